Source: an optimization exercise on an open RTL-to-GDS flow (aim: small area, a short achievable clock period and few clock cycles). Production flows keep margins and buffers that such runs may drop. At most, simulation tests tie the RTL to the original design; equivalence was not proved. Runs are listed by start time; runs that overlapped did not see each other's results, and the first one shown may already differ from the original design. Some runs may be left out. An edit can pass the tests and still lose a function that they never use. Function not checked in runs 2 to 6, 8 to 14, 18, 22, 31, 32, 34 and 37: the RTL went through the layout flow alone.

### flow/run.sh
#!/bin/bash
# synth_recipe.tcl (not shown) runs the flow's synth.tcl, then flattens the netlist and writes it again
# the make line also repeats each setting of config.mk as NAME=value (left out here)
make -C /OpenROAD-flow-scripts/flow DESIGN_CONFIG=/design/flow/config.mk WORK_HOME=/design/flow/orfs CLKGATE_MAP_FILE= SYNTH_SCRIPT=/design/flow/synth_recipe.tcl finish
### flow/config.mk
export PLATFORM = sky130hd
export DESIGN_NAME = nes_bankbus
export DESIGN_NICKNAME = nes_bankbus
export VERILOG_FILES = /design/flow/design.v
export SDC_FILE = /design/flow/constraint.sdc
export NUM_CORES = 4
export LEC_CHECK = 0
export CAP_MARGIN = 20
export CORE_MARGIN = 2
export CORE_UTILIZATION = 40
export PLACE_DENSITY = 0.6
export SLEW_MARGIN = 20
### flow/constraint.sdc
create_clock -name core_clock -period 12.0 [get_ports {clk}]
set_input_delay 2.4000 -clock core_clock [delete_from_list [all_inputs] [get_ports {clk}]]
set_output_delay 2.4000 -clock core_clock [all_outputs]
set_load 0.01 [all_outputs]
### flow/design.v
module nes_bankbus (
    input             clk,
    input             rst,
    input      [7:0]  cfg_song,
    input      [7:0]  cfg_region,
    input      [15:0] cfg_init_addr,
    input      [15:0] cfg_play_addr,
    input      [15:0] cfg_load_addr,
    input      [15:0] cfg_vec_nmi,
    input      [15:0] cfg_vec_irq,
    input      [63:0] cfg_bank_init,
    input      [20:0] cfg_file_len,
    input             req_valid,
    output            req_ready,
    input      [1:0]  req_op,       
    input      [15:0] req_addr,
    input      [7:0]  req_wdata,
    output reg        resp_valid,
    output reg [7:0]  resp_rdata,
    output reg        resp_err,
    output reg        fault,
    output reg        fault_io,
    output reg        apu_valid,
    output reg [15:0] apu_addr,
    output reg [7:0]  apu_data,
    output reg        mem_en,
    output reg        mem_we,
    output reg [16:0] mem_addr,
    output reg [7:0]  mem_wdata,
    input      [7:0]  mem_rdata,
    output reg        file_en,
    output reg [20:0] file_addr,
    input      [7:0]  file_rdata,
    input             file_bad
);
    localparam C = 10;
    localparam OP_RD   = 2'd0;
    localparam OP_WR   = 2'd1;
    localparam W_UNMAP = 2'd0;
    localparam W_CACHE = 2'd1;
    localparam W_FLAT  = 2'd2;
    localparam S_IDLE  = 4'd0;
    localparam S_EXEC  = 4'd1;
    localparam S_MEMRD = 4'd2;
    localparam S_ZERO  = 4'd3;
    localparam S_LB    = 4'd4;
    localparam S_FRD   = 4'd5;
    localparam S_FWR   = 4'd6;
    localparam S_INST  = 4'd7;
    localparam S_CRD   = 4'd8;
    localparam S_CWR   = 4'd9;
    localparam S_CEND  = 4'd10;
    reg [3:0]  state;
    reg [1:0]  op_q;
    reg [15:0] addr_q;
    reg [7:0]  wdata_q;
    reg [14:0] cnt;
    reg [7:0]  apu_regs  [0:23];
    reg [7:0]  bank_regs [0:7];
    reg [1:0]  win_kind  [0:7];
    reg [3:0]  win_slot  [0:7];
    reg        slot_loaded [0:C-1];
    reg [7:0]  slot_bank   [0:C-1];
    reg        lru_v [0:C-1];
    reg [7:0]  lru_b [0:C-1];
    reg [2:0]  lb_r;
    reg [7:0]  lb_b;
    reg [3:0]  lb_v;
    reg        lb_init;
    reg        io_err;
    integer i;
    assign req_ready = (state == S_IDLE);
    wire is_ram  = (addr_q < 16'h0800);
    wire is_shim = (addr_q >= 16'h1000) && (addr_q <= 16'h107F);
    wire is_apu  = (addr_q >= 16'h4000) && (addr_q <= 16'h4017);
    wire is_bank = (addr_q >= 16'h5FF8);
    wire is_rom  = (addr_q >= 16'h8000) && (addr_q <= 16'hFFF9);
    wire is_vec  = (addr_q >= 16'hFFFA);
    wire is_bankreg = is_bank && (addr_q <= 16'h5FFF);
    wire [2:0] rom_k    = addr_q[14:12];
    wire [1:0] rom_kind = win_kind[rom_k];
    wire [3:0] rom_slot = win_slot[rom_k];
    reg [7:0] shim_byte;
    always @* begin
        case (addr_q[6:0])
            7'h00: shim_byte = 8'hA9;
            7'h01: shim_byte = cfg_song;
            7'h02: shim_byte = 8'hA2;
            7'h03: shim_byte = cfg_region;
            7'h04: shim_byte = 8'h20;
            7'h05: shim_byte = cfg_init_addr[7:0];
            7'h06: shim_byte = cfg_init_addr[15:8];
            7'h07: shim_byte = 8'h20;
            7'h08: shim_byte = cfg_play_addr[7:0];
            7'h09: shim_byte = cfg_play_addr[15:8];
            7'h0A: shim_byte = 8'h4C;
            7'h0B: shim_byte = 8'h07;
            7'h0C: shim_byte = 8'h10;
            7'h0D: shim_byte = 8'hEA;
            7'h0E: shim_byte = 8'hEA;
            7'h0F: shim_byte = 8'hEA;
            7'h10: shim_byte = 8'hEA;
            default: shim_byte = 8'h00;
        endcase
    end
    reg [7:0] vec_byte;
    always @* begin
        case (addr_q[2:0])
            3'd2: vec_byte = cfg_vec_nmi[7:0];
            3'd3: vec_byte = cfg_vec_nmi[15:8];
            3'd4: vec_byte = 8'h00;
            3'd5: vec_byte = 8'h10;
            3'd6: vec_byte = cfg_vec_irq[7:0];
            default: vec_byte = cfg_vec_irq[15:8];
        endcase
    end
    reg [7:0] reg_rdata;
    always @* begin
        if (is_shim)         reg_rdata = shim_byte;
        else if (is_apu)     reg_rdata = apu_regs[addr_q[4:0]];
        else if (is_bankreg) reg_rdata = bank_regs[addr_q[2:0]];
        else if (is_vec)     reg_rdata = vec_byte;
        else                 reg_rdata = 8'h00;
    end
    reg       hit;
    reg [3:0] hit_slot;
    reg       free_any;
    reg [3:0] free_slot;
    reg [3:0] tail_slot;
    always @* begin
        hit = 1'b0;
        hit_slot = 4'd0;
        free_any = 1'b0;
        free_slot = 4'd0;
        tail_slot = 4'd0;
        for (i = C - 1; i >= 0; i = i - 1) begin
            if (slot_loaded[i] && slot_bank[i] == lb_b) begin
                hit = 1'b1;
                hit_slot = i[3:0];
            end
            if (!slot_loaded[i]) begin
                free_any = 1'b1;
                free_slot = i[3:0];
            end
            if (slot_loaded[i] && slot_bank[i] == lru_b[C-1])
                tail_slot = i[3:0];
        end
    end
    wire [3:0] victim = free_any ? free_slot : tail_slot;
    reg       touch_en;
    reg [7:0] touch_b;
    reg       lru_match [0:C-1];
    reg       shift_at  [0:C-1];
    reg       found;
    always @* begin
        for (i = 0; i < C; i = i + 1)
            lru_match[i] = lru_v[i] && lru_b[i] == touch_b;
        found = 1'b0;
        for (i = C - 1; i >= 0; i = i - 1) begin
            found = found | lru_match[i];
            shift_at[i] = found;    
        end
    end
    wire [11:0] pad = cfg_load_addr[11:0];
    wire [19:0] bank_pos  = {lb_b, cnt[11:0]};
    wire [20:0] fill_off  = 21'h80 + {1'b0, bank_pos} - {9'd0, pad};
    wire        fill_ok   = (bank_pos >= {8'd0, pad}) && (fill_off < cfg_file_len);
    wire [14:0] flat_base = cfg_load_addr[14:0];
    wire [20:0] cont_off  = 21'h80 + {6'd0, cnt} - {6'd0, flat_base};
    wire        cont_ok   = (cnt >= flat_base) && (cnt != 15'h7FFF) && (cont_off < cfg_file_len);
    wire        banked = |cfg_bank_init;
    wire [7:0]  init_bank_next = cfg_bank_init[{lb_r + 3'd1, 3'b000} +: 8];
    always @* begin
        mem_en = 1'b0;
        mem_we = 1'b0;
        mem_addr = 17'd0;
        mem_wdata = 8'h00;
        file_en = 1'b0;
        file_addr = 21'd0;
        case (state)
            S_EXEC: begin
                if (op_q == OP_RD && is_ram) begin
                    mem_en = 1'b1;
                    mem_addr = {6'd0, addr_q[10:0]};
                end else if (op_q == OP_RD && is_rom && rom_kind == W_CACHE) begin
                    mem_en = 1'b1;
                    mem_addr = {1'b0, rom_slot + 4'd1, addr_q[11:0]};
                end else if (op_q == OP_RD && is_rom && rom_kind == W_FLAT) begin
                    mem_en = 1'b1;
                    mem_addr = {1'b1, 1'b0, addr_q[14:0]};
                end else if (op_q == OP_WR && is_ram) begin
                    mem_en = 1'b1;
                    mem_we = 1'b1;
                    mem_addr = {6'd0, addr_q[10:0]};
                    mem_wdata = wdata_q;
                end
            end
            S_ZERO: begin
                mem_en = 1'b1;
                mem_we = 1'b1;
                mem_addr = {6'd0, cnt[10:0]};
            end
            S_FRD: begin
                file_en = 1'b1;
                file_addr = fill_off;
            end
            S_FWR: begin
                mem_en = 1'b1;
                mem_we = 1'b1;
                mem_addr = {1'b0, lb_v + 4'd1, cnt[11:0]};
                mem_wdata = fill_ok ? file_rdata : 8'h00;
            end
            S_CRD: begin
                file_en = 1'b1;
                file_addr = cont_off;
            end
            S_CWR: begin
                mem_en = 1'b1;
                mem_we = 1'b1;
                mem_addr = {2'b10, cnt};
                mem_wdata = cont_ok ? file_rdata : 8'h00;
            end
            default: ;
        endcase
    end
    always @* begin
        touch_en = 1'b0;
        touch_b = lb_b;
        if (state == S_EXEC && op_q == OP_RD && is_rom && rom_kind == W_CACHE) begin
            touch_en = 1'b1;
            touch_b = slot_bank[rom_slot];
        end else if (state == S_LB && hit) begin
            touch_en = 1'b1;
        end else if (state == S_INST && !io_err) begin
            touch_en = 1'b1;
        end
    end
    always @(posedge clk) begin
        if (rst) begin
            state <= S_IDLE;
            resp_valid <= 1'b0;
            resp_rdata <= 8'h00;
            resp_err <= 1'b0;
            fault <= 1'b0;
            fault_io <= 1'b0;
            apu_valid <= 1'b0;
            for (i = 0; i < C; i = i + 1) begin
                slot_loaded[i] <= 1'b0;
                slot_bank[i] <= 8'h00;
                lru_v[i] <= 1'b0;
                lru_b[i] <= 8'h00;
            end
            for (i = 0; i < 8; i = i + 1) begin
                win_kind[i] <= W_UNMAP;
                win_slot[i] <= 4'd0;
            end
        end else begin
            resp_valid <= 1'b0;
            apu_valid <= 1'b0;
            if (touch_en) begin
                for (i = 1; i < C; i = i + 1) begin
                    if (shift_at[i] || !found) begin
                        lru_v[i] <= lru_v[i-1];
                        lru_b[i] <= lru_b[i-1];
                    end
                end
                lru_v[0] <= 1'b1;
                lru_b[0] <= touch_b;
            end
            case (state)
                S_IDLE: begin
                    if (req_valid) begin
                        op_q <= req_op;
                        addr_q <= req_addr;
                        wdata_q <= req_wdata;
                        if (fault) begin
                            resp_valid <= 1'b1;
                            resp_rdata <= 8'h00;
                            resp_err <= 1'b1;
                        end else begin
                            state <= S_EXEC;
                        end
                    end
                end
                S_EXEC: begin
                    if (op_q == OP_RD) begin
                        if (is_ram || (is_rom && rom_kind != W_UNMAP)) begin
                            state <= S_MEMRD;
                        end else begin
                            resp_valid <= 1'b1;
                            resp_rdata <= reg_rdata;
                            resp_err <= 1'b0;
                            state <= S_IDLE;
                        end
                    end else if (op_q == OP_WR) begin
                        if (is_apu) begin
                            apu_regs[addr_q[4:0]] <= wdata_q;
                            if (addr_q != 16'h4016) begin
                                apu_valid <= 1'b1;
                                apu_addr <= addr_q;
                                apu_data <= wdata_q;
                            end
                        end
                        if (is_bankreg && wdata_q != bank_regs[addr_q[2:0]]) begin
                            bank_regs[addr_q[2:0]] <= wdata_q;
                            lb_r <= addr_q[2:0];
                            lb_b <= wdata_q;
                            lb_init <= 1'b0;
                            state <= S_LB;
                        end else begin
                            resp_valid <= 1'b1;
                            resp_rdata <= 8'h00;
                            resp_err <= 1'b0;
                            state <= S_IDLE;
                        end
                    end else begin
                        if (cfg_load_addr < 16'h8000) begin
                            fault <= 1'b1;
                            fault_io <= 1'b0;
                            resp_valid <= 1'b1;
                            resp_rdata <= 8'h00;
                            resp_err <= 1'b1;
                            state <= S_IDLE;
                        end else begin
                            for (i = 0; i < 24; i = i + 1)
                                apu_regs[i] <= 8'h00;
                            apu_regs[23] <= 8'h40;
                            for (i = 0; i < 8; i = i + 1)
                                bank_regs[i] <= 8'h00;
                            cnt <= 15'd0;
                            state <= S_ZERO;
                        end
                    end
                end
                S_MEMRD: begin
                    resp_valid <= 1'b1;
                    resp_rdata <= mem_rdata;
                    resp_err <= 1'b0;
                    state <= S_IDLE;
                end
                S_ZERO: begin
                    cnt <= cnt + 15'd1;
                    if (cnt[10:0] == 11'h7FF) begin
                        cnt <= 15'd0;
                        io_err <= 1'b0;
                        if (banked) begin
                            for (i = 0; i < C; i = i + 1) begin
                                slot_loaded[i] <= 1'b0;
                                slot_bank[i] <= 8'h00;
                                lru_v[i] <= 1'b0;
                                lru_b[i] <= 8'h00;
                            end
                            for (i = 0; i < 8; i = i + 1) begin
                                win_kind[i] <= W_UNMAP;
                                win_slot[i] <= 4'd0;
                            end
                            lb_r <= 3'd0;
                            lb_b <= cfg_bank_init[7:0];
                            lb_init <= 1'b1;
                            state <= S_LB;
                        end else begin
                            state <= S_CRD;
                        end
                    end
                end
                S_LB: begin
                    if (hit) begin
                        win_kind[lb_r] <= W_CACHE;
                        win_slot[lb_r] <= hit_slot;
                        if (lb_init && lb_r != 3'd7) begin
                            lb_r <= lb_r + 3'd1;
                            lb_b <= init_bank_next;
                        end else begin
                            resp_valid <= 1'b1;
                            resp_rdata <= 8'h00;
                            resp_err <= 1'b0;
                            state <= S_IDLE;
                        end
                    end else begin
                        if (!free_any) begin
                            lru_v[C-1] <= 1'b0;
                            lru_b[C-1] <= 8'h00;
                            slot_loaded[tail_slot] <= 1'b0;
                            slot_bank[tail_slot] <= 8'h00;
                            for (i = 0; i < 8; i = i + 1) begin
                                if (win_kind[i] == W_CACHE && win_slot[i] == tail_slot) begin
                                    win_kind[i] <= W_UNMAP;
                                    win_slot[i] <= 4'd0;
                                end
                            end
                        end
                        lb_v <= victim;
                        cnt <= 15'd0;
                        io_err <= 1'b0;
                        state <= S_FRD;
                    end
                end
                S_FRD: begin
                    state <= S_FWR;
                end
                S_FWR: begin
                    if (fill_ok && file_bad)
                        io_err <= 1'b1;
                    cnt <= cnt + 15'd1;
                    if (cnt[11:0] == 12'hFFF)
                        state <= S_INST;
                    else
                        state <= S_FRD;
                end
                S_INST: begin
                    if (io_err) begin
                        fault <= 1'b1;
                        fault_io <= 1'b1;
                        resp_valid <= 1'b1;
                        resp_rdata <= 8'h00;
                        resp_err <= 1'b1;
                        state <= S_IDLE;
                    end else begin
                        slot_loaded[lb_v] <= 1'b1;
                        slot_bank[lb_v] <= lb_b;
                        win_kind[lb_r] <= W_CACHE;
                        win_slot[lb_r] <= lb_v;
                        if (lb_init && lb_r != 3'd7) begin
                            lb_r <= lb_r + 3'd1;
                            lb_b <= init_bank_next;
                            state <= S_LB;
                        end else begin
                            resp_valid <= 1'b1;
                            resp_rdata <= 8'h00;
                            resp_err <= 1'b0;
                            state <= S_IDLE;
                        end
                    end
                end
                S_CRD: begin
                    state <= S_CWR;
                end
                S_CWR: begin
                    if (cont_ok && file_bad)
                        io_err <= 1'b1;
                    cnt <= cnt + 15'd1;
                    if (cnt == 15'h7FFF)
                        state <= S_CEND;
                    else
                        state <= S_CRD;
                end
                S_CEND: begin
                    if (io_err) begin
                        fault <= 1'b1;
                        fault_io <= 1'b1;
                        resp_valid <= 1'b1;
                        resp_rdata <= 8'h00;
                        resp_err <= 1'b1;
                    end else begin
                        for (i = 0; i < 8; i = i + 1) begin
                            win_kind[i] <= W_FLAT;
                            win_slot[i] <= 4'd0;
                        end
                        resp_valid <= 1'b1;
                        resp_rdata <= 8'h00;
                        resp_err <= 1'b0;
                    end
                    state <= S_IDLE;
                end
                default: state <= S_IDLE;
            endcase
        end
    end
endmodule
==> summary.txt, run 1 <==
Core ar. = 98600 um2
# IOs = 314
placed wire-length estimate = 97400 um
Hold WC Path Type = register to register
die height = 320 um
Slew Limit Fails = 0
DRT antenna net count = 0
Clock Latency Late Sink = 0.66 ns
die width = 320 um
Hold Startpoint = apu_regs[6][3]
Setup Fix Bufs, Post-CTS = 0
post_cts resized = 0
Compound-Gate Fraction of Synth Area = 0.105
# hold bufs at CTS = 0
min Tclk post-route = 11.05 ns
layout cell share with drive strength beyond 1 = 0.104
CP startpoint kind = primary input
GRT Overall Usage = 0.265
Fmax = 90.5 MHz
post-synth cell types = 107
initial antenna violation count = 8
die area = 102000 um2
hold path endpoint = apu_regs[6][3]
Critical Path End Type = output pin
# DRC = 0
drt initial violations = 3781
First-pass DRT Iterations = 5
worst slew pin tran = 1.23 ns
Reg2Reg Depth = 14
syn avg cell area = 10.1 um2
WHS Path Cells = 2
DR vias/cell = 5.86
CTS root buf = clkbuf_16
Final setup viols = 0
Worst Path Required = 9.60 ns
Seq/Total Area, Yosys = 0.429
first-pass GRT wire length = 206000 um
clk_skew = 0.0467 ns
clock buffer depth = 3
Worst-path clk slew = 0.06 ns
Async SR Flop Fraction = 0
final wirelength = 139000 um
fill count = 9192
vias after detailed routing = 32700
WP data arrival = 8.65 ns
post-synthesis adder-cell area fraction = 0.0310
Synth area leader = edfxtp_1
top cell type's share of synthesized area = 0.229
H-Tree Depth = 3
Starting Density = 0.404
FF+latch count, synth = 703
WS Path Type = primary input to output pin
count of flip-flops with a built-in enable after synthesis = 304
max cap viols = 0
Synth Instances = 3964
period utilization = 0.921
Nets = 4543
row count = 115
worst hold slack = 0.453 ns
Placed Area = 44400 um2
critical path peak fanout = 9
largest net degree at the start of global routing = 256
run status = no timing/DRC/antenna violations
RSZ-0062 raised after global routing = no
CTS tree = built
largest family of logic cells by synthesized area = multiplexers
Placer Congestion = 0.948
vias in the first global route = 31500
Simple-Gate Fraction of Synth Area = 0.156
Wirelength per Cell = 24.9 um
Register Area = 17100 um2
top cells by area, synth = edfxtp_1, dfxtp_1, mux4_2
Slew HR = 0.175
I/O Buffers = 313
area occupied by multi-input gates = 21300 um2
R2R setup slack = 5.61 ns
Area Growth Syn to Fin = 18.3%
Ys Warns = 5
Mapped Area = 39900 um2
clock sink total = 703
Final Cell Area = 47100 um2
post-synthesis mux area share = 0.162
fraction of synthesized cell area in xor and xnor cells = 0.0710
Most used DFF post-synth = dfxtp_1
Final Hold Fails = 0
Setup TNS = 0 ns
total CTS buffers = 80
GRT Residual Overflow = 0
r2r endpoint = lru_b[2][0]
## cells in the final DEF (no fill, tap or decap), types with 110 or more instances in the layout
master / instances
a21oi_1: 197
clkdlybuf4s50_1: 313
dfxtp_1: 396
edfxtp_1: 304
inv_1: 110
mux2i_1: 279
mux4_2: 143
nand2_1: 342
nand3_1: 194
nor2_1: 407
nor3_1: 139
o21ai_0: 129
xnor2_1: 187
xor2_1: 136
## sequential cells by signal, indices dropped and copies added (netlist names), 4 cells and up, named ones only
signal,count
apu_regs,256
slot_bank,128
lru_b,80
bank_regs,64
win_slot,32
addr_q,16
apu_addr,16
win_kind,16
cnt,15
lru_v,10
slot_loaded,10
apu_data,8
lb_b,8
resp_rdata,8
wdata_q,8
lb_v,4
state,4
## cell usage after synthesis, drive strengths merged (78+ instances only)
master	n
ha	78
nor2	413
nor3	145
xnor2	187
nand3	194
mux2i	284
buf	81
a21oi	199
nand2	342
mux4	152
clkbuf	219
xor2	136
o21ai	138
edfxtp	304
inv	111
dfxtp	399
## critical path, stage by stage
cell and delay (ns):
clkdlybuf4s50_1 0.46, inv_1 0.07, ha_1 0.22, inv_1 0.12, fa_1 0.41, nand2b_1 0.15
a21oi_1 0.19, o21ai_0 0.11, a21oi_1 0.20, o21ai_0 0.15, a2111oi_0 0.64, nor4b_1 0.13
a221o_1 0.39, o21bai_1 0.17, a21o_1 0.17, a31oi_1 0.29, ha_1 0.40, a21oi_1 0.15
nor2b_1 0.05, o21ai_0 0.15, o211ai_1 0.13, a21oi_1 0.13, o221ai_1 0.21, o32ai_2 0.15
buf_4 0.27, a22o_1 0.18, clkdlybuf4s50_1 0.54
## kinds of logic (layout without fill, tap and decap cells)
group,count (synthesis),after routing
other,1,72
AO/OA/AOI/OAI,636,636
AND/OR/NAND/NOR,1348,1348
multiplexers,448,448
XOR/XNOR,323,323
flip-flops,703,703
adder cells (fa/ha/maj),91,91
buffers and inverters,414,676
## through the flow
step / instances / worst slack [ns] / utilization
global placement: 5428 / 0.992 / 0.450
global route: 5583 / 0.378 / 0.478
detailed placement: 5428 / 1.01 / 0.450
floorplan: 4027 / 2.59 / -
finish: 5584 / 0.946 / 0.478
CTS: 5574 / 0.974 / 0.478
## per-layer routing
layer	global-route usage	up-vias	share of wire
li1	-	14900	-
met1	0.353	16200	0.42
met2	0.431	1370	0.47
met3	0.0487	260	0.075
met4	0.0972	0	0.035
met5	0	-	0
## worst max-delay path by stage
stage                      from      endpoint
2_1_floorplan  cfg_load_addr[1]  mem_wdata[0]
3_3_place_gp   cfg_load_addr[1]  mem_wdata[3]
3_5_place_dp   cfg_load_addr[1]  mem_wdata[1]
4_1_cts        cfg_load_addr[1]  mem_wdata[0]
5_1_grt        cfg_load_addr[1]  mem_wdata[4]
6_report       cfg_load_addr[1]  mem_wdata[0]
## area by class of cell
cell class / count / area share
repair buffers: 418 / 0.0839
flip-flops and latches: 703 / 0.363
inverters: 112 / 0.00892
clock inverters: 30 / 0.00892
clock buffers: 116 / 0.0482
well taps: 1287 / 0.0342
diodes: 8 / 0.000425
multi-input cells: 2910 / 0.452
Testbench counts, summed over its fixed seeds: cycles 1,406,072.
Power of run 1 is not shown: the default activity estimate is doubtful for this run.
==> run 2, diff against run 1 <==
==> flow/design.v (replaced) <==
module nes_bankbus (
    input             clk,
    input             rst,
    input      [7:0]  cfg_song,
    input      [7:0]  cfg_region,
    input      [15:0] cfg_init_addr,
    input      [15:0] cfg_play_addr,
    input      [15:0] cfg_load_addr,
    input      [15:0] cfg_vec_nmi,
    input      [15:0] cfg_vec_irq,
    input      [63:0] cfg_bank_init,
    input      [20:0] cfg_file_len,
    input             req_valid,
    output            req_ready,
    input      [1:0]  req_op,       
    input      [15:0] req_addr,
    input      [7:0]  req_wdata,
    output reg        resp_valid,
    output reg [7:0]  resp_rdata,
    output reg        resp_err,
    output reg        fault,
    output reg        fault_io,
    output reg        apu_valid,
    output     [15:0] apu_addr,
    output     [7:0]  apu_data,
    output reg        mem_en,
    output reg        mem_we,
    output reg [16:0] mem_addr,
    output reg [7:0]  mem_wdata,
    input      [7:0]  mem_rdata,
    output reg        file_en,
    output reg [20:0] file_addr,
    input      [7:0]  file_rdata,
    input             file_bad
);
    localparam S_IDLE = 4'd0;
    localparam S_RD1  = 4'd1;    
    localparam S_RD2  = 4'd2;    
    localparam S_NR   = 4'd3;    
    localparam S_BW1  = 4'd4;    
    localparam S_BW2  = 4'd5;    
    localparam S_BW3  = 4'd6;    
    localparam S_ZERO = 4'd7;    
    localparam S_LBS  = 4'd8;    
    localparam S_SRCH = 4'd9;    
    localparam S_FILL = 4'd10;   
    localparam S_FEND = 4'd11;   
    reg [3:0]  state;
    reg [15:0] addr_q;           
    reg [7:0]  wdata_q;          
    reg        lb_init;          
    reg        flat;             
    reg        ffirst;           
    reg        ok_d;             
    reg        err;              
    reg        sgn;              
    reg [3:0]  cs;               
    reg        touch_q;
    reg [3:0]  count;            
    reg [3:0]  win [0:7];
    reg [14:0] lq;
    reg [20:0] lenq;
    always @(posedge clk) begin
        lq   <= cfg_load_addr[14:0];
        lenq <= cfg_file_len;
    end
    assign req_ready = (state == S_IDLE);
    assign apu_addr  = addr_q;
    assign apu_data  = wdata_q;
    integer i;
    reg [255:0] age;
    reg [10:1]  is_tail;
    reg [3:0]   tail;
    integer u, t;
    always @* begin
        for (t = 1; t <= 10; t = t + 1) begin
            is_tail[t] = 1'b1;
            for (u = 1; u <= 10; u = u + 1) begin
                if (u < t) is_tail[t] = is_tail[t] & age[u*16+t];
                if (u > t) is_tail[t] = is_tail[t] & ~age[t*16+u];
            end
        end
        tail = 4'd0;
        for (t = 1; t <= 10; t = t + 1)
            if (is_tail[t]) tail = tail | t[3:0];
    end
    always @(posedge clk) begin
        if (touch_q) begin
            for (u = 1; u <= 10; u = u + 1)
                for (t = u + 1; t <= 10; t = t + 1) begin
                    if (cs == u[3:0]) age[u*16+t] <= 1'b1;
                    if (cs == t[3:0]) age[u*16+t] <= 1'b0;
                end
        end
    end
    wire       full   = (count == 4'd10);
    wire [3:0] victim = full ? tail : count + 4'd1;
    wire [15:0] a       = req_addr;
    wire        a_ram   = (a[15:11] == 5'd0);
    wire        a_apu   = (a[15:5] == 11'h200) && !(a[4] && a[3]);
    wire        a_bank  = (a[15:3] == 13'h0BFF);
    wire        a_vec   = (a[15:3] == 13'h1FFF) && (a[2] || a[1]);
    wire        a_rom   = a[15] && !a_vec;
    wire [3:0]  a_code  = win[a[14:12]];
    wire        a_flat  = (a_code == 4'd15);
    wire        a_cache = a_rom && !a_flat && (a_code != 4'd0);
    wire        a_mrd   = a_ram || a_apu || a_bank || (a_rom && a_code != 4'd0);
    wire [4:0]  a_frame = !a_rom ? 5'd0 : a_flat ? {2'b10, a[14:12]} : {1'b0, a_code};
    wire [16:0] a_maddr = {a_frame, a[11] | a_apu, a_bank ? 8'h03 : a[10:3], a[2:0]};
    wire q_shim = (addr_q[15:7] == 9'h020);
    wire q_vec  = (addr_q[15:3] == 13'h1FFF) && (addr_q[2] || addr_q[1]);
    reg [7:0] shim_byte;
    always @* begin
        case (addr_q[6:0])
            7'h00: shim_byte = 8'hA9;
            7'h01: shim_byte = cfg_song;
            7'h02: shim_byte = 8'hA2;
            7'h03: shim_byte = cfg_region;
            7'h04: shim_byte = 8'h20;
            7'h05: shim_byte = cfg_init_addr[7:0];
            7'h06: shim_byte = cfg_init_addr[15:8];
            7'h07: shim_byte = 8'h20;
            7'h08: shim_byte = cfg_play_addr[7:0];
            7'h09: shim_byte = cfg_play_addr[15:8];
            7'h0A: shim_byte = 8'h4C;
            7'h0B: shim_byte = 8'h07;
            7'h0C: shim_byte = 8'h10;
            7'h0D: shim_byte = 8'hEA;
            7'h0E: shim_byte = 8'hEA;
            7'h0F: shim_byte = 8'hEA;
            7'h10: shim_byte = 8'hEA;
            default: shim_byte = 8'h00;
        endcase
    end
    reg [7:0] vec_byte;
    always @* begin
        case (addr_q[2:0])
            3'd2: vec_byte = cfg_vec_nmi[7:0];
            3'd3: vec_byte = cfg_vec_nmi[15:8];
            3'd4: vec_byte = 8'h00;
            3'd5: vec_byte = 8'h10;
            3'd6: vec_byte = cfg_vec_irq[7:0];
            default: vec_byte = cfg_vec_irq[15:8];
        endcase
    end
    wire [7:0] nr_byte = q_shim ? shim_byte : q_vec ? vec_byte : 8'h00;
    wire [21:0] f0_bank = {2'b00, wdata_q, 12'h080} - {10'd0, lq[11:0]};
    wire [21:0] f0_flat = 22'h80 - {7'd0, lq};
    wire        f_ok    = !sgn && (file_addr[20:7] != 14'd0) && (file_addr < lenq);
    wire [14:0] jn      = mem_addr[14:0] + 15'd1;
    wire        f_last  = flat ? (jn == 15'h7FFF) : (jn[11:0] == 12'hFFF);
    wire        b_ok    = ok_d && !(flat && jn == 15'h7FFF);
    wire [2:0]  lb_k     = addr_q[2:0];
    wire [7:0]  next_init_bank = cfg_bank_init[{lb_k + 3'd1, 3'b000} +: 8];
    always @(posedge clk) begin
        if (rst) begin
            state <= S_IDLE;
            resp_valid <= 1'b0;
            resp_err <= 1'b0;
            fault <= 1'b0;
            fault_io <= 1'b0;
            apu_valid <= 1'b0;
            mem_en <= 1'b0;
            mem_we <= 1'b0;
            file_en <= 1'b0;
            touch_q <= 1'b0;
            count <= 4'd0;
        end else begin
            resp_valid <= 1'b0;
            resp_rdata <= 8'h00;
            apu_valid <= 1'b0;
            touch_q <= 1'b0;
            case (state)
                S_IDLE: begin
                    mem_en <= 1'b0;
                    addr_q <= req_addr;
                    wdata_q <= req_wdata;
                    if (req_valid) begin
                        mem_addr <= a_maddr;
                        mem_wdata <= req_wdata;
                        cs <= a_code;
                        if (fault) begin
                            resp_valid <= 1'b1;
                            resp_err <= 1'b1;
                        end else if (req_op[1]) begin
                            if (!cfg_load_addr[15]) begin
                                fault <= 1'b1;
                                fault_io <= 1'b0;
                                resp_valid <= 1'b1;
                                resp_err <= 1'b1;
                            end else begin
                                mem_en <= 1'b1;
                                mem_we <= 1'b1;
                                mem_addr <= 17'd0;
                                mem_wdata <= 8'h00;
                                state <= S_ZERO;
                            end
                        end else if (!req_op[0]) begin
                            if (a_mrd) begin
                                mem_en <= 1'b1;
                                mem_we <= 1'b0;
                                touch_q <= a_cache;
                                state <= S_RD1;
                            end else begin
                                state <= S_NR;
                            end
                        end else begin
                            if (a_bank) begin
                                mem_en <= 1'b1;
                                mem_we <= 1'b0;
                                state <= S_BW1;
                            end else begin
                                mem_en <= a_ram || a_apu;
                                mem_we <= 1'b1;
                                apu_valid <= a_apu && (a[4:0] != 5'h16);
                                resp_valid <= 1'b1;
                                resp_err <= 1'b0;
                            end
                        end
                    end
                end
                S_RD1: begin
                    mem_en <= 1'b0;
                    state <= S_RD2;
                end
                S_RD2: begin
                    resp_rdata <= mem_rdata;
                    resp_valid <= 1'b1;
                    resp_err <= 1'b0;
                    state <= S_IDLE;
                end
                S_NR: begin
                    resp_rdata <= nr_byte;
                    resp_valid <= 1'b1;
                    resp_err <= 1'b0;
                    state <= S_IDLE;
                end
                S_BW1: begin
                    mem_en <= 1'b0;
                    state <= S_BW2;
                end
                S_BW2: begin
                    resp_rdata <= mem_rdata;
                    state <= S_BW3;
                end
                S_BW3: begin
                    if (resp_rdata == wdata_q) begin
                        resp_valid <= 1'b1;
                        resp_err <= 1'b0;
                        state <= S_IDLE;
                    end else begin
                        mem_en <= 1'b1;
                        mem_we <= 1'b1;
                        mem_wdata <= wdata_q;
                        lb_init <= 1'b0;
                        state <= S_LBS;
                    end
                end
                S_ZERO: begin
                    mem_addr[11:0] <= mem_addr[11:0] + 12'd1;
                    mem_wdata <= (mem_addr[11:0] == 12'h816) ? 8'h40 : 8'h00;
                    if (mem_addr[11:0] == 12'h81F) begin
                        mem_en <= 1'b0;
                        if (|cfg_bank_init) begin
                            count <= 4'd0;
                            for (i = 0; i < 8; i = i + 1)
                                win[i] <= 4'd0;
                            addr_q[2:0] <= 3'd0;
                            wdata_q <= cfg_bank_init[7:0];
                            lb_init <= 1'b1;
                            state <= S_LBS;
                        end else begin
                            {sgn, file_addr} <= f0_flat;
                            file_en <= 1'b1;
                            err <= 1'b0;
                            ffirst <= 1'b1;
                            flat <= 1'b1;
                            state <= S_FILL;
                        end
                    end
                end
                S_LBS: begin
                    cs <= 4'd15;
                    mem_addr <= 17'h00821;
                    mem_en <= 1'b1;
                    mem_we <= 1'b0;
                    state <= S_SRCH;
                    if (count == 4'd0) begin
                        mem_we <= 1'b1;
                        mem_wdata <= wdata_q;
                        cs <= 4'd1;
                        {sgn, file_addr} <= f0_bank;
                        file_en <= 1'b1;
                        err <= 1'b0;
                        ffirst <= 1'b1;
                        flat <= 1'b0;
                        state <= S_FILL;
                    end
                end
                S_SRCH: begin
                    mem_addr[3:0] <= mem_addr[3:0] + 4'd1;
                    resp_rdata <= mem_rdata;
                    cs <= cs + 4'd1;
                    if (cs != 4'd15 && cs != 4'd0) begin
                        if (resp_rdata == wdata_q) begin
                            cs <= cs;
                            resp_rdata <= 8'h00;
                            mem_en <= 1'b0;
                            win[lb_k] <= cs;
                            touch_q <= 1'b1;
                            if (lb_init && lb_k != 3'd7) begin
                                addr_q[2:0] <= lb_k + 3'd1;
                                wdata_q <= next_init_bank;
                                state <= S_LBS;
                            end else begin
                                resp_valid <= 1'b1;
                                resp_err <= 1'b0;
                                state <= S_IDLE;
                            end
                        end else if (cs == count) begin
                            if (full) begin
                                for (i = 0; i < 8; i = i + 1)
                                    if (win[i] == victim)
                                        win[i] <= 4'd0;
                            end
                            mem_addr <= {13'h0082, victim};
                            mem_en <= 1'b1;
                            mem_we <= 1'b1;
                            mem_wdata <= wdata_q;
                            cs <= victim;
                            {sgn, file_addr} <= f0_bank;
                            file_en <= 1'b1;
                            err <= 1'b0;
                            ffirst <= 1'b1;
                            flat <= 1'b0;
                            state <= S_FILL;
                        end
                    end
                end
                S_FILL: begin
                    {sgn, file_addr} <= {sgn, file_addr} + 22'd1;
                    ok_d <= f_ok;
                    ffirst <= 1'b0;
                    if (ffirst) begin
                        mem_en <= 1'b0;
                        mem_addr[14:0] <= 15'h7FFF;
                    end else begin
                        mem_en <= 1'b1;
                        mem_we <= 1'b1;
                        mem_addr <= flat ? {2'b10, jn} : {1'b0, cs, jn[11:0]};
                        mem_wdata <= b_ok ? file_rdata : 8'h00;
                        if (b_ok && file_bad)
                            err <= 1'b1;
                        if (f_last) begin
                            file_en <= 1'b0;
                            state <= S_FEND;
                        end
                    end
                end
                S_FEND: begin
                    mem_en <= 1'b0;
                    if (err) begin
                        fault <= 1'b1;
                        fault_io <= 1'b1;
                        resp_valid <= 1'b1;
                        resp_err <= 1'b1;
                        state <= S_IDLE;
                    end else if (flat) begin
                        for (i = 0; i < 8; i = i + 1)
                            win[i] <= 4'd15;
                        resp_valid <= 1'b1;
                        resp_err <= 1'b0;
                        state <= S_IDLE;
                    end else begin
                        win[lb_k] <= cs;
                        touch_q <= 1'b1;
                        if (!full)
                            count <= count + 4'd1;
                        if (lb_init && lb_k != 3'd7) begin
                            addr_q[2:0] <= lb_k + 3'd1;
                            wdata_q <= next_init_bank;
                            state <= S_LBS;
                        end else begin
                            resp_valid <= 1'b1;
                            resp_err <= 1'b0;
                            state <= S_IDLE;
                        end
                    end
                end
                default: state <= S_IDLE;
            endcase
        end
    end
endmodule
==> run 2 against run 1 <==
  * Synthesized cell count down 65%
  * Setup slack better by 5.4 ns
  * First-iteration DRC count fell by 72%
  * Routed wire length fell by 64%
  * Die area down 65%
  * Core utilization is 5.8 points higher
  * Flip-flop and latch count shrank 485
  * Cell count decreased by 62%
  * Critical endpoint is now win[0][2]
==> summary.txt, run 2 <==
WHS Path Cells = 2 (unchanged)
count of flip-flops with a built-in enable after synthesis = 165 (was 304)
CTS tree = built (unchanged)
clk_skew = 0.0268 ns (was 0.0467 ns)
CP startpoint kind = primary input (unchanged)
Async SR Flop Fraction = 0 (unchanged)
First-pass DRT Iterations = 5 (unchanged)
initial antenna violation count = 0 (was 8)
H-Tree Depth = 1 (was 3)
I/O Buffers = 313 (unchanged)
most common cell after layout, fill and taps aside = clkdlybuf4s50_1 (was nor2_1)
Most used DFF post-synth = edfxtp_1 (was dfxtp_1)
M1 wire length = 22400 um (was 58100 um)
non-filler cells, final = 2123 (was 5584)
CP cell instances = clkdlybuf4s50_1 -> nor4_1 -> nand4_1 -> nor4_1 -> nor2_1 -> a21oi_1 -> or3b_2
Starting Density = 0.408 (was 0.404)
Placer Congestion = 0.946 (was 0.948)
GRT Overall Usage = 0.276 (was 0.265)
Worst Path Required = 12.27 ns (was 9.60 ns)
max cap viols = 0 (unchanged)
critical path peak fanout = 8 (was 9)
CTS root buf = clkbuf_16 (unchanged)
Crit-path slowest cell = nor4_1 (was a2111oi_0)
drt initial violations = 1042 (was 3781)
met2 WL = 23300 um (was 65700 um)
antenna cell count = 0 (was 8)
top cells by area, synth = edfxtp_1, dfxtp_1, ha_1 (was edfxtp_1, dfxtp_1, mux4_2)
Buffers & Inverters on Critical Path = 1 (was 5)
Slew Limit Fails = 0 (unchanged)
Setup TNS = 0 ns (unchanged)
Critical Path End Type = register (was output pin)
RSZ-0062 raised after global routing = no (unchanged)
period utilization = 0.470 (was 0.921)
layout cell share with drive strength beyond 1 = 0.0669 (was 0.104)
top cell family by delay on the critical path = simple AND/OR/NAND/NOR gates (was compound AO/OA/AOI/OAI gates)
top cell type's share of synthesized area = 0.360 (was 0.229)
final wirelength = 50700 um (was 139000 um)
metal3 WL = 3780 um (was 10400 um)
DRT antenna net count = 0 (unchanged)
WP data arrival = 5.91 ns (was 8.65 ns)
Worst-path clk slew = 0.06 ns (about the same)
most frequent cell after synthesis = edfxtp_1 (was nor2_1)
min Tclk post-route = 5.63 ns (was 11.05 ns)
Core ar. = 33700 um2 (was 98600 um2)
post_cts resized = 0 (unchanged)
Reg with most FFs = age (was apu_regs)
Fmax = 177 MHz (was 90.5 MHz)
Mapped Area = 13700 um2 (was 39900 um2)
die height = 189 um (was 320 um)
Critical Path Stages = 7 (was 27)
Placed Cells = 2076 (was 5428)
die width = 189 um (was 320 um)
most frequent cells in the layout = clkdlybuf4s50_1, edfxtp_1, nand2_1, nor2_1, a21oi_1 (was nor2_1, dfxtp_1, nand2_1, clkdlybuf4s50_1, edfxtp_1)
# IOs = 314 (unchanged)
row count = 67 (was 115)
CP peak stage delay = 0.88 ns (was 0.64 ns)
GRT Residual Overflow = 0 (unchanged)
# DRC = 0 (unchanged)
total CTS buffers = 26 (was 80)
Hold WC Path Type = register to register (unchanged)
Synth Instances = 1379 (was 3964)
Final Hold Fails = 0 (unchanged)
Wirelength per Cell = 23.9 um (was 24.9 um)
vias in the first global route = 12500 (was 31500)
Area Growth Syn to Fin = 31.5% (was 18.3%)
WS Path Type = primary input to register (was primary input to output pin)
clock buffer depth = 3 (unchanged)
Reg2Reg Depth = 7 (was 14)
Final setup viols = 0 (unchanged)
Slew HR = 0.298 (was 0.175)
Synth area leader = edfxtp_1 (unchanged)
uppermost layer routed = met4 (unchanged)
Clock Latency Late Sink = 0.54 ns (was 0.66 ns)
Ys Warns = 1 (was 5)
most frequent cells after synthesis = edfxtp_1, nand2_1, nor2_1 (was nor2_1, dfxtp_1, nand2_1)
post-synth cell types = 87 (was 107)
run status = no timing/DRC/antenna violations (unchanged)
CP most frequent cell = nor4_1 (was a21oi_1)
number of flip-flops in the largest register = 45 (was 256)
FF+latch count, synth = 218 (was 703)
syn avg cell area = 9.97 um2 (was 10.1 um2)
placed wire-length estimate = 38200 um (was 97400 um)
DR vias/cell = 5.98 (was 5.86)
Setup Fix Bufs, Post-CTS = 0 (unchanged)
Seq/Total Area, Yosys = 0.438 (was 0.429)
worst slew pin tran = 1.04 ns (was 1.23 ns)
vias after detailed routing = 12700 (was 32700)
Nets = 1924 (was 4543)
largest net degree at the start of global routing = 42 (was 256)
clock sink total = 218 (was 703)
die area = 35900 um2 (was 102000 um2)
first-pass GRT wire length = 76500 um (was 206000 um)
# hold bufs at CTS = 0 (unchanged)
-- run 2: metrics by stage --
stage | utilization | worst slack (ns) | cell area (um2) | hold slack (ns)
floorplan | - | 4.51 | 13700 | 0.455
global placement | 0.512 | 5.97 | 17200 | 0.472
detailed placement | 0.512 | 5.96 | 17200 | 0.483
CTS | 0.536 | 6.51 | 18100 | 0.489
global route | 0.537 | 6.32 | 18100 | 0.527
finish | 0.537 | 6.37 | 18100 | 0.481
-- run 2: layout make-up --
cell class	instances	area, um2
clock buffer	33	708
clock inverter	14	115
fill	3078	15600
inverter	57	214
multi-input combinational	1022	7200
sequential	218	6020
tap	448	561
timing repair buffer	331	3270
-- run 2: worst paths after layout --
kind	start	endpoint	slack, ns
setup / recovery	cfg_bank_init[59]	win[0][2]	6.37
hold / removal	state[2]	state[2]	0.48
setup reg to reg	wdata_q[0]	wdata_q[1]	8.28
hold reg to reg	state[2]	state[2]	0.48
-- run 2: kinds of logic after synthesis --
group | share of synthesized area
compound gates | 0.184
xor+xnor | 0.0631
fa+ha+maj | 0.0373
buf+inv | 0.0414
flops | 0.438
mux | 0.0612
simple gates | 0.176
-- run 2: metal layers --
metal	GRT usage	up-vias
li1	-	5836
met1	0.385	6225
met2	0.450	544
met3	0.0471	96
met4	0.0650	0
met5	0	-
-- run 2: worst register-to-register path: stages, from the launching register on --
cell and delay (ns):
edfxtp_1 0.54, xor2_1 0.22, nor4_1 0.54, and2_1 0.57, nor2_1 0.19, or4_1 0.55, nor3_1 0.52, buf_4 0.29
Power of run 2 is not shown: the default activity estimate is doubtful for this run.
==> run 3, diff against run 2 <==
--- a/flow/design.v
+++ b/flow/design.v
@@ -46,27 +46,22 @@
     localparam S_FILL = 4'd10;   
     localparam S_FEND = 4'd11;   
     reg [3:0]  state;
-    reg [15:0] addr_q;           
-    reg [7:0]  wdata_q;          
+    reg [2:0]  kreg;             
     reg        lb_init;          
+    reg        banked;           
     reg        flat;             
     reg        ffirst;           
-    reg        ok_d;             
     reg        err;              
     reg        sgn;              
     reg [3:0]  cs;               
+    reg [3:0]  vreg;             
     reg        touch_q;
+    reg        in_q, hlt_q, heq_q, llt_q;
     reg [3:0]  count;            
     reg [3:0]  win [0:7];
-    reg [14:0] lq;
-    reg [20:0] lenq;
-    always @(posedge clk) begin
-        lq   <= cfg_load_addr[14:0];
-        lenq <= cfg_file_len;
-    end
     assign req_ready = (state == S_IDLE);
-    assign apu_addr  = addr_q;
-    assign apu_data  = wdata_q;
+    assign apu_addr  = {11'h200, mem_addr[4:0]};
+    assign apu_data  = mem_wdata;
     integer i;
     reg [255:0] age;
     reg [10:1]  is_tail;
@@ -93,25 +88,31 @@
                 end
         end
     end
-    wire       full   = (count == 4'd10);
-    wire [3:0] victim = full ? tail : count + 4'd1;
+    wire       full    = (count == 4'd10);
+    wire [3:0] count_1 = count + 4'd1;
+    always @(posedge clk)
+        vreg <= full ? tail : count_1;
     wire [15:0] a       = req_addr;
     wire        a_ram   = (a[15:11] == 5'd0);
     wire        a_apu   = (a[15:5] == 11'h200) && !(a[4] && a[3]);
     wire        a_bank  = (a[15:3] == 13'h0BFF);
+    wire        a_shim  = (a[15:7] == 9'h020);
     wire        a_vec   = (a[15:3] == 13'h1FFF) && (a[2] || a[1]);
     wire        a_rom   = a[15] && !a_vec;
     wire [3:0]  a_code  = win[a[14:12]];
     wire        a_flat  = (a_code == 4'd15);
-    wire        a_cache = a_rom && !a_flat && (a_code != 4'd0);
-    wire        a_mrd   = a_ram || a_apu || a_bank || (a_rom && a_code != 4'd0);
-    wire [4:0]  a_frame = !a_rom ? 5'd0 : a_flat ? {2'b10, a[14:12]} : {1'b0, a_code};
+    wire        a_map   = (a_code != 4'd0);
+    wire        a_cache = a_rom && !a_flat && a_map;
+    wire        a_mrd   = a_ram || a_apu || a_bank || (a_rom && a_map);
+    wire        a_mwr   = a_ram || a_apu;
+    wire [4:0]  a_frame = !a_rom ? {3'b000, a_shim, a_vec} :
+                          a_flat ? {2'b10, a[14:12]} : {1'b0, a_code};
     wire [16:0] a_maddr = {a_frame, a[11] | a_apu, a_bank ? 8'h03 : a[10:3], a[2:0]};
-    wire q_shim = (addr_q[15:7] == 9'h020);
-    wire q_vec  = (addr_q[15:3] == 13'h1FFF) && (addr_q[2] || addr_q[1]);
+    wire q_shim = mem_addr[13];
+    wire q_vec  = mem_addr[12];
     reg [7:0] shim_byte;
     always @* begin
-        case (addr_q[6:0])
+        case (mem_addr[6:0])
             7'h00: shim_byte = 8'hA9;
             7'h01: shim_byte = cfg_song;
             7'h02: shim_byte = 8'hA2;
@@ -134,7 +135,7 @@
     end
     reg [7:0] vec_byte;
     always @* begin
-        case (addr_q[2:0])
+        case (mem_addr[2:0])
             3'd2: vec_byte = cfg_vec_nmi[7:0];
             3'd3: vec_byte = cfg_vec_nmi[15:8];
             3'd4: vec_byte = 8'h00;
@@ -144,14 +145,24 @@
         endcase
     end
     wire [7:0] nr_byte = q_shim ? shim_byte : q_vec ? vec_byte : 8'h00;
-    wire [21:0] f0_bank = {2'b00, wdata_q, 12'h080} - {10'd0, lq[11:0]};
-    wire [21:0] f0_flat = 22'h80 - {7'd0, lq};
-    wire        f_ok    = !sgn && (file_addr[20:7] != 14'd0) && (file_addr < lenq);
+    wire        in_fill = (state == S_FILL);
+    wire [21:0] f_add   = in_fill ? 22'd1 : (state == S_ZERO) ? 22'h81 : {2'b00, mem_wdata, 12'h081};
+    wire [21:0] f_sum   = {sgn, file_addr} + f_add;
+    wire        f_ok    = in_q && (hlt_q || (heq_q && llt_q));
     wire [14:0] jn      = mem_addr[14:0] + 15'd1;
     wire        f_last  = flat ? (jn == 15'h7FFF) : (jn[11:0] == 12'hFFF);
-    wire        b_ok    = ok_d && !(flat && jn == 15'h7FFF);
-    wire [2:0]  lb_k     = addr_q[2:0];
-    wire [7:0]  next_init_bank = cfg_bank_init[{lb_k + 3'd1, 3'b000} +: 8];
+    wire        b_ok    = f_ok && !(flat && jn == 15'h7FFF);
+    wire [2:0]  k_1      = kreg + 3'd1;
+    wire [7:0]  next_init_bank = cfg_bank_init[{k_1, 3'b000} +: 8];
+    wire        more_init = lb_init && kreg != 3'd7;
+    always @(posedge clk)
+        banked <= |cfg_bank_init;
+    always @(posedge clk) begin
+        in_q  <= !sgn && (file_addr[20:7] != 14'd0);
+        hlt_q <= file_addr[20:10] < cfg_file_len[20:10];
+        heq_q <= file_addr[20:10] == cfg_file_len[20:10];
+        llt_q <= file_addr[9:0] < cfg_file_len[9:0];
+    end
     always @(posedge clk) begin
         if (rst) begin
             state <= S_IDLE;
@@ -173,12 +184,11 @@
             case (state)
                 S_IDLE: begin
                     mem_en <= 1'b0;
-                    addr_q <= req_addr;
-                    wdata_q <= req_wdata;
+                    mem_addr <= a_maddr;
+                    mem_wdata <= req_wdata;
+                    cs <= a_code;
+                    kreg <= a[2:0];
                     if (req_valid) begin
-                        mem_addr <= a_maddr;
-                        mem_wdata <= req_wdata;
-                        cs <= a_code;
                         if (fault) begin
                             resp_valid <= 1'b1;
                             resp_err <= 1'b1;
@@ -210,7 +220,7 @@
                                 mem_we <= 1'b0;
                                 state <= S_BW1;
                             end else begin
-                                mem_en <= a_ram || a_apu;
+                                mem_en <= a_mwr;
                                 mem_we <= 1'b1;
                                 apu_valid <= a_apu && (a[4:0] != 5'h16);
                                 resp_valid <= 1'b1;
@@ -244,37 +254,38 @@
                     state <= S_BW3;
                 end
                 S_BW3: begin
-                    if (resp_rdata == wdata_q) begin
+                    if (resp_rdata == mem_wdata) begin
                         resp_valid <= 1'b1;
                         resp_err <= 1'b0;
                         state <= S_IDLE;
                     end else begin
                         mem_en <= 1'b1;
                         mem_we <= 1'b1;
-                        mem_wdata <= wdata_q;
                         lb_init <= 1'b0;
+                        flat <= 1'b0;
                         state <= S_LBS;
                     end
                 end
                 S_ZERO: begin
-                    mem_addr[11:0] <= mem_addr[11:0] + 12'd1;
+                    mem_addr[11:0] <= jn[11:0];
                     mem_wdata <= (mem_addr[11:0] == 12'h816) ? 8'h40 : 8'h00;
+                    {sgn, file_addr} <= {7'h7F, ~cfg_load_addr[14:0]};
                     if (mem_addr[11:0] == 12'h81F) begin
                         mem_en <= 1'b0;
-                        if (|cfg_bank_init) begin
+                        flat <= !banked;
+                        if (banked) begin
                             count <= 4'd0;
                             for (i = 0; i < 8; i = i + 1)
                                 win[i] <= 4'd0;
-                            addr_q[2:0] <= 3'd0;
-                            wdata_q <= cfg_bank_init[7:0];
+                            kreg <= 3'd0;
+                            mem_wdata <= cfg_bank_init[7:0];
                             lb_init <= 1'b1;
                             state <= S_LBS;
                         end else begin
-                            {sgn, file_addr} <= f0_flat;
+                            {sgn, file_addr} <= f_sum;
                             file_en <= 1'b1;
                             err <= 1'b0;
                             ffirst <= 1'b1;
-                            flat <= 1'b1;
                             state <= S_FILL;
                         end
                     end
@@ -284,62 +295,47 @@
                     mem_addr <= 17'h00821;
                     mem_en <= 1'b1;
                     mem_we <= 1'b0;
+                    {sgn, file_addr} <= {10'h3FF, ~cfg_load_addr[11:0]};
                     state <= S_SRCH;
-                    if (count == 4'd0) begin
-                        mem_we <= 1'b1;
-                        mem_wdata <= wdata_q;
-                        cs <= 4'd1;
-                        {sgn, file_addr} <= f0_bank;
-                        file_en <= 1'b1;
-                        err <= 1'b0;
-                        ffirst <= 1'b1;
-                        flat <= 1'b0;
-                        state <= S_FILL;
-                    end
                 end
                 S_SRCH: begin
-                    mem_addr[3:0] <= mem_addr[3:0] + 4'd1;
+                    mem_addr[3:0] <= jn[3:0];
                     resp_rdata <= mem_rdata;
                     cs <= cs + 4'd1;
-                    if (cs != 4'd15 && cs != 4'd0) begin
-                        if (resp_rdata == wdata_q) begin
-                            cs <= cs;
-                            resp_rdata <= 8'h00;
-                            mem_en <= 1'b0;
-                            win[lb_k] <= cs;
-                            touch_q <= 1'b1;
-                            if (lb_init && lb_k != 3'd7) begin
-                                addr_q[2:0] <= lb_k + 3'd1;
-                                wdata_q <= next_init_bank;
-                                state <= S_LBS;
-                            end else begin
-                                resp_valid <= 1'b1;
-                                resp_err <= 1'b0;
-                                state <= S_IDLE;
-                            end
-                        end else if (cs == count) begin
-                            if (full) begin
-                                for (i = 0; i < 8; i = i + 1)
-                                    if (win[i] == victim)
-                                        win[i] <= 4'd0;
-                            end
-                            mem_addr <= {13'h0082, victim};
-                            mem_en <= 1'b1;
-                            mem_we <= 1'b1;
-                            mem_wdata <= wdata_q;
-                            cs <= victim;
-                            {sgn, file_addr} <= f0_bank;
-                            file_en <= 1'b1;
-                            err <= 1'b0;
-                            ffirst <= 1'b1;
-                            flat <= 1'b0;
-                            state <= S_FILL;
+                    if (cs != 4'd15 && cs != 4'd0 && resp_rdata == mem_wdata) begin
+                        cs <= cs;
+                        resp_rdata <= 8'h00;
+                        mem_en <= 1'b0;
+                        win[kreg] <= cs;
+                        touch_q <= 1'b1;
+                        if (more_init) begin
+                            kreg <= k_1;
+                            mem_wdata <= next_init_bank;
+                            state <= S_LBS;
+                        end else begin
+                            resp_valid <= 1'b1;
+                            resp_err <= 1'b0;
+                            state <= S_IDLE;
                         end
+                    end else if (cs == count) begin
+                        if (full) begin
+                            for (i = 0; i < 8; i = i + 1)
+                                if (win[i] == vreg)
+                                    win[i] <= 4'd0;
+                        end
+                        mem_addr <= {13'h0082, vreg};
+                        mem_en <= 1'b1;
+                        mem_we <= 1'b1;
+                        cs <= vreg;
+                        {sgn, file_addr} <= f_sum;
+                        file_en <= 1'b1;
+                        err <= 1'b0;
+                        ffirst <= 1'b1;
+                        state <= S_FILL;
                     end
                 end
                 S_FILL: begin
-                    {sgn, file_addr} <= {sgn, file_addr} + 22'd1;
-                    ok_d <= f_ok;
+                    {sgn, file_addr} <= f_sum;
                     ffirst <= 1'b0;
                     if (ffirst) begin
                         mem_en <= 1'b0;
@@ -372,13 +368,13 @@
                         resp_err <= 1'b0;
                         state <= S_IDLE;
                     end else begin
-                        win[lb_k] <= cs;
+                        win[kreg] <= cs;
                         touch_q <= 1'b1;
                         if (!full)
-                            count <= count + 4'd1;
-                        if (lb_init && lb_k != 3'd7) begin
-                            addr_q[2:0] <= lb_k + 3'd1;
-                            wdata_q <= next_init_bank;
+                            count <= count_1;
+                        if (more_init) begin
+                            kreg <= k_1;
+                            mem_wdata <= next_init_bank;
                             state <= S_LBS;
                         end else begin
                             resp_valid <= 1'b1;
==> run 3 against run 2 <==
  * Design area fell by 11%
  * Via count fell by 8.3%
  * Core utilization fell by 1.1 points
  * Critical endpoint is now req_ready
  * Die area fell by 11%
  * Still clean
  * Synthesized cell count fell by 4.6%
  * Clock skew fell by 0.0062 ns
  * Hold slack improved by 0.015 ns
  * Highest routed layer unchanged
  * Register-to-register slack got worse by 0.64 ns
  * Critical path type is now register to output pin
  * Cell count fell by 7.7%
==> summary.txt, run 3 <==
RSZ-0062 raised after global routing = no (unchanged)
CTS root buf = clkbuf_16 (unchanged)
Setup crit start = state[2] (was cfg_bank_init[59])
max cap viols = 0 (unchanged)
I/O Buffers = 302 (was 313)
Reg with most FFs = age (unchanged)
vias after detailed routing = 11700 (was 12700)
vias in the first global route = 11200 (was 12500)
Wirelength per Cell = 23.0 um (was 23.9 um)
WP data arrival = 2.67 ns (was 5.91 ns)
Hold Startpoint = mem_we (was state[2])
Worst Path Required = 9.60 ns (was 12.27 ns)
initial antenna violation count = 0 (unchanged)
Ys Warns = 1 (unchanged)
row count = 64 (was 67)
FF+latch count, synth = 169 (was 218)
Core ar. = 30400 um2 (was 33700 um2)
run status = no timing/DRC/antenna violations (unchanged)
Starting Density = 0.403 (was 0.408)
clk_skew = 0.0206 ns (was 0.0268 ns)
critical path peak fanout = 7 (was 8)
antenna cell count = 0 (unchanged)
most frequent cells after synthesis = edfxtp_1, nand2_1, a21oi_1 (was edfxtp_1, nand2_1, nor2_1)
WS Path Type = register to output pin (was primary input to register)
CP most frequent cell = inv_1 (was nor4_1)
drt initial violations = 1068 (was 1042)
Fmax = 197 MHz (was 177 MHz)
die area = 32100 um2 (was 35900 um2)
Synth Instances = 1315 (was 1379)
DR vias/cell = 5.95 (was 5.98)
die height = 179 um (was 189 um)
top cell type's share of synthesized area = 0.350 (was 0.360)
Slew HR = 0.262 (was 0.298)
Mapped Area = 12300 um2 (was 13700 um2)
WHS Path Cells = 2 (unchanged)
final wirelength = 45100 um (was 50700 um)
Seq/Total Area, Yosys = 0.393 (was 0.438)
top cell family by delay on the critical path = buffers and inverters (was simple AND/OR/NAND/NOR gates)
layout cell share with drive strength beyond 1 = 0.0582 (was 0.0669)
total CTS buffers = 17 (was 26)
Nets = 1825 (was 1924)
Worst-path clk slew = 0.07 ns (was 0.06 ns)
# hold bufs at CTS = 0 (unchanged)
CP cell instances = inv_1 -> ha_1 -> nor2b_1 -> nand2b_1 -> inv_1 -> clkdlybuf4s50_1 (was clkdlybuf4s50_1 -> nor4_1 -> nand4_1 -> nor4_1 -> nor2_1 -> a21oi_1 -> or3b_2)
First-pass DRT Iterations = 5 (unchanged)
Final Hold Fails = 0 (unchanged)
min Tclk post-route = 5.07 ns (was 5.63 ns)
post_cts resized = 0 (unchanged)
Critical Path Stages = 6 (was 7)
period utilization = 0.422 (was 0.470)
Placer Congestion = 0.954 (was 0.946)
count of flip-flops with a built-in enable after synthesis = 143 (was 165)
post-synth cell types = 79 (was 87)
Reg2Reg Depth = 14 (was 7)
H-Tree Depth = 4 (was 1)
Most used DFF post-synth = edfxtp_1 (unchanged)
Final Cell Area = 16000 um2 (was 18100 um2)
syn avg cell area = 9.33 um2 (was 9.97 um2)
Synth area leader = edfxtp_1 (unchanged)
Area Growth Syn to Fin = 30.5% (was 31.5%)
most common cell after layout, fill and taps aside = clkdlybuf4s50_1 (unchanged)
clock sink total = 169 (was 218)
Slew Limit Fails = 0 (unchanged)
CTS tree = built (unchanged)
CP peak stage delay = 0.65 ns (was 0.88 ns)
Buffers & Inverters on Critical Path = 3 (was 1)
top cells by area, synth = edfxtp_1, ha_1, a21oi_1 (was edfxtp_1, dfxtp_1, ha_1)
Critical Path End Type = output pin (was register)
number of flip-flops in the largest register = 45 (unchanged)
die width = 179 um (was 189 um)
largest net degree at the start of global routing = 36 (was 42)
Critical R2R Launch = state[2] (was wdata_q[0])
clock buffer depth = 2 (was 3)
Placed Area = 15400 um2 (was 17200 um2)
Setup Fix Bufs, Post-CTS = 0 (unchanged)
CP startpoint kind = register (was primary input)
Hold WC Path Type = register to register (unchanged)
GRT Overall Usage = 0.273 (was 0.276)
# IOs = 314 (unchanged)
Crit-path slowest cell = clkdlybuf4s50_1 (was nor4_1)
Final setup viols = 0 (unchanged)
GRT Residual Overflow = 0 (unchanged)
most frequent cells in the layout = clkdlybuf4s50_1, edfxtp_1, nand2_1, a21oi_1, nor2_1 (was clkdlybuf4s50_1, edfxtp_1, nand2_1, nor2_1, a21oi_1)
first-pass GRT wire length = 66200 um (was 76500 um)
worst hold slack = 0.496 ns (was 0.481 ns)
# DRC = 0 (unchanged)
Setup TNS = 0 ns (unchanged)
Clock Latency Late Sink = 0.45 ns (was 0.54 ns)
DRT antenna net count = 0 (unchanged)
Async SR Flop Fraction = 0 (unchanged)
most frequent cell after synthesis = edfxtp_1 (unchanged)
worst slew pin tran = 1.10 ns (was 1.04 ns)
placed wire-length estimate = 35000 um (was 38200 um)
==> run 3: changes by cell type in the layout (fill, tap and decap cells not counted), sizes merged, moves of 12 or more <==
cell / change
mux2i: -15
xor2: -34
a22o: -15
nand2b: +12
clkbuf: -16
a21oi: +24
edfxtp: -22
nand4: +16
o211ai: +28
a21o: -31
dfxtp: -27
nand2: +18
==> run 3: layer usage <==
layer	GRT usage	vias up	routed length, um
met4	0.0800	0	1080
met3	0.0416	63	3580
met2	0.493	549	22600
li1	-	5431	-
met1	0.336	5610	17800
met5	0	-	0
==> run 3: metrics by stage <==
stage	setup slack (ns)	cells	utilization
after floorplan	7.65	1324	-
after global placement	6.66	1928	0.505
after detailed placement	6.63	1928	0.505
after CTS	6.99	1960	0.526
after global routing	6.83	1960	0.526
final	6.93	1960	0.526
==> run 3: cell families (layout without fill, tap and decap cells) <==
logic type / Yosys count / in the layout / synth area share
simple gates: 469 / 469 / 0.196
compound gates: 356 / 356 / 0.188
flops: 169 / 169 / 0.393
buf+inv: 148 / 388 / 0.0555
xor+xnor: 76 / 76 / 0.0543
mux: 48 / 48 / 0.0646
fa+ha+maj: 47 / 47 / 0.0479
other cells: 2 / 11 / 0.000612
==> run 3: final timing paths <==
path / endpoint / slack (ns)
setup / recovery: req_ready / 6.93
setup reg to reg: file_addr[19] / 7.64
hold reg to reg: mem_we / 0.50
hold / removal: mem_we / 0.50
==> run 3: final cells by class <==
cell class	count	area [um2]
tap	396	495
clock buffer	17	425
timing repair buffer	310	3080
multi-input combinational	1007	6810
inverter	46	173
clock inverter	15	210
sequential	169	4810
fill	2790	14400
==> run 3: tightest hold or removal path, cell delays in order, from the launching register on <==
cell and delay (ns):
dfxtp_1 0.33, inv_1 0.06, a211oi_1 0.05
Power of run 3 is not shown: the default activity estimate is doubtful for this run.
==> run 4, diff against run 3 <==
==> flow/design.v (replaced) <==
module nes_bankbus (
    input             clk,
    input             rst,
    input      [7:0]  cfg_song,
    input      [7:0]  cfg_region,
    input      [15:0] cfg_init_addr,
    input      [15:0] cfg_play_addr,
    input      [15:0] cfg_load_addr,
    input      [15:0] cfg_vec_nmi,
    input      [15:0] cfg_vec_irq,
    input      [63:0] cfg_bank_init,
    input      [20:0] cfg_file_len,
    input             req_valid,
    output reg        req_ready,
    input      [1:0]  req_op,       
    input      [15:0] req_addr,
    input      [7:0]  req_wdata,
    output reg        resp_valid,
    output reg [7:0]  resp_rdata,
    output reg        resp_err,
    output reg        fault,
    output reg        fault_io,
    output reg        apu_valid,
    output     [15:0] apu_addr,
    output     [7:0]  apu_data,
    output reg        mem_en,
    output reg        mem_we,
    output reg [16:0] mem_addr,
    output reg [7:0]  mem_wdata,
    input      [7:0]  mem_rdata,
    output reg        file_en,
    output reg [20:0] file_addr,
    input      [7:0]  file_rdata,
    input             file_bad
);
    localparam S_IDLE = 4'd0;
    localparam S_ROM  = 4'd1;    
    localparam S_RD1  = 4'd2;    
    localparam S_RD2  = 4'd3;    
    localparam S_BW1  = 4'd4;    
    localparam S_BW2  = 4'd5;    
    localparam S_BW3  = 4'd6;    
    localparam S_ZERO = 4'd7;    
    localparam S_LBS  = 4'd8;    
    localparam S_SRCH = 4'd9;    
    localparam S_FILL = 4'd10;   
    localparam S_FEND = 4'd11;   
    reg [3:0]  state;
    reg [3:0]  nst;
    reg        rst_q;            
    reg [2:0]  kreg;             
    reg        lb_init;          
    reg        banked;           
    reg        flat;             
    reg        ffirst;           
    reg        err;              
    reg        sgn;              
    reg [3:0]  cs;               
    reg [3:0]  vreg;             
    reg        touch_q;
    reg        rsel;             
    reg        shim_q, vec_q;    
    reg        varsel;           
    reg        in_q, hlt_q, heq_q, llt_q;
    reg [3:0]  count;            
    reg [3:0]  win [0:7];
    assign apu_addr  = {11'h200, mem_addr[4:0]};
    assign apu_data  = mem_wdata;
    integer i;
    reg [255:0] age;
    reg [10:1]  is_tail;
    reg [3:0]   tail;
    integer u, t;
    always @* begin
        for (t = 1; t <= 10; t = t + 1) begin
            is_tail[t] = 1'b1;
            for (u = 1; u <= 10; u = u + 1) begin
                if (u < t) is_tail[t] = is_tail[t] & age[u*16+t];
                if (u > t) is_tail[t] = is_tail[t] & ~age[t*16+u];
            end
        end
        tail = 4'd0;
        for (t = 1; t <= 10; t = t + 1)
            if (is_tail[t]) tail = tail | t[3:0];
    end
    always @(posedge clk) begin
        if (touch_q) begin
            for (u = 1; u <= 10; u = u + 1)
                for (t = u + 1; t <= 10; t = t + 1) begin
                    if (cs == u[3:0]) age[u*16+t] <= 1'b1;
                    if (cs == t[3:0]) age[u*16+t] <= 1'b0;
                end
        end
    end
    wire       full    = (count == 4'd10);
    wire [3:0] count_1 = count + 4'd1;
    always @(posedge clk)
        vreg <= full ? tail : count_1;
    wire [15:0] a       = req_addr;
    wire        a_ram   = (a[15:11] == 5'd0);
    wire        a_apu   = (a[15:5] == 11'h200) && !(a[4] && a[3]);
    wire        a_bank  = (a[15:3] == 13'h0BFF);
    wire        a_shim  = (a[15:7] == 9'h020);
    wire        a_vec   = (a[14:3] == 12'hFFF) && (a[2] || a[1]);
    wire [16:0] a_maddr = {2'b00, a[14:12] & {3{a[15]}}, a[11] | (a[14] & !a[15]), a[10:0]};
    wire [3:0]  w_code  = win[mem_addr[14:12]];
    wire        w_flat  = (w_code == 4'd15);
    wire        w_map   = (w_code != 4'd0);
    wire [4:0]  w_frame = w_flat ? {2'b10, mem_addr[14:12]} : {1'b0, w_code};
    reg [7:0] var_byte;
    reg       var_hit;
    always @* begin
        var_byte = 8'h00;
        var_hit = 1'b1;
        if (vec_q) begin
            case (mem_addr[2:0])
                3'd2: var_byte = cfg_vec_nmi[7:0];
                3'd3: var_byte = cfg_vec_nmi[15:8];
                3'd6: var_byte = cfg_vec_irq[7:0];
                3'd7: var_byte = cfg_vec_irq[15:8];
                default: var_hit = 1'b0;
            endcase
        end else if (shim_q) begin
            case (mem_addr[6:0])
                7'h01: var_byte = cfg_song;
                7'h03: var_byte = cfg_region;
                7'h05: var_byte = cfg_init_addr[7:0];
                7'h06: var_byte = cfg_init_addr[15:8];
                7'h08: var_byte = cfg_play_addr[7:0];
                7'h09: var_byte = cfg_play_addr[15:8];
                default: var_hit = 1'b0;
            endcase
        end else begin
            var_hit = 1'b0;
        end
    end
    reg [7:0] const_byte;
    always @* begin
        const_byte = 8'h00;
        if (vec_q) begin
            if (mem_addr[2:0] == 3'd5) const_byte = 8'h10;
        end else if (shim_q) begin
            case (mem_addr[6:0])
                7'h00: const_byte = 8'hA9;
                7'h02: const_byte = 8'hA2;
                7'h04: const_byte = 8'h20;
                7'h07: const_byte = 8'h20;
                7'h0A: const_byte = 8'h4C;
                7'h0B: const_byte = 8'h07;
                7'h0C: const_byte = 8'h10;
                7'h0D: const_byte = 8'hEA;
                7'h0E: const_byte = 8'hEA;
                7'h0F: const_byte = 8'hEA;
                7'h10: const_byte = 8'hEA;
                default: const_byte = 8'h00;
            endcase
        end
    end
    wire        in_fill = (state == S_FILL);
    wire [21:0] f_add   = in_fill ? 22'd1 : (state == S_ZERO) ? 22'h81 : {2'b00, mem_wdata, 12'h081};
    wire [21:0] f_sum   = {sgn, file_addr} + f_add;
    wire        f_ok    = in_q && (hlt_q || (heq_q && llt_q));
    wire [14:0] jn      = mem_addr[14:0] + 15'd1;
    wire        f_last  = flat ? (jn == 15'h7FFF) : (jn[11:0] == 12'hFFF);
    wire        b_ok    = f_ok && !(flat && jn == 15'h7FFF);
    wire [2:0]  k_1      = kreg + 3'd1;
    wire        more_init = lb_init && kreg != 3'd7;
    always @(posedge clk) begin
        rst_q  <= rst;
        banked <= |cfg_bank_init;
        in_q   <= !sgn && (file_addr[20:7] != 14'd0);
        hlt_q  <= file_addr[20:10] < cfg_file_len[20:10];
        heq_q  <= file_addr[20:10] == cfg_file_len[20:10];
        llt_q  <= file_addr[9:0] < cfg_file_len[9:0];
    end
    always @(posedge clk) begin
        nst = state;
        resp_valid <= 1'b0;
        resp_rdata <= 8'h00;
        apu_valid <= 1'b0;
        touch_q <= 1'b0;
        case (state)
            S_IDLE: begin
                mem_en <= 1'b0;
                mem_addr <= a_maddr;
                mem_wdata <= req_wdata;
                kreg <= a[2:0];
                shim_q <= a_shim;
                vec_q <= a_vec;
                rsel <= a_ram || a_apu || a_bank;
                if (req_valid && req_ready) begin
                    if (fault) begin
                        resp_valid <= 1'b1;
                        resp_err <= 1'b1;
                    end else if (req_op[1]) begin
                        if (!cfg_load_addr[15]) begin
                            fault <= 1'b1;
                            fault_io <= 1'b0;
                            resp_valid <= 1'b1;
                            resp_err <= 1'b1;
                        end else begin
                            mem_en <= 1'b1;
                            mem_we <= 1'b1;
                            mem_addr <= 17'd0;
                            mem_wdata <= 8'h00;
                            nst = S_ZERO;
                        end
                    end else if (!req_op[0]) begin
                        mem_we <= 1'b0;
                        if (a[15]) begin
                            nst = S_ROM;
                        end else begin
                            mem_en <= 1'b1;
                            nst = S_RD1;
                        end
                    end else begin
                        if (a_bank) begin
                            mem_en <= 1'b1;
                            mem_we <= 1'b0;
                            nst = S_BW1;
                        end else begin
                            mem_en <= a_ram || a_apu;
                            mem_we <= 1'b1;
                            apu_valid <= a_apu && (a[4:0] != 5'h16);
                            resp_valid <= 1'b1;
                            resp_err <= 1'b0;
                        end
                    end
                end
            end
            S_ROM: begin
                mem_addr[16:12] <= w_frame;
                mem_en <= 1'b1;
                cs <= w_code;
                touch_q <= w_map && !w_flat && !vec_q;
                rsel <= w_map && !vec_q;
                nst = S_RD1;
            end
            S_RD1: begin
                mem_en <= 1'b0;
                resp_rdata <= var_byte;
                varsel <= var_hit;
                nst = S_RD2;
            end
            S_RD2: begin
                resp_rdata <= rsel ? mem_rdata : varsel ? resp_rdata : const_byte;
                resp_valid <= 1'b1;
                resp_err <= 1'b0;
                nst = S_IDLE;
            end
            S_BW1: begin
                mem_en <= 1'b0;
                nst = S_BW2;
            end
            S_BW2: begin
                resp_rdata <= mem_rdata;
                nst = S_BW3;
            end
            S_BW3: begin
                if (resp_rdata == mem_wdata) begin
                    resp_valid <= 1'b1;
                    resp_err <= 1'b0;
                    nst = S_IDLE;
                end else begin
                    mem_en <= 1'b1;
                    mem_we <= 1'b1;
                    lb_init <= 1'b0;
                    flat <= 1'b0;
                    nst = S_LBS;
                end
            end
            S_ZERO: begin
                mem_addr[11:0] <= (mem_addr[11:0] == 12'h817) ? 12'hFF8 : jn[11:0];
                mem_wdata <= (mem_addr[11:0] == 12'h816) ? 8'h40 : 8'h00;
                {sgn, file_addr} <= {7'h7F, ~cfg_load_addr[14:0]};
                if (mem_addr[11:0] == 12'hFFF) begin
                    mem_en <= 1'b0;
                    flat <= !banked;
                    if (banked) begin
                        count <= 4'd0;
                        for (i = 0; i < 8; i = i + 1)
                            win[i] <= 4'd0;
                        kreg <= 3'd0;
                        mem_wdata <= cfg_bank_init[7:0];
                        lb_init <= 1'b1;
                        nst = S_LBS;
                    end else begin
                        {sgn, file_addr} <= f_sum;
                        file_en <= 1'b1;
                        err <= 1'b0;
                        ffirst <= 1'b1;
                        nst = S_FILL;
                    end
                end
            end
            S_LBS: begin
                cs <= 4'd15;
                mem_addr <= 17'h00821;
                mem_en <= 1'b1;
                mem_we <= 1'b0;
                {sgn, file_addr} <= {10'h3FF, ~cfg_load_addr[11:0]};
                nst = S_SRCH;
            end
            S_SRCH: begin
                mem_addr[3:0] <= jn[3:0];
                resp_rdata <= mem_rdata;
                cs <= cs + 4'd1;
                if (cs != 4'd15 && cs != 4'd0 && resp_rdata == mem_wdata) begin
                    cs <= cs;
                    resp_rdata <= 8'h00;
                    mem_en <= 1'b0;
                    win[kreg] <= cs;
                    touch_q <= 1'b1;
                    if (more_init) begin
                        kreg <= k_1;
                        mem_wdata <= cfg_bank_init[{k_1, 3'b000} +: 8];
                        nst = S_LBS;
                    end else begin
                        resp_valid <= 1'b1;
                        resp_err <= 1'b0;
                        nst = S_IDLE;
                    end
                end else if (cs == count) begin
                    if (full) begin
                        for (i = 0; i < 8; i = i + 1)
                            if (win[i] == vreg)
                                win[i] <= 4'd0;
                    end
                    mem_addr <= {13'h0082, vreg};
                    mem_en <= 1'b1;
                    mem_we <= 1'b1;
                    cs <= vreg;
                    {sgn, file_addr} <= f_sum;
                    file_en <= 1'b1;
                    err <= 1'b0;
                    ffirst <= 1'b1;
                    nst = S_FILL;
                end
            end
            S_FILL: begin
                {sgn, file_addr} <= f_sum;
                ffirst <= 1'b0;
                if (ffirst) begin
                    mem_en <= 1'b0;
                    mem_addr[14:0] <= 15'h7FFF;
                end else begin
                    mem_en <= 1'b1;
                    mem_we <= 1'b1;
                    mem_addr <= flat ? {2'b10, jn} : {1'b0, cs, jn[11:0]};
                    mem_wdata <= b_ok ? file_rdata : 8'h00;
                    if (b_ok && file_bad)
                        err <= 1'b1;
                    if (f_last) begin
                        file_en <= 1'b0;
                        nst = S_FEND;
                    end
                end
            end
            S_FEND: begin
                mem_en <= 1'b0;
                if (err) begin
                    fault <= 1'b1;
                    fault_io <= 1'b1;
                    resp_valid <= 1'b1;
                    resp_err <= 1'b1;
                    nst = S_IDLE;
                end else if (flat) begin
                    for (i = 0; i < 8; i = i + 1)
                        win[i] <= 4'd15;
                    resp_valid <= 1'b1;
                    resp_err <= 1'b0;
                    nst = S_IDLE;
                end else begin
                    win[kreg] <= cs;
                    touch_q <= 1'b1;
                    if (!full)
                        count <= count_1;
                    if (more_init) begin
                        kreg <= k_1;
                        mem_wdata <= cfg_bank_init[{k_1, 3'b000} +: 8];
                        nst = S_LBS;
                    end else begin
                        resp_valid <= 1'b1;
                        resp_err <= 1'b0;
                        nst = S_IDLE;
                    end
                end
            end
            default: nst = S_IDLE;
        endcase
        if (rst_q)
            nst = S_IDLE;
        state <= nst;
        req_ready <= !rst && (nst == S_IDLE);
        if (rst) begin
            resp_valid <= 1'b0;
            apu_valid <= 1'b0;
            mem_en <= 1'b0;
            file_en <= 1'b0;
        end
        if (rst_q) begin
            state <= S_IDLE;
            resp_valid <= 1'b0;
            fault <= 1'b0;
            fault_io <= 1'b0;
            apu_valid <= 1'b0;
            mem_en <= 1'b0;
            file_en <= 1'b0;
            touch_q <= 1'b0;
            count <= 4'd0;
        end
    end
endmodule
==> run 4 against run 3 <==
  * Cell count up 1.2%
  * Synthesized cell count unchanged
  * Sequential share of layout area up 0.66 points
  * Design area up 2.8%
  * Die area up 2.5%
==> summary.txt, run 4 <==
Nets = 1844 (was 1825)
Worst Path Required = 12.18 ns (was 9.60 ns)
# DRC = 0 (unchanged)
Setup crit start = state[2] (unchanged)
# hold bufs at CTS = 0 (unchanged)
first-pass GRT wire length = 71200 um (was 66200 um)
Placed Area = 15800 um2 (was 15400 um2)
Crit-path slowest cell = ha_1 (was clkdlybuf4s50_1)
Setup Fix Bufs, Post-CTS = 0 (unchanged)
initial antenna violation count = 8 (was 0)
Synth area leader = edfxtp_1 (unchanged)
total CTS buffers = 17 (unchanged)
Area Growth Syn to Fin = 30.8% (was 30.5%)
placed wire-length estimate = 36800 um (was 35000 um)
Wirelength per Cell = 23.9 um (was 23.0 um)
post-synth cell types = 78 (was 79)
most frequent cells in the layout = clkdlybuf4s50_1, edfxtp_1, a21oi_1, nand2_1, nor2_1 (was clkdlybuf4s50_1, edfxtp_1, nand2_1, a21oi_1, nor2_1)
CP startpoint kind = register (unchanged)
WS Path Type = register to register (was register to output pin)
CP most frequent cell = nand2_1 (was inv_1)
vias in the first global route = 11500 (was 11200)
I/O Buffers = 302 (unchanged)
Starting Density = 0.409 (was 0.403)
final core occ = 0.535 (was 0.526)
Ys Warns = 1 (unchanged)
most frequent cells after synthesis = edfxtp_1, a21oi_1, nand2_1 (was edfxtp_1, nand2_1, a21oi_1)
GRT met2 Usage = 0.478 (was 0.493)
Buffers & Inverters on Critical Path = 1 (was 3)
Synth Instances = 1315 (unchanged)
Core ar. = 30700 um2 (was 30400 um2)
die height = 181 um (was 179 um)
Hold WC Path Type = register to register (unchanged)
die area = 32900 um2 (was 32100 um2)
top cells by area, synth = edfxtp_1, ha_1, a21oi_1 (unchanged)
Reg with most FFs = age (unchanged)
period utilization = 0.362 (was 0.422)
Fmax = 230 MHz (was 197 MHz)
GRT Residual Overflow = 0 (unchanged)
vias after detailed routing = 11800 (was 11700)
post_cts resized = 0 (unchanged)
clock buffer depth = 2 (unchanged)
run status = no timing/DRC/antenna violations (unchanged)
Slew HR = 0.262 (about the same)
row count = 64 (unchanged)
Final setup viols = 0 (unchanged)
clock sink total = 178 (was 169)
largest net degree at the start of global routing = 38 (was 36)
H-Tree Depth = 4 (unchanged)
DRT antenna net count = 0 (unchanged)
met3 Use GR = 0.0643 (was 0.0416)
max cap viols = 0 (unchanged)
Setup TNS = 0 ns (unchanged)
Seq/Total Area, Yosys = 0.402 (was 0.393)
busiest grt layer = met2 (unchanged)
Worst-path clk slew = 0.08 ns (was 0.07 ns)
met1 GRT Util = 0.350 (was 0.336)
Critical R2R Launch = state[2] (unchanged)
top cell family by delay on the critical path = simple AND/OR/NAND/NOR gates (was buffers and inverters)
# IOs = 314 (unchanged)
GRT Overall Usage = 0.284 (was 0.273)
drt initial violations = 1279 (was 1068)
syn avg cell area = 9.56 um2 (was 9.33 um2)
die width = 181 um (was 179 um)
Async SR Flop Fraction = 0 (unchanged)
FF+latch count, synth = 178 (was 169)
most frequent cell after synthesis = edfxtp_1 (unchanged)
Final Cell Area = 16400 um2 (was 16000 um2)
most common cell after layout, fill and taps aside = clkdlybuf4s50_1 (unchanged)
First-pass DRT Iterations = 6 (was 5)
Critical Path End Type = register (was output pin)
Final Hold Fails = 0 (unchanged)
RSZ-0062 raised after global routing = no (unchanged)
clk_skew = 0.0239 ns (was 0.0206 ns)
top cell type's share of synthesized area = 0.356 (was 0.350)
Slew Limit Fails = 0 (unchanged)
worst slew pin tran = 1.10 ns (about the same)
min Tclk post-route = 4.35 ns (was 5.07 ns)
WP data arrival = 4.53 ns (was 2.67 ns)
Hold Startpoint = count[3] (was mem_we)
CP peak stage delay = 0.58 ns (was 0.65 ns)
CTS tree = built (unchanged)
DR vias/cell = 5.96 (was 5.95)
Mapped Area = 12600 um2 (was 12300 um2)
number of flip-flops in the largest register = 45 (unchanged)
count of flip-flops with a built-in enable after synthesis = 149 (was 143)
critical path peak fanout = 18 (was 7)
CTS root buf = clkbuf_16 (unchanged)
Most used DFF post-synth = edfxtp_1 (unchanged)
final wirelength = 47400 um (was 45100 um)
Placer Congestion = 0.975 (was 0.954)
CP cell instances = inv_1 -> ha_1 -> nand2_1 -> nand2_1 -> nand2_1 -> and2_1 -> ha_1 -> and4_1 -> and3_1 -> a31o_2 -> a21oi_1 -> o2111ai_1 -> a21oi_1 -> xor2_1 -> nand2_1 (was inv_1 -> ha_1 -> nor2b_1 -> nand2b_1 -> inv_1 -> clkdlybuf4s50_1)
Clock Latency Late Sink = 0.46 ns (was 0.45 ns)
layout cell share with drive strength beyond 1 = 0.0664 (was 0.0582)
run 4: cell count changes in the layout (fill, tap and decap cells not counted), sizes merged, moves of 14 or more:
cell	delta
a21o	+37
a222oi	+16
a22oi	-16
nand2	-14
nand4	-15
o211ai	-16
xnor2	-24
xor2	+26
run 4: worst reg2reg max path, stage by stage (launching register included):
cell,delay (ns)
dfxtp_1,0.36
inv_1,0.09
ha_1,0.58
nand2_1,0.31
nand2_1,0.12
nand2_1,0.38
and2_1,0.37
ha_1,0.30
and4_1,0.19
and3_1,0.20
a31o_2,0.25
a21oi_1,0.30
o2111ai_1,0.17
a21oi_1,0.21
xor2_1,0.17
nand2_1,0.07
run 4: final cells by class:
type                       instances  area, um2
antenna                            6       15.0
inverter                          52        195
clock buffer                      17        425
clock inverter                    15        225
timing repair buffer             310       3080
sequential                       178       5050
multi-input combinational       1009       6950
tap                              396        495
fill                            2848      14300
run 4: metrics by stage:
stage | instances | hold WS, ns | worst slack, ns
final | 1983 | 0.525 | 7.65
after global routing | 1983 | 0.536 | 7.42
after CTS | 1977 | 0.523 | 7.76
after detailed placement | 1945 | 0.506 | 7.30
after global placement | 1945 | 0.495 | 7.37
after floorplan | 1324 | 0.421 | 8.06
run 4: worst paths after layout:
path / endpoint / slack [ns] / depth (start not counted)
worst max-delay path: file_addr[20] / 7.65 / 15
worst min-delay path: count[3] / 0.53 / 2
worst max register to register: file_addr[20] / 7.65 / 15
worst min register to register: count[3] / 0.53 / 2
run 4: logic make-up (layout without fill, tap and decap cells):
logic type / after synthesis / in the layout / synth area share
and+or+nand+nor: 455 / 455 / 0.186
AOI/OAI and AO/OA: 354 / 354 / 0.185
DFF: 178 / 178 / 0.402
buffers and inverters: 137 / 394 / 0.0485
xor gates and xnor gates: 78 / 78 / 0.0543
muxes: 62 / 62 / 0.0747
adders and majority gates: 49 / 49 / 0.0488
other: 2 / 17 / 0.000597
run 4: per-layer routing:
metal / routed length (um) / share of wire
met3: 3630 / 0.077
met5: 27 / 0.00057
met2: 23400 / 0.49
met4: 1660 / 0.035
met1: 18700 / 0.39
Power of run 4 is not shown: the default activity estimate is doubtful for this run.
==> run 5, diff against run 4 <==
==> flow/flow/run.sh (new file) <==
#!/bin/bash
# Standard ORFS layout, but the input and output port buffers are buf_2 cells
# instead of the default delay buffers. Each tool's output goes to a log here.
set -o pipefail
bash standard.sh "BUFFER_PORTS_ARGS=-buffer_cell sky130_fd_sc_hd__buf_2" finish > standard.log 2>&1
==> flow/standard.sh (new file) <==
#!/bin/bash
# synth_recipe.tcl (not shown) runs the flow's synth.tcl, then flattens the netlist and writes it again
# the make line also repeats each setting of config.mk as NAME=value (left out here)
make -C /OpenROAD-flow-scripts/flow DESIGN_CONFIG=/design/flow/config.mk WORK_HOME=/design/flow/orfs CLKGATE_MAP_FILE= SYNTH_SCRIPT=/design/flow/synth_recipe.tcl "${@:-finish}"
removed: flow/run.sh
==> run 5 against run 4 <==
  * Still clean on timing, DRC and antenna
  * First-iteration DRC count shrank 11%
  * Flip-flop and latch count unchanged
  * Core utilization is 4.9 points lower
  * Register-to-register slack gained 0.19 ns
  * Critical path type unchanged
  * Highest routed layer unchanged
==> summary.txt, run 5 <==
post-synthesis mux area share = 0.0747 (unchanged)
run status = no timing/DRC/antenna violations (unchanged)
Slew Limit Fails = 0 (unchanged)
initial antenna violation count = 11 (was 8)
die area = 32900 um2 (unchanged)
Slew HR = 0.291 (was 0.262)
Core ar. = 30700 um2 (unchanged)
DRT antenna net count = 0 (unchanged)
most frequent cells in the layout = buf_2, edfxtp_1, a21oi_1, nand2_1, nor2_1 (was clkdlybuf4s50_1, edfxtp_1, a21oi_1, nand2_1, nor2_1)
first-pass GRT wire length = 67600 um (was 71200 um)
GRT Overall Usage = 0.268 (was 0.284)
min Tclk post-route = 4.16 ns (was 4.35 ns)
most common cell after layout, fill and taps aside = buf_2 (was clkdlybuf4s50_1)
most frequent cell after synthesis = edfxtp_1 (unchanged)
clock buffer depth = 2 (unchanged)
Fmax = 240 MHz (was 230 MHz)
R2R setup slack = 7.84 ns (was 7.65 ns)
Ys Warns = 1 (unchanged)
count of flip-flops with a built-in enable after synthesis = 149 (unchanged)
top cell type's share of synthesized area = 0.356 (unchanged)
vias in the first global route = 11600 (was 11500)
FF+latch count, synth = 178 (unchanged)
critical path peak fanout = 18 (unchanged)
Hold WC Path Type = register to register (unchanged)
Hold Startpoint = count[3] (unchanged)
M1 wire length = 17900 um (was 18700 um)
Area Growth Syn to Fin = 18.8% (was 30.8%)
Simple-Gate Fraction of Synth Area = 0.186 (unchanged)
Reg2Reg Depth = 15 (unchanged)
top cells by area, synth = edfxtp_1, ha_1, a21oi_1 (unchanged)
Mapped Area = 12600 um2 (unchanged)
CTS root buf = clkbuf_16 (unchanged)
Synth Instances = 1315 (unchanged)
max cap viols = 0 (unchanged)
met2 WL = 22200 um (was 23400 um)
# hold bufs at CTS = 0 (unchanged)
post-synth cell types = 78 (unchanged)
Critical R2R Launch = state[2] (unchanged)
period utilization = 0.347 (was 0.362)
most frequent cells after synthesis = edfxtp_1, a21oi_1, nand2_1 (unchanged)
WS Path Type = register to register (unchanged)
Most used DFF post-synth = edfxtp_1 (unchanged)
die height = 181 um (unchanged)
First-pass DRT Iterations = 6 (unchanged)
total CTS buffers = 17 (unchanged)
H-Tree Depth = 4 (unchanged)
clock sink total = 178 (unchanged)
Placer Congestion = 0.969 (was 0.975)
Compound-Gate Fraction of Synth Area = 0.185 (unchanged)
largest family of logic cells by synthesized area = simple AND/OR/NAND/NOR gates (unchanged)
Clock Latency Late Sink = 0.45 ns (was 0.46 ns)
# DRC = 0 (unchanged)
Final Hold Fails = 0 (unchanged)
Wirelength per Cell = 22.6 um (was 23.9 um)
final wirelength = 44900 um (was 47400 um)
Reg with most FFs = age (unchanged)
Setup TNS = 0 ns (unchanged)
Worst Path Required = 12.18 ns (about the same)
GRT Residual Overflow = 0 (unchanged)
worst slew pin tran = 1.06 ns (was 1.10 ns)
Critical path destination = file_addr[20] (unchanged)
drt initial violations = 1142 (was 1279)
Synth area leader = edfxtp_1 (unchanged)
Starting Density = 0.409 (unchanged)
Setup Fix Bufs, Post-CTS = 0 (unchanged)
number of flip-flops in the largest register = 45 (unchanged)
Seq/Total Area, Yosys = 0.402 (unchanged)
CTS tree = built (unchanged)
layout cell share with drive strength beyond 1 = 0.259 (was 0.0664)
fraction of synthesized cell area in xor and xnor cells = 0.0543 (unchanged)
r2r endpoint = file_addr[20] (unchanged)
Nets = 1845 (was 1844)
placed wire-length estimate = 35100 um (was 36800 um)
uppermost layer routed = met5 (unchanged)
# IOs = 314 (unchanged)
syn avg cell area = 9.56 um2 (unchanged)
post-synthesis adder-cell area fraction = 0.0488 (unchanged)
row count = 64 (unchanged)
CP startpoint kind = register (unchanged)
die width = 181 um (unchanged)
RSZ-0062 raised after global routing = no (unchanged)
Setup crit start = state[2] (unchanged)
WP data arrival = 4.35 ns (was 4.53 ns)
clk_skew = 0.0224 ns (was 0.0239 ns)
Final setup viols = 0 (unchanged)
largest net degree at the start of global routing = 38 (unchanged)
Worst-path clk slew = 0.08 ns (about the same)
Async SR Flop Fraction = 0 (unchanged)
I/O Buffers = 302 (unchanged)
Critical Path End Type = register (unchanged)
DR vias/cell = 5.89 (was 5.96)
post_cts resized = 0 (unchanged)
vias after detailed routing = 11700 (was 11800)
metal3 WL = 3040 um (was 3630 um)
==> run 5: through the flow <==
step | setup slack [ns] | instances | cell area (um2) | hold WS (ns) | utilization
after CTS | 7.91 | 1978 | 14900 | 0.519 | 0.485
after floorplan | 8.06 | 1324 | 12600 | 0.421 | -
final | 7.84 | 1988 | 14900 | 0.521 | 0.486
after global placement | 7.68 | 1946 | 14300 | 0.501 | 0.464
after detailed placement | 7.57 | 1946 | 14300 | 0.505 | 0.464
after global routing | 7.61 | 1986 | 14900 | 0.540 | 0.486
==> run 5: worst min path at each step <==
stage	to	slack, ns	cells past startpoint
floorplan	in_q	0.42	1
global placement	count[3]	0.50	2
CTS	count[3]	0.52	2
detailed placement	count[3]	0.51	2
finish	count[3]	0.52	2
global route	count[3]	0.54	2
==> run 5: worst max-delay path, stage by stage (launching register included) <==
cell	delay, ns
dfxtp_1	0.36
inv_1	0.11
ha_1	0.54
nand2_1	0.24
nand2_1	0.10
nand2_1	0.40
and2_1	0.37
ha_1	0.29
and4_1	0.19
and3_1	0.20
a31o_2	0.24
a21oi_1	0.28
o2111ai_1	0.17
a21oi_1	0.19
xor2_1	0.15
nand2_1	0.06
==> run 5: layout make-up <==
type / instances / area [um2]
Sequential cell: 178 / 5050
Tap cell: 396 / 495
Multi-Input combinational cell: 1009 / 6960
Clock inverter: 15 / 206
Timing Repair Buffer: 311 / 1580
Inverter: 52 / 195
Clock buffer: 17 / 425
Antenna cell: 10 / 25.0
Fill cell: 3005 / 15800
==> run 5: logic make-up after synthesis <==
family / Yosys count
and+or+nand+nor: 455
AOI/OAI and AO/OA: 354
DFF: 178
buffers and inverters: 137
xor gates and xnor gates: 78
muxes: 62
adders and majority gates: 49
other: 2
==> run 5: metal layers <==
metal  track usage  up-vias
li1              -     5475
met1         0.328     5592
met2         0.459      529
met3        0.0482      103
met4         0.125        2
met5             0        -
Power of run 5 is not shown: the default activity estimate is doubtful for this run.
==> run 6, diff against run 5 <==
--- a/flow/design.v
+++ b/flow/design.v
@@ -45,6 +45,7 @@
     localparam S_SRCH = 4'd9;    
     localparam S_FILL = 4'd10;   
     localparam S_FEND = 4'd11;   
+    localparam S_ZST  = 4'd12;   
     reg [3:0]  state;
     reg [3:0]  nst;
     reg        rst_q;            
@@ -157,8 +158,10 @@
         end
     end
     wire        in_fill = (state == S_FILL);
-    wire [21:0] f_add   = in_fill ? 22'd1 : (state == S_ZERO) ? 22'h81 : {2'b00, mem_wdata, 12'h081};
-    wire [21:0] f_sum   = {sgn, file_addr} + f_add;
+    wire [12:0] l_sum   = {1'b0, file_addr[11:0]} + (in_fill ? 13'd1 : 13'h081);
+    wire        l_wrap  = (file_addr[11:0] == 12'hFFF);
+    wire [7:0]  h_op    = (state == S_SRCH) ? mem_wdata : 8'h00;
+    wire [9:0]  h_sum   = {sgn, file_addr[20:12]} + {2'b00, h_op} + {9'd0, in_fill ? l_wrap : err};
     wire        f_ok    = in_q && (hlt_q || (heq_q && llt_q));
     wire [14:0] jn      = mem_addr[14:0] + 15'd1;
     wire        f_last  = flat ? (jn == 15'h7FFF) : (jn[11:0] == 12'hFFF);
@@ -199,11 +202,7 @@
                             resp_valid <= 1'b1;
                             resp_err <= 1'b1;
                         end else begin
-                            mem_en <= 1'b1;
-                            mem_we <= 1'b1;
-                            mem_addr <= 17'd0;
-                            mem_wdata <= 8'h00;
-                            nst = S_ZERO;
+                            nst = S_ZST;
                         end
                     end else if (!req_op[0]) begin
                         mem_we <= 1'b0;
@@ -269,10 +268,22 @@
                     nst = S_LBS;
                 end
             end
+            S_ZST: begin
+                mem_en <= 1'b1;
+                mem_we <= 1'b1;
+                mem_addr <= 17'd0;
+                mem_wdata <= 8'h00;
+                nst = S_ZERO;
+            end
             S_ZERO: begin
                 mem_addr[11:0] <= (mem_addr[11:0] == 12'h817) ? 12'hFF8 : jn[11:0];
                 mem_wdata <= (mem_addr[11:0] == 12'h816) ? 8'h40 : 8'h00;
-                {sgn, file_addr} <= {7'h7F, ~cfg_load_addr[14:0]};
+                if (mem_addr[11:0] == 12'hFFE) begin
+                    file_addr[11:0] <= l_sum[11:0];
+                    err <= l_sum[12];
+                end else if (mem_addr[11:0] != 12'hFFF) begin
+                    {sgn, file_addr} <= {7'h7F, ~cfg_load_addr[14:0]};
+                end
                 if (mem_addr[11:0] == 12'hFFF) begin
                     mem_en <= 1'b0;
                     flat <= !banked;
@@ -285,7 +296,7 @@
                         lb_init <= 1'b1;
                         nst = S_LBS;
                     end else begin
-                        {sgn, file_addr} <= f_sum;
+                        {sgn, file_addr[20:12]} <= h_sum;
                         file_en <= 1'b1;
                         err <= 1'b0;
                         ffirst <= 1'b1;
@@ -305,6 +316,10 @@
                 mem_addr[3:0] <= jn[3:0];
                 resp_rdata <= mem_rdata;
                 cs <= cs + 4'd1;
+                if (cs == 4'd15) begin
+                    file_addr[11:0] <= l_sum[11:0];
+                    err <= l_sum[12];
+                end
                 if (cs != 4'd15 && cs != 4'd0 && resp_rdata == mem_wdata) begin
                     cs <= cs;
                     resp_rdata <= 8'h00;
@@ -330,7 +345,7 @@
                     mem_en <= 1'b1;
                     mem_we <= 1'b1;
                     cs <= vreg;
-                    {sgn, file_addr} <= f_sum;
+                    {sgn, file_addr[20:12]} <= h_sum;
                     file_en <= 1'b1;
                     err <= 1'b0;
                     ffirst <= 1'b1;
@@ -338,7 +353,8 @@
                 end
             end
             S_FILL: begin
-                {sgn, file_addr} <= f_sum;
+                file_addr[11:0] <= l_sum[11:0];
+                {sgn, file_addr[20:12]} <= h_sum;
                 ffirst <= 1'b0;
                 if (ffirst) begin
                     mem_en <= 1'b0;
==> run 6 against run 5 <==
  * Die area rose by 4.4%
  * Via count up 7.3%
  * Synthesized area grew 4.5%
  * Clock-buffer cell count increased by 1
  * Routed wire length grew 1.4%
  * Sequential share of layout area is 1.1 points lower
  * Clock skew shrank 0.0061 ns
  * Critical path type unchanged
==> summary.txt, run 6 <==
run status = no timing/DRC/antenna violations (unchanged)
I/O Buffers = 302 (unchanged)
post-synth cell types = 88 (was 78)
largest net degree at the start of global routing = 43 (was 38)
die width = 185 um (was 181 um)
Placer Congestion = 0.968 (was 0.969)
Final setup viols = 0 (unchanged)
initial antenna violation count = 1 (was 11)
Core ar. = 32500 um2 (was 30700 um2)
fill count = 3176 (was 3005)
DR vias/cell = 6.01 (was 5.89)
M1 wire length = 19900 um (was 17900 um)
Area Growth Syn to Fin = 17.5% (was 18.8%)
Synth Instances = 1395 (was 1315)
area occupied by multi-input gates = 7430 um2 (was 6960 um2)
Async SR Flop Fraction = 0 (unchanged)
CP startpoint kind = register (unchanged)
# DRC = 0 (unchanged)
most frequent cells in the layout = buf_2, edfxtp_1, nand2_1, nor2_1, o21ai_0 (was buf_2, edfxtp_1, a21oi_1, nand2_1, nor2_1)
R2R setup slack = 6.87 ns (was 7.84 ns)
Critical Path End Type = register (unchanged)
uppermost layer routed = met4 (was met5)
H-Tree Depth = 4 (unchanged)
RSZ-0062 raised after global routing = no (unchanged)
max cap viols = 0 (unchanged)
WS Path Type = register to register (unchanged)
most common cell after layout, fill and taps aside = buf_2 (unchanged)
Nets = 1907 (was 1845)
post_cts resized = 0 (unchanged)
first-pass GRT wire length = 69200 um (was 67600 um)
top cells by area, synth = edfxtp_1, dfxtp_1, ha_1 (was edfxtp_1, ha_1, a21oi_1)
vias in the first global route = 12000 (was 11600)
clock sink total = 178 (unchanged)
Slew HR = 0.302 (was 0.291)
final wirelength = 45500 um (was 44900 um)
Setup crit start = state[3] (was state[2])
vias after detailed routing = 12600 (was 11700)
Reg2Reg Depth = 14 (was 15)
r2r endpoint = file_addr[20] (unchanged)
Setup TNS = 0 ns (unchanged)
Worst-path clk slew = 0.08 ns (about the same)
CP cell instances = nand2b_1 -> nor2_1 -> inv_1 -> nor4_1 -> a21oi_1 -> fa_1 -> fa_1 -> nor2b_1 -> o21ai_0 -> a21boi_0 -> o311ai_0 -> a211oi_1 -> mux2_2 -> nand2_1 (was inv_1 -> ha_1 -> nand2_1 -> nand2_1 -> nand2_1 -> and2_1 -> ha_1 -> and4_1 -> and3_1 -> a31o_2 -> a21oi_1 -> o2111ai_1 -> a21oi_1 -> xor2_1 -> nand2_1)
Final Hold Fails = 0 (unchanged)
worst slew pin tran = 1.05 ns (was 1.06 ns)
GRT Residual Overflow = 0 (unchanged)
GRT Overall Usage = 0.263 (was 0.268)
most frequent cell after synthesis = edfxtp_1 (unchanged)
Slew Limit Fails = 0 (unchanged)
Synth area leader = edfxtp_1 (unchanged)
clk_skew = 0.0163 ns (was 0.0224 ns)
Clock Latency Late Sink = 0.45 ns (about the same)
CTS tree = built (unchanged)
count of flip-flops with a built-in enable after synthesis = 149 (unchanged)
row count = 66 (was 64)
Crit-path slowest cell = dfxtp_1 (was ha_1)
Critical path destination = file_addr[20] (unchanged)
First-pass DRT Iterations = 10 (was 6)
Fmax = 195 MHz (was 240 MHz)
Wirelength per Cell = 21.8 um (was 22.6 um)
Reg with most FFs = age (unchanged)
Critical R2R Launch = state[3] (was state[2])
top cell type's share of synthesized area = 0.340 (was 0.356)
min Tclk post-route = 5.13 ns (was 4.16 ns)
critical path peak fanout = 24 (was 18)
syn avg cell area = 9.42 um2 (was 9.56 um2)
clock buffer depth = 2 (unchanged)
drt initial violations = 1490 (was 1142)
FF+latch count, synth = 178 (unchanged)
metal3 WL = 4180 um (was 3040 um)
Worst Path Required = 12.31 ns (was 12.18 ns)
die height = 185 um (was 181 um)
# hold bufs at CTS = 0 (unchanged)
# IOs = 314 (unchanged)
placed wire-length estimate = 35100 um (about the same)
Register Area = 5060 um2 (was 5050 um2)
CTS root buf = clkbuf_16 (unchanged)
period utilization = 0.428 (was 0.347)
layout cell share with drive strength beyond 1 = 0.248 (was 0.259)
most frequent cells after synthesis = edfxtp_1, nand2_1, nor2_1 (was edfxtp_1, a21oi_1, nand2_1)
Seq/Total Area, Yosys = 0.384 (was 0.402)
CP peak stage delay = 0.84 ns (was 0.54 ns)
DRT antenna net count = 0 (unchanged)
number of flip-flops in the largest register = 45 (unchanged)
die area = 34300 um2 (was 32900 um2)
met2 WL = 20200 um (was 22200 um)
Starting Density = 0.405 (was 0.409)
Setup Fix Bufs, Post-CTS = 0 (unchanged)
total CTS buffers = 17 (unchanged)
Mapped Area = 13100 um2 (was 12600 um2)
Most used DFF post-synth = edfxtp_1 (unchanged)
WP data arrival = 5.45 ns (was 4.35 ns)
Hold WC Path Type = register to register (unchanged)
Ys Warns = 1 (unchanged)
CP most frequent cell = fa_1 (was nand2_1)
## run 6: cell count changes after synthesis, sizes merged, moves of 16 or more
cell and change:
mux2i +17, a21o -24, a31oi +16, a21oi -50
nand2 +21, a21boi +38, buf +23, nor2 +16
## run 6: kinds of logic after synthesis
family	Yosys count	synth area share
DFF	178	0.384
other	2	0.000571
xor gates and xnor gates	73	0.0486
muxes	78	0.0836
and+or+nand+nor	505	0.198
buffers and inverters	152	0.0531
AOI/OAI and AO/OA	355	0.182
adders and majority gates	52	0.0497
## run 6: worst min path at each step
stage	startpoint	to	cells past startpoint
after floorplan	sgn	in_q	1
after global placement	sgn	in_q	1
after detailed placement	sgn	in_q	1
after CTS	sgn	in_q	1
after global routing	sgn	in_q	1
final	sgn	in_q	1
## run 6: metal layers
metal	track usage	vias up
met5	0	-
met4	0.0819	0
met3	0.0619	92
met2	0.407	660
met1	0.364	6048
li1	-	5752
## run 6: through the flow
stage | setup WS (ns) | instance area, um2 | hold WS (ns) | utilization | instances
2_1_floorplan | 8.20 | 13200 | 0.420 | - | 1404
5_1_grt | 6.46 | 15400 | 0.500 | 0.476 | 2088
4_1_cts | 6.98 | 15400 | 0.471 | 0.476 | 2088
6_report | 6.87 | 15400 | 0.470 | 0.476 | 2089
3_5_place_dp | 7.00 | 14800 | 0.464 | 0.457 | 2056
3_3_place_gp | 7.19 | 14800 | 0.450 | 0.457 | 2056
## run 6: area by class of cell
cell class	count	area share
Clock inverter	14	0.0122
Multi-Input combinational cell	1074	0.481
Sequential cell	178	0.327
Inverter	48	0.0117
Antenna cell	1	0.000162
Timing Repair Buffer	314	0.104
Clock buffer	18	0.0278
Tap cell	442	0.0358
## run 6: critical path, delay by kind of cell, from the launching register on
family | cells | cell delay (ns)
multiplexers | 1 | 0.36
AND/OR/NAND/NOR | 5 | 1.64
buffers and inverters | 1 | 0.31
adder cells (fa/ha/maj) | 2 | 0.89
flip-flops | 1 | 0.84
AO/OA/AOI/OAI | 5 | 0.95
Power of run 6 is not shown: the default activity estimate is doubtful for this run.
==> run 7, diff against run 6 <==
--- a/flow/design.v
+++ b/flow/design.v
@@ -45,7 +45,6 @@
     localparam S_SRCH = 4'd9;    
     localparam S_FILL = 4'd10;   
     localparam S_FEND = 4'd11;   
-    localparam S_ZST  = 4'd12;   
     reg [3:0]  state;
     reg [3:0]  nst;
     reg        rst_q;            
@@ -102,7 +101,7 @@
     wire        a_apu   = (a[15:5] == 11'h200) && !(a[4] && a[3]);
     wire        a_bank  = (a[15:3] == 13'h0BFF);
     wire        a_shim  = (a[15:7] == 9'h020);
-    wire        a_vec   = (a[14:3] == 12'hFFF) && (a[2] || a[1]);
+    wire        a_vec   = a[15] && (a[14:3] == 12'hFFF) && (a[2] || a[1]);
     wire [16:0] a_maddr = {2'b00, a[14:12] & {3{a[15]}}, a[11] | (a[14] & !a[15]), a[10:0]};
     wire [3:0]  w_code  = win[mem_addr[14:12]];
     wire        w_flat  = (w_code == 4'd15);
@@ -158,10 +157,8 @@
         end
     end
     wire        in_fill = (state == S_FILL);
-    wire [12:0] l_sum   = {1'b0, file_addr[11:0]} + (in_fill ? 13'd1 : 13'h081);
-    wire        l_wrap  = (file_addr[11:0] == 12'hFFF);
-    wire [7:0]  h_op    = (state == S_SRCH) ? mem_wdata : 8'h00;
-    wire [9:0]  h_sum   = {sgn, file_addr[20:12]} + {2'b00, h_op} + {9'd0, in_fill ? l_wrap : err};
+    wire [21:0] f_add   = in_fill ? 22'd1 : (state == S_ZERO) ? 22'h81 : {2'b00, mem_wdata, 12'h081};
+    wire [21:0] f_sum   = {sgn, file_addr} + f_add;
     wire        f_ok    = in_q && (hlt_q || (heq_q && llt_q));
     wire [14:0] jn      = mem_addr[14:0] + 15'd1;
     wire        f_last  = flat ? (jn == 15'h7FFF) : (jn[11:0] == 12'hFFF);
@@ -202,7 +199,11 @@
                             resp_valid <= 1'b1;
                             resp_err <= 1'b1;
                         end else begin
-                            nst = S_ZST;
+                            mem_en <= 1'b1;
+                            mem_we <= 1'b1;
+                            mem_addr <= 17'd0;
+                            mem_wdata <= 8'h00;
+                            nst = S_ZERO;
                         end
                     end else if (!req_op[0]) begin
                         mem_we <= 1'b0;
@@ -268,22 +269,10 @@
                     nst = S_LBS;
                 end
             end
-            S_ZST: begin
-                mem_en <= 1'b1;
-                mem_we <= 1'b1;
-                mem_addr <= 17'd0;
-                mem_wdata <= 8'h00;
-                nst = S_ZERO;
-            end
             S_ZERO: begin
                 mem_addr[11:0] <= (mem_addr[11:0] == 12'h817) ? 12'hFF8 : jn[11:0];
                 mem_wdata <= (mem_addr[11:0] == 12'h816) ? 8'h40 : 8'h00;
-                if (mem_addr[11:0] == 12'hFFE) begin
-                    file_addr[11:0] <= l_sum[11:0];
-                    err <= l_sum[12];
-                end else if (mem_addr[11:0] != 12'hFFF) begin
-                    {sgn, file_addr} <= {7'h7F, ~cfg_load_addr[14:0]};
-                end
+                {sgn, file_addr} <= {7'h7F, ~cfg_load_addr[14:0]};
                 if (mem_addr[11:0] == 12'hFFF) begin
                     mem_en <= 1'b0;
                     flat <= !banked;
@@ -296,7 +285,7 @@
                         lb_init <= 1'b1;
                         nst = S_LBS;
                     end else begin
-                        {sgn, file_addr[20:12]} <= h_sum;
+                        {sgn, file_addr} <= f_sum;
                         file_en <= 1'b1;
                         err <= 1'b0;
                         ffirst <= 1'b1;
@@ -316,10 +305,6 @@
                 mem_addr[3:0] <= jn[3:0];
                 resp_rdata <= mem_rdata;
                 cs <= cs + 4'd1;
-                if (cs == 4'd15) begin
-                    file_addr[11:0] <= l_sum[11:0];
-                    err <= l_sum[12];
-                end
                 if (cs != 4'd15 && cs != 4'd0 && resp_rdata == mem_wdata) begin
                     cs <= cs;
                     resp_rdata <= 8'h00;
@@ -345,7 +330,7 @@
                     mem_en <= 1'b1;
                     mem_we <= 1'b1;
                     cs <= vreg;
-                    {sgn, file_addr[20:12]} <= h_sum;
+                    {sgn, file_addr} <= f_sum;
                     file_en <= 1'b1;
                     err <= 1'b0;
                     ffirst <= 1'b1;
@@ -353,8 +338,7 @@
                 end
             end
             S_FILL: begin
-                file_addr[11:0] <= l_sum[11:0];
-                {sgn, file_addr[20:12]} <= h_sum;
+                {sgn, file_addr} <= f_sum;
                 ffirst <= 1'b0;
                 if (ffirst) begin
                     mem_en <= 1'b0;
==> run 7 against run 6 <==
  * Clock-buffer cell count decreased by 1
  * Hold slack better by 0.023 ns
  * Still clean
  * Clock skew fell by 0.0038 ns
==> summary.txt, run 7 <==
run status = no timing/DRC/antenna violations (unchanged)
clock sink total = 178 (unchanged)
syn avg cell area = 9.60 um2 (was 9.42 um2)
die area = 33400 um2 (was 34300 um2)
Most used DFF post-synth = edfxtp_1 (unchanged)
Setup Fix Bufs, Post-CTS = 0 (unchanged)
Slew HR = 0.286 (was 0.302)
number of flip-flops in the largest register = 45 (unchanged)
fill count = 3000 (was 3176)
Nets = 1855 (was 1907)
final core occ = 0.478 (was 0.476)
initial antenna violation count = 2 (was 1)
Mapped Area = 12800 um2 (was 13100 um2)
Async SR Flop Fraction = 0 (unchanged)
layout cell share with drive strength beyond 1 = 0.259 (was 0.248)
total CTS buffers = 17 (unchanged)
WS Path Type = register to register (unchanged)
vias after detailed routing = 12000 (was 12600)
largest net degree at the start of global routing = 37 (was 43)
Wirelength per Cell = 21.8 um (about the same)
post-synthesis mux area share = 0.0729 (was 0.0836)
clock buffer depth = 2 (unchanged)
I/O Buffers = 302 (unchanged)
Reg with most FFs = age (unchanged)
GRT Overall Usage = 0.256 (was 0.263)
Slew Limit Fails = 0 (unchanged)
vias in the first global route = 11300 (was 12000)
CP cell instances = inv_1 -> ha_1 -> nand2b_1 -> a21oi_1 -> nor2b_1 -> ha_1 -> a21oi_1 -> o21bai_1 -> a221oi_1 -> o2111ai_1 -> a21oi_1 -> xor2_1 -> nand2_1 (was nand2b_1 -> nor2_1 -> inv_1 -> nor4_1 -> a21oi_1 -> fa_1 -> fa_1 -> nor2b_1 -> o21ai_0 -> a21boi_0 -> o311ai_0 -> a211oi_1 -> mux2_2 -> nand2_1)
# hold bufs at CTS = 0 (unchanged)
die width = 183 um (was 185 um)
H-Tree Depth = 4 (unchanged)
Hold WC Path Type = register to register (unchanged)
first-pass GRT wire length = 65700 um (was 69200 um)
most common cell after layout, fill and taps aside = buf_2 (unchanged)
Buffers & Inverters on Critical Path = 1 (unchanged)
count of flip-flops with a built-in enable after synthesis = 149 (unchanged)
GRT Residual Overflow = 0 (unchanged)
top cell type's share of synthesized area = 0.350 (was 0.340)
Final Hold Fails = 0 (unchanged)
critical path peak fanout = 18 (was 24)
Clock Latency Late Sink = 0.44 ns (was 0.45 ns)
Seq/Total Area, Yosys = 0.396 (was 0.384)
die height = 183 um (was 185 um)
R2R setup slack = 7.57 ns (was 6.87 ns)
CTS root buf = clkbuf_16 (unchanged)
Placer Congestion = 0.960 (was 0.968)
WP data arrival = 4.60 ns (was 5.45 ns)
First-pass DRT Iterations = 6 (was 10)
min Tclk post-route = 4.43 ns (was 5.13 ns)
max cap viols = 0 (unchanged)
Ys Warns = 1 (unchanged)
DRT antenna net count = 0 (unchanged)
CTS tree = built (unchanged)
worst slew pin tran = 1.07 ns (was 1.05 ns)
Worst-path clk slew = 0.08 ns (about the same)
Area Growth Syn to Fin = 17.7% (was 17.5%)
DR vias/cell = 6.03 (was 6.01)
FF+latch count, synth = 178 (unchanged)
drt initial violations = 1484 (was 1490)
Critical Path End Type = register (unchanged)
Synth Instances = 1331 (was 1395)
post_cts resized = 0 (unchanged)
Fmax = 226 MHz (was 195 MHz)
top cell family by delay on the critical path = compound AO/OA/AOI/OAI gates (was simple AND/OR/NAND/NOR gates)
Starting Density = 0.406 (was 0.405)
final wirelength = 43400 um (was 45500 um)
Crit-path slowest cell = a21oi_1 (was dfxtp_1)
top cells by area, synth = edfxtp_1, a21oi_1, ha_1 (was edfxtp_1, dfxtp_1, ha_1)
Worst Path Required = 12.18 ns (was 12.31 ns)
CP most frequent cell = a21oi_1 (was fa_1)
fraction of synthesized cell area in xor and xnor cells = 0.0542 (was 0.0486)
most frequent cells in the layout = buf_2, edfxtp_1, a21oi_1, nor2_1, nand2_1 (was buf_2, edfxtp_1, nand2_1, nor2_1, o21ai_0)
Final setup viols = 0 (unchanged)
Setup TNS = 0 ns (unchanged)
row count = 65 (was 66)
Compound-Gate Fraction of Synth Area = 0.188 (was 0.182)
CP startpoint kind = register (unchanged)
post-synth cell types = 83 (was 88)
largest family of logic cells by synthesized area = compound AO/OA/AOI/OAI gates (was simple AND/OR/NAND/NOR gates)
clk_skew = 0.0125 ns (was 0.0163 ns)
RSZ-0062 raised after global routing = no (unchanged)
Simple-Gate Fraction of Synth Area = 0.188 (was 0.198)
Core ar. = 31500 um2 (was 32500 um2)
Synth area leader = edfxtp_1 (unchanged)
# DRC = 0 (unchanged)
most frequent cells after synthesis = edfxtp_1, a21oi_1, nor2_1 (was edfxtp_1, nand2_1, nor2_1)
placed wire-length estimate = 33900 um (was 35100 um)
CP peak stage delay = 0.84 ns (about the same)
post-synthesis adder-cell area fraction = 0.0480 (was 0.0497)
most frequent cell after synthesis = edfxtp_1 (unchanged)
period utilization = 0.369 (was 0.428)
# IOs = 314 (unchanged)
## run 7: cell types whose count changed after synthesis, moves of 11 or more
cell      before  now
a21boi_0      40    1
a21o_1        24   46
a21oi_1       70  125
a31oi_1       22   11
and3_1        25   12
mux2i_1       40   21
nand2_1      135  105
nor2_1       123  106
o21ai_0       75   61
xor2_1        52   64
## run 7: area by class of cell
class | instances | area, um2 | area share
sequential | 178 | 5050 | 0.336
clock buffer | 17 | 425 | 0.0283
tap | 402 | 503 | 0.0334
antenna | 1 | 2.50 | 0.000166
multi-input combinational | 1019 | 7100 | 0.472
clock inverter | 15 | 189 | 0.0126
timing repair buffer | 309 | 1560 | 0.104
inverter | 54 | 203 | 0.0135
## run 7: worst paths after layout
check,endpoint,cells past startpoint,startpoint
hold reg to reg,fault_io,2,fault_io
hold / removal,fault_io,2,fault_io
setup reg to reg,file_addr[20],13,state[2]
setup / recovery,file_addr[20],13,state[2]
## run 7: kinds of logic after synthesis
| group | Yosys count |
|---|---|
| DFF | 178 |
| other | 2 |
| xor gates and xnor gates | 79 |
| buffers and inverters | 143 |
| muxes | 61 |
| and+or+nand+nor | 454 |
| AOI/OAI and AO/OA | 365 |
| adders and majority gates | 49 |
## run 7: tightest hold or removal path, cell delays in order (launching register included)
cell,delay [ns]
dfxtp_1,0.31
o21ai_0,0.07
a21oi_1,0.07
## run 7: per-stage QoR
step / hold WS [ns] / instances / setup slack (ns) / instance area [um2]
after floorplan: 0.433 / 1340 / 7.99 / 12800
after global placement: 0.464 / 1962 / 7.62 / 14400
after detailed placement: 0.483 / 1962 / 7.55 / 14400
after CTS: 0.494 / 1994 / 7.70 / 15000
after global routing: 0.510 / 1994 / 7.22 / 15000
final: 0.493 / 1995 / 7.57 / 15000
## run 7: per-layer routing
metal | global-route usage | wire length, um
met1 | 0.363 | 18800
met2 | 0.396 | 19300
met3 | 0.0651 | 4480
met4 | 0.0532 | 773
met5 | 0 | 0
Testbench counts for the RTL of run 7, summed over its fixed seeds: cycles 802,077.
Power of run 7 is not shown: the default activity estimate is doubtful for this run.
==> run 8, diff against run 7 <==
==> flow/design.v (replaced) <==
module nes_bankbus (
    input             clk,
    input             rst,
    input      [7:0]  cfg_song,
    input      [7:0]  cfg_region,
    input      [15:0] cfg_init_addr,
    input      [15:0] cfg_play_addr,
    input      [15:0] cfg_load_addr,
    input      [15:0] cfg_vec_nmi,
    input      [15:0] cfg_vec_irq,
    input      [63:0] cfg_bank_init,
    input      [20:0] cfg_file_len,
    input             req_valid,
    output reg        req_ready,
    input      [1:0]  req_op,       
    input      [15:0] req_addr,
    input      [7:0]  req_wdata,
    output reg        resp_valid,
    output reg [7:0]  resp_rdata,
    output reg        resp_err,
    output reg        fault,
    output reg        fault_io,
    output reg        apu_valid,
    output     [15:0] apu_addr,
    output     [7:0]  apu_data,
    output reg        mem_en,
    output reg        mem_we,
    output reg [16:0] mem_addr,
    output reg [7:0]  mem_wdata,
    input      [7:0]  mem_rdata,
    output reg        file_en,
    output reg [20:0] file_addr,
    input      [7:0]  file_rdata,
    input             file_bad
);
    localparam S_IDLE = 0;    
    localparam S_ROM  = 1;    
    localparam S_BRD  = 2;    
    localparam S_RD1  = 3;    
    localparam S_RD2  = 4;    
    localparam S_BW0  = 5;    
    localparam S_BW1  = 6;    
    localparam S_BW2  = 7;    
    localparam S_BW3  = 8;    
    localparam S_ZST  = 9;    
    localparam S_ZERO = 10;   
    localparam S_LBS  = 11;   
    localparam S_SRCH = 12;   
    localparam S_FILL = 13;   
    localparam S_FEND = 14;   
    localparam NS = 15;
    reg [NS-1:0] st;
    reg [NS-1:0] nst;
    reg        rst_q;            
    reg [2:0]  kreg;             
    reg        lb_init;          
    reg        banked;           
    reg        flat;             
    reg        ffirst;           
    reg        err;              
    reg        sgn;              
    reg [3:0]  cs;               
    reg        touch_q;
    reg        rom_q;            
    reg        rsel;             
    reg        shim_q, vec_q;    
    reg        varsel;           
    reg        in_q, hlt_q, heq_q, llt_q;
    reg [3:0]  count;            
    reg [3:0]  win [0:7];
    reg [3:0]  lru [0:9];        
    always @* req_ready = st[S_IDLE];
    assign apu_addr  = {11'h200, mem_addr[4:0]};
    assign apu_data  = mem_wdata;
    integer i;
    reg [9:0] below;
    always @* begin
        below[0] = 1'b0;
        for (i = 1; i < 10; i = i + 1)
            below[i] = below[i-1] | (lru[i-1] == cs);
    end
    always @(posedge clk) begin
        if (touch_q) begin
            lru[0] <= cs;
            for (i = 1; i < 10; i = i + 1)
                if (!below[i])
                    lru[i] <= lru[i-1];
        end
    end
    wire       full    = (count == 4'd10);
    wire [3:0] count_1 = count + 4'd1;
    wire [3:0] victim  = full ? lru[9] : count_1;
    wire [15:0] a       = req_addr;
    wire        accept  = req_valid && st[S_IDLE];
    wire        a_apu   = (a[15:5] == 11'h200) && !(a[4] && a[3]);
    wire        a_bank  = (a[15:3] == 13'h0BFF);
    wire        q_ram   = (mem_addr[15:11] == 5'd0);
    wire        q_apu   = (mem_addr[15:5] == 11'h200) && !(mem_addr[4] && mem_addr[3]);
    wire        q_shim  = (mem_addr[15:7] == 9'h020);
    wire        q_vec   = (mem_addr[14:3] == 12'hFFF) && (mem_addr[2] || mem_addr[1]);
    wire [3:0]  w_code  = win[mem_addr[14:12]];
    wire        w_flat  = (w_code == 4'd15);
    wire        w_map   = (w_code != 4'd0);
    wire      shim_now = !rom_q && q_shim;
    reg [7:0] var_byte;
    reg       var_hit;
    always @* begin
        var_byte = 8'h00;
        var_hit = 1'b1;
        if (vec_q) begin
            case (mem_addr[2:0])
                3'd2: var_byte = cfg_vec_nmi[7:0];
                3'd3: var_byte = cfg_vec_nmi[15:8];
                3'd6: var_byte = cfg_vec_irq[7:0];
                3'd7: var_byte = cfg_vec_irq[15:8];
                default: var_hit = 1'b0;
            endcase
        end else if (shim_now) begin
            case (mem_addr[6:0])
                7'h01: var_byte = cfg_song;
                7'h03: var_byte = cfg_region;
                7'h05: var_byte = cfg_init_addr[7:0];
                7'h06: var_byte = cfg_init_addr[15:8];
                7'h08: var_byte = cfg_play_addr[7:0];
                7'h09: var_byte = cfg_play_addr[15:8];
                default: var_hit = 1'b0;
            endcase
        end else begin
            var_hit = 1'b0;
        end
    end
    reg [7:0] const_byte;
    always @* begin
        const_byte = 8'h00;
        if (vec_q) begin
            if (mem_addr[2:0] == 3'd5) const_byte = 8'h10;
        end else if (shim_q) begin
            case (mem_addr[6:0])
                7'h00: const_byte = 8'hA9;
                7'h02: const_byte = 8'hA2;
                7'h04: const_byte = 8'h20;
                7'h07: const_byte = 8'h20;
                7'h0A: const_byte = 8'h4C;
                7'h0B: const_byte = 8'h07;
                7'h0C: const_byte = 8'h10;
                7'h0D: const_byte = 8'hEA;
                7'h0E: const_byte = 8'hEA;
                7'h0F: const_byte = 8'hEA;
                7'h10: const_byte = 8'hEA;
                default: const_byte = 8'h00;
            endcase
        end
    end
    wire        filling = st[S_FILL];
    wire [12:0] l_add   = {1'b0, file_addr[11:0]} + {5'd0, !filling, 6'd0, 1'b1};
    wire        l_wrap  = (file_addr[11:0] == 12'hFFF);
    wire [9:0]  h_inc   = {sgn, file_addr[20:12]} + {9'd0, filling ? l_wrap : err};
    wire [9:0]  h_bank  = {2'b00, mem_wdata} - {9'd0, !err};
    wire        f_ok    = in_q && (hlt_q || (heq_q && llt_q));
    wire [14:0] jn      = mem_addr[14:0] + 15'd1;
    wire        f_last  = flat ? (mem_addr[14:0] == 15'h7FFE) : (mem_addr[11:0] == 12'hFFE);
    wire        b_ok    = f_ok && !(flat && mem_addr[14:0] == 15'h7FFE);
    wire [2:0]  k_1      = kreg + 3'd1;
    wire        more_init = lb_init && kreg != 3'd7;
    always @(posedge clk) begin
        rst_q  <= rst;
        banked <= |cfg_bank_init;
        in_q   <= !sgn && (file_addr[20:7] != 14'd0);
        hlt_q  <= file_addr[20:10] < cfg_file_len[20:10];
        heq_q  <= file_addr[20:10] == cfg_file_len[20:10];
        llt_q  <= file_addr[9:0] < cfg_file_len[9:0];
    end
    always @(posedge clk) begin
        nst = st;
        resp_valid <= 1'b0;
        resp_rdata <= 8'h00;
        apu_valid <= 1'b0;
        touch_q <= 1'b0;
        if (st[S_IDLE]) begin
            mem_addr <= {1'b0, a};
            mem_wdata <= req_wdata;
            mem_en <= accept && !fault && !req_op[1] && !a[15];
            mem_we <= req_op[0];
            rom_q <= 1'b0;
            vec_q <= 1'b0;
            if (accept) begin
                if (fault) begin
                    resp_valid <= 1'b1;
                    resp_err <= 1'b1;
                end else if (req_op[1]) begin
                    if (!cfg_load_addr[15]) begin
                        fault <= 1'b1;
                        fault_io <= 1'b0;
                        resp_valid <= 1'b1;
                        resp_err <= 1'b1;
                    end else begin
                        nst = 1 << S_ZST;
                    end
                end else if (!req_op[0]) begin
                    nst = a[15] ? (1 << S_ROM) : a_bank ? (1 << S_BRD) : (1 << S_RD1);
                end else begin
                    if (a_bank) begin
                        nst = 1 << S_BW0;
                    end else begin
                        apu_valid <= a_apu && (a[4:0] != 5'h16);
                        resp_valid <= 1'b1;
                        resp_err <= 1'b0;
                    end
                end
            end
        end
        if (st[S_ROM]) begin
            if (!w_flat)
                mem_addr[16:12] <= {1'b1, w_code};
            mem_en <= 1'b1;
            cs <= w_code;
            touch_q <= w_map && !w_flat && !q_vec;
            rsel <= w_map && !q_vec;
            vec_q <= q_vec;
            shim_q <= 1'b0;
            rom_q <= 1'b1;
            nst = 1 << S_RD1;
        end
        if (st[S_BRD]) begin
            mem_addr <= {14'h2000, mem_addr[2:0]};
            mem_en <= 1'b1;
            rsel <= 1'b1;
            rom_q <= 1'b1;
            nst = 1 << S_RD1;
        end
        if (st[S_RD1]) begin
            mem_en <= 1'b0;
            resp_rdata <= var_byte;
            varsel <= var_hit;
            if (!rom_q) begin
                rsel <= q_ram || q_apu;
                shim_q <= q_shim;
            end
            nst = 1 << S_RD2;
        end
        if (st[S_RD2]) begin
            resp_rdata <= rsel ? mem_rdata : varsel ? resp_rdata : const_byte;
            resp_valid <= 1'b1;
            resp_err <= 1'b0;
            nst = 1 << S_IDLE;
        end
        if (st[S_BW0]) begin
            mem_addr <= {14'h2000, mem_addr[2:0]};
            kreg <= mem_addr[2:0];
            mem_en <= 1'b1;
            mem_we <= 1'b0;
            nst = 1 << S_BW1;
        end
        if (st[S_BW1]) begin
            mem_en <= 1'b0;
            nst = 1 << S_BW2;
        end
        if (st[S_BW2]) begin
            resp_rdata <= mem_rdata;
            nst = 1 << S_BW3;
        end
        if (st[S_BW3]) begin
            if (resp_rdata == mem_wdata) begin
                resp_valid <= 1'b1;
                resp_err <= 1'b0;
                nst = 1 << S_IDLE;
            end else begin
                mem_en <= 1'b1;
                mem_we <= 1'b1;
                lb_init <= 1'b0;
                flat <= 1'b0;
                nst = 1 << S_LBS;
            end
        end
        if (st[S_ZST]) begin
            mem_en <= 1'b1;
            mem_we <= 1'b1;
            mem_addr <= 17'd0;
            mem_wdata <= 8'h00;
            nst = 1 << S_ZERO;
        end
        if (st[S_ZERO]) begin
            if (mem_addr[15:0] == 16'h07FF)
                mem_addr <= 17'h04000;
            else if (mem_addr[15:0] == 16'h4017)
                mem_addr <= 17'h10000;
            else
                mem_addr[11:0] <= jn[11:0];
            mem_wdata <= (mem_addr[15:0] == 16'h4016) ? 8'h40 : 8'h00;
            if (mem_addr[16] && mem_addr[2:0] == 3'd6) begin
                file_addr[11:0] <= l_add[11:0];
                err <= l_add[12];
            end else if (!(mem_addr[16] && mem_addr[2:0] == 3'd7)) begin
                {sgn, file_addr} <= {7'h7F, ~cfg_load_addr[14:0]};
            end
            if (mem_addr[16] && mem_addr[2:0] == 3'd7) begin
                mem_en <= 1'b0;
                flat <= !banked;
                if (banked) begin
                    count <= 4'd0;
                    for (i = 0; i < 8; i = i + 1)
                        win[i] <= 4'd0;
                    kreg <= 3'd0;
                    mem_wdata <= cfg_bank_init[7:0];
                    lb_init <= 1'b1;
                    nst = 1 << S_LBS;
                end else begin
                    {sgn, file_addr[20:12]} <= h_inc;
                    file_en <= 1'b1;
                    err <= 1'b0;
                    ffirst <= 1'b1;
                    nst = 1 << S_FILL;
                end
            end
        end
        if (st[S_LBS]) begin
            cs <= 4'd15;
            mem_addr <= 17'h10011;
            mem_en <= 1'b1;
            mem_we <= 1'b0;
            {sgn, file_addr} <= {10'h3FF, ~cfg_load_addr[11:0]};
            nst = 1 << S_SRCH;
        end
        if (st[S_SRCH]) begin
            mem_addr[3:0] <= jn[3:0];
            resp_rdata <= mem_rdata;
            cs <= cs + 4'd1;
            if (cs == 4'd15) begin
                file_addr[11:0] <= l_add[11:0];
                err <= l_add[12];
            end
            if (cs != 4'd15 && cs != 4'd0 && resp_rdata == mem_wdata) begin
                cs <= cs;
                resp_rdata <= 8'h00;
                mem_en <= 1'b0;
                win[kreg] <= cs;
                touch_q <= 1'b1;
                if (more_init) begin
                    kreg <= k_1;
                    mem_wdata <= cfg_bank_init[{k_1, 3'b000} +: 8];
                    nst = 1 << S_LBS;
                end else begin
                    resp_valid <= 1'b1;
                    resp_err <= 1'b0;
                    nst = 1 << S_IDLE;
                end
            end else if (cs == count) begin
                if (full) begin
                    for (i = 0; i < 8; i = i + 1)
                        if (win[i] == victim)
                            win[i] <= 4'd0;
                end
                mem_addr <= {13'h1001, victim};
                mem_en <= 1'b1;
                mem_we <= 1'b1;
                cs <= victim;
                {sgn, file_addr[20:12]} <= h_bank;
                file_en <= 1'b1;
                err <= 1'b0;
                ffirst <= 1'b1;
                nst = 1 << S_FILL;
            end
        end
        if (st[S_FILL]) begin
            file_addr[11:0] <= l_add[11:0];
            {sgn, file_addr[20:12]} <= h_inc;
            ffirst <= 1'b0;
            if (ffirst) begin
                mem_en <= 1'b0;
                mem_addr[14:0] <= 15'h7FFF;
            end else begin
                mem_en <= 1'b1;
                mem_we <= 1'b1;
                mem_addr <= flat ? {2'b01, jn} : {1'b1, cs, jn[11:0]};
                mem_wdata <= b_ok ? file_rdata : 8'h00;
                if (b_ok && file_bad)
                    err <= 1'b1;
                if (f_last) begin
                    file_en <= 1'b0;
                    nst = 1 << S_FEND;
                end
            end
        end
        if (st[S_FEND]) begin
            mem_en <= 1'b0;
            if (err) begin
                fault <= 1'b1;
                fault_io <= 1'b1;
                resp_valid <= 1'b1;
                resp_err <= 1'b1;
                nst = 1 << S_IDLE;
            end else if (flat) begin
                for (i = 0; i < 8; i = i + 1)
                    win[i] <= 4'd15;
                resp_valid <= 1'b1;
                resp_err <= 1'b0;
                nst = 1 << S_IDLE;
            end else begin
                win[kreg] <= cs;
                touch_q <= 1'b1;
                if (!full)
                    count <= count_1;
                if (more_init) begin
                    kreg <= k_1;
                    mem_wdata <= cfg_bank_init[{k_1, 3'b000} +: 8];
                    nst = 1 << S_LBS;
                end else begin
                    resp_valid <= 1'b1;
                    resp_err <= 1'b0;
                    nst = 1 << S_IDLE;
                end
            end
        end
        if (rst_q)
            nst = 1 << S_IDLE;
        st <= rst ? {NS{1'b0}} : nst;
        if (rst) begin
            resp_valid <= 1'b0;
            apu_valid <= 1'b0;
            mem_en <= 1'b0;
            file_en <= 1'b0;
            touch_q <= 1'b0;
            fault <= 1'b0;
            fault_io <= 1'b0;
            count <= 4'd0;
        end
    end
endmodule
==> run 8 against run 7 <==
  * Flip-flop and latch count fell by 1
  * Sequential share of layout area fell by 4.5 points
  * Clock skew increased by 0.0040 ns
  * Core utilization rose by 0.25 points
  * Largest cell class unchanged
==> summary.txt, run 8 <==
# hold bufs at CTS = 0 (unchanged)
die width = 184 um (was 183 um)
Wirelength per Cell = 22.2 um (was 21.8 um)
top cells by area, synth = edfxtp_1, dfxtp_1, ha_1 (was edfxtp_1, a21oi_1, ha_1)
Setup TNS = 0 ns (unchanged)
Worst-path clk slew = 0.07 ns (was 0.08 ns)
RSZ-0062 raised after global routing = no (unchanged)
# DRC = 0 (unchanged)
most frequent cells after synthesis = edfxtp_1, dfxtp_1, nand2_1 (was edfxtp_1, a21oi_1, nor2_1)
Worst Path Required = 12.30 ns (was 12.18 ns)
clock buffer depth = 2 (unchanged)
run status = no timing/DRC/antenna violations (unchanged)
CTS root buf = clkbuf_16 (unchanged)
GRT Residual Overflow = 0 (unchanged)
worst slew pin tran = 1.13 ns (was 1.07 ns)
Synth area leader = edfxtp_1 (unchanged)
Synth Instances = 1411 (was 1331)
number of flip-flops in the largest register = 40 (was 45)
Reg with most FFs = lru (was age)
vias after detailed routing = 12600 (was 12000)
period utilization = 0.383 (was 0.369)
First-pass DRT Iterations = 8 (was 6)
die area = 33900 um2 (was 33400 um2)
total CTS buffers = 17 (unchanged)
clock sink total = 177 (was 178)
syn avg cell area = 9.21 um2 (was 9.60 um2)
first-pass GRT wire length = 68500 um (was 65700 um)
Area Growth Syn to Fin = 17.6% (was 17.7%)
I/O Buffers = 302 (unchanged)
max cap viols = 0 (unchanged)
H-Tree Depth = 4 (unchanged)
Slew Limit Fails = 0 (unchanged)
Setup Fix Bufs, Post-CTS = 0 (unchanged)
largest net degree at the start of global routing = 34 (was 37)
most frequent cells in the layout = buf_2, edfxtp_1, nand2_1, dfxtp_1, nor2_1 (was buf_2, edfxtp_1, a21oi_1, nor2_1, nand2_1)
WS Path Type = primary input to register (was register to register)
count of flip-flops with a built-in enable after synthesis = 90 (was 149)
drt initial violations = 1255 (was 1484)
WP data arrival = 4.90 ns (was 4.60 ns)
row count = 65 (unchanged)
vias in the first global route = 11800 (was 11300)
CP startpoint kind = primary input (was register)
Critical Path End Type = register (unchanged)
Mapped Area = 13000 um2 (was 12800 um2)
min Tclk post-route = 4.60 ns (was 4.43 ns)
FF+latch count, synth = 177 (was 178)
clk_skew = 0.0164 ns (was 0.0125 ns)
CTS tree = built (unchanged)
Placer Congestion = 0.920 (was 0.960)
Seq/Total Area, Yosys = 0.342 (was 0.396)
final wirelength = 46600 um (was 43400 um)
GRT Overall Usage = 0.265 (was 0.256)
DRT antenna net count = 0 (unchanged)
Fmax = 217 MHz (was 226 MHz)
Core ar. = 31800 um2 (was 31500 um2)
most common cell after layout, fill and taps aside = buf_2 (unchanged)
top cell type's share of synthesized area = 0.208 (was 0.350)
Clock Latency Late Sink = 0.44 ns (about the same)
Slew HR = 0.233 (was 0.286)
post_cts resized = 0 (unchanged)
critical path peak fanout = 5 (was 18)
Async SR Flop Fraction = 0 (unchanged)
initial antenna violation count = 2 (unchanged)
fill count = 3096 (was 3000)
Nets = 1918 (was 1855)
# IOs = 314 (unchanged)
Hold WC Path Type = register to register (unchanged)
Final Hold Fails = 0 (unchanged)
Final setup viols = 0 (unchanged)
die height = 184 um (was 183 um)
most frequent cell after synthesis = edfxtp_1 (unchanged)
Ys Warns = 2 (was 1)
DR vias/cell = 6.01 (was 6.03)
Most used DFF post-synth = edfxtp_1 (unchanged)
post-synth cell types = 84 (was 83)
layout cell share with drive strength beyond 1 = 0.257 (was 0.259)
placed wire-length estimate = 35600 um (was 33900 um)
Starting Density = 0.409 (was 0.406)
==> run 8: changes by cell type after synthesis, moves of 14 or more <==
cell      change
a21o_1       -14
a21oi_1      -54
dfxtp_1      +58
edfxtp_1     -59
nand2_1      -19
nor2_1       -26
xnor2_1      +41
==> run 8: per-stage QoR <==
| step | cell area (um2) | cells | hold slack, ns | setup WS [ns] | util |
|---|---|---|---|---|---|
| 3_5_place_dp | 14700 | 2064 | 0.455 | 7.08 | 0.461 |
| 2_1_floorplan | 13000 | 1420 | 0.418 | 7.98 | - |
| 3_3_place_gp | 14700 | 2064 | 0.450 | 7.14 | 0.461 |
| 6_report | 15300 | 2097 | 0.467 | 7.40 | 0.480 |
| 4_1_cts | 15300 | 2096 | 0.468 | 7.52 | 0.480 |
| 5_1_grt | 15300 | 2096 | 0.476 | 7.39 | 0.480 |
==> run 8: final cells by class <==
cell class | instances | area, um2 | area share
Antenna cell | 1 | 2.50 | 0.000164
Clock buffer | 17 | 425 | 0.0279
Clock inverter | 15 | 171 | 0.0112
Inverter | 59 | 221 | 0.0145
Multi-Input combinational cell | 1069 | 7790 | 0.510
Sequential cell | 177 | 4450 | 0.291
Tap cell | 435 | 544 | 0.0356
Timing Repair Buffer | 324 | 1680 | 0.110
==> run 8: kinds of logic after synthesis <==
logic type               count (synthesis)  share of synthesized area
AND/OR/NAND/NOR                        427                      0.172
AO/OA/AOI/OAI                          389                      0.213
flip-flops                             177                      0.342
buffers and inverters                  174                     0.0625
XOR/XNOR                               116                     0.0782
multiplexers                            83                     0.0905
adder cells (fa/ha/maj)                 43                     0.0414
other                                    2                   0.000578
==> run 8: worst max-delay path: stages <==
cell and delay [ns]:
buf_2 0.17, or3b_2 0.54, o41ai_1 0.97, a211o_1 0.30
nor4_1 0.07, nor4_1 0.30, o22ai_1 0.14
==> run 8: worst paths after layout <==
| path | from | end | slack (ns) | cells past startpoint |
|---|---|---|---|---|
| min | lru[5][3] | lru[6][3] | 0.47 | 0 |
| min reg2reg | lru[5][3] | lru[6][3] | 0.47 | 0 |
| max reg2reg | cs[3] | lru[9][2] | 8.15 | 7 |
| max | req_addr[15] | st[0] | 7.40 | 7 |
==> run 8: metal layers <==
layer / wire, um / vias up / track usage / share of wire
li1: - / 5820 / - / -
met1: 19400 / 6061 / 0.353 / 0.42
met2: 21600 / 653 / 0.426 / 0.46
met3: 4470 / 68 / 0.0613 / 0.096
met4: 1080 / 2 / 0.0842 / 0.023
met5: 11 / - / 0 / 0.00024
Power of run 8 is not shown: the default activity estimate is doubtful for this run.
==> run 9, diff against run 8 <==
--- a/flow/config.mk
+++ b/flow/config.mk
@@ -5,6 +5,7 @@
 export SDC_FILE = /design/flow/constraint.sdc
 export NUM_CORES = 4
 export LEC_CHECK = 0
+export ABC_AREA = 1
 export CAP_MARGIN = 20
 export CORE_MARGIN = 2
 export CORE_UTILIZATION = 40
==> run 9 against run 8 <==
  * Hold slack worse by 0.035 ns
  * Core utilization is 0.21 points lower
  * Via count is 18% higher
  * Flip-flop and latch count stayed put
  * Cell count is 24% higher
  * Still clean
  * Synthesized area is 2.4% higher
  * Routed wire length is 9.4% higher
  * Synthesized cell count is 34% higher
==> summary.txt, run 9 <==
Area Growth Syn to Fin = 17.2% (was 17.6%)
number of flip-flops in the largest register = 40 (unchanged)
GRT Overall Usage = 0.284 (was 0.265)
Register Area = 4440 um2 (was 4450 um2)
Setup TNS = 0 ns (unchanged)
First-pass DRT Iterations = 6 (was 8)
top cell type's share of synthesized area = 0.203 (was 0.208)
first-pass GRT wire length = 77500 um (was 68500 um)
most frequent cell after synthesis = nand2_1 (was edfxtp_1)
Reg with most FFs = lru (unchanged)
Core ar. = 32600 um2 (was 31800 um2)
die height = 186 um (was 184 um)
WS Path Type = register to register (was primary input to register)
H-Tree Depth = 4 (unchanged)
# IOs = 314 (unchanged)
post_cts resized = 0 (unchanged)
vias after detailed routing = 14900 (was 12600)
period utilization = 0.331 (was 0.383)
CP startpoint kind = register (was primary input)
top cell family by delay on the critical path = simple AND/OR/NAND/NOR gates (was compound AO/OA/AOI/OAI gates)
largest net degree at the start of global routing = 49 (was 34)
die area = 34700 um2 (was 33900 um2)
Most used DFF post-synth = edfxtp_1 (unchanged)
post-synth cell types = 58 (was 84)
final wirelength = 51000 um (was 46600 um)
Async SR Flop Fraction = 0 (unchanged)
most frequent cells after synthesis = nand2_1, inv_1, nand3_1 (was edfxtp_1, dfxtp_1, nand2_1)
Critical Path End Type = register (unchanged)
Fmax = 252 MHz (was 217 MHz)
CTS root buf = clkbuf_16 (unchanged)
initial antenna violation count = 4 (was 2)
Starting Density = 0.408 (was 0.409)
GRT Residual Overflow = 0 (unchanged)
clock buffer depth = 2 (unchanged)
FF+latch count, synth = 177 (unchanged)
layout cell share with drive strength beyond 1 = 0.178 (was 0.257)
Nets = 2419 (was 1918)
vias in the first global route = 13700 (was 11800)
most common cell after layout, fill and taps aside = nand2_1 (was buf_2)
Setup Fix Bufs, Post-CTS = 0 (unchanged)
count of flip-flops with a built-in enable after synthesis = 90 (unchanged)
# DRC = 0 (unchanged)
Worst-path clk slew = 0.07 ns (about the same)
RSZ-0062 raised after global routing = no (unchanged)
top cells by area, synth = edfxtp_1, dfxtp_1, nand2_1 (was edfxtp_1, dfxtp_1, ha_1)
Placer Congestion = 0.985 (was 0.920)
row count = 66 (was 65)
WP data arrival = 4.09 ns (was 4.90 ns)
clk_skew = 0.0120 ns (was 0.0164 ns)
die width = 186 um (was 184 um)
Mapped Area = 13300 um2 (was 13000 um2)
Synth Instances = 1897 (was 1411)
fill count = 3338 (was 3096)
Final setup viols = 0 (unchanged)
I/O Buffers = 302 (unchanged)
CP peak stage delay = 0.69 ns (was 0.97 ns)
CP cell instances = ha_1 -> ha_1 -> nand2_1 -> nor2_1 -> nand2_1 -> inv_1 -> nor2_1 -> nand3_1 (was buf_2 -> or3b_2 -> o41ai_1 -> a211o_1 -> nor4_1 -> nor4_1 -> o22ai_1)
Slew Limit Fails = 0 (unchanged)
drt initial violations = 1543 (was 1255)
syn avg cell area = 7.01 um2 (was 9.21 um2)
# hold bufs at CTS = 0 (unchanged)
Ys Warns = 2 (unchanged)
Worst Path Required = 12.12 ns (was 12.30 ns)
Clock Latency Late Sink = 0.45 ns (was 0.44 ns)
Hold WC Path Type = register to register (unchanged)
Slew HR = 0.317 (was 0.233)
Final Hold Fails = 0 (unchanged)
total CTS buffers = 17 (unchanged)
run status = no timing/DRC/antenna violations (unchanged)
area occupied by multi-input gates = 7630 um2 (was 7790 um2)
DR vias/cell = 5.72 (was 6.01)
DRT antenna net count = 0 (unchanged)
placed wire-length estimate = 39600 um (was 35600 um)
most frequent cells in the layout = nand2_1, buf_2, inv_1, nand3_1, nor2_1 (was buf_2, edfxtp_1, nand2_1, dfxtp_1, nor2_1)
Buffers & Inverters on Critical Path = 1 (unchanged)
max cap viols = 0 (unchanged)
Seq/Total Area, Yosys = 0.334 (was 0.342)
Wirelength per Cell = 19.6 um (was 22.2 um)
Crit-path slowest cell = nor2_1 (was o41ai_1)
clock sink total = 177 (unchanged)
min Tclk post-route = 3.97 ns (was 4.60 ns)
Synth area leader = edfxtp_1 (unchanged)
critical path peak fanout = 15 (was 5)
CTS tree = built (unchanged)
worst slew pin tran = 1.02 ns (was 1.13 ns)
==> run 9: area by class of cell <==
type,count,share of cell area
antenna,3,0.000481
clock buffer,21,0.0295
clock inverter,11,0.00505
inverter,214,0.0515
multi-input combinational,1422,0.489
sequential,177,0.285
tap,442,0.0355
timing repair buffer,317,0.104
==> run 9: path summary, 6_finish.rpt <==
path	start	end	slack, ns	depth (start not counted)
hold / removal	sgn	in_q	0.43	1
hold reg to reg	sgn	in_q	0.43	1
setup / recovery	mem_addr[1]	win[5][1]	8.03	8
setup reg to reg	mem_addr[1]	win[5][1]	8.03	8
==> run 9: per-layer routing <==
layer	part of all wire	global-route usage	up-vias	wire length (um)
met5	0.00026	0	-	13
met4	0.038	0.117	2	1960
met3	0.11	0.0626	129	5640
met2	0.42	0.425	908	21600
met1	0.43	0.395	6856	21800
li1	-	-	7021	-
==> run 9: logic make-up (layout without fill, tap and decap cells) <==
group	Yosys count	after routing	synth area share
xor gates and xnor gates	86	86	0.0566
adders and majority gates	43	43	0.0404
and+or+nand+nor	869	869	0.289
muxes	7	7	0.00527
other	2	14	0.000564
AOI/OAI and AO/OA	406	406	0.178
DFF	177	177	0.334
buffers and inverters	307	563	0.0955
==> run 9: through the flow <==
| stage | setup WS (ns) | hold slack, ns | cell area, um2 | utilization | cells |
|---|---|---|---|---|---|
| floorplan | 8.47 | 0.393 | 13300 | - | 1906 |
| global placement | 7.97 | 0.428 | 15000 | 0.461 | 2572 |
| detailed placement | 7.91 | 0.415 | 15000 | 0.461 | 2572 |
| CTS | 8.19 | 0.421 | 15600 | 0.478 | 2604 |
| global route | 7.94 | 0.458 | 15600 | 0.478 | 2606 |
| finish | 8.03 | 0.432 | 15600 | 0.478 | 2607 |
Power of run 9 is not shown: the default activity estimate is doubtful for this run.
==> run 10, diff against run 9 <==
--- a/flow/config.mk
+++ b/flow/config.mk
@@ -5,7 +5,7 @@
 export SDC_FILE = /design/flow/constraint.sdc
 export NUM_CORES = 4
 export LEC_CHECK = 0
-export ABC_AREA = 1
+export ABC_CLOCK_PERIOD_IN_PS = 3000
 export CAP_MARGIN = 20
 export CORE_MARGIN = 2
 export CORE_UTILIZATION = 40
==> run 10 against run 9 <==
  * Still clean on timing, DRC and antenna
  * First-iteration DRC count down 19%
  * Global-route usage down 1.9 points
  * Routed wire length down 8.6%
  * Critical endpoint is now st[0]
  * Highest routed layer unchanged
==> summary.txt, run 10 <==
# IOs = 314 (unchanged)
clk_skew = 0.0164 ns (was 0.0120 ns)
top cells by area, synth = edfxtp_1, dfxtp_1, ha_1 (was edfxtp_1, dfxtp_1, nand2_1)
Core ar. = 31800 um2 (was 32600 um2)
post_cts resized = 0 (unchanged)
I/O Buffers = 302 (unchanged)
Fmax = 217 MHz (was 252 MHz)
vias after detailed routing = 12600 (was 14900)
post-synthesis adder-cell area fraction = 0.0414 (was 0.0404)
First-pass DRT Iterations = 8 (was 6)
DRT antenna net count = 0 (unchanged)
Reg with most FFs = lru (unchanged)
Placed Cells = 2064 (was 2572)
Slew Limit Fails = 0 (unchanged)
Slew HR = 0.233 (was 0.317)
Critical Path Stages = 7 (was 8)
clock buffer depth = 2 (unchanged)
# hold bufs at CTS = 0 (unchanged)
syn avg cell area = 9.21 um2 (was 7.01 um2)
Critical R2R Launch = cs[3] (was mem_addr[1])
most frequent cells in the layout = buf_2, edfxtp_1, nand2_1, dfxtp_1, nor2_1 (was nand2_1, buf_2, inv_1, nand3_1, nor2_1)
Simple-Gate Fraction of Synth Area = 0.172 (was 0.289)
Clock Latency Late Sink = 0.44 ns (was 0.45 ns)
Worst-path clk slew = 0.07 ns (about the same)
initial antenna violation count = 2 (was 4)
die height = 184 um (was 186 um)
CP peak stage delay = 0.97 ns (was 0.69 ns)
fill count = 3096 (was 3338)
r2r endpoint = lru[9][2] (was win[5][1])
post-synthesis mux area share = 0.0905 (was 0.00527)
most frequent cells after synthesis = edfxtp_1, dfxtp_1, nand2_1 (was nand2_1, inv_1, nand3_1)
Buffers & Inverters on Critical Path = 1 (unchanged)
placed wire-length estimate = 35600 um (was 39600 um)
Hold WC Path Type = register to register (unchanged)
min Tclk post-route = 4.60 ns (was 3.97 ns)
Final Hold Fails = 0 (unchanged)
FF+latch count, synth = 177 (unchanged)
largest family of logic cells by synthesized area = compound AO/OA/AOI/OAI gates (was simple AND/OR/NAND/NOR gates)
die width = 184 um (was 186 um)
Seq/Total Area, Yosys = 0.342 (was 0.334)
period utilization = 0.383 (was 0.331)
Wirelength per Cell = 22.2 um (was 19.6 um)
Nets = 1918 (was 2419)
# DRC = 0 (unchanged)
Starting Density = 0.409 (was 0.408)
fraction of synthesized cell area in xor and xnor cells = 0.0782 (was 0.0566)
layout cell share with drive strength beyond 1 = 0.257 (was 0.178)
Setup crit start = req_addr[15] (was mem_addr[1])
R2R setup slack = 8.15 ns (was 8.03 ns)
RSZ-0062 raised after global routing = no (unchanged)
Critical Path End Type = register (unchanged)
total CTS buffers = 17 (unchanged)
Synth area leader = edfxtp_1 (unchanged)
Compound-Gate Fraction of Synth Area = 0.213 (was 0.178)
Critical path destination = st[0] (was win[5][1])
post-synth cell types = 84 (was 58)
H-Tree Depth = 4 (unchanged)
Setup TNS = 0 ns (unchanged)
CP startpoint kind = primary input (was register)
GRT Overall Usage = 0.265 (was 0.284)
Most used DFF post-synth = edfxtp_1 (unchanged)
most frequent cell after synthesis = edfxtp_1 (was nand2_1)
non-filler cells, final = 2097 (was 2607)
most common cell after layout, fill and taps aside = buf_2 (was nand2_1)
Worst Path Required = 12.30 ns (was 12.12 ns)
CTS root buf = clkbuf_16 (unchanged)
row count = 65 (was 66)
GRT Residual Overflow = 0 (unchanged)
critical path peak fanout = 5 (was 15)
drt initial violations = 1255 (was 1543)
first-pass GRT wire length = 68500 um (was 77500 um)
Area Growth Syn to Fin = 17.6% (was 17.2%)
Synth Instances = 1411 (was 1897)
Async SR Flop Fraction = 0 (unchanged)
top cell type's share of synthesized area = 0.208 (was 0.203)
max cap viols = 0 (unchanged)
CP cell instances = buf_2 -> or3b_2 -> o41ai_1 -> a211o_1 -> nor4_1 -> nor4_1 -> o22ai_1 (was ha_1 -> ha_1 -> nand2_1 -> nor2_1 -> nand2_1 -> inv_1 -> nor2_1 -> nand3_1)
run status = no timing/DRC/antenna violations (unchanged)
largest net degree at the start of global routing = 34 (was 49)
Setup Fix Bufs, Post-CTS = 0 (unchanged)
DR vias/cell = 6.01 (was 5.72)
vias in the first global route = 11800 (was 13700)
Final setup viols = 0 (unchanged)
Placer Congestion = 0.920 (was 0.985)
CTS tree = built (unchanged)
Reg2Reg Depth = 7 (was 8)
CP most frequent cell = nor4_1
worst slew pin tran = 1.13 ns (was 1.02 ns)
clock sink total = 177 (unchanged)
final wirelength = 46600 um (was 51000 um)
count of flip-flops with a built-in enable after synthesis = 90 (unchanged)
number of flip-flops in the largest register = 40 (unchanged)
top cell family by delay on the critical path = compound AO/OA/AOI/OAI gates (was simple AND/OR/NAND/NOR gates)
WS Path Type = primary input to register (was register to register)
Ys Warns = 2 (unchanged)
die area = 33900 um2 (was 34700 um2)
Mapped Area = 13000 um2 (was 13300 um2)
WP data arrival = 4.90 ns (was 4.09 ns)
Crit-path slowest cell = o41ai_1 (was nor2_1)
## run 10: metrics by stage
| stage | util | worst slack, ns | cell area, um2 | hold WS (ns) |
|---|---|---|---|---|
| finish | 0.480 | 7.40 | 15300 | 0.467 |
| global route | 0.480 | 7.39 | 15300 | 0.476 |
| CTS | 0.480 | 7.52 | 15300 | 0.468 |
| detailed placement | 0.461 | 7.08 | 14700 | 0.455 |
| global placement | 0.461 | 7.14 | 14700 | 0.450 |
| floorplan | - | 7.98 | 13000 | 0.418 |
## run 10: logic make-up after synthesis
family / count (synthesis)
other: 2
AND/OR/NAND/NOR: 427
XOR/XNOR: 116
buffers and inverters: 174
flip-flops: 177
multiplexers: 83
adder cells (fa/ha/maj): 43
AO/OA/AOI/OAI: 389
## run 10: worst min path at each step
| stage | endpoint | slack (ns) | startpoint | depth (start not counted) |
|---|---|---|---|---|
| floorplan | st[11] | 0.42 | rst_q | 1 |
| global route | lru[3][0] | 0.48 | lru[2][0] | 0 |
| global placement | lru[5][1] | 0.45 | lru[4][1] | 0 |
| CTS | in_q | 0.47 | sgn | 1 |
| detailed placement | lru[3][0] | 0.45 | lru[2][0] | 0 |
| finish | lru[6][3] | 0.47 | lru[5][3] | 0 |
## run 10: metal layers
metal	track usage	up-vias	part of all wire
li1	-	5820	-
met1	0.353	6061	0.42
met2	0.426	653	0.46
met3	0.0613	68	0.096
met4	0.0842	2	0.023
met5	0	-	0.00024
## run 10: layout make-up
class	count	area (um2)	area share
diodes	1	2.50	0.000164
clock buffers	17	425	0.0279
clock inverters	15	171	0.0112
inverters	59	221	0.0145
multi-input cells	1069	7790	0.510
flip-flops and latches	177	4450	0.291
well taps	435	544	0.0356
repair buffers	324	1680	0.110
Power of run 10 is not shown: the default activity estimate is doubtful for this run.
==> run 11, diff against run 10 <==
--- a/flow/design.v
+++ b/flow/design.v
@@ -93,11 +93,12 @@
     wire [15:0] a       = req_addr;
     wire        accept  = req_valid && st[S_IDLE];
     wire        a_apu   = (a[15:5] == 11'h200) && !(a[4] && a[3]);
-    wire        a_bank  = (a[15:3] == 13'h0BFF);
+    wire        a_5xxx  = (a[15:12] == 4'h5);
     wire        q_ram   = (mem_addr[15:11] == 5'd0);
     wire        q_apu   = (mem_addr[15:5] == 11'h200) && !(mem_addr[4] && mem_addr[3]);
     wire        q_shim  = (mem_addr[15:7] == 9'h020);
     wire        q_vec   = (mem_addr[14:3] == 12'hFFF) && (mem_addr[2] || mem_addr[1]);
+    wire        q_bank  = (mem_addr[11:3] == 9'h1FF);    
     wire [3:0]  w_code  = win[mem_addr[14:12]];
     wire        w_flat  = (w_code == 4'd15);
     wire        w_map   = (w_code != 4'd0);
@@ -197,9 +198,9 @@
                         nst = 1 << S_ZST;
                     end
                 end else if (!req_op[0]) begin
-                    nst = a[15] ? (1 << S_ROM) : a_bank ? (1 << S_BRD) : (1 << S_RD1);
+                    nst = a[15] ? (1 << S_ROM) : a_5xxx ? (1 << S_BRD) : (1 << S_RD1);
                 end else begin
-                    if (a_bank) begin
+                    if (a_5xxx) begin
                         nst = 1 << S_BW0;
                     end else begin
                         apu_valid <= a_apu && (a[4:0] != 5'h16);
@@ -222,10 +223,12 @@
             nst = 1 << S_RD1;
         end
         if (st[S_BRD]) begin
-            mem_addr <= {14'h2000, mem_addr[2:0]};
+            if (q_bank) begin
+                mem_addr <= {14'h2000, mem_addr[2:0]};
+                rsel <= 1'b1;
+                rom_q <= 1'b1;
+            end
             mem_en <= 1'b1;
-            rsel <= 1'b1;
-            rom_q <= 1'b1;
             nst = 1 << S_RD1;
         end
         if (st[S_RD1]) begin
@@ -247,9 +250,16 @@
         if (st[S_BW0]) begin
             mem_addr <= {14'h2000, mem_addr[2:0]};
             kreg <= mem_addr[2:0];
-            mem_en <= 1'b1;
-            mem_we <= 1'b0;
-            nst = 1 << S_BW1;
+            if (q_bank) begin
+                mem_en <= 1'b1;
+                mem_we <= 1'b0;
+                nst = 1 << S_BW1;
+            end else begin
+                mem_en <= 1'b0;
+                resp_valid <= 1'b1;
+                resp_err <= 1'b0;
+                nst = 1 << S_IDLE;
+            end
         end
         if (st[S_BW1]) begin
             mem_en <= 1'b0;
--- a/flow/config.mk
+++ b/flow/config.mk
@@ -5,7 +5,7 @@
 export SDC_FILE = /design/flow/constraint.sdc
 export NUM_CORES = 4
 export LEC_CHECK = 0
-export ABC_CLOCK_PERIOD_IN_PS = 3000
+export ABC_AREA = 1
 export CAP_MARGIN = 20
 export CORE_MARGIN = 2
 export CORE_UTILIZATION = 40
==> run 11 against run 10 <==
  * Still clean
  * Non-clock buffer count shrank 10
  * Flip-flop and latch count did not move
  * Clock skew barely moved
  * Global-route usage up 1.8 points
  * Clock-buffer cell count is the same
  * Synthesized cell count rose by 39%
  * Critical path depth decreased by 6
  * Via count increased by 18%
  * Register-to-register slack improved by 0.10 ns
  * Routed wire length is 12% higher
  * Maximum frequency increased by 21%
  * Largest cell class unchanged
==> summary.txt, run 11 <==
most frequent cell after synthesis = nand2_1 (was edfxtp_1)
GRT met2 Usage = 0.461 (was 0.426)
drt initial violations = 1409 (was 1255)
Slew HR = 0.302 (was 0.233)
syn avg cell area = 6.98 um2 (was 9.21 um2)
fill count = 3495 (was 3096)
final wirelength = 52200 um (was 46600 um)
run status = no timing/DRC/antenna violations (unchanged)
Reg with most FFs = lru (unchanged)
Async SR Flop Fraction = 0 (unchanged)
DRT antenna net count = 0 (unchanged)
Nets = 2488 (was 1918)
clk_skew = 0.0165 ns (was 0.0164 ns)
final core occ = 0.476 (was 0.480)
CP cell instances = buf_2 (was buf_2 -> or3b_2 -> o41ai_1 -> a211o_1 -> nor4_1 -> nor4_1 -> o22ai_1)
Critical Path End Type = output pin (was register)
post_cts resized = 0 (unchanged)
top cell family by delay on the critical path = flip-flops (was compound AO/OA/AOI/OAI gates)
die width = 189 um (was 184 um)
WS Path Type = register to output pin (was primary input to register)
Mapped Area = 13700 um2 (was 13000 um2)
Slew Limit Fails = 0 (unchanged)
most common cell after layout, fill and taps aside = nand2_1 (was buf_2)
number of flip-flops in the largest register = 40 (unchanged)
Seq/Total Area, Yosys = 0.323 (was 0.342)
WP data arrival = 1.39 ns (was 4.90 ns)
layout cell share with drive strength beyond 1 = 0.190 (was 0.257)
RSZ-0062 raised after global routing = no (unchanged)
Setup Fix Bufs, Post-CTS = 0 (unchanged)
CP startpoint kind = register (was primary input)
max cap viols = 0 (unchanged)
Synth Instances = 1967 (was 1411)
period utilization = 0.316 (was 0.383)
die area = 35800 um2 (was 33900 um2)
# DRC = 0 (unchanged)
FF+latch count, synth = 177 (unchanged)
non-filler cells, final = 2679 (was 2097)
# hold bufs at CTS = 0 (unchanged)
Ys Warns = 2 (unchanged)
CTS tree = built (unchanged)
Final Hold Fails = 0 (unchanged)
# IOs = 314 (unchanged)
row count = 67 (was 65)
clock sink total = 177 (unchanged)
placed wire-length estimate = 41200 um (was 35600 um)
Area Growth Syn to Fin = 17.0% (was 17.6%)
clock buffer depth = 2 (unchanged)
met3 Use GR = 0.0703 (was 0.0613)
Placer Congestion = 0.962 (was 0.920)
vias after detailed routing = 14800 (was 12600)
Buffers & Inverters on Critical Path = 1 (unchanged)
Starting Density = 0.407 (was 0.409)
critical path peak fanout = 13 (was 5)
Most used DFF post-synth = edfxtp_1 (unchanged)
most frequent cells after synthesis = nand2_1, inv_1, nand3_1, nor2_1, o21ai_0 (was edfxtp_1, dfxtp_1, nand2_1)
total CTS buffers = 17 (unchanged)
first-pass GRT wire length = 78500 um (was 68500 um)
die height = 189 um (was 184 um)
vias in the first global route = 14000 (was 11800)
count of flip-flops with a built-in enable after synthesis = 89 (was 90)
post-synth cell types = 63 (was 84)
antenna cell count = 0 (was 1)
largest net degree at the start of global routing = 48 (was 34)
top cells by area, synth = edfxtp_1, dfxtp_1, nand2_1 (was edfxtp_1, dfxtp_1, ha_1)
busiest grt layer = met2 (unchanged)
Wirelength per Cell = 19.5 um (was 22.2 um)
met1 GRT Util = 0.371 (was 0.353)
worst slew pin tran = 1.04 ns (was 1.13 ns)
Fmax = 264 MHz (was 217 MHz)
worst hold slack = 0.460 ns (was 0.467 ns)
top cell type's share of synthesized area = 0.195 (was 0.208)
min Tclk post-route = 3.79 ns (was 4.60 ns)
First-pass DRT Iterations = 8 (unchanged)
H-Tree Depth = 4 (unchanged)
CTS root buf = clkbuf_16 (unchanged)
Setup TNS = 0 ns (unchanged)
CP peak stage delay = 0.70 ns (was 0.97 ns)
Final setup viols = 0 (unchanged)
GRT Overall Usage = 0.283 (was 0.265)
Worst-path clk slew = 0.08 ns (was 0.07 ns)
GRT Residual Overflow = 0 (unchanged)
Hold WC Path Type = register to register (unchanged)
I/O Buffers = 302 (unchanged)
DR vias/cell = 5.53 (was 6.01)
most frequent cells in the layout = nand2_1, buf_2, inv_1, nand3_1, nor2_1 (was buf_2, edfxtp_1, nand2_1, dfxtp_1, nor2_1)
Crit-path slowest cell = dfxtp_1 (was o41ai_1)
Core ar. = 33700 um2 (was 31800 um2)
Clock Latency Late Sink = 0.46 ns (was 0.44 ns)
initial antenna violation count = 4 (was 2)
Synth area leader = edfxtp_1 (unchanged)
Placed Cells = 2647 (was 2064)
Worst Path Required = 9.60 ns (was 12.30 ns)
==> run 11: cell types whose count changed in the layout (fill, tap and decap cells not counted), sizes merged, moves of 24 or more <==
cell,change
xnor2,-33
a21o,-29
mux2,-24
nor2,+97
a21oi,+58
mux4,-24
nand2,+376
inv,+155
mux2i,-29
nand3,+141
o21ai,+77
==> run 11: stage by stage <==
step,cell area (um2),setup WS (ns)
floorplan,13800,8.36
global placement,15400,8.13
detailed placement,15400,8.01
CTS,16100,8.23
global route,16100,8.07
finish,16100,8.21
==> run 11: worst paths after layout <==
check / start / endpoint / slack (ns) / cells past startpoint
max: mem_addr[3] / apu_addr[3] / 8.21 / 1
min: lb_init / lb_init / 0.46 / 2
max reg2reg: mem_addr[0] / win[7][2] / 8.25 / 10
min reg2reg: lb_init / lb_init / 0.46 / 2
==> run 11: logic make-up after synthesis <==
group,share of synthesized area
xor gates and xnor gates,0.0504
AOI/OAI and AO/OA,0.169
and+or+nand+nor,0.316
buffers and inverters,0.0977
muxes,0.00438
DFF,0.323
other,0.000547
adders and majority gates,0.0392
==> run 11: final cells by class <==
type	instances	area (um2)	share of cell area
Sequential cell	177	4430	0.276
Tap cell	448	561	0.0349
Multi-Input combinational cell	1485	7990	0.498
Clock inverter	15	200	0.0125
Inverter	223	843	0.0525
Clock buffer	17	425	0.0265
Timing Repair Buffer	314	1600	0.0997
==> run 11: routing by layer <==
metal  vias up  part of all wire
li1       7178                 -
met1      6913              0.43
met2       646              0.46
met3        76             0.088
met4         8             0.022
met5         -           0.00092
Power of run 11 is not shown: the default activity estimate is doubtful for this run.
==> run 12, diff against run 11 <==
==> flow/flow/run.sh (replaced) <==
#!/bin/bash
# Standard ORFS layout, but the input and output port buffers are buf_2 cells
# instead of the default delay buffers, and the clock tree uses clkbuf_8
# buffers without dummy loads. Each tool's output goes to a log here.
set -o pipefail
bash standard.sh "BUFFER_PORTS_ARGS=-buffer_cell sky130_fd_sc_hd__buf_2" \
  "CTS_ARGS=-sink_clustering_enable -repair_clock_nets -buf_list sky130_fd_sc_hd__clkbuf_8 -root_buf sky130_fd_sc_hd__clkbuf_8 -dont_use_dummy_load" \
  finish > standard.log 2>&1
==> run 12 against run 11 <==
  * Still clean on timing, DRC and antenna
  * Cell count fell by 0.56%
  * Core utilization fell by 1.2 points
  * Clock skew rose by 0.038 ns
  * First-iteration DRC count fell by 10%
  * Synthesized cell count did not move
  * Design area fell by 2.4%
  * Register-to-register slack barely moved
  * Largest cell class unchanged
==> summary.txt, run 12 <==
clock buffer depth = 2 (unchanged)
WS Path Type = register to output pin (unchanged)
vias after detailed routing = 14900 (was 14800)
Placed Cells = 2647 (unchanged)
Mapped Area = 13700 um2 (unchanged)
final core occ = 0.465 (was 0.476)
most common cell after layout, fill and taps aside = nand2_1 (unchanged)
FF+latch count, synth = 177 (unchanged)
top cells by area, synth = edfxtp_1, dfxtp_1, nand2_1 (unchanged)
worst slew pin tran = 1.01 ns (was 1.04 ns)
DRT antenna net count = 0 (unchanged)
most frequent cell after synthesis = nand2_1 (unchanged)
CP startpoint kind = register (unchanged)
Hold Startpoint = lb_init (unchanged)
Nets = 2488 (unchanged)
R2R setup slack = 8.26 ns (was 8.25 ns)
vias in the first global route = 13900 (was 14000)
r2r endpoint = win[7][1] (was win[7][2])
Synth area leader = edfxtp_1 (unchanged)
DR vias/cell = 5.59 (was 5.53)
CTS root buf = clkbuf_8 (was clkbuf_16)
Wirelength per Cell = 19.5 um (about the same)
CP peak stage delay = 0.71 ns (was 0.70 ns)
count of flip-flops with a built-in enable after synthesis = 89 (unchanged)
First-pass DRT Iterations = 6 (was 8)
top cell family by delay on the critical path = flip-flops (unchanged)
Slew HR = 0.323 (was 0.302)
antenna cell count = 0 (unchanged)
H-Tree Depth = 4 (unchanged)
period utilization = 0.320 (was 0.316)
Critical Path End Type = output pin (unchanged)
Setup TNS = 0 ns (unchanged)
Hold WC Path Type = register to register (unchanged)
number of flip-flops in the largest register = 40 (unchanged)
drt initial violations = 1264 (was 1409)
Slew Limit Fails = 0 (unchanged)
GRT met2 Usage = 0.465 (was 0.461)
Core ar. = 33700 um2 (unchanged)
CP cell instances = buf_2 (unchanged)
Area Growth Syn to Fin = 14.1% (was 17.0%)
non-filler cells, final = 2664 (was 2679)
Reg with most FFs = lru (unchanged)
Synth Instances = 1967 (unchanged)
Async SR Flop Fraction = 0 (unchanged)
min Tclk post-route = 3.84 ns (was 3.79 ns)
Setup Fix Bufs, Post-CTS = 0 (unchanged)
Crit-path slowest cell = dfxtp_1 (unchanged)
Clock Latency Late Sink = 0.52 ns (was 0.46 ns)
most frequent cells after synthesis = nand2_1, inv_1, nand3_1, nor2_1, o21ai_0 (unchanged)
critical path peak fanout = 13 (unchanged)
Worst Path Required = 9.60 ns (about the same)
# hold bufs at CTS = 0 (unchanged)
post-synth cell types = 63 (unchanged)
WP data arrival = 1.44 ns (was 1.39 ns)
most frequent cells in the layout = nand2_1, buf_2, inv_1, nand3_1, nor2_1 (unchanged)
I/O Buffers = 302 (unchanged)
first-pass GRT wire length = 78500 um (about the same)
GRT Overall Usage = 0.282 (was 0.283)
row count = 67 (unchanged)
largest net degree at the start of global routing = 48 (unchanged)
Buffers & Inverters on Critical Path = 1 (unchanged)
layout cell share with drive strength beyond 1 = 0.184 (was 0.190)
total CTS buffers = 17 (unchanged)
hold path endpoint = lb_init (unchanged)
WHS Path Cells = 2 (unchanged)
Final setup viols = 0 (unchanged)
placed wire-length estimate = 41200 um (unchanged)
clk_skew = 0.0546 ns (was 0.0165 ns)
Placer Congestion = 0.962 (unchanged)
die width = 189 um (unchanged)
die height = 189 um (unchanged)
run status = no timing/DRC/antenna violations (unchanged)
Worst-path clk slew = 0.08 ns (about the same)
Ys Warns = 2 (unchanged)
initial antenna violation count = 4 (unchanged)
Critical R2R Launch = mem_addr[0] (unchanged)
post_cts resized = 0 (unchanged)
Fmax = 261 MHz (was 264 MHz)
die area = 35800 um2 (unchanged)
# IOs = 314 (unchanged)
clock sink total = 177 (unchanged)
met1 GRT Util = 0.376 (was 0.371)
GRT Residual Overflow = 0 (unchanged)
max cap viols = 0 (unchanged)
Seq/Total Area, Yosys = 0.323 (unchanged)
final wirelength = 52100 um (was 52200 um)
RSZ-0062 raised after global routing = no (unchanged)
top cell type's share of synthesized area = 0.195 (unchanged)
Most used DFF post-synth = edfxtp_1 (unchanged)
worst hold slack = 0.459 ns (was 0.460 ns)
busiest grt layer = met2 (unchanged)
met3 Use GR = 0.0643 (was 0.0703)
CTS tree = built (unchanged)
# DRC = 0 (unchanged)
Reg2Reg Depth = 10 (unchanged)
Final Hold Fails = 0 (unchanged)
Starting Density = 0.407 (unchanged)
syn avg cell area = 6.98 um2 (unchanged)
==> run 12: changes by cell type in the layout (fill, tap and decap cells not counted) <==
| cell | delta |
|---|---|
| clkinv_8 | -6 |
| clkinv_2 | -1 |
| inv_8 | -5 |
| clkinv_4 | -1 |
| clkbuf_8 | +17 |
| inv_12 | -2 |
| clkbuf_16 | -17 |
==> run 12: layout make-up <==
type,instances,area (um2)
fillers,3524,18000
multi-input cells,1485,7990
flip-flops and latches,177,4430
repair buffers,314,1600
clock buffers,17,234
inverters,223,843
well taps,448,561
==> run 12: cell families after synthesis <==
group | share of synthesized area
multiplexers | 0.00438
other | 0.000547
AND/OR/NAND/NOR | 0.316
buffers and inverters | 0.0977
flip-flops | 0.323
AO/OA/AOI/OAI | 0.169
adder cells (fa/ha/maj) | 0.0392
XOR/XNOR | 0.0504
==> run 12: metal layers <==
layer  wire, um  share of wire
met5         48        0.00092
met4        903          0.017
met3       4680          0.090
met2      24000           0.46
met1      22400           0.43
==> run 12: metrics by stage <==
step / setup WS (ns) / area [um2]
floorplan: 8.36 / 13800
global placement: 8.13 / 15400
detailed placement: 8.01 / 15400
CTS: 8.19 / 15700
global route: 8.07 / 15700
finish: 8.16 / 15700
==> run 12: how the worst max path moves through the flow <==
stage            startpoint      endpoint  slack (ns)  cells past startpoint
6_report        mem_addr[3]   apu_addr[3]        8.16                      1
5_1_grt             kreg[0]  mem_wdata[2]        8.07                     10
4_1_cts        mem_addr[13]  mem_addr[13]        8.19                      1
3_5_place_dp            rst         st[9]        8.01                      8
3_3_place_gp            rst         st[2]        8.13                      8
2_1_floorplan           rst         st[2]        8.36                      8
Power of run 12 is not shown: the default activity estimate is doubtful for this run.
==> run 13, diff against run 12 <==
--- a/flow/design.v
+++ b/flow/design.v
@@ -99,7 +99,8 @@
     wire        q_shim  = (mem_addr[15:7] == 9'h020);
     wire        q_vec   = (mem_addr[14:3] == 12'hFFF) && (mem_addr[2] || mem_addr[1]);
     wire        q_bank  = (mem_addr[11:3] == 9'h1FF);    
-    wire [3:0]  w_code  = win[mem_addr[14:12]];
+    wire [2:0]  w_sel   = st[S_FILL] ? mem_addr[2:0] : mem_addr[14:12];
+    wire [3:0]  w_code  = win[w_sel];
     wire        w_flat  = (w_code == 4'd15);
     wire        w_map   = (w_code != 4'd0);
     wire      shim_now = !rom_q && q_shim;
@@ -290,13 +291,13 @@
             nst = 1 << S_ZERO;
         end
         if (st[S_ZERO]) begin
-            if (mem_addr[15:0] == 16'h07FF)
+            if (!mem_addr[14] && mem_addr[10:0] == 11'h7FF)
                 mem_addr <= 17'h04000;
-            else if (mem_addr[15:0] == 16'h4017)
+            else if (mem_addr[14] && mem_addr[4:0] == 5'h17)
                 mem_addr <= 17'h10000;
             else
                 mem_addr[11:0] <= jn[11:0];
-            mem_wdata <= (mem_addr[15:0] == 16'h4016) ? 8'h40 : 8'h00;
+            mem_wdata <= (mem_addr[14] && mem_addr[4:0] == 5'h16) ? 8'h40 : 8'h00;
             if (mem_addr[16] && mem_addr[2:0] == 3'd6) begin
                 file_addr[11:0] <= l_add[11:0];
                 err <= l_add[12];
@@ -355,11 +356,6 @@
                     nst = 1 << S_IDLE;
                 end
             end else if (cs == count) begin
-                if (full) begin
-                    for (i = 0; i < 8; i = i + 1)
-                        if (win[i] == victim)
-                            win[i] <= 4'd0;
-                end
                 mem_addr <= {13'h1001, victim};
                 mem_en <= 1'b1;
                 mem_we <= 1'b1;
@@ -372,6 +368,8 @@
             end
         end
         if (st[S_FILL]) begin
+            if (w_code == cs)
+                win[w_sel] <= 4'd0;
             file_addr[11:0] <= l_add[11:0];
             {sgn, file_addr[20:12]} <= h_inc;
             ffirst <= 1'b0;
==> flow/flow/run.sh (replaced) <==
#!/bin/bash
# Standard ORFS layout, but the input and output port buffers are buf_2 cells
# instead of the default delay buffers, the clock tree uses clkbuf_8 buffers
# in small clusters without dummy loads, and timing repair aims for 8.6 ns of
# setup slack at the design's 12 ns clock. Each tool's output goes to a log
# here.
set -o pipefail
bash standard.sh "BUFFER_PORTS_ARGS=-buffer_cell sky130_fd_sc_hd__buf_2" \
  "CTS_ARGS=-sink_clustering_enable -repair_clock_nets -buf_list sky130_fd_sc_hd__clkbuf_8 -root_buf sky130_fd_sc_hd__clkbuf_8 -dont_use_dummy_load -sink_clustering_size 12" \
  "SETUP_SLACK_MARGIN=8.6" \
  finish > standard.log 2>&1
==> run 13 against run 12 <==
  * Die area fell by 3.9%
  * Clock-buffer cell count did not move
  * Core utilization rose by 3.3 points
  * Clock skew fell by 0.014 ns
  * Sequential share of layout area fell by 1.8 points
  * Maximum frequency rose by 8.1%
  * Non-clock buffer count rose by 66
  * Flip-flop and latch count did not move
  * Design area rose by 3.1%
  * Still clean on timing, DRC and antenna
  * Synthesized area fell by 4.0%
  * Setup slack improved by 0.29 ns
  * Critical endpoint is now apu_addr[1]
==> summary.txt, run 13 <==
most frequent cell after synthesis = nand2_1 (unchanged)
Slew HR = 0.314 (was 0.323)
WS Path Type = register to output pin (unchanged)
CTS tree = built (unchanged)
Setup TNS = 0 ns (unchanged)
top cell type's share of synthesized area = 0.182 (was 0.195)
worst slew pin tran = 1.02 ns (was 1.01 ns)
Mapped Area = 13200 um2 (was 13700 um2)
vias in the first global route = 14300 (was 13900)
min Tclk post-route = 3.55 ns (was 3.84 ns)
syn avg cell area = 6.72 um2 (was 6.98 um2)
# IOs = 314 (unchanged)
Worst-path clk slew = 0.09 ns (was 0.08 ns)
R2R setup slack = 8.73 ns (was 8.26 ns)
die height = 185 um (was 189 um)
Starting Density = 0.406 (was 0.407)
Slew Limit Fails = 0 (unchanged)
post-synthesis mux area share = 0 (was 0.00438)
FF+latch count, synth = 177 (unchanged)
largest net degree at the start of global routing = 50 (was 48)
most common cell after layout, fill and taps aside = nand2_1 (unchanged)
largest family of logic cells by synthesized area = simple AND/OR/NAND/NOR gates (unchanged)
clock buffer depth = 2 (unchanged)
Placer Congestion = 0.965 (was 0.962)
First-pass DRT Iterations = 6 (unchanged)
Most used DFF post-synth = dfxtp_1 (was edfxtp_1)
run status = no timing/DRC/antenna violations (unchanged)
Final setup viols = 0 (unchanged)
DR vias/cell = 5.54 (was 5.59)
Fmax = 282 MHz (was 261 MHz)
Final Hold Fails = 0 (unchanged)
# DRC = 0 (unchanged)
post-synthesis adder-cell area fraction = 0.0408 (was 0.0392)
Synth area leader = dfxtp_1 (was edfxtp_1)
CP startpoint kind = register (unchanged)
most frequent cells after synthesis = nand2_1, nor2_1, inv_1 (was nand2_1, inv_1, nand3_1, nor2_1, o21ai_0)
clock sink total = 177 (unchanged)
Critical Path End Type = output pin (unchanged)
top cells by area, synth = dfxtp_1, edfxtp_1, nand2_1 (was edfxtp_1, dfxtp_1, nand2_1)
Crit-path slowest cell = edfxtp_1 (was dfxtp_1)
number of flip-flops in the largest register = 40 (unchanged)
CTS root buf = clkbuf_8 (unchanged)
post-synth cell types = 64 (was 63)
top cell family by delay on the critical path = flip-flops (unchanged)
row count = 66 (was 67)
GRT Overall Usage = 0.304 (was 0.282)
final wirelength = 52600 um (was 52100 um)
die width = 185 um (was 189 um)
Compound-Gate Fraction of Synth Area = 0.178 (was 0.169)
Hold WC Path Type = register to register (unchanged)
die area = 34400 um2 (was 35800 um2)
drt initial violations = 1277 (was 1264)
GRT Residual Overflow = 0 (unchanged)
WP data arrival = 1.15 ns (was 1.44 ns)
DRT antenna net count = 0 (unchanged)
Reg with most FFs = lru (unchanged)
layout cell share with drive strength beyond 1 = 0.238 (was 0.184)
Core ar. = 32500 um2 (was 33700 um2)
count of flip-flops with a built-in enable after synthesis = 57 (was 89)
Synth Instances = 1961 (was 1967)
Simple-Gate Fraction of Synth Area = 0.320 (was 0.316)
CP cell instances = buf_2 (unchanged)
RSZ-0062 raised after global routing = yes (was no)
most frequent cells in the layout = nand2_1, buf_2, nor2_1, inv_1, o21ai_0 (was nand2_1, buf_2, inv_1, nand3_1, nor2_1)
fraction of synthesized cell area in xor and xnor cells = 0.0459 (was 0.0504)
Seq/Total Area, Yosys = 0.312 (was 0.323)
Async SR Flop Fraction = 0 (unchanged)
clk_skew = 0.0405 ns (was 0.0546 ns)
Buffers & Inverters on Critical Path = 1 (unchanged)
I/O Buffers = 302 (unchanged)
H-Tree Depth = 4 (unchanged)
# hold bufs at CTS = 0 (unchanged)
max cap viols = 0 (unchanged)
initial antenna violation count = 1 (was 4)
first-pass GRT wire length = 80200 um (was 78500 um)
Area Growth Syn to Fin = 22.6% (was 14.1%)
critical path peak fanout = 3 (was 13)
vias after detailed routing = 15100 (was 14900)
Ys Warns = 2 (unchanged)
Worst Path Required = 9.60 ns (about the same)
period utilization = 0.296 (was 0.320)
placed wire-length estimate = 39100 um (was 41200 um)
total CTS buffers = 17 (unchanged)
CP peak stage delay = 0.49 ns (was 0.71 ns)
Wirelength per Cell = 19.3 um (was 19.5 um)
Clock Latency Late Sink = 0.48 ns (was 0.52 ns)
Nets = 2547 (was 2488)
-- run 13: final timing paths --
kind | to | from | cells past startpoint
hold / removal | lb_init | lb_init | 2
hold reg to reg | lb_init | lb_init | 2
setup reg to reg | win[4][3] | mem_addr[1] | 15
setup / recovery | apu_addr[1] | mem_addr[1] | 1
-- run 13: repair_timing --
action                     4_1_cts  5_1_grt
setup buffers                   53       16
setup endpoints to repair      131      111
cloned                           1        0
pin swaps                        1        2
gates resized for setup        117       33
-- run 13: per-stage QoR --
step | std cells | util | area (um2) | worst slack (ns) | hold slack [ns]
floorplan | 1970 | - | 13300 | 8.53 | 0.419
global placement | 2630 | 0.460 | 14900 | 8.01 | 0.436
detailed placement | 2630 | 0.460 | 14900 | 7.92 | 0.443
CTS | 2701 | 0.490 | 15900 | 8.45 | 0.458
global route | 2717 | 0.498 | 16200 | 8.42 | 0.467
finish | 2719 | 0.498 | 16200 | 8.45 | 0.458
-- run 13: worst reg2reg max path, stage by stage, from the launching register on --
cell        delay (ns)
edfxtp_1          0.49
buf_4             0.20
buf_4             0.17
inv_1             0.25
nand2_1           0.16
o21ai_4           0.21
clkinvlp_4        0.16
buf_4             0.19
nand2_1           0.08
nand3_1           0.08
nand2_1           0.26
xor2_1            0.17
nor3_4            0.21
nand3_4           0.24
nor2_4            0.24
nor2_2            0.06
-- run 13: kinds of logic (layout without fill, tap and decap cells) --
| family | Yosys count | count (layout) |
|---|---|---|
| XOR/XNOR | 69 | 69 |
| AND/OR/NAND/NOR | 949 | 949 |
| AO/OA/AOI/OAI | 398 | 398 |
| other | 2 | 13 |
| adder cells (fa/ha/maj) | 43 | 43 |
| flip-flops | 177 | 177 |
| buffers and inverters | 323 | 628 |
-- run 13: layout make-up --
class	count	area (um2)
fillers	3409	16300
inverters	231	877
diodes	2	5.00
clock buffers	17	234
flip-flops and latches	177	4280
multi-input cells	1470	7860
repair buffers	380	2350
well taps	442	553
-- run 13: layer usage --
layer | GRT usage | vias to the layer above | part of all wire
met2 | 0.489 | 754 | 0.45
met4 | 0.0933 | 0 | 0.027
li1 | - | 7217 | -
met3 | 0.0581 | 80 | 0.087
met5 | 0 | - | 0
met1 | 0.414 | 7021 | 0.44
Power of run 13 is not shown: the default activity estimate is doubtful for this run.
==> run 14, diff against run 13 <==
==> flow/flow/run.sh (replaced) <==
#!/bin/bash
# Standard ORFS layout, but the input and output port buffers are buf_2 cells
# instead of the default delay buffers, the clock tree uses clkbuf_8 buffers
# in small clusters without dummy loads, and timing repair aims for 9.0 ns of
# setup slack at the design's 12 ns clock. Each tool's output goes to a log
# here.
set -o pipefail
bash standard.sh "BUFFER_PORTS_ARGS=-buffer_cell sky130_fd_sc_hd__buf_2" \
  "CTS_ARGS=-sink_clustering_enable -repair_clock_nets -buf_list sky130_fd_sc_hd__clkbuf_8 -root_buf sky130_fd_sc_hd__clkbuf_8 -dont_use_dummy_load -sink_clustering_size 12" \
  "SETUP_SLACK_MARGIN=9.0" \
  finish > standard.log 2>&1
==> run 14 against run 13 <==
  * Synthesized area stayed put
  * Critical path depth stayed put
  * Register-to-register slack gained 0.20 ns
  * Non-clock buffer count is 34 higher
  * Highest routed layer unchanged
  * Still clean on timing, DRC and antenna
==> summary.txt, run 14 <==
run status = no timing/DRC/antenna violations (unchanged)
# IOs = 314 (unchanged)
Slew HR = 0.278 (was 0.314)
Hold WC Path Type = register to register (unchanged)
Starting Density = 0.406 (unchanged)
Worst-path clk slew = 0.10 ns (was 0.09 ns)
Worst Path Required = 9.60 ns (about the same)
die area = 34400 um2 (unchanged)
Reg with most FFs = lru (unchanged)
WP data arrival = 1.16 ns (was 1.15 ns)
H-Tree Depth = 4 (unchanged)
most frequent cells in the layout = nand2_1, buf_2, nor2_1, inv_1, o21ai_0 (unchanged)
CP cell instances = buf_2 (unchanged)
area occupied by multi-input gates = 8540 um2 (was 7860 um2)
placed wire-length estimate = 39300 um (was 39100 um)
die height = 185 um (unchanged)
most frequent cell after synthesis = nand2_1 (unchanged)
# hold bufs at CTS = 0 (unchanged)
row count = 66 (unchanged)
# DRC = 0 (unchanged)
Crit-path slowest cell = edfxtp_1 (unchanged)
Buffers & Inverters on Critical Path = 1 (unchanged)
Reg2Reg Depth = 16 (was 15)
Critical Path Stages = 1 (unchanged)
Wirelength per Cell = 19.5 um (was 19.3 um)
post-synth cell types = 64 (unchanged)
Mapped Area = 13200 um2 (unchanged)
total CTS buffers = 17 (unchanged)
Area Growth Syn to Fin = 33.3% (was 22.6%)
I/O Buffers = 302 (unchanged)
Critical Path End Type = output pin (unchanged)
DRT antenna net count = 0 (unchanged)
first-pass GRT wire length = 80800 um (was 80200 um)
top cells by area, synth = dfxtp_1, edfxtp_1, nand2_1 (unchanged)
vias in the first global route = 14700 (was 14300)
Most used DFF post-synth = dfxtp_1 (unchanged)
layout cell share with drive strength beyond 1 = 0.304 (was 0.238)
Synth Instances = 1961 (unchanged)
DR vias/cell = 5.60 (was 5.54)
Placer Congestion = 1.03 (was 0.965)
clk_skew = 0.0280 ns (was 0.0405 ns)
Clock Latency Late Sink = 0.49 ns (was 0.48 ns)
die width = 185 um (unchanged)
CTS root buf = clkbuf_8 (unchanged)
Hold Startpoint = lru[5][3] (was lb_init)
worst slew pin tran = 1.08 ns (was 1.02 ns)
CTS tree = built (unchanged)
min Tclk post-route = 3.56 ns (was 3.55 ns)
Slew Limit Fails = 0 (unchanged)
most frequent cells after synthesis = nand2_1, nor2_1, inv_1 (unchanged)
FF+latch count, synth = 177 (unchanged)
Nets = 2581 (was 2547)
Setup TNS = 0 ns (unchanged)
top cell family by delay on the critical path = flip-flops (unchanged)
Register Area = 4290 um2 (was 4280 um2)
Ys Warns = 2 (unchanged)
clock buffer depth = 2 (unchanged)
Setup crit start = mem_addr[0] (was mem_addr[1])
Seq/Total Area, Yosys = 0.312 (unchanged)
GRT Residual Overflow = 0 (unchanged)
Async SR Flop Fraction = 0 (unchanged)
WHS Path Cells = 0 (was 2)
final wirelength = 53700 um (was 52600 um)
CP peak stage delay = 0.48 ns (was 0.49 ns)
clock sink total = 177 (unchanged)
critical path peak fanout = 4 (was 3)
vias after detailed routing = 15400 (was 15100)
Critical R2R Launch = mem_addr[1] (unchanged)
count of flip-flops with a built-in enable after synthesis = 57 (unchanged)
top cell type's share of synthesized area = 0.182 (unchanged)
fill count = 3232 (was 3409)
Fmax = 281 MHz (was 282 MHz)
Final setup viols = 0 (unchanged)
WS Path Type = register to output pin (unchanged)
First-pass DRT Iterations = 5 (was 6)
Final Hold Fails = 0 (unchanged)
max cap viols = 0 (unchanged)
largest net degree at the start of global routing = 50 (unchanged)
RSZ-0062 raised after global routing = yes (unchanged)
Core ar. = 32500 um2 (unchanged)
Synth area leader = dfxtp_1 (unchanged)
initial antenna violation count = 1 (unchanged)
CP startpoint kind = register (unchanged)
most common cell after layout, fill and taps aside = nand2_1 (unchanged)
GRT Overall Usage = 0.306 (was 0.304)
drt initial violations = 1610 (was 1277)
number of flip-flops in the largest register = 40 (unchanged)
period utilization = 0.296 (about the same)
syn avg cell area = 6.72 um2 (unchanged)
-- run 14: cell counts after synthesis --
No cell type changed its count.
-- run 14: area by class of cell --
type                            count  share of cell area
Sequential cell                   177               0.244
Clock buffer                       17              0.0133
Timing Repair Buffer              414               0.171
Tap cell                          442              0.0315
Inverter                          231              0.0538
Antenna cell                        1            0.000142
Multi-Input combinational cell   1470               0.486
-- run 14: stage by stage --
stage          utilization  std cells  area, um2  worst slack (ns)  hold WS (ns)
5_1_grt              0.541       2752      17600              8.43         0.476
3_5_place_dp         0.468       2630      15200              8.19         0.445
3_3_place_gp         0.468       2630      15200              8.23         0.443
2_1_floorplan            -       1970      13600              8.53         0.419
6_report             0.541       2752      17600              8.44         0.467
4_1_cts              0.521       2730      16900              8.44         0.465
-- run 14: path summary, 6_finish.rpt --
path,to,slack (ns)
worst min register to register,lru[6][3],0.47
worst max register to register,st[13],8.93
worst min-delay path,lru[6][3],0.47
worst max-delay path,mem_addr[0],8.44
-- run 14: cell families after synthesis --
| family | Yosys count | synth area share |
|---|---|---|
| compound gates | 398 | 0.178 |
| flops | 177 | 0.312 |
| xor+xnor | 69 | 0.0459 |
| simple gates | 949 | 0.320 |
| fa+ha+maj | 43 | 0.0408 |
| buf+inv | 323 | 0.103 |
| other cells | 2 | 0.000570 |
-- run 14: layer usage --
layer	vias to the layer above	wire length [um]	GRT usage
met5	-	0	0
met1	7147	22500	0.408
met4	0	2020	0.119
li1	7293	-	-
met2	842	24400	0.492
met3	126	4760	0.0532
-- run 14: timing repair --
item,4_1_cts,5_1_grt
pin swaps,42,53
cloned,0,0
gates resized for setup,230,123
setup buffers,83,21
endpoints found under the setup margin,187,164
Power of run 14 is not shown: the default activity estimate is doubtful for this run.
==> run 15, diff against run 14 <==
--- a/flow/design.v
+++ b/flow/design.v
@@ -421,10 +421,13 @@
         end
         if (rst_q)
             nst = 1 << S_IDLE;
-        st <= rst ? {NS{1'b0}} : nst;
+        st <= nst;
         if (rst) begin
+            st[S_IDLE] <= 1'b0;
             resp_valid <= 1'b0;
             apu_valid <= 1'b0;
+        end
+        if (rst_q) begin
             mem_en <= 1'b0;
             file_en <= 1'b0;
             touch_q <= 1'b0;
==> flow/flow/run.sh (replaced) <==
#!/bin/bash
# Standard ORFS layout, but the input and output port buffers are buf_2 cells
# instead of the default delay buffers, the clock tree uses clkbuf_8 buffers
# in clusters of 12 sinks without dummy loads, and timing repair aims for
# 8.9 ns of setup slack at the design's 12 ns clock. Each tool's output goes
# to a log here.
set -o pipefail
bash standard.sh "BUFFER_PORTS_ARGS=-buffer_cell sky130_fd_sc_hd__buf_2" \
  "CTS_ARGS=-sink_clustering_enable -repair_clock_nets -buf_list sky130_fd_sc_hd__clkbuf_8 -root_buf sky130_fd_sc_hd__clkbuf_8 -dont_use_dummy_load -sink_clustering_size 12" \
  "SETUP_SLACK_MARGIN=8.9" \
  finish > standard.log 2>&1
==> run 15 against run 14 <==
  * First-iteration DRC count is 18% lower
  * Clock-buffer cell count stayed put
  * Cell count down 0.33%
  * Die area fell by 0.23%
  * Core utilization shrank 1.4 points
  * Sequential share of layout area is 0.65 points higher
  * Synthesized cell count fell by 0.82%
  * Critical endpoint is now apu_addr[0]
  * Critical path type unchanged
  * Hold slack lost 0.0038 ns
  * Clock skew rose by 0.0089 ns
  * Synthesized area shrank 0.24%
  * Non-clock buffer count increased by 3
==> summary.txt, run 15 <==
period utilization = 0.301 (was 0.296)
Slew HR = 0.297 (was 0.278)
layout cell share with drive strength beyond 1 = 0.270 (was 0.304)
Final Hold Fails = 0 (unchanged)
FF+latch count, synth = 177 (unchanged)
most common cell after layout, fill and taps aside = nand2_1 (unchanged)
DR vias/cell = 5.46 (was 5.60)
initial antenna violation count = 1 (unchanged)
syn avg cell area = 6.76 um2 (was 6.72 um2)
min Tclk post-route = 3.61 ns (was 3.56 ns)
vias in the first global route = 14100 (was 14700)
# IOs = 314 (unchanged)
WHS Path Cells = 0 (unchanged)
count of flip-flops with a built-in enable after synthesis = 57 (unchanged)
Starting Density = 0.405 (was 0.406)
clock buffer depth = 2 (unchanged)
Buffers & Inverters on Critical Path = 2 (was 1)
Most used DFF post-synth = dfxtp_1 (unchanged)
RSZ-0062 raised after global routing = yes (unchanged)
Reg with most FFs = lru (unchanged)
top cells by area, synth = dfxtp_1, edfxtp_1, nand2_1 (unchanged)
max cap viols = 0 (unchanged)
Critical Path End Type = output pin (unchanged)
clock sink total = 177 (unchanged)
Core ar. = 32500 um2 (unchanged)
Final setup viols = 0 (unchanged)
pre-CTS WS = 8.08 ns (was 8.19 ns)
top cell family by delay on the critical path = flip-flops (unchanged)
Placer Congestion = 0.986 (was 1.03)
GRT Overall Usage = 0.292 (was 0.306)
Slew Limit Fails = 0 (unchanged)
run status = no timing/DRC/antenna violations (unchanged)
Seq/Total Area, Yosys = 0.313 (was 0.312)
largest net degree at the start of global routing = 49 (was 50)
I/O Buffers = 302 (unchanged)
R2R setup slack = 8.93 ns (about the same)
Nets = 2572 (was 2581)
Synth area leader = dfxtp_1 (unchanged)
Async SR Flop Fraction = 0 (unchanged)
H-Tree Depth = 4 (unchanged)
CTS tree = built (unchanged)
Wirelength per Cell = 18.8 um (was 19.5 um)
Mapped Area = 13100 um2 (was 13200 um2)
Critical Path Stages = 2 (was 1)
die height = 185 um (about the same)
# DRC = 0 (unchanged)
Setup WS post-layout = 8.39 ns (was 8.44 ns)
clk_skew = 0.0369 ns (was 0.0280 ns)
number of flip-flops in the largest register = 40 (unchanged)
critical path peak fanout = 3 (was 4)
GRT Residual Overflow = 0 (unchanged)
CP startpoint kind = register (unchanged)
DRT antenna net count = 0 (unchanged)
post-synth cell types = 62 (was 64)
fill count = 3237 (was 3232)
Clock Latency Late Sink = 0.50 ns (was 0.49 ns)
Area Growth Syn to Fin = 30.1% (was 33.3%)
Synth Instances = 1945 (was 1961)
Worst Path Required = 9.60 ns (about the same)
Setup TNS = 0 ns (unchanged)
CP cell instances = buf_12 -> buf_6 (was buf_2)
die area = 34300 um2 (was 34400 um2)
Placed Cells = 2620 (was 2630)
non-filler cells, final = 2743 (was 2752)
Reg2Reg Depth = 12 (was 16)
die width = 185 um (about the same)
most frequent cells in the layout = nand2_1, buf_2, nor2_1, inv_1, o21ai_0 (unchanged)
top cell type's share of synthesized area = 0.183 (was 0.182)
placed wire-length estimate = 38400 um (was 39300 um)
final wirelength = 51500 um (was 53700 um)
row count = 66 (unchanged)
Worst-path clk slew = 0.10 ns (about the same)
Crit-path slowest cell = edfxtp_1 (unchanged)
worst hold slack = 0.463 ns (was 0.467 ns)
# hold bufs at CTS = 0 (unchanged)
first-pass GRT wire length = 77000 um (was 80800 um)
worst slew pin tran = 1.05 ns (was 1.08 ns)
drt initial violations = 1324 (was 1610)
most frequent cell after synthesis = nand2_1 (unchanged)
CTS root buf = clkbuf_8 (unchanged)
Ys Warns = 2 (unchanged)
CP peak stage delay = 0.43 ns (was 0.48 ns)
Hold WC Path Type = register to register (unchanged)
WP data arrival = 1.21 ns (was 1.16 ns)
Fmax = 277 MHz (was 281 MHz)
First-pass DRT Iterations = 6 (was 5)
WS Path Type = register to output pin (unchanged)
most frequent cells after synthesis = nand2_1, nor2_1, inv_1 (unchanged)
total CTS buffers = 17 (unchanged)
vias after detailed routing = 15000 (was 15400)
-- run 15: layout make-up --
| cell class | instances | area, um2 | area share |
|---|---|---|---|
| multi-input combinational | 1451 | 8140 | 0.476 |
| sequential | 177 | 4290 | 0.251 |
| clock buffer | 17 | 234 | 0.0137 |
| inverter | 237 | 957 | 0.0560 |
| tap | 442 | 553 | 0.0323 |
| timing repair inverter | 1 | 7.51 | 0.000439 |
| antenna | 1 | 2.50 | 0.000146 |
| timing repair buffer | 417 | 2920 | 0.170 |
-- run 15: logic make-up after synthesis --
logic type,synth area share
AO/OA/AOI/OAI,0.179
XOR/XNOR,0.0526
adder cells (fa/ha/maj),0.0409
buffers and inverters,0.104
flip-flops,0.313
multiplexers,0.00609
other,0.000571
AND/OR/NAND/NOR,0.304
-- run 15: final timing paths --
path	start	to
max	mem_addr[0]	apu_addr[0]
min	lru[5][3]	lru[6][3]
max reg2reg	mem_addr[0]	file_addr[2]
min reg2reg	lru[5][3]	lru[6][3]
-- run 15: stage by stage --
stage / utilization / cell area (um2)
2_1_floorplan: - / 13500
3_3_place_gp: 0.466 / 15100
3_5_place_dp: 0.466 / 15100
5_1_grt: 0.527 / 17100
4_1_cts: 0.513 / 16700
6_report: 0.527 / 17100
-- run 15: worst register-to-register path: cells and delay by family, from the launching register on --
family | cells | cell delay, ns
AOI/OAI and AO/OA | 3 | 0.95
DFF | 1 | 0.39
and+or+nand+nor | 2 | 0.31
adders and majority gates | 1 | 0.24
buffers and inverters | 6 | 1.03
-- run 15: metal layers --
| metal | track usage | up-vias | part of all wire |
|---|---|---|---|
| li1 | - | 7205 | - |
| met1 | 0.360 | 6936 | 0.40 |
| met2 | 0.508 | 744 | 0.49 |
| met3 | 0.0494 | 102 | 0.074 |
| met4 | 0.109 | 0 | 0.032 |
| met5 | 0 | - | 0 |
-- run 15: what timing repair did --
action | in CTS | in global routing
setup endpoints to repair | 126 | 160
gates resized for setup | 195 | 52
cloned | 0 | 1
pin swaps | 11 | 22
setup buffers | 79 | 25
Testbench counts for the RTL of run 15, summed over its fixed seeds: cycles 803,648.
Power of run 15 is not shown: the default activity estimate is doubtful for this run.
==> run 16, diff against run 15 <==
==> flow/flow/run.sh (replaced) <==
#!/bin/bash
# Standard ORFS layout, but the input and output port buffers are buf_2 cells
# instead of the default delay buffers, the clock tree uses clkbuf_8 buffers
# in clusters of 12 sinks without dummy loads, and timing repair aims for
# 8.6 ns of setup slack at the design's 12 ns clock. Each tool's output goes
# to a log here.
set -o pipefail
bash standard.sh "BUFFER_PORTS_ARGS=-buffer_cell sky130_fd_sc_hd__buf_2" \
  "CTS_ARGS=-sink_clustering_enable -repair_clock_nets -buf_list sky130_fd_sc_hd__clkbuf_8 -root_buf sky130_fd_sc_hd__clkbuf_8 -dont_use_dummy_load -sink_clustering_size 12" \
  "SETUP_SLACK_MARGIN=8.6" \
  finish > standard.log 2>&1
==> run 16 against run 15 <==
  * Sequential share of layout area increased by 1.6 points
  * Maximum frequency rose by 1.3%
  * Cell count shrank 1.5%
  * Still clean
  * Critical path depth shrank 1
  * First-iteration DRC count fell by 2.5%
  * Critical endpoint is now apu_addr[1]
  * Clock skew increased by 0.0010 ns
  * Via count decreased by 1.2%
  * Register-to-register slack worse by 0.13 ns
  * Routed wire length is 1.4% lower
  * Synthesized area is the same
==> summary.txt, run 16 <==
run status = no timing/DRC/antenna violations (unchanged)
Starting Density = 0.405 (unchanged)
CTS tree = built (unchanged)
area occupied by multi-input gates = 7780 um2 (was 8140 um2)
Async SR Flop Fraction = 0 (unchanged)
count of flip-flops with a built-in enable after synthesis = 57 (unchanged)
Synth Instances = 1945 (unchanged)
drt initial violations = 1291 (was 1324)
WP data arrival = 1.17 ns (was 1.21 ns)
# DRC = 0 (unchanged)
die area = 34300 um2 (unchanged)
worst slew pin tran = 0.989 ns (was 1.05 ns)
clock buffer depth = 2 (unchanged)
Critical R2R Launch = mem_addr[2] (was mem_addr[0])
row count = 66 (unchanged)
largest net degree at the start of global routing = 49 (unchanged)
die width = 185 um (unchanged)
number of flip-flops in the largest register = 40 (unchanged)
Buffers & Inverters on Critical Path = 1 (was 2)
first-pass GRT wire length = 76200 um (was 77000 um)
busiest grt layer = met2 (unchanged)
First-pass DRT Iterations = 7 (was 6)
H-Tree Depth = 4 (unchanged)
syn avg cell area = 6.76 um2 (unchanged)
Setup crit start = mem_addr[1] (was mem_addr[0])
WS Path Type = register to output pin (unchanged)
Core ar. = 32500 um2 (unchanged)
Critical Path End Type = output pin (unchanged)
Slew Limit Fails = 0 (unchanged)
final core occ = 0.494 (was 0.527)
most frequent cells after synthesis = nand2_1, nor2_1, inv_1 (unchanged)
period utilization = 0.297 (was 0.301)
most common cell after layout, fill and taps aside = nand2_1 (unchanged)
clock sink total = 177 (unchanged)
most frequent cell after synthesis = nand2_1 (unchanged)
FF+latch count, synth = 177 (unchanged)
initial antenna violation count = 1 (unchanged)
GRT met2 Usage = 0.494 (was 0.508)
Area Growth Syn to Fin = 21.9% (was 30.1%)
Mapped Area = 13100 um2 (unchanged)
top cell type's share of synthesized area = 0.183 (unchanged)
GRT Residual Overflow = 0 (unchanged)
DR vias/cell = 5.48 (was 5.46)
vias in the first global route = 13800 (was 14100)
die height = 185 um (unchanged)
fill count = 3346 (was 3237)
Most used DFF post-synth = dfxtp_1 (unchanged)
top cell family by delay on the critical path = flip-flops (unchanged)
Register Area = 4280 um2 (was 4290 um2)
Seq/Total Area, Yosys = 0.313 (unchanged)
Fmax = 280 MHz (was 277 MHz)
most frequent cells in the layout = nand2_1, buf_2, nor2_1, inv_1, o21ai_0 (unchanged)
Setup TNS = 0 ns (unchanged)
Nets = 2531 (was 2572)
Wirelength per Cell = 18.8 um (about the same)
Clock Latency Late Sink = 0.48 ns (was 0.50 ns)
min Tclk post-route = 3.57 ns (was 3.61 ns)
Ys Warns = 2 (unchanged)
met1 GRT Util = 0.366 (was 0.360)
Worst-path clk slew = 0.10 ns (about the same)
Reg with most FFs = lru (unchanged)
top cells by area, synth = dfxtp_1, edfxtp_1, nand2_1 (unchanged)
placed wire-length estimate = 38400 um (about the same)
RSZ-0062 raised after global routing = yes (unchanged)
total CTS buffers = 17 (unchanged)
layout cell share with drive strength beyond 1 = 0.229 (was 0.270)
I/O Buffers = 302 (unchanged)
Final setup viols = 0 (unchanged)
Slew HR = 0.337 (was 0.297)
Synth area leader = dfxtp_1 (unchanged)
Placer Congestion = 0.964 (was 0.986)
# IOs = 314 (unchanged)
Final Hold Fails = 0 (unchanged)
Worst Path Required = 9.60 ns (about the same)
clk_skew = 0.0380 ns (was 0.0369 ns)
final wirelength = 50900 um (was 51500 um)
Hold WC Path Type = register to register (unchanged)
post-synth cell types = 62 (unchanged)
CP cell instances = buf_2 (was buf_12 -> buf_6)
Hold Startpoint = lru[1][1] (was lru[5][3])
Crit-path slowest cell = edfxtp_1 (unchanged)
DRT antenna net count = 0 (unchanged)
CP startpoint kind = register (unchanged)
vias after detailed routing = 14800 (was 15000)
met3 Use GR = 0.0423 (was 0.0494)
max cap viols = 0 (unchanged)
critical path peak fanout = 4 (was 3)
CP peak stage delay = 0.51 ns (was 0.43 ns)
CTS root buf = clkbuf_8 (unchanged)
GRT Overall Usage = 0.289 (was 0.292)
[run 16: cell counts after synthesis]
Identical to the previous run, type by type.
[run 16: final cells by class]
type / count / area share
Inverter: 237 / 0.0563
Sequential cell: 177 / 0.267
Timing Repair Buffer: 377 / 0.142
Clock buffer: 17 / 0.0146
Tap cell: 442 / 0.0345
Multi-Input combinational cell: 1451 / 0.486
Antenna cell: 1 / 0.000156
[run 16: kinds of logic after synthesis]
group                    share of synthesized area
buffers and inverters                        0.104
XOR/XNOR                                    0.0526
AND/OR/NAND/NOR                              0.304
flip-flops                                   0.313
other                                     0.000571
adder cells (fa/ha/maj)                     0.0409
multiplexers                               0.00609
AO/OA/AOI/OAI                                0.179
[run 16: through the flow]
| stage | instances | hold WS [ns] | worst slack (ns) | cell area (um2) |
|---|---|---|---|---|
| final | 2702 | 0.473 | 8.43 | 16000 |
| after global routing | 2702 | 0.479 | 8.40 | 16000 |
| after CTS | 2684 | 0.475 | 8.40 | 15800 |
| after detailed placement | 2617 | 0.455 | 8.15 | 14900 |
| after global placement | 2617 | 0.448 | 8.17 | 14900 |
| after floorplan | 1954 | 0.421 | 8.60 | 13200 |
[run 16: final timing paths]
path	end	slack, ns	depth (start not counted)
max	apu_addr[1]	8.43	1
min reg2reg	lru[2][1]	0.47	0
min	lru[2][1]	0.47	0
max reg2reg	resp_rdata[0]	8.80	11
[run 16: what timing repair did]
| item | in CTS | in global routing |
|---|---|---|
| setup endpoints to repair | 107 | 84 |
| hold buffers | 0 | 0 |
| pin swaps | 0 | 7 |
| resized for setup | 109 | 31 |
| setup buffers | 50 | 17 |
| hold endpoints to repair | 0 | 0 |
[run 16: routing by layer]
metal  share of wire  vias to the layer above
li1                -                     7125
met3           0.072                      103
met1            0.41                     6897
met5               0                        -
met4           0.036                        0
met2            0.48                      676
Power of run 16 is not shown: the default activity estimate is doubtful for this run.
==> run 17, diff against run 16 <==
--- a/flow/config.mk
+++ b/flow/config.mk
@@ -8,6 +8,6 @@
 export ABC_AREA = 1
 export CAP_MARGIN = 20
 export CORE_MARGIN = 2
-export CORE_UTILIZATION = 40
-export PLACE_DENSITY = 0.6
+export CORE_UTILIZATION = 60
+export PLACE_DENSITY = 0.75
 export SLEW_MARGIN = 20
==> run 17 against run 16 <==
  * Still clean
  * Setup slack worse by 0.022 ns
  * Non-clock buffer count up 5
  * Routed wire length down 0.31%
  * Clock-buffer cell count unchanged
  * First-iteration DRC count up 55%
  * Sequential share of layout area up 0.23 points
  * Flip-flop and latch count unchanged
  * Critical path depth up 1
  * Register-to-register slack worse by 0.36 ns
  * Critical path type unchanged
  * Largest cell class unchanged
==> summary.txt, run 17 <==
run status = no timing/DRC/antenna violations (unchanged)
most frequent cells in the layout = nand2_1, buf_2, nor2_1, inv_1, o21ai_0 (unchanged)
most frequent cell after synthesis = nand2_1 (unchanged)
most common cell after layout, fill and taps aside = nand2_1 (unchanged)
I/O Buffers = 302 (unchanged)
row count = 54 (was 66)
vias in the first global route = 14300 (was 13800)
clock buffer depth = 2 (unchanged)
post-synth cell types = 62 (unchanged)
# IOs = 314 (unchanged)
H-Tree Depth = 4 (unchanged)
CP cell instances = buf_6 -> buf_6 (was buf_2)
# DRC = 0 (unchanged)
Mapped Area = 13100 um2 (unchanged)
drt initial violations = 2005 (was 1291)
Most used DFF post-synth = dfxtp_1 (unchanged)
Synth Instances = 1945 (unchanged)
clk_skew = 0.0338 ns (was 0.0380 ns)
Wirelength per Cell = 19.9 um (was 18.8 um)
die width = 152 um (was 185 um)
Slew Limit Fails = 0 (unchanged)
# hold bufs at CTS = 0 (unchanged)
Setup TNS = 0 ns (unchanged)
GRT Residual Overflow = 0 (unchanged)
DR vias/cell = 6.19 (was 5.48)
most frequent cells after synthesis = nand2_1, nor2_1, inv_1 (unchanged)
Worst Path Required = 9.60 ns (about the same)
placed wire-length estimate = 36300 um (was 38400 um)
Async SR Flop Fraction = 0 (unchanged)
max cap viols = 0 (unchanged)
Setup WS post-layout = 8.41 ns (was 8.43 ns)
WS Path Type = register to output pin (unchanged)
Synth area leader = dfxtp_1 (unchanged)
total CTS buffers = 17 (unchanged)
syn avg cell area = 6.76 um2 (unchanged)
Area Growth Syn to Fin = 20.7% (was 21.9%)
worst slew pin tran = 1.08 ns (was 0.989 ns)
Clock Latency Late Sink = 0.51 ns (was 0.48 ns)
count of flip-flops with a built-in enable after synthesis = 57 (unchanged)
Reg with most FFs = lru (unchanged)
First-pass DRT Iterations = 8 (was 7)
CP startpoint kind = register (unchanged)
Seq/Total Area, Yosys = 0.313 (unchanged)
pre-CTS WS = 8.21 ns (was 8.15 ns)
DRT antenna net count = 0 (unchanged)
vias after detailed routing = 15800 (was 14800)
CP peak stage delay = 0.43 ns (was 0.51 ns)
Final Cell Area = 15900 um2 (was 16000 um2)
clock sink total = 177 (unchanged)
Final Hold Fails = 0 (unchanged)
top cell type's share of synthesized area = 0.183 (unchanged)
CP most frequent cell = buf_6
initial antenna violation count = 1 (unchanged)
CTS tree = built (unchanged)
die area = 23100 um2 (was 34300 um2)
GRT Overall Usage = 0.408 (was 0.289)
Setup crit start = mem_addr[0] (was mem_addr[1])
Nets = 2536 (was 2531)
Core ar. = 21700 um2 (was 32500 um2)
FF+latch count, synth = 177 (unchanged)
period utilization = 0.299 (was 0.297)
Final setup viols = 0 (unchanged)
Slew HR = 0.280 (was 0.337)
final wirelength = 50700 um (was 50900 um)
Hold WC Path Type = register to register (unchanged)
critical path peak fanout = 3 (was 4)
first-pass GRT wire length = 75600 um (was 76200 um)
min Tclk post-route = 3.59 ns (was 3.57 ns)
Critical R2R Launch = mem_addr[1] (was mem_addr[2])
RSZ-0062 raised after global routing = yes (unchanged)
Critical Path End Type = output pin (unchanged)
CTS root buf = clkbuf_8 (unchanged)
WP data arrival = 1.19 ns (was 1.17 ns)
Ys Warns = 2 (unchanged)
Placed Area = 14600 um2 (was 14900 um2)
number of flip-flops in the largest register = 40 (unchanged)
die height = 152 um (was 185 um)
layout cell share with drive strength beyond 1 = 0.228 (was 0.229)
Placer Congestion = 1.04 (was 0.964)
Hold Startpoint = lru[7][0] (was lru[1][1])
Worst-path clk slew = 0.11 ns (was 0.10 ns)
Starting Density = 0.606 (was 0.405)
Fmax = 279 MHz (was 280 MHz)
Crit-path slowest cell = edfxtp_1 (unchanged)
top cells by area, synth = dfxtp_1, edfxtp_1, nand2_1 (unchanged)
fill count = 1741 (was 3346)
largest net degree at the start of global routing = 49 (unchanged)
-- run 17: cell counts after synthesis --
No cell type changed its count.
-- run 17: per-layer routing --
layer	vias up	wire (um)	track usage
met2	1245	23100	0.654
met3	228	6520	0.0947
met5	-	0	0
li1	7147	-	-
met4	0	2750	0.202
met1	7146	18400	0.517
-- run 17: path summary, 6_finish.rpt --
check,end,slack [ns],depth (start not counted)
worst min register to register,lru[8][0],0.47,0
worst max-delay path,apu_addr[0],8.41,2
worst max register to register,file_addr[14],8.44,13
worst min-delay path,lru[8][0],0.47,0
-- run 17: timing repair --
action | 4_1_cts | 5_1_grt
setup buffers | 57 | 18
resized for setup | 98 | 43
pin swaps | 0 | 1
setup endpoints to repair | 123 | 102
-- run 17: layout make-up --
cell class | count | area (um2) | share of cell area
Clock buffer | 17 | 234 | 0.0147
Antenna cell | 1 | 2.50 | 0.000158
Tap cell | 280 | 350 | 0.0221
Multi-Input combinational cell | 1451 | 7760 | 0.489
Sequential cell | 177 | 4270 | 0.269
Inverter | 237 | 892 | 0.0562
Timing Repair Buffer | 382 | 2350 | 0.148
-- run 17: stage by stage --
stage                     hold slack (ns)  std cells  utilization
after floorplan                     0.421       1954            -
after global placement              0.448       2452        0.675
after detailed placement            0.456       2452        0.675
after CTS                           0.467       2526        0.716
after global routing                0.485       2545        0.732
final                               0.465       2545        0.732
-- run 17: worst max-delay path: cells and delay by family, from the launching register on --
kind,cells,cell delay [ns]
DFF,1,0.43
buffers and inverters,2,0.28
-- run 17: cells by family (layout without fill, tap and decap cells) --
family | count (synthesis) | after routing | share of synthesized area
muxes | 8 | 8 | 0.00609
xor gates and xnor gates | 79 | 79 | 0.0526
adders and majority gates | 43 | 43 | 0.0409
AOI/OAI and AO/OA | 402 | 402 | 0.179
buffers and inverters | 326 | 636 | 0.104
DFF | 177 | 177 | 0.313
and+or+nand+nor | 908 | 908 | 0.304
other | 2 | 12 | 0.000571
Power of run 17 is not shown: the default activity estimate is doubtful for this run.
==> run 18, diff against run 17 <==
--- a/flow/design.v
+++ b/flow/design.v
@@ -34,21 +34,20 @@
     input             file_bad
 );
     localparam S_IDLE = 0;    
-    localparam S_ROM  = 1;    
-    localparam S_BRD  = 2;    
-    localparam S_RD1  = 3;    
-    localparam S_RD2  = 4;    
-    localparam S_BW0  = 5;    
-    localparam S_BW1  = 6;    
-    localparam S_BW2  = 7;    
-    localparam S_BW3  = 8;    
-    localparam S_ZST  = 9;    
-    localparam S_ZERO = 10;   
-    localparam S_LBS  = 11;   
-    localparam S_SRCH = 12;   
-    localparam S_FILL = 13;   
-    localparam S_FEND = 14;   
-    localparam NS = 15;
+    localparam S_BRD  = 1;    
+    localparam S_RD1  = 2;    
+    localparam S_RD2  = 3;    
+    localparam S_BW0  = 4;    
+    localparam S_BW1  = 5;    
+    localparam S_BW2  = 6;    
+    localparam S_BW3  = 7;    
+    localparam S_ZST  = 8;    
+    localparam S_ZERO = 9;    
+    localparam S_LBS  = 10;   
+    localparam S_SRCH = 11;   
+    localparam S_FILL = 12;   
+    localparam S_FEND = 13;   
+    localparam NS = 14;
     reg [NS-1:0] st;
     reg [NS-1:0] nst;
     reg        rst_q;            
@@ -97,19 +96,22 @@
     wire        q_ram   = (mem_addr[15:11] == 5'd0);
     wire        q_apu   = (mem_addr[15:5] == 11'h200) && !(mem_addr[4] && mem_addr[3]);
     wire        q_shim  = (mem_addr[15:7] == 9'h020);
-    wire        q_vec   = (mem_addr[14:3] == 12'hFFF) && (mem_addr[2] || mem_addr[1]);
+    wire        q_vec   = (kreg == 3'd7) && (mem_addr[11:3] == 9'h1FF) && (mem_addr[2] || mem_addr[1]);
+    wire        q_cache = mem_addr[16] && (mem_addr[15:12] != 4'd0);
+    wire        q_map   = !(mem_addr[16] && (mem_addr[15:12] == 4'd0));
     wire        q_bank  = (mem_addr[11:3] == 9'h1FF);    
-    wire [2:0]  w_sel   = st[S_FILL] ? mem_addr[2:0] : mem_addr[14:12];
+    wire [3:0]  a_code  = win[a[14:12]];
+    wire        a_slot  = a[15] && (a_code != 4'd15);
+    wire [2:0]  w_sel   = mem_addr[2:0];
     wire [3:0]  w_code  = win[w_sel];
-    wire        w_flat  = (w_code == 4'd15);
-    wire        w_map   = (w_code != 4'd0);
     wire      shim_now = !rom_q && q_shim;
+    wire      vec_now  = rom_q && q_vec;
     reg [7:0] var_byte;
     reg       var_hit;
     always @* begin
         var_byte = 8'h00;
         var_hit = 1'b1;
-        if (vec_q) begin
+        if (vec_now) begin
             case (mem_addr[2:0])
                 3'd2: var_byte = cfg_vec_nmi[7:0];
                 3'd3: var_byte = cfg_vec_nmi[15:8];
@@ -179,12 +181,12 @@
         apu_valid <= 1'b0;
         touch_q <= 1'b0;
         if (st[S_IDLE]) begin
-            mem_addr <= {1'b0, a};
+            mem_addr <= {a_slot, a_slot ? a_code : a[15:12], a[11:0]};
             mem_wdata <= req_wdata;
-            mem_en <= accept && !fault && !req_op[1] && !a[15];
+            mem_en <= accept && !fault && !req_op[1] && !(req_op[0] && a[15]);
             mem_we <= req_op[0];
-            rom_q <= 1'b0;
-            vec_q <= 1'b0;
+            kreg <= a[14:12];
+            rom_q <= a[15];
             if (accept) begin
                 if (fault) begin
                     resp_valid <= 1'b1;
@@ -199,7 +201,7 @@
                         nst = 1 << S_ZST;
                     end
                 end else if (!req_op[0]) begin
-                    nst = a[15] ? (1 << S_ROM) : a_5xxx ? (1 << S_BRD) : (1 << S_RD1);
+                    nst = a_5xxx ? (1 << S_BRD) : (1 << S_RD1);
                 end else begin
                     if (a_5xxx) begin
                         nst = 1 << S_BW0;
@@ -211,24 +213,9 @@
                 end
             end
         end
-        if (st[S_ROM]) begin
-            if (!w_flat)
-                mem_addr[16:12] <= {1'b1, w_code};
-            mem_en <= 1'b1;
-            cs <= w_code;
-            touch_q <= w_map && !w_flat && !q_vec;
-            rsel <= w_map && !q_vec;
-            vec_q <= q_vec;
-            shim_q <= 1'b0;
-            rom_q <= 1'b1;
-            nst = 1 << S_RD1;
-        end
         if (st[S_BRD]) begin
-            if (q_bank) begin
+            if (q_bank)
                 mem_addr <= {14'h2000, mem_addr[2:0]};
-                rsel <= 1'b1;
-                rom_q <= 1'b1;
-            end
             mem_en <= 1'b1;
             nst = 1 << S_RD1;
         end
@@ -236,9 +223,16 @@
             mem_en <= 1'b0;
             resp_rdata <= var_byte;
             varsel <= var_hit;
-            if (!rom_q) begin
+            if (rom_q) begin
+                cs <= mem_addr[15:12];
+                touch_q <= q_cache && !q_vec;
+                rsel <= q_map && !q_vec;
+                vec_q <= q_vec;
+                shim_q <= 1'b0;
+            end else begin
                 rsel <= q_ram || q_apu;
                 shim_q <= q_shim;
+                vec_q <= 1'b0;
             end
             nst = 1 << S_RD2;
         end
==> flow/flow/run.sh (replaced) <==
#!/bin/bash
# Standard ORFS layout, but the input and output port buffers are buf_1 cells
# instead of the default delay buffers, the clock tree uses clkbuf_8 buffers
# in clusters of 12 sinks without dummy loads, and timing repair aims for
# 8.6 ns of setup slack at the design's 12 ns clock. Each tool's output goes
# to a log here.
set -o pipefail
bash standard.sh "BUFFER_PORTS_ARGS=-buffer_cell sky130_fd_sc_hd__buf_1" \
  "CTS_ARGS=-sink_clustering_enable -repair_clock_nets -buf_list sky130_fd_sc_hd__clkbuf_8 -root_buf sky130_fd_sc_hd__clkbuf_8 -dont_use_dummy_load -sink_clustering_size 12" \
  "SETUP_SLACK_MARGIN=8.6" \
  finish > standard.log 2>&1
--- a/flow/config.mk
+++ b/flow/config.mk
@@ -8,6 +8,6 @@
 export ABC_AREA = 1
 export CAP_MARGIN = 20
 export CORE_MARGIN = 2
-export CORE_UTILIZATION = 60
-export PLACE_DENSITY = 0.75
+export CORE_UTILIZATION = 40
+export PLACE_DENSITY = 0.6
 export SLEW_MARGIN = 20
==> run 18 against run 17 <==
  * Cell count up 14%
  * Routed wire length up 8.0%
  * Die area up 58%
  * Critical path depth down 1
  * Hold slack worse by 0.028 ns
  * Setup slack better by 0.075 ns
  * Synthesized area up 6.3%
  * Design area up 4.5%
  * Synthesized cell count up 9.8%
==> summary.txt, run 18 <==
First-pass DRT Iterations = 6 (was 8)
most frequent cells after synthesis = nand2_1, nor2_1, inv_1 (unchanged)
RSZ-0062 raised after global routing = yes (unchanged)
Synth area leader = dfxtp_1 (unchanged)
clk_skew = 0.0433 ns (was 0.0338 ns)
Reg2Reg Depth = 13 (unchanged)
Most used DFF post-synth = dfxtp_1 (unchanged)
CTS root buf = clkbuf_8 (unchanged)
Fmax = 284 MHz (was 279 MHz)
critical path peak fanout = 3 (unchanged)
fill count = 3702 (was 1741)
Starting Density = 0.405 (was 0.606)
Seq/Total Area, Yosys = 0.299 (was 0.313)
CP peak stage delay = 0.47 ns (was 0.43 ns)
Hold Startpoint = lru[0][0] (was lru[7][0])
layout cell share with drive strength beyond 1 = 0.123 (was 0.228)
Core ar. = 34500 um2 (was 21700 um2)
Nets = 2710 (was 2536)
period utilization = 0.293 (was 0.299)
run status = no timing/DRC/antenna violations (unchanged)
met2 WL = 26300 um (was 23100 um)
Placed Area = 15300 um2 (was 14600 um2)
die height = 191 um (was 152 um)
number of flip-flops in the largest register = 40 (unchanged)
Worst Path Required = 9.60 ns (about the same)
H-Tree Depth = 4 (unchanged)
Crit-path slowest cell = edfxtp_1 (unchanged)
Area Growth Syn to Fin = 18.6% (was 20.7%)
Slew HR = 0.285 (was 0.280)
CTS tree = built (unchanged)
placed wire-length estimate = 41500 um (was 36300 um)
hold path endpoint = lru[1][0] (was lru[8][0])
# hold bufs at CTS = 0 (unchanged)
Async SR Flop Fraction = 0 (unchanged)
GRT Overall Usage = 0.290 (was 0.408)
Reg with most FFs = lru (unchanged)
drt initial violations = 1422 (was 2005)
top cell family by delay on the critical path = flip-flops (unchanged)
first-pass GRT wire length = 81500 um (was 75600 um)
Synth Instances = 2135 (was 1945)
Ys Warns = 2 (unchanged)
post-synth cell types = 62 (unchanged)
final wirelength = 54700 um (was 50700 um)
Critical Path End Type = output pin (unchanged)
WHS Path Cells = 0 (unchanged)
top cells by area, synth = dfxtp_1, nand2_1, edfxtp_1 (was dfxtp_1, edfxtp_1, nand2_1)
CP startpoint kind = register (unchanged)
count of flip-flops with a built-in enable after synthesis = 60 (was 57)
FF+latch count, synth = 179 (was 177)
Final setup viols = 0 (unchanged)
Hold WC Path Type = register to register (unchanged)
clock sink total = 179 (was 177)
I/O Buffers = 302 (unchanged)
min Tclk post-route = 3.52 ns (was 3.59 ns)
die area = 36400 um2 (was 23100 um2)
worst slew pin tran = 1.07 ns (was 1.08 ns)
uppermost layer routed = met4 (unchanged)
r2r endpoint = mem_wdata[2] (was file_addr[14])
vias after detailed routing = 15900 (was 15800)
Mapped Area = 14000 um2 (was 13100 um2)
metal3 WL = 4060 um (was 6520 um)
R2R setup slack = 8.80 ns (was 8.44 ns)
Clock Latency Late Sink = 0.49 ns (was 0.51 ns)
Slew Limit Fails = 0 (unchanged)
most frequent cell after synthesis = nand2_1 (unchanged)
row count = 68 (was 54)
most frequent cells in the layout = nand2_1, nor2_1, buf_1, inv_1, o21ai_0 (was nand2_1, buf_2, nor2_1, inv_1, o21ai_0)
most common cell after layout, fill and taps aside = nand2_1 (unchanged)
initial antenna violation count = 1 (unchanged)
max cap viols = 0 (unchanged)
Wirelength per Cell = 18.9 um (was 19.9 um)
Placer Congestion = 1.00 (was 1.04)
Worst-path clk slew = 0.11 ns (about the same)
WP data arrival = 1.12 ns (was 1.19 ns)
Setup TNS = 0 ns (unchanged)
top cell type's share of synthesized area = 0.171 (was 0.183)
DRT antenna net count = 0 (unchanged)
clock buffer depth = 2 (unchanged)
M1 wire length = 22100 um (was 18400 um)
vias in the first global route = 14900 (was 14300)
Final Cell Area = 16600 um2 (was 15900 um2)
WS Path Type = register to output pin (unchanged)
Critical R2R Launch = mem_addr[0] (was mem_addr[1])
CP cell instances = clkbuf_2 (was buf_6 -> buf_6)
DR vias/cell = 5.51 (was 6.19)
total CTS buffers = 17 (unchanged)
syn avg cell area = 6.54 um2 (was 6.76 um2)
GRT Residual Overflow = 0 (unchanged)
# IOs = 314 (unchanged)
die width = 191 um (was 152 um)
# DRC = 0 (unchanged)
Final Hold Fails = 0 (unchanged)
Buffers & Inverters on Critical Path = 1 (was 2)
largest net degree at the start of global routing = 48 (was 49)
run 18: area by class of cell:
| class | instances | area [um2] | area share |
|---|---|---|---|
| timing repair buffer | 377 | 2110 | 0.127 |
| tap | 455 | 569 | 0.0343 |
| antenna | 1 | 2.50 | 0.000151 |
| inverter | 240 | 925 | 0.0558 |
| multi-input combinational | 1625 | 8390 | 0.506 |
| sequential | 179 | 4350 | 0.262 |
| clock buffer | 17 | 234 | 0.0141 |
run 18: cell families after synthesis:
kind of cell / Yosys count / synth area share
adders and majority gates: 43 / 0.0385
AOI/OAI and AO/OA: 383 / 0.157
DFF: 179 / 0.299
xor gates and xnor gates: 68 / 0.0426
and+or+nand+nor: 1113 / 0.351
other: 2 / 0.000538
muxes: 7 / 0.00502
buffers and inverters: 340 / 0.105
run 18: routing by layer:
metal,global-route usage,vias to the layer above
met5,0,-
met4,0.136,0
met3,0.0463,128
met2,0.496,708
met1,0.357,7402
li1,-,7710
run 18: metrics by stage:
stage / hold WS (ns) / setup slack, ns / utilization / std cells
after global placement: 0.432 / 7.54 / 0.444 / 2816
final: 0.437 / 8.48 / 0.481 / 2894
after CTS: 0.432 / 8.45 / 0.473 / 2888
after floorplan: 0.419 / 8.51 / - / 2144
after detailed placement: 0.433 / 7.45 / 0.444 / 2816
after global routing: 0.461 / 8.43 / 0.481 / 2894
run 18: worst max path at each step:
stage                 start      endpoint  cells past startpoint
2_1_floorplan  req_addr[12]  mem_addr[14]                     15
3_3_place_gp   req_addr[12]  mem_addr[14]                     15
3_5_place_dp   req_addr[12]  mem_addr[14]                     15
4_1_cts         mem_addr[2]   apu_addr[2]                      1
5_1_grt         mem_addr[1]   apu_addr[1]                      1
6_report        mem_addr[2]   apu_addr[2]                      1
run 18: repair_timing:
item / 4_1_cts / 5_1_grt
cloned: 0 / 0
setup buffers: 55 / 5
hold endpoints to repair: 0 / 0
resized for setup: 178 / 58
setup endpoints to repair: 89 / 88
Power of run 18 is not shown: the default activity estimate is doubtful for this run.
==> run 19, diff against run 18 <==
==> flow/design.v: back to that of run 15 <==
--- a/flow/config.mk
+++ b/flow/config.mk
@@ -5,7 +5,6 @@
 export SDC_FILE = /design/flow/constraint.sdc
 export NUM_CORES = 4
 export LEC_CHECK = 0
-export ABC_AREA = 1
 export CAP_MARGIN = 20
 export CORE_MARGIN = 2
 export CORE_UTILIZATION = 40
==> run 19 against run 18 <==
  * Synthesized area shrank 7.0%
  * Critical path type is now primary input to register
  * Synthesized cell count shrank 28%
  * Clock skew shrank 0.0028 ns
  * Largest cell class unchanged
  * Non-clock buffer count grew 17
  * Routed wire length shrank 11%
==> summary.txt, run 19 <==
worst slew pin tran = 1.01 ns (was 1.07 ns)
most common cell after layout, fill and taps aside = buf_1 (was nand2_1)
GRT Overall Usage = 0.278 (was 0.290)
Critical R2R Launch = mem_addr[0] (unchanged)
critical path peak fanout = 5 (was 3)
Placer Congestion = 0.930 (was 1.00)
antenna cell count = 0 (was 1)
Reg2Reg Depth = 11 (was 13)
First-pass DRT Iterations = 6 (unchanged)
CTS root buf = clkbuf_8 (unchanged)
Ys Warns = 2 (unchanged)
clock sink total = 177 (was 179)
Slew Limit Fails = 0 (unchanged)
clock buffer depth = 2 (unchanged)
Critical Path End Type = register (was output pin)
Wirelength per Cell = 21.5 um (was 18.9 um)
Most used DFF post-synth = dfxtp_1 (unchanged)
max cap viols = 0 (unchanged)
Final Hold Fails = 0 (unchanged)
Async SR Flop Fraction = 0 (unchanged)
CTS tree = built (unchanged)
top cells by area, synth = dfxtp_1, edfxtp_1, nand2_1 (was dfxtp_1, nand2_1, edfxtp_1)
Clock Latency Late Sink = 0.49 ns (about the same)
row count = 65 (was 68)
Starting Density = 0.408 (was 0.405)
count of flip-flops with a built-in enable after synthesis = 57 (was 60)
vias in the first global route = 12500 (was 14900)
number of flip-flops in the largest register = 40 (unchanged)
Reg with most FFs = lru (unchanged)
run status = no timing/DRC/antenna violations (unchanged)
top cell type's share of synthesized area = 0.185 (was 0.171)
Synth area leader = dfxtp_1 (unchanged)
initial antenna violation count = 0 (was 1)
die area = 33900 um2 (was 36400 um2)
layout cell share with drive strength beyond 1 = 0.179 (was 0.123)
R2R setup slack = 8.71 ns (was 8.80 ns)
Worst-path clk slew = 0.09 ns (was 0.11 ns)
clk_skew = 0.0405 ns (was 0.0433 ns)
drt initial violations = 1517 (was 1422)
Slew HR = 0.318 (was 0.285)
first-pass GRT wire length = 72900 um (was 81500 um)
Worst Path Required = 12.34 ns (was 9.60 ns)
die width = 184 um (was 191 um)
WP data arrival = 3.98 ns (was 1.12 ns)
I/O Buffers = 302 (unchanged)
vias after detailed routing = 13600 (was 15900)
most frequent cells in the layout = buf_1, nand2_1, a21oi_1, buf_4, nor2_1 (was nand2_1, nor2_1, buf_1, inv_1, o21ai_0)
Seq/Total Area, Yosys = 0.317 (was 0.299)
Setup TNS = 0 ns (unchanged)
die height = 184 um (was 191 um)
Fmax = 275 MHz (was 284 MHz)
# IOs = 314 (unchanged)
most frequent cells after synthesis = nand2_1, dfxtp_1, a21oi_1 (was nand2_1, nor2_1, inv_1)
final wirelength = 48600 um (was 54700 um)
H-Tree Depth = 4 (unchanged)
min Tclk post-route = 3.64 ns (was 3.52 ns)
post-synth cell types = 83 (was 62)
placed wire-length estimate = 35200 um (was 41500 um)
Mapped Area = 13000 um2 (was 14000 um2)
syn avg cell area = 8.48 um2 (was 6.54 um2)
Area Growth Syn to Fin = 21.0% (was 18.6%)
WS Path Type = primary input to register (was register to output pin)
WHS Path Cells = 2 (was 0)
total CTS buffers = 17 (unchanged)
RSZ-0062 raised after global routing = yes (unchanged)
Nets = 2096 (was 2710)
Hold WC Path Type = register to register (unchanged)
GRT Residual Overflow = 0 (unchanged)
most frequent cell after synthesis = nand2_1 (unchanged)
# hold bufs at CTS = 0 (unchanged)
Hold Startpoint = lb_init (was lru[0][0])
r2r endpoint = resp_rdata[6] (was mem_wdata[2])
Core ar. = 31800 um2 (was 34500 um2)
# DRC = 0 (unchanged)
hold path endpoint = lb_init (was lru[1][0])
period utilization = 0.303 (was 0.293)
DRT antenna net count = 0 (unchanged)
Final setup viols = 0 (unchanged)
Synth Instances = 1531 (was 2135)
CP startpoint kind = primary input (was register)
DR vias/cell = 6.03 (was 5.51)
largest net degree at the start of global routing = 64 (was 48)
FF+latch count, synth = 177 (was 179)
## run 19: changes by cell type after synthesis, sizes merged, moves of 21 or more
cell | previous run | this run
a21o | 0 | 21
nand2 | 572 | 175
clkbuf | 35 | 69
nand3 | 135 | 40
nand4 | 76 | 33
xnor2 | 24 | 49
mux2 | 0 | 21
o211ai | 36 | 9
mux2i | 7 | 64
nor2 | 258 | 79
inv | 235 | 59
o21ai | 153 | 89
## run 19: final cells by class
class | count | area, um2
sequential | 177 | 4290
inverter | 61 | 236
timing repair buffer | 394 | 2210
tap | 435 | 544
fill | 3086 | 16100
multi-input combinational | 1175 | 8210
clock buffer | 17 | 234
## run 19: kinds of logic after synthesis
group	after synthesis	share of synthesized area
AND/OR/NAND/NOR	512	0.201
flip-flops	177	0.317
other	2	0.000578
AO/OA/AOI/OAI	417	0.218
XOR/XNOR	91	0.0614
multiplexers	101	0.0953
adder cells (fa/ha/maj)	43	0.0414
buffers and inverters	188	0.0657
## run 19: metrics by stage
step / instances / worst slack [ns] / util / hold slack, ns / cell area (um2)
floorplan: 1540 / 8.18 / - / 0.421 / 13000
global placement: 2167 / 7.87 / 0.447 / 0.443 / 14200
detailed placement: 2167 / 7.84 / 0.447 / 0.446 / 14200
CTS: 2240 / 8.40 / 0.482 / 0.457 / 15300
global route: 2259 / 8.34 / 0.494 / 0.477 / 15700
finish: 2259 / 8.36 / 0.494 / 0.461 / 15700
## run 19: worst max path at each step
stage	from	end	slack, ns
after floorplan	req_valid	mem_en	8.18
final	req_addr[15]	st[0]	8.36
after global routing	req_addr[15]	st[0]	8.34
after CTS	mem_addr[0]	apu_addr[0]	8.40
after global placement	req_addr[12]	st[0]	7.87
after detailed placement	req_addr[12]	st[0]	7.84
## run 19: timing repair
| action | in CTS | in global routing |
|---|---|---|
| gates cloned | 1 | 0 |
| setup endpoints to repair | 107 | 128 |
| resized for setup | 184 | 69 |
| pin swaps | 9 | 10 |
| setup buffers | 55 | 19 |
## run 19: worst max-delay path: stages
cell	delay (ns)
clkbuf_2	0.15
nand4bb_1	0.26
a311o_1	0.35
a311o_1	0.33
a32oi_1	0.21
o41ai_1	0.09
nand4b_1	0.11
a21oi_1	0.08
## run 19: layer usage
layer  global-route usage  share of wire
met5                    0              0
met4               0.0774          0.022
met3               0.0532          0.087
met2                0.449           0.46
met1                0.380           0.43
Testbench counts for the RTL of run 19, summed over its fixed seeds: cycles 803,648.
Power of run 19 is not shown: the default activity estimate is doubtful for this run.
==> run 20, diff against run 19 <==
--- a/flow/config.mk
+++ b/flow/config.mk
@@ -5,6 +5,7 @@
 export SDC_FILE = /design/flow/constraint.sdc
 export NUM_CORES = 4
 export LEC_CHECK = 0
+export ABC_AREA = 1
 export CAP_MARGIN = 20
 export CORE_MARGIN = 2
 export CORE_UTILIZATION = 40
==> run 20 against run 19 <==
  * Core utilization fell by 0.66 points
  * Clock-buffer cell count unchanged
  * Cell count grew 20%
  * Clock skew rose by 0.0091 ns
  * Hold slack lost 0.014 ns
  * Critical path depth shrank 7
  * First-iteration DRC count decreased by 20%
  * Register-to-register slack improved by 0.06 ns
  * Sequential share of layout area down 0.26 points
  * Setup slack better by 0.083 ns
  * Critical endpoint is now mem_addr[2]
==> summary.txt, run 20 <==
run status = no timing/DRC/antenna violations (unchanged)
Synth area leader = dfxtp_1 (unchanged)
die area = 34300 um2 (was 33900 um2)
Placer Congestion = 0.955 (was 0.930)
Worst-path clk slew = 0.12 ns (was 0.09 ns)
uppermost layer routed = met4 (unchanged)
final wirelength = 51200 um (was 48600 um)
CP cell instances = clkbuf_2 (was clkbuf_2 -> nand4bb_1 -> a311o_1 -> a311o_1 -> a32oi_1 -> o41ai_1 -> nand4b_1 -> a21oi_1)
Critical Path End Type = output pin (was register)
metal3 WL = 3760 um (was 4250 um)
Core ar. = 32500 um2 (was 31800 um2)
min Tclk post-route = 3.56 ns (was 3.64 ns)
GRT Residual Overflow = 0 (unchanged)
RSZ-0062 raised after global routing = yes (unchanged)
post-synth cell types = 62 (was 83)
M1 wire length = 20800 um (was 21200 um)
worst hold slack = 0.446 ns (was 0.461 ns)
DRT antenna net count = 0 (unchanged)
most frequent cells in the layout = nand2_1, buf_1, nor2_1, inv_1, o21ai_0 (was buf_1, nand2_1, a21oi_1, buf_4, nor2_1)
drt initial violations = 1209 (was 1517)
Final setup viols = 0 (unchanged)
largest net degree at the start of global routing = 49 (was 64)
total CTS buffers = 17 (unchanged)
FF+latch count, synth = 177 (unchanged)
H-Tree Depth = 4 (unchanged)
clk_skew = 0.0496 ns (was 0.0405 ns)
WS Path Type = register to output pin (was primary input to register)
count of flip-flops with a built-in enable after synthesis = 57 (unchanged)
Slew Limit Fails = 0 (unchanged)
top cells by area, synth = dfxtp_1, edfxtp_1, nand2_1 (unchanged)
Clock Latency Late Sink = 0.50 ns (was 0.49 ns)
CTS root buf = clkbuf_8 (unchanged)
Ys Warns = 2 (unchanged)
Hold WC Path Type = register to register (unchanged)
CP peak stage delay = 0.50 ns (was 0.35 ns)
top cell type's share of synthesized area = 0.183 (was 0.185)
first-pass GRT wire length = 76900 um (was 72900 um)
vias after detailed routing = 14900 (was 13600)
Buffers & Inverters on Critical Path = 1 (unchanged)
I/O Buffers = 302 (unchanged)
Seq/Total Area, Yosys = 0.313 (was 0.317)
Crit-path slowest cell = edfxtp_1 (was a311o_1)
Most used DFF post-synth = dfxtp_1 (unchanged)
Mapped Area = 13100 um2 (was 13000 um2)
vias in the first global route = 13900 (was 12500)
most common cell after layout, fill and taps aside = nand2_1 (was buf_1)
clock sink total = 177 (unchanged)
Reg with most FFs = lru (unchanged)
Area Growth Syn to Fin = 20.4% (was 21.0%)
Final Hold Fails = 0 (unchanged)
Async SR Flop Fraction = 0 (unchanged)
# DRC = 0 (unchanged)
largest family of logic cells by synthesized area = simple AND/OR/NAND/NOR gates (was compound AO/OA/AOI/OAI gates)
Wirelength per Cell = 18.9 um (was 21.5 um)
GRT Overall Usage = 0.292 (was 0.278)
First-pass DRT Iterations = 6 (unchanged)
Worst Path Required = 9.60 ns (was 12.34 ns)
top cell family by delay on the critical path = flip-flops (was compound AO/OA/AOI/OAI gates)
number of flip-flops in the largest register = 40 (unchanged)
die width = 185 um (was 184 um)
row count = 66 (was 65)
Fmax = 281 MHz (was 275 MHz)
WP data arrival = 1.16 ns (was 3.98 ns)
Slew HR = 0.309 (was 0.318)
met2 WL = 25000 um (was 22200 um)
# IOs = 314 (unchanged)
most frequent cells after synthesis = nand2_1, nor2_1, inv_1 (was nand2_1, dfxtp_1, a21oi_1)
Simple-Gate Fraction of Synth Area = 0.304 (was 0.201)
CTS tree = built (unchanged)
post-synthesis adder-cell area fraction = 0.0409 (was 0.0414)
Starting Density = 0.405 (was 0.408)
Compound-Gate Fraction of Synth Area = 0.179 (was 0.218)
clock buffer depth = 2 (unchanged)
initial antenna violation count = 0 (unchanged)
final core occ = 0.488 (was 0.494)
fraction of synthesized cell area in xor and xnor cells = 0.0526 (was 0.0614)
max cap viols = 0 (unchanged)
post-synthesis mux area share = 0.00609 (was 0.0953)
syn avg cell area = 6.76 um2 (was 8.48 um2)
Nets = 2533 (was 2096)
Synth Instances = 1945 (was 1531)
CP startpoint kind = register (was primary input)
layout cell share with drive strength beyond 1 = 0.131 (was 0.179)
die height = 185 um (was 184 um)
most frequent cell after synthesis = nand2_1 (unchanged)
worst slew pin tran = 1.03 ns (was 1.01 ns)
period utilization = 0.296 (was 0.303)
placed wire-length estimate = 38100 um (was 35200 um)
Setup TNS = 0 ns (unchanged)
critical path peak fanout = 3 (was 5)
DR vias/cell = 5.52 (was 6.03)
-- run 20: per-layer routing --
metal  global-route usage  up-vias
met2                0.506      702
met3               0.0482      116
met4                0.110        0
met1                0.362     6963
met5                    0        -
li1                     -     7143
-- run 20: final cells by class --
type                    instances  area (um2)
flip-flops and latches        177        4280
diodes                          1        2.50
clock buffers                  17         234
repair buffers                379        2090
well taps                     442         553
multi-input cells            1451        7770
fillers                      3419       16600
inverters                     237         903
-- run 20: path summary, 6_finish.rpt --
path / slack, ns / depth (start not counted) / from / to
worst min register to register: 0.45 / 0 / lru[1][0] / lru[2][0]
worst min-delay path: 0.45 / 0 / lru[1][0] / lru[2][0]
worst max register to register: 8.77 / 14 / mem_addr[0] / mem_wdata[4]
worst max-delay path: 8.44 / 1 / mem_addr[2] / mem_addr[2]
-- run 20: cell families after synthesis --
kind of cell             count (synthesis)
AO/OA/AOI/OAI                          402
other                                    2
AND/OR/NAND/NOR                        908
buffers and inverters                  326
XOR/XNOR                                79
adder cells (fa/ha/maj)                 43
multiplexers                             8
flip-flops                             177
-- run 20: stage by stage --
step / setup slack [ns] / cells / instance area, um2
after global routing: 8.40 / 2703 / 15800
after floorplan: 8.60 / 1954 / 13200
after detailed placement: 8.08 / 2619 / 14500
after CTS: 8.43 / 2692 / 15500
after global placement: 8.12 / 2619 / 14500
final: 8.44 / 2704 / 15800
-- run 20: what timing repair did --
| action | CTS | global route |
|---|---|---|
| resized for setup | 174 | 60 |
| setup buffers | 56 | 11 |
| hold buffers | 0 | 0 |
| cloned | 0 | 0 |
| setup endpoints to repair | 87 | 100 |
| pin swaps | 1 | 1 |
Power of run 20 is not shown: the default activity estimate is doubtful for this run.
==> run 21, diff against run 20 <==
--- a/flow/design.v
+++ b/flow/design.v
@@ -48,7 +48,9 @@
     localparam S_SRCH = 12;   
     localparam S_FILL = 13;   
     localparam S_FEND = 14;   
-    localparam NS = 15;
+    localparam S_DEC  = 15;   
+    localparam S_EVS  = 16;   
+    localparam NS = 17;
     reg [NS-1:0] st;
     reg [NS-1:0] nst;
     reg        rst_q;            
@@ -69,6 +71,11 @@
     reg [3:0]  count;            
     reg [3:0]  win [0:7];
     reg [3:0]  lru [0:9];        
+    reg [14:1] valid;            
+    reg [3:0]  fnd;              
+    reg        fres;             
+    reg [3:0]  ffree;            
+    reg [3:0]  fcach;            
     always @* req_ready = st[S_IDLE];
     assign apu_addr  = {11'h200, mem_addr[4:0]};
     assign apu_data  = mem_wdata;
@@ -89,7 +96,15 @@
     end
     wire       full    = (count == 4'd10);
     wire [3:0] count_1 = count + 4'd1;
-    wire [3:0] victim  = full ? lru[9] : count_1;
+    reg        res_cs;
+    always @* begin
+        res_cs = 1'b0;
+        for (i = 0; i < 10; i = i + 1)
+            if (lru[i] == cs && i < count)
+                res_cs = 1'b1;
+    end
+    wire       val_cs  = valid[cs];
+    wire [3:0] evf     = full ? lru[9] : 4'd0;
     wire [15:0] a       = req_addr;
     wire        accept  = req_valid && st[S_IDLE];
     wire        a_apu   = (a[15:5] == 11'h200) && !(a[4] && a[3]);
@@ -99,7 +114,7 @@
     wire        q_shim  = (mem_addr[15:7] == 9'h020);
     wire        q_vec   = (mem_addr[14:3] == 12'hFFF) && (mem_addr[2] || mem_addr[1]);
     wire        q_bank  = (mem_addr[11:3] == 9'h1FF);    
-    wire [2:0]  w_sel   = st[S_FILL] ? mem_addr[2:0] : mem_addr[14:12];
+    wire [2:0]  w_sel   = (st[S_FILL] || st[S_EVS]) ? mem_addr[2:0] : mem_addr[14:12];
     wire [3:0]  w_code  = win[w_sel];
     wire        w_flat  = (w_code == 4'd15);
     wire        w_map   = (w_code != 4'd0);
@@ -307,6 +322,7 @@
             if (mem_addr[16] && mem_addr[2:0] == 3'd7) begin
                 mem_en <= 1'b0;
                 flat <= !banked;
+                valid <= 14'd0;
                 if (banked) begin
                     count <= 4'd0;
                     for (i = 0; i < 8; i = i + 1)
@@ -326,6 +342,9 @@
         end
         if (st[S_LBS]) begin
             cs <= 4'd15;
+            fnd <= 4'd0;
+            ffree <= 4'd0;
+            fcach <= 4'd0;
             mem_addr <= 17'h10011;
             mem_en <= 1'b1;
             mem_we <= 1'b0;
@@ -340,11 +359,27 @@
                 file_addr[11:0] <= l_add[11:0];
                 err <= l_add[12];
             end
-            if (cs != 4'd15 && cs != 4'd0 && resp_rdata == mem_wdata) begin
-                cs <= cs;
-                resp_rdata <= 8'h00;
+            if (cs != 4'd15 && cs != 4'd0) begin
+                if ((val_cs || res_cs) && resp_rdata == mem_wdata) begin
+                    fnd <= cs;
+                    fres <= res_cs;
+                end
+                if (!val_cs && !res_cs && ffree == 4'd0)
+                    ffree <= cs;
+                if (val_cs && !res_cs && fcach == 4'd0)
+                    fcach <= cs;
+            end
+            if (cs == 4'd14) begin
                 mem_en <= 1'b0;
-                win[kreg] <= cs;
+                nst = 1 << S_DEC;
+            end
+        end
+        if (st[S_DEC]) begin
+            resp_rdata <= 8'h00;
+            mem_addr[2:0] <= 3'd0;
+            if (fnd != 4'd0 && fres) begin
+                cs <= fnd;
+                win[kreg] <= fnd;
                 touch_q <= 1'b1;
                 if (more_init) begin
                     kreg <= k_1;
@@ -355,11 +390,15 @@
                     resp_err <= 1'b0;
                     nst = 1 << S_IDLE;
                 end
-            end else if (cs == count) begin
-                mem_addr <= {13'h1001, victim};
+            end else if (fnd != 4'd0) begin
+                cs <= fnd;
+                err <= 1'b0;
+                nst = 1 << S_EVS;
+            end else begin
+                mem_addr <= {13'h1001, (ffree != 4'd0) ? ffree : fcach};
                 mem_en <= 1'b1;
                 mem_we <= 1'b1;
-                cs <= victim;
+                cs <= (ffree != 4'd0) ? ffree : fcach;
                 {sgn, file_addr[20:12]} <= h_bank;
                 file_en <= 1'b1;
                 err <= 1'b0;
@@ -367,8 +406,15 @@
                 nst = 1 << S_FILL;
             end
         end
+        if (st[S_EVS]) begin
+            if (w_code == evf)
+                win[w_sel] <= 4'd0;
+            mem_addr[2:0] <= jn[2:0];
+            if (mem_addr[2:0] == 3'd7)
+                nst = 1 << S_FEND;
+        end
         if (st[S_FILL]) begin
-            if (w_code == cs)
+            if (w_code == evf)
                 win[w_sel] <= 4'd0;
             file_addr[11:0] <= l_add[11:0];
             {sgn, file_addr[20:12]} <= h_inc;
@@ -405,6 +451,7 @@
                 nst = 1 << S_IDLE;
             end else begin
                 win[kreg] <= cs;
+                valid[cs] <= 1'b1;
                 touch_q <= 1'b1;
                 if (!full)
                     count <= count_1;
==> run 21 against run 20 <==
  * Still clean
  * Clock skew rose by 0.0023 ns
  * Register-to-register slack barely moved
  * Routed wire length rose by 17%
  * Core utilization rose by 0.69 points
  * Synthesized cell count rose by 9.7%
  * Setup slack got worse by 0.11 ns
  * Sequential share of layout area fell by 0.24 points
  * Global-route usage rose by 1.4 points
  * Critical path type unchanged
  * Largest cell class unchanged
==> summary.txt, run 21 <==
run status = no timing/DRC/antenna violations (unchanged)
top cells by area, synth = dfxtp_1, nand2_1, edfxtp_1 (was dfxtp_1, edfxtp_1, nand2_1)
most frequent cells in the layout = nand2_1, inv_1, buf_1, o21ai_0, nor2_1 (was nand2_1, buf_1, nor2_1, inv_1, o21ai_0)
Starting Density = 0.404 (was 0.405)
First-pass DRT Iterations = 7 (was 6)
die height = 196 um (was 185 um)
most common cell after layout, fill and taps aside = nand2_1 (unchanged)
Most used DFF post-synth = dfxtp_1 (unchanged)
Seq/Total Area, Yosys = 0.315 (was 0.313)
placed wire-length estimate = 44500 um (was 38100 um)
final wirelength = 59900 um (was 51200 um)
Mapped Area = 14700 um2 (was 13100 um2)
top cell type's share of synthesized area = 0.213 (was 0.183)
Synth Instances = 2134 (was 1945)
critical path peak fanout = 3 (unchanged)
Core ar. = 36300 um2 (was 32500 um2)
DR vias/cell = 5.76 (was 5.52)
Ys Warns = 2 (unchanged)
clk_skew = 0.0518 ns (was 0.0496 ns)
Simple-Gate Fraction of Synth Area = 0.291 (was 0.304)
CP startpoint kind = register (unchanged)
period utilization = 0.306 (was 0.296)
WHS Path Cells = 2 (was 0)
total CTS buffers = 39 (was 17)
antenna cell count = 0 (was 1)
FF+latch count, synth = 206 (was 177)
Compound-Gate Fraction of Synth Area = 0.201 (was 0.179)
syn avg cell area = 6.88 um2 (was 6.76 um2)
Fmax = 273 MHz (was 281 MHz)
I/O Buffers = 302 (unchanged)
clock buffer depth = 3 (was 2)
fill count = 3779 (was 3419)
post-synth cell types = 64 (was 62)
final core occ = 0.495 (was 0.488)
Slew HR = 0.243 (was 0.309)
initial antenna violation count = 0 (unchanged)
Async SR Flop Fraction = 0 (unchanged)
RSZ-0062 raised after global routing = yes (unchanged)
most frequent cell after synthesis = nand2_1 (unchanged)
Final Hold Fails = 0 (unchanged)
# IOs = 314 (unchanged)
worst slew pin tran = 1.13 ns (was 1.03 ns)
GRT Overall Usage = 0.305 (was 0.292)
Wirelength per Cell = 20.4 um (was 18.9 um)
Setup TNS = 0 ns (unchanged)
Worst-path clk slew = 0.05 ns (was 0.12 ns)
count of flip-flops with a built-in enable after synthesis = 50 (was 57)
die area = 38200 um2 (was 34300 um2)
vias after detailed routing = 16900 (was 14900)
die width = 196 um (was 185 um)
most frequent cells after synthesis = nand2_1, inv_1, o21ai_0 (was nand2_1, nor2_1, inv_1)
WP data arrival = 1.27 ns (was 1.16 ns)
# DRC = 0 (unchanged)
Reg with most FFs = lru (unchanged)
drt initial violations = 1462 (was 1209)
min Tclk post-route = 3.67 ns (was 3.56 ns)
Area Growth Syn to Fin = 22.5% (was 20.4%)
Clock Latency Late Sink = 0.58 ns (was 0.50 ns)
area occupied by multi-input gates = 8700 um2 (was 7770 um2)
Hold WC Path Type = register to register (unchanged)
post-synthesis adder-cell area fraction = 0.0452 (was 0.0409)
WS Path Type = register to output pin (unchanged)
Nets = 2753 (was 2533)
worst hold slack = 0.450 ns (was 0.446 ns)
Synth area leader = dfxtp_1 (unchanged)
fraction of synthesized cell area in xor and xnor cells = 0.0424 (was 0.0526)
Reg2Reg Depth = 7 (was 14)
Final setup viols = 0 (unchanged)
max cap viols = 0 (unchanged)
post-synthesis mux area share = 0.00478 (was 0.00609)
CTS tree = built (unchanged)
Worst Path Required = 9.60 ns (about the same)
Slew Limit Fails = 0 (unchanged)
number of flip-flops in the largest register = 40 (unchanged)
Critical Path End Type = output pin (unchanged)
largest family of logic cells by synthesized area = simple AND/OR/NAND/NOR gates (unchanged)
CTS root buf = clkbuf_8 (unchanged)
DRT antenna net count = 0 (unchanged)
clock sink total = 206 (was 177)
row count = 70 (was 66)
largest net degree at the start of global routing = 49 (unchanged)
vias in the first global route = 16000 (was 13900)
GRT Residual Overflow = 0 (unchanged)
first-pass GRT wire length = 91300 um (was 76900 um)
Placer Congestion = 0.984 (was 0.955)
layout cell share with drive strength beyond 1 = 0.139 (was 0.131)
Register Area = 4820 um2 (was 4280 um2)
H-Tree Depth = 2 (was 4)
[run 21: cell families after synthesis]
group,Yosys count
other,2
AND/OR/NAND/NOR,950
buffers and inverters,349
flip-flops,206
adder cells (fa/ha/maj),53
AO/OA/AOI/OAI,496
multiplexers,7
XOR/XNOR,71
[run 21: path summary, 6_finish.rpt]
| check | start | end | slack [ns] |
|---|---|---|---|
| hold reg to reg | ffree[1] | ffree[1] | 0.45 |
| setup / recovery | mem_addr[1] | apu_addr[1] | 8.33 |
| setup reg to reg | st[15] | mem_addr[6] | 8.77 |
| hold / removal | ffree[1] | ffree[1] | 0.45 |
[run 21: worst max-delay path: stages, from the launching register on]
cell and delay, ns:
edfxtp_1 0.42, buf_12 0.18, buf_6 0.12
[run 21: layout make-up]
class                      count  share of cell area
multi-input combinational   1588               0.484
sequential                   206               0.268
timing repair buffer         387               0.132
inverter                     251              0.0539
tap                          468              0.0326
clock buffer                  39              0.0299
[run 21: stage by stage]
stage / std cells / setup slack (ns) / instance area [um2]
final: 2939 / 8.33 / 18000
after global routing: 2939 / 8.30 / 18000
after CTS: 2929 / 8.32 / 17800
after detailed placement: 2830 / 7.72 / 16000
after global placement: 2830 / 7.90 / 16000
after floorplan: 2143 / 8.59 / 14700
[run 21: metal layers]
layer	wire (um)	vias up	GRT usage
li1	-	7973	-
met3	5460	149	0.0603
met5	0	-	0
met1	25700	7886	0.407
met2	26500	921	0.486
met4	2300	0	0.119
[run 21: timing repair]
action | 4_1_cts | 5_1_grt
setup buffers | 60 | 10
pin swaps | 1 | 8
hold buffers | 0 | 0
gates resized for setup | 282 | 33
setup endpoints to repair | 149 | 148
Testbench counts for the RTL of run 21, summed over its fixed seeds: cycles 571,916.
Power of run 21 is not shown: the default activity estimate is doubtful for this run.
==> run 22, diff against run 21 <==
--- a/flow/design.v
+++ b/flow/design.v
@@ -34,23 +34,22 @@
     input             file_bad
 );
     localparam S_IDLE = 0;    
-    localparam S_ROM  = 1;    
-    localparam S_BRD  = 2;    
-    localparam S_RD1  = 3;    
-    localparam S_RD2  = 4;    
-    localparam S_BW0  = 5;    
-    localparam S_BW1  = 6;    
-    localparam S_BW2  = 7;    
-    localparam S_BW3  = 8;    
-    localparam S_ZST  = 9;    
-    localparam S_ZERO = 10;   
-    localparam S_LBS  = 11;   
-    localparam S_SRCH = 12;   
-    localparam S_FILL = 13;   
-    localparam S_FEND = 14;   
-    localparam S_DEC  = 15;   
-    localparam S_EVS  = 16;   
-    localparam NS = 17;
+    localparam S_BRD  = 1;    
+    localparam S_RD1  = 2;    
+    localparam S_RD2  = 3;    
+    localparam S_BW0  = 4;    
+    localparam S_BW1  = 5;    
+    localparam S_BW2  = 6;    
+    localparam S_BW3  = 7;    
+    localparam S_ZST  = 8;    
+    localparam S_ZERO = 9;    
+    localparam S_LBS  = 10;   
+    localparam S_SRCH = 11;   
+    localparam S_FILL = 12;   
+    localparam S_FEND = 13;   
+    localparam S_DEC  = 14;   
+    localparam S_EVS  = 15;   
+    localparam NS = 16;
     reg [NS-1:0] st;
     reg [NS-1:0] nst;
     reg        rst_q;            
@@ -112,19 +111,22 @@
     wire        q_ram   = (mem_addr[15:11] == 5'd0);
     wire        q_apu   = (mem_addr[15:5] == 11'h200) && !(mem_addr[4] && mem_addr[3]);
     wire        q_shim  = (mem_addr[15:7] == 9'h020);
-    wire        q_vec   = (mem_addr[14:3] == 12'hFFF) && (mem_addr[2] || mem_addr[1]);
+    wire        q_vec   = (kreg == 3'd7) && (mem_addr[11:3] == 9'h1FF) && (mem_addr[2] || mem_addr[1]);
+    wire        q_cache = mem_addr[16] && (mem_addr[15:12] != 4'd0);
+    wire        q_map   = !(mem_addr[16] && (mem_addr[15:12] == 4'd0));
     wire        q_bank  = (mem_addr[11:3] == 9'h1FF);    
-    wire [2:0]  w_sel   = (st[S_FILL] || st[S_EVS]) ? mem_addr[2:0] : mem_addr[14:12];
+    wire [3:0]  a_code  = win[a[14:12]];
+    wire        a_slot  = a[15] && (a_code != 4'd15);
+    wire [2:0]  w_sel   = mem_addr[2:0];
     wire [3:0]  w_code  = win[w_sel];
-    wire        w_flat  = (w_code == 4'd15);
-    wire        w_map   = (w_code != 4'd0);
     wire      shim_now = !rom_q && q_shim;
+    wire      vec_now  = rom_q && q_vec;
     reg [7:0] var_byte;
     reg       var_hit;
     always @* begin
         var_byte = 8'h00;
         var_hit = 1'b1;
-        if (vec_q) begin
+        if (vec_now) begin
             case (mem_addr[2:0])
                 3'd2: var_byte = cfg_vec_nmi[7:0];
                 3'd3: var_byte = cfg_vec_nmi[15:8];
@@ -194,12 +196,12 @@
         apu_valid <= 1'b0;
         touch_q <= 1'b0;
         if (st[S_IDLE]) begin
-            mem_addr <= {1'b0, a};
+            mem_addr <= {a_slot, a_slot ? a_code : a[15:12], a[11:0]};
             mem_wdata <= req_wdata;
-            mem_en <= accept && !fault && !req_op[1] && !a[15];
+            mem_en <= accept && !fault && !req_op[1] && !(req_op[0] && a[15]);
             mem_we <= req_op[0];
-            rom_q <= 1'b0;
-            vec_q <= 1'b0;
+            kreg <= a[14:12];
+            rom_q <= a[15];
             if (accept) begin
                 if (fault) begin
                     resp_valid <= 1'b1;
@@ -214,7 +216,7 @@
                         nst = 1 << S_ZST;
                     end
                 end else if (!req_op[0]) begin
-                    nst = a[15] ? (1 << S_ROM) : a_5xxx ? (1 << S_BRD) : (1 << S_RD1);
+                    nst = a_5xxx ? (1 << S_BRD) : (1 << S_RD1);
                 end else begin
                     if (a_5xxx) begin
                         nst = 1 << S_BW0;
@@ -226,24 +228,9 @@
                 end
             end
         end
-        if (st[S_ROM]) begin
-            if (!w_flat)
-                mem_addr[16:12] <= {1'b1, w_code};
-            mem_en <= 1'b1;
-            cs <= w_code;
-            touch_q <= w_map && !w_flat && !q_vec;
-            rsel <= w_map && !q_vec;
-            vec_q <= q_vec;
-            shim_q <= 1'b0;
-            rom_q <= 1'b1;
-            nst = 1 << S_RD1;
-        end
         if (st[S_BRD]) begin
-            if (q_bank) begin
+            if (q_bank)
                 mem_addr <= {14'h2000, mem_addr[2:0]};
-                rsel <= 1'b1;
-                rom_q <= 1'b1;
-            end
             mem_en <= 1'b1;
             nst = 1 << S_RD1;
         end
@@ -251,9 +238,16 @@
             mem_en <= 1'b0;
             resp_rdata <= var_byte;
             varsel <= var_hit;
-            if (!rom_q) begin
+            if (rom_q) begin
+                cs <= mem_addr[15:12];
+                touch_q <= q_cache && !q_vec;
+                rsel <= q_map && !q_vec;
+                vec_q <= q_vec;
+                shim_q <= 1'b0;
+            end else begin
                 rsel <= q_ram || q_apu;
                 shim_q <= q_shim;
+                vec_q <= 1'b0;
             end
             nst = 1 << S_RD2;
         end
==> run 22 against run 21 <==
  * Still clean on timing, DRC and antenna
  * Global-route usage shrank 0.21 points
  * Via count grew 4.4%
  * Critical path depth down 1
  * Synthesized area grew 6.1%
==> summary.txt, run 22 <==
Worst Path Required = 9.60 ns (about the same)
DR vias/cell = 5.63 (was 5.76)
top cell type's share of synthesized area = 0.199 (was 0.213)
period utilization = 0.306 (about the same)
Seq/Total Area, Yosys = 0.302 (was 0.315)
R2R setup slack = 8.77 ns (about the same)
GRT Overall Usage = 0.303 (was 0.305)
Setup TNS = 0 ns (unchanged)
min Tclk post-route = 3.67 ns (about the same)
Compound-Gate Fraction of Synth Area = 0.186 (was 0.201)
Worst-path clk slew = 0.06 ns (was 0.05 ns)
most common cell after layout, fill and taps aside = nand2_1 (unchanged)
Critical path destination = apu_addr[1] (unchanged)
Crit-path slowest cell = edfxtp_1 (unchanged)
largest net degree at the start of global routing = 48 (was 49)
number of flip-flops in the largest register = 40 (unchanged)
Final setup viols = 0 (unchanged)
Core ar. = 38600 um2 (was 36300 um2)
Mapped Area = 15600 um2 (was 14700 um2)
Placer Congestion = 0.961 (was 0.984)
FF+latch count, synth = 208 (was 206)
post-synthesis mux area share = 0.00514 (was 0.00478)
CP startpoint kind = register (unchanged)
clock sink total = 208 (was 206)
run status = no timing/DRC/antenna violations (unchanged)
Buffers & Inverters on Critical Path = 1 (was 2)
most frequent cells in the layout = nand2_1, nor2_1, inv_1, buf_1, o21ai_0 (was nand2_1, inv_1, buf_1, o21ai_0, nor2_1)
top cell family by delay on the critical path = flip-flops (unchanged)
most frequent cell after synthesis = nand2_1 (unchanged)
count of flip-flops with a built-in enable after synthesis = 53 (was 50)
fraction of synthesized cell area in xor and xnor cells = 0.0398 (was 0.0424)
critical path peak fanout = 4 (was 3)
layout cell share with drive strength beyond 1 = 0.153 (was 0.139)
# DRC = 0 (unchanged)
CTS tree = built (unchanged)
clock buffer depth = 3 (unchanged)
die width = 201 um (was 196 um)
initial antenna violation count = 0 (unchanged)
final wirelength = 63400 um (was 59900 um)
Critical R2R Launch = mem_addr[0] (was st[15])
Final Hold Fails = 0 (unchanged)
r2r endpoint = file_addr[18] (was mem_addr[6])
Slew HR = 0.343 (was 0.243)
largest family of logic cells by synthesized area = simple AND/OR/NAND/NOR gates (unchanged)
RSZ-0062 raised after global routing = yes (unchanged)
fill count = 4064 (was 3779)
Critical Path End Type = output pin (unchanged)
post-synthesis adder-cell area fraction = 0.0426 (was 0.0452)
row count = 72 (was 70)
antenna cell count = 0 (unchanged)
Async SR Flop Fraction = 0 (unchanged)
GRT Residual Overflow = 0 (unchanged)
Starting Density = 0.404 (about the same)
Synth Instances = 2288 (was 2134)
Clock Latency Late Sink = 0.59 ns (was 0.58 ns)
post-synth cell types = 76 (was 64)
top cells by area, synth = dfxtp_1, nand2_1, edfxtp_1 (unchanged)
first-pass GRT wire length = 95600 um (was 91300 um)
H-Tree Depth = 2 (unchanged)
syn avg cell area = 6.80 um2 (was 6.88 um2)
die height = 201 um (was 196 um)
Wirelength per Cell = 20.2 um (was 20.4 um)
I/O Buffers = 302 (unchanged)
Hold WC Path Type = register to register (unchanged)
max cap viols = 0 (unchanged)
Setup crit start = mem_addr[1] (unchanged)
Fmax = 272 MHz (was 273 MHz)
WS Path Type = register to output pin (unchanged)
Synth area leader = dfxtp_1 (unchanged)
total CTS buffers = 41 (was 39)
First-pass DRT Iterations = 6 (was 7)
Critical Path Stages = 1 (was 2)
DRT antenna net count = 0 (unchanged)
Simple-Gate Fraction of Synth Area = 0.319 (was 0.291)
CP peak stage delay = 0.52 ns (was 0.42 ns)
Ys Warns = 2 (unchanged)
vias after detailed routing = 17700 (was 16900)
Nets = 2905 (was 2753)
worst slew pin tran = 0.986 ns (was 1.13 ns)
CTS root buf = clkbuf_8 (unchanged)
Slew Limit Fails = 0 (unchanged)
# IOs = 314 (unchanged)
vias in the first global route = 16800 (was 16000)
drt initial violations = 1537 (was 1462)
area occupied by multi-input gates = 9380 um2 (was 8700 um2)
CP cell instances = buf_6 (was buf_12 -> buf_6)
die area = 40500 um2 (was 38200 um2)
placed wire-length estimate = 48000 um (was 44500 um)
Reg2Reg Depth = 14 (was 7)
WP data arrival = 1.27 ns (about the same)
Most used DFF post-synth = dfxtp_1 (unchanged)
Register Area = 4890 um2 (was 4820 um2)
Area Growth Syn to Fin = 21.9% (was 22.5%)
most frequent cells after synthesis = nand2_1, nor2_1, inv_1 (was nand2_1, inv_1, o21ai_0)
Reg with most FFs = lru (unchanged)
clk_skew = 0.0398 ns (was 0.0518 ns)
-- run 22: cell count changes after synthesis, moves of 11 or more --
cell,delta
a22o_1,+11
o22ai_1,-18
a21oi_1,+26
nand2_1,+51
inv_2,+14
nor2_1,+48
buf_2,+17
o21ai_1,+27
a31oi_1,-33
nor3_1,-23
clkbuf_1,-23
nand3_1,+37
-- run 22: cells by family after synthesis --
group	after synthesis
muxes	8
DFF	208
buffers and inverters	375
AOI/OAI and AO/OA	491
other	2
adders and majority gates	53
and+or+nand+nor	1085
xor gates and xnor gates	66
-- run 22: final cells by class --
cell class	count	area share
flip-flops and latches	208	0.258
repair buffers	386	0.128
multi-input cells	1714	0.494
clock buffers	41	0.0297
well taps	518	0.0342
inverters	274	0.0561
-- run 22: routing by layer --
| layer | GRT usage | vias to the layer above | part of all wire |
|---|---|---|---|
| met2 | 0.476 | 852 | 0.45 |
| met4 | 0.157 | 0 | 0.052 |
| met1 | 0.396 | 8284 | 0.42 |
| met5 | 0 | - | 0 |
| met3 | 0.0593 | 176 | 0.082 |
| li1 | - | 8359 | - |
-- run 22: worst min-delay path by stage --
stage	from	endpoint	slack, ns	cells past startpoint
floorplan	lb_init	lb_init	0.42	2
global placement	lb_init	lb_init	0.44	2
detailed placement	valid[11]	valid[11]	0.44	2
CTS	valid[11]	valid[11]	0.45	2
global route	ffree[2]	ffree[2]	0.47	2
finish	valid[11]	valid[11]	0.45	2
-- run 22: repair_timing --
| item | in CTS | in global routing |
|---|---|---|
| pin swaps | 0 | 4 |
| hold buffers | 0 | 0 |
| resized for setup | 281 | 38 |
| cloned | 0 | 2 |
| setup buffers | 63 | 3 |
| endpoints found under the setup margin | 117 | 129 |
-- run 22: metrics by stage --
| stage | cells | setup WS, ns | hold WS, ns | utilization | cell area [um2] |
|---|---|---|---|---|---|
| floorplan | 2297 | 8.52 | 0.419 | - | 15700 |
| global placement | 3031 | 7.87 | 0.438 | 0.439 | 16900 |
| detailed placement | 3032 | 7.87 | 0.439 | 0.439 | 16900 |
| CTS | 3136 | 8.32 | 0.452 | 0.487 | 18800 |
| global route | 3141 | 8.31 | 0.470 | 0.492 | 19000 |
| finish | 3141 | 8.33 | 0.450 | 0.492 | 19000 |
Power of run 22 is not shown: the default activity estimate is doubtful for this run.
==> run 23, diff against run 22 <==
--- a/flow/design.v
+++ b/flow/design.v
@@ -117,7 +117,7 @@
     wire        q_bank  = (mem_addr[11:3] == 9'h1FF);    
     wire [3:0]  a_code  = win[a[14:12]];
     wire        a_slot  = a[15] && (a_code != 4'd15);
-    wire [2:0]  w_sel   = mem_addr[2:0];
+    wire [2:0]  w_sel   = mem_addr[5:3];
     wire [3:0]  w_code  = win[w_sel];
     wire      shim_now = !rom_q && q_shim;
     wire      vec_now  = rom_q && q_vec;
@@ -370,7 +370,7 @@
         end
         if (st[S_DEC]) begin
             resp_rdata <= 8'h00;
-            mem_addr[2:0] <= 3'd0;
+            mem_addr[5:0] <= 6'h07;
             if (fnd != 4'd0 && fres) begin
                 cs <= fnd;
                 win[kreg] <= fnd;
@@ -403,8 +403,8 @@
         if (st[S_EVS]) begin
             if (w_code == evf)
                 win[w_sel] <= 4'd0;
-            mem_addr[2:0] <= jn[2:0];
-            if (mem_addr[2:0] == 3'd7)
+            mem_addr[5:3] <= jn[5:3];
+            if (mem_addr[5:3] == 3'd7)
                 nst = 1 << S_FEND;
         end
         if (st[S_FILL]) begin
==> run 23 against run 22 <==
  * Setup slack better by 0.031 ns
  * Via count decreased by 3.5%
  * Largest cell class unchanged
  * Clock skew up 0.024 ns
  * Synthesized cell count decreased by 3.6%
==> summary.txt, run 23 <==
run status = no timing/DRC/antenna violations (unchanged)
fill count = 3774 (was 4064)
CTS root buf = clkbuf_8 (unchanged)
Starting Density = 0.405 (was 0.404)
die width = 196 um (was 201 um)
vias after detailed routing = 17100 (was 17700)
antenna cell count = 0 (unchanged)
CP startpoint kind = register (unchanged)
clock buffer depth = 3 (unchanged)
Nets = 2826 (was 2905)
CP peak stage delay = 0.51 ns (was 0.52 ns)
Final setup viols = 0 (unchanged)
most frequent cell after synthesis = nand2_1 (unchanged)
initial antenna violation count = 0 (unchanged)
Crit-path slowest cell = edfxtp_1 (unchanged)
post-synthesis mux area share = 0.00611 (was 0.00514)
largest family of logic cells by synthesized area = simple AND/OR/NAND/NOR gates (unchanged)
Placer Congestion = 0.962 (was 0.961)
vias in the first global route = 15800 (was 16800)
post-synth cell types = 55 (was 76)
WS Path Type = register to output pin (unchanged)
Async SR Flop Fraction = 0 (unchanged)
WP data arrival = 1.24 ns (was 1.27 ns)
Reg with most FFs = lru (unchanged)
first-pass GRT wire length = 89900 um (was 95600 um)
Synth Instances = 2205 (was 2288)
Ys Warns = 2 (unchanged)
row count = 70 (was 72)
die area = 38400 um2 (was 40500 um2)
clk_skew = 0.0641 ns (was 0.0398 ns)
Slew HR = 0.274 (was 0.343)
CTS tree = built (unchanged)
GRT Residual Overflow = 0 (unchanged)
number of flip-flops in the largest register = 40 (unchanged)
drt initial violations = 1752 (was 1537)
H-Tree Depth = 2 (unchanged)
Clock Latency Late Sink = 0.59 ns (about the same)
Core ar. = 36400 um2 (was 38600 um2)
top cell family by delay on the critical path = flip-flops (unchanged)
First-pass DRT Iterations = 6 (unchanged)
Area Growth Syn to Fin = 22.3% (was 21.9%)
Setup TNS = 0 ns (unchanged)
min Tclk post-route = 3.64 ns (was 3.67 ns)
Worst-path clk slew = 0.05 ns (was 0.06 ns)
DR vias/cell = 5.66 (was 5.63)
top cell type's share of synthesized area = 0.206 (was 0.199)
Mapped Area = 14700 um2 (was 15600 um2)
Seq/Total Area, Yosys = 0.314 (was 0.302)
die height = 196 um (was 201 um)
Worst Path Required = 9.60 ns (about the same)
Buffers & Inverters on Critical Path = 1 (unchanged)
top cells by area, synth = dfxtp_1, nand2_1, edfxtp_1 (unchanged)
Wirelength per Cell = 19.8 um (was 20.2 um)
largest net degree at the start of global routing = 50 (was 48)
I/O Buffers = 302 (unchanged)
Synth area leader = dfxtp_1 (unchanged)
post-synthesis adder-cell area fraction = 0.0450 (was 0.0426)
Simple-Gate Fraction of Synth Area = 0.299 (was 0.319)
Fmax = 275 MHz (was 272 MHz)
layout cell share with drive strength beyond 1 = 0.121 (was 0.153)
Most used DFF post-synth = dfxtp_1 (unchanged)
Critical Path End Type = output pin (unchanged)
total CTS buffers = 40 (was 41)
Slew Limit Fails = 0 (unchanged)
clock sink total = 205 (was 208)
worst slew pin tran = 1.08 ns (was 0.986 ns)
CP cell instances = clkbuf_2 (was buf_6)
critical path peak fanout = 4 (unchanged)
GRT Overall Usage = 0.299 (was 0.303)
final core occ = 0.495 (was 0.492)
# hold bufs at CTS = 0 (unchanged)
Setup WS post-layout = 8.36 ns (was 8.33 ns)
count of flip-flops with a built-in enable after synthesis = 53 (unchanged)
most frequent cells in the layout = nand2_1, nor2_1, inv_1, buf_1, o21ai_0 (unchanged)
most common cell after layout, fill and taps aside = nand2_1 (unchanged)
DRT antenna net count = 0 (unchanged)
most frequent cells after synthesis = nand2_1, nor2_1, inv_1 (unchanged)
syn avg cell area = 6.69 um2 (was 6.80 um2)
final wirelength = 59600 um (was 63400 um)
# DRC = 0 (unchanged)
fraction of synthesized cell area in xor and xnor cells = 0.0445 (was 0.0398)
period utilization = 0.303 (was 0.306)
RSZ-0062 raised after global routing = yes (unchanged)
max cap viols = 0 (unchanged)
FF+latch count, synth = 205 (was 208)
Final Hold Fails = 0 (unchanged)
pre-CTS WS = 7.47 ns (was 7.87 ns)
Compound-Gate Fraction of Synth Area = 0.189 (was 0.186)
# IOs = 314 (unchanged)
placed wire-length estimate = 44400 um (was 48000 um)
Hold WC Path Type = register to register (unchanged)
run 23: area by class of cell:
| class | instances | area, um2 | area share |
|---|---|---|---|
| clock buffer | 40 | 551 | 0.0305 |
| multi-input combinational | 1651 | 8750 | 0.485 |
| tap | 468 | 586 | 0.0325 |
| inverter | 266 | 1020 | 0.0566 |
| timing repair inverter | 1 | 5.00 | 0.000278 |
| timing repair buffer | 381 | 2290 | 0.127 |
| sequential | 205 | 4830 | 0.268 |
run 23: worst register-to-register path: stages (launching register included):
cell and delay, ns:
edfxtp_1 0.37, buf_12 0.21, clkinvlp_4 0.21, ha_2 0.28
xnor2_4 0.22, inv_1 0.07, nor2_1 0.08, inv_1 0.06
nor2_2 0.15, ha_1 0.35, nor4_2 0.32, nand3_1 0.10
a21o_1 0.23, nor2_4 0.16, nand3_1 0.11, o21ai_0 0.16
run 23: kinds of logic (layout without fill, tap and decap cells):
kind of cell | after synthesis | in the layout
xor gates and xnor gates | 74 | 74
other | 2 | 11
DFF | 205 | 205
adders and majority gates | 53 | 53
buffers and inverters | 358 | 688
and+or+nand+nor | 1029 | 1029
muxes | 9 | 9
AOI/OAI and AO/OA | 475 | 475
run 23: routing by layer:
metal	GRT usage	part of all wire	vias to the layer above
met1	0.405	0.42	7948
met3	0.0595	0.097	112
met4	0.0839	0.027	0
met2	0.483	0.45	893
li1	-	-	8107
met5	0	0	-
run 23: final timing paths:
path,start,to,slack [ns],cells after the start
worst min-delay path,valid[10],valid[10],0.46,2
worst min register to register,valid[10],valid[10],0.46,2
worst max register to register,cs[0],valid[13],8.83,15
worst max-delay path,mem_addr[0],mem_addr[0],8.36,1
run 23: what timing repair did:
action,CTS,global route
pin swaps,0,3
resized for setup,266,30
setup buffers,63,7
endpoints found under the setup margin,116,127
gates cloned,1,0
run 23: stage by stage:
step / area, um2 / hold slack [ns] / cells
final: 18000 / 0.456 / 3012
after global routing: 18000 / 0.470 / 3012
after CTS: 17900 / 0.457 / 3005
after detailed placement: 16100 / 0.442 / 2901
after global placement: 16100 / 0.433 / 2901
after floorplan: 14800 / 0.419 / 2214
Testbench counts for the RTL of run 23, summed over its fixed seeds: cycles 545,789.
Power of run 23 is not shown: the default activity estimate is doubtful for this run.
==> run 24, diff against run 23 <==
==> flow/flow/run.sh (replaced) <==
#!/bin/bash
# Standard ORFS layout, but the input and output port buffers are buf_1 cells
# instead of the default delay buffers, the clock tree uses clkbuf_8 buffers
# in clusters of 20 sinks without dummy loads, and timing repair aims for
# 8.6 ns of setup slack at the design's 12 ns clock. Each tool's output goes
# to a log here.
set -o pipefail
bash standard.sh "BUFFER_PORTS_ARGS=-buffer_cell sky130_fd_sc_hd__buf_1" \
  "CTS_ARGS=-sink_clustering_enable -repair_clock_nets -buf_list sky130_fd_sc_hd__clkbuf_8 -root_buf sky130_fd_sc_hd__clkbuf_8 -dont_use_dummy_load -sink_clustering_size 20" \
  "SETUP_SLACK_MARGIN=8.6" \
  finish > standard.log 2>&1
==> run 24 against run 23 <==
  * Still clean on timing, DRC and antenna
  * Core utilization is essentially flat
  * Setup slack gained 0.0077 ns
  * Synthesized cell count is the same
  * Clock skew shrank 0.0011 ns
  * Largest cell class unchanged
==> summary.txt, run 24 <==
Hold Startpoint = lb_init (was valid[10])
clock buffer depth = 3 (unchanged)
top cell family by delay on the critical path = flip-flops (unchanged)
run status = no timing/DRC/antenna violations (unchanged)
count of flip-flops with a built-in enable after synthesis = 53 (unchanged)
worst hold slack = 0.456 ns (about the same)
most frequent cells in the layout = nand2_1, nor2_1, inv_1, buf_1, o21ai_0 (unchanged)
die width = 196 um (unchanged)
Wirelength per Cell = 19.8 um (about the same)
Worst-path clk slew = 0.05 ns (about the same)
placed wire-length estimate = 44400 um (unchanged)
DRT antenna net count = 0 (unchanged)
Seq/Total Area, Yosys = 0.314 (unchanged)
top cells by area, synth = dfxtp_1, nand2_1, edfxtp_1 (unchanged)
clk_skew = 0.0630 ns (was 0.0641 ns)
layout cell share with drive strength beyond 1 = 0.121 (unchanged)
Hold WC Path Type = register to register (unchanged)
Reg with most FFs = lru (unchanged)
WS Path Type = register to output pin (unchanged)
syn avg cell area = 6.69 um2 (unchanged)
Synth Instances = 2205 (unchanged)
Setup TNS = 0 ns (unchanged)
Worst Path Required = 9.60 ns (about the same)
# DRC = 0 (unchanged)
Most used DFF post-synth = dfxtp_1 (unchanged)
row count = 70 (unchanged)
total CTS buffers = 40 (unchanged)
Slew HR = 0.268 (was 0.274)
DR vias/cell = 5.69 (was 5.66)
I/O Buffers = 302 (unchanged)
# IOs = 314 (unchanged)
Synth area leader = dfxtp_1 (unchanged)
max cap viols = 0 (unchanged)
CP startpoint kind = register (unchanged)
Critical Path End Type = output pin (unchanged)
RSZ-0062 raised after global routing = yes (unchanged)
Fmax = 275 MHz (about the same)
period utilization = 0.303 (about the same)
critical path peak fanout = 4 (unchanged)
vias in the first global route = 15800 (about the same)
die area = 38400 um2 (unchanged)
number of flip-flops in the largest register = 40 (unchanged)
CTS tree = built (unchanged)
CP cell instances = clkbuf_2 (unchanged)
Mapped Area = 14700 um2 (unchanged)
Area Growth Syn to Fin = 22.3% (about the same)
WP data arrival = 1.23 ns (was 1.24 ns)
top cell type's share of synthesized area = 0.206 (unchanged)
Buffers & Inverters on Critical Path = 1 (unchanged)
Placer Congestion = 0.962 (unchanged)
Ys Warns = 2 (unchanged)
vias after detailed routing = 17100 (about the same)
most frequent cells after synthesis = nand2_1, nor2_1, inv_1 (unchanged)
most common cell after layout, fill and taps aside = nand2_1 (unchanged)
Final Hold Fails = 0 (unchanged)
CTS root buf = clkbuf_8 (unchanged)
Clock Latency Late Sink = 0.58 ns (was 0.59 ns)
First-pass DRT Iterations = 6 (unchanged)
Nets = 2826 (unchanged)
GRT Overall Usage = 0.298 (was 0.299)
Slew Limit Fails = 0 (unchanged)
Final setup viols = 0 (unchanged)
Critical R2R Launch = cs[0] (unchanged)
drt initial violations = 1759 (was 1752)
H-Tree Depth = 2 (unchanged)
die height = 196 um (unchanged)
Starting Density = 0.405 (unchanged)
fill count = 3775 (was 3774)
GRT Residual Overflow = 0 (unchanged)
min Tclk post-route = 3.63 ns (was 3.64 ns)
FF+latch count, synth = 205 (unchanged)
antenna cell count = 0 (unchanged)
Setup crit start = mem_addr[0] (unchanged)
final wirelength = 59500 um (was 59600 um)
clock sink total = 205 (unchanged)
most frequent cell after synthesis = nand2_1 (unchanged)
largest net degree at the start of global routing = 50 (unchanged)
Async SR Flop Fraction = 0 (unchanged)
worst slew pin tran = 1.09 ns (was 1.08 ns)
Final Cell Area = 18000 um2 (about the same)
Placed Area = 16100 um2 (unchanged)
Core ar. = 36400 um2 (unchanged)
post-synth cell types = 55 (unchanged)
initial antenna violation count = 0 (unchanged)
CP peak stage delay = 0.51 ns (about the same)
first-pass GRT wire length = 89800 um (was 89900 um)
Crit-path slowest cell = edfxtp_1 (unchanged)
[run 24: cells by family after synthesis]
| logic type | share of synthesized area |
|---|---|
| AOI/OAI and AO/OA | 0.189 |
| xor gates and xnor gates | 0.0445 |
| adders and majority gates | 0.0450 |
| buffers and inverters | 0.101 |
| DFF | 0.314 |
| muxes | 0.00611 |
| other | 0.000509 |
| and+or+nand+nor | 0.299 |
[run 24: cell type report]
type / count / area (um2) / share of cell area
inverters: 266 / 1020 / 0.0566
well taps: 468 / 586 / 0.0325
repair buffers: 381 / 2290 / 0.127
flip-flops and latches: 205 / 4830 / 0.268
multi-input cells: 1651 / 8740 / 0.485
repair inverters: 1 / 5.00 / 0.000278
clock buffers: 40 / 551 / 0.0305
[run 24: path summary, 6_finish.rpt]
| path | depth (start not counted) | endpoint | slack, ns |
|---|---|---|---|
| min | 2 | lb_init | 0.46 |
| min reg2reg | 2 | lb_init | 0.46 |
| max | 1 | mem_addr[0] | 8.37 |
| max reg2reg | 15 | valid[4] | 8.77 |
[run 24: metrics by stage]
| stage | cells | util | worst slack [ns] |
|---|---|---|---|
| after global placement | 2901 | 0.442 | 7.52 |
| after CTS | 3005 | 0.490 | 8.34 |
| after floorplan | 2214 | - | 8.50 |
| after global routing | 3012 | 0.495 | 8.32 |
| after detailed placement | 2901 | 0.442 | 7.47 |
| final | 3012 | 0.495 | 8.37 |
[run 24: layer usage]
metal | wire (um) | global-route usage | up-vias | share of wire
met5 | 0 | 0 | - | 0
met4 | 1520 | 0.0828 | 0 | 0.026
met3 | 5740 | 0.0576 | 114 | 0.096
met2 | 27000 | 0.482 | 918 | 0.45
met1 | 25200 | 0.406 | 7995 | 0.42
li1 | - | - | 8121 | -
[run 24: what timing repair did]
item,4_1_cts,5_1_grt
setup buffers,63,7
cloned,1,0
gates resized for setup,266,30
setup endpoints to repair,116,127
pin swaps,0,3
hold buffers,0,0
Power of run 24 is not shown: the default activity estimate is doubtful for this run.
==> run 25, diff against run 24 <==
==> flow/flow/run.sh (replaced) <==
#!/bin/bash
# Standard ORFS layout, but the input and output port buffers are buf_1 cells
# instead of the default delay buffers, the clock tree uses clkbuf_8 buffers
# in clusters of 12 sinks without dummy loads, and timing repair aims for
# 8.0 ns of setup slack at the design's 12 ns clock. Each tool's output goes
# to a log here.
set -o pipefail
bash standard.sh "BUFFER_PORTS_ARGS=-buffer_cell sky130_fd_sc_hd__buf_1" \
  "CTS_ARGS=-sink_clustering_enable -repair_clock_nets -buf_list sky130_fd_sc_hd__clkbuf_8 -root_buf sky130_fd_sc_hd__clkbuf_8 -dont_use_dummy_load -sink_clustering_size 12" \
  "SETUP_SLACK_MARGIN=8.0" \
  finish > standard.log 2>&1
==> run 25 against run 24 <==
  * Clock skew is 0.014 ns lower
  * First-iteration DRC count is 24% lower
  * Core utilization is 3.7 points lower
  * Highest routed layer is now met5
  * Hold slack worse by 0.0033 ns
  * Register-to-register slack worse by 0.42 ns
  * Critical endpoint is now mem_addr[4]
  * Design area is 7.6% lower
  * Setup slack worse by 0.28 ns
==> summary.txt, run 25 <==
run status = no timing/DRC/antenna violations (unchanged)
die area = 38400 um2 (unchanged)
syn avg cell area = 6.69 um2 (unchanged)
Final setup viols = 0 (unchanged)
top cell family by delay on the critical path = flip-flops (unchanged)
Worst-path clk slew = 0.06 ns (was 0.05 ns)
CTS tree = built (unchanged)
most frequent cells in the layout = nand2_1, buf_1, nor2_1, inv_1, o21ai_0 (was nand2_1, nor2_1, inv_1, buf_1, o21ai_0)
# DRC = 0 (unchanged)
Setup WS post-layout = 8.08 ns (was 8.37 ns)
Ys Warns = 2 (unchanged)
count of flip-flops with a built-in enable after synthesis = 53 (unchanged)
placed wire-length estimate = 44000 um (was 44400 um)
GRT Residual Overflow = 0 (unchanged)
Seq/Total Area, Yosys = 0.314 (unchanged)
Setup TNS = 0 ns (unchanged)
Nets = 2758 (was 2826)
Crit-path slowest cell = dfxtp_1 (was edfxtp_1)
Mapped Area = 14700 um2 (unchanged)
# hold bufs at CTS = 0 (unchanged)
Final Hold Fails = 0 (unchanged)
Synth Instances = 2205 (unchanged)
drt initial violations = 1345 (was 1759)
Async SR Flop Fraction = 0 (unchanged)
Slew Limit Fails = 0 (unchanged)
WS Path Type = register to output pin (unchanged)
RSZ-0062 raised after global routing = no (was yes)
most frequent cell after synthesis = nand2_1 (unchanged)
FF+latch count, synth = 205 (unchanged)
Wirelength per Cell = 19.3 um (was 19.8 um)
number of flip-flops in the largest register = 40 (unchanged)
most frequent cells after synthesis = nand2_1, nor2_1, inv_1 (unchanged)
most common cell after layout, fill and taps aside = nand2_1 (unchanged)
non-filler cells, final = 2944 (was 3012)
Most used DFF post-synth = dfxtp_1 (unchanged)
Critical Path End Type = output pin (unchanged)
die height = 196 um (unchanged)
max cap viols = 0 (unchanged)
layout cell share with drive strength beyond 1 = 0.0355 (was 0.121)
Reg with most FFs = lru (unchanged)
clock buffer depth = 3 (unchanged)
antenna cell count = 0 (unchanged)
worst hold slack = 0.453 ns (was 0.456 ns)
Clock Latency Late Sink = 0.56 ns (was 0.58 ns)
Starting Density = 0.405 (unchanged)
CP cell instances = buf_1 (was clkbuf_2)
total CTS buffers = 40 (unchanged)
largest net degree at the start of global routing = 48 (was 50)
final wirelength = 56700 um (was 59500 um)
Synth area leader = dfxtp_1 (unchanged)
DR vias/cell = 5.63 (was 5.69)
row count = 70 (unchanged)
# IOs = 314 (unchanged)
First-pass DRT Iterations = 6 (unchanged)
period utilization = 0.326 (was 0.303)
I/O Buffers = 302 (unchanged)
min Tclk post-route = 3.92 ns (was 3.63 ns)
Buffers & Inverters on Critical Path = 1 (unchanged)
worst slew pin tran = 1.08 ns (was 1.09 ns)
critical path peak fanout = 13 (was 4)
H-Tree Depth = 2 (unchanged)
top cell type's share of synthesized area = 0.206 (unchanged)
DRT antenna net count = 0 (unchanged)
vias in the first global route = 15400 (was 15800)
Fmax = 255 MHz (was 275 MHz)
post-synth cell types = 55 (unchanged)
first-pass GRT wire length = 86300 um (was 89800 um)
pre-CTS WS = 7.10 ns (was 7.47 ns)
top cells by area, synth = dfxtp_1, nand2_1, edfxtp_1 (unchanged)
Area Growth Syn to Fin = 13.0% (was 22.3%)
Slew HR = 0.279 (was 0.268)
Placed Cells = 2902 (was 2901)
Worst Path Required = 9.60 ns (about the same)
GRT Overall Usage = 0.286 (was 0.298)
Hold WC Path Type = register to register (unchanged)
clock sink total = 205 (unchanged)
clk_skew = 0.0491 ns (was 0.0630 ns)
vias after detailed routing = 16600 (was 17100)
CP startpoint kind = register (unchanged)
CTS root buf = clkbuf_8 (unchanged)
Core ar. = 36400 um2 (unchanged)
die width = 196 um (unchanged)
CP peak stage delay = 0.78 ns (was 0.51 ns)
WP data arrival = 1.52 ns (was 1.23 ns)
initial antenna violation count = 2 (was 0)
Placer Congestion = 0.937 (was 0.962)
[run 25: cell types whose count changed in the layout (fill, tap and decap cells not counted), sizes merged]
cell           change
clkinv             -1
clkbuf             -4
buf               -64
clkdlybuf4s15      +1
clkinvlp           -1
inv                +1
[run 25: area by class of cell]
type,count,area (um2)
fill,3900,19800
multi-input combinational,1651,8650
sequential,205,4640
timing repair buffer,314,1230
inverter,266,1010
tap,468,586
clock buffer,40,551
[run 25: cell families after synthesis]
family,count (synthesis),share of synthesized area
AND/OR/NAND/NOR,1029,0.299
AO/OA/AOI/OAI,475,0.189
buffers and inverters,358,0.101
flip-flops,205,0.314
XOR/XNOR,74,0.0445
adder cells (fa/ha/maj),53,0.0450
multiplexers,9,0.00611
other,2,0.000509
[run 25: final timing paths]
path	startpoint	end	slack [ns]	cells after the start
worst max-delay path	mem_addr[4]	mem_addr[4]	8.08	1
worst min-delay path	valid[6]	valid[6]	0.45	2
worst max register to register	mem_addr[0]	mem_wdata[3]	8.35	12
worst min register to register	valid[6]	valid[6]	0.45	2
[run 25: through the flow]
stage / cell area [um2] / utilization
3_5_place_dp: 16100 / 0.441
4_1_cts: 16600 / 0.457
2_1_floorplan: 14800 / -
6_report: 16700 / 0.457
3_3_place_gp: 16100 / 0.441
5_1_grt: 16700 / 0.457
[run 25: layer usage]
layer | global-route usage | part of all wire | up-vias
met3 | 0.0504 | 0.089 | 97
li1 | - | - | 7959
met4 | 0.0850 | 0.023 | 4
met2 | 0.453 | 0.45 | 781
met1 | 0.397 | 0.44 | 7740
met5 | 0 | 0.00056 | -
[run 25: repair_timing]
item | 4_1_cts | 5_1_grt
setup endpoints to repair | 5 | 22
cloned | 0 | 0
setup buffers | 0 | 2
gates resized for setup | 3 | 5
Power of run 25 is not shown: the default activity estimate is doubtful for this run.
==> run 26, diff against run 25 <==
==> flow/flow/run.sh (replaced) <==
#!/bin/bash
# Standard ORFS layout, but the input and output port buffers are buf_1 cells
# instead of the default delay buffers, the clock tree uses clkbuf_8 buffers
# in clusters of 12 sinks without dummy loads, and timing repair aims for
# 7.0 ns of setup slack at the design's 12 ns clock. Each tool's output goes
# to a log here.
set -o pipefail
bash standard.sh "BUFFER_PORTS_ARGS=-buffer_cell sky130_fd_sc_hd__buf_1" \
  "CTS_ARGS=-sink_clustering_enable -repair_clock_nets -buf_list sky130_fd_sc_hd__clkbuf_8 -root_buf sky130_fd_sc_hd__clkbuf_8 -dont_use_dummy_load -sink_clustering_size 12" \
  "SETUP_SLACK_MARGIN=7.0" \
  finish > standard.log 2>&1
==> run 26 against run 25 <==
  * Flip-flop and latch count is the same
  * Non-clock buffer count shrank 2
  * Core utilization shrank 0.10 points
==> summary.txt, run 26 <==
post-synth cell types = 55 (unchanged)
die height = 196 um (unchanged)
CTS root buf = clkbuf_8 (unchanged)
most common cell after layout, fill and taps aside = nand2_1 (unchanged)
CP startpoint kind = primary input (was register)
Hold WC Path Type = register to register (unchanged)
Most used DFF post-synth = dfxtp_1 (unchanged)
drt initial violations = 1427 (was 1345)
largest net degree at the start of global routing = 48 (unchanged)
total CTS buffers = 40 (unchanged)
clock sink total = 205 (unchanged)
Setup TNS = 0 ns (unchanged)
DR vias/cell = 5.66 (was 5.63)
Worst-path clk slew = 0.06 ns (about the same)
WS Path Type = primary input to register (was register to output pin)
final wirelength = 56700 um (about the same)
Wirelength per Cell = 19.3 um (about the same)
clock buffer depth = 3 (unchanged)
Seq/Total Area, Yosys = 0.314 (unchanged)
# IOs = 314 (unchanged)
worst hold slack = 0.452 ns (was 0.453 ns)
Synth Instances = 2205 (unchanged)
Clock Latency Late Sink = 0.55 ns (was 0.56 ns)
RSZ-0062 raised after global routing = no (unchanged)
Slew HR = 0.266 (was 0.279)
die width = 196 um (unchanged)
initial antenna violation count = 2 (unchanged)
area occupied by multi-input gates = 8650 um2 (about the same)
worst slew pin tran = 1.10 ns (was 1.08 ns)
clk_skew = 0.0431 ns (was 0.0491 ns)
critical path peak fanout = 20 (was 13)
Area Growth Syn to Fin = 12.8% (was 13.0%)
Async SR Flop Fraction = 0 (unchanged)
Mapped Area = 14700 um2 (unchanged)
I/O Buffers = 302 (unchanged)
Core ar. = 36400 um2 (unchanged)
First-pass DRT Iterations = 6 (unchanged)
Reg with most FFs = lru (unchanged)
top cell type's share of synthesized area = 0.206 (unchanged)
Register Area = 4640 um2 (unchanged)
count of flip-flops with a built-in enable after synthesis = 53 (unchanged)
row count = 70 (unchanged)
layout cell share with drive strength beyond 1 = 0.0323 (was 0.0355)
Critical Path End Type = register (was output pin)
DRT antenna net count = 0 (unchanged)
Ys Warns = 2 (unchanged)
Final Hold Fails = 0 (unchanged)
min Tclk post-route = 4.41 ns (was 3.92 ns)
most frequent cells in the layout = nand2_1, buf_1, nor2_1, inv_1, o21ai_0 (unchanged)
most frequent cell after synthesis = nand2_1 (unchanged)
post_cts resized = 0 (was 3)
Slew Limit Fails = 0 (unchanged)
vias in the first global route = 15400 (about the same)
max cap viols = 0 (unchanged)
number of flip-flops in the largest register = 40 (unchanged)
CTS tree = built (unchanged)
run status = no timing/DRC/antenna violations (unchanged)
period utilization = 0.367 (was 0.326)
syn avg cell area = 6.69 um2 (unchanged)
GRT Residual Overflow = 0 (unchanged)
fill count = 3905 (was 3900)
WP data arrival = 4.88 ns (was 1.52 ns)
Worst Path Required = 12.47 ns (was 9.60 ns)
first-pass GRT wire length = 86200 um (was 86300 um)
Setup Fix Bufs, Post-CTS = 0 (unchanged)
vias after detailed routing = 16600 (about the same)
# hold bufs at CTS = 0 (unchanged)
Final setup viols = 0 (unchanged)
most frequent cells after synthesis = nand2_1, nor2_1, inv_1 (unchanged)
# DRC = 0 (unchanged)
placed wire-length estimate = 44000 um (unchanged)
Placer Congestion = 0.937 (unchanged)
die area = 38400 um2 (unchanged)
Nets = 2756 (was 2758)
Synth area leader = dfxtp_1 (unchanged)
FF+latch count, synth = 205 (unchanged)
Fmax = 227 MHz (was 255 MHz)
GRT Overall Usage = 0.286 (about the same)
Starting Density = 0.405 (unchanged)
H-Tree Depth = 2 (unchanged)
top cells by area, synth = dfxtp_1, nand2_1, edfxtp_1 (unchanged)
antenna cell count = 0 (unchanged)
==> run 26: logic make-up (layout without fill, tap and decap cells) <==
logic type                 after synthesis  in the layout  share of synthesized area
xor gates and xnor gates                74             74                     0.0445
AOI/OAI and AO/OA                      475            475                      0.189
muxes                                    9              9                    0.00611
DFF                                    205            205                      0.314
buffers and inverters                  358            618                      0.101
adders and majority gates               53             53                     0.0450
and+or+nand+nor                       1029           1029                      0.299
other                                    2             11                   0.000509
==> run 26: worst max-delay path: stages <==
cell	delay, ns
buf_1	0.61
clkinv_1	0.64
nand2_1	0.20
nand3_1	0.10
nand3_1	0.11
nand2_1	0.08
nor2_1	0.10
nand2_1	0.08
nand3_1	0.15
o21ai_0	0.11
o21ai_0	0.12
nand4_1	0.10
nand2_1	0.08
==> run 26: layer usage <==
| layer | routed length [um] | track usage | vias up | part of all wire |
|---|---|---|---|---|
| li1 | - | - | 7962 | - |
| met1 | 24900 | 0.396 | 7795 | 0.44 |
| met2 | 25500 | 0.454 | 783 | 0.45 |
| met3 | 5010 | 0.0504 | 104 | 0.088 |
| met4 | 1340 | 0.0833 | 4 | 0.024 |
| met5 | 32 | 0 | - | 0.00056 |
==> run 26: layout make-up <==
type / count / area share
Timing Repair Buffer: 312 / 0.0727
Inverter: 266 / 0.0601
Sequential cell: 205 / 0.279
Multi-Input combinational cell: 1651 / 0.520
Clock buffer: 40 / 0.0331
Tap cell: 468 / 0.0352
==> run 26: path summary, 6_finish.rpt <==
path	startpoint	end	slack, ns	cells past startpoint
min	valid[6]	valid[6]	0.45	2
min reg2reg	valid[6]	valid[6]	0.45	2
max	req_addr[12]	mem_addr[12]	7.59	13
max reg2reg	cs[0]	valid[12]	8.12	14
==> run 26: through the flow <==
stage                     instance area [um2]  cells   util  worst slack (ns)
final                                   16600   2942  0.456              7.59
after global routing                    16600   2942  0.456              7.24
after CTS                               16600   2942  0.456              7.63
after detailed placement                16100   2902  0.441              7.10
after global placement                  16100   2902  0.441              7.22
after floorplan                         14800   2214      -              8.30
Power of run 26 is not shown: the default activity estimate is doubtful for this run.
==> run 27, diff against run 26 <==
==> flow/flow/run.sh (replaced) <==
#!/bin/bash
# Standard ORFS layout, but the input and output port buffers are buf_1 cells
# instead of the default delay buffers, the clock tree uses clkbuf_8 buffers
# in clusters of 12 sinks without dummy loads, and timing repair aims for
# 8.5 ns of setup slack at the design's 12 ns clock. Each tool's output goes
# to a log here.
set -o pipefail
bash standard.sh "BUFFER_PORTS_ARGS=-buffer_cell sky130_fd_sc_hd__buf_1" \
  "CTS_ARGS=-sink_clustering_enable -repair_clock_nets -buf_list sky130_fd_sc_hd__clkbuf_8 -root_buf sky130_fd_sc_hd__clkbuf_8 -dont_use_dummy_load -sink_clustering_size 12" \
  "SETUP_SLACK_MARGIN=8.5" \
  finish > standard.log 2>&1
==> run 27 against run 26 <==
  * Still clean on timing, DRC and antenna
  * Routed wire length up 3.2%
  * Clock skew up 0.0018 ns
  * Clock-buffer cell count unchanged
  * Synthesized area unchanged
  * Sequential share of layout area down 0.27 points
  * Non-clock buffer count up 40
  * Register-to-register slack better by 0.62 ns
  * Design area up 4.5%
  * Maximum frequency up 20%
  * Setup slack better by 0.73 ns
  * Critical path type is now register to output pin
==> summary.txt, run 27 <==
Setup crit start = mem_addr[0] (was req_addr[12])
I/O Buffers = 302 (unchanged)
clk_skew = 0.0449 ns (was 0.0431 ns)
first-pass GRT wire length = 87800 um (was 86200 um)
WS Path Type = register to output pin (was primary input to register)
r2r endpoint = mem_wdata[2] (was valid[12])
min Tclk post-route = 3.67 ns (was 4.41 ns)
Final setup viols = 0 (unchanged)
Wirelength per Cell = 19.6 um (was 19.3 um)
vias in the first global route = 15400 (about the same)
Clock Latency Late Sink = 0.57 ns (was 0.55 ns)
Crit-path slowest cell = edfxtp_1 (was clkinv_1)
Worst-path clk slew = 0.06 ns (about the same)
largest net degree at the start of global routing = 50 (was 48)
GRT Overall Usage = 0.293 (was 0.286)
Setup WS post-layout = 8.33 ns (was 7.59 ns)
period utilization = 0.306 (was 0.367)
Starting Density = 0.405 (unchanged)
Critical path destination = mem_addr[0] (was mem_addr[12])
Final Hold Fails = 0 (unchanged)
total CTS buffers = 40 (unchanged)
pre-CTS WS = 7.47 ns (was 7.10 ns)
most frequent cells in the layout = nand2_1, nor2_1, inv_1, buf_1, o21ai_0 (was nand2_1, buf_1, nor2_1, inv_1, o21ai_0)
most common cell after layout, fill and taps aside = nand2_1 (unchanged)
Reg with most FFs = lru (unchanged)
WP data arrival = 1.27 ns (was 4.88 ns)
critical path peak fanout = 5 (was 20)
DRT antenna net count = 0 (unchanged)
FF+latch count, synth = 205 (unchanged)
Worst Path Required = 9.60 ns (was 12.47 ns)
post-synth cell types = 55 (unchanged)
antenna cell count = 0 (unchanged)
clock buffer depth = 3 (unchanged)
Seq/Total Area, Yosys = 0.314 (unchanged)
syn avg cell area = 6.69 um2 (unchanged)
DR vias/cell = 5.65 (was 5.66)
Slew Limit Fails = 0 (unchanged)
CP cell instances = buf_2 (was buf_1 -> clkinv_1 -> nand2_1 -> nand3_1 -> nand3_1 -> nand2_1 -> nor2_1 -> nand2_1 -> nand3_1 -> o21ai_0 -> o21ai_0 -> nand4_1 -> nand2_1)
drt initial violations = 1534 (was 1427)
First-pass DRT Iterations = 6 (unchanged)
initial antenna violation count = 0 (was 2)
Placer Congestion = 0.967 (was 0.937)
GRT Residual Overflow = 0 (unchanged)
worst hold slack = 0.447 ns (was 0.452 ns)
H-Tree Depth = 2 (unchanged)
die area = 38400 um2 (unchanged)
clock sink total = 205 (unchanged)
Nets = 2797 (was 2756)
Slew HR = 0.202 (was 0.266)
CTS root buf = clkbuf_8 (unchanged)
Critical R2R Launch = kreg[0] (was cs[0])
Core ar. = 36400 um2 (unchanged)
CP peak stage delay = 0.53 ns (was 0.64 ns)
RSZ-0062 raised after global routing = yes (was no)
Buffers & Inverters on Critical Path = 1 (was 2)
run status = no timing/DRC/antenna violations (unchanged)
die width = 196 um (unchanged)
CTS tree = built (unchanged)
Area Growth Syn to Fin = 17.9% (was 12.8%)
top cells by area, synth = dfxtp_1, nand2_1, edfxtp_1 (unchanged)
CP startpoint kind = register (was primary input)
count of flip-flops with a built-in enable after synthesis = 53 (unchanged)
Async SR Flop Fraction = 0 (unchanged)
Reg2Reg Depth = 7 (was 14)
Critical Path End Type = output pin (was register)
Synth Instances = 2205 (unchanged)
Fmax = 272 MHz (was 227 MHz)
most frequent cell after synthesis = nand2_1 (unchanged)
Hold WC Path Type = register to register (unchanged)
number of flip-flops in the largest register = 40 (unchanged)
top cell type's share of synthesized area = 0.206 (unchanged)
vias after detailed routing = 16900 (was 16600)
most frequent cells after synthesis = nand2_1, nor2_1, inv_1 (unchanged)
Mapped Area = 14700 um2 (unchanged)
final core occ = 0.477 (was 0.456)
layout cell share with drive strength beyond 1 = 0.101 (was 0.0323)
R2R setup slack = 8.74 ns (was 8.12 ns)
Ys Warns = 2 (unchanged)
Most used DFF post-synth = dfxtp_1 (unchanged)
worst slew pin tran = 1.19 ns (was 1.10 ns)
final wirelength = 58500 um (was 56700 um)
top cell family by delay on the critical path = flip-flops (was buffers and inverters)
Synth area leader = dfxtp_1 (unchanged)
Critical Path Stages = 1 (was 13)
row count = 70 (unchanged)
max cap viols = 0 (unchanged)
Setup TNS = 0 ns (unchanged)
die height = 196 um (unchanged)
# DRC = 0 (unchanged)
placed wire-length estimate = 44500 um (was 44000 um)
# IOs = 314 (unchanged)
==> run 27: cell counts after synthesis <==
No cell type changed its count.
==> run 27: area by class of cell <==
cell class / count / area, um2
fill: 3797 / 19100
timing repair buffer: 352 / 1730
inverter: 266 / 1010
multi-input combinational: 1651 / 8690
sequential: 205 / 4800
timing repair inverter: 1 / 5.00
tap: 468 / 586
clock buffer: 40 / 551
==> run 27: through the flow <==
| stage | instances | area, um2 |
|---|---|---|
| 6_report | 2983 | 17400 |
| 5_1_grt | 2983 | 17400 |
| 4_1_cts | 2971 | 17200 |
| 3_5_place_dp | 2903 | 16100 |
| 2_1_floorplan | 2214 | 14800 |
| 3_3_place_gp | 2903 | 16100 |
==> run 27: layer usage <==
metal	routed length (um)	global-route usage
met1	25100	0.395
met5	0	0
met3	5730	0.0715
met2	25500	0.457
met4	2160	0.106
==> run 27: cells by family after synthesis <==
kind of cell | after synthesis | share of synthesized area
simple gates | 1029 | 0.299
compound gates | 475 | 0.189
buf+inv | 358 | 0.101
flops | 205 | 0.314
xor+xnor | 74 | 0.0445
fa+ha+maj | 53 | 0.0450
mux | 9 | 0.00611
other cells | 2 | 0.000509
==> run 27: timing repair <==
item,CTS,global route
endpoints found under the hold margin,0,0
setup endpoints to repair,106,68
pin swaps,0,2
gates resized for setup,156,43
hold buffers,0,0
cloned,2,0
setup buffers,26,12
==> run 27: tightest hold or removal path, delay by kind of cell (launching register included) <==
kind / cells / cell delay (ns)
and+or+nand+nor: 2 / 0.09
DFF: 1 / 0.32
==> run 27: how the worst min path moves through the flow <==
stage                        from  endpoint  slack, ns  depth (start not counted)
after floorplan           lb_init   lb_init       0.42                          2
after global placement    lb_init   lb_init       0.43                          2
after detailed placement  lb_init   lb_init       0.44                          2
after CTS                 lb_init   lb_init       0.45                          2
after global routing      lb_init   lb_init       0.47                          2
final                     lb_init   lb_init       0.45                          2
Power of run 27 is not shown: the default activity estimate is doubtful for this run.
==> run 28, diff against run 27 <==
==> flow/flow/run.sh (replaced) <==
#!/bin/bash
# Standard ORFS layout, but the input and output port buffers are buf_1 cells
# instead of the default delay buffers, the clock tree uses clkbuf_8 buffers
# in clusters of 16 sinks without dummy loads, and timing repair aims for
# 8.4 ns of setup slack at the design's 12 ns clock. Each tool's output goes
# to a log here.
set -o pipefail
bash standard.sh "BUFFER_PORTS_ARGS=-buffer_cell sky130_fd_sc_hd__buf_1" \
  "CTS_ARGS=-sink_clustering_enable -repair_clock_nets -buf_list sky130_fd_sc_hd__clkbuf_8 -root_buf sky130_fd_sc_hd__clkbuf_8 -dont_use_dummy_load -sink_clustering_size 16 -sink_clustering_max_diameter 80" \
  "SETUP_SLACK_MARGIN=8.4" \
  finish > standard.log 2>&1
==> run 28 against run 27 <==
  * Still clean on timing, DRC and antenna
  * Clock-buffer cell count is 23 lower
  * First-iteration DRC count down 2.9%
  * Core utilization fell by 2.1 points
  * Critical path depth did not move
  * Clock skew is 0.0069 ns lower
==> summary.txt, run 28 <==
pre-CTS WS = 7.30 ns (was 7.47 ns)
Slew HR = 0.270 (was 0.202)
Setup TNS = 0 ns (unchanged)
Final setup viols = 0 (unchanged)
largest net degree at the start of global routing = 48 (was 50)
I/O Buffers = 302 (unchanged)
Crit-path slowest cell = edfxtp_1 (unchanged)
most common cell after layout, fill and taps aside = nand2_1 (unchanged)
CP peak stage delay = 0.53 ns (about the same)
Worst Path Required = 9.60 ns (about the same)
DR vias/cell = 5.68 (was 5.65)
drt initial violations = 1490 (was 1534)
period utilization = 0.304 (was 0.306)
count of flip-flops with a built-in enable after synthesis = 53 (unchanged)
top cell family by delay on the critical path = flip-flops (unchanged)
die width = 196 um (unchanged)
clk_skew = 0.0380 ns (was 0.0449 ns)
Hold Startpoint = lru[1][0] (was lb_init)
top cells by area, synth = dfxtp_1, nand2_1, edfxtp_1 (unchanged)
Setup WS post-layout = 8.36 ns (was 8.33 ns)
Wirelength per Cell = 19.3 um (was 19.6 um)
Critical Path End Type = output pin (unchanged)
Buffers & Inverters on Critical Path = 1 (unchanged)
Most used DFF post-synth = dfxtp_1 (unchanged)
total CTS buffers = 17 (was 40)
Async SR Flop Fraction = 0 (unchanged)
initial antenna violation count = 2 (was 0)
Area Growth Syn to Fin = 12.8% (was 17.9%)
placed wire-length estimate = 43600 um (was 44500 um)
vias after detailed routing = 16700 (was 16900)
Placed Area = 16100 um2 (about the same)
clock buffer depth = 3 (unchanged)
Mapped Area = 14700 um2 (unchanged)
Slew Limit Fails = 0 (unchanged)
Hold WC Path Type = register to register (unchanged)
die area = 38400 um2 (unchanged)
clock sink total = 205 (unchanged)
final wirelength = 56600 um (was 58500 um)
syn avg cell area = 6.69 um2 (unchanged)
Critical R2R Launch = mem_addr[0] (was kreg[0])
Fmax = 274 MHz (was 272 MHz)
top cell type's share of synthesized area = 0.206 (unchanged)
CTS tree = built (unchanged)
Nets = 2749 (was 2797)
CP cell instances = buf_1 (was buf_2)
First-pass DRT Iterations = 6 (unchanged)
GRT Residual Overflow = 0 (unchanged)
Synth area leader = dfxtp_1 (unchanged)
critical path peak fanout = 4 (was 5)
Worst-path clk slew = 0.11 ns (was 0.06 ns)
post-synth cell types = 55 (unchanged)
Clock Latency Late Sink = 0.56 ns (was 0.57 ns)
most frequent cell after synthesis = nand2_1 (unchanged)
CTS root buf = clkbuf_8 (unchanged)
Placer Congestion = 0.946 (was 0.967)
# hold bufs at CTS = 0 (unchanged)
most frequent cells after synthesis = nand2_1, nor2_1, inv_1 (unchanged)
antenna cell count = 0 (unchanged)
Starting Density = 0.405 (unchanged)
Final Hold Fails = 0 (unchanged)
WP data arrival = 1.24 ns (was 1.27 ns)
Core ar. = 36400 um2 (unchanged)
row count = 70 (unchanged)
FF+latch count, synth = 205 (unchanged)
first-pass GRT wire length = 85600 um (was 87800 um)
WS Path Type = register to output pin (unchanged)
# DRC = 0 (unchanged)
most frequent cells in the layout = nand2_1, buf_1, nor2_1, inv_1, o21ai_0 (was nand2_1, nor2_1, inv_1, buf_1, o21ai_0)
Reg with most FFs = lru (unchanged)
layout cell share with drive strength beyond 1 = 0.0523 (was 0.101)
number of flip-flops in the largest register = 40 (unchanged)
Setup crit start = mem_addr[0] (unchanged)
run status = no timing/DRC/antenna violations (unchanged)
Final Cell Area = 16600 um2 (was 17400 um2)
Seq/Total Area, Yosys = 0.314 (unchanged)
H-Tree Depth = 1 (was 2)
GRT Overall Usage = 0.283 (was 0.293)
# IOs = 314 (unchanged)
min Tclk post-route = 3.64 ns (was 3.67 ns)
die height = 196 um (unchanged)
RSZ-0062 raised after global routing = yes (unchanged)
vias in the first global route = 15300 (was 15400)
DRT antenna net count = 0 (unchanged)
worst slew pin tran = 1.09 ns (was 1.19 ns)
CP startpoint kind = register (unchanged)
Synth Instances = 2205 (unchanged)
max cap viols = 0 (unchanged)
Ys Warns = 2 (unchanged)
==> run 28: cell counts after synthesis <==
No cell type changed its count.
==> run 28: layout make-up <==
| type | count | area (um2) |
|---|---|---|
| multi-input cells | 1651 | 8680 |
| fillers | 3900 | 19800 |
| inverters | 266 | 1010 |
| clock buffers | 17 | 234 |
| repair buffers | 328 | 1390 |
| well taps | 468 | 586 |
| flip-flops and latches | 205 | 4720 |
==> run 28: path summary, 6_finish.rpt <==
check | depth (start not counted) | slack [ns] | endpoint
worst min register to register | 0 | 0.43 | lru[2][0]
worst min-delay path | 0 | 0.43 | lru[2][0]
worst max register to register | 14 | 8.74 | mem_wdata[0]
worst max-delay path | 1 | 8.36 | apu_addr[0]
==> run 28: through the flow <==
stage,hold slack [ns],util,std cells
3_5_place_dp,0.439,0.441,2902
6_report,0.435,0.456,2935
4_1_cts,0.443,0.454,2933
5_1_grt,0.459,0.456,2935
3_3_place_gp,0.434,0.441,2902
2_1_floorplan,0.419,-,2214
==> run 28: logic make-up after synthesis <==
logic type,synth area share
xor+xnor,0.0445
compound gates,0.189
simple gates,0.299
mux,0.00611
flops,0.314
fa+ha+maj,0.0450
buf+inv,0.101
other cells,0.000509
==> run 28: timing repair <==
action | in CTS | in global routing
setup buffers | 13 | 2
gates cloned | 1 | 0
setup endpoints to repair | 79 | 41
pin swaps | 0 | 0
gates resized for setup | 61 | 25
==> run 28: routing by layer <==
layer	vias to the layer above	share of wire	GRT usage
met3	98	0.090	0.0452
met5	-	0.00025	0
met1	7812	0.43	0.390
li1	7960	-	-
met4	2	0.025	0.0766
met2	811	0.46	0.461
Power of run 28 is not shown: the default activity estimate is doubtful for this run.
==> run 29, diff against run 28 <==
==> flow/flow/run.sh (replaced) <==
#!/bin/bash
# Standard ORFS layout, but the input and output port buffers are buf_1 cells
# instead of the default delay buffers, the clock tree uses clkbuf_8 buffers
# in clusters of 12 sinks without dummy loads, and timing repair aims for
# 8.4 ns of setup slack at the design's 12 ns clock. Each tool's output goes
# to a log here.
set -o pipefail
bash standard.sh "BUFFER_PORTS_ARGS=-buffer_cell sky130_fd_sc_hd__buf_1" \
  "CTS_ARGS=-sink_clustering_enable -repair_clock_nets -buf_list sky130_fd_sc_hd__clkbuf_8 -root_buf sky130_fd_sc_hd__clkbuf_8 -dont_use_dummy_load -sink_clustering_size 12" \
  "SETUP_SLACK_MARGIN=8.4" \
  finish > standard.log 2>&1
==> run 29 against run 28 <==
  * Design area rose by 1.8%
  * Register-to-register slack barely moved
  * Die area did not move
  * Highest routed layer unchanged
  * Still clean
  * Sequential share of layout area fell by 0.64 points
  * Largest cell class unchanged
  * Synthesized area did not move
  * Hold slack improved by 0.016 ns
  * Critical path depth did not move
  * Core utilization rose by 0.83 points
  * Critical path type unchanged
  * Via count rose by 0.77%
==> summary.txt, run 29 <==
Synth Instances = 2205 (unchanged)
non-filler cells, final = 2960 (was 2935)
First-pass DRT Iterations = 6 (unchanged)
Crit-path slowest cell = edfxtp_1 (unchanged)
Placed Cells = 2902 (unchanged)
RSZ-0062 raised after global routing = yes (unchanged)
WS Path Type = register to output pin (unchanged)
Worst Path Required = 9.60 ns (about the same)
number of flip-flops in the largest register = 40 (unchanged)
most common cell after layout, fill and taps aside = nand2_1 (unchanged)
Buffers & Inverters on Critical Path = 1 (unchanged)
area occupied by multi-input gates = 8680 um2 (unchanged)
run status = no timing/DRC/antenna violations (unchanged)
Placer Congestion = 0.946 (unchanged)
GRT Overall Usage = 0.285 (was 0.283)
most frequent cells after synthesis = nand2_1, nor2_1, inv_1 (unchanged)
Nets = 2774 (was 2749)
CP peak stage delay = 0.52 ns (was 0.53 ns)
row count = 70 (unchanged)
# IOs = 314 (unchanged)
max cap viols = 0 (unchanged)
clk_skew = 0.0298 ns (was 0.0380 ns)
top cells by area, synth = dfxtp_1, nand2_1, edfxtp_1 (unchanged)
first-pass GRT wire length = 86000 um (was 85600 um)
I/O Buffers = 302 (unchanged)
Setup TNS = 0 ns (unchanged)
Synth area leader = dfxtp_1 (unchanged)
pre-CTS WS = 7.30 ns (unchanged)
drt initial violations = 1616 (was 1490)
critical path peak fanout = 4 (unchanged)
top cell family by delay on the critical path = flip-flops (unchanged)
Fmax = 275 MHz (was 274 MHz)
Reg with most FFs = lru (unchanged)
count of flip-flops with a built-in enable after synthesis = 53 (unchanged)
Hold WC Path Type = register to register (unchanged)
H-Tree Depth = 2 (was 1)
initial antenna violation count = 2 (unchanged)
antenna cell count = 0 (unchanged)
Wirelength per Cell = 19.2 um (was 19.3 um)
vias in the first global route = 15500 (was 15300)
CP cell instances = buf_1 (unchanged)
die width = 196 um (unchanged)
clock sink total = 205 (unchanged)
final core occ = 0.465 (was 0.456)
CP startpoint kind = register (unchanged)
Core ar. = 36400 um2 (unchanged)
GRT Residual Overflow = 0 (unchanged)
top cell type's share of synthesized area = 0.206 (unchanged)
fill count = 3880 (was 3900)
layout cell share with drive strength beyond 1 = 0.0594 (was 0.0523)
Worst-path clk slew = 0.06 ns (was 0.11 ns)
CTS tree = built (unchanged)
Final setup viols = 0 (unchanged)
Ys Warns = 2 (unchanged)
Async SR Flop Fraction = 0 (unchanged)
die height = 196 um (unchanged)
FF+latch count, synth = 205 (unchanged)
period utilization = 0.303 (was 0.304)
post-synth cell types = 55 (unchanged)
Critical Path End Type = output pin (unchanged)
Most used DFF post-synth = dfxtp_1 (unchanged)
Starting Density = 0.405 (unchanged)
Area Growth Syn to Fin = 14.9% (was 12.8%)
min Tclk post-route = 3.63 ns (was 3.64 ns)
syn avg cell area = 6.69 um2 (unchanged)
Seq/Total Area, Yosys = 0.314 (unchanged)
DR vias/cell = 5.68 (about the same)
Clock Latency Late Sink = 0.54 ns (was 0.56 ns)
CTS root buf = clkbuf_8 (unchanged)
Setup WS post-layout = 8.37 ns (was 8.36 ns)
clock buffer depth = 3 (unchanged)
Slew Limit Fails = 0 (unchanged)
total CTS buffers = 39 (was 17)
Final Hold Fails = 0 (unchanged)
worst slew pin tran = 1.08 ns (was 1.09 ns)
placed wire-length estimate = 43600 um (unchanged)
Register Area = 4700 um2 (was 4720 um2)
# DRC = 0 (unchanged)
most frequent cell after synthesis = nand2_1 (unchanged)
Mapped Area = 14700 um2 (unchanged)
die area = 38400 um2 (unchanged)
WP data arrival = 1.23 ns (was 1.24 ns)
vias after detailed routing = 16800 (was 16700)
DRT antenna net count = 0 (unchanged)
Slew HR = 0.276 (was 0.270)
largest net degree at the start of global routing = 48 (unchanged)
most frequent cells in the layout = nand2_1, buf_1, nor2_1, inv_1, o21ai_0 (unchanged)
final wirelength = 56900 um (was 56600 um)
## run 29: changes by cell type in the layout (fill, tap and decap cells not counted)
cell / change
dfxtp_1: +6
dfxtp_4: -6
buf_4: +3
clkbuf_8: +22
## run 29: worst paths after layout
check | from | slack [ns] | depth (start not counted) | to
worst max-delay path | mem_addr[0] | 8.37 | 1 | apu_addr[0]
worst min-delay path | lb_init | 0.45 | 2 | lb_init
worst max register to register | mem_addr[0] | 8.75 | 14 | mem_wdata[7]
worst min register to register | lb_init | 0.45 | 2 | lb_init
## run 29: layer usage
metal  share of wire  wire [um]  global-route usage
met5         0.00056         32                   0
met1            0.42      24000               0.389
met4           0.028       1610              0.0831
met2            0.45      25700               0.460
met3            0.10       5690              0.0529
## run 29: what timing repair did
action	CTS	global route
setup buffers	9	9
hold buffers	0	0
gates resized for setup	51	23
gates cloned	1	0
endpoints found under the setup margin	71	80
## run 29: through the flow
step	instance area, um2	hold slack [ns]
final	16900	0.451
after global placement	16100	0.434
after floorplan	14800	0.419
after detailed placement	16100	0.439
after CTS	16800	0.453
after global routing	16900	0.473
## run 29: final cells by class
| type | instances | area share |
|---|---|---|
| inverter | 266 | 0.0598 |
| sequential | 205 | 0.278 |
| timing repair buffer | 331 | 0.0836 |
| tap | 468 | 0.0346 |
| multi-input combinational | 1651 | 0.513 |
| clock buffer | 39 | 0.0317 |
## run 29: cell families (layout without fill, tap and decap cells)
| group | Yosys count | count (layout) | synth area share |
|---|---|---|---|
| other cells | 2 | 11 | 0.000509 |
| compound gates | 475 | 475 | 0.189 |
| buf+inv | 358 | 636 | 0.101 |
| xor+xnor | 74 | 74 | 0.0445 |
| simple gates | 1029 | 1029 | 0.299 |
| mux | 9 | 9 | 0.00611 |
| flops | 205 | 205 | 0.314 |
| fa+ha+maj | 53 | 53 | 0.0450 |
Power of run 29 is not shown: the default activity estimate is doubtful for this run.
==> run 30, diff against run 29 <==
==> flow/flow/run.sh (replaced) <==
#!/bin/bash
# Standard ORFS layout, but the input and output port buffers are buf_1 cells
# instead of the default delay buffers, the clock tree uses clkbuf_8 buffers
# in clusters of 14 sinks without dummy loads, and timing repair aims for
# 8.4 ns of setup slack at the design's 12 ns clock. Each tool's output goes
# to a log here.
set -o pipefail
bash standard.sh "BUFFER_PORTS_ARGS=-buffer_cell sky130_fd_sc_hd__buf_1" \
  "CTS_ARGS=-sink_clustering_enable -repair_clock_nets -buf_list sky130_fd_sc_hd__clkbuf_8 -root_buf sky130_fd_sc_hd__clkbuf_8 -dont_use_dummy_load -sink_clustering_size 14 -sink_clustering_max_diameter 70" \
  "SETUP_SLACK_MARGIN=8.4" \
  finish > standard.log 2>&1
==> run 30 against run 29 <==
  * Design area down 1.6%
  * Synthesized area unchanged
  * Die area unchanged
  * Non-clock buffer count down 4
  * Hold slack worse by 0.0064 ns
  * Via count down 0.43%
  * Register-to-register slack worse by 0.18 ns
  * Clock skew up 0.024 ns
  * Maximum frequency down 0.46%
  * Sequential share of layout area up 0.66 points
==> summary.txt, run 30 <==
run status = no timing/DRC/antenna violations (unchanged)
die height = 196 um (unchanged)
clk_skew = 0.0541 ns (was 0.0298 ns)
Most used DFF post-synth = dfxtp_1 (unchanged)
syn avg cell area = 6.69 um2 (unchanged)
most frequent cells in the layout = nand2_1, buf_1, nor2_1, inv_1, o21ai_0 (unchanged)
Buffers & Inverters on Critical Path = 1 (unchanged)
largest net degree at the start of global routing = 48 (unchanged)
most frequent cell after synthesis = nand2_1 (unchanged)
top cell family by delay on the critical path = flip-flops (unchanged)
Async SR Flop Fraction = 0 (unchanged)
placed wire-length estimate = 43600 um (unchanged)
CP peak stage delay = 0.52 ns (about the same)
RSZ-0062 raised after global routing = yes (unchanged)
GRT Residual Overflow = 0 (unchanged)
CP cell instances = buf_1 (unchanged)
WP data arrival = 1.25 ns (was 1.23 ns)
layout cell share with drive strength beyond 1 = 0.0543 (was 0.0594)
die area = 38400 um2 (unchanged)
CP startpoint kind = register (unchanged)
Core ar. = 36400 um2 (unchanged)
Slew Limit Fails = 0 (unchanged)
count of flip-flops with a built-in enable after synthesis = 53 (unchanged)
clock sink total = 205 (unchanged)
DRT antenna net count = 0 (unchanged)
vias in the first global route = 15300 (was 15500)
most common cell after layout, fill and taps aside = nand2_1 (unchanged)
Final Hold Fails = 0 (unchanged)
FF+latch count, synth = 205 (unchanged)
met2 WL = 25500 um (was 25700 um)
number of flip-flops in the largest register = 40 (unchanged)
Reg with most FFs = lru (unchanged)
drt initial violations = 1522 (was 1616)
CTS tree = built (unchanged)
# DRC = 0 (unchanged)
period utilization = 0.304 (was 0.303)
initial antenna violation count = 2 (unchanged)
Final setup viols = 0 (unchanged)
H-Tree Depth = 1 (was 2)
Seq/Total Area, Yosys = 0.314 (unchanged)
Synth area leader = dfxtp_1 (unchanged)
final core occ = 0.457 (was 0.465)
antenna cell count = 0 (unchanged)
First-pass DRT Iterations = 6 (unchanged)
Worst-path clk slew = 0.09 ns (was 0.06 ns)
clock buffer depth = 3 (unchanged)
GRT Overall Usage = 0.284 (was 0.285)
vias after detailed routing = 16700 (was 16800)
final wirelength = 56800 um (was 56900 um)
uppermost layer routed = met5 (unchanged)
Critical Path End Type = output pin (unchanged)
Nets = 2751 (was 2774)
metal3 WL = 5280 um (was 5690 um)
post-synth cell types = 55 (unchanged)
I/O Buffers = 302 (unchanged)
CTS root buf = clkbuf_8 (unchanged)
Hold WC Path Type = register to register (unchanged)
Ys Warns = 2 (unchanged)
Synth Instances = 2205 (unchanged)
Clock Latency Late Sink = 0.56 ns (was 0.54 ns)
# IOs = 314 (unchanged)
# hold bufs at CTS = 0 (unchanged)
Worst Path Required = 9.60 ns (about the same)
top cells by area, synth = dfxtp_1, nand2_1, edfxtp_1 (unchanged)
DR vias/cell = 5.70 (was 5.68)
row count = 70 (unchanged)
Wirelength per Cell = 19.3 um (was 19.2 um)
critical path peak fanout = 3 (was 4)
max cap viols = 0 (unchanged)
Area Growth Syn to Fin = 13.1% (was 14.9%)
Placer Congestion = 0.946 (unchanged)
Setup TNS = 0 ns (unchanged)
min Tclk post-route = 3.65 ns (was 3.63 ns)
die width = 196 um (unchanged)
most frequent cells after synthesis = nand2_1, nor2_1, inv_1 (unchanged)
Slew HR = 0.266 (was 0.276)
Fmax = 274 MHz (was 275 MHz)
worst slew pin tran = 1.10 ns (was 1.08 ns)
first-pass GRT wire length = 85500 um (was 86000 um)
top cell type's share of synthesized area = 0.206 (unchanged)
Mapped Area = 14700 um2 (unchanged)
M1 wire length = 24000 um (about the same)
Crit-path slowest cell = edfxtp_1 (unchanged)
WS Path Type = register to output pin (unchanged)
total CTS buffers = 20 (was 39)
Starting Density = 0.405 (unchanged)
[run 30: cell types whose count changed in the layout (fill, tap and decap cells not counted), sizes merged]
| cell | before | now |
|---|---|---|
| clkinvlp | 2 | 1 |
| clkbuf | 40 | 22 |
| clkinv | 6 | 7 |
| buf | 329 | 324 |
[run 30: path summary, 6_finish.rpt]
check | from | endpoint | slack (ns) | cells past startpoint
worst max-delay path | mem_addr[0] | apu_addr[0] | 8.35 | 1
worst min-delay path | lru[1][0] | lru[2][0] | 0.44 | 0
worst max register to register | mem_addr[0] | mem_wdata[0] | 8.57 | 13
worst min register to register | lru[1][0] | lru[2][0] | 0.44 | 0
[run 30: layer usage]
layer	vias up	global-route usage
met2	819	0.454
li1	7968	-
met3	134	0.0579
met5	-	0
met1	7815	0.382
met4	4	0.0968
[run 30: cell type report]
| cell class | count | area, um2 |
|---|---|---|
| fill | 3914 | 19800 |
| multi-input combinational | 1651 | 8680 |
| sequential | 205 | 4740 |
| timing repair buffer | 327 | 1380 |
| inverter | 266 | 1010 |
| tap | 468 | 586 |
| clock buffer | 20 | 275 |
[run 30: what timing repair did]
action                                  4_1_cts  5_1_grt
gates cloned                                  1        0
resized for setup                            70       21
endpoints found under the setup margin       82       80
setup buffers                                12        2
[run 30: cell families after synthesis]
group,count (synthesis),synth area share
XOR/XNOR,74,0.0445
flip-flops,205,0.314
buffers and inverters,358,0.101
AO/OA/AOI/OAI,475,0.189
AND/OR/NAND/NOR,1029,0.299
adder cells (fa/ha/maj),53,0.0450
multiplexers,9,0.00611
other,2,0.000509
[run 30: metrics by stage]
| step | hold slack (ns) | worst slack [ns] | cells | instance area (um2) |
|---|---|---|---|---|
| after global placement | 0.434 | 7.38 | 2902 | 16100 |
| after floorplan | 0.419 | 8.40 | 2214 | 14800 |
| after CTS | 0.449 | 8.34 | 2935 | 16600 |
| after global routing | 0.465 | 8.32 | 2937 | 16700 |
| final | 0.445 | 8.35 | 2937 | 16700 |
| after detailed placement | 0.439 | 7.30 | 2902 | 16100 |
Power of run 30 is not shown: the default activity estimate is doubtful for this run.
==> run 31, diff against run 30 <==
--- a/flow/design.v
+++ b/flow/design.v
@@ -76,7 +76,10 @@
     reg [3:0]  ffree;            
     reg [3:0]  fcach;            
     always @* req_ready = st[S_IDLE];
-    assign apu_addr  = {11'h200, mem_addr[4:0]};
+    reg [4:0] apu_a;
+    always @(posedge clk)
+        apu_a <= req_addr[4:0];
+    assign apu_addr  = {11'h200, apu_a};
     assign apu_data  = mem_wdata;
     integer i;
     reg [9:0] below;
==> run 31 against run 30 <==
  * Core utilization rose by 0.13 points
  * Highest routed layer is now met4
  * Clock skew fell by 0.0013 ns
  * Critical path depth did not move
  * Synthesized cell count rose by 1.5%
  * Design area rose by 3.0%
  * Via count rose by 0.82%
  * Maximum frequency rose by 1.4%
  * Clock-buffer cell count rose by 1
  * Synthesized area rose by 2.1%
  * Flip-flop and latch count rose by 5
==> summary.txt, run 31 <==
run status = no timing/DRC/antenna violations (unchanged)
die width = 198 um (was 196 um)
CP startpoint kind = register (unchanged)
Critical Path Stages = 1 (unchanged)
most frequent cells in the layout = nand2_1, buf_1, inv_1, nand3_1, nor2_1 (was nand2_1, buf_1, nor2_1, inv_1, o21ai_0)
CP peak stage delay = 0.48 ns (was 0.52 ns)
placed wire-length estimate = 44900 um (was 43600 um)
period utilization = 0.300 (was 0.304)
Final setup viols = 0 (unchanged)
clock buffer depth = 3 (unchanged)
syn avg cell area = 6.73 um2 (was 6.69 um2)
max cap viols = 0 (unchanged)
FF+latch count, synth = 210 (was 205)
total CTS buffers = 21 (was 20)
Critical path destination = mem_addr[1] (was apu_addr[0])
Mapped Area = 15100 um2 (was 14700 um2)
Most used DFF post-synth = dfxtp_1 (unchanged)
layout cell share with drive strength beyond 1 = 0.0717 (was 0.0543)
clock sink total = 210 (was 205)
fill count = 4024 (was 3914)
Area Growth Syn to Fin = 14.0% (was 13.1%)
initial antenna violation count = 0 (was 2)
Register Area = 4820 um2 (was 4740 um2)
# DRC = 0 (unchanged)
Clock Latency Late Sink = 0.58 ns (was 0.56 ns)
worst slew pin tran = 0.936 ns (was 1.10 ns)
Worst Path Required = 9.60 ns (about the same)
most common cell after layout, fill and taps aside = nand2_1 (unchanged)
I/O Buffers = 302 (unchanged)
top cell family by delay on the critical path = flip-flops (unchanged)
clk_skew = 0.0529 ns (was 0.0541 ns)
# hold bufs at CTS = 0 (unchanged)
post-synth cell types = 60 (was 55)
die area = 39200 um2 (was 38400 um2)
R2R setup slack = 8.62 ns (was 8.57 ns)
area occupied by multi-input gates = 8780 um2 (was 8680 um2)
DR vias/cell = 5.59 (was 5.70)
Seq/Total Area, Yosys = 0.315 (was 0.314)
Synth Instances = 2237 (was 2205)
drt initial violations = 1547 (was 1522)
r2r endpoint = file_addr[19] (was mem_wdata[0])
Setup crit start = mem_addr[1] (was mem_addr[0])
count of flip-flops with a built-in enable after synthesis = 53 (unchanged)
final wirelength = 58100 um (was 56800 um)
Placer Congestion = 0.990 (was 0.946)
first-pass GRT wire length = 87800 um (was 85500 um)
Nets = 2792 (was 2751)
Slew Limit Fails = 0 (unchanged)
Core ar. = 37400 um2 (was 36400 um2)
Crit-path slowest cell = edfxtp_1 (unchanged)
RSZ-0062 raised after global routing = yes (unchanged)
Placed Area = 16500 um2 (was 16100 um2)
DRT antenna net count = 0 (unchanged)
Synth area leader = dfxtp_1 (unchanged)
Starting Density = 0.402 (was 0.405)
CTS root buf = clkbuf_8 (unchanged)
vias after detailed routing = 16900 (was 16700)
GRT Residual Overflow = 0 (unchanged)
Hold WC Path Type = register to register (unchanged)
# IOs = 314 (unchanged)
Wirelength per Cell = 19.2 um (was 19.3 um)
CTS tree = built (unchanged)
WP data arrival = 1.20 ns (was 1.25 ns)
Final Hold Fails = 0 (unchanged)
critical path peak fanout = 3 (unchanged)
Ys Warns = 2 (unchanged)
Critical R2R Launch = mem_addr[0] (unchanged)
WS Path Type = register to output pin (unchanged)
CP cell instances = buf_6 (was buf_1)
most frequent cells after synthesis = nand2_1, inv_1, nand3_1 (was nand2_1, nor2_1, inv_1)
GRT Overall Usage = 0.287 (was 0.284)
Critical Path End Type = output pin (unchanged)
worst hold slack = 0.456 ns (was 0.445 ns)
Final Cell Area = 17200 um2 (was 16700 um2)
most frequent cell after synthesis = nand2_1 (unchanged)
H-Tree Depth = 1 (unchanged)
Fmax = 278 MHz (was 274 MHz)
Async SR Flop Fraction = 0 (unchanged)
die height = 198 um (was 196 um)
vias in the first global route = 15300 (about the same)
Setup TNS = 0 ns (unchanged)
largest net degree at the start of global routing = 48 (unchanged)
Reg2Reg Depth = 14 (was 13)
number of flip-flops in the largest register = 40 (unchanged)
min Tclk post-route = 3.60 ns (was 3.65 ns)
pre-CTS WS = 7.21 ns (was 7.30 ns)
Buffers & Inverters on Critical Path = 1 (unchanged)
row count = 71 (was 70)
Worst-path clk slew = 0.08 ns (was 0.09 ns)
Reg with most FFs = lru (unchanged)
top cell type's share of synthesized area = 0.209 (was 0.206)
top cells by area, synth = dfxtp_1, nand2_1, edfxtp_1 (unchanged)
Setup WS post-layout = 8.40 ns (was 8.35 ns)
First-pass DRT Iterations = 5 (was 6)
Slew HR = 0.372 (was 0.266)
antenna cell count = 0 (unchanged)
## run 31: worst min path at each step
stage / startpoint / end / slack, ns / cells after the start
2_1_floorplan: lb_init / lb_init / 0.42 / 2
3_3_place_gp: valid[11] / valid[11] / 0.44 / 2
3_5_place_dp: valid[6] / valid[6] / 0.44 / 2
4_1_cts: valid[6] / valid[6] / 0.45 / 2
5_1_grt: valid[14] / valid[14] / 0.47 / 2
6_report: valid[13] / valid[13] / 0.46 / 2
## run 31: cell type report
cell class | instances | area share
clock buffers | 21 | 0.0168
inverters | 293 | 0.0650
multi-input cells | 1648 | 0.512
flip-flops and latches | 210 | 0.281
well taps | 511 | 0.0373
repair buffers | 337 | 0.0882
repair inverters | 1 | 0.000292
## run 31: routing by layer
| layer | track usage | part of all wire | wire (um) | vias up |
|---|---|---|---|---|
| met4 | 0.0908 | 0.032 | 1840 | 0 |
| met3 | 0.0347 | 0.077 | 4460 | 109 |
| li1 | - | - | - | 8135 |
| met2 | 0.482 | 0.47 | 27200 | 761 |
| met5 | 0 | 0 | 0 | - |
| met1 | 0.385 | 0.42 | 24600 | 7873 |
## run 31: tightest hold or removal path: stages, from the launching register on
cell and delay (ns):
dfxtp_1 0.31, nand2_1 0.06, nand2_1 0.05
## run 31: repair_timing
item | in CTS | in global routing
resized for setup | 76 | 24
gates cloned | 3 | 0
setup buffers | 15 | 5
pin swaps | 1 | 1
endpoints found under the setup margin | 85 | 59
## run 31: logic make-up (layout without fill, tap and decap cells)
group	count (synthesis)	in the layout	share of synthesized area
AND/OR/NAND/NOR	1059	1059	0.314
AO/OA/AOI/OAI	449	449	0.175
buffers and inverters	388	652	0.106
flip-flops	210	210	0.315
XOR/XNOR	69	69	0.0414
adder cells (fa/ha/maj)	53	53	0.0441
multiplexers	7	7	0.00466
other	2	11	0.000499
## run 31: stage by stage
stage                     cells  utilization
final                      3021        0.459
after global routing       3021        0.459
after CTS                  3016        0.456
after detailed placement   2977        0.440
after global placement     2977        0.440
after floorplan            2246            -
Power of run 31 is not shown: the default activity estimate is doubtful for this run.
==> run 32, diff against run 31 <==
--- a/flow/design.v
+++ b/flow/design.v
@@ -76,10 +76,7 @@
     reg [3:0]  ffree;            
     reg [3:0]  fcach;            
     always @* req_ready = st[S_IDLE];
-    reg [4:0] apu_a;
-    always @(posedge clk)
-        apu_a <= req_addr[4:0];
-    assign apu_addr  = {11'h200, apu_a};
+    assign apu_addr  = {11'h200, mem_addr[4:0]};
     assign apu_data  = mem_wdata;
     integer i;
     reg [9:0] below;
@@ -366,7 +363,8 @@
                 if (val_cs && !res_cs && fcach == 4'd0)
                     fcach <= cs;
             end
-            if (cs == 4'd14) begin
+            if (cs == 4'd14 ||
+                (cs != 4'd15 && cs != 4'd0 && res_cs && resp_rdata == mem_wdata)) begin
                 mem_en <= 1'b0;
                 nst = 1 << S_DEC;
             end
==> run 32 against run 31 <==
  * Still clean on timing, DRC and antenna
  * Maximum frequency down 3.0%
  * Cell count up 2.9%
  * Synthesized cell count up 3.4%
  * Critical endpoint is now apu_addr[1]
  * Highest routed layer unchanged
==> summary.txt, run 32 <==
initial antenna violation count = 0 (unchanged)
CP cell instances = clkbuf_2 (was buf_6)
Area Growth Syn to Fin = 14.7% (was 14.0%)
clk_skew = 0.0629 ns (was 0.0529 ns)
most frequent cells after synthesis = nand2_1, inv_1, nor2_1 (was nand2_1, inv_1, nand3_1)
row count = 71 (unchanged)
R2R setup slack = 8.52 ns (was 8.62 ns)
max cap viols = 0 (unchanged)
die height = 199 um (was 198 um)
die width = 199 um (was 198 um)
Starting Density = 0.406 (was 0.402)
CTS tree = built (unchanged)
DRT antenna net count = 0 (unchanged)
final wirelength = 60700 um (was 58100 um)
CP peak stage delay = 0.52 ns (was 0.48 ns)
clock buffer depth = 3 (unchanged)
largest net degree at the start of global routing = 51 (was 48)
most common cell after layout, fill and taps aside = nand2_1 (unchanged)
Core ar. = 37600 um2 (was 37400 um2)
Async SR Flop Fraction = 0 (unchanged)
layout cell share with drive strength beyond 1 = 0.0948 (was 0.0717)
RSZ-0062 raised after global routing = yes (unchanged)
total CTS buffers = 24 (was 21)
Final Hold Fails = 0 (unchanged)
Worst-path clk slew = 0.09 ns (was 0.08 ns)
DR vias/cell = 5.61 (was 5.59)
clock sink total = 205 (was 210)
count of flip-flops with a built-in enable after synthesis = 53 (unchanged)
Wirelength per Cell = 19.5 um (was 19.2 um)
Seq/Total Area, Yosys = 0.304 (was 0.315)
die area = 39700 um2 (was 39200 um2)
Setup WS post-layout = 8.29 ns (was 8.40 ns)
syn avg cell area = 6.59 um2 (was 6.73 um2)
period utilization = 0.309 (was 0.300)
Slew Limit Fails = 0 (unchanged)
GRT Residual Overflow = 0 (unchanged)
min Tclk post-route = 3.71 ns (was 3.60 ns)
WP data arrival = 1.31 ns (was 1.20 ns)
post-synth cell types = 65 (was 60)
CTS root buf = clkbuf_8 (unchanged)
Slew HR = 0.402 (was 0.372)
top cell type's share of synthesized area = 0.200 (was 0.209)
Nets = 2878 (was 2792)
critical path peak fanout = 3 (unchanged)
run status = no timing/DRC/antenna violations (unchanged)
FF+latch count, synth = 205 (was 210)
final core occ = 0.466 (was 0.459)
worst slew pin tran = 0.892 ns (was 0.936 ns)
drt initial violations = 1379 (was 1547)
number of flip-flops in the largest register = 40 (unchanged)
Crit-path slowest cell = edfxtp_1 (unchanged)
top cell family by delay on the critical path = flip-flops (unchanged)
top cells by area, synth = dfxtp_1, nand2_1, edfxtp_1 (unchanged)
First-pass DRT Iterations = 7 (was 5)
most frequent cells in the layout = nand2_1, inv_1, buf_1, nor2_1, o21ai_0 (was nand2_1, buf_1, inv_1, nand3_1, nor2_1)
Mapped Area = 15300 um2 (was 15100 um2)
pre-CTS WS = 7.23 ns (was 7.21 ns)
# DRC = 0 (unchanged)
Clock Latency Late Sink = 0.62 ns (was 0.58 ns)
Buffers & Inverters on Critical Path = 1 (unchanged)
GRT Overall Usage = 0.293 (was 0.287)
CP startpoint kind = register (unchanged)
placed wire-length estimate = 45900 um (was 44900 um)
vias in the first global route = 15900 (was 15300)
Worst Path Required = 9.60 ns (about the same)
Final setup viols = 0 (unchanged)
Ys Warns = 2 (unchanged)
vias after detailed routing = 17400 (was 16900)
Synth area leader = dfxtp_1 (unchanged)
I/O Buffers = 302 (unchanged)
Synth Instances = 2314 (was 2237)
most frequent cell after synthesis = nand2_1 (unchanged)
WS Path Type = register to output pin (unchanged)
first-pass GRT wire length = 89900 um (was 87800 um)
Fmax = 269 MHz (was 278 MHz)
Reg with most FFs = lru (unchanged)
H-Tree Depth = 1 (unchanged)
Hold WC Path Type = register to register (unchanged)
Critical Path End Type = output pin (unchanged)
Placer Congestion = 1.00 (was 0.990)
Setup TNS = 0 ns (unchanged)
Most used DFF post-synth = dfxtp_1 (unchanged)
# IOs = 314 (unchanged)
# hold bufs at CTS = 0 (unchanged)
## run 32: cell count changes after synthesis, sizes merged, moves of 18 or more
| cell | delta |
|---|---|
| nand2 | +59 |
| nand3 | -48 |
| o21ai | +44 |
| nor2 | +65 |
| xnor2 | -19 |
| nor3 | -18 |
## run 32: area by class of cell
type | instances | area [um2]
sequential | 205 | 4770
tap | 511 | 639
antenna | 2 | 5.00
clock buffer | 24 | 330
fill | 4012 | 20100
inverter | 296 | 1130
multi-input combinational | 1719 | 9000
timing repair buffer | 350 | 1610
timing repair inverter | 2 | 10.0
## run 32: cell families (layout without fill, tap and decap cells)
group | after synthesis | count (layout) | share of synthesized area
compound gates | 485 | 485 | 0.186
xor+xnor | 48 | 48 | 0.0281
fa+ha+maj | 53 | 53 | 0.0435
buf+inv | 399 | 672 | 0.110
flops | 205 | 205 | 0.304
mux | 7 | 7 | 0.00459
other cells | 2 | 13 | 0.000492
simple gates | 1115 | 1115 | 0.323
## run 32: path summary, 6_finish.rpt
path / startpoint / to / cells after the start
worst max-delay path: mem_addr[1] / apu_addr[1] / 1
worst min-delay path: valid[2] / valid[2] / 2
worst max register to register: mem_addr[0] / mem_wdata[4] / 16
worst min register to register: valid[2] / valid[2] / 2
## run 32: what timing repair did
action / CTS / global route
resized for setup: 116 / 38
setup buffers: 18 / 12
endpoints found under the setup margin: 106 / 97
cloned: 1 / 1
endpoints found under the hold margin: 0 / 0
## run 32: per-layer routing
layer | part of all wire | global-route usage | wire [um] | up-vias
met5 | 0 | 0 | 0 | -
li1 | - | - | - | 8351
met4 | 0.048 | 0.141 | 2940 | 0
met2 | 0.46 | 0.482 | 28200 | 823
met3 | 0.074 | 0.0422 | 4480 | 160
met1 | 0.41 | 0.377 | 25100 | 8102
## run 32: through the flow
stage	area, um2	std cells	hold slack (ns)
after floorplan	15300	2323	0.421
after global placement	16600	3051	0.434
after detailed placement	16600	3051	0.444
after CTS	17300	3094	0.460
after global routing	17500	3107	0.479
final	17500	3109	0.457
## run 32: worst min-delay path, delay by kind of cell, from the launching register on
| kind | cells | cell delay, ns |
|---|---|---|
| and+or+nand+nor | 2 | 0.11 |
| DFF | 1 | 0.32 |
Power of run 32 is not shown: the default activity estimate is doubtful for this run.
==> run 33, diff against run 32 <==
--- a/flow/design.v
+++ b/flow/design.v
@@ -363,8 +363,7 @@
                 if (val_cs && !res_cs && fcach == 4'd0)
                     fcach <= cs;
             end
-            if (cs == 4'd14 ||
-                (cs != 4'd15 && cs != 4'd0 && res_cs && resp_rdata == mem_wdata)) begin
+            if (cs == 4'd14) begin
                 mem_en <= 1'b0;
                 nst = 1 << S_DEC;
             end
--- a/flow/config.mk
+++ b/flow/config.mk
@@ -8,6 +8,6 @@
 export ABC_AREA = 1
 export CAP_MARGIN = 20
 export CORE_MARGIN = 2
-export CORE_UTILIZATION = 40
-export PLACE_DENSITY = 0.6
+export CORE_UTILIZATION = 30
+export PLACE_DENSITY = 0.5
 export SLEW_MARGIN = 20
==> run 33 against run 32 <==
  * Non-clock buffer count fell by 1
  * Die area rose by 28%
  * Maximum frequency rose by 1.1%
  * Core utilization fell by 11 points
  * Clock-buffer cell count rose by 1
  * Synthesized area fell by 3.3%
  * Hold slack improved by 0.0011 ns
  * Critical path depth did not move
  * Routed wire length rose by 2.7%
  * Design area fell by 1.2%
  * Register-to-register slack improved by 0.07 ns
  * Setup slack improved by 0.041 ns
==> summary.txt, run 33 <==
top cells by area, synth = dfxtp_1, nand2_1, edfxtp_1 (unchanged)
final wirelength = 62300 um (was 60700 um)
Reg with most FFs = lru (unchanged)
most common cell after layout, fill and taps aside = nand2_1 (unchanged)
fill count = 5398 (was 4012)
critical path peak fanout = 4 (was 3)
worst hold slack = 0.458 ns (was 0.457 ns)
Clock Latency Late Sink = 0.61 ns (was 0.62 ns)
Ys Warns = 2 (unchanged)
fraction of synthesized cell area in xor and xnor cells = 0.0445 (was 0.0281)
largest net degree at the start of global routing = 48 (was 51)
vias after detailed routing = 16700 (was 17400)
Seq/Total Area, Yosys = 0.314 (was 0.304)
First-pass DRT Iterations = 6 (was 7)
max cap viols = 0 (unchanged)
Setup WS post-layout = 8.33 ns (was 8.29 ns)
drt initial violations = 1517 (was 1379)
WP data arrival = 1.27 ns (was 1.31 ns)
Worst Path Required = 9.60 ns (about the same)
most frequent cells in the layout = nand2_1, nor2_1, buf_1, inv_1, o21ai_0 (was nand2_1, inv_1, buf_1, nor2_1, o21ai_0)
min Tclk post-route = 3.67 ns (was 3.71 ns)
FF+latch count, synth = 205 (unchanged)
total CTS buffers = 25 (was 24)
Slew Limit Fails = 0 (unchanged)
I/O Buffers = 302 (unchanged)
Final setup viols = 0 (unchanged)
Fmax = 272 MHz (was 269 MHz)
top cell family by delay on the critical path = flip-flops (unchanged)
DR vias/cell = 5.28 (was 5.61)
Slew HR = 0.243 (was 0.402)
Critical Path End Type = output pin (unchanged)
Core ar. = 48700 um2 (was 37600 um2)
Area Growth Syn to Fin = 17.2% (was 14.7%)
largest family of logic cells by synthesized area = simple AND/OR/NAND/NOR gates (unchanged)
layout cell share with drive strength beyond 1 = 0.0869 (was 0.0948)
Starting Density = 0.302 (was 0.406)
CP peak stage delay = 0.51 ns (was 0.52 ns)
CTS root buf = clkbuf_8 (unchanged)
Placer Congestion = 0.928 (was 1.00)
Wirelength per Cell = 19.7 um (was 19.5 um)
post-synthesis mux area share = 0.00611 (was 0.00459)
GRT Overall Usage = 0.235 (was 0.293)
placed wire-length estimate = 48100 um (was 45900 um)
Mapped Area = 14700 um2 (was 15300 um2)
die width = 226 um (was 199 um)
# IOs = 314 (unchanged)
Hold WC Path Type = register to register (unchanged)
CTS tree = built (unchanged)
Worst-path clk slew = 0.07 ns (was 0.09 ns)
period utilization = 0.306 (was 0.309)
Synth Instances = 2205 (was 2314)
most frequent cells after synthesis = nand2_1, nor2_1, inv_1 (was nand2_1, inv_1, nor2_1)
CP cell instances = clkbuf_2 (unchanged)
row count = 81 (was 71)
DRT antenna net count = 0 (unchanged)
Synth area leader = dfxtp_1 (unchanged)
Simple-Gate Fraction of Synth Area = 0.299 (was 0.323)
syn avg cell area = 6.69 um2 (was 6.59 um2)
count of flip-flops with a built-in enable after synthesis = 53 (unchanged)
die area = 50900 um2 (was 39700 um2)
worst slew pin tran = 1.13 ns (was 0.892 ns)
pre-CTS WS = 7.37 ns (was 7.23 ns)
Compound-Gate Fraction of Synth Area = 0.189 (was 0.186)
CP startpoint kind = register (unchanged)
Nets = 2778 (was 2878)
run status = no timing/DRC/antenna violations (unchanged)
Async SR Flop Fraction = 0 (unchanged)
H-Tree Depth = 1 (unchanged)
top cell type's share of synthesized area = 0.206 (was 0.200)
post-synth cell types = 55 (was 65)
GRT Residual Overflow = 0 (unchanged)
Final Hold Fails = 0 (unchanged)
first-pass GRT wire length = 91700 um (was 89900 um)
WS Path Type = register to output pin (unchanged)
clock buffer depth = 3 (unchanged)
Most used DFF post-synth = dfxtp_1 (unchanged)
die height = 226 um (was 199 um)
post-synthesis adder-cell area fraction = 0.0450 (was 0.0435)
Setup TNS = 0 ns (unchanged)
Buffers & Inverters on Critical Path = 1 (unchanged)
# DRC = 0 (unchanged)
clk_skew = 0.0515 ns (was 0.0629 ns)
number of flip-flops in the largest register = 40 (unchanged)
Crit-path slowest cell = edfxtp_1 (unchanged)
most frequent cell after synthesis = nand2_1 (unchanged)
vias in the first global route = 15400 (was 15900)
RSZ-0062 raised after global routing = yes (unchanged)
clock sink total = 205 (unchanged)
initial antenna violation count = 5 (was 0)
[run 33: timing repair]
action,in CTS,in global routing
setup buffers,24,7
gates resized for setup,114,50
hold buffers,0,0
endpoints found under the setup margin,94,102
endpoints found under the hold margin,0,0
pin swaps,0,1
gates cloned,1,0
[run 33: path summary, 6_finish.rpt]
path | from | endpoint | slack (ns) | cells after the start
min reg2reg | lru[3][2] | lru[4][2] | 0.46 | 0
max | mem_addr[0] | apu_addr[0] | 8.33 | 1
min | lru[3][2] | lru[4][2] | 0.46 | 0
max reg2reg | mem_addr[0] | mem_wdata[4] | 8.59 | 13
[run 33: layout make-up]
cell class | instances | area (um2) | share of cell area
antenna | 2 | 5.00 | 0.000290
clock buffer | 25 | 344 | 0.0199
inverter | 266 | 1010 | 0.0583
multi-input combinational | 1651 | 8690 | 0.503
sequential | 205 | 4790 | 0.277
tap | 664 | 831 | 0.0481
timing repair buffer | 349 | 1620 | 0.0935
[run 33: cell families after synthesis]
family / Yosys count
muxes: 9
AOI/OAI and AO/OA: 475
xor gates and xnor gates: 74
and+or+nand+nor: 1029
adders and majority gates: 53
buffers and inverters: 358
other: 2
DFF: 205
[run 33: layer usage]
| metal | wire (um) | track usage | vias up |
|---|---|---|---|
| met4 | 963 | 0.0436 | 4 |
| met3 | 4890 | 0.0412 | 68 |
| met1 | 28400 | 0.335 | 7881 |
| li1 | - | - | 8014 |
| met5 | 29 | 0 | - |
| met2 | 28000 | 0.371 | 720 |
[run 33: through the flow]
step | utilization | cells | area (um2)
floorplan | - | 2214 | 14800
global placement | 0.336 | 3103 | 16400
detailed placement | 0.336 | 3103 | 16400
CTS | 0.351 | 3153 | 17100
global route | 0.354 | 3160 | 17300
finish | 0.355 | 3162 | 17300
Testbench counts for the RTL of run 33, summed over its fixed seeds: cycles 545,789.
Power of run 33 is not shown: the default activity estimate is doubtful for this run.
==> run 34, diff against run 33 <==
--- a/flow/design.v
+++ b/flow/design.v
@@ -363,7 +363,8 @@
                 if (val_cs && !res_cs && fcach == 4'd0)
                     fcach <= cs;
             end
-            if (cs == 4'd14) begin
+            if (cs == 4'd14 ||
+                (cs != 4'd15 && cs != 4'd0 && res_cs && resp_rdata == mem_wdata)) begin
                 mem_en <= 1'b0;
                 nst = 1 << S_DEC;
             end
==> flow/config.mk (replaced) <==
export PLATFORM = sky130hd
export DESIGN_NAME = nes_bankbus
export DESIGN_NICKNAME = nes_bankbus
export VERILOG_FILES = /design/flow/design.v
export SDC_FILE = /design/flow/constraint.sdc
export NUM_CORES = 4
export LEC_CHECK = 0
export CAP_MARGIN = 20
export CORE_MARGIN = 2
export CORE_UTILIZATION = 40
export PLACE_DENSITY = 0.6
export SLEW_MARGIN = 20
==> run 34 against run 33 <==
  * Still clean on timing, DRC and antenna
  * Sequential share of layout area increased by 0.63 points
  * Critical endpoint is now mem_addr[2]
  * Flip-flop and latch count unchanged
  * Critical path type unchanged
  * Critical path depth increased by 1
  * First-iteration DRC count decreased by 7.8%
==> summary.txt, run 34 <==
run status = no timing/DRC/antenna violations (unchanged)
Compound-Gate Fraction of Synth Area = 0.209 (was 0.189)
Final Hold Fails = 0 (unchanged)
post-synth cell types = 79 (was 55)
clock buffer depth = 3 (unchanged)
DR vias/cell = 6.09 (was 5.28)
Final setup viols = 0 (unchanged)
non-filler cells, final = 2376 (was 3162)
Core ar. = 35600 um2 (was 48700 um2)
top cell type's share of synthesized area = 0.211 (was 0.206)
Ys Warns = 2 (unchanged)
most frequent cells after synthesis = dfxtp_1, a21oi_1, nand2_1, nor2_1, o21ai_0 (was nand2_1, nor2_1, inv_1)
Hold WC Path Type = register to register (unchanged)
GRT Residual Overflow = 0 (unchanged)
critical path peak fanout = 3 (was 4)
clk_skew = 0.0388 ns (was 0.0515 ns)
vias after detailed routing = 14500 (was 16700)
Setup TNS = 0 ns (unchanged)
# IOs = 314 (unchanged)
Slew HR = 0.217 (was 0.243)
post-synthesis mux area share = 0.119 (was 0.00611)
largest net degree at the start of global routing = 40 (was 48)
clock sink total = 205 (unchanged)
row count = 69 (was 81)
layout cell share with drive strength beyond 1 = 0.108 (was 0.0869)
die width = 194 um (was 226 um)
CTS root buf = clkbuf_8 (unchanged)
Reg2Reg Depth = 9 (was 13)
Most used DFF post-synth = dfxtp_1 (unchanged)
Placer Congestion = 0.975 (was 0.928)
Area Growth Syn to Fin = 14.9% (was 17.2%)
fraction of synthesized cell area in xor and xnor cells = 0.0577 (was 0.0445)
WS Path Type = register to output pin (unchanged)
H-Tree Depth = 1 (unchanged)
Fmax = 273 MHz (was 272 MHz)
Simple-Gate Fraction of Synth Area = 0.182 (was 0.299)
top cells by area, synth = dfxtp_1, edfxtp_1, mux2i_1 (was dfxtp_1, nand2_1, edfxtp_1)
# hold bufs at CTS = 0 (unchanged)
# DRC = 0 (unchanged)
fill count = 3560 (was 5398)
FF+latch count, synth = 205 (unchanged)
First-pass DRT Iterations = 9 (was 6)
R2R setup slack = 8.54 ns (was 8.59 ns)
number of flip-flops in the largest register = 40 (unchanged)
Synth area leader = dfxtp_1 (unchanged)
drt initial violations = 1398 (was 1517)
Wirelength per Cell = 22.1 um (was 19.7 um)
Nets = 2194 (was 2778)
Synth Instances = 1675 (was 2205)
syn avg cell area = 8.61 um2 (was 6.69 um2)
Worst Path Required = 9.60 ns (about the same)
most common cell after layout, fill and taps aside = buf_1 (was nand2_1)
min Tclk post-route = 3.66 ns (was 3.67 ns)
worst slew pin tran = 1.14 ns (was 1.13 ns)
Reg with most FFs = lru (unchanged)
final core occ = 0.466 (was 0.355)
RSZ-0062 raised after global routing = yes (unchanged)
Async SR Flop Fraction = 0 (unchanged)
most frequent cells in the layout = buf_1, a21oi_1, nand2_1, nor2_1, dfxtp_1 (was nand2_1, nor2_1, buf_1, inv_1, o21ai_0)
die height = 194 um (was 226 um)
Starting Density = 0.406 (was 0.302)
GRT Overall Usage = 0.266 (was 0.235)
vias in the first global route = 13700 (was 15400)
placed wire-length estimate = 38400 um (was 48100 um)
Placed Cells = 2329 (was 3103)
WHS Path Cells = 2 (was 0)
Worst-path clk slew = 0.10 ns (was 0.07 ns)
Mapped Area = 14400 um2 (was 14700 um2)
Clock Latency Late Sink = 0.55 ns (was 0.61 ns)
die area = 37600 um2 (was 50900 um2)
max cap viols = 0 (unchanged)
CTS tree = built (unchanged)
DRT antenna net count = 0 (unchanged)
largest family of logic cells by synthesized area = compound AO/OA/AOI/OAI gates (was simple AND/OR/NAND/NOR gates)
WP data arrival = 1.26 ns (was 1.27 ns)
Seq/Total Area, Yosys = 0.321 (was 0.314)
Critical Path End Type = output pin (unchanged)
count of flip-flops with a built-in enable after synthesis = 53 (unchanged)
CP startpoint kind = register (unchanged)
first-pass GRT wire length = 79400 um (was 91700 um)
I/O Buffers = 302 (unchanged)
initial antenna violation count = 4 (was 5)
Slew Limit Fails = 0 (unchanged)
period utilization = 0.305 (was 0.306)
most frequent cell after synthesis = dfxtp_1 (was nand2_1)
total CTS buffers = 19 (was 25)
final wirelength = 52600 um (was 62300 um)
post-synthesis adder-cell area fraction = 0.0460 (was 0.0450)
-- run 34: cell count changes in the layout (fill, tap and decap cells not counted), moves of 23 or more --
cell     delta
a22oi_1    +24
buf_1      +32
dfxtp_4    -29
inv_1     -174
mux2i_1    +74
mux4_2     +32
nand2_1   -327
nand3_1   -107
nand4_1    -23
nor2_1    -168
o21ai_0   -118
-- run 34: area by class of cell --
| class | count | area [um2] | area share |
|---|---|---|---|
| clock buffer | 19 | 262 | 0.0158 |
| tap | 461 | 577 | 0.0348 |
| sequential | 205 | 4700 | 0.284 |
| timing repair buffer | 342 | 1710 | 0.103 |
| multi-input combinational | 1271 | 9030 | 0.545 |
| inverter | 75 | 285 | 0.0172 |
| antenna | 3 | 7.51 | 0.000453 |
-- run 34: path summary, 6_finish.rpt --
| check | from | end |
|---|---|---|
| max | mem_addr[2] | mem_addr[2] |
| min | valid[10] | valid[10] |
| max reg2reg | kreg[1] | win[4][1] |
| min reg2reg | valid[10] | valid[10] |
-- run 34: logic make-up (layout without fill, tap and decap cells) --
| family | Yosys count | after routing |
|---|---|---|
| AOI/OAI and AO/OA | 463 | 463 |
| xor gates and xnor gates | 95 | 95 |
| adders and majority gates | 53 | 53 |
| buffers and inverters | 208 | 436 |
| DFF | 205 | 205 |
| muxes | 130 | 130 |
| other | 2 | 14 |
| and+or+nand+nor | 519 | 519 |
-- run 34: worst max-delay path, cell delays in order, from the launching register on --
cell and delay (ns):
edfxtp_1 0.44, buf_12 0.16, buf_6 0.11
-- run 34: stage by stage --
| stage | setup slack (ns) | hold slack (ns) | cell area [um2] |
|---|---|---|---|
| after floorplan | 8.21 | 0.419 | 14500 |
| after global placement | 7.36 | 0.430 | 15700 |
| after detailed placement | 7.29 | 0.442 | 15700 |
| after CTS | 8.32 | 0.465 | 16400 |
| after global routing | 8.29 | 0.489 | 16600 |
| final | 8.34 | 0.465 | 16600 |
-- run 34: timing repair --
item	4_1_cts	5_1_grt
pin swaps	1	4
resized for setup	79	36
cloned	5	0
setup buffers	13	7
endpoints found under the setup margin	70	48
-- run 34: metal layers --
metal | GRT usage | wire length (um)
met2 | 0.426 | 24000
met3 | 0.0461 | 4860
met5 | 0 | 27
met4 | 0.105 | 2080
met1 | 0.356 | 21600
Power of run 34 is not shown: the default activity estimate is doubtful for this run.
==> run 35, diff against run 34 <==
--- a/flow/design.v
+++ b/flow/design.v
@@ -363,8 +363,7 @@
                 if (val_cs && !res_cs && fcach == 4'd0)
                     fcach <= cs;
             end
-            if (cs == 4'd14 ||
-                (cs != 4'd15 && cs != 4'd0 && res_cs && resp_rdata == mem_wdata)) begin
+            if (cs == 4'd14) begin
                 mem_en <= 1'b0;
                 nst = 1 << S_DEC;
             end
==> flow/flow/run.sh (replaced) <==
#!/bin/bash
# Standard ORFS layout, but the input and output port buffers are buf_1 cells
# instead of the default delay buffers, the clock tree uses clkbuf_8 buffers
# in clusters of 14 sinks without dummy loads, and timing repair aims for
# 8.55 ns of setup slack at the design's 12 ns clock. Each tool's output goes
# to a log here.
set -o pipefail
bash standard.sh "BUFFER_PORTS_ARGS=-buffer_cell sky130_fd_sc_hd__buf_1" \
  "CTS_ARGS=-sink_clustering_enable -repair_clock_nets -buf_list sky130_fd_sc_hd__clkbuf_8 -root_buf sky130_fd_sc_hd__clkbuf_8 -dont_use_dummy_load -sink_clustering_size 14 -sink_clustering_max_diameter 70" \
  "SETUP_SLACK_MARGIN=8.55" \
  finish > standard.log 2>&1
==> run 35 against run 34 <==
  * Setup slack better by 0.00063 ns
  * Non-clock buffer count is 47 higher
  * Critical path depth is 1 lower
  * Synthesized area is 1.7% lower
  * Cell count hardly changed
==> summary.txt, run 35 <==
WS Path Type = register to output pin (unchanged)
Fmax = 273 MHz (about the same)
# DRC = 0 (unchanged)
Ys Warns = 2 (unchanged)
CTS tree = built (unchanged)
Mapped Area = 14200 um2 (was 14400 um2)
max cap viols = 0 (unchanged)
Async SR Flop Fraction = 0 (unchanged)
Worst Path Required = 9.60 ns (about the same)
antenna cell count = 0 (was 3)
run status = no timing/DRC/antenna violations (unchanged)
Placer Congestion = 0.983 (was 0.975)
# hold bufs at CTS = 0 (unchanged)
Setup WS post-layout = 8.34 ns (about the same)
Most used DFF post-synth = dfxtp_1 (unchanged)
Clock Latency Late Sink = 0.56 ns (was 0.55 ns)
vias in the first global route = 13600 (was 13700)
Core ar. = 34700 um2 (was 35600 um2)
final wirelength = 53000 um (was 52600 um)
Buffers & Inverters on Critical Path = 1 (was 2)
fill count = 3348 (was 3560)
Synth area leader = dfxtp_1 (unchanged)
Register Area = 4810 um2 (was 4700 um2)
most frequent cells in the layout = buf_1, a21oi_1, nand2_1, nor2_1, dfxtp_1 (unchanged)
most frequent cells after synthesis = dfxtp_1, a21oi_1, nand2_1 (was dfxtp_1, a21oi_1, nand2_1, nor2_1, o21ai_0)
WHS Path Cells = 2 (unchanged)
first-pass GRT wire length = 79000 um (was 79400 um)
die area = 37000 um2 (was 37600 um2)
Starting Density = 0.409 (was 0.406)
largest net degree at the start of global routing = 40 (unchanged)
RSZ-0062 raised after global routing = yes (unchanged)
GRT Overall Usage = 0.274 (was 0.266)
min Tclk post-route = 3.66 ns (about the same)
Hold WC Path Type = register to register (unchanged)
GRT Residual Overflow = 0 (unchanged)
Crit-path slowest cell = edfxtp_1 (unchanged)
Final Hold Fails = 0 (unchanged)
clk_skew = 0.0650 ns (was 0.0388 ns)
Final setup viols = 0 (unchanged)
Worst-path clk slew = 0.10 ns (about the same)
top cell family by delay on the critical path = flip-flops (unchanged)
DR vias/cell = 6.16 (was 6.09)
clock buffer depth = 3 (unchanged)
drt initial violations = 1558 (was 1398)
top cells by area, synth = dfxtp_1, edfxtp_1, mux4_2 (was dfxtp_1, edfxtp_1, mux2i_1)
FF+latch count, synth = 205 (unchanged)
# IOs = 314 (unchanged)
count of flip-flops with a built-in enable after synthesis = 53 (unchanged)
Critical Path End Type = output pin (unchanged)
Critical Path Stages = 1 (was 2)
vias after detailed routing = 14600 (was 14500)
row count = 68 (was 69)
Slew HR = 0.260 (was 0.217)
period utilization = 0.305 (about the same)
worst slew pin tran = 1.10 ns (was 1.14 ns)
CTS root buf = clkbuf_8 (unchanged)
worst hold slack = 0.458 ns (was 0.465 ns)
placed wire-length estimate = 38100 um (was 38400 um)
CP cell instances = buf_6 (was buf_12 -> buf_6)
Placed Area = 15500 um2 (was 15700 um2)
Reg with most FFs = lru (unchanged)
layout cell share with drive strength beyond 1 = 0.188 (was 0.108)
Wirelength per Cell = 22.3 um (was 22.1 um)
WP data arrival = 1.26 ns (about the same)
Synth Instances = 1627 (was 1675)
CP peak stage delay = 0.53 ns (was 0.44 ns)
Setup TNS = 0 ns (unchanged)
I/O Buffers = 302 (unchanged)
initial antenna violation count = 0 (was 4)
number of flip-flops in the largest register = 40 (unchanged)
Final Cell Area = 17100 um2 (was 16600 um2)
First-pass DRT Iterations = 6 (was 9)
H-Tree Depth = 1 (unchanged)
area occupied by multi-input gates = 8890 um2 (was 9030 um2)
die width = 192 um (was 194 um)
Seq/Total Area, Yosys = 0.327 (was 0.321)
DRT antenna net count = 0 (unchanged)
top cell type's share of synthesized area = 0.215 (was 0.211)
post-synth cell types = 91 (was 79)
Area Growth Syn to Fin = 20.5% (was 14.9%)
syn avg cell area = 8.72 um2 (was 8.61 um2)
Reg2Reg Depth = 9 (unchanged)
pre-CTS WS = 7.40 ns (was 7.29 ns)
most common cell after layout, fill and taps aside = buf_1 (unchanged)
total CTS buffers = 20 (was 19)
die height = 192 um (was 194 um)
CP startpoint kind = register (unchanged)
Slew Limit Fails = 0 (unchanged)
Nets = 2201 (was 2194)
most frequent cell after synthesis = dfxtp_1 (unchanged)
critical path peak fanout = 6 (was 3)
clock sink total = 205 (unchanged)
run 35: cell count changes after synthesis, sizes merged, moves of 17 or more:
cell and change:
a21oi +20, clkbuf -17, inv -18, mux2i -59
o21a -17, o21ai -24
run 35: cell type report:
| cell class | instances | share of cell area |
|---|---|---|
| flip-flops and latches | 205 | 0.282 |
| inverters | 59 | 0.0136 |
| clock buffers | 20 | 0.0161 |
| repair buffers | 389 | 0.135 |
| multi-input cells | 1246 | 0.520 |
| well taps | 455 | 0.0333 |
run 35: routing by layer:
layer  track usage  vias up  routed length (um)
met5             0        -                   0
met4        0.0851        0                1610
met3        0.0433      111                4940
met2         0.433      787               23700
met1         0.383     7028               22700
li1              -     6691                   -
run 35: stage by stage:
stage	utilization	std cells
floorplan	-	1636
global placement	0.446	2284
detailed placement	0.446	2284
CTS	0.482	2362
global route	0.492	2374
finish	0.492	2374
run 35: timing repair:
action | 4_1_cts | 5_1_grt
setup endpoints to repair | 99 | 102
pin swaps | 1 | 6
setup buffers | 56 | 12
gates cloned | 2 | 0
gates resized for setup | 225 | 55
run 35: logic make-up after synthesis:
logic type,Yosys count,share of synthesized area
AO/OA/AOI/OAI,463,0.214
multiplexers,90,0.0999
flip-flops,205,0.327
XOR/XNOR,91,0.0562
other,2,0.000530
buffers and inverters,185,0.0603
AND/OR/NAND/NOR,538,0.196
adder cells (fa/ha/maj),53,0.0468
run 35: path summary, 6_finish.rpt:
kind	slack (ns)	startpoint	to
setup / recovery	8.34	mem_addr[1]	apu_addr[1]
hold / removal	0.46	valid[9]	valid[9]
setup reg to reg	8.76	mem_addr[1]	mem_wdata[0]
hold reg to reg	0.46	valid[9]	valid[9]
Testbench counts for the RTL of run 35, summed over its fixed seeds: cycles 545,789.
Power of run 35 is not shown: the default activity estimate is doubtful for this run.
==> run 36, diff against run 35 <==
==> flow/flow/run.sh (replaced) <==
#!/bin/bash
# Standard ORFS layout, but the input and output port buffers are buf_1 cells
# instead of the default delay buffers, the clock tree uses clkbuf_8 buffers
# in clusters of 14 sinks without dummy loads, and timing repair aims for
# 8.4 ns of setup slack at the design's 12 ns clock. Each tool's output goes
# to a log here.
set -o pipefail
bash standard.sh "BUFFER_PORTS_ARGS=-buffer_cell sky130_fd_sc_hd__buf_1" \
  "CTS_ARGS=-sink_clustering_enable -repair_clock_nets -buf_list sky130_fd_sc_hd__clkbuf_8 -root_buf sky130_fd_sc_hd__clkbuf_8 -dont_use_dummy_load -sink_clustering_size 14 -sink_clustering_max_diameter 70" \
  "SETUP_SLACK_MARGIN=8.4" \
  finish > standard.log 2>&1
==> run 36 against run 35 <==
  * Global-route usage rose by 0.36 points
  * Die area unchanged
  * Cell count fell by 2.1%
  * First-iteration DRC count decreased by 6.2%
  * Maximum frequency shrank 1.0%
  * Hold slack got worse by 0.0099 ns
  * Design area down 5.2%
  * Core utilization is 2.6 points lower
==> summary.txt, run 36 <==
Starting Density = 0.409 (unchanged)
Ys Warns = 2 (unchanged)
# IOs = 314 (unchanged)
post-synth cell types = 91 (unchanged)
WS Path Type = register to output pin (unchanged)
Core ar. = 34700 um2 (unchanged)
# DRC = 0 (unchanged)
DRT antenna net count = 0 (unchanged)
GRT Overall Usage = 0.277 (was 0.274)
Clock Latency Late Sink = 0.56 ns (about the same)
Slew HR = 0.240 (was 0.260)
die area = 37000 um2 (unchanged)
Synth Instances = 1627 (unchanged)
vias in the first global route = 13500 (was 13600)
Placer Congestion = 0.948 (was 0.983)
Mapped Area = 14200 um2 (unchanged)
top cells by area, synth = dfxtp_1, edfxtp_1, mux4_2 (unchanged)
Most used DFF post-synth = dfxtp_1 (unchanged)
FF+latch count, synth = 205 (unchanged)
number of flip-flops in the largest register = 40 (unchanged)
antenna cell count = 0 (unchanged)
H-Tree Depth = 1 (unchanged)
critical path peak fanout = 13 (was 6)
most frequent cells after synthesis = dfxtp_1, a21oi_1, nand2_1 (unchanged)
initial antenna violation count = 2 (was 0)
Worst-path clk slew = 0.10 ns (about the same)
CP cell instances = buf_1 (was buf_6)
Async SR Flop Fraction = 0 (unchanged)
Slew Limit Fails = 0 (unchanged)
Synth area leader = dfxtp_1 (unchanged)
syn avg cell area = 8.72 um2 (unchanged)
Wirelength per Cell = 22.6 um (was 22.3 um)
CTS tree = built (unchanged)
Final setup viols = 0 (unchanged)
I/O Buffers = 302 (unchanged)
most common cell after layout, fill and taps aside = buf_1 (unchanged)
Fmax = 270 MHz (was 273 MHz)
non-filler cells, final = 2324 (was 2374)
GRT met2 Usage = 0.448 (was 0.433)
clock sink total = 205 (unchanged)
WP data arrival = 1.30 ns (was 1.26 ns)
die width = 192 um (unchanged)
row count = 68 (unchanged)
largest net degree at the start of global routing = 40 (unchanged)
Buffers & Inverters on Critical Path = 1 (unchanged)
most frequent cell after synthesis = dfxtp_1 (unchanged)
Nets = 2151 (was 2201)
top cell type's share of synthesized area = 0.215 (unchanged)
Seq/Total Area, Yosys = 0.327 (unchanged)
worst slew pin tran = 1.14 ns (was 1.10 ns)
clk_skew = 0.0477 ns (was 0.0650 ns)
CTS root buf = clkbuf_8 (unchanged)
placed wire-length estimate = 39100 um (was 38100 um)
DR vias/cell = 6.12 (was 6.16)
R2R setup slack = 8.59 ns (was 8.76 ns)
met1 GRT Util = 0.372 (was 0.383)
most frequent cells in the layout = buf_1, a21oi_1, nand2_1, nor2_1, dfxtp_1 (unchanged)
busiest grt layer = met2 (unchanged)
met3 Use GR = 0.0546 (was 0.0433)
Area Growth Syn to Fin = 14.2% (was 20.5%)
Placed Cells = 2286 (was 2284)
vias after detailed routing = 14200 (was 14600)
period utilization = 0.308 (was 0.305)
Final Hold Fails = 0 (unchanged)
drt initial violations = 1461 (was 1558)
final core occ = 0.467 (was 0.492)
Worst Path Required = 9.60 ns (about the same)
min Tclk post-route = 3.70 ns (was 3.66 ns)
top cell family by delay on the critical path = flip-flops (unchanged)
run status = no timing/DRC/antenna violations (unchanged)
total CTS buffers = 20 (unchanged)
Crit-path slowest cell = dfxtp_4 (was edfxtp_1)
First-pass DRT Iterations = 6 (unchanged)
Critical Path End Type = output pin (unchanged)
first-pass GRT wire length = 79400 um (was 79000 um)
# hold bufs at CTS = 0 (unchanged)
RSZ-0062 raised after global routing = yes (unchanged)
GRT Residual Overflow = 0 (unchanged)
final wirelength = 52600 um (was 53000 um)
max cap viols = 0 (unchanged)
CP startpoint kind = register (unchanged)
count of flip-flops with a built-in enable after synthesis = 53 (unchanged)
Reg with most FFs = lru (unchanged)
Hold WC Path Type = register to register (unchanged)
CP peak stage delay = 0.50 ns (was 0.53 ns)
die height = 192 um (unchanged)
clock buffer depth = 3 (unchanged)
layout cell share with drive strength beyond 1 = 0.117 (was 0.188)
Setup TNS = 0 ns (unchanged)
run 36: cell counts after synthesis:
Identical to the previous run, type by type.
run 36: final cells by class:
class / count / area, um2
fill: 3485 / 18500
multi-input combinational: 1246 / 8800
sequential: 205 / 4720
timing repair buffer: 339 / 1610
tap: 455 / 569
clock buffer: 20 / 275
inverter: 59 / 225
run 36: cells by family (layout without fill, tap and decap cells):
group | count (synthesis) | after routing | share of synthesized area
other cells | 2 | 11 | 0.000530
xor+xnor | 91 | 91 | 0.0562
simple gates | 538 | 538 | 0.196
compound gates | 463 | 463 | 0.214
buf+inv | 185 | 418 | 0.0603
fa+ha+maj | 53 | 53 | 0.0468
mux | 90 | 90 | 0.0999
flops | 205 | 205 | 0.327
run 36: worst reg2reg max path: stages (launching register included):
cell	delay (ns)
edfxtp_1	0.37
buf_12	0.14
buf_4	0.15
ha_1	0.42
ha_1	0.25
nand3_1	0.60
nor2_1	0.28
buf_4	0.30
mux2_2	0.37
o21ai_0	0.19
a221o_1	0.17
o21ai_0	0.07
run 36: per-layer routing:
layer / share of wire / vias to the layer above
met5: 0.00048 / -
met4: 0.032 / 4
met2: 0.46 / 760
met3: 0.098 / 105
li1: - / 6591
met1: 0.41 / 6762
run 36: final timing paths:
check	depth (start not counted)	endpoint	startpoint
worst max register to register	11	file_addr[14]	mem_addr[1]
worst max-delay path	1	mem_addr[14]	mem_addr[14]
worst min register to register	1	in_q	sgn
worst min-delay path	1	in_q	sgn
run 36: repair_timing:
action,4_1_cts,5_1_grt
endpoints found under the hold margin,0,0
gates resized for setup,79,23
gates cloned,3,0
setup buffers,12,2
endpoints found under the setup margin,57,37
pin swaps,0,0
run 36: through the flow:
step	setup WS, ns	area, um2	hold WS (ns)
after global routing	8.27	16200	0.458
after detailed placement	7.44	15500	0.438
after floorplan	8.21	14300	0.418
after global placement	7.42	15500	0.431
after CTS	8.21	16100	0.446
final	8.30	16200	0.448
Power of run 36 is not shown: the default activity estimate is doubtful for this run.
==> run 37, diff against run 36 <==
--- a/flow/design.v
+++ b/flow/design.v
@@ -69,6 +69,7 @@
     reg        in_q, hlt_q, heq_q, llt_q;
     reg [3:0]  count;            
     reg [3:0]  win [0:7];
+    reg [7:0]  wflat;            
     reg [3:0]  lru [0:9];        
     reg [14:1] valid;            
     reg [3:0]  fnd;              
@@ -116,7 +117,7 @@
     wire        q_map   = !(mem_addr[16] && (mem_addr[15:12] == 4'd0));
     wire        q_bank  = (mem_addr[11:3] == 9'h1FF);    
     wire [3:0]  a_code  = win[a[14:12]];
-    wire        a_slot  = a[15] && (a_code != 4'd15);
+    wire        a_slot  = a[15] && !wflat[a[14:12]];
     wire [2:0]  w_sel   = mem_addr[5:3];
     wire [3:0]  w_code  = win[w_sel];
     wire      shim_now = !rom_q && q_shim;
@@ -321,6 +322,7 @@
                     count <= 4'd0;
                     for (i = 0; i < 8; i = i + 1)
                         win[i] <= 4'd0;
+                    wflat <= 8'h00;
                     kreg <= 3'd0;
                     mem_wdata <= cfg_bank_init[7:0];
                     lb_init <= 1'b1;
@@ -374,6 +376,7 @@
             if (fnd != 4'd0 && fres) begin
                 cs <= fnd;
                 win[kreg] <= fnd;
+                wflat[kreg] <= 1'b0;
                 touch_q <= 1'b1;
                 if (more_init) begin
                     kreg <= k_1;
@@ -440,11 +443,13 @@
             end else if (flat) begin
                 for (i = 0; i < 8; i = i + 1)
                     win[i] <= 4'd15;
+                wflat <= 8'hFF;
                 resp_valid <= 1'b1;
                 resp_err <= 1'b0;
                 nst = 1 << S_IDLE;
             end else begin
                 win[kreg] <= cs;
+                wflat[kreg] <= 1'b0;
                 valid[cs] <= 1'b1;
                 touch_q <= 1'b1;
                 if (!full)
==> run 37 against run 36 <==
  * Non-clock buffer count is 7 higher
  * Flip-flop and latch count grew 8
  * Still clean on timing, DRC and antenna
  * Register-to-register slack barely moved
  * Critical endpoint is now mem_addr[0]
  * Critical path depth did not move
  * Maximum frequency rose by 0.21%
  * Synthesized cell count rose by 3.4%
  * Synthesized area grew 2.0%
  * Cell count increased by 3.4%
==> summary.txt, run 37 <==
vias in the first global route = 13900 (was 13500)
DR vias/cell = 6.10 (was 6.12)
initial antenna violation count = 2 (unchanged)
Final setup viols = 0 (unchanged)
First-pass DRT Iterations = 8 (was 6)
layout cell share with drive strength beyond 1 = 0.134 (was 0.117)
Final Hold Fails = 0 (unchanged)
clock sink total = 213 (was 205)
min Tclk post-route = 3.69 ns (was 3.70 ns)
CTS root buf = clkbuf_8 (unchanged)
Critical Path Stages = 1 (unchanged)
WS Path Type = register to output pin (unchanged)
Hold Startpoint = lru[8][1] (was sgn)
CP cell instances = buf_6 (was buf_1)
row count = 69 (was 68)
Core ar. = 35600 um2 (was 34700 um2)
placed wire-length estimate = 40300 um (was 39100 um)
CP peak stage delay = 0.54 ns (was 0.50 ns)
Placer Congestion = 0.988 (was 0.948)
Setup WS post-layout = 8.31 ns (was 8.30 ns)
die width = 194 um (was 192 um)
# IOs = 314 (unchanged)
pre-CTS WS = 7.28 ns (was 7.44 ns)
Wirelength per Cell = 22.8 um (was 22.6 um)
period utilization = 0.308 (about the same)
Reg with most FFs = lru (unchanged)
Worst Path Required = 9.60 ns (about the same)
most common cell after layout, fill and taps aside = buf_1 (unchanged)
non-filler cells, final = 2402 (was 2324)
Starting Density = 0.407 (was 0.409)
# hold bufs at CTS = 0 (unchanged)
GRT Overall Usage = 0.276 (was 0.277)
worst slew pin tran = 1.15 ns (was 1.14 ns)
Mapped Area = 14500 um2 (was 14200 um2)
Synth Instances = 1682 (was 1627)
R2R setup slack = 8.59 ns (about the same)
Nets = 2228 (was 2151)
Fmax = 271 MHz (was 270 MHz)
FF+latch count, synth = 213 (was 205)
RSZ-0062 raised after global routing = yes (unchanged)
Slew Limit Fails = 0 (unchanged)
Async SR Flop Fraction = 0 (unchanged)
clk_skew = 0.0401 ns (was 0.0477 ns)
drt initial violations = 1411 (was 1461)
Critical R2R Launch = mem_addr[0] (was mem_addr[1])
die height = 194 um (was 192 um)
Seq/Total Area, Yosys = 0.331 (was 0.327)
top cells by area, synth = dfxtp_1, edfxtp_1, mux4_2 (unchanged)
CTS tree = built (unchanged)
# DRC = 0 (unchanged)
top cell type's share of synthesized area = 0.221 (was 0.215)
Buffers & Inverters on Critical Path = 1 (unchanged)
most frequent cell after synthesis = nand2_1 (was dfxtp_1)
GRT Residual Overflow = 0 (unchanged)
Critical Path End Type = output pin (unchanged)
syn avg cell area = 8.60 um2 (was 8.72 um2)
Most used DFF post-synth = dfxtp_1 (unchanged)
hold path endpoint = lru[9][1] (was in_q)
Reg2Reg Depth = 9 (was 11)
WHS Path Cells = 0 (was 1)
die area = 37700 um2 (was 37000 um2)
most frequent cells after synthesis = nand2_1, dfxtp_1, nor2_1 (was dfxtp_1, a21oi_1, nand2_1)
total CTS buffers = 21 (was 20)
WP data arrival = 1.29 ns (was 1.30 ns)
CP startpoint kind = register (unchanged)
Ys Warns = 2 (unchanged)
largest net degree at the start of global routing = 33 (was 40)
Clock Latency Late Sink = 0.56 ns (about the same)
run status = no timing/DRC/antenna violations (unchanged)
vias after detailed routing = 14700 (was 14200)
Placed Cells = 2350 (was 2286)
I/O Buffers = 302 (unchanged)
max cap viols = 0 (unchanged)
most frequent cells in the layout = buf_1, nand2_1, nor2_1, dfxtp_1, a21oi_1 (was buf_1, a21oi_1, nand2_1, nor2_1, dfxtp_1)
post-synth cell types = 86 (was 91)
final wirelength = 54700 um (was 52600 um)
Crit-path slowest cell = edfxtp_1 (was dfxtp_4)
Hold WC Path Type = register to register (unchanged)
Area Growth Syn to Fin = 16.1% (was 14.2%)
r2r endpoint = mem_wdata[7] (was file_addr[14])
Slew HR = 0.232 (was 0.240)
Setup TNS = 0 ns (unchanged)
clock buffer depth = 3 (unchanged)
number of flip-flops in the largest register = 40 (unchanged)
critical path peak fanout = 4 (was 13)
Synth area leader = dfxtp_1 (unchanged)
H-Tree Depth = 1 (unchanged)
count of flip-flops with a built-in enable after synthesis = 53 (unchanged)
top cell family by delay on the critical path = flip-flops (unchanged)
first-pass GRT wire length = 82100 um (was 79400 um)
Worst-path clk slew = 0.10 ns (about the same)
DRT antenna net count = 0 (unchanged)
==> run 37: changes by cell type in the layout (fill, tap and decap cells not counted), sizes merged, moves of 9 or more <==
cell    previous run  this run
a211oi            28        14
a21oi            139       112
a221oi            24        13
a32o               3        13
nand2            133       175
nand3             49        63
nor2             122       158
nor4              43        33
o21ai             85        95
xnor2             51        60
xor2              40        31
==> run 37: layout make-up <==
type | count | area, um2
flip-flops and latches | 213 | 4910
diodes | 2 | 5.00
repair buffers | 346 | 1750
well taps | 461 | 577
fillers | 3410 | 18800
inverters | 63 | 240
clock buffers | 21 | 289
multi-input cells | 1296 | 9030
==> run 37: worst max-delay path by stage <==
stage | start | end | slack [ns]
global placement | req_addr[12] | mem_addr[13] | 7.33
detailed placement | req_addr[12] | mem_addr[13] | 7.28
global route | mem_addr[2] | apu_addr[2] | 8.28
floorplan | req_addr[13] | st[0] | 8.29
CTS | mem_addr[0] | mem_addr[0] | 8.29
finish | mem_addr[0] | mem_addr[0] | 8.31
==> run 37: kinds of logic after synthesis <==
| logic type | Yosys count | share of synthesized area |
|---|---|---|
| adders and majority gates | 60 | 0.0519 |
| muxes | 84 | 0.0935 |
| buffers and inverters | 182 | 0.0569 |
| other | 2 | 0.000519 |
| xor gates and xnor gates | 91 | 0.0551 |
| and+or+nand+nor | 606 | 0.207 |
| DFF | 213 | 0.331 |
| AOI/OAI and AO/OA | 444 | 0.204 |
==> run 37: routing by layer <==
layer  part of all wire  track usage  vias up
met1               0.39        0.348     7022
li1                   -            -     6746
met5                  0            0        -
met4              0.042        0.120        0
met3              0.091       0.0497      134
met2               0.48        0.461      757
==> run 37: metrics by stage <==
step,hold slack (ns),area [um2],utilization
floorplan,0.420,14500,-
global placement,0.440,15800,0.443
detailed placement,0.444,15800,0.443
CTS,0.428,16600,0.466
global route,0.439,16800,0.472
finish,0.430,16800,0.472
==> run 37: timing repair <==
| action | in CTS | in global routing |
|---|---|---|
| setup buffers | 15 | 10 |
| gates cloned | 4 | 0 |
| setup endpoints to repair | 91 | 76 |
| resized for setup | 116 | 41 |
| pin swaps | 0 | 4 |
| hold endpoints to repair | 0 | 0 |
Power of run 37 is not shown: the default activity estimate is doubtful for this run.
==> run 38, diff against run 37 <==
--- a/flow/design.v
+++ b/flow/design.v
@@ -69,7 +69,6 @@
     reg        in_q, hlt_q, heq_q, llt_q;
     reg [3:0]  count;            
     reg [3:0]  win [0:7];
-    reg [7:0]  wflat;            
     reg [3:0]  lru [0:9];        
     reg [14:1] valid;            
     reg [3:0]  fnd;              
@@ -117,7 +116,7 @@
     wire        q_map   = !(mem_addr[16] && (mem_addr[15:12] == 4'd0));
     wire        q_bank  = (mem_addr[11:3] == 9'h1FF);    
     wire [3:0]  a_code  = win[a[14:12]];
-    wire        a_slot  = a[15] && !wflat[a[14:12]];
+    wire        a_slot  = a[15] && (a_code != 4'd15);
     wire [2:0]  w_sel   = mem_addr[5:3];
     wire [3:0]  w_code  = win[w_sel];
     wire      shim_now = !rom_q && q_shim;
@@ -322,7 +321,6 @@
                     count <= 4'd0;
                     for (i = 0; i < 8; i = i + 1)
                         win[i] <= 4'd0;
-                    wflat <= 8'h00;
                     kreg <= 3'd0;
                     mem_wdata <= cfg_bank_init[7:0];
                     lb_init <= 1'b1;
@@ -376,7 +374,6 @@
             if (fnd != 4'd0 && fres) begin
                 cs <= fnd;
                 win[kreg] <= fnd;
-                wflat[kreg] <= 1'b0;
                 touch_q <= 1'b1;
                 if (more_init) begin
                     kreg <= k_1;
@@ -443,13 +440,11 @@
             end else if (flat) begin
                 for (i = 0; i < 8; i = i + 1)
                     win[i] <= 4'd15;
-                wflat <= 8'hFF;
                 resp_valid <= 1'b1;
                 resp_err <= 1'b0;
                 nst = 1 << S_IDLE;
             end else begin
                 win[kreg] <= cs;
-                wflat[kreg] <= 1'b0;
                 valid[cs] <= 1'b1;
                 touch_q <= 1'b1;
                 if (!full)
==> flow/flow/run.sh (replaced) <==
#!/bin/bash
# Standard ORFS layout, but the input and output port buffers are buf_1 cells
# instead of the default delay buffers, the clock tree uses clkbuf_8 buffers
# in clusters of 14 sinks without dummy loads, and timing repair aims for
# 8.45 ns of setup slack at the design's 12 ns clock. Each tool's output goes
# to a log here.
set -o pipefail
bash standard.sh "BUFFER_PORTS_ARGS=-buffer_cell sky130_fd_sc_hd__buf_1" \
  "CTS_ARGS=-sink_clustering_enable -repair_clock_nets -buf_list sky130_fd_sc_hd__clkbuf_8 -root_buf sky130_fd_sc_hd__clkbuf_8 -dont_use_dummy_load -sink_clustering_size 14 -sink_clustering_max_diameter 70" \
  "SETUP_SLACK_MARGIN=8.45" \
  finish > standard.log 2>&1
==> run 38 against run 37 <==
  * Largest cell class unchanged
  * Hold slack gained 0.021 ns
  * Still clean on timing, DRC and antenna
  * Highest routed layer unchanged
  * Sequential share of layout area shrank 0.57 points
  * Setup slack gained 0.043 ns
  * Critical path type unchanged
  * Synthesized cell count shrank 3.3%
==> summary.txt, run 38 <==
# DRC = 0 (unchanged)
Most used DFF post-synth = dfxtp_1 (unchanged)
Setup TNS = 0 ns (unchanged)
most frequent cells after synthesis = dfxtp_1, a21oi_1, nand2_1 (was nand2_1, dfxtp_1, nor2_1)
Worst-path clk slew = 0.09 ns (was 0.10 ns)
worst slew pin tran = 1.08 ns (was 1.15 ns)
Critical R2R Launch = mem_addr[1] (was mem_addr[0])
GRT Residual Overflow = 0 (unchanged)
clk_skew = 0.0322 ns (was 0.0401 ns)
Placer Congestion = 0.950 (was 0.988)
Seq/Total Area, Yosys = 0.327 (was 0.331)
First-pass DRT Iterations = 7 (was 8)
final wirelength = 53400 um (was 54700 um)
top cells by area, synth = dfxtp_1, edfxtp_1, mux4_2 (unchanged)
Slew HR = 0.258 (was 0.232)
Core ar. = 34700 um2 (was 35600 um2)
total CTS buffers = 19 (was 21)
Fmax = 274 MHz (was 271 MHz)
die width = 192 um (was 194 um)
Async SR Flop Fraction = 0 (unchanged)
CP startpoint kind = register (unchanged)
I/O Buffers = 302 (unchanged)
WS Path Type = register to output pin (unchanged)
row count = 68 (was 69)
first-pass GRT wire length = 79400 um (was 82100 um)
Nets = 2173 (was 2228)
final core occ = 0.478 (was 0.472)
Hold Startpoint = valid[9] (was lru[8][1])
Reg with most FFs = lru (unchanged)
Synth Instances = 1627 (was 1682)
max cap viols = 0 (unchanged)
CTS root buf = clkbuf_8 (unchanged)
GRT Overall Usage = 0.278 (was 0.276)
# IOs = 314 (unchanged)
CP most frequent cell = buf_6
CP peak stage delay = 0.43 ns (was 0.54 ns)
WP data arrival = 1.25 ns (was 1.29 ns)
most frequent cells in the layout = buf_1, a21oi_1, nand2_1, nor2_1, dfxtp_1 (was buf_1, nand2_1, nor2_1, dfxtp_1, a21oi_1)
initial antenna violation count = 0 (was 2)
syn avg cell area = 8.72 um2 (was 8.60 um2)
die area = 37000 um2 (was 37700 um2)
metal3 WL = 4740 um (was 4970 um)
count of flip-flops with a built-in enable after synthesis = 53 (unchanged)
Final setup viols = 0 (unchanged)
largest net degree at the start of global routing = 37 (was 33)
Starting Density = 0.409 (was 0.407)
Mapped Area = 14200 um2 (was 14500 um2)
H-Tree Depth = 1 (unchanged)
Final Hold Fails = 0 (unchanged)
CP cell instances = buf_6 -> buf_6 (was buf_6)
clock buffer depth = 3 (unchanged)
vias after detailed routing = 14600 (was 14700)
Ys Warns = 2 (unchanged)
worst hold slack = 0.451 ns (was 0.430 ns)
vias in the first global route = 13500 (was 13900)
RSZ-0062 raised after global routing = yes (unchanged)
met2 WL = 24400 um (was 26000 um)
drt initial violations = 1432 (was 1411)
Synth area leader = dfxtp_1 (unchanged)
M1 wire length = 22000 um (was 21400 um)
Hold WC Path Type = register to register (unchanged)
post-synth cell types = 91 (was 86)
CTS tree = built (unchanged)
run status = no timing/DRC/antenna violations (unchanged)
min Tclk post-route = 3.65 ns (was 3.69 ns)
layout cell share with drive strength beyond 1 = 0.150 (was 0.134)
placed wire-length estimate = 38800 um (was 40300 um)
Area Growth Syn to Fin = 17.1% (was 16.1%)
Wirelength per Cell = 22.7 um (was 22.8 um)
top cell type's share of synthesized area = 0.215 (was 0.221)
clock sink total = 205 (was 213)
uppermost layer routed = met4 (unchanged)
Worst Path Required = 9.60 ns (about the same)
antenna cell count = 0 (was 2)
most common cell after layout, fill and taps aside = buf_1 (unchanged)
DR vias/cell = 6.22 (was 6.10)
Setup crit start = mem_addr[0] (unchanged)
Critical Path End Type = output pin (unchanged)
DRT antenna net count = 0 (unchanged)
Clock Latency Late Sink = 0.55 ns (was 0.56 ns)
die height = 192 um (was 194 um)
most frequent cell after synthesis = dfxtp_1 (was nand2_1)
Crit-path slowest cell = edfxtp_1 (unchanged)
# hold bufs at CTS = 0 (unchanged)
number of flip-flops in the largest register = 40 (unchanged)
period utilization = 0.304 (was 0.308)
Slew Limit Fails = 0 (unchanged)
critical path peak fanout = 4 (unchanged)
FF+latch count, synth = 205 (was 213)
R2R setup slack = 8.66 ns (was 8.59 ns)
==> run 38: cell types whose count changed in the layout (fill, tap and decap cells not counted), sizes merged, moves of 9 or more <==
cell,delta
nand2,-42
nor2,-36
a21oi,+27
a211oi,+14
nand3,-14
a221oi,+11
a32o,-10
nor4,+10
o21ai,-10
clkbuf,+9
xnor2,-9
xor2,+9
==> run 38: cell families after synthesis <==
group / after synthesis / synth area share
AND/OR/NAND/NOR: 538 / 0.196
AO/OA/AOI/OAI: 463 / 0.214
flip-flops: 205 / 0.327
buffers and inverters: 185 / 0.0603
XOR/XNOR: 91 / 0.0562
multiplexers: 90 / 0.0999
adder cells (fa/ha/maj): 53 / 0.0468
other: 2 / 0.000530
==> run 38: timing repair <==
item | CTS | global route
endpoints found under the setup margin | 111 | 90
cloned | 6 | 0
resized for setup | 129 | 40
setup buffers | 31 | 7
==> run 38: final timing paths <==
kind,cells past startpoint,to
min,2,valid[9]
min reg2reg,2,valid[9]
max reg2reg,11,file_addr[14]
max,2,apu_addr[0]
==> run 38: layout make-up <==
type / count / area, um2
Fill cell: 3401 / 18100
Multi-Input combinational cell: 1246 / 8840
Sequential cell: 205 / 4760
Timing Repair Buffer: 362 / 1950
Tap cell: 455 / 569
Clock buffer: 19 / 262
Inverter: 59 / 229
==> run 38: per-stage QoR <==
| step | instance area (um2) | worst slack (ns) | instances |
|---|---|---|---|
| after global placement | 15500 | 7.41 | 2283 |
| after detailed placement | 15500 | 7.39 | 2283 |
| after CTS | 16400 | 8.35 | 2339 |
| after global routing | 16600 | 8.32 | 2346 |
| final | 16600 | 8.35 | 2346 |
| after floorplan | 14300 | 8.21 | 1636 |
==> run 38: layer usage <==
metal  vias up  global-route usage
met3       137              0.0446
met5         -                   0
met1      7014               0.372
li1       6629                   -
met2       809               0.447
met4         0               0.110
==> run 38: critical path: cells and delay by family (launching register included) <==
family | cells | cell delay, ns
buf+inv | 2 | 0.29
flops | 1 | 0.43
Testbench counts for the RTL of run 38, summed over its fixed seeds: cycles 545,789.
Power of run 38 is not shown: the default activity estimate is doubtful for this run.
==> run 39, diff against run 38 <==
==> flow/flow/run.sh (replaced) <==
#!/bin/bash
# Standard ORFS layout, but the input and output port buffers are buf_1 cells
# instead of the default delay buffers, the clock tree uses clkbuf_8 buffers
# in clusters of 14 sinks without dummy loads, and timing repair aims for
# 8.3 ns of setup slack at the design's 12 ns clock. Each tool's output goes
# to a log here.
set -o pipefail
bash standard.sh "BUFFER_PORTS_ARGS=-buffer_cell sky130_fd_sc_hd__buf_1" \
  "CTS_ARGS=-sink_clustering_enable -repair_clock_nets -buf_list sky130_fd_sc_hd__clkbuf_8 -root_buf sky130_fd_sc_hd__clkbuf_8 -dont_use_dummy_load -sink_clustering_size 14 -sink_clustering_max_diameter 70" \
  "SETUP_SLACK_MARGIN=8.3" \
  finish > standard.log 2>&1
==> run 39 against run 38 <==
  * Maximum frequency shrank 0.83%
  * Critical path depth is the same
  * First-iteration DRC count shrank 15%
  * Hold slack gained 0.0075 ns
  * Setup slack lost 0.031 ns
  * Non-clock buffer count shrank 24
  * Routed wire length shrank 2.9%
  * Global-route usage shrank 0.53 points
  * Via count shrank 2.1%
  * Still clean
  * Synthesized cell count is the same
  * Highest routed layer is now met5
  * Critical path type unchanged
  * Die area is the same
  * Synthesized area is the same
==> summary.txt, run 39 <==
final core occ = 0.460 (was 0.478)
antenna cell count = 0 (unchanged)
Critical Path End Type = output pin (unchanged)
Hold Startpoint = valid[9] (unchanged)
initial antenna violation count = 2 (was 0)
placed wire-length estimate = 39000 um (was 38800 um)
r2r endpoint = file_addr[14] (unchanged)
Setup TNS = 0 ns (unchanged)
CTS tree = built (unchanged)
vias after detailed routing = 14300 (was 14600)
Slew HR = 0.220 (was 0.258)
GRT Overall Usage = 0.272 (was 0.278)
run status = no timing/DRC/antenna violations (unchanged)
CP startpoint kind = register (unchanged)
FF+latch count, synth = 205 (unchanged)
total CTS buffers = 19 (unchanged)
row count = 68 (unchanged)
first-pass GRT wire length = 78500 um (was 79400 um)
drt initial violations = 1220 (was 1432)
count of flip-flops with a built-in enable after synthesis = 53 (unchanged)
top cell type's share of synthesized area = 0.215 (unchanged)
most frequent cells after synthesis = dfxtp_1, a21oi_1, nand2_1 (unchanged)
pre-CTS WS = 7.42 ns (was 7.39 ns)
final wirelength = 51800 um (was 53400 um)
busiest grt layer = met2 (unchanged)
Register Area = 4660 um2 (was 4760 um2)
Mapped Area = 14200 um2 (unchanged)
WS Path Type = register to output pin (unchanged)
Area Growth Syn to Fin = 12.6% (was 17.1%)
min Tclk post-route = 3.68 ns (was 3.65 ns)
Final Hold Fails = 0 (unchanged)
top cells by area, synth = dfxtp_1, edfxtp_1, mux4_2 (unchanged)
Setup WS post-layout = 8.32 ns (was 8.35 ns)
max cap viols = 0 (unchanged)
Reg with most FFs = lru (unchanged)
Core ar. = 34700 um2 (unchanged)
fill count = 3495 (was 3401)
clock buffer depth = 3 (unchanged)
Nets = 2149 (was 2173)
worst hold slack = 0.458 ns (was 0.451 ns)
Synth area leader = dfxtp_1 (unchanged)
period utilization = 0.307 (was 0.304)
R2R setup slack = 8.51 ns (was 8.66 ns)
Worst Path Required = 9.60 ns (about the same)
First-pass DRT Iterations = 8 (was 7)
Worst-path clk slew = 0.09 ns (about the same)
Reg2Reg Depth = 11 (unchanged)
Critical R2R Launch = mem_addr[0] (was mem_addr[1])
most common cell after layout, fill and taps aside = buf_1 (unchanged)
layout cell share with drive strength beyond 1 = 0.0953 (was 0.150)
met1 GRT Util = 0.369 (was 0.372)
I/O Buffers = 302 (unchanged)
# DRC = 0 (unchanged)
met3 Use GR = 0.0422 (was 0.0446)
Clock Latency Late Sink = 0.56 ns (was 0.55 ns)
most frequent cells in the layout = buf_1, a21oi_1, dfxtp_1, nand2_1, nor2_1 (was buf_1, a21oi_1, nand2_1, nor2_1, dfxtp_1)
worst slew pin tran = 1.14 ns (was 1.08 ns)
DRT antenna net count = 0 (unchanged)
Starting Density = 0.409 (unchanged)
Final setup viols = 0 (unchanged)
DR vias/cell = 6.15 (was 6.22)
GRT Residual Overflow = 0 (unchanged)
clock sink total = 205 (unchanged)
Ys Warns = 2 (unchanged)
vias in the first global route = 13600 (was 13500)
most frequent cell after synthesis = dfxtp_1 (unchanged)
# IOs = 314 (unchanged)
RSZ-0062 raised after global routing = no (was yes)
Seq/Total Area, Yosys = 0.327 (unchanged)
Async SR Flop Fraction = 0 (unchanged)
hold path endpoint = valid[9] (unchanged)
critical path peak fanout = 4 (unchanged)
CTS root buf = clkbuf_8 (unchanged)
Wirelength per Cell = 22.3 um (was 22.7 um)
largest net degree at the start of global routing = 40 (was 37)
Placer Congestion = 0.954 (was 0.950)
post-synth cell types = 91 (unchanged)
WHS Path Cells = 2 (unchanged)
Fmax = 272 MHz (was 274 MHz)
clk_skew = 0.0345 ns (was 0.0322 ns)
Hold WC Path Type = register to register (unchanged)
WP data arrival = 1.28 ns (was 1.25 ns)
H-Tree Depth = 1 (unchanged)
Slew Limit Fails = 0 (unchanged)
die height = 192 um (unchanged)
# hold bufs at CTS = 0 (unchanged)
syn avg cell area = 8.72 um2 (unchanged)
number of flip-flops in the largest register = 40 (unchanged)
Most used DFF post-synth = dfxtp_1 (unchanged)
die area = 37000 um2 (unchanged)
Synth Instances = 1627 (unchanged)
die width = 192 um (unchanged)
GRT met2 Usage = 0.441 (was 0.447)
area occupied by multi-input gates = 8760 um2 (was 8840 um2)
run 39: cell types whose count changed in the layout (fill, tap and decap cells not counted), moves of 7 or more:
cell and delta:
clkbuf_2 -12, buf_2 -17, buf_4 -14, buf_1 +38, dfxtp_4 -22, dfxtp_1 +29
buf_6 -11, dfxtp_2 -7
run 39: worst max path at each step:
stage | start | end | slack (ns) | cells past startpoint
3_5_place_dp | req_addr[12] | mem_addr[12] | 7.42 | 7
4_1_cts | mem_addr[3] | apu_addr[3] | 8.30 | 2
5_1_grt | req_addr[14] | st[0] | 8.29 | 8
2_1_floorplan | req_addr[12] | mem_addr[12] | 8.21 | 7
3_3_place_gp | req_addr[12] | mem_addr[12] | 7.45 | 7
6_report | mem_addr[1] | mem_addr[1] | 8.32 | 2
run 39: logic make-up (layout without fill, tap and decap cells):
group,count (synthesis),count (layout),share of synthesized area
AO/OA/AOI/OAI,463,463,0.214
XOR/XNOR,91,91,0.0562
adder cells (fa/ha/maj),53,53,0.0468
buffers and inverters,185,416,0.0603
flip-flops,205,205,0.327
multiplexers,90,90,0.0999
other,2,11,0.000530
AND/OR/NAND/NOR,538,538,0.196
run 39: metrics by stage:
stage / std cells / cell area (um2)
finish: 2322 / 16000
global route: 2322 / 16000
CTS: 2316 / 15900
detailed placement: 2286 / 15400
global placement: 2286 / 15400
floorplan: 1636 / 14300
run 39: layout make-up:
type / count / area share
Clock buffer: 19 / 0.0164
Inverter: 59 / 0.0139
Multi-Input combinational cell: 1246 / 0.549
Sequential cell: 205 / 0.292
Tap cell: 455 / 0.0356
Timing Repair Buffer: 338 / 0.0935
run 39: worst max-delay path, cell delays in order (launching register included):
cell	delay [ns]
edfxtp_1	0.42
buf_12	0.17
buf_1	0.13
run 39: per-layer routing:
metal / wire length (um) / up-vias
li1: - / 6570
met1: 21600 / 6872
met2: 24100 / 729
met3: 4550 / 106
met4: 1530 / 2
met5: 13 / -
run 39: what timing repair did:
action                                  in CTS  in global routing
gates cloned                                 1                  0
gates resized for setup                     29                 16
endpoints found under the setup margin      47                 28
setup buffers                               10                  6
pin swaps                                    0                  0
Power of run 39 is not shown: the default activity estimate is doubtful for this run.
==> run 40, diff against run 39 <==
==> flow/flow/run.sh (replaced) <==
#!/bin/bash
# Standard ORFS layout, but the input and output port buffers are buf_1 cells
# instead of the default delay buffers, the clock tree uses clkbuf_8 buffers
# in clusters of 14 sinks without dummy loads, and timing repair aims for
# 8.2 ns of setup slack at the design's 12 ns clock. Each tool's output goes
# to a log here.
set -o pipefail
bash standard.sh "BUFFER_PORTS_ARGS=-buffer_cell sky130_fd_sc_hd__buf_1" \
  "CTS_ARGS=-sink_clustering_enable -repair_clock_nets -buf_list sky130_fd_sc_hd__clkbuf_8 -root_buf sky130_fd_sc_hd__clkbuf_8 -dont_use_dummy_load -sink_clustering_size 14 -sink_clustering_max_diameter 70" \
  "SETUP_SLACK_MARGIN=8.2" \
  finish > standard.log 2>&1
==> run 40 against run 39 <==
  * Routed wire length shrank 1.0%
  * Sequential share of layout area increased by 0.16 points
  * Design area decreased by 0.85%
  * Critical path depth is the same
  * Synthesized cell count unchanged
==> summary.txt, run 40 <==
CTS tree = built (unchanged)
Final setup viols = 0 (unchanged)
Reg with most FFs = lru (unchanged)
die width = 192 um (unchanged)
Nets = 2137 (was 2149)
WP data arrival = 1.34 ns (was 1.28 ns)
# IOs = 314 (unchanged)
vias after detailed routing = 14200 (was 14300)
# DRC = 0 (unchanged)
Ys Warns = 2 (unchanged)
# hold bufs at CTS = 0 (unchanged)
row count = 68 (unchanged)
Final Hold Fails = 0 (unchanged)
initial antenna violation count = 1 (was 2)
Critical Path Stages = 2 (unchanged)
number of flip-flops in the largest register = 40 (unchanged)
Critical path destination = mem_addr[3] (was mem_addr[1])
most frequent cell after synthesis = dfxtp_1 (unchanged)
most frequent cells in the layout = buf_1, dfxtp_1, a21oi_1, nand2_1, nor2_1 (was buf_1, a21oi_1, dfxtp_1, nand2_1, nor2_1)
FF+latch count, synth = 205 (unchanged)
worst hold slack = 0.452 ns (was 0.458 ns)
Setup TNS = 0 ns (unchanged)
DRT antenna net count = 0 (unchanged)
Worst Path Required = 9.60 ns (about the same)
Synth area leader = dfxtp_1 (unchanged)
H-Tree Depth = 1 (unchanged)
final wirelength = 51300 um (was 51800 um)
Reg2Reg Depth = 11 (unchanged)
Slew HR = 0.311 (was 0.220)
Setup crit start = mem_addr[3] (was mem_addr[1])
First-pass DRT Iterations = 8 (unchanged)
r2r endpoint = file_addr[14] (unchanged)
syn avg cell area = 8.72 um2 (unchanged)
R2R setup slack = 8.54 ns (was 8.51 ns)
CP startpoint kind = register (unchanged)
drt initial violations = 1446 (was 1220)
max cap viols = 0 (unchanged)
Buffers & Inverters on Critical Path = 2 (unchanged)
min Tclk post-route = 3.74 ns (was 3.68 ns)
CP peak stage delay = 0.34 ns (was 0.42 ns)
I/O Buffers = 302 (unchanged)
non-filler cells, final = 2310 (was 2322)
CTS root buf = clkbuf_8 (unchanged)
GRT Overall Usage = 0.269 (was 0.272)
post-synth cell types = 91 (unchanged)
top cells by area, synth = dfxtp_1, edfxtp_1, mux4_2 (unchanged)
worst slew pin tran = 1.01 ns (was 1.14 ns)
vias in the first global route = 13400 (was 13600)
clk_skew = 0.0303 ns (was 0.0345 ns)
Crit-path slowest cell = dfxtp_1 (was edfxtp_1)
clock buffer depth = 3 (unchanged)
Core ar. = 34700 um2 (unchanged)
Placed Cells = 2284 (was 2286)
Async SR Flop Fraction = 0 (unchanged)
Wirelength per Cell = 22.2 um (was 22.3 um)
period utilization = 0.312 (was 0.307)
first-pass GRT wire length = 77300 um (was 78500 um)
Starting Density = 0.409 (unchanged)
Most used DFF post-synth = dfxtp_1 (unchanged)
count of flip-flops with a built-in enable after synthesis = 53 (unchanged)
Hold WC Path Type = register to register (unchanged)
Seq/Total Area, Yosys = 0.327 (unchanged)
run status = no timing/DRC/antenna violations (unchanged)
Placer Congestion = 0.948 (was 0.954)
most common cell after layout, fill and taps aside = buf_1 (unchanged)
RSZ-0062 raised after global routing = yes (was no)
DR vias/cell = 6.16 (was 6.15)
Critical Path End Type = output pin (unchanged)
WS Path Type = register to output pin (unchanged)
Area Growth Syn to Fin = 11.7% (was 12.6%)
total CTS buffers = 19 (unchanged)
Slew Limit Fails = 0 (unchanged)
die height = 192 um (unchanged)
Clock Latency Late Sink = 0.55 ns (was 0.56 ns)
top cell family by delay on the critical path = buffers and inverters (was flip-flops)
most frequent cells after synthesis = dfxtp_1, a21oi_1, nand2_1 (unchanged)
placed wire-length estimate = 38900 um (was 39000 um)
clock sink total = 205 (unchanged)
top cell type's share of synthesized area = 0.215 (unchanged)
CP cell instances = buf_8 -> buf_1 (was buf_12 -> buf_1)
GRT Residual Overflow = 0 (unchanged)
largest net degree at the start of global routing = 40 (unchanged)
Fmax = 267 MHz (was 272 MHz)
fill count = 3501 (was 3495)
critical path peak fanout = 31 (was 4)
Worst-path clk slew = 0.09 ns (about the same)
die area = 37000 um2 (unchanged)
Mapped Area = 14200 um2 (unchanged)
antenna cell count = 0 (unchanged)
Critical R2R Launch = mem_addr[0] (unchanged)
Synth Instances = 1627 (unchanged)
layout cell share with drive strength beyond 1 = 0.0836 (was 0.0953)
==> run 40: cell counts after synthesis <==
No cell type changed its count.
==> run 40: repair_timing <==
item / 4_1_cts / 5_1_grt
gates resized for setup: 15 / 13
setup buffers: 7 / 0
pin swaps: 0 / 1
setup endpoints to repair: 38 / 22
==> run 40: how the worst min path moves through the flow <==
stage	endpoint	startpoint	cells past startpoint	slack, ns
finish	valid[9]	valid[9]	2	0.45
global route	lru[4][0]	lru[3][0]	0	0.48
CTS	valid[9]	valid[9]	2	0.45
detailed placement	valid[9]	valid[9]	2	0.44
global placement	valid[9]	valid[9]	2	0.43
floorplan	valid[9]	valid[9]	2	0.42
==> run 40: routing by layer <==
metal	track usage	part of all wire
met1	0.356	0.41
met2	0.436	0.46
met3	0.0529	0.093
met4	0.0913	0.032
met5	0	0.00021
==> run 40: cell type report <==
type                    instances  area [um2]  area share
clock buffers                  19         262      0.0165
inverters                      59         221      0.0140
multi-input cells            1246        8780       0.554
flip-flops and latches        205        4650       0.294
well taps                     455         569      0.0360
repair buffers                326        1360      0.0856
==> run 40: cells by family after synthesis <==
group	after synthesis	share of synthesized area
mux	90	0.0999
fa+ha+maj	53	0.0468
other cells	2	0.000530
simple gates	538	0.196
buf+inv	185	0.0603
compound gates	463	0.214
flops	205	0.327
xor+xnor	91	0.0562
==> run 40: stage by stage <==
stage                util  setup slack (ns)  instance area [um2]
detailed placement  0.445              7.40                15400
global route        0.456              8.15                15800
floorplan               -              8.19                14200
finish              0.456              8.26                15800
CTS                 0.455              8.20                15800
global placement    0.444              7.44                15400
==> run 40: tightest hold or removal path, cell delays in order (launching register included) <==
cell,delay (ns)
dfxtp_1,0.32
nand2_1,0.05
nand2_1,0.04
Power of run 40 is not shown: the default activity estimate is doubtful for this run.

[separate check: timing with driven ports]
No port has a modelled driver above. Below, the same layouts with a new extraction and two added sets of constraints.
Step 1 assumes that a clkbuf_16 drives the clock port and a buf_2 every other input.
Step 2 times the ports against the registers' clock, not the clock port: input delays grow and output delays shrink by t, the midpoint of the rising clock arrivals with the driver on.
Slacks: ideal ports / drivers / drivers and shift; pairs: ideal ports / drivers.
run	shift t [ns]	slack for setup (ns)	clock arrival spread, ns	worst register clock-pin slew, ns
run 1	0.707	0.946 / 0.923 / 0.923	0.051 / 0.051	0.07 / 0.07
run 2	0.581	6.366 / 6.396 / 5.816	0.027 / 0.027	0.06 / 0.06
run 3	0.489	6.934 / 6.886 / 6.548	0.023 / 0.023	0.08 / 0.08
run 4	0.499	7.651 / 7.651 / 7.207	0.024 / 0.024	0.09 / 0.09
run 5	0.491	7.836 / 7.836 / 7.745	0.023 / 0.023	0.09 / 0.09
run 6	0.492	6.868 / 6.868 / 6.868	0.017 / 0.016	0.08 / 0.08
run 7	0.482	7.572 / 7.572 / 7.463	0.013 / 0.013	0.08 / 0.08
run 8	0.483	7.402 / 7.425 / 6.942	0.017 / 0.017	0.08 / 0.08
run 9	0.493	8.030 / 8.030 / 7.827	0.013 / 0.012	0.07 / 0.07
run 10	0.483	7.402 / 7.425 / 6.942	0.017 / 0.017	0.08 / 0.08
run 11	0.500	8.208 / 8.161 / 7.981	0.018 / 0.018	0.09 / 0.09
run 12	0.529	8.162 / 8.121 / 7.980	0.056 / 0.056	0.12 / 0.12
run 13	0.512	8.450 / 8.406 / 8.129	0.048 / 0.047	0.11 / 0.11
run 14	0.518	8.444 / 8.405 / 8.284	0.029 / 0.029	0.10 / 0.10
run 15	0.530	8.386 / 8.333 / 8.368	0.038 / 0.037	0.11 / 0.11
run 16	0.513	8.431 / 8.378 / 8.191	0.038 / 0.038	0.11 / 0.11
run 17	0.532	8.410 / 8.367 / 8.185	0.042 / 0.041	0.11 / 0.11
run 18	0.517	8.485 / 8.435 / 8.205	0.045 / 0.044	0.11 / 0.11
run 19	0.516	8.362 / 8.339 / 7.854	0.043 / 0.043	0.10 / 0.10
run 20	0.521	8.444 / 8.394 / 8.136	0.050 / 0.050	0.12 / 0.12
run 21	0.606	8.332 / 8.280 / 8.126	0.052 / 0.052	0.06 / 0.06
run 22	0.626	8.328 / 8.273 / 8.111	0.041 / 0.042	0.06 / 0.06
run 23	0.611	8.359 / 8.305 / 8.152	0.064 / 0.064	0.07 / 0.07
run 24	0.607	8.367 / 8.313 / 8.156	0.063 / 0.063	0.06 / 0.06
run 25	0.584	8.083 / 8.032 / 7.729	0.049 / 0.049	0.06 / 0.06
run 26	0.581	7.593 / 7.614 / 7.034	0.043 / 0.043	0.06 / 0.06
run 27	0.601	8.326 / 8.273 / 7.978	0.045 / 0.045	0.06 / 0.06
run 28	0.595	8.356 / 8.302 / 7.959	0.038 / 0.038	0.12 / 0.12
run 29	0.577	8.368 / 8.316 / 7.994	0.033 / 0.033	0.06 / 0.06
run 30	0.589	8.351 / 8.296 / 7.951	0.055 / 0.055	0.11 / 0.11
run 31	0.602	8.401 / 8.349 / 7.949	0.054 / 0.054	0.11 / 0.11
run 32	0.647	8.288 / 8.230 / 7.895	0.064 / 0.065	0.10 / 0.10
run 33	0.642	8.329 / 8.274 / 7.962	0.052 / 0.052	0.10 / 0.10
run 34	0.573	8.335 / 8.293 / 7.854	0.039 / 0.040	0.11 / 0.11
run 35	0.577	8.336 / 8.290 / 8.017	0.065 / 0.065	0.10 / 0.10
run 36	0.591	8.299 / 8.246 / 7.965	0.048 / 0.048	0.10 / 0.10
run 37	0.591	8.306 / 8.258 / 7.838	0.040 / 0.041	0.10 / 0.10
run 38	0.579	8.349 / 8.303 / 7.971	0.033 / 0.033	0.10 / 0.10
run 39	0.593	8.319 / 8.267 / 7.796	0.034 / 0.034	0.10 / 0.10
run 40	0.577	8.261 / 8.216 / 7.715	0.030 / 0.030	0.10 / 0.10
After both steps every run listed still meets setup and hold. The setup slack of run 26, which loses most, moves by +0.021 ns with the drivers and by -0.559 ns with both steps.
